From an optimization exercise on the open Yosys and OpenROAD flow, aimed at small area, a short achievable clock period and few clock cycles per item; shortcuts taken in it are not production practice.
RTL that was checked went through simulation tests only; none was proved equivalent to the original.
Order is by start time. A run may have started before the one above it ended, and the first run may already hold edits.
The series may have gaps, and a smaller design here may also do less where the tests do not look.
The RTL of runs 11, 12 and 15 was laid out without a check of its function.
Power figures rest on the tool's default switching activity, not on a simulated workload.

===== design.v =====
module uartty_core #(
    parameter RX_AW = 7,
    parameter TX_AW = 6,
    parameter EB_W  = 8
) (
    input  wire        clk,
    input  wire        rst,
    input  wire [13:0] cfg_flags,
    input  wire [7:0]  cfg_erase_code,
    input  wire [7:0]  cfg_kill_code,
    input  wire [7:0]  cfg_werase_code,
    input  wire        ev_valid,
    input  wire [2:0]  ev_kind,
    input  wire [7:0]  ev_data,
    output wire        ev_ready,
    output wire        rsp_valid,
    output wire [1:0]  rsp_code,
    output wire [7:0]  rsp_data,
    output wire        rsp_txie,
    output wire        rsp_rd_ready,
    output wire        rsp_tx_full
);
    localparam [2:0] EV_RX    = 3'd1;
    localparam [2:0] EV_TXRDY = 3'd2;
    localparam [2:0] EV_RD    = 3'd3;
    localparam [2:0] EV_WR    = 3'd4;
    localparam [1:0] RES_OK    = 2'd0;
    localparam [1:0] RES_BYTE  = 2'd1;
    localparam [1:0] RES_FULL  = 2'd2;
    localparam [1:0] RES_EMPTY = 2'd3;
    localparam [7:0] C_XON   = 8'h11;
    localparam [7:0] C_XOFF  = 8'h13;
    localparam [7:0] C_CR    = 8'h0D;
    localparam [7:0] C_NL    = 8'h0A;
    localparam [7:0] C_BS    = 8'h08;
    localparam [7:0] C_SP    = 8'h20;
    localparam [7:0] C_BEL   = 8'h07;
    localparam [7:0] C_CARET = 8'h5E;
    localparam [1:0] ES_IDLE = 2'd0;
    localparam [1:0] ES_BS1  = 2'd1;
    localparam [1:0] ES_SP   = 2'd2;
    localparam [1:0] ES_BS2  = 2'd3;
    localparam [1:0] STOP_NONE     = 2'd0;
    localparam [1:0] STOP_SPACE    = 2'd1;
    localparam [1:0] STOP_NONSPACE = 2'd2;
    localparam [2:0] S_IDLE    = 3'd0;
    localparam [2:0] S_EXEC    = 3'd1;
    localparam [2:0] S_RETRACT = 3'd2;
    localparam [2:0] S_ECHO1   = 3'd3;
    localparam [2:0] S_ECHO2   = 3'd4;
    localparam [2:0] S_RESP    = 3'd5;
    localparam integer N_RX = 1 << RX_AW;
    localparam integer N_TX = 1 << TX_AW;
    wire cfg_canonical = cfg_flags[0];
    wire cfg_echo      = cfg_flags[1];
    wire cfg_echoe     = cfg_flags[2];
    wire cfg_echok     = cfg_flags[3];
    wire cfg_echoctl   = cfg_flags[4];
    wire cfg_echonl    = cfg_flags[5];
    wire cfg_icrnl     = cfg_flags[6];
    wire cfg_inlcr     = cfg_flags[7];
    wire cfg_igncr     = cfg_flags[8];
    wire cfg_istrip    = cfg_flags[9];
    wire cfg_ocrnl     = cfg_flags[10];
    wire cfg_onlcr     = cfg_flags[11];
    wire cfg_flow      = cfg_flags[12];
    wire cfg_bell      = cfg_flags[13];
    function is_ctl(input [7:0] c);
        is_ctl = (c < 8'h20) || (c == 8'h7F);
    endfunction
    reg [7:0]       rx_mem [0:N_RX-1];
    reg [RX_AW-1:0] rx_head, rx_tail;
    reg [7:0]       tx_mem [0:N_TX-1];
    reg [TX_AW-1:0] tx_head, tx_tail;
    reg [7:0]       lrc;           
    reg [EB_W-1:0]  backlog;       
    reg [1:0]       erase_state;   
    reg             txie;
    reg             halt;          
    reg             plf;           
    reg [2:0]  state;
    reg [2:0]  cur_kind;
    reg [7:0]  cur_data;
    reg [7:0]  cur_b;         
    reg [1:0]  stop_mode;     
    reg        ret_kill;      
    reg        ret_single;    
    reg        ret_werase1;   
    reg        ret_any;       
    reg        echo_flag;     
    reg [7:0]  echo_second;   
    reg [1:0]  res_code;
    reg [7:0]  res_data;
    wire [RX_AW-1:0] rx_count   = rx_tail - rx_head;
    wire             rx_empty   = (rx_head == rx_tail);
    wire [RX_AW:0]   rx_free    = (N_RX - 1) - {1'b0, rx_count};
    wire [RX_AW-1:0] rx_tail_m1 = rx_tail - 1'b1;
    wire [7:0]       rx_last    = rx_mem[rx_tail_m1];
    wire [7:0]       rx_first   = rx_mem[rx_head];
    wire             tx_empty   = (tx_head == tx_tail);
    wire [TX_AW-1:0] tx_tail_p1 = tx_tail + 1'b1;
    wire             tx_full    = (tx_tail_p1 == tx_head);
    wire [7:0]       tx_first   = tx_mem[tx_head];
    wire rd_ready = cfg_canonical ? (lrc != 8'd0) : !rx_empty;
    wire [7:0] b1 = cfg_istrip ? {1'b0, cur_data[6:0]} : cur_data;
    wire [7:0] b2 = (cfg_icrnl && b1 == C_CR) ? C_NL :
                    (cfg_inlcr && b1 == C_NL) ? C_CR : b1;
    reg ret_stop;
    always @(*) begin
        if (rx_empty)
            ret_stop = 1'b1;
        else if (rx_last == C_NL)
            ret_stop = 1'b1;
        else if (stop_mode == STOP_SPACE)
            ret_stop = (rx_last == C_SP);
        else if (stop_mode == STOP_NONSPACE)
            ret_stop = (rx_last != C_SP);
        else
            ret_stop = 1'b0;
    end
    assign ev_ready = (state == S_IDLE) || (state == S_RESP);
    assign rsp_valid    = (state == S_RESP);
    assign rsp_code     = res_code;
    assign rsp_data     = res_data;
    assign rsp_txie     = txie;
    assign rsp_rd_ready = rd_ready;
    assign rsp_tx_full  = tx_full;
    task tx_enqueue(input [7:0] w);
        begin
            if (!tx_full) begin
                tx_mem[tx_tail] <= w;
                tx_tail <= tx_tail_p1;
            end
            txie <= 1'b1;
        end
    endtask
    always @(posedge clk) begin
        if (rst) begin
            state       <= S_IDLE;
            rx_head     <= {RX_AW{1'b0}};
            rx_tail     <= {RX_AW{1'b0}};
            tx_head     <= {TX_AW{1'b0}};
            tx_tail     <= {TX_AW{1'b0}};
            lrc         <= 8'd0;
            backlog     <= {EB_W{1'b0}};
            erase_state <= ES_IDLE;
            txie        <= 1'b0;
            halt        <= 1'b0;
            plf         <= 1'b0;
            cur_kind    <= 3'd0;
            cur_data    <= 8'd0;
            cur_b       <= 8'd0;
            stop_mode   <= STOP_NONE;
            ret_kill    <= 1'b0;
            ret_single  <= 1'b0;
            ret_werase1 <= 1'b0;
            ret_any     <= 1'b0;
            echo_flag   <= 1'b0;
            echo_second <= 8'd0;
            res_code    <= RES_OK;
            res_data    <= 8'd0;
        end else begin
            case (state)
            S_IDLE, S_RESP: begin
                if (ev_valid) begin
                    cur_kind <= ev_kind;
                    cur_data <= ev_data;
                    state    <= S_EXEC;
                end else begin
                    state    <= S_IDLE;
                end
            end
            S_EXEC: begin
                res_code <= RES_OK;
                res_data <= 8'd0;
                state    <= S_RESP;
                case (cur_kind)
                EV_RX: begin
                    cur_b <= b2;
                    if (cfg_flow && cur_data == C_XOFF) begin
                        halt <= 1'b1;
                        txie <= 1'b0;
                    end else if (cfg_flow && cur_data == C_XON) begin
                        halt <= 1'b0;
                        txie <= 1'b1;
                    end else if (cfg_igncr && b1 == C_CR) begin
                    end else if (cfg_canonical &&
                                 (b2 == cfg_erase_code || b2 == C_BS)) begin
                        stop_mode   <= STOP_NONE;
                        ret_kill    <= 1'b0;
                        ret_single  <= 1'b1;
                        ret_werase1 <= 1'b0;
                        ret_any     <= 1'b0;
                        echo_flag   <= cfg_echoe;
                        state       <= S_RETRACT;
                    end else if (cfg_canonical && b2 == cfg_kill_code) begin
                        stop_mode   <= STOP_NONE;
                        ret_kill    <= 1'b1;
                        ret_single  <= 1'b0;
                        ret_werase1 <= 1'b0;
                        ret_any     <= 1'b0;
                        echo_flag   <= cfg_echok;
                        state       <= S_RETRACT;
                    end else if (cfg_canonical && b2 == cfg_werase_code) begin
                        stop_mode   <= STOP_NONSPACE;
                        ret_kill    <= 1'b0;
                        ret_single  <= 1'b0;
                        ret_werase1 <= 1'b1;
                        ret_any     <= 1'b0;
                        echo_flag   <= cfg_echoe;
                        state       <= S_RETRACT;
                    end else if (rx_free >= ((cfg_canonical && b2 != C_NL) ? 2 : 1)) begin
                        if (cfg_canonical && b2 == C_NL)
                            lrc <= lrc + 8'd1;
                        rx_mem[rx_tail] <= b2;
                        rx_tail <= rx_tail + 1'b1;
                        state   <= S_ECHO1;
                    end else if (cfg_bell) begin
                        tx_enqueue(C_BEL);
                    end
                end
                EV_TXRDY: begin
                    if (halt) begin
                        txie <= 1'b0;
                    end else if (plf) begin
                        plf      <= 1'b0;
                        res_code <= RES_BYTE;
                        res_data <= C_NL;
                    end else if (erase_state == ES_IDLE && backlog != 0) begin
                        backlog     <= backlog - 1'b1;
                        erase_state <= ES_SP;
                        res_code    <= RES_BYTE;
                        res_data    <= C_BS;
                    end else if (erase_state != ES_IDLE) begin
                        res_code <= RES_BYTE;
                        case (erase_state)
                        ES_BS1:  begin res_data <= C_BS; erase_state <= ES_SP;   end
                        ES_SP:   begin res_data <= C_SP; erase_state <= ES_BS2;  end
                        default: begin res_data <= C_BS; erase_state <= ES_IDLE; end
                        endcase
                    end else if (!tx_empty) begin
                        tx_head  <= tx_head + 1'b1;
                        res_code <= RES_BYTE;
                        if (cfg_ocrnl && tx_first == C_CR) begin
                            res_data <= C_NL;
                        end else if (cfg_onlcr && tx_first == C_NL) begin
                            res_data <= C_CR;
                            plf      <= 1'b1;
                        end else begin
                            res_data <= tx_first;
                        end
                    end else begin
                        txie <= 1'b0;
                    end
                end
                EV_RD: begin
                    if (rd_ready) begin
                        rx_head  <= rx_head + 1'b1;
                        res_code <= RES_BYTE;
                        res_data <= rx_first;
                        if (cfg_canonical && rx_first == C_NL)
                            lrc <= lrc - 8'd1;
                    end else begin
                        res_code <= RES_EMPTY;
                    end
                end
                EV_WR: begin
                    res_code <= tx_full ? RES_FULL : RES_OK;
                    tx_enqueue(cur_data);
                end
                default: ;
                endcase
            end
            S_RETRACT: begin
                if (!ret_stop) begin
                    rx_tail <= rx_tail_m1;
                    ret_any <= 1'b1;
                    if (echo_flag) begin
                        if (cfg_echoctl && is_ctl(rx_last))
                            backlog <= backlog + 2'd2;
                        else
                            backlog <= backlog + 1'b1;
                        txie <= 1'b1;
                    end
                    if (ret_single)
                        state <= echo_flag ? S_RESP : S_ECHO1;
                end else if (ret_werase1) begin
                    ret_werase1 <= 1'b0;
                    stop_mode   <= STOP_SPACE;
                end else begin
                    state <= (!echo_flag && ret_any) ? S_ECHO1 : S_RESP;
                end
            end
            S_ECHO1: begin
                state <= S_RESP;
                if (cur_b == C_NL) begin
                    if (cfg_echo || cfg_echonl)
                        tx_enqueue(C_NL);
                end else if (cfg_echo) begin
                    if (cfg_echoctl && is_ctl(cur_b)) begin
                        tx_enqueue(C_CARET);
                        echo_second <= cur_b ^ 8'h40;
                        state <= S_ECHO2;
                    end else begin
                        tx_enqueue(cur_b);
                    end
                end
            end
            S_ECHO2: begin
                tx_enqueue(echo_second);
                state <= S_RESP;
            end
            default: state <= S_IDLE;
            endcase
        end
    end
endmodule

===== constraint.sdc =====
create_clock -name core_clock -period 8.0 [get_ports {clk}]
set_input_delay 1.6000 -clock core_clock [delete_from_list [all_inputs] [get_ports {clk}]]
set_output_delay 1.6000 -clock core_clock [all_outputs]
set_load 0.01 [all_outputs]

===== run.sh =====
#!/bin/bash
# synth_recipe.tcl (not shown) runs the flow's synth.tcl, then flattens the netlist and writes it again
# the make line also repeats each setting of config.mk as NAME=value (left out here)
make -C /OpenROAD-flow-scripts/flow DESIGN_CONFIG=/design/flow/config.mk WORK_HOME=/design/flow/orfs CLKGATE_MAP_FILE= SYNTH_SCRIPT=/design/flow/synth_recipe.tcl finish

===== config.mk =====
export PLATFORM = sky130hd
export DESIGN_NAME = uartty_core
export DESIGN_NICKNAME = uartty_core
export VERILOG_FILES = /design/flow/design.v
export SDC_FILE = /design/flow/constraint.sdc
export NUM_CORES = 4
export LEC_CHECK = 0
export CAP_MARGIN = 20
export CORE_MARGIN = 2
export CORE_UTILIZATION = 40
export SLEW_MARGIN = 20

==> notes.md, run 1 <==
Leaving out fill and tap cells, the most frequent cell in the layout is sky130_fd_sc_hd__edfxtp_1. The total of endpoints with negative setup slack in the final report came out at 0. The number of buffers created by CTS came out at roughly 170. Global routing finished with a remaining overflow of 0. The wire length of the first global-routing pass is about 300,000 um.

The worst register-to-register path ends at backlog[5]. The largest net degree at the start of global routing is 97. The core outline area came out at about 190,000 sq um. The largest total area in the synthesized netlist belongs to sky130_fd_sc_hd__edfxtp_1. The tool flagged a number of max-cap violations equal to 0. Setup repair after global routing left no endpoint under its margin. The area overhead of the layout relative to synthesis is 12.98%.

The category of cells accounting for the largest share of critical-path delay is simple AND/OR/NAND/NOR gates. The post-synthesis register bit count is roughly 1,600. The number of logic stages on the critical path including buffering came out at 18.

Across the VDD grid, the largest voltage drop is about 0.17 mV. The mean post-synth cell area came out at between 15 and 20 sq um. The clock sink count came out at roughly 1,600.

The unique cell type count in the Yosys netlist is 84. The width of the die came out at roughly 440 um. The max-slew violation count was 0.

Global routing used 30.15% of the available met1 tracks. The kind of start point of the critical path is an input port. The total of cells resized after clock tree synthesis came out at 0. For this design, the slowest cell found on the critical path is sky130_fd_sc_hd__nor2_1. The start-to-end type of the worst setup path is input port to register.

The achievable clock frequency is between 100 and 150 MHz. The required arrival time at the worst endpoint is 8.42 ns. The total global-route track usage is around 22%. The number of global-route vias before repair came to a little over 40,000. The initial antenna violation count is 2.

On the worst path, the slowest cell contributes a delay of between 0.6 and 0.7 ns. Tracing the worst setup path back leads to its startpoint at cfg_flags[9]. The detailed router finished its first iteration with slightly below 5,000 violations. The post-detailed-route count of antenna-violating nets is 0. The worst register-to-register path begins at rx_tail[1].

The number of failing hold endpoints at the final stage is 0. At the later pin of the worst-skew pair, clock insertion delay measures approximately 0.83 ns. In the final layout, the share of cells above drive strength 1 is approximately 28%. The gate count after technology mapping is between 4,000 and 5,000. The met2 usage is 33.75%. The met3 capacity usage during global routing came out at 4.097%. The worst setup path endpoint is tx_mem[60][0]. After layout, the worst path uses a little over four fifths of the clock period. In the routed layout, each cell is associated on average with a via count of 6.083.

The number of H-tree levels is 4. In the synthesized netlist the dominant register cell turns out to be sky130_fd_sc_hd__edfxtp_1. The synthesized cell area came out at approximately 75,000 sq um. The total I/O pin count came out at 67. The library cells used most frequently in the layout, excluding fill and tap cells, are sky130_fd_sc_hd__edfxtp_1 (1,536), sky130_fd_sc_hd__mux4_2 (747), sky130_fd_sc_hd__nor2_1 (413), sky130_fd_sc_hd__clkbuf_16 (176), sky130_fd_sc_hd__nand2_1 (146).

The proportion of synthesized area in mux cells is around a quarter. The overall routed net length is between 200,000 and 250,000 um. The XOR/XNOR share of the synthesized area is less than 1%.

After clock tree synthesis, the clock-pin slew on the worst setup and hold paths is roughly 0.060 ns. The cell area power density is around 230 nW/um^2. The core occupancy in the finished layout came out at between 40% and 50%.

Of the synthesized area, sequential elements account for about two thirds. The leakage power is about 26 nW. At the end of the flow, the number of nets in the layout was roughly 4,200. The run finished with no timing, DRC or antenna violations.

By area, the combinational part of the netlist is dominated by multiplexers. The post-synthesis compound-gate area fraction came out at ~2.6%. The endpoint arrival time on the critical path came out at roughly 7.2 ns.

The detailed-router iteration count before antenna repair is 5. The critical path goes through clkdlybuf4s50_1, nand2b_1, inv_4, o31ai_1, a21oi_1, buf_4, nor4_1, nand2b_1, ha_1, o21ai_0, nand4_1, or4_1, nor4_1, buf_4, a31oi_1, nor2b_1, nand3_1, nor2_1. The row count is ~160. In this run, post-CTS hold repair placed 0 buffers. The total die area came out at between 150,000 and 200,000 sq um. The count of buffers added on input and output ports is 66.

No sink is reached through more buffers than the 3 on the longest clock path. The detailed router placed approximately 40,000 vias in this run. The final setup TNS came out at 0 ns.

The cell sitting at the root of the clock tree is a sky130_fd_sc_hd__clkbuf_16. The min-delay analysis places its worst path in the category register to register. The biggest fanout along the worst timing path is 8.

Of all flip-flops after synthesis, the portion carrying an async set or reset was 0%. The count of cells along the worst register-to-register path is 13. Measured against its own limit, the worst slew margin works out to around a quarter. The placer's final routability congestion estimate is approximately 0.9.

The number of synthesized flops with an enable pin came out at ~1,500. The wire length per cell after detailed routing came out at around 30 um. STA classifies the critical path endpoint as a register.

After global routing, the most crowded layer is met2. Summed over all nets, the half-perimeter wirelength after detailed placement is between 100,000 and 150,000 um. TritonCTS built the clock tree. The count of yosys warnings during synthesis is 1.

The simple-gate share of the synthesized area came out at 4.729%. The die extent in y came out at 435.6 um. The total DRC errors in the routed layout is 0. The top-area cell type share of the netlist area is around 62%. The setup slack of the most critical reg-to-reg path came out at about 1.4 ns. The count of buffering cells on the critical path with inverters included is 4. The buffer count from post-CTS setup fixing came out at 0.

The clock skew came out at 0.04517 ns. By area the synthesized netlist is led by sky130_fd_sc_hd__edfxtp_1 (62%), sky130_fd_sc_hd__mux4_2 (23%), sky130_fd_sc_hd__dfxtp_1 (2.8%), sky130_fd_sc_hd__nor2_1 (2.1%), sky130_fd_sc_hd__mux2i_1 (1.6%). The synthesized netlist devotes 0.5239% of its cell area to adder and majority cells.

The net count of the mapped netlist is about 4,100. The effective utilization at floorplan came out at around 40%. The transition at the pin with the smallest max-transition slack is ~1.1 ns. The clock period minus final worst setup slack came out at between 6 and 7 ns.
-- worst register-to-register path: stages (launching register included) --
cell and delay, ns:
sky130_fd_sc_hd__dfxtp_1 0.87, sky130_fd_sc_hd__inv_1 0.30, sky130_fd_sc_hd__ha_4 0.31, sky130_fd_sc_hd__xor2_4 0.79, sky130_fd_sc_hd__buf_12 0.59, sky130_fd_sc_hd__mux2i_1 0.39, sky130_fd_sc_hd__o22ai_1 0.49, sky130_fd_sc_hd__o22ai_1 0.32
sky130_fd_sc_hd__a211oi_1 0.42, sky130_fd_sc_hd__nand4_1 0.36, sky130_fd_sc_hd__and2_1 0.32, sky130_fd_sc_hd__or4_1 0.72, sky130_fd_sc_hd__a22oi_1 0.29, sky130_fd_sc_hd__mux2_1 0.34
-- flip-flops by register name (all words and copies together) (netlist names), 2 cells and up, named ones only --
register,flops
state,3
cur_kind,3
erase_state,2
stop_mode,2
lrc,8
cur_b,8
cur_data,8
res_code,2
echo_second,8
rx_mem,1024
tx_mem,512
tx_tail,6
tx_head,6
rx_tail,7
res_data,8
rx_head,7
backlog,8
-- through the flow --
stage	setup WS [ns]	instances	total power, W	hold slack, ns	area, sq um
after global placement	0.5820	6411	0.01104	0.4460	78340
after CTS	1.340	6727	0.01927	0.4608	84170
final	1.272	6732	0.01915	0.4617	84190
after detailed placement	0.4638	6411	0.01105	0.4521	78340
after floorplan	0.2666	4027	0.01049	0.4363	74540
after global routing	0.9208	6729	0.01968	0.4808	84180
-- cell usage after synthesis (all sizes together), types with 9 or more instances --
library cell,instances
or3,17
nor3,34
nand2b,18
inv,45
o22ai,41
edfxtp,1536
a22oi,9
or2,9
nand4,31
nand2,146
mux4,752
mux2i,119
nor4,14
nand3,40
dfxtp,106
xor2,25
nor2,416
xnor2,41
buf,139
mux2,25
nor2b,20
o211ai,9
o21ai,51
ha,28
a21oi,51
o311ai,9
clkbuf,142
a211oi,19
-- power by group --
part | internal [W] | total (W) | switching [W] | leakage, nW
logic | 0.000442 | 0.00132 | 0.000876 | 7.87
registers | 0.00949 | 0.00956 | 0.0000748 | 15.0
clock network | 0.00487 | 0.00827 | 0.00341 | 2.85
total | 0.0148 | 0.0192 | 0.00436 | 25.7
-- cell type report --
class                   instances  area [sq um]
diodes                          4         10.01
inverters                      46         178.9
well taps                    2480          3103
clock buffers                 208          4544
fillers                     15680        101000
repair buffers                186          1775
multi-input cells            2058         25000
flip-flops and latches       1642         48290
clock inverters               108          1282
-- metal layers --
layer / share of wire [%] / wire length (um) / vias to the layer above
met5: 0 / 0 / -
met4: 3.8 / 7836 / 0
met3: 7.5 / 15480 / 337
met2: 48 / 97970 / 1896
met1: 41 / 84520 / 21830
li1: - / - / 16880
-- logic make-up (layout without fill, tap and decap cells) --
kind of cell,count (synthesis),in the layout
flops,1642,1642
simple gates,792,792
mux,896,896
fa+ha+maj,30,30
xor+xnor,66,66
compound gates,274,274
other cells,0,4
buf+inv,327,548
-- worst min-delay path by stage --
stage                     end  cells after the start      startpoint
2_1_floorplan  erase_state[0]                      2  erase_state[0]
3_3_place_gp   erase_state[0]                      2  erase_state[0]
3_5_place_dp   erase_state[0]                      2  erase_state[0]
4_1_cts        erase_state[0]                      2  erase_state[0]
5_1_grt        erase_state[0]                      2  erase_state[0]
6_report       erase_state[0]                      2  erase_state[0]
Testbench counts, summed over its fixed seeds: cycles 56,617, events 24,000.
==> inputs of run 2 (changes only) <==
==> design.v (replaced) <==
module uartty_core (
    input  wire        clk,
    input  wire        rst,
    input  wire [13:0] cfg_flags,
    input  wire [7:0]  cfg_erase_code,
    input  wire [7:0]  cfg_kill_code,
    input  wire [7:0]  cfg_werase_code,
    input  wire        ev_valid,
    input  wire [2:0]  ev_kind,
    input  wire [7:0]  ev_data,
    output wire        ev_ready,
    output wire        rsp_valid,
    output wire [1:0]  rsp_code,
    output wire [7:0]  rsp_data,
    output wire        rsp_txie,
    output wire        rsp_rd_ready,
    output wire        rsp_tx_full
);
    localparam [7:0] C_XON   = 8'h11;
    localparam [7:0] C_XOFF  = 8'h13;
    localparam [7:0] C_CR    = 8'h0D;
    localparam [7:0] C_NL    = 8'h0A;
    localparam [7:0] C_BS    = 8'h08;
    localparam [7:0] C_SP    = 8'h20;
    localparam [7:0] C_BEL   = 8'h07;
    localparam [7:0] C_CARET = 8'h5E;
    localparam [1:0] RES_OK    = 2'd0;
    localparam [1:0] RES_BYTE  = 2'd1;
    localparam [1:0] RES_FULL  = 2'd2;
    localparam [1:0] RES_EMPTY = 2'd3;
    wire cfg_canonical = cfg_flags[0];
    wire cfg_echo      = cfg_flags[1];
    wire cfg_echoe     = cfg_flags[2];
    wire cfg_echok     = cfg_flags[3];
    wire cfg_echoctl   = cfg_flags[4];
    wire cfg_echonl    = cfg_flags[5];
    wire cfg_icrnl     = cfg_flags[6];
    wire cfg_inlcr     = cfg_flags[7];
    wire cfg_igncr     = cfg_flags[8];
    wire cfg_istrip    = cfg_flags[9];
    wire cfg_ocrnl     = cfg_flags[10];
    wire cfg_onlcr     = cfg_flags[11];
    wire cfg_flow      = cfg_flags[12];
    wire cfg_bell      = cfg_flags[13];
    function is_ctl(input [7:0] c);
        is_ctl = (c < 8'h20) || (c == 8'h7F);
    endfunction
    reg [7:0] rx_mem [0:127];
    reg [6:0] rx_head, rx_tail;
    reg [6:0] pl_start;        
    reg [7:0] pl_w;            
    reg [6:0] sp_cnt;          
    reg [7:0] tx_mem [0:63];
    reg [5:0] tx_head, tx_tail;
    reg [7:0] backlog;         
    reg [1:0] es;              
    reg       txie, halt, plf;
    reg       a_valid;
    reg       a_rx, a_txrdy, a_rd, a_wr;
    reg [7:0] a_byte;          
    reg       a_xoff, a_xon, a_ign, a_erase, a_kill, a_werase;
    reg       a_nl, a_sp, a_wt2, a_need2;
    reg       a_echo;          
    reg       a_caret;         
    localparam [1:0] B_EXEC = 2'd0;    
    localparam [1:0] B_ECHO2 = 2'd1;   
    localparam [1:0] B_WER1 = 2'd2;    
    localparam [1:0] B_WER2 = 2'd3;    
    reg [1:0] bs;
    reg [7:0] b_byte;          
    reg       b_echo, b_caret, b_any;
    reg       r_valid;
    reg [1:0] r_code;
    reg [7:0] r_data;
    reg       r_txie, r_rdr, r_txf;
    wire b_busy = (bs != B_EXEC);
    assign ev_ready = !a_valid || !b_busy;
    assign rsp_valid    = r_valid;
    assign rsp_code     = r_code;
    assign rsp_data     = r_data;
    assign rsp_txie     = r_txie;
    assign rsp_rd_ready = r_rdr;
    assign rsp_tx_full  = r_txf;
    wire [7:0] in_b1 = cfg_istrip ? {1'b0, ev_data[6:0]} : ev_data;
    wire [7:0] in_b  = (cfg_icrnl && in_b1 == C_CR) ? C_NL :
                       (cfg_inlcr && in_b1 == C_NL) ? C_CR : in_b1;
    wire in_xoff  = cfg_flow && ev_data == C_XOFF;
    wire in_xon   = cfg_flow && ev_data == C_XON;
    wire in_ign   = !in_xoff && !in_xon && cfg_igncr && in_b1 == C_CR;
    wire in_plain = !in_xoff && !in_xon && !in_ign;
    wire in_erase = in_plain && cfg_canonical && (in_b == cfg_erase_code || in_b == C_BS);
    wire in_kill  = in_plain && cfg_canonical && !in_erase && in_b == cfg_kill_code;
    wire in_wer   = in_plain && cfg_canonical && !in_erase && !in_kill && in_b == cfg_werase_code;
    wire in_nl    = in_b == C_NL;
    wire in_ctl   = is_ctl(in_b);
    wire [7:0] in_byte = (ev_kind == 3'd1) ? in_b : ev_data;
    wire a_take = ev_valid && ev_ready;
    wire b_exec = !b_busy && a_valid;
    wire [6:0] rx_tail_m1 = rx_tail - 7'd1;
    wire [6:0] rx_tail_p1 = rx_tail + 7'd1;
    wire [6:0] rx_head_p1 = rx_head + 7'd1;
    wire [6:0] rx_count   = rx_tail - rx_head;
    wire       rx_empty   = rx_head == rx_tail;
    wire       pl_empty   = rx_tail == pl_start;
    wire [6:0] rx_raddr = (b_exec && a_rd) ? rx_head : rx_tail_m1;
    wire [7:0] rx_rdata = rx_mem[rx_raddr];
    wire       rd_c_sp  = rx_rdata == C_SP;
    wire       rd_c_wt2 = cfg_echoctl && is_ctl(rx_rdata);
    wire [5:0] tx_tail_p1 = tx_tail + 6'd1;
    wire [5:0] tx_tail_p2 = tx_tail + 6'd2;
    wire [5:0] tx_head_p1 = tx_head + 6'd1;
    wire       tx_full    = tx_tail_p1 == tx_head;
    wire       tx_full2   = tx_tail_p2 == tx_head;    
    wire       tx_empty   = tx_head == tx_tail;
    wire [7:0] tx_first   = tx_mem[tx_head];
    wire rd_ready = cfg_canonical ? (rx_head != pl_start) : !rx_empty;
    reg  [6:0] n_head, n_tail, n_pl_start, n_sp_cnt;
    reg  [7:0] n_pl_w, n_backlog;
    reg  [1:0] n_es, n_bs;
    reg        n_txie, n_halt, n_plf;
    reg  [5:0] n_tx_head;
    reg        enq;            
    reg  [7:0] enq_byte;
    reg        rx_we;
    reg        done;           
    reg  [1:0] n_code;
    reg  [7:0] n_data;
    reg  [7:0] n_b_byte;
    reg        n_b_echo, n_b_caret, n_b_any;
    task retract_one(input flag);
        begin
            n_tail = rx_tail_m1;
            n_pl_w = rd_c_wt2 ? pl_w - 8'd2 : pl_w - 8'd1;
            if (rd_c_sp) n_sp_cnt = sp_cnt - 7'd1;
            if (flag) begin
                n_backlog = rd_c_wt2 ? backlog + 8'd2 : backlog + 8'd1;
                n_txie = 1'b1;
            end
        end
    endtask
    task retract_line(input flag);
        begin
            n_tail = pl_start;
            n_pl_w = 8'd0;
            n_sp_cnt = 7'd0;
            if (flag && !pl_empty) begin
                n_backlog = backlog + pl_w;
                n_txie = 1'b1;
            end
        end
    endtask
    task echo_a;
        begin
            if (a_echo) begin
                enq = 1'b1;
                enq_byte = a_caret ? C_CARET : a_byte;
                if (a_caret) begin
                    n_bs = B_ECHO2;
                    done = 1'b0;
                end
            end
        end
    endtask
    always @(*) begin
        n_head = rx_head;
        n_tail = rx_tail;
        n_pl_start = pl_start;
        n_sp_cnt = sp_cnt;
        n_pl_w = pl_w;
        n_backlog = backlog;
        n_es = es;
        n_bs = bs;
        n_txie = txie;
        n_halt = halt;
        n_plf = plf;
        n_tx_head = tx_head;
        enq = 1'b0;
        enq_byte = a_byte;
        rx_we = 1'b0;
        done = 1'b0;
        n_code = RES_OK;
        n_data = 8'd0;
        n_b_byte = b_byte;
        n_b_echo = b_echo;
        n_b_caret = b_caret;
        n_b_any = b_any;
        case (bs)
        B_EXEC: if (a_valid) begin
            done = 1'b1;
            n_b_byte = a_byte;
            n_b_echo = a_echo;
            n_b_caret = a_caret;
            n_b_any = 1'b0;
            if (a_rx) begin
                if (a_xoff) begin
                    n_halt = 1'b1;
                    n_txie = 1'b0;
                end else if (a_xon) begin
                    n_halt = 1'b0;
                    n_txie = 1'b1;
                end else if (a_ign) begin
                end else if (a_erase) begin
                    if (!pl_empty) begin
                        retract_one(cfg_echoe);
                        if (!cfg_echoe) echo_a;
                    end
                end else if (a_kill) begin
                    retract_line(cfg_echok);
                    if (!cfg_echok && !pl_empty) echo_a;
                end else if (a_werase) begin
                    if (sp_cnt == 7'd0) begin
                        retract_line(cfg_echoe);
                        if (!cfg_echoe && !pl_empty) echo_a;
                    end else begin
                        done = 1'b0;
                        n_bs = B_WER1;
                        if (!rd_c_sp) n_bs = B_WER2;
                        retract_one(cfg_echoe);    
                        n_b_any = 1'b1;
                    end
                end else begin
                    if (a_need2 ? (rx_count <= 7'd125) : (rx_count != 7'd127)) begin
                        rx_we = 1'b1;
                        n_tail = rx_tail_p1;
                        if (cfg_canonical && a_nl) begin
                            n_pl_start = rx_tail_p1;
                            n_pl_w = 8'd0;
                            n_sp_cnt = 7'd0;
                        end else begin
                            n_pl_w = a_wt2 ? pl_w + 8'd2 : pl_w + 8'd1;
                            if (a_sp) n_sp_cnt = sp_cnt + 7'd1;
                        end
                        echo_a;
                    end else if (cfg_bell) begin
                        enq = 1'b1;
                        enq_byte = C_BEL;
                    end
                end
            end else if (a_txrdy) begin
                if (halt) begin
                    n_txie = 1'b0;
                end else if (plf) begin
                    n_plf = 1'b0;
                    n_code = RES_BYTE;
                    n_data = C_NL;
                end else if (es == 2'd0 && backlog != 8'd0) begin
                    n_backlog = backlog - 8'd1;
                    n_es = 2'd2;
                    n_code = RES_BYTE;
                    n_data = C_BS;
                end else if (es == 2'd2) begin
                    n_es = 2'd3;
                    n_code = RES_BYTE;
                    n_data = C_SP;
                end else if (es == 2'd3) begin
                    n_es = 2'd0;
                    n_code = RES_BYTE;
                    n_data = C_BS;
                end else if (!tx_empty) begin
                    n_tx_head = tx_head_p1;
                    n_code = RES_BYTE;
                    if (cfg_ocrnl && tx_first == C_CR) begin
                        n_data = C_NL;
                    end else if (cfg_onlcr && tx_first == C_NL) begin
                        n_data = C_CR;
                        n_plf = 1'b1;
                    end else begin
                        n_data = tx_first;
                    end
                end else begin
                    n_txie = 1'b0;
                end
            end else if (a_rd) begin
                if (rd_ready) begin
                    n_head = rx_head_p1;
                    n_code = RES_BYTE;
                    n_data = rx_rdata;
                end else begin
                    n_code = RES_EMPTY;
                end
            end else if (a_wr) begin
                enq = 1'b1;
                enq_byte = a_byte;
                n_code = tx_full ? RES_FULL : RES_OK;
            end
        end
        B_ECHO2: begin
            enq = 1'b1;
            enq_byte = b_byte ^ 8'h40;
            done = 1'b1;
            n_bs = B_EXEC;
        end
        default: begin    
            if (sp_cnt == 7'd0) begin
                retract_line(cfg_echoe);
                n_b_any = b_any || !pl_empty;
                done = 1'b1;
            end else if (bs == B_WER1 || !rd_c_sp) begin
                retract_one(cfg_echoe);
                n_b_any = 1'b1;
                if (!rd_c_sp) n_bs = B_WER2;
            end else begin
                done = 1'b1;
            end
            if (done) begin
                n_bs = B_EXEC;
                if (!cfg_echoe && n_b_any && b_echo) begin
                    enq = 1'b1;
                    enq_byte = b_caret ? C_CARET : b_byte;
                    if (b_caret) begin
                        n_bs = B_ECHO2;
                        done = 1'b0;
                    end
                end
            end
        end
        endcase
        if (enq) n_txie = 1'b1;
    end
    wire       tx_we   = enq && !tx_full;
    wire [5:0] n_tx_tail = tx_we ? tx_tail_p1 : tx_tail;
    wire       n_tx_full = tx_we ? (tx_full2 && n_tx_head == tx_head)
                                 : (n_tx_head == tx_head ? tx_full : 1'b0);
    wire       n_rdr = cfg_canonical ? (n_head != n_pl_start) : (n_head != n_tail);
    always @(posedge clk) begin
        if (rx_we) rx_mem[rx_tail] <= a_byte;
        if (tx_we) tx_mem[tx_tail] <= enq_byte;
    end
    always @(posedge clk) begin
        if (rst) begin
            a_valid  <= 1'b0;
            bs       <= B_EXEC;
            r_valid  <= 1'b0;
            rx_head  <= 7'd0;
            rx_tail  <= 7'd0;
            pl_start <= 7'd0;
            pl_w     <= 8'd0;
            sp_cnt   <= 7'd0;
            tx_head  <= 6'd0;
            tx_tail  <= 6'd0;
            backlog  <= 8'd0;
            es       <= 2'd0;
            txie     <= 1'b0;
            halt     <= 1'b0;
            plf      <= 1'b0;
        end else begin
            if (a_take)
                a_valid <= 1'b1;
            else if (b_exec)
                a_valid <= 1'b0;
            bs       <= n_bs;
            r_valid  <= done;
            rx_head  <= n_head;
            rx_tail  <= n_tail;
            pl_start <= n_pl_start;
            pl_w     <= n_pl_w;
            sp_cnt   <= n_sp_cnt;
            tx_head  <= n_tx_head;
            tx_tail  <= n_tx_tail;
            backlog  <= n_backlog;
            es       <= n_es;
            txie     <= n_txie;
            halt     <= n_halt;
            plf      <= n_plf;
        end
    end
    always @(posedge clk) begin
        if (a_take) begin
            a_rx     <= ev_kind == 3'd1;
            a_txrdy  <= ev_kind == 3'd2;
            a_rd     <= ev_kind == 3'd3;
            a_wr     <= ev_kind == 3'd4;
            a_byte   <= in_byte;
            a_xoff   <= in_xoff;
            a_xon    <= in_xon;
            a_ign    <= in_ign;
            a_erase  <= in_erase;
            a_kill   <= in_kill;
            a_werase <= in_wer;
            a_nl     <= in_nl;
            a_sp     <= in_b == C_SP;
            a_wt2    <= cfg_echoctl && in_ctl;
            a_need2  <= cfg_canonical && !in_nl;
            a_echo   <= in_nl ? (cfg_echo || cfg_echonl) : cfg_echo;
            a_caret  <= !in_nl && cfg_echo && cfg_echoctl && in_ctl;
        end
        if (b_exec || b_busy) begin
            b_byte  <= n_b_byte;
            b_echo  <= n_b_echo;
            b_caret <= n_b_caret;
            b_any   <= n_b_any;
        end
        if (done) begin
            r_code <= n_code;
            r_data <= n_data;
            r_txie <= n_txie;
            r_rdr  <= n_rdr;
            r_txf  <= n_tx_full;
        end
    end
endmodule
==> run 2 against run 1 <==
Sequential power is 0.6% lower. Die area is 6.0% lower. Wire length is 5.4% lower. Non-clock buffer count is 37 higher. Highest routed layer is now met5.
==> notes.md, run 2 <==
Setup violations remaining at the end of the flow were counted as 0. The number of fill cells is 15,210. Setup repair after global routing left no endpoint under its margin.

For this run, the total global-route usage over all layers was measured as 21.41%. In the final design database the tool counted around 4,800 nets. The count of yosys warnings during synthesis came out at 1.

The detailed router's first-iteration violation count is roughly 5,300. The core outline area came out at about 170,000 sq um. The largest net degree at the start of global routing came out at 101. The biggest fanout along the worst timing path is 27. The initial antenna violation count came out at 4. The number of buffers added on ports came out at 66. The most used flip-flop cell after synthesis is sky130_fd_sc_hd__edfxtp_1.

Adding up every negative setup slack in the final design gives 0 ns. The largest registers in the layout are rx_mem x1024, tx_mem x512. The cell area power density came out at 228.4 nW/um^2.

The net count of the mapped netlist came out at roughly 4,700. The mean post-synth cell area is 15.18 sq um. The headroom to the max-slew limit is about a quarter.

Once layout is done, the placed cells without fillers occupy ~79,000 sq um. The effective utilization at floorplan is about two fifths. The max-slew violation count is 0. The buffer levels on the longest clock path is 3.

The master cell of the clock root buffer is sky130_fd_sc_hd__clkbuf_16. rx_mem holds more flip-flops than any other register. By area the synthesized netlist is led by sky130_fd_sc_hd__edfxtp_1 (68%), sky130_fd_sc_hd__mux4_2 (8.5%), sky130_fd_sc_hd__nand2_1 (3.1%), sky130_fd_sc_hd__mux2i_1 (2.2%), sky130_fd_sc_hd__nor2_1 (2.0%). The core occupancy in the finished layout came out at 45.55%.

In this run the worst hold path is classified as register to register. The stage delay of the slowest cell on the critical path is about 0.8 ns. The number of global-route vias before repair is 40,710. The run finished with no timing, DRC or antenna violations.

The library cell used most frequently in the layout, excluding fill and tap cells, is sky130_fd_sc_hd__edfxtp_1. The overall routed net length is around 200,000 um. The total congestion overflow is 0. By instance count, the leading cell after synthesis is sky130_fd_sc_hd__edfxtp_1.

The post-detailed-route count of antenna-violating nets is 0. The post-DP HPWL came out at approximately 120,000 um. In this run, CTS created clock tree buffers numbering 166. The top-area cell type share of the netlist area came out at around two thirds. Of all flip-flops after synthesis, the portion carrying an async set or reset was 0%.

Clock latency on the worst-skew pair, taken at its later pin, is slightly above 0.8 ns. Across all hold checks on the routed design, the worst slack comes to 0.5332 ns. The worst path uses a little over nine tenths of the clock period. The clock skew came out at ~0.054 ns. The number of gates resized after CTS was 0. The wire length per cell after detailed routing is ~27 um. The analysis attributes to cell leakage a power of between 20 and 25 nW. Traced cell by cell, the critical path runs through and4bb_4, mux2i_4, buf_4, mux2i_1, mux2i_1, o221ai_1, o22ai_1, a221oi_1, o211ai_1, nor4_2, nand4_1, a21oi_2, o211ai_1, nor2_1, nand2_1, nor2_1.

Across all setup checks in the final design, the least slack found is 0.2958 ns. For the pin with the worst max-slew slack, the measured transition is between 1 and 1.5 ns. The wire length of the first global-routing pass is 284,000 um. The row count is 153.

The clock sink count is roughly 1,600. The pre-CTS worst setup slack came out at 0.5652 ns. The total die area is approximately 180,000 sq um. The number of failing hold endpoints at the final stage came out at 0. The synthesized cell area is about 70,000 sq um. The worst setup path is of the register to register kind. The commonest cells after synthesis are sky130_fd_sc_hd__edfxtp_1 (1,584), sky130_fd_sc_hd__nand2_1 (583), sky130_fd_sc_hd__nor2_1 (376), sky130_fd_sc_hd__mux4_2 (264), sky130_fd_sc_hd__nand3_1 (209). The flip-flop count of the largest register after layout is just over 1,000. The worst setup path is launched from a register. In the layout the commonest cells are sky130_fd_sc_hd__edfxtp_1 (1,584), sky130_fd_sc_hd__nand2_1 (582), sky130_fd_sc_hd__nor2_1 (372), sky130_fd_sc_hd__mux4_2 (264), sky130_fd_sc_hd__nand3_1 (209).

The gate count after technology mapping came out at between 4,000 and 5,000. The clock transition at the registers of the reported paths is 0.07 ns. The worst setup path is captured at a register.

The endpoint arrival time on the critical path came out at about 8 ns. The buffer count from post-CTS setup fixing is 0. The vias per cell is 5.851.

The final route contains around 42,000 vias. The worst-path cell with the longest stage delay is sky130_fd_sc_hd__mux2i_4. During I/O placement, the number of pins put on the boundary was 67.

Counting distinct cell types in the post-synthesis netlist gives 91. The kind of cell with the highest combined delay along the critical path is simple AND/OR/NAND/NOR gates. The die extent in y came out at about 420 um. The number of H-tree levels is 4. Measured along the x axis, the die boundary spans about 420 um. The number of buffers inserted by hold repair at cts is 0.

The fraction of the yosys area taken by sequential cells is around 70%. The fraction of layout instances using a drive strength above 1 is approximately 15%. The max-cap check violation count came out at 0. The total DRC errors in the routed layout came out at 0. The clock period minus final worst setup slack came out at between 7 and 8 ns. The required arrival time at the worst endpoint came out at approximately 8.4 ns.

In this run the cell area measured after placement is around 74,000 sq um. The first detailed-routing pass ran for 6 iterations. The area overhead of the layout relative to synthesis is 13.07%. VDD sags by at most 0.1992 mV. The placer's final routability congestion estimate is 0.9017. The largest area contributor in the netlist is sky130_fd_sc_hd__edfxtp_1. TritonCTS built the clock tree. The startpoint identified for the worst register-to-register timing path is a_valid. The number of synthesized flops with an enable pin came out at 1,584.

Together, buffers and inverters on the worst path number 1. In this run the worst setup path begins at a_valid. The worst hold path startpoint is sp_cnt[2].

The achievable clock frequency came out at 129.8 MHz. The post-synthesis register bit count came out at ~1,600.
==> run 2: cell families after synthesis <==
logic type	after synthesis	synth area share [%]
flip-flops	1649	69.79
AO/OA/AOI/OAI	600	5.664
multiplexers	433	10.99
XOR/XNOR	111	1.388
AND/OR/NAND/NOR	1450	9.311
buffers and inverters	332	2.182
adder cells (fa/ha/maj)	37	0.6826
==> run 2: report_power, final <==
group / internal [W] / switching (W) / leakage, nW / total, W
Clock: 0.00431 / 0.00336 / 2.60 / 0.00767
Sequential: 0.00948 / 0.0000222 / 14.8 / 0.00950
Combinational: 0.000278 / 0.000638 / 7.52 / 0.000916
==> run 2: worst paths after layout <==
path | slack [ns] | cells past startpoint | endpoint
max | 0.30 | 16 | tx_mem[36][4]
min | 0.53 | 2 | sp_cnt[2]
min reg2reg | 0.53 | 2 | sp_cnt[2]
max reg2reg | 0.30 | 16 | tx_mem[36][4]
==> run 2: final cells by class <==
| class | count | area, sq um | share of cell area (%) |
|---|---|---|---|
| flip-flops and latches | 1649 | 48880 | 61.73 |
| multi-input cells | 2631 | 19810 | 25.02 |
| clock buffers | 205 | 4392 | 5.547 |
| well taps | 2325 | 2909 | 3.674 |
| repair buffers | 223 | 2054 | 2.595 |
| clock inverters | 102 | 950.9 | 1.201 |
| inverters | 47 | 176.4 | 0.2228 |
| diodes | 1 | 2.502 | 0.003161 |
==> run 2: worst register-to-register path: stages, from the launching register on <==
cell,delay [ns]
sky130_fd_sc_hd__dfxtp_1,0.51
sky130_fd_sc_hd__and4bb_4,0.48
sky130_fd_sc_hd__mux2i_4,0.82
sky130_fd_sc_hd__buf_4,0.53
sky130_fd_sc_hd__mux2i_1,0.31
sky130_fd_sc_hd__mux2i_1,0.10
sky130_fd_sc_hd__o221ai_1,0.64
sky130_fd_sc_hd__o22ai_1,0.21
sky130_fd_sc_hd__a221oi_1,0.29
sky130_fd_sc_hd__o211ai_1,0.19
sky130_fd_sc_hd__nor4_2,0.54
sky130_fd_sc_hd__nand4_1,0.39
sky130_fd_sc_hd__a21oi_2,0.44
sky130_fd_sc_hd__o211ai_1,0.29
sky130_fd_sc_hd__nor2_1,0.31
sky130_fd_sc_hd__nand2_1,0.48
sky130_fd_sc_hd__nor2_1,0.77
==> run 2: through the flow <==
step	cells	power, W
2_1_floorplan	4612	0.01019
3_3_place_gp	6874	0.01058
3_5_place_dp	6875	0.01059
4_1_cts	7182	0.01817
5_1_grt	7182	0.01857
6_report	7183	0.01809
==> run 2: routing by layer <==
layer	up-vias	share of wire [%]	track usage (%)
li1	18160	-	-
met1	21480	42	30.47
met2	2041	47	33.36
met3	340	8.2	3.693
met4	2	3.3	7.262
met5	-	0.0072	0
Testbench counts for the RTL of run 2, summed over its fixed seeds: cycles 24,270, events 24,000.
==> inputs of run 3 (changes only) <==
--- a/design.v
+++ b/design.v
@@ -49,2 +49,3 @@
     reg [6:0] rx_head, rx_tail;
+    reg [6:0] rx_cnt;          
     reg [6:0] pl_start;        
@@ -54,2 +55,3 @@
     reg [5:0] tx_head, tx_tail;
+    reg [5:0] tx_cnt;          
     reg [7:0] backlog;         
@@ -61,2 +63,3 @@
     reg       a_xoff, a_xon, a_ign, a_erase, a_kill, a_werase;
+    reg       a_ins;           
     reg       a_nl, a_sp, a_wt2, a_need2;
@@ -96,3 +99,2 @@
     wire [7:0] in_byte = (ev_kind == 3'd1) ? in_b : ev_data;
-    wire a_take = ev_valid && ev_ready;
     wire b_exec = !b_busy && a_valid;
@@ -101,4 +103,5 @@
     wire [6:0] rx_head_p1 = rx_head + 7'd1;
-    wire [6:0] rx_count   = rx_tail - rx_head;
-    wire       rx_empty   = rx_head == rx_tail;
+    wire       rx_empty   = rx_cnt == 7'd0;
+    wire       rx_le125   = rx_cnt <= 7'd125;
+    wire       rx_ne127   = rx_cnt != 7'd127;
     wire       pl_empty   = rx_tail == pl_start;
@@ -109,10 +112,17 @@
     wire [5:0] tx_tail_p1 = tx_tail + 6'd1;
-    wire [5:0] tx_tail_p2 = tx_tail + 6'd2;
     wire [5:0] tx_head_p1 = tx_head + 6'd1;
-    wire       tx_full    = tx_tail_p1 == tx_head;
-    wire       tx_full2   = tx_tail_p2 == tx_head;    
-    wire       tx_empty   = tx_head == tx_tail;
+    wire       tx_full    = tx_cnt == 6'd63;
+    wire       tx_full2   = tx_cnt == 6'd62;    
+    wire       tx_empty   = tx_cnt == 6'd0;
     wire [7:0] tx_first   = tx_mem[tx_head];
     wire rd_ready = cfg_canonical ? (rx_head != pl_start) : !rx_empty;
-    reg  [6:0] n_head, n_tail, n_pl_start, n_sp_cnt;
+    wire       admit    = a_need2 ? rx_le125 : rx_ne127;
+    wire [7:0] enq_byte = (bs == B_ECHO2) ? (b_byte ^ 8'h40) :
+                          bs[1]           ? (b_caret ? C_CARET : b_byte) :
+                          (a_ins && !admit) ? C_BEL :
+                          a_caret         ? C_CARET : a_byte;
+    reg  [6:0] n_head, n_tail, n_pl_start, n_sp_cnt, n_rx_cnt;
+    reg        f_rdr_set;      
+    reg        f_rd;           
+    reg        f_deq;          
     reg  [7:0] n_pl_w, n_backlog;
@@ -122,4 +132,2 @@
     reg        enq;            
-    reg  [7:0] enq_byte;
-    reg        rx_we;
     reg        done;           
@@ -132,2 +140,3 @@
             n_tail = rx_tail_m1;
+            n_rx_cnt = rx_cnt - 7'd1;
             n_pl_w = rd_c_wt2 ? pl_w - 8'd2 : pl_w - 8'd1;
@@ -143,2 +152,3 @@
             n_tail = pl_start;
+            n_rx_cnt = pl_start - rx_head;
             n_pl_w = 8'd0;
@@ -155,3 +165,2 @@
                 enq = 1'b1;
-                enq_byte = a_caret ? C_CARET : a_byte;
                 if (a_caret) begin
@@ -166,2 +175,6 @@
         n_tail = rx_tail;
+        n_rx_cnt = rx_cnt;
+        f_rdr_set = 1'b0;
+        f_rd = 1'b0;
+        f_deq = 1'b0;
         n_pl_start = pl_start;
@@ -177,4 +190,2 @@
         enq = 1'b0;
-        enq_byte = a_byte;
-        rx_we = 1'b0;
         done = 1'b0;
@@ -221,5 +232,6 @@
                 end else begin
-                    if (a_need2 ? (rx_count <= 7'd125) : (rx_count != 7'd127)) begin
-                        rx_we = 1'b1;
+                    if (admit) begin
                         n_tail = rx_tail_p1;
+                        n_rx_cnt = rx_cnt + 7'd1;
+                        f_rdr_set = a_nl || !cfg_canonical;
                         if (cfg_canonical && a_nl) begin
@@ -235,3 +247,2 @@
                         enq = 1'b1;
-                        enq_byte = C_BEL;
                     end
@@ -260,2 +271,3 @@
                     n_tx_head = tx_head_p1;
+                    f_deq = 1'b1;
                     n_code = RES_BYTE;
@@ -275,2 +287,4 @@
                     n_head = rx_head_p1;
+                    n_rx_cnt = rx_cnt - 7'd1;
+                    f_rd = 1'b1;
                     n_code = RES_BYTE;
@@ -282,3 +296,2 @@
                 enq = 1'b1;
-                enq_byte = a_byte;
                 n_code = tx_full ? RES_FULL : RES_OK;
@@ -288,3 +301,2 @@
             enq = 1'b1;
-            enq_byte = b_byte ^ 8'h40;
             done = 1'b1;
@@ -308,3 +320,2 @@
                     enq = 1'b1;
-                    enq_byte = b_caret ? C_CARET : b_byte;
                     if (b_caret) begin
@@ -321,8 +332,9 @@
     wire [5:0] n_tx_tail = tx_we ? tx_tail_p1 : tx_tail;
-    wire       n_tx_full = tx_we ? (tx_full2 && n_tx_head == tx_head)
-                                 : (n_tx_head == tx_head ? tx_full : 1'b0);
-    wire       n_rdr = cfg_canonical ? (n_head != n_pl_start) : (n_head != n_tail);
+    wire [5:0] n_tx_cnt  = tx_we ? tx_cnt + 6'd1 : f_deq ? tx_cnt - 6'd1 : tx_cnt;
+    wire       n_tx_full = tx_we ? tx_full2 : (tx_full && !f_deq);
+    wire       rd_more   = cfg_canonical ? (rx_head_p1 != pl_start) : (rx_cnt != 7'd1);
+    wire       n_rdr     = f_rdr_set || (f_rd ? rd_more : rd_ready);
     always @(posedge clk) begin
-        if (rx_we) rx_mem[rx_tail] <= a_byte;
-        if (tx_we) tx_mem[tx_tail] <= enq_byte;
+        rx_mem[rx_tail] <= a_byte;
+        tx_mem[tx_tail] <= enq_byte;
     end
@@ -335,2 +347,4 @@
             rx_tail  <= 7'd0;
+            rx_cnt   <= 7'd0;
+            tx_cnt   <= 6'd0;
             pl_start <= 7'd0;
@@ -346,6 +360,4 @@
         end else begin
-            if (a_take)
-                a_valid <= 1'b1;
-            else if (b_exec)
-                a_valid <= 1'b0;
+            if (ev_ready)
+                a_valid <= ev_valid;
             bs       <= n_bs;
@@ -354,2 +366,4 @@
             rx_tail  <= n_tail;
+            rx_cnt   <= n_rx_cnt;
+            tx_cnt   <= n_tx_cnt;
             pl_start <= n_pl_start;
@@ -367,3 +381,3 @@
     always @(posedge clk) begin
-        if (a_take) begin
+        if (ev_ready) begin
             a_rx     <= ev_kind == 3'd1;
@@ -384,17 +398,14 @@
             a_echo   <= in_nl ? (cfg_echo || cfg_echonl) : cfg_echo;
-            a_caret  <= !in_nl && cfg_echo && cfg_echoctl && in_ctl;
-        end
-        if (b_exec || b_busy) begin
-            b_byte  <= n_b_byte;
-            b_echo  <= n_b_echo;
-            b_caret <= n_b_caret;
-            b_any   <= n_b_any;
-        end
-        if (done) begin
-            r_code <= n_code;
-            r_data <= n_data;
-            r_txie <= n_txie;
-            r_rdr  <= n_rdr;
-            r_txf  <= n_tx_full;
+            a_ins    <= ev_kind == 3'd1 && in_plain && !in_erase && !in_kill && !in_wer;
+            a_caret  <= ev_kind == 3'd1 && !in_nl && cfg_echo && cfg_echoctl && in_ctl;
         end
+        b_byte  <= n_b_byte;
+        b_echo  <= n_b_echo;
+        b_caret <= n_b_caret;
+        b_any   <= n_b_any;
+        r_code  <= n_code;
+        r_data  <= n_data;
+        r_txie  <= n_txie;
+        r_rdr   <= n_rdr;
+        r_txf   <= n_tx_full;
     end
==> run 3 against run 2 <==
Clock skew decreased by 0.018 ns. Global-route usage decreased by 0.64 points. Sequential power increased by 0.9%. Combinational power increased by 11%. Clock power increased by 1%. Sequential share of layout area increased by 0.20 points. Register-to-register slack got worse by 0.07 ns. Clock-buffer cell count increased by 10. Worst hold slack got worse by 0.021 ns. Critical path type unchanged. Largest power group unchanged. Highest routed layer unchanged.
==> notes.md, run 3 <==
The flow ran to the end and the layout has no timing, DRC or antenna violations. For this design, the CTS-stage hold fixing added 0 buffers. Sorting the synthesized cells by how often they occur yields sky130_fd_sc_hd__edfxtp_1 (1,572), sky130_fd_sc_hd__nand2_1 (504), sky130_fd_sc_hd__nor2_1 (353), sky130_fd_sc_hd__mux4_2 (289), sky130_fd_sc_hd__nand3_1 (193). The depth of the worst hold-timing path came out at 2.

The worst setup path is launched from a register. The buffer count from post-CTS setup fixing is 0. The achievable clock frequency came out at 128.6 MHz. The leakage power is between 20 and 30 nW. The top cell types in the final layout, fill and taps aside, are sky130_fd_sc_hd__edfxtp_1 (1,572), sky130_fd_sc_hd__nand2_1 (504), sky130_fd_sc_hd__nor2_1 (345), sky130_fd_sc_hd__mux4_2 (289), sky130_fd_sc_hd__nand3_1 (192).

The gate count after technology mapping is 4,529. The area growth from synthesis to layout is 12.92%. 0 antenna diodes ended up in the layout. The area taken by multi-input logic gates came out at a little under 20,000 sq um. After filler insertion, the fill cell instance count of the layout stands at 15,140. The number of failing hold endpoints at the final stage is 0. The overall routed net length is around 190,000 um. The cell repeated most along the worst path is sky130_fd_sc_hd__nand4_1. For this run, the number of Yosys warnings is 1. Ranked by total cell area, the synthesized netlist is headed by sky130_fd_sc_hd__edfxtp_1 (67%), sky130_fd_sc_hd__mux4_2 (9.3%), sky130_fd_sc_hd__dfxtp_1 (2.8%), sky130_fd_sc_hd__nand2_1 (2.7%), sky130_fd_sc_hd__mux2i_1 (2.5%).

The vias per cell came out at roughly 6. By instance count, the leading cell after synthesis is sky130_fd_sc_hd__edfxtp_1. In this run the remaining antenna-violating nets after routing total 0. The number of H-tree levels is 4. The cell area after layout came out at 79,370 sq um.

In this design, the stage delay of the slowest critical-path cell is ~1 ns. The flip-flop count of the largest register after layout is between 1,000 and 1,500. The wire length of the first global-routing pass is roughly 280,000 um. The wire length per cell after detailed routing is 26.68 um.

The largest net degree at the start of global routing is roughly 90. The post-synthesis compound-gate area fraction is 5.479%. The biggest fanout along the worst timing path is 34. The setup slack of the most critical reg-to-reg path came out at 0.23 ns. sky130_fd_sc_hd__edfxtp_1 takes more of the synthesized area than any other cell. Setup repair after global routing left no endpoint under its margin. The total of cells resized after clock tree synthesis is 0. The most frequent standard cell in the layout excluding fill and tap cells is sky130_fd_sc_hd__edfxtp_1. The clock transition at the registers of the reported paths is about 0.060 ns. The final setup TNS is 0 ns. Counting flops and latches in the post-synthesis netlist gives between 1,500 and 2,000. The number of buffers added on ports is 66. The initial antenna violation count is 4. The XOR/XNOR share of the synthesized area is between 1 and 1.5%. After Yosys synthesis, and, or, nand and nor cells account for approximately 8.6% of the synthesized area. The critical path is of the register to register type.

After global routing the overflow that remains totals 0. The count of cells along the worst register-to-register path is 22. Clock tree synthesis selected as its root buffer the cell sky130_fd_sc_hd__clkbuf_16. The required arrival time at the worst endpoint came out at 8.70 ns. The clock sink count is roughly 1,700. The synthesized cell area came out at between 70,000 and 80,000 sq um.

The area share of fa/ha/maj cells after synthesis came out at less than 1%. The width of the die is about 420 um. The clock period minus final worst setup slack came out at between 7 and 8 ns. The worst voltage drop across the vdd grid came out at 0.2332 mV. The tightest min-delay check is of the register to register type. By area, the combinational part of the netlist is dominated by multiplexers. The transition at the pin with the smallest max-transition slack came out at around 1.2 ns. The fraction of layout instances using a drive strength above 1 is ~15%. The count of buffering cells on the critical path with inverters included is 2. The total DRC errors in the routed layout is 0. The endpoint arrival time on the critical path is approximately 8.5 ns. Across the run, the number of max-cap violations was 0. The instance count after placement with tap cells included is just under 7,000. The slowest stage of the critical path belongs to the cell sky130_fd_sc_hd__a2111oi_0. TritonCTS built the clock tree. From bottom edge to top edge, the die measures roughly 420 um. In this run the count of I/O pins placed on the die edge is 67. The effective utilization at floorplan came out at around two fifths.

The unique cell type count in the Yosys netlist came out at 92. The number of non-filler instances in the completed layout came out at around 7,100. The startpoint of the most critical register-to-register path is a_valid. The cell area power density came out at around 230 nW/um^2. The net count of the mapped netlist came out at between 4,000 and 5,000. The placer's final routability congestion estimate came out at approximately 0.89. For this run, the total global-route usage over all layers was measured as about a fifth. The endpoint of the worst-slack reg-to-reg timing path is tx_cnt[5].

The share of the Yosys chip area taken by registers is roughly 70%. The largest registers in the layout are rx_mem x1024, tx_mem x512. The die covers 179,100 sq um.

For hold timing, the worst endpoint is tx_head[5]. The number of synthesized flops with an enable pin is about 1,600. The total of endpoints with negative setup slack in the final report is 0.

The number of nets in the layout is around 4,700. The number of buffers created by CTS came out at 169. The endpoint class of the critical path is a register. The cell area reported after detailed placement came out at 73,950 sq um. The count of vias placed by the detailed router came out at about 41,000. The post-DP HPWL is approximately 120,000 um. For this run, the leading register cell type out of synthesis is sky130_fd_sc_hd__edfxtp_1.

The critical path goes through and4bb_2, buf_4, mux2_2, nor2_2, buf_4, a32oi_1, nand4_1, o21ai_0, a2111oi_0, nand4_1, nor4b_4, nand4_1, a31oi_4, nand2_1, ha_1, a21o_1, a21oi_1, nor2b_1, o21ai_0, nand2b_1, a31o_2, a211oi_1. The category of cells accounting for the largest share of critical-path delay is simple AND/OR/NAND/NOR gates. The flip-flop and latch area is roughly 50,000 sq um. The source-to-sink clock delay at the later pin of the worst-skew pair is slightly above 0.8 ns. The top-area cell type share of the netlist area is about 67%.

The buffer levels on the longest clock path is 3. The detailed router's first-iteration violation count came out at around 5,200. A synthesized cell averages about 16 sq um. The headroom to the max-slew limit is 18.25%. The final critical path takes up about 97% of the cycle. The worst hold path startpoint is tx_head[5].

The row count is 153. The top register by number of flip-flops is rx_mem. Across the routed clock network, the largest skew measured is around 0.036 ns.

The proportion of synthesized area in mux cells came out at between 10% and 20%. The max-slew violation count is 0. After floorplanning, the core was sized to cover 174,200 sq um. The number of global-route vias before repair is roughly 40,000. After synthesis, the share of flip-flops with an asynchronous set or reset is 0%. For this run, the detailed router's first-pass iteration total came to 6.
[run 3: cell types whose count changed after synthesis, sizes merged, moves of 27 or more]
cell and delta:
nand2b +31, nand2 -79, buf -32, a211oi +40, dfxtp +32, mux4 +27, nor2 -28, clkbuf +29
[run 3: stage by stage]
| stage | utilization, % | setup WS [ns] | total power (W) | hold WS, ns |
|---|---|---|---|---|
| 2_1_floorplan | - | 2.237 | 0.01034 | 0.4244 |
| 3_3_place_gp | 42.44 | 0.3733 | 0.01078 | 0.4869 |
| 3_5_place_dp | 42.45 | 0.3931 | 0.01079 | 0.4865 |
| 4_1_cts | 45.55 | 0.3708 | 0.01847 | 0.5003 |
| 5_1_grt | 45.56 | 0.08106 | 0.01887 | 0.5540 |
| 6_report | 45.56 | 0.2267 | 0.01839 | 0.5119 |
[run 3: cells by family after synthesis]
| logic type | count (synthesis) |
|---|---|
| DFF | 1669 |
| and+or+nand+nor | 1337 |
| AOI/OAI and AO/OA | 581 |
| muxes | 476 |
| buffers and inverters | 330 |
| xor gates and xnor gates | 94 |
| adders and majority gates | 42 |
[run 3: where the power goes]
group / internal [W] / switching (W) / total (W) / leakage (nW)
sequential: 0.00957 / 0.0000168 / 0.00959 / 15.0
combinational: 0.000315 / 0.000707 / 0.00102 / 7.69
clock: 0.00440 / 0.00338 / 0.00778 / 2.61
[run 3: worst max-delay path by stage]
stage / from / to / slack [ns] / cells past startpoint
after global placement: rx_tail[1] / tx_cnt[5] / 0.37 / 22
after floorplan: rx_tail[1] / tx_cnt[5] / 2.24 / 24
after detailed placement: rx_tail[1] / tx_cnt[5] / 0.39 / 22
final: a_valid / tx_cnt[5] / 0.23 / 22
after global routing: rx_tail[1] / tx_cnt[5] / 0.08 / 22
after CTS: rx_tail[1] / tx_cnt[5] / 0.37 / 22
[run 3: per-layer routing]
metal  vias up  global-route usage [%]  part of all wire, %
met5         -                       0                0.011
met4         4                   5.925                  2.7
met1     21290                   29.58                   42
met2      1839                   32.93                   47
li1      17860                       -                    -
met3       316                   3.488                  7.7
[run 3: layout make-up]
type | instances | area share, %
clock buffers | 215 | 5.650
repair buffers | 201 | 2.308
flip-flops and latches | 1669 | 61.94
multi-input cells | 2530 | 25.06
clock inverters | 96 | 1.159
well taps | 2325 | 3.665
inverters | 48 | 0.2270
[run 3: worst register-to-register path: stages, from the launching register on]
cell and delay, ns:
sky130_fd_sc_hd__dfxtp_1 0.58, sky130_fd_sc_hd__and4bb_2 0.40, sky130_fd_sc_hd__buf_4 0.42, sky130_fd_sc_hd__mux2_2 0.59
sky130_fd_sc_hd__nor2_2 0.51, sky130_fd_sc_hd__buf_4 0.33, sky130_fd_sc_hd__a32oi_1 0.09, sky130_fd_sc_hd__nand4_1 0.12
sky130_fd_sc_hd__o21ai_0 0.21, sky130_fd_sc_hd__a2111oi_0 0.98, sky130_fd_sc_hd__nand4_1 0.67, sky130_fd_sc_hd__nor4b_4 0.48
sky130_fd_sc_hd__nand4_1 0.21, sky130_fd_sc_hd__a31oi_4 0.23, sky130_fd_sc_hd__nand2_1 0.25, sky130_fd_sc_hd__ha_1 0.36
sky130_fd_sc_hd__a21o_1 0.18, sky130_fd_sc_hd__a21oi_1 0.22, sky130_fd_sc_hd__nor2b_1 0.08, sky130_fd_sc_hd__o21ai_0 0.14
sky130_fd_sc_hd__nand2b_1 0.13, sky130_fd_sc_hd__a31o_2 0.26, sky130_fd_sc_hd__a211oi_1 0.22
Testbench counts for the RTL of run 3, summed over its fixed seeds: cycles 24,270, events 24,000.
==> inputs of run 4 (changes only) <==
--- a/design.v
+++ b/design.v
@@ -30,8 +30,10 @@
     localparam [1:0] RES_EMPTY = 2'd3;
-    wire cfg_canonical = cfg_flags[0];
-    wire cfg_echo      = cfg_flags[1];
-    wire cfg_echoe     = cfg_flags[2];
-    wire cfg_echok     = cfg_flags[3];
-    wire cfg_echoctl   = cfg_flags[4];
-    wire cfg_echonl    = cfg_flags[5];
+    reg  [13:0] cfg_q;
+    always @(posedge clk) cfg_q <= cfg_flags;
+    wire cfg_canonical = cfg_q[0];
+    wire cfg_echo      = cfg_q[1];
+    wire cfg_echoe     = cfg_q[2];
+    wire cfg_echok     = cfg_q[3];
+    wire cfg_echoctl   = cfg_q[4];
+    wire cfg_echonl    = cfg_q[5];
     wire cfg_icrnl     = cfg_flags[6];
@@ -40,6 +42,6 @@
     wire cfg_istrip    = cfg_flags[9];
-    wire cfg_ocrnl     = cfg_flags[10];
-    wire cfg_onlcr     = cfg_flags[11];
+    wire cfg_ocrnl     = cfg_q[10];
+    wire cfg_onlcr     = cfg_q[11];
     wire cfg_flow      = cfg_flags[12];
-    wire cfg_bell      = cfg_flags[13];
+    wire cfg_bell      = cfg_q[13];
     function is_ctl(input [7:0] c);
@@ -50,2 +52,4 @@
     reg [6:0] rx_cnt;          
+    reg [7:0] rx_hd;           
+    reg       lc_sp, lc_wt2;   
     reg [6:0] pl_start;        
@@ -56,2 +60,3 @@
     reg [5:0] tx_cnt;          
+    reg [7:0] tx_hd;           
     reg [7:0] backlog;         
@@ -62,11 +67,9 @@
     reg [7:0] a_byte;          
-    reg       a_xoff, a_xon, a_ign, a_erase, a_kill, a_werase;
-    reg       a_ins;           
-    reg       a_nl, a_sp, a_wt2, a_need2;
-    reg       a_echo;          
-    reg       a_caret;         
-    localparam [1:0] B_EXEC = 2'd0;    
+    reg       a_xoff, a_xon, a_ign;
+    reg       a_eqe, a_eqk, a_eqw;    
+    reg       a_nl, a_sp, a_ctl;
+    localparam [1:0] B_EXEC  = 2'd0;   
     localparam [1:0] B_ECHO2 = 2'd1;   
-    localparam [1:0] B_WER1 = 2'd2;    
-    localparam [1:0] B_WER2 = 2'd3;    
+    localparam [1:0] B_WER1  = 2'd2;   
+    localparam [1:0] B_WER2  = 2'd3;   
     reg [1:0] bs;
@@ -74,2 +77,3 @@
     reg       b_echo, b_caret, b_any;
+    reg       rdy;             
     reg       r_valid;
@@ -78,4 +82,3 @@
     reg       r_txie, r_rdr, r_txf;
-    wire b_busy = (bs != B_EXEC);
-    assign ev_ready = !a_valid || !b_busy;
+    assign ev_ready     = rdy;
     assign rsp_valid    = r_valid;
@@ -86,16 +89,24 @@
     assign rsp_tx_full  = r_txf;
-    wire [7:0] in_b1 = cfg_istrip ? {1'b0, ev_data[6:0]} : ev_data;
-    wire [7:0] in_b  = (cfg_icrnl && in_b1 == C_CR) ? C_NL :
-                       (cfg_inlcr && in_b1 == C_NL) ? C_CR : in_b1;
-    wire in_xoff  = cfg_flow && ev_data == C_XOFF;
-    wire in_xon   = cfg_flow && ev_data == C_XON;
-    wire in_ign   = !in_xoff && !in_xon && cfg_igncr && in_b1 == C_CR;
-    wire in_plain = !in_xoff && !in_xon && !in_ign;
-    wire in_erase = in_plain && cfg_canonical && (in_b == cfg_erase_code || in_b == C_BS);
-    wire in_kill  = in_plain && cfg_canonical && !in_erase && in_b == cfg_kill_code;
-    wire in_wer   = in_plain && cfg_canonical && !in_erase && !in_kill && in_b == cfg_werase_code;
-    wire in_nl    = in_b == C_NL;
-    wire in_ctl   = is_ctl(in_b);
-    wire [7:0] in_byte = (ev_kind == 3'd1) ? in_b : ev_data;
+    wire [7:0] in_b1   = cfg_istrip ? {1'b0, ev_data[6:0]} : ev_data;
+    wire       in_b1cr = in_b1 == C_CR;
+    wire       in_b1nl = in_b1 == C_NL;
+    wire       map_nl  = cfg_icrnl && in_b1cr;              
+    wire       map_cr  = !map_nl && cfg_inlcr && in_b1nl;   
+    wire [7:0] in_b    = map_nl ? C_NL : map_cr ? C_CR : in_b1;
+    wire       in_xoff = cfg_flow && ev_data == C_XOFF;
+    wire       in_xon  = cfg_flow && ev_data == C_XON;
+    function eq_b(input [7:0] code);
+        eq_b = map_nl ? (code == C_NL) : map_cr ? (code == C_CR) : (in_b1 == code);
+    endfunction
+    wire b_busy = bs != B_EXEC;
     wire b_exec = !b_busy && a_valid;
+    wire plain   = !a_xoff && !a_xon && !a_ign;
+    wire a_erase = cfg_canonical && plain && a_eqe;
+    wire a_kill  = cfg_canonical && plain && !a_eqe && a_eqk;
+    wire a_wer   = cfg_canonical && plain && !a_eqe && !a_eqk && a_eqw;
+    wire a_ins   = a_rx && plain && !(cfg_canonical && (a_eqe || a_eqk || a_eqw));
+    wire a_echo  = a_nl ? (cfg_echo || cfg_echonl) : cfg_echo;
+    wire a_caret = !a_nl && cfg_echo && cfg_echoctl && a_ctl;
+    wire a_wt2   = cfg_echoctl && a_ctl;
+    wire a_need2 = cfg_canonical && !a_nl;
     wire [6:0] rx_tail_m1 = rx_tail - 7'd1;
@@ -104,9 +115,6 @@
     wire       rx_empty   = rx_cnt == 7'd0;
-    wire       rx_le125   = rx_cnt <= 7'd125;
-    wire       rx_ne127   = rx_cnt != 7'd127;
     wire       pl_empty   = rx_tail == pl_start;
-    wire [6:0] rx_raddr = (b_exec && a_rd) ? rx_head : rx_tail_m1;
+    wire       admit      = a_need2 ? (rx_cnt <= 7'd125) : (rx_cnt != 7'd127);
+    reg  [6:0] rx_raddr;
     wire [7:0] rx_rdata = rx_mem[rx_raddr];
-    wire       rd_c_sp  = rx_rdata == C_SP;
-    wire       rd_c_wt2 = cfg_echoctl && is_ctl(rx_rdata);
     wire [5:0] tx_tail_p1 = tx_tail + 6'd1;
@@ -116,13 +124,11 @@
     wire       tx_empty   = tx_cnt == 6'd0;
-    wire [7:0] tx_first   = tx_mem[tx_head];
+    reg  [5:0] tx_raddr;       
+    wire [7:0] tx_rdata   = tx_mem[tx_raddr];
     wire rd_ready = cfg_canonical ? (rx_head != pl_start) : !rx_empty;
-    wire       admit    = a_need2 ? rx_le125 : rx_ne127;
-    wire [7:0] enq_byte = (bs == B_ECHO2) ? (b_byte ^ 8'h40) :
-                          bs[1]           ? (b_caret ? C_CARET : b_byte) :
+    wire [7:0] enq_byte = (bs == B_ECHO2)   ? (b_byte ^ 8'h40) :
+                          bs[1]             ? (b_caret ? C_CARET : b_byte) :
                           (a_ins && !admit) ? C_BEL :
-                          a_caret         ? C_CARET : a_byte;
+                          (a_rx && a_caret) ? C_CARET : a_byte;
     reg  [6:0] n_head, n_tail, n_pl_start, n_sp_cnt, n_rx_cnt;
-    reg        f_rdr_set;      
-    reg        f_rd;           
-    reg        f_deq;          
+    reg  [6:0] n_head_p1, n_tail_m2;
     reg  [7:0] n_pl_w, n_backlog;
@@ -131,2 +137,6 @@
     reg  [5:0] n_tx_head;
+    reg        f_ins;          
+    reg        f_ret;          
+    reg        f_rd;           
+    reg        f_deq;          
     reg        enq;            
@@ -139,8 +149,10 @@
         begin
+            f_ret = 1'b1;
             n_tail = rx_tail_m1;
+            n_tail_m2 = rx_tail - 7'd3;
             n_rx_cnt = rx_cnt - 7'd1;
-            n_pl_w = rd_c_wt2 ? pl_w - 8'd2 : pl_w - 8'd1;
-            if (rd_c_sp) n_sp_cnt = sp_cnt - 7'd1;
+            n_pl_w = lc_wt2 ? pl_w - 8'd2 : pl_w - 8'd1;
+            if (lc_sp) n_sp_cnt = sp_cnt - 7'd1;
             if (flag) begin
-                n_backlog = rd_c_wt2 ? backlog + 8'd2 : backlog + 8'd1;
+                n_backlog = lc_wt2 ? backlog + 8'd2 : backlog + 8'd1;
                 n_txie = 1'b1;
@@ -152,2 +164,3 @@
             n_tail = pl_start;
+            n_tail_m2 = pl_start - 7'd2;
             n_rx_cnt = pl_start - rx_head;
@@ -175,4 +188,7 @@
         n_tail = rx_tail;
+        n_head_p1 = rx_head_p1;
+        n_tail_m2 = rx_tail - 7'd2;
         n_rx_cnt = rx_cnt;
-        f_rdr_set = 1'b0;
+        f_ins = 1'b0;
+        f_ret = 1'b0;
         f_rd = 1'b0;
@@ -211,3 +227,2 @@
                     n_txie = 1'b1;
-                end else if (a_ign) begin
                 end else if (a_erase) begin
@@ -220,3 +235,3 @@
                     if (!cfg_echok && !pl_empty) echo_a;
-                end else if (a_werase) begin
+                end else if (a_wer) begin
                     if (sp_cnt == 7'd0) begin
@@ -226,12 +241,12 @@
                         done = 1'b0;
-                        n_bs = B_WER1;
-                        if (!rd_c_sp) n_bs = B_WER2;
-                        retract_one(cfg_echoe);    
+                        n_bs = lc_sp ? B_WER1 : B_WER2;
+                        retract_one(cfg_echoe);
                         n_b_any = 1'b1;
                     end
-                end else begin
+                end else if (a_ins) begin
                     if (admit) begin
+                        f_ins = 1'b1;
                         n_tail = rx_tail_p1;
+                        n_tail_m2 = rx_tail_m1;
                         n_rx_cnt = rx_cnt + 7'd1;
-                        f_rdr_set = a_nl || !cfg_canonical;
                         if (cfg_canonical && a_nl) begin
@@ -273,5 +288,5 @@
                     n_code = RES_BYTE;
-                    if (cfg_ocrnl && tx_first == C_CR) begin
+                    if (cfg_ocrnl && tx_hd == C_CR) begin
                         n_data = C_NL;
-                    end else if (cfg_onlcr && tx_first == C_NL) begin
+                    end else if (cfg_onlcr && tx_hd == C_NL) begin
                         n_data = C_CR;
@@ -279,3 +294,3 @@
                     end else begin
-                        n_data = tx_first;
+                        n_data = tx_hd;
                     end
@@ -286,7 +301,8 @@
                 if (rd_ready) begin
+                    f_rd = 1'b1;
                     n_head = rx_head_p1;
+                    n_head_p1 = rx_head + 7'd2;
                     n_rx_cnt = rx_cnt - 7'd1;
-                    f_rd = 1'b1;
                     n_code = RES_BYTE;
-                    n_data = rx_rdata;
+                    n_data = rx_hd;
                 end else begin
@@ -309,6 +325,6 @@
                 done = 1'b1;
-            end else if (bs == B_WER1 || !rd_c_sp) begin
+            end else if (bs == B_WER1 || !lc_sp) begin
                 retract_one(cfg_echoe);
                 n_b_any = 1'b1;
-                if (!rd_c_sp) n_bs = B_WER2;
+                if (!lc_sp) n_bs = B_WER2;
             end else begin
@@ -330,3 +346,3 @@
     end
-    wire       tx_we   = enq && !tx_full;
+    wire       tx_we     = enq && !tx_full;
     wire [5:0] n_tx_tail = tx_we ? tx_tail_p1 : tx_tail;
@@ -335,3 +351,7 @@
     wire       rd_more   = cfg_canonical ? (rx_head_p1 != pl_start) : (rx_cnt != 7'd1);
-    wire       n_rdr     = f_rdr_set || (f_rd ? rd_more : rd_ready);
+    wire       n_rdr     = (f_ins && (a_nl || !cfg_canonical)) || (f_rd ? rd_more : rd_ready);
+    wire       n_a_valid = rdy ? ev_valid : a_valid;
+    wire       n_a_rd    = rdy ? (ev_kind == 3'd3) : a_rd;
+    wire       n_rdy     = !n_a_valid || n_bs == B_EXEC;
+    wire       n_sel_rd  = n_a_valid && n_a_rd && n_bs == B_EXEC;
     always @(posedge clk) begin
@@ -341,4 +361,22 @@
     always @(posedge clk) begin
+        if (f_ins && rx_empty)
+            rx_hd <= a_byte;
+        else if (f_rd)
+            rx_hd <= rx_rdata;
+        if (f_ins) begin
+            lc_sp  <= a_sp;
+            lc_wt2 <= a_wt2;
+        end else if (f_ret) begin
+            lc_sp  <= rx_rdata == C_SP;
+            lc_wt2 <= cfg_echoctl && is_ctl(rx_rdata);
+        end
+        if (tx_we && tx_empty)
+            tx_hd <= enq_byte;
+        else if (f_deq)
+            tx_hd <= tx_rdata;
+    end
+    always @(posedge clk) begin
         if (rst) begin
             a_valid  <= 1'b0;
+            rdy      <= 1'b1;
             bs       <= B_EXEC;
@@ -354,2 +392,4 @@
             tx_tail  <= 6'd0;
+            tx_raddr <= 6'd1;
+            rx_raddr <= 7'd126;
             backlog  <= 8'd0;
@@ -360,4 +400,4 @@
         end else begin
-            if (ev_ready)
-                a_valid <= ev_valid;
+            a_valid  <= n_a_valid;
+            rdy      <= n_rdy;
             bs       <= n_bs;
@@ -373,2 +413,4 @@
             tx_tail  <= n_tx_tail;
+            tx_raddr <= f_deq ? tx_head + 6'd2 : tx_head_p1;
+            rx_raddr <= n_sel_rd ? n_head_p1 : n_tail_m2;
             backlog  <= n_backlog;
@@ -381,3 +423,3 @@
     always @(posedge clk) begin
-        if (ev_ready) begin
+        if (rdy) begin
             a_rx     <= ev_kind == 3'd1;
@@ -386,16 +428,12 @@
             a_wr     <= ev_kind == 3'd4;
-            a_byte   <= in_byte;
+            a_byte   <= (ev_kind == 3'd1) ? in_b : ev_data;
             a_xoff   <= in_xoff;
-            a_xon    <= in_xon;
-            a_ign    <= in_ign;
-            a_erase  <= in_erase;
-            a_kill   <= in_kill;
-            a_werase <= in_wer;
-            a_nl     <= in_nl;
-            a_sp     <= in_b == C_SP;
-            a_wt2    <= cfg_echoctl && in_ctl;
-            a_need2  <= cfg_canonical && !in_nl;
-            a_echo   <= in_nl ? (cfg_echo || cfg_echonl) : cfg_echo;
-            a_ins    <= ev_kind == 3'd1 && in_plain && !in_erase && !in_kill && !in_wer;
-            a_caret  <= ev_kind == 3'd1 && !in_nl && cfg_echo && cfg_echoctl && in_ctl;
+            a_xon    <= !in_xoff && in_xon;
+            a_ign    <= cfg_igncr && in_b1cr;
+            a_eqe    <= eq_b(cfg_erase_code) || eq_b(C_BS);
+            a_eqk    <= eq_b(cfg_kill_code);
+            a_eqw    <= eq_b(cfg_werase_code);
+            a_nl     <= map_nl || (!map_cr && in_b1nl);
+            a_sp     <= in_b1 == C_SP;
+            a_ctl    <= is_ctl(in_b1);    
         end
--- a/config.mk
+++ b/config.mk
@@ -10,2 +10,3 @@
 export CORE_UTILIZATION = 40
+export SETUP_SLACK_MARGIN = 5.0
 export SLEW_MARGIN = 20
==> run 4 against run 3 <==
Clock-buffer cell count down 7. Flip-flop and latch count up 31. Wire length down 0.83%. Largest cell class unchanged.
==> notes.md, run 4 <==
The number of global-route vias before repair came out at 38,550. The cell area power density came out at 221.7 nW/um^2. The flip-flop and latch area is 49,950 sq um.

The placer's final routability congestion estimate came out at 0.9272. The clock skew is roughly 0.043 ns. The largest total area in the synthesized netlist belongs to sky130_fd_sc_hd__edfxtp_1. The slack of the critical path is approximately 4.5 ns. The area taken by multi-input logic gates came out at ~21,000 sq um. The largest net degree at the start of global routing came out at just under 90. The effective utilization at floorplan is 40.22%. The number of placed instances, taps included, is 6,323.

The total global-route track usage came out at 20.44%. At the pin with the least slew margin, the transition time is a little over 1 ns. The top register by number of flip-flops is rx_mem. The source-to-sink clock delay at the later pin of the worst-skew pair is just over 0.8 ns.

The pre-CTS worst setup slack came out at around 3.3 ns. The number of buffers created by CTS came out at 175. The endpoint arrival time on the critical path is roughly 4.2 ns. The number of buffers added on ports came out at 66.

The width of the die is about 420 um. The net count of the finished layout is between 4,000 and 5,000. By instance count, the leading cell after synthesis is sky130_fd_sc_hd__edfxtp_1.

The net count of the mapped netlist came out at approximately 4,200. Relative to the synthesized area, the layout overhead comes to 16.78%. The kind of start point of the critical path is a register.

The required arrival time at the worst endpoint came out at between 8 and 9 ns. The leakage power came out at 26.37 nW. Derived from the worst setup path, the maximum achievable clock frequency is between 200 and 300 MHz. The count of yosys warnings during synthesis came out at 1.

The max-cap check violation count came out at 0. In this run the critical register-to-register path is captured at tx_cnt[5]. The core outline area came out at approximately 180,000 sq um. The buffer levels on the longest clock path is 3.

After clock tree synthesis, the clock-pin slew on the worst setup and hold paths is roughly 0.060 ns. The dominant synthesized flop cell is sky130_fd_sc_hd__edfxtp_1. The number of failing hold endpoints at the final stage came out at 0. The synthesized cell area is just over 70,000 sq um. The fraction of layout instances using a drive strength above 1 is ~25%. For the worst flop-to-flop path, the logic depth is 16. The number of H-tree levels is 4. For this block, the initial DRC count from the detailed router was approximately 4,200. The highest layer touched by signal routing is met4. In this run the critical register-to-register path is launched from a_ign. The die extent in y is roughly 420 um. The flow ran to the end and the layout has no timing, DRC or antenna violations.

Setup repair after global routing could not meet its margin everywhere. After synthesis, the cell types taking the most area are sky130_fd_sc_hd__edfxtp_1 (67%), sky130_fd_sc_hd__mux4_2 (13%), sky130_fd_sc_hd__dfxtp_1 (3.3%), sky130_fd_sc_hd__nor2_1 (2.0%), sky130_fd_sc_hd__mux2i_1 (1.4%). The switching power is between 0.003 and 0.004 W. The length of routed met2 wiring is approximately 90,000 um. The total DRC errors in the routed layout is 0.

The fraction of the yosys area taken by sequential cells came out at between 70% and 80%. By count the netlist is led by sky130_fd_sc_hd__edfxtp_1 (1,585), sky130_fd_sc_hd__mux4_2 (418), sky130_fd_sc_hd__nor2_1 (384), sky130_fd_sc_hd__nand2_1 (201), sky130_fd_sc_hd__clkbuf_1 (165). The post-synthesis register bit count came out at ~1,700. The fraction of power spent switching nets is 21.02%. After routing, the total negative slack on setup checks comes to 0 ns. The post-detailed-route count of antenna-violating nets is 0. The largest registers in the layout are rx_mem x1024, tx_mem x512, cfg_q x9. The vias per cell came out at between 5 and 6. The total congestion overflow came out at 0. In this run the worst hold path is classified as register to register.

The number of synthesized flops with an enable pin is approximately 1,600. The met3 layer wire length in the routed design is between 15,000 and 20,000 um. Detailed placement ended at an HPWL of between 100,000 and 150,000 um.

STA classifies the critical path endpoint as a register. The headroom to the max-slew limit came out at around 32%. The tree is rooted in a sky130_fd_sc_hd__clkbuf_16.

The wire length per cell after detailed routing is between 20 and 30 um. TritonCTS built the clock tree. The clock period minus final worst setup slack is about 3.5 ns. The share of flip-flops with an asynchronous set or reset came out at 0%. The part of the power in combinational logic came out at between 3 and 4%. The wire length of the first global-routing pass is 269,800 um. The clock sink count came out at ~1,700.

The biggest fanout along the worst timing path is 12. The overall routed net length is around 190,000 um. The total power of the final layout is 0.01832 W.

The routed length on met1 came out at approximately 77,000 um. The flip-flop count of the largest register after layout came out at ~1,000. The number of buffers inserted by hold repair at cts is 0. The initial antenna violation count is 4. The part of the power in registers came out at between 50% and 60%.

The die covers roughly 180,000 sq um. Internal power comes to about 0.014 W. The worst setup path is of the register to register kind. Across the VDD grid, the largest voltage drop is approximately 0.25 mV. The count of vias placed by the detailed router came out at 39,710. The max-slew violation count is 0. The detailed-router iteration count before antenna repair came out at 9. The worst setup path endpoint is tx_cnt[5]. The startpoint of the most critical setup path is a_ign. The top cell types in the final layout, fill and taps aside, are sky130_fd_sc_hd__edfxtp_1 (1,585), sky130_fd_sc_hd__mux4_2 (418), sky130_fd_sc_hd__nor2_1 (373), sky130_fd_sc_hd__nand2_1 (195), sky130_fd_sc_hd__clkbuf_16 (177). The mean post-synth cell area came out at around 17 sq um. In this run the register-to-register setup slack is roughly 4.5 ns. Leaving out fill and tap cells, the most frequent cell in the layout is sky130_fd_sc_hd__edfxtp_1. Excluding fillers, the count of instances in the completed layout stands at roughly 6,800. During I/O placement, the number of pins put on the boundary was 67. The unique cell type count in the Yosys netlist is 84. After synthesis, the largest area contributor takes up between 60 and 70% of total cell area. Final hold analysis gives a worst-case slack of ~0.50 ns. The gate count after technology mapping is a little over 4,000. The total of endpoints with negative setup slack in the final report is 0. The floorplan has ~150 rows. After filler insertion, the fill cell instance count of the layout stands at 14,740.

The fraction of power consumed by the clock network is between 40 and 50%. Of the available clock period, the critical path in the final layout requires approximately 44%.
## run 4: cell types whose count changed after synthesis, moves of 17 or more
| cell | before | now |
|---|---|---|
| sky130_fd_sc_hd__xnor2_1 | 46 | 63 |
| sky130_fd_sc_hd__nand2_1 | 504 | 201 |
| sky130_fd_sc_hd__a32oi_1 | 35 | 3 |
| sky130_fd_sc_hd__nor2_1 | 353 | 384 |
| sky130_fd_sc_hd__nand2b_1 | 42 | 12 |
| sky130_fd_sc_hd__mux2i_1 | 176 | 97 |
| sky130_fd_sc_hd__dfxtp_1 | 97 | 115 |
| sky130_fd_sc_hd__nand3_1 | 193 | 88 |
| sky130_fd_sc_hd__nand4_1 | 37 | 19 |
| sky130_fd_sc_hd__o21ai_0 | 78 | 131 |
| sky130_fd_sc_hd__a21oi_1 | 182 | 97 |
| sky130_fd_sc_hd__mux4_2 | 289 | 418 |
## run 4: power by group through the flow
stage	registers [W]	logic, W	clock network (W)
after CTS	0.00977	0.000618	0.00802
after global routing	0.00977	0.000679	0.00836
final	0.00977	0.000641	0.00790
after floorplan	0.0100	0.000270	0
after detailed placement	0.00997	0.000537	0
after global placement	0.00997	0.000527	0
## run 4: routing by layer
layer | GRT usage (%) | vias to the layer above
li1 | - | 16780
met1 | 28.70 | 20770
met2 | 32.52 | 1838
met3 | 3.827 | 319
met4 | 6.085 | 0
met5 | 0 | -
## run 4: logic make-up after synthesis
family                   share of synthesized area, %
buffers and inverters                           1.749
multiplexers                                    15.03
adder cells (fa/ha/maj)                        0.9336
AO/OA/AOI/OAI                                   4.599
AND/OR/NAND/NOR                                 5.676
flip-flops                                      70.51
XOR/XNOR                                        1.505
## run 4: how the worst min path moves through the flow
stage                          from        end  slack [ns]  cells after the start
final                     sp_cnt[6]  sp_cnt[6]        0.50                      1
after CTS                 sp_cnt[6]  sp_cnt[6]        0.49                      1
after detailed placement  sp_cnt[6]  sp_cnt[6]        0.48                      1
after floorplan            rx_hd[0]  r_data[0]        0.41                      2
after global routing      sp_cnt[6]  sp_cnt[6]        0.53                      1
after global placement    sp_cnt[6]  sp_cnt[6]        0.47                      1
## run 4: cell type report
| cell class | instances | area share, % |
|---|---|---|
| flip-flops and latches | 1700 | 60.44 |
| clock inverters | 104 | 1.139 |
| clock buffers | 208 | 5.523 |
| inverters | 50 | 0.2317 |
| diodes | 1 | 0.003028 |
| multi-input cells | 2100 | 25.28 |
| repair buffers | 258 | 3.835 |
| well taps | 2340 | 3.543 |
## run 4: critical path: stages, from the launching register on
cell	delay (ns)
sky130_fd_sc_hd__edfxtp_1	0.39
sky130_fd_sc_hd__or4b_4	0.59
sky130_fd_sc_hd__nor3b_4	0.25
sky130_fd_sc_hd__buf_4	0.24
sky130_fd_sc_hd__nand2_1	0.22
sky130_fd_sc_hd__and3_4	0.28
sky130_fd_sc_hd__o21ai_4	0.25
sky130_fd_sc_hd__buf_4	0.17
sky130_fd_sc_hd__buf_8	0.14
sky130_fd_sc_hd__ha_4	0.22
sky130_fd_sc_hd__inv_1	0.07
sky130_fd_sc_hd__o21bai_1	0.08
sky130_fd_sc_hd__a21oi_2	0.17
sky130_fd_sc_hd__nand2_1	0.08
sky130_fd_sc_hd__o21ai_2	0.09
sky130_fd_sc_hd__xnor2_1	0.12
sky130_fd_sc_hd__nor2_1	0.06
## run 4: timing repair
action | in CTS | in global routing
pin swaps | 26 | 33
setup endpoints to repair | 547 | 275
setup buffers | 64 | 34
cloned | 25 | 2
gates resized for setup | 268 | 97
## run 4: per-stage QoR
| stage | util, % | instance area [sq um] |
|---|---|---|
| CTS | 46.54 | 81870 |
| finish | 46.97 | 82640 |
| global route | 46.97 | 82630 |
| floorplan | - | 70920 |
| global placement | 42.11 | 74090 |
| detailed placement | 42.12 | 74090 |
Testbench counts for the RTL of run 4, summed over its fixed seeds: cycles 24,270, events 24,000.
==> inputs of run 5 (changes only) <==
--- a/config.mk
+++ b/config.mk
@@ -10,3 +10,3 @@
 export CORE_UTILIZATION = 40
-export SETUP_SLACK_MARGIN = 5.0
+export SETUP_SLACK_MARGIN = 4.0
 export SLEW_MARGIN = 20
==> run 5 against run 4 <==
Still clean on timing, DRC and antenna. Die area unchanged. Flip-flop and latch count is the same. Cell count down 1.5%. Clock power is 0.5% lower. Clock-buffer cell count grew 9. Worst hold slack gained 0.0018 ns. Sequential share of layout area is 2.0 points higher. Largest cell class unchanged.
==> notes.md, run 5 <==
The run finished with no timing, DRC or antenna violations. The clock period minus final worst setup slack is 3.947 ns. The buffer levels on the longest clock path is 3. The largest registers in the layout are rx_mem x1024, tx_mem x512, cfg_q x9. After the flow finishes, the layout carries non-filler instances totaling 6,661. The worst voltage drop across the vdd grid is about 0.22 mV. The most common cell in the synthesized netlist is sky130_fd_sc_hd__edfxtp_1. The register with the most flip-flops in the layout has ~1,000 of them.

The number of H-tree levels is 4. More flip-flops sit in one register than any other, and that register is rx_mem. The mapped netlist covers 70,760 sq um.

The gate count after technology mapping is 4,106. The worst setup path is launched from a register. The global routing usage on met1 is 27.74%. The initial antenna violation count came out at 5.

The start-to-end type of the worst setup path is register to register. For this design the static power due to leakage is 25.51 nW. The placed instances occupy a cell area of ~74,000 sq um.

The stage delay of the slowest cell on the critical path came out at about 0.64 ns. The post-detailed-route count of antenna-violating nets came out at 0. The endpoint arrival time on the critical path came out at between 4 and 5 ns. Counting tap cells, the placed design contains a total of around 6,300 instances.

sky130_fd_sc_hd__edfxtp_1 takes more of the synthesized area than any other cell. The post-synthesis register bit count came out at 1,700. between 60 and 70 I/O pins were placed. The min-delay analysis places its worst path in the category register to register.

The required arrival time at the worst endpoint is approximately 8.5 ns. The final critical path takes up approximately half of the cycle. After global routing the overflow that remains totals 0. The biggest fanout along the worst timing path is 36. Headroom to the max-slew limit came out at around a quarter. The number of cells on the worst reg-to-reg path is 9. By area the synthesized netlist is led by sky130_fd_sc_hd__edfxtp_1 (67%), sky130_fd_sc_hd__mux4_2 (13%), sky130_fd_sc_hd__dfxtp_1 (3.3%), sky130_fd_sc_hd__nor2_1 (2.0%), sky130_fd_sc_hd__mux2i_1 (1.4%). The die extent in y came out at approximately 420 um. The library cells used most frequently in the layout, excluding fill and tap cells, are sky130_fd_sc_hd__edfxtp_1 (1,585), sky130_fd_sc_hd__mux4_2 (418), sky130_fd_sc_hd__nor2_1 (383), sky130_fd_sc_hd__nand2_1 (197), sky130_fd_sc_hd__clkbuf_16 (174). Clock-pin slew was measured on the worst setup and hold paths at 0.06 ns. After routing, the total negative slack on setup checks comes to 0 ns. The net count of the mapped netlist is around 4,200. The top-area cell type share of the netlist area came out at 67.26%.

The area overhead of the layout relative to synthesis came out at 13.00%. The detailed router's first-iteration violation count is 4,147. After detailed routing, the average wire length per cell comes to approximately 27 um. The number of logic stages on the critical path including buffering is 9. The global routing stage identified its most utilized layer as met2. The post-DP HPWL came out at 112,100 um. The cell area after layout came out at roughly 80,000 sq um. The wire length of the first global-routing pass came out at around 260,000 um. The max-cap check violation count is 0. In the final design database the tool counted 4,279 nets.

Together, buffers and inverters on the worst path number 1. Leaving out fill and tap cells, the most frequent cell in the layout is sky130_fd_sc_hd__edfxtp_1. The category of cells accounting for the largest share of critical-path delay is compound AO/OA/AOI/OAI gates. The depth of the worst hold-timing path came out at 1. The number of failing hold endpoints at the final stage is 0. The number of buffers added on ports came out at 66. TritonCTS built the clock tree.

Setup repair after global routing could not meet its margin everywhere. The placer's final routability congestion estimate is approximately 0.91. In the global route stage, met3 resource usage came out at between 3 and 4%. The number of fill cells came out at 15,000. The clock skew is 0.08121 ns. The tree built by TritonCTS fans out to between 1,500 and 2,000 sinks. Once the floorplan was initialized, standard cells occupied around 40% of the core. The width of the die is roughly 420 um. The total die area came out at between 150,000 and 200,000 sq um. The core outline area is between 150,000 and 200,000 sq um. The achievable clock frequency came out at 253.4 MHz.

The share of flip-flops with an asynchronous set or reset came out at 0%. The synthesized netlist contains 84 unique library cells. Before antenna repair, the detailed router went through 5 iterations.

The cell area power density is 227.5 nW/um^2. STA classifies the critical path endpoint as a register. The transition at the pin with the smallest max-transition slack is around 1.1 ns. In the routed layout, each cell is associated on average with a via count of 5.792.

The count of vias placed by the detailed router came out at approximately 39,000. The total of endpoints with negative setup slack in the final report is 0. The number of buffers created by CTS is 173.

The most used flip-flop cell after synthesis is sky130_fd_sc_hd__edfxtp_1. The signal on the critical path passes through buf_4, nor2b_1, a22oi_1, a21boi_0, o32ai_1, nor3_2, nor3b_1, o211ai_1, o21ai_0. The master cell of the clock root buffer is sky130_fd_sc_hd__clkbuf_16. The slowest stage of the critical path belongs to the cell sky130_fd_sc_hd__dfxtp_4. The number of global-route vias before repair was 37,960. Sequential cells were found to cover between 70 and 80% of the synthesized design area. The met2 usage came out at 31.64%. The largest net degree at the start of global routing is between 100 and 150.

Wires add up to approximately 180,000 um. The count of yosys warnings during synthesis came out at 1. The total DRC errors in the routed layout is 0. By count the netlist is led by sky130_fd_sc_hd__edfxtp_1 (1,585), sky130_fd_sc_hd__mux4_2 (418), sky130_fd_sc_hd__nor2_1 (384), sky130_fd_sc_hd__nand2_1 (201), sky130_fd_sc_hd__clkbuf_1 (165). The max-slew violation count is 0. The row count came out at ~150.

The mean post-synth cell area came out at around 17 sq um. The total global-route track usage is 19.84%. The number of synthesized flops with an enable pin came out at approximately 1,600. The clock reaches the later pin of the worst-skew pair after around 0.84 ns. The fraction of layout instances using a drive strength above 1 came out at a little under a fifth.
## run 5: cell types whose count changed in the layout (fill, tap and decap cells not counted), sizes merged, moves of 2 or more
cell           before  now
bufbuf              9    2
clkdlybuf4s15       5    0
clkdlybuf4s50      45   65
bufinv             13    9
buf               191   86
inv                56   58
dlymetal6s2s        5    0
clkbuf            211  218
## run 5: repair_timing
action / 4_1_cts / 5_1_grt
pin swaps: 1 / 0
gates resized for setup: 25 / 17
endpoints found under the setup margin: 19 / 12
setup buffers: 4 / 10
cloned: 4 / 1
hold buffers: 0 / 0
## run 5: final cells by class
cell class	count	area [sq um]	share of cell area, %
Clock inverter	102	1027	1.285
Multi-Input combinational cell	2097	19800	24.77
Timing Repair Buffer	154	1555	1.945
Clock buffer	217	4524	5.658
Tap cell	2340	2928	3.662
Inverter	50	187.7	0.2347
Antenna cell	1	2.502	0.003130
Sequential cell	1700	49930	62.45
## run 5: report_power, final
group          internal [W]  leakage (nW)  switching, W
combinational      0.000173          7.53      0.000377
sequential          0.00975          15.3     0.0000281
clock               0.00436          2.67       0.00350
total                0.0143          25.5       0.00390
## run 5: metrics by stage
step	setup WS, ns	hold slack [ns]	power, W	util, %
floorplan	3.595	0.4081	0.01027	-
global placement	3.349	0.4876	0.01049	42.04
detailed placement	3.344	0.4971	0.01051	42.04
CTS	4.001	0.5076	0.01833	45.33
global route	3.921	0.5377	0.01871	45.45
finish	4.053	0.4986	0.01819	45.45
## run 5: final timing paths
path | startpoint | to | slack (ns)
min reg2reg | sp_cnt[6] | sp_cnt[6] | 0.50
min | sp_cnt[6] | sp_cnt[6] | 0.50
max reg2reg | register | lc_wt2 | 4.05
max | register | lc_wt2 | 4.05
## run 5: routing by layer
metal / share of wire [%] / routed length, um
met1: 42 / 75040
met2: 48 / 86610
met3: 7.6 / 13670
met4: 2.9 / 5214
met5: 0.022 / 39
## run 5: logic make-up (layout without fill, tap and decap cells)
logic type	after synthesis	after routing	share of synthesized area, %
compound gates	504	505	4.599
fa+ha+maj	51	51	0.9336
flops	1700	1700	70.51
buf+inv	311	523	1.749
other cells	0	1	0
mux	537	537	15.03
simple gates	883	884	5.676
xor+xnor	120	120	1.505
==> inputs of run 6 (changes only) <==
--- a/design.v
+++ b/design.v
@@ -114,5 +114,12 @@
     wire [6:0] rx_head_p1 = rx_head + 7'd1;
-    wire       rx_empty   = rx_cnt == 7'd0;
-    wire       pl_empty   = rx_tail == pl_start;
-    wire       admit      = a_need2 ? (rx_cnt <= 7'd125) : (rx_cnt != 7'd127);
+    reg        rx_empty;       
+    reg        rx_le125;       
+    reg        rx_ne127;       
+    reg        pl_empty;       
+    reg        sp_nz;          
+    reg        tx_full;        
+    reg        tx_full2;       
+    reg        tx_empty;       
+    reg        rd_ready;       
+    wire       admit      = a_need2 ? rx_le125 : rx_ne127;
     reg  [6:0] rx_raddr;
@@ -121,8 +128,4 @@
     wire [5:0] tx_head_p1 = tx_head + 6'd1;
-    wire       tx_full    = tx_cnt == 6'd63;
-    wire       tx_full2   = tx_cnt == 6'd62;    
-    wire       tx_empty   = tx_cnt == 6'd0;
     reg  [5:0] tx_raddr;       
     wire [7:0] tx_rdata   = tx_mem[tx_raddr];
-    wire rd_ready = cfg_canonical ? (rx_head != pl_start) : !rx_empty;
     wire [7:0] enq_byte = (bs == B_ECHO2)   ? (b_byte ^ 8'h40) :
@@ -139,2 +142,3 @@
     reg        f_ret;          
+    reg        f_line;         
     reg        f_rd;           
@@ -163,2 +167,3 @@
         begin
+            f_line = 1'b1;
             n_tail = pl_start;
@@ -193,2 +198,3 @@
         f_ret = 1'b0;
+        f_line = 1'b0;
         f_rd = 1'b0;
@@ -236,3 +242,3 @@
                 end else if (a_wer) begin
-                    if (sp_cnt == 7'd0) begin
+                    if (!sp_nz) begin
                         retract_line(cfg_echoe);
@@ -321,3 +327,3 @@
         default: begin    
-            if (sp_cnt == 7'd0) begin
+            if (!sp_nz) begin
                 retract_line(cfg_echoe);
@@ -352,2 +358,17 @@
     wire       n_rdr     = (f_ins && (a_nl || !cfg_canonical)) || (f_rd ? rd_more : rd_ready);
+    wire [6:0] line_cnt  = pl_start - rx_head;
+    wire       f_dec     = f_ret || f_rd;
+    wire       n_rx_empty = f_ins ? 1'b0 : f_dec ? (rx_cnt == 7'd1) :
+                            f_line ? (line_cnt == 7'd0) : rx_empty;
+    wire       n_rx_le125 = f_ins ? (rx_cnt <= 7'd124) : f_dec ? rx_ne127 :
+                            f_line ? (line_cnt <= 7'd125) : rx_le125;
+    wire       n_rx_ne127 = f_ins ? (rx_cnt != 7'd126) : f_dec ? 1'b1 :
+                            f_line ? (line_cnt != 7'd127) : rx_ne127;
+    wire       n_pl_empty = f_ins ? (cfg_canonical && a_nl) :
+                            f_ret ? (rx_tail_m1 == pl_start) : f_line ? 1'b1 : pl_empty;
+    wire       n_sp_nz    = f_ins ? (a_sp || (sp_nz && !(cfg_canonical && a_nl))) :
+                            f_ret ? (lc_sp ? (sp_cnt != 7'd1) : sp_nz) :
+                            f_line ? 1'b0 : sp_nz;
+    wire       n_tx_full2 = tx_we ? (tx_cnt == 6'd61) : f_deq ? tx_full : tx_full2;
+    wire       n_tx_empty = tx_we ? 1'b0 : f_deq ? (tx_cnt == 6'd1) : tx_empty;
     wire       n_a_valid = rdy ? ev_valid : a_valid;
@@ -392,2 +413,11 @@
             tx_tail  <= 6'd0;
+            rx_empty <= 1'b1;
+            rx_le125 <= 1'b1;
+            rx_ne127 <= 1'b1;
+            pl_empty <= 1'b1;
+            sp_nz    <= 1'b0;
+            tx_full  <= 1'b0;
+            tx_full2 <= 1'b0;
+            tx_empty <= 1'b1;
+            rd_ready <= 1'b0;
             tx_raddr <= 6'd1;
@@ -413,2 +443,11 @@
             tx_tail  <= n_tx_tail;
+            rx_empty <= n_rx_empty;
+            rx_le125 <= n_rx_le125;
+            rx_ne127 <= n_rx_ne127;
+            pl_empty <= n_pl_empty;
+            sp_nz    <= n_sp_nz;
+            tx_full  <= n_tx_full;
+            tx_full2 <= n_tx_full2;
+            tx_empty <= n_tx_empty;
+            rd_ready <= n_rdr;
             tx_raddr <= f_deq ? tx_head + 6'd2 : tx_head_p1;
--- a/config.mk
+++ b/config.mk
@@ -10,3 +10,3 @@
 export CORE_UTILIZATION = 40
-export SETUP_SLACK_MARGIN = 4.0
+export SETUP_SLACK_MARGIN = 5.0
 export SLEW_MARGIN = 20
==> run 6 against run 5 <==
Largest power group unchanged. Sequential power is essentially flat. First-iteration DRC count grew 6.9%. Still clean. Synthesized area grew 0.49%. Worst setup slack gained 0.83 ns. Via count grew 3.4%. Clock power grew 2%.
==> notes.md, run 6 <==
Setup violations remaining at the end of the flow were counted as 0. The tightest hold margin came out at between 0.4 and 0.5 ns. The required arrival time at the worst endpoint came out at roughly 8.4 ns.

Across every metal layer, demand over resource in global routing totals between 20% and 30%. The net count of the mapped netlist came out at around 4,200. The library cells used most frequently in the layout, excluding fill and tap cells, are sky130_fd_sc_hd__edfxtp_1 (1,585), sky130_fd_sc_hd__mux4_2 (418), sky130_fd_sc_hd__nor2_1 (402), sky130_fd_sc_hd__nand2_1 (196), sky130_fd_sc_hd__clkbuf_16 (185). The endpoint arrival time on the critical path is 3.52 ns. The largest net degree at the start of global routing came out at ~110. The synthesized design contains ~1,600 enable-type register cells. The overall routed net length is between 150,000 and 200,000 um. In this run the critical register-to-register path is launched from rx_tail[6]. The transition at the pin with the smallest max-transition slack is between 1 and 1.5 ns. For this configuration, the core starts out at a cell density of slightly above 40%. For this block, the initial DRC count from the detailed router was ~4,400. The worst register-to-register path ends at rx_mem[48][6]. Across the routed clock network, the largest skew measured is slightly below 0.04 ns. The synthesized design spends more area on one cell type than any other, namely sky130_fd_sc_hd__edfxtp_1. For flop-to-flop paths, the worst setup slack is a little under 5 ns. The max-slew violation count came out at 0. In the final layout, the multi-input gates occupy 20,650 sq um. The vias per cell is between 5 and 6. After detailed routing, the number of remaining DRC violations is 0. The core outline area came out at 176,300 sq um. Row generation in the floorplan step produced 154 rows. The die covers ~180,000 sq um. The detailed-router iteration count before antenna repair is 8. The kind of start point of the critical path is a register. The most common cell in the synthesized netlist is sky130_fd_sc_hd__edfxtp_1. The number of global-route vias before repair was a little under 40,000.

In this run the tool buffered the top-level ports with 66 buffer cells. The path with the worst hold slack has its endpoint at sp_cnt[6]. In this run the most critical hold path is launched from sp_cnt[6]. Adding up every negative setup slack in the final design gives 0 ns. The slack of the critical path came out at 4.885 ns. The number of buffers inserted by hold repair at cts is 0.

The gate count after technology mapping is just over 4,000. Counting instances in the post-synthesis netlist gives the leading cell types as sky130_fd_sc_hd__edfxtp_1 (1,585), sky130_fd_sc_hd__nor2_1 (429), sky130_fd_sc_hd__mux4_2 (418), sky130_fd_sc_hd__nand2_1 (202), sky130_fd_sc_hd__clkbuf_1 (160). The die is approximately 430 um wide. The flip-flop and latch area is between 50,000 and 60,000 sq um.

The source-to-sink clock delay at the later pin of the worst-skew pair came out at just over 0.8 ns. Setup repair after global routing could not meet its margin everywhere. The fraction of layout instances using a drive strength above 1 came out at 24.09%. The depth of the worst hold-timing path is 2. The cell area power density is around 220 nW/um^2.

The cell area after layout is between 80,000 and 90,000 sq um. The cell area reported after detailed placement is around 74,000 sq um. The pre-CTS worst setup slack came out at about 3.7 ns. The worst setup path is captured at a register.

The count of nets left with antenna violations once routing finished came out at 0. The largest registers in the layout are rx_mem x1024, tx_mem x512, cfg_q x9. The number of nets in the layout came out at ~4,400.

The wire-length estimate of the detail-placed layout is approximately 110,000 um. In the post-synthesis netlist, the biggest area contributors are sky130_fd_sc_hd__edfxtp_1 (67%), sky130_fd_sc_hd__mux4_2 (13%), sky130_fd_sc_hd__dfxtp_1 (3.5%), sky130_fd_sc_hd__nor2_1 (2.3%), sky130_fd_sc_hd__mux2i_1 (1.2%). The number of cells on the worst reg-to-reg path is 4. The area growth from synthesis to layout is 16.67%. The run finished with no timing, DRC or antenna violations. The placer's final routability congestion estimate came out at 0.8848. The routed layout has 39,900 vias. The tightest min-delay check is of the register to register type. The number of buffers created by CTS came out at around 180. The master cell of the clock root buffer is sky130_fd_sc_hd__clkbuf_16. Of the available clock period, the critical path in the final layout requires around two fifths. The initial antenna violation count was 2.

TritonCTS built the clock tree. The max-cap check violation count is 0. The leakage power is 26.59 nW. The cell area that synthesis handed to floorplanning was ~70,000 sq um.

The biggest fanout along the worst timing path came out at 16. The most frequent standard cell in the layout excluding fill and tap cells is sky130_fd_sc_hd__edfxtp_1. The number of H-tree levels is 4. The first global-routing pass estimated 278,600 um of wire. The worst voltage drop across the vdd grid is about 0.2 mV. The clock passes through at most 3 buffers. The total congestion overflow is 0. The total I/O pin count is 67.

The wire length per cell after detailed routing came out at between 20 and 30 um. In this run the tightest slew margin relative to its limit is between 20 and 30%. Yosys mapped the design onto 93 distinct sky130hd cell types.

Counting flops and latches in the post-synthesis netlist gives ~1,700. The clock transition at the registers of the reported paths is about 0.060 ns. The most used flip-flop cell after synthesis is sky130_fd_sc_hd__edfxtp_1. The top-area cell type share of the netlist area is 66.93%. The number of fill cells is about 15,000. The clock period minus final worst setup slack came out at 3.115 ns. The count of yosys warnings during synthesis came out at 1. The number of failing hold endpoints at the final stage is 0. Timing would allow up to roughly 320 MHz. The die extent in y came out at 425.6 um. In this run the mean area of a mapped cell was ~17 sq um. The fraction of the yosys area taken by sequential cells came out at between 70% and 80%. The register with the most flip-flops in the layout has slightly above 1,000 of them. The top register by number of flip-flops is rx_mem. The critical path in this run is classified as register to register. The share of flip-flops with an asynchronous set or reset came out at 0%. The clock sink count came out at roughly 1,700.
==> run 6: cell types whose count changed in the layout (fill, tap and decap cells not counted), moves of 13 or more <==
cell                              delta
sky130_fd_sc_hd__buf_12             +19
sky130_fd_sc_hd__nand3_1            -30
sky130_fd_sc_hd__mux2i_2            +13
sky130_fd_sc_hd__nor2_2             +19
sky130_fd_sc_hd__nor2_1             +19
sky130_fd_sc_hd__o21ai_0            -29
sky130_fd_sc_hd__buf_4              +34
sky130_fd_sc_hd__a21oi_1            +13
sky130_fd_sc_hd__clkdlybuf4s50_1    -19
sky130_fd_sc_hd__mux2i_1            -31
sky130_fd_sc_hd__buf_6              +14
sky130_fd_sc_hd__buf_16             +32
==> run 6: timing repair <==
action	in CTS	in global routing
pin swaps	32	32
setup buffers	71	22
gates resized for setup	229	106
cloned	36	6
setup endpoints to repair	501	232
==> run 6: area by class of cell <==
type	instances	area share, %
Tap cell	2340	3.529
Antenna cell	1	0.003016
Clock buffer	220	5.670
Sequential cell	1709	60.41
Inverter	52	0.2443
Timing Repair Buffer	265	4.227
Clock inverter	100	1.022
Multi-Input combinational cell	2128	24.89
==> run 6: cells by family after synthesis <==
group | Yosys count | synth area share, %
DFF | 1709 | 70.42
and+or+nand+nor | 920 | 5.880
muxes | 521 | 14.72
AOI/OAI and AO/OA | 504 | 4.668
buffers and inverters | 305 | 1.848
xor gates and xnor gates | 127 | 1.564
adders and majority gates | 50 | 0.9009
==> run 6: worst max-delay path, cell delays in order, from the launching register on <==
cell and delay (ns):
sky130_fd_sc_hd__dfxtp_1 0.30, sky130_fd_sc_hd__buf_4 0.24, sky130_fd_sc_hd__nor2_1 0.73, sky130_fd_sc_hd__nand3_1 0.63
sky130_fd_sc_hd__nor2_1 0.80
==> run 6: worst max-delay path by stage <==
stage / startpoint / slack [ns] / end
after floorplan: ev_data[7] / 4.77 / a_eqe
after global placement: register / 3.56 / lc_wt2
after detailed placement: register / 3.66 / lc_wt2
after CTS: register / 4.92 / lc_wt2
after global routing: rx_tail[6] / 4.81 / rx_mem[117][5]
final: rx_tail[6] / 4.89 / rx_mem[48][6]
==> run 6: stage by stage <==
stage                     power, W  std cells  util (%)
after floorplan            0.01027       4136         -
after global placement     0.01047       6359     42.14
after detailed placement   0.01048       6359     42.14
after CTS                  0.01845       6786     46.64
final                      0.01836       6815     47.06
after global routing       0.01887       6815     47.06
==> run 6: per-layer routing <==
metal  global-route usage, %  wire length (um)
met5                       0                 0
met4                   6.933              6228
met3                   3.412             13990
met2                   33.45             92470
met1                   29.79             80600
==> run 6: power breakdown <==
group | switching (W) | leakage (nW) | internal, W
clock network | 0.00348 | 2.71 | 0.00451
logic | 0.000366 | 8.55 | 0.000192
registers | 0.0000263 | 15.3 | 0.00978
Testbench counts for the RTL of run 6, summed over its fixed seeds: cycles 24,270, events 24,000.
==> inputs of run 7 (changes only) <==
==> flow/run.sh (new file) <==
#!/bin/bash
set -euo pipefail
bash standard.sh SETUP_SLACK_MARGIN=5.6 finish > standard.log 2>&1
==> standard.sh (new file) <==
#!/bin/bash
# synth_recipe.tcl (not shown) runs the flow's synth.tcl, then flattens the netlist and writes it again
# the make line also repeats each setting of config.mk as NAME=value (left out here)
make -C /OpenROAD-flow-scripts/flow DESIGN_CONFIG=/design/flow/config.mk WORK_HOME=/design/flow/orfs CLKGATE_MAP_FILE= SYNTH_SCRIPT=/design/flow/synth_recipe.tcl "${@:-finish}"
--- a/config.mk
+++ b/config.mk
@@ -10,3 +10,2 @@
 export CORE_UTILIZATION = 40
-export SETUP_SLACK_MARGIN = 5.0
 export SLEW_MARGIN = 20
removed: run.sh
==> run 7 against run 6 <==
Synthesized cell count unchanged. Critical path depth increased by 8. Flip-flop and latch count unchanged. Still clean. Non-clock buffer count increased by 129. Register-to-register slack improved by 0.04 ns. Largest cell class unchanged. Worst setup slack improved by 0.044 ns. Worst hold slack improved by 0.0072 ns. Clock power decreased by 1%. Core utilization increased by 2.1 points. Cell count increased by 1.9%. Total power about the same.
==> notes.md, run 7 <==
The number of nets in the layout came out at 4,572. The dominant synthesized flop cell is sky130_fd_sc_hd__edfxtp_1. The row count came out at 154.

The total congestion overflow is 0. The buffer levels on the longest clock path is 3. The flow ran to the end and the layout has no timing, DRC or antenna violations. The overall routed net length is slightly below 200,000 um.

STA classifies the critical path endpoint as a register. Of all cell types, the one taking the most synthesized area is sky130_fd_sc_hd__edfxtp_1. Clock skew on the completed layout was measured at about 0.026 ns.

The count of buffering cells on the critical path with inverters included came out at 4. The total global-route track usage came out at between 20% and 30%. The achievable clock frequency came out at approximately 330 MHz. The type of the tightest min-delay check is register to register. The count of yosys warnings during synthesis is 1. The worst setup path is of the register to register kind. The fraction of layout instances using a drive strength above 1 is between 30% and 40%. The number of buffers inserted by hold repair at cts came out at 0. The post-synthesis register bit count came out at ~1,700. The count of cells along the worst register-to-register path is 12. The area growth from synthesis to layout is 21.76%. In this run the most critical hold path is launched from sp_cnt[6].

The total die area came out at between 150,000 and 200,000 sq um. The most frequent standard cell in the layout excluding fill and tap cells is sky130_fd_sc_hd__edfxtp_1. For the pin with the worst max-slew slack, the measured transition is 1.134 ns.

The worst setup path is launched from a register. The number of failing hold endpoints at the final stage is 0. The category of cells accounting for the largest share of critical-path delay is simple AND/OR/NAND/NOR gates. The number of H-tree levels is 4. The biggest fanout along the worst timing path came out at 8. The flip-flop count of the largest register after layout is just over 1,000.

The clock transition at the registers of the reported paths came out at about 0.060 ns. The clock period minus final worst setup slack came out at a little over 3 ns. The largest registers in the layout are rx_mem x1024, tx_mem x512, cfg_q x9.

Measured against its own limit, the worst slew margin works out to around 24%. The die is approximately 430 um tall. After synthesis, the most frequently instantiated cells are sky130_fd_sc_hd__edfxtp_1 (1,585), sky130_fd_sc_hd__nor2_1 (429), sky130_fd_sc_hd__mux4_2 (418), sky130_fd_sc_hd__nand2_1 (202), sky130_fd_sc_hd__clkbuf_1 (160). The number of buffers created by CTS came out at ~180. Counting every sink on the clock net gives ~1,700. The initial antenna violation count is 2. Data on the critical path is required at its endpoint by 8.67 ns. The gate count after technology mapping is 4,136. The critical path goes through buf_12, buf_16, buf_16, buf_12, mux4_2, o22ai_2, o21ai_2, nand3_2, nand4_1, or4_1, nor2_1, a32o_1. The detailed-router iteration count before antenna repair is 6. The total I/O pin count is 67. The number of buffers added on ports is between 60 and 70. Summing over every cut layer, the via total after detailed routing is between 40,000 and 50,000.

The wire length per cell after detailed routing is roughly 28 um. The effective utilization at floorplan came out at between 40 and 50%. TritonCTS built the clock tree. The cell area power density came out at around 210 nW/um^2. Hold timing on the final database bottoms out at a slack of 0.5014 ns.

Of the synthesized area, sequential elements account for about 70%. The pre-CTS worst setup slack came out at between 3 and 4 ns. Leaving out fill and tap cells, the most frequent cells in the layout are sky130_fd_sc_hd__edfxtp_1 (1,585), sky130_fd_sc_hd__mux4_2 (418), sky130_fd_sc_hd__nor2_1 (209), sky130_fd_sc_hd__clkbuf_16 (183), sky130_fd_sc_hd__buf_4 (180). The width of the die came out at approximately 430 um. The worst voltage drop across the vdd grid is ~0.21 mV. In the post-synthesis netlist, the biggest area contributors are sky130_fd_sc_hd__edfxtp_1 (67%), sky130_fd_sc_hd__mux4_2 (13%), sky130_fd_sc_hd__dfxtp_1 (3.5%), sky130_fd_sc_hd__nor2_1 (2.3%), sky130_fd_sc_hd__mux2i_1 (1.2%). The max-slew violation count is 0. The post-DP HPWL is between 100,000 and 150,000 um.

The unique cell type count in the Yosys netlist came out at between 90 and 100. The total DRC errors in the routed layout came out at 0. The final setup TNS came out at 0 ns. The vias per cell is around 5.8.

Setup violations remaining at the end of the flow were counted as 0. The wire length of the first global-routing pass is roughly 280,000 um. The synthesized netlist occupies a cell area of around 70,000 sq um. The max-cap check violation count is 0. Yosys mapped a number of flops with a built-in enable equal to 1,585. The placer's final routability congestion estimate is ~0.89.

The slack of the critical path came out at 4.929 ns. The depth of the worst hold-timing path came out at 2. The leakage power is 27.61 nW.

The net count of the mapped netlist is ~4,200. After synthesis, the share of flip-flops with an asynchronous set or reset is 0%. The slowest stage of the critical path belongs to the cell sky130_fd_sc_hd__mux4_2.

The mean post-synth cell area is approximately 17 sq um. The source-to-sink clock delay at the later pin of the worst-skew pair came out at roughly 0.81 ns. The master cell of the clock root buffer is sky130_fd_sc_hd__clkbuf_16. In this run the remaining antenna-violating nets after routing total 0. Setup repair after global routing could not meet its margin everywhere.

The most common cell in the synthesized netlist is sky130_fd_sc_hd__edfxtp_1. The endpoint of the worst-slack reg-to-reg timing path is lc_sp. Ranked by flip-flop count, first place goes to rx_mem. The setup slack of the most critical reg-to-reg path came out at a little under 5 ns.

The number of global-route vias before repair came out at about 40,000. The core outline area is 176,300 sq um. The endpoint arrival time on the critical path came out at between 3 and 4 ns.

The path with the worst hold slack has its endpoint at sp_cnt[6]. The detailed router's first-iteration violation count is 4,338. Of the post-synthesis cell area, the dominant cell type holds around two thirds. Of the available clock period, the critical path in the final layout requires 38.39%. The largest net degree at the start of global routing came out at about 130.

The stage delay of the slowest cell on the critical path is 0.51 ns.
[run 7: cell count changes in the layout (fill, tap and decap cells not counted), sizes merged, moves of 4 or more]
cell | before | now
buf | 194 | 341
clkbuf | 225 | 231
clkdlybuf4s15 | 11 | 1
clkdlybuf4s50 | 46 | 41
clkinv | 71 | 62
dlymetal6s2s | 4 | 0
[run 7: through the flow]
| stage | util (%) | std cells | total power, W | area, sq um |
|---|---|---|---|---|
| 6_report | 49.11 | 6947 | 0.01834 | 86590 |
| 5_1_grt | 49.11 | 6944 | 0.01884 | 86580 |
| 4_1_cts | 48.10 | 6860 | 0.01842 | 84800 |
| 3_5_place_dp | 42.24 | 6354 | 0.01048 | 74470 |
| 3_3_place_gp | 42.24 | 6354 | 0.01047 | 74470 |
| 2_1_floorplan | - | 4136 | 0.01028 | 71640 |
[run 7: metal layers]
layer  up-vias  share of wire, %  global-route usage (%)
li1      17200                 -                       -
met1     21160                41                   29.22
met2      1810                48                   34.43
met3       405               7.6                   3.911
met4         0               3.3                   6.537
met5         -                 0                       0
[run 7: worst register-to-register path, stage by stage (launching register included)]
cell and delay, ns:
sky130_fd_sc_hd__dfxtp_4 0.43, sky130_fd_sc_hd__buf_12 0.18, sky130_fd_sc_hd__buf_16 0.16, sky130_fd_sc_hd__buf_16 0.15, sky130_fd_sc_hd__buf_12 0.12, sky130_fd_sc_hd__mux4_2 0.52
sky130_fd_sc_hd__o22ai_2 0.16, sky130_fd_sc_hd__o21ai_2 0.13, sky130_fd_sc_hd__nand3_2 0.12, sky130_fd_sc_hd__nand4_1 0.18, sky130_fd_sc_hd__or4_1 0.51, sky130_fd_sc_hd__nor2_1 0.10
sky130_fd_sc_hd__a32o_1 0.17
[run 7: worst max path at each step]
stage | from | endpoint | depth (start not counted)
after floorplan | ev_data[7] | a_eqe | 9
after global placement | register | tx_hd[1] | 6
after detailed placement | register | tx_hd[1] | 6
after CTS | a_ign | register | 8
after global routing | a_ign | tx_hd[3] | 9
final | register | lc_sp | 12
[run 7: power breakdown]
part	internal [W]	switching, W
combinational	0.000224	0.000394
sequential	0.00978	0.0000272
clock	0.00447	0.00344
[run 7: area by class of cell]
cell class              instances  area, sq um
clock inverters                87        762.0
well taps                    2340         2928
inverters                      52        205.2
clock buffers                 225         4735
fillers                     14410        89720
diodes                          4        10.01
flip-flops and latches       1709        50160
repair buffers                394         4752
multi-input cells            2136        23040
[run 7: cells by family after synthesis]
logic type	Yosys count	synth area share, %
XOR/XNOR	127	1.564
AND/OR/NAND/NOR	920	5.880
adder cells (fa/ha/maj)	50	0.9009
buffers and inverters	305	1.848
AO/OA/AOI/OAI	504	4.668
flip-flops	1709	70.42
multiplexers	521	14.72
[run 7: timing repair]
| item | in CTS | in global routing |
|---|---|---|
| pin swaps | 120 | 111 |
| gates cloned | 37 | 5 |
| endpoints found under the setup margin | 1727 | 1334 |
| setup buffers | 157 | 78 |
| resized for setup | 761 | 273 |
==> inputs of run 8 (changes only) <==
==> run.sh (new file) <==
#!/bin/bash
# synth_recipe.tcl (not shown) runs the flow's synth.tcl, then flattens the netlist and writes it again
# the make line also repeats each setting of config.mk as NAME=value (left out here)
make -C /OpenROAD-flow-scripts/flow DESIGN_CONFIG=/design/flow/config.mk WORK_HOME=/design/flow/orfs CLKGATE_MAP_FILE= SYNTH_SCRIPT=/design/flow/synth_recipe.tcl finish
--- a/config.mk
+++ b/config.mk
@@ -10,2 +10,5 @@
 export CORE_UTILIZATION = 40
+export CTS_CLUSTER_DIAMETER = 100
+export CTS_CLUSTER_SIZE = 30
+export SETUP_SLACK_MARGIN = 5.0
 export SLEW_MARGIN = 20
removed: flow/run.sh
removed: standard.sh
==> run 8 against run 7 <==
Clock power down 43%. Critical endpoint is now lc_wt2. Highest routed layer is now met5. Clock-buffer cell count down 131. Core utilization decreased by 3.9 points. Largest cell class unchanged. Non-clock buffer count fell by 105. Register-to-register slack got worse by 0.03 ns. Fmax is 1.1% lower. Synthesized area is the same. Sequential power about the same. Global-route usage is 0.75 points lower. Die area did not move. Clock skew up 0.014 ns.
==> notes.md, run 8 <==
The area share of fa/ha/maj cells after synthesis is less than 1%. The clock transition at the registers of the reported paths came out at 0.11 ns. Among all stages on the critical path, the largest delay is contributed by sky130_fd_sc_hd__mux4_2.

The number of nets in the layout is about 4,400. The number of buffers inserted by hold repair at cts is 0. The most common cell in the synthesized netlist is sky130_fd_sc_hd__edfxtp_1. The top register by number of flip-flops is rx_mem. Clock tree synthesis selected as its root buffer the cell sky130_fd_sc_hd__clkbuf_16. The number of synthesized flops with an enable pin is about 1,600. The XOR/XNOR share of the synthesized area came out at 1.564%. The unique cell type count in the Yosys netlist is 93. The period utilization came out at 38.80%. The core outline area is 176,300 sq um. The detailed router's first-iteration violation count came out at slightly below 5,000. The count of cells along the worst register-to-register path is 12. The number of global-route vias before repair is between 30,000 and 40,000.

The first detailed-routing pass took 5 iterations. The post-DP HPWL came out at 111,200 um. The wire length per cell after detailed routing came out at 28.62 um.

The worst setup path is captured at a register. Summing the areas of all compound-gate instances in the mapped netlist gives between 4 and 5% of the synthesized area. The number of failing hold endpoints at the final stage is 0. The stage delay of the slowest cell on the critical path came out at about 0.5 ns. Among the stages of the critical path, the cell type that occurs most often is sky130_fd_sc_hd__nand4_1. The run finished with no timing, DRC or antenna violations. The area growth from synthesis to layout is 12.04%. The final setup TNS is 0 ns. Grouping stages by cell kind, the critical path spends the most delay in multiplexers. In this run, synthesis produced a sequential element count of 1,709. The min-delay analysis places its worst path in the category register to register. The total DRC errors in the routed layout is 0.

The worst path needs slightly above 3 ns of the cycle, external delays included. The achievable clock frequency came out at ~320 MHz. The count of buffering cells on the critical path with inverters included came out at 3. The number of H-tree levels is 3.

The number of logic stages on the critical path including buffering is 12. The die extent in y is between 400 and 500 um. The gate count after technology mapping is just over 4,000. The vias per cell came out at approximately 5.9. The floorplan step defined a die boundary enclosing 181,200 sq um.

The post-detailed-route count of antenna-violating nets came out at 0. By area, the combinational part of the netlist is dominated by multiplexers. The net count of the mapped netlist is 4,238. The later pin in the worst-skew pair is clocked with a latency of approximately 0.73 ns. The largest net degree at the start of global routing is 105. The top-area cell type share of the netlist area is between 60% and 70%. The worst register-to-register path ends at lc_wt2. The core occupancy in the finished layout came out at between 40% and 50%.

Setup repair after global routing could not meet its margin everywhere. The largest registers in the layout are rx_mem x1024, tx_mem x512, cfg_q x9. The biggest fanout along the worst timing path is 15. The max-slew violation count came out at 0. In this run the power spent charging and discharging nets is between 0.003 and 0.004 W.

Across the run, the number of max-cap violations was 0. The fraction of layout instances using a drive strength above 1 came out at a little over a fifth. Global routing finished with a remaining overflow of 0. The worst voltage drop across the vdd grid is roughly 0.16 mV. Leaving out fill and tap cells, the most frequent cells in the layout are sky130_fd_sc_hd__edfxtp_1 (1,585), sky130_fd_sc_hd__mux4_2 (418), sky130_fd_sc_hd__nor2_1 (408), sky130_fd_sc_hd__nand2_1 (195), sky130_fd_sc_hd__buf_4 (138). The headroom to the max-slew limit is 29.35%. Summed over all instances, the cell type with the most area after synthesis is sky130_fd_sc_hd__edfxtp_1.

The internal cell power is about 0.012 W. The setup slack of the most critical reg-to-reg path came out at 4.90 ns. TritonCTS built the clock tree. In this run the horizontal extent of the chip is 425.6 um. During placement, the flow inserted port buffers numbering 66. Yosys attributes the largest share of cell area to sky130_fd_sc_hd__edfxtp_1 (67%), sky130_fd_sc_hd__mux4_2 (13%), sky130_fd_sc_hd__dfxtp_1 (3.5%), sky130_fd_sc_hd__nor2_1 (2.3%), sky130_fd_sc_hd__mux2i_1 (1.2%). The leakage power came out at 25.06 nW. The clock sink count is between 1,500 and 2,000.

Counting tap cells, the placed design contains a total of around 6,400 instances. At the worst endpoint, the required time is 8.48 ns. Of the total power, the clock network draws between 30% and 40%. The share of flip-flops with an asynchronous set or reset is 0%.

The register with the most flip-flops in the layout has between 1,000 and 1,500 of them. Of the total synthesized cell area, the portion taken by AND, OR, NAND and NOR gates is slightly below 6%. Combinational logic burns 3.7% of the power. The effective utilization at floorplan came out at between 40 and 50%. The start-to-end type of the worst setup path is register to register. The number of non-filler instances in the completed layout came out at approximately 6,600. The wire length of the first global-routing pass is between 200,000 and 300,000 um. The row count is approximately 150. The count of vias placed by the detailed router is 39,000. After synthesis the cells add up to 71,110 sq um. Leaving out fill and tap cells, the most frequent cell in the layout is sky130_fd_sc_hd__edfxtp_1. For the pin with the worst max-slew slack, the measured transition is 1.056 ns. The overall routed net length is between 150,000 and 200,000 um. Setup violations remaining at the end of the flow were counted as 0. Power spread over the standard cell area amounts to between 150 and 200 nW/um^2. The proportion of synthesized area in mux cells came out at 14.72%.

Summing the sequential cell areas from Yosys gives a little over two thirds of the chip area. The initial antenna violation count came out at 4. The signal on the critical path passes through buf_12, buf_16, buf_4, mux4_2, mux2i_1, nand2_1, nand3_1, nand4_1, nand4_1, nor3_1, a21oi_2, a21oi_1. The part of the power in registers came out at approximately two thirds. The clock skew is around 0.040 ns. The number of buffers created by CTS came out at 69. The clock passes through at most 3 buffers.

The placer's final routability congestion estimate is roughly 0.9. Among all flip-flop cells after synthesis, the most frequent one is sky130_fd_sc_hd__edfxtp_1. STA puts the critical path data arrival time at roughly 3.6 ns.

The total I/O pin count is 67. The fraction of power spent switching nets is 21.09%. Averaged over all synthesized cells, the footprint is 17.19 sq um. The total global-route track usage is 20.51%. The count of yosys warnings during synthesis is 1. The worst setup path is launched from a register. Counting instances in the post-synthesis netlist gives the leading cell types as sky130_fd_sc_hd__edfxtp_1 (1,585), sky130_fd_sc_hd__nor2_1 (429), sky130_fd_sc_hd__mux4_2 (418), sky130_fd_sc_hd__nand2_1 (202), sky130_fd_sc_hd__clkbuf_1 (160). In this run the worst setup path terminates at lc_wt2.
run 8: tightest hold or removal path: cells and delay by family (launching register included):
kind           cells  cell delay, ns
flip-flops         1            0.34
AO/OA/AOI/OAI      2            0.13
run 8: area by class of cell:
cell class | instances | area, sq um
multi-input cells | 2127 | 20680
well taps | 2340 | 2928
flip-flops and latches | 1709 | 50120
clock inverters | 12 | 177.7
repair buffers | 289 | 3636
diodes | 1 | 2.502
fillers | 15090 | 96640
inverters | 52 | 210.2
clock buffers | 94 | 1906
run 8: timing repair:
item | 4_1_cts | 5_1_grt
setup buffers | 60 | 57
setup endpoints to repair | 590 | 185
cloned | 33 | 8
gates resized for setup | 204 | 105
pin swaps | 25 | 32
hold endpoints to repair | 0 | 0
run 8: worst min path at each step:
stage | slack, ns | cells after the start | to | from
2_1_floorplan | 0.41 | 2 | r_data[0] | rx_hd[0]
3_3_place_gp | 0.49 | 2 | sp_cnt[6] | sp_cnt[6]
3_5_place_dp | 0.48 | 2 | sp_cnt[6] | sp_cnt[6]
4_1_cts | 0.50 | 2 | sp_cnt[6] | sp_cnt[6]
5_1_grt | 0.54 | 2 | sp_cnt[6] | sp_cnt[6]
6_report | 0.50 | 2 | sp_cnt[6] | sp_cnt[6]
run 8: kinds of logic after synthesis:
kind of cell	Yosys count
DFF	1709
muxes	521
AOI/OAI and AO/OA	504
and+or+nand+nor	920
buffers and inverters	305
xor gates and xnor gates	127
adders and majority gates	50
run 8: metal layers:
metal  part of all wire (%)  track usage, %  vias up
met5                 0.0069               0        -
met4                    3.1           5.963        2
met3                    6.5           2.637      272
met2                     48           32.89     1486
met1                     42           29.41    20650
li1                       -               -    16590
run 8: power by group through the flow:
stage               logic [W]  clock network [W]  registers, W
floorplan            0.000239                  0        0.0100
global placement     0.000463                  0        0.0100
detailed placement   0.000473                  0        0.0100
CTS                  0.000529            0.00460       0.00980
global route         0.000587            0.00488       0.00980
finish               0.000553            0.00451       0.00980
run 8: through the flow:
stage	hold WS [ns]	setup WS [ns]	cell area (sq um)	total power, W
2_1_floorplan	0.4081	4.765	71180	0.01027
3_3_place_gp	0.4914	3.558	74290	0.01047
3_5_place_dp	0.4846	3.665	74290	0.01048
4_1_cts	0.5045	4.865	78580	0.01493
5_1_grt	0.5373	4.856	79670	0.01526
6_report	0.4977	4.896	79670	0.01486
==> inputs of run 9 (changes only) <==
--- a/design.v
+++ b/design.v
@@ -53,3 +53,5 @@
     reg [7:0] rx_hd;           
-    reg       lc_sp, lc_wt2;   
+    reg [7:0] lc_byte;         
+    wire      lc_sp  = lc_byte == C_SP;
+    wire      lc_wt2 = cfg_echoctl && is_ctl(lc_byte);
     reg [6:0] pl_start;        
@@ -382,3 +384,3 @@
     always @(posedge clk) begin
-        if (f_ins && rx_empty)
+        if (rx_empty)
             rx_hd <= a_byte;
@@ -386,10 +388,7 @@
             rx_hd <= rx_rdata;
-        if (f_ins) begin
-            lc_sp  <= a_sp;
-            lc_wt2 <= a_wt2;
-        end else if (f_ret) begin
-            lc_sp  <= rx_rdata == C_SP;
-            lc_wt2 <= cfg_echoctl && is_ctl(rx_rdata);
-        end
-        if (tx_we && tx_empty)
+        if (f_ins)
+            lc_byte <= a_byte;
+        else if (f_ret)
+            lc_byte <= rx_rdata;
+        if (tx_empty)
             tx_hd <= enq_byte;
--- a/config.mk
+++ b/config.mk
@@ -9,3 +9,3 @@
 export CORE_MARGIN = 2
-export CORE_UTILIZATION = 40
+export CORE_UTILIZATION = 70
 export CTS_CLUSTER_DIAMETER = 100
==> run 9 against run 8 <==
Register-to-register slack gained 0.02 ns. Non-clock buffer count shrank 88. Highest routed layer is now met4. Still clean on timing, DRC and antenna. Clock skew shrank 0.010 ns. Worst setup slack gained 0.018 ns. Critical endpoint is now rx_mem[91][2]. Clock power shrank 4%. Combinational power shrank 7.8%. First-iteration DRC count grew 32%. Flip-flop and latch count grew 6. Clock-buffer cell count shrank 17. Cell area shrank 2.9%. Sequential power grew 0.6%. Largest power group unchanged. Sequential share of layout area grew 2.1 points.
==> notes.md, run 9 <==
The tool flagged a number of max-cap violations equal to 0. Measured on the finished design, the core utilization comes to between 70% and 80%. The synthesized design devotes to its leading area cell type between 60 and 70% of total area.

The total DRC errors in the routed layout came out at 0. The area taken by multi-input logic gates is 20,870 sq um. The number of buffers inserted by hold repair at cts came out at 0. Setup repair after global routing could not meet its margin everywhere. After synthesis, the most frequently instantiated cells are sky130_fd_sc_hd__edfxtp_1 (1,591), sky130_fd_sc_hd__mux4_2 (388), sky130_fd_sc_hd__nor2_1 (360), sky130_fd_sc_hd__clkbuf_1 (167), sky130_fd_sc_hd__nand2_1 (158).

The buffer levels on the longest clock path came out at 3. The worst pin sits at a relative slew slack of a little under a fifth. The clock skew is 0.02974 ns. The period utilization is approximately two fifths. Grouping stages by cell kind, the critical path spends the most delay in simple AND/OR/NAND/NOR gates. TritonCTS built the clock tree.

The final setup TNS came out at 0 ns. The worst voltage drop across the vdd grid is 0.2354 mV. The largest net degree at the start of global routing came out at 113. In the synthesized netlist the dominant register cell turns out to be sky130_fd_sc_hd__edfxtp_1.

The transition at the pin with the smallest max-transition slack is 1.208 ns. The wire length per cell after detailed routing is 33.13 um. The endpoint class of the critical path is a register.

The net count of the mapped netlist came out at 4,276. The worst hold path belongs to the class register to register. Clock-pin slew was measured on the worst setup and hold paths at approximately 0.12 ns. The detailed router's first-iteration violation count is between 6,000 and 7,000.

The largest registers in the layout are rx_mem x1024, tx_mem x512, cfg_q x9. Each instance of the synthesized netlist takes up on average between 15 and 20 sq um. The flow ran to the end and the layout has no timing, DRC or antenna violations. The critical path contains buffers and inverters numbering 0 combined. The depth of the worst hold-timing path is 2.

In this run the worst setup path begins at rx_tail[4]. The post-DP HPWL is between 100,000 and 150,000 um. The endpoint arrival time on the critical path is roughly 3.4 ns. The initial antenna violation count came out at 2. In the post-synthesis netlist, the biggest area contributors are sky130_fd_sc_hd__edfxtp_1 (67%), sky130_fd_sc_hd__mux4_2 (12%), sky130_fd_sc_hd__dfxtp_1 (3.5%), sky130_fd_sc_hd__nor2_1 (1.9%), sky130_fd_sc_hd__a21oi_1 (0.88%). The number of synthesized flops with an enable pin is about 1,600. The clock sink count came out at approximately 1,700. Counting the buffers created by CTS gives 68. The core region is slightly above 100,000 sq um.

The max-slew violation count was 0. The leakage power is ~24 nW. After synthesis the cells add up to 71,610 sq um. The vias per cell came out at around 7.4.

The clock period minus final worst setup slack is between 3 and 4 ns. In this run the remaining antenna-violating nets after routing total 0. The total global-route track usage is between 30% and 40%. The kind of start point of the critical path is a register. In the layout the commonest cells are sky130_fd_sc_hd__edfxtp_1 (1,591), sky130_fd_sc_hd__mux4_2 (388), sky130_fd_sc_hd__nor2_1 (333), sky130_fd_sc_hd__nand2_1 (155), sky130_fd_sc_hd__a21oi_1 (120). The wire length of the first global-routing pass came out at approximately 270,000 um. For this run, the number of Yosys warnings is 1. The number of global-route vias before repair is ~40,000.

The count of cells along the worst register-to-register path came out at 3. The pre-antenna-repair detailed-routing pass consisted of 7 iterations. For this run, the register share of the synthesized area comes to about 70%. At the end of routability-driven placement, the weighted congestion stood at between 0.9 and 1. In this run the critical register-to-register path is launched from rx_tail[4].

Leaving out fill and tap cells, the most frequent cell in the layout is sky130_fd_sc_hd__edfxtp_1. For this run the aggregate overflow at the end of global routing stands at 0. The number of different library cells used by synthesis comes to 96. Among all stages on the critical path, the largest delay is contributed by sky130_fd_sc_hd__dfxtp_1. The post-synthesis register bit count came out at 1,715. The overall routed net length is around 180,000 um. The number of nets in the layout came out at approximately 4,300. The cell area power density is about 190 nW/um^2. The biggest fanout along the worst timing path came out at 17. Among all cell types in the netlist, the one instantiated most often is sky130_fd_sc_hd__edfxtp_1. The critical path in this run is classified as register to register. The master cell of the clock root buffer is sky130_fd_sc_hd__clkbuf_16. The startpoint identified for the worst hold timing path is sp_cnt[6].

The clock reaches the later pin of the worst-skew pair after 0.70 ns. The number of H-tree levels is 3. During placement, the flow inserted port buffers numbering 66. The count of vias placed by the detailed router is between 40,000 and 50,000. The stage delay of the slowest cell on the critical path came out at just over 0.9 ns. The total die area came out at approximately 100,000 sq um.

The top register by number of flip-flops is rx_mem. For this run, asynchronously set or reset flops after synthesis account for 0%. In this run the horizontal extent of the chip is 323.8 um. After technology mapping, the gate count stands at 4,174. The area overhead of the layout relative to synthesis is 8.039%. The register with the most flip-flops in the layout has roughly 1,000 of them.

The flip-flop and latch area came out at 50,290 sq um. For this design the top-level I/O count stands at 67. The total of endpoints with negative setup slack in the final report is 0.

The number of logic stages on the critical path including buffering came out at 3. The row count is 117. The number of fill cells is ~5,600. Summed over all instances, the cell type with the most area after synthesis is sky130_fd_sc_hd__edfxtp_1.

The number of failing hold endpoints at the final stage came out at 0. The fraction of layout instances using a drive strength above 1 came out at about a fifth. Walking the worst path, the cells encountered are nor2b_1, nand3_1, nor2_1. The achievable clock frequency is around 320 MHz. The required arrival time at the worst endpoint is ~8.3 ns.

Measured along the y axis, the die boundary spans 323.8 um. The effective utilization at floorplan came out at 70.48%.
[run 9: power breakdown]
part           switching (W)  internal (W)  total [W]
combinational       0.000351      0.000158   0.000510
clock                0.00260       0.00172    0.00432
sequential         0.0000322       0.00983    0.00986
[run 9: per-layer routing]
layer | vias up | global-route usage (%) | wire length, um
met2 | 3058 | 55.18 | 87850
met3 | 449 | 6.780 | 21340
met4 | 0 | 12.89 | 7566
li1 | 16830 | - | -
met5 | - | 0 | 0
met1 | 20970 | 51.36 | 68000
[run 9: final cells by class]
type | instances | area share, %
inverters | 61 | 0.3057
clock inverters | 8 | 0.1650
clock buffers | 77 | 2.381
diodes | 2 | 0.006469
multi-input cells | 2144 | 26.97
repair buffers | 201 | 2.961
flip-flops and latches | 1715 | 65.00
well taps | 1368 | 2.212
[run 9: metrics by stage]
step	worst slack, ns	power [W]	hold WS [ns]	cells	area (sq um)
6_report	4.914	0.01468	0.5347	5576	77360
5_1_grt	4.868	0.01497	0.5658	5574	77360
4_1_cts	4.891	0.01467	0.5311	5546	76680
3_5_place_dp	3.819	0.01052	0.5148	5417	73550
3_3_place_gp	3.908	0.01049	0.4883	5417	73550
2_1_floorplan	3.709	0.01031	0.4081	4174	71730
[run 9: kinds of logic after synthesis]
family	Yosys count	synth area share, %
AND/OR/NAND/NOR	826	5.408
multiplexers	494	13.78
adder cells (fa/ha/maj)	50	0.8946
AO/OA/AOI/OAI	658	6.544
XOR/XNOR	115	1.407
buffers and inverters	316	1.784
flip-flops	1715	70.19
[run 9: timing repair]
action | CTS | global route
setup buffers | 35 | 24
gates cloned | 9 | 2
pin swaps | 5 | 14
endpoints found under the setup margin | 480 | 328
gates resized for setup | 124 | 91
[run 9: final timing paths]
check	end	slack (ns)
max	rx_mem[91][2]	4.91
max reg2reg	rx_mem[91][2]	4.91
min	sp_cnt[6]	0.53
min reg2reg	sp_cnt[6]	0.53
[run 9: worst min-delay path, cell delays in order (launching register included)]
cell,delay [ns]
sky130_fd_sc_hd__dfxtp_1,0.35
sky130_fd_sc_hd__o21ai_0,0.08
sky130_fd_sc_hd__a21oi_1,0.07
Testbench counts for the RTL of run 9, summed over its fixed seeds: cycles 24,270, events 24,000.
==> inputs of run 10 (changes only) <==
--- a/config.mk
+++ b/config.mk
@@ -9,3 +9,3 @@
 export CORE_MARGIN = 2
-export CORE_UTILIZATION = 70
+export CORE_UTILIZATION = 60
 export CTS_CLUSTER_DIAMETER = 100
==> run 10 against run 9 <==
Largest cell class unchanged. Non-clock buffer count increased by 3. Die area is 16% higher. Sequential share of layout area shrank 0.10 points. Cell area is 0.17% higher. Global-route usage down 5.9 points. Flip-flop and latch count stayed put. Clock power about the same. Worst hold slack worse by 0.029 ns. Combinational power decreased by 0.8%. First-iteration DRC count down 17%. Wire length is 2.1% lower.
==> notes.md, run 10 <==
The worst voltage drop across the vdd grid is roughly 0.26 mV. TritonCTS built the clock tree. The largest family of logic cells by synthesized area is multiplexers.

The wire length per cell after detailed routing came out at 31.49 um. In the layout the commonest cells are sky130_fd_sc_hd__edfxtp_1 (1,591), sky130_fd_sc_hd__mux4_2 (388), sky130_fd_sc_hd__nor2_1 (349), sky130_fd_sc_hd__nand2_1 (155), sky130_fd_sc_hd__a21oi_1 (121). The area share of fa/ha/maj cells after synthesis came out at less than 1%.

The number of H-tree levels is 3. The master cell of the clock root buffer is sky130_fd_sc_hd__clkbuf_16. The post-DP HPWL came out at between 100,000 and 150,000 um.

During placement, the flow inserted port buffers numbering between 60 and 70. The fraction of power consumed by the clock network is between 20% and 30%. The worst setup path is of the register to register kind. Net switching is about 21% of the power. The effective utilization at floorplan came out at 60.56%. The hold path endpoint is rx_tail[3]. The clock period minus final worst setup slack is slightly above 3 ns. The total of endpoints with negative setup slack in the final report is 0. The gate count after technology mapping came out at approximately 4,200. Setup repair after global routing could not meet its margin everywhere.

The max-slew violation count was 0. Excluding fillers, the count of instances in the completed layout stands at about 5,700. Across the run, the number of max-cap violations was 0. Counting instances in the post-synthesis netlist gives the leading cell types as sky130_fd_sc_hd__edfxtp_1 (1,591), sky130_fd_sc_hd__mux4_2 (388), sky130_fd_sc_hd__nor2_1 (360), sky130_fd_sc_hd__clkbuf_1 (167), sky130_fd_sc_hd__nand2_1 (158). The floorplan step set the die height to between 300 and 400 um. The number of synthesized flops with an enable pin is between 1,500 and 2,000. The top-area cell type share of the netlist area is about two thirds. The total congestion overflow is 0.

For this run, asynchronously set or reset flops after synthesis account for 0%. In the final layout, the registers with the most flip-flops are rx_mem x1024, tx_mem x512, cfg_q x9. The most common cell in the synthesized netlist is sky130_fd_sc_hd__edfxtp_1. The headroom to the max-slew limit came out at 23.59%. The post-detailed-route count of antenna-violating nets is 0. The worst hold path startpoint is rx_tail[3]. At the pin with the least slew margin, the transition time is between 1 and 1.5 ns. The width of the die is roughly 350 um. Summed over all layers, the routed wires come to 180,900 um. The initial antenna violation count came out at 4. The total DRC errors in the routed layout came out at 0.

For this design the static power due to leakage is around 24 nW. The period utilization is a little under two fifths. Counting distinct cell types in the post-synthesis netlist gives 96.

The endpoint class of the critical path is a register. The mean post-synth cell area came out at between 15 and 20 sq um. The source-to-sink clock delay at the later pin of the worst-skew pair is ~0.7 ns. The proportion of synthesized area in mux cells came out at roughly 14%.

Clock-pin slew was measured on the worst setup and hold paths at roughly 0.12 ns. The synthesized netlist devotes around 1.4% of its cell area to XOR and XNOR gates. For this design, the sink count on the clock tree is 1,715. The number of fill cells came out at 8,056. The number of global-route vias before repair is 39,240. The internal cell power is about 0.012 W. The synthesized netlist devotes under 10% of its cell area to simple gates. The part of the power in registers is ~67%.

Combinational cells account for ~3.4% of the total power. The final setup TNS came out at 0 ns. The area overhead of the layout relative to synthesis came out at 8.219%. The largest net degree at the start of global routing came out at 95. The startpoint identified for the worst register-to-register timing path is a_xoff. After floorplanning, the core was sized to cover around 120,000 sq um. The row count is 126. The cell area that synthesis handed to floorplanning was slightly above 70,000 sq um. The fraction of the yosys area taken by sequential cells is a little over two thirds.

The count of cells along the worst register-to-register path is 9. The instance count after placement with tap cells included is about 5,600. The count of yosys warnings during synthesis is 1. The run finished with no timing, DRC or antenna violations. In the post-synthesis netlist, the biggest area contributors are sky130_fd_sc_hd__edfxtp_1 (67%), sky130_fd_sc_hd__mux4_2 (12%), sky130_fd_sc_hd__dfxtp_1 (3.5%), sky130_fd_sc_hd__nor2_1 (1.9%), sky130_fd_sc_hd__a21oi_1 (0.88%). The detailed router's first-iteration violation count is between 5,000 and 6,000. The detailed-router iteration count before antenna repair came out at 8. The achievable clock frequency is between 300 and 400 MHz. The placer's final routability congestion estimate is between 0.9 and 1. The total die area is 122,100 sq um.

The first global-routing pass estimated 264,600 um of wire. Leaving out fill and tap cells, the most frequent cell in the layout is sky130_fd_sc_hd__edfxtp_1. The number of nets in the layout is roughly 4,300. The clock skew came out at ~0.035 ns. The largest area contributor in the netlist is sky130_fd_sc_hd__edfxtp_1.

The type of the tightest min-delay check is register to register. The biggest fanout along the worst timing path is 9. The switching power came out at approximately 0.003 W.

Global routing consumed, over all layers together, 29.56% of the routing resources. The total I/O pin count is between 60 and 70. The post-synthesis compound-gate area fraction came out at under 10%.

The post-route netlist has 19.55% of its cells at a drive strength greater than 1. Counting the buffers created by CTS gives 69. The dominant synthesized flop cell is sky130_fd_sc_hd__edfxtp_1. The worst setup path is launched from a register.

The register with the most flip-flops in the final layout is rx_mem. The flip-flop count of the largest register after layout came out at just over 1,000. The setup slack of the most critical reg-to-reg path is between 4 and 5 ns.

For this design the ratio of total power to cell area is around 190 nW/um^2. The number of failing hold endpoints at the final stage was 0. The endpoint identified for the worst register-to-register timing path is rx_empty.

The net count of the mapped netlist came out at 4,276. After synthesis the netlist holds a flip-flop and latch count of 1,715. The vias per cell came out at 6.958. The depth of the worst hold-timing path came out at 2. The buffer levels on the longest clock path is 3. The count of vias placed by the detailed router came out at between 30,000 and 40,000.

Data on the critical path arrives at its endpoint at 3.62 ns. STA puts the critical path data required time at around 8.6 ns.
[run 10: kinds of logic (layout without fill, tap and decap cells)]
logic type	after synthesis	after routing
buf+inv	316	350
other cells	0	1
flops	1715	1715
xor+xnor	115	115
simple gates	826	827
fa+ha+maj	50	50
compound gates	658	658
mux	494	494
[run 10: metal layers]
metal | vias up | wire length (um) | global-route usage (%)
li1 | 16820 | - | -
met1 | 20880 | 74490 | 43.75
met2 | 2022 | 86330 | 46.72
met3 | 261 | 15390 | 4.598
met4 | 0 | 4712 | 7.811
met5 | - | 0 | 0
[run 10: metrics by stage]
step           power, W  hold WS (ns)  utilization (%)  worst slack, ns  area [sq um]
2_1_floorplan   0.01031        0.4081                -            3.709         71730
3_3_place_gp    0.01050        0.4863            62.44            3.774         73830
4_1_cts         0.01474        0.5081            65.00            4.877         76860
3_5_place_dp    0.01052        0.4903            62.44            3.792         73830
6_report        0.01469        0.5059            65.54            4.979         77490
5_1_grt         0.01508        0.5427            65.54            4.873         77490
[run 10: how the worst max path moves through the flow]
stage	slack (ns)	start	cells past startpoint	endpoint
after floorplan	3.71	a_byte[3]	2	tx_mem[0][3]
after global placement	3.77	register	7	lc_byte[1]
after detailed placement	3.79	register	7	lc_byte[1]
after CTS	4.88	register	8	lc_byte[1]
after global routing	4.87	a_eqe	8	register
final	4.98	a_xoff	9	rx_empty
[run 10: critical path: stages, from the launching register on]
cell and delay [ns]:
sky130_fd_sc_hd__edfxtp_1 0.50, sky130_fd_sc_hd__buf_4 0.20, sky130_fd_sc_hd__nor4b_4 0.40, sky130_fd_sc_hd__buf_4 0.19, sky130_fd_sc_hd__nand2_1 0.32, sky130_fd_sc_hd__o21ai_4 0.34, sky130_fd_sc_hd__a21oi_4 0.16, sky130_fd_sc_hd__nand2_1 0.20
sky130_fd_sc_hd__mux2_2 0.37, sky130_fd_sc_hd__o31ai_1 0.23
[run 10: final cells by class]
cell class	instances	area, sq um	share of cell area [%]
Tap cell	1536	1922	2.480
Clock buffer	75	1780	2.298
Sequential cell	1715	50290	64.89
Timing Repair Buffer	204	2265	2.922
Antenna cell	1	2.502	0.003229
Clock inverter	10	182.7	0.2357
Multi-Input combinational cell	2144	20820	26.87
Inverter	61	232.7	0.3003
[run 10: timing repair]
action | 4_1_cts | 5_1_grt
setup buffers | 36 | 18
setup endpoints to repair | 506 | 228
gates cloned | 10 | 6
hold buffers | 0 | 0
pin swaps | 4 | 7
gates resized for setup | 118 | 70
endpoints found under the hold margin | 0 | 0
[run 10: power by group through the flow]
stage / logic [W] / clock network, W / registers (W)
CTS: 0.000489 / 0.00440 / 0.00985
detailed placement: 0.000458 / 0 / 0.0101
floorplan: 0.000221 / 0 / 0.0101
global placement: 0.000439 / 0 / 0.0101
global route: 0.000538 / 0.00469 / 0.00986
finish: 0.000506 / 0.00433 / 0.00985
==> inputs of run 11 (changes only) <==
==> design.v (replaced) <==
module uartty_core (
    input  wire        clk,
    input  wire        rst,
    input  wire [13:0] cfg_flags,
    input  wire [7:0]  cfg_erase_code,
    input  wire [7:0]  cfg_kill_code,
    input  wire [7:0]  cfg_werase_code,
    input  wire        ev_valid,
    input  wire [2:0]  ev_kind,
    input  wire [7:0]  ev_data,
    output wire        ev_ready,
    output wire        rsp_valid,
    output wire [1:0]  rsp_code,
    output wire [7:0]  rsp_data,
    output wire        rsp_txie,
    output wire        rsp_rd_ready,
    output wire        rsp_tx_full
);
    localparam [7:0] C_XON   = 8'h11;
    localparam [7:0] C_XOFF  = 8'h13;
    localparam [7:0] C_CR    = 8'h0D;
    localparam [7:0] C_NL    = 8'h0A;
    localparam [7:0] C_BS    = 8'h08;
    localparam [7:0] C_SP    = 8'h20;
    localparam [7:0] C_BEL   = 8'h07;
    localparam [7:0] C_CARET = 8'h5E;
    localparam [1:0] RES_OK    = 2'd0;
    localparam [1:0] RES_BYTE  = 2'd1;
    localparam [1:0] RES_FULL  = 2'd2;
    localparam [1:0] RES_EMPTY = 2'd3;
    function is_ctl(input [7:0] c);
        is_ctl = (c < 8'h20) || (c == 8'h7F);
    endfunction
    reg  [13:0] cfg_q;
    always @(posedge clk) cfg_q <= cfg_flags;
    wire cfg_canonical = cfg_q[0];
    wire cfg_echoe     = cfg_q[2];
    wire cfg_echok     = cfg_q[3];
    wire cfg_echoctl   = cfg_q[4];
    wire cfg_ocrnl     = cfg_q[10];
    wire cfg_onlcr     = cfg_q[11];
    wire cfg_bell      = cfg_q[13];
    reg [7:0] rx_mem [0:127];
    reg [6:0] rx_head, rx_tail;
    reg [6:0] rx_cnt;          
    reg [7:0] rx_hd;           
    reg [7:0] lc_byte;         
    reg [6:0] pl_start;        
    reg [7:0] pl_w;            
    reg [6:0] sp_cnt;          
    reg [7:0] tx_mem [0:63];
    reg [5:0] tx_head, tx_tail;
    reg [5:0] tx_cnt;          
    reg [7:0] tx_hd;           
    reg [7:0] backlog;         
    reg [1:0] es;              
    reg       txie, halt, plf;
    reg       rx_empty;        
    reg       rx_le125;        
    reg       rx_ne127;        
    reg       pl_empty;        
    reg       sp_nz;           
    reg       tx_full;         
    reg       tx_full2;        
    reg       tx_empty;        
    reg       rd_ready;        
    reg       a_valid;
    reg       o_xoff, o_xon, o_erase, o_kill, o_wer, o_ins;    
    reg       o_tx, o_rd, o_wr;
    reg [7:0] a_byte;          
    reg       a_nlc;           
    reg       a_rdset;         
    reg       a_need2;         
    reg       a_sp;            
    reg       a_wt2;           
    reg       a_echo;          
    reg       a_caret;         
    localparam [1:0] B_EXEC  = 2'd0;   
    localparam [1:0] B_ECHO2 = 2'd1;   
    localparam [1:0] B_WER1  = 2'd2;   
    localparam [1:0] B_WER2  = 2'd3;   
    reg [1:0] bs;
    reg [7:0] b_byte;          
    reg       b_echo, b_caret;
    reg       rdy;             
    reg       r_valid;
    reg [1:0] r_code;
    reg [7:0] r_data;
    reg       r_txie, r_rdr, r_txf;
    assign ev_ready     = rdy;
    assign rsp_valid    = r_valid;
    assign rsp_code     = r_code;
    assign rsp_data     = r_data;
    assign rsp_txie     = r_txie;
    assign rsp_rd_ready = r_rdr;
    assign rsp_tx_full  = r_txf;
    wire       in_rx   = ev_kind == 3'd1;
    wire [7:0] in_b1   = cfg_flags[9] ? {1'b0, ev_data[6:0]} : ev_data;    
    wire       in_b1cr = in_b1 == C_CR;
    wire       in_b1nl = in_b1 == C_NL;
    wire       map_nl  = cfg_flags[6] && in_b1cr;                 
    wire       map_cr  = !map_nl && cfg_flags[7] && in_b1nl;      
    wire [7:0] in_b    = map_nl ? C_NL : map_cr ? C_CR : in_b1;
    wire       in_nl   = map_nl || (!map_cr && in_b1nl);
    wire       in_ctl  = is_ctl(in_b1);    
    wire       in_xoff = cfg_flags[12] && ev_data == C_XOFF;
    wire       in_xon  = cfg_flags[12] && ev_data == C_XON;
    wire       in_ign  = cfg_flags[8] && in_b1cr;                 
    wire       in_canon = cfg_flags[0];
    function eq_b(input [7:0] code);
        eq_b = map_nl ? (code == C_NL) : map_cr ? (code == C_CR) : (in_b1 == code);
    endfunction
    wire in_eqe  = eq_b(cfg_erase_code) || eq_b(C_BS);
    wire in_eqk  = eq_b(cfg_kill_code);
    wire in_eqw  = eq_b(cfg_werase_code);
    wire in_edit = in_rx && !in_xoff && !in_xon && !in_ign && in_canon;
    wire st_exec = bs == B_EXEC;
    wire st_e2   = bs == B_ECHO2;
    wire st_w    = bs[1];
    wire st_w1   = bs == B_WER1;
    wire b_ex    = st_exec && a_valid;
    wire lc_sp   = lc_byte == C_SP;
    wire lc_wt2  = cfg_echoctl && is_ctl(lc_byte);
    wire bl_nz   = backlog != 8'd0;
    wire admit   = a_need2 ? rx_le125 : rx_ne127;
    wire f_ins   = b_ex && o_ins && admit;                
    wire bell    = b_ex && o_ins && !admit && cfg_bell;   
    wire er_ok   = b_ex && o_erase && !pl_empty;          
    wire kl      = b_ex && o_kill;                        
    wire wf      = b_ex && o_wer && !sp_nz;               
    wire ws      = b_ex && o_wer && sp_nz;                
    wire wl      = st_w && !sp_nz;                        
    wire wr1     = st_w && sp_nz && (st_w1 || !lc_sp);    
    wire wd      = st_w && sp_nz && !st_w1 && lc_sp;      
    wire w_done  = wl || wd;
    wire f_ret   = er_ok || ws || wr1;                    
    wire f_line  = kl || wf || wl;                        
    wire line_fl = kl ? cfg_echok : cfg_echoe;
    wire line_bl = f_line && line_fl && !pl_empty;        
    wire ea      = a_echo && (f_ins || ((er_ok || (wf && !pl_empty)) && !cfg_echoe) ||
                              (kl && !pl_empty && !cfg_echok));
    wire w_echo  = w_done && !cfg_echoe && b_echo;
    wire e2_next = (ea && a_caret) || (w_echo && b_caret);
    wire enq     = ea || bell || (b_ex && o_wr) || st_e2 || w_echo;
    wire t_ev    = b_ex && o_tx;
    wire t_halt  = t_ev && halt;
    wire t_plf   = t_ev && !halt && plf;
    wire t_go    = t_ev && !halt && !plf;
    wire t_bs1   = t_go && es == 2'd0 && bl_nz;
    wire t_sp    = t_go && es == 2'd2;
    wire t_bs2   = t_go && es == 2'd3;
    wire t_deq   = t_go && es == 2'd0 && !bl_nz && !tx_empty;
    wire t_none  = t_go && es == 2'd0 && !bl_nz && tx_empty;
    wire hd_cr   = tx_hd == C_CR;
    wire hd_nl   = tx_hd == C_NL;
    wire t_ocr   = t_deq && cfg_ocrnl && hd_cr;
    wire t_onl   = t_deq && !(cfg_ocrnl && hd_cr) && cfg_onlcr && hd_nl;
    wire rd_ok   = b_ex && o_rd && rd_ready;
    wire rd_emp  = b_ex && o_rd && !rd_ready;
    wire done    = (b_ex && !ws && !(ea && a_caret)) || st_e2 ||
                   (w_done && !(w_echo && b_caret));
    wire [1:0] n_bs = e2_next ? B_ECHO2 : (ws || wr1) ? (lc_sp ? B_WER1 : B_WER2) : B_EXEC;
    wire [6:0] rx_tail_m1 = rx_tail - 7'd1;
    wire [6:0] rx_tail_p1 = rx_tail + 7'd1;
    wire [6:0] rx_head_p1 = rx_head + 7'd1;
    wire [6:0] n_head     = rd_ok ? rx_head_p1 : rx_head;
    wire [6:0] n_head_p1  = rd_ok ? rx_head + 7'd2 : rx_head_p1;
    wire [6:0] n_tail     = f_ins ? rx_tail_p1 : f_ret ? rx_tail_m1 :
                            f_line ? pl_start : rx_tail;
    wire [6:0] n_tail_m2  = f_ins ? rx_tail_m1 : f_ret ? rx_tail - 7'd3 :
                            f_line ? pl_start - 7'd2 : rx_tail - 7'd2;
    wire [6:0] line_cnt   = pl_start - rx_head;
    wire [6:0] n_rx_cnt   = f_ins ? rx_cnt + 7'd1 : (f_ret || rd_ok) ? rx_cnt - 7'd1 :
                            f_line ? line_cnt : rx_cnt;
    wire [6:0] n_pl_start = (f_ins && a_nlc) ? rx_tail_p1 : pl_start;
    wire [7:0] n_pl_w     = f_ins ? (a_nlc ? 8'd0 : a_wt2 ? pl_w + 8'd2 : pl_w + 8'd1) :
                            f_ret ? (lc_wt2 ? pl_w - 8'd2 : pl_w - 8'd1) :
                            f_line ? 8'd0 : pl_w;
    wire [6:0] n_sp_cnt   = f_ins ? (a_nlc ? 7'd0 : a_sp ? sp_cnt + 7'd1 : sp_cnt) :
                            (f_ret && lc_sp) ? sp_cnt - 7'd1 :
                            f_line ? 7'd0 : sp_cnt;
    wire       ret_bl     = f_ret && cfg_echoe;
    wire [7:0] n_backlog  = ret_bl ? (lc_wt2 ? backlog + 8'd2 : backlog + 8'd1) :
                            line_bl ? backlog + pl_w :
                            t_bs1 ? backlog - 8'd1 : backlog;
    wire [1:0] n_es       = t_bs1 ? 2'd2 : t_sp ? 2'd3 : t_bs2 ? 2'd0 : es;
    wire       n_halt     = (b_ex && o_xoff) ? 1'b1 : (b_ex && o_xon) ? 1'b0 : halt;
    wire       n_plf      = t_plf ? 1'b0 : t_onl ? 1'b1 : plf;
    wire       txie_set   = enq || ret_bl || line_bl || (b_ex && o_xon);
    wire       txie_clr   = (b_ex && o_xoff) || t_halt || t_none;
    wire       n_txie     = txie_set ? 1'b1 : txie_clr ? 1'b0 : txie;
    wire       tx_we      = enq && !tx_full;
    wire [5:0] tx_tail_p1 = tx_tail + 6'd1;
    wire [5:0] tx_head_p1 = tx_head + 6'd1;
    wire [5:0] n_tx_head  = t_deq ? tx_head_p1 : tx_head;
    wire [5:0] n_tx_tail  = tx_we ? tx_tail_p1 : tx_tail;
    wire [5:0] n_tx_cnt   = tx_we ? tx_cnt + 6'd1 : t_deq ? tx_cnt - 6'd1 : tx_cnt;
    wire       f_dec      = f_ret || rd_ok;
    wire       rd_more    = cfg_canonical ? (rx_head_p1 != pl_start) : (rx_cnt != 7'd1);
    wire       n_rdr      = (f_ins && a_rdset) || (rd_ok ? rd_more : rd_ready);
    wire       n_rx_empty = f_ins ? 1'b0 : f_dec ? (rx_cnt == 7'd1) :
                            f_line ? (pl_start == rx_head) : rx_empty;
    wire       n_rx_le125 = f_ins ? (rx_cnt <= 7'd124) : f_dec ? rx_ne127 :
                            f_line ? (line_cnt <= 7'd125) : rx_le125;
    wire       n_rx_ne127 = f_ins ? (rx_cnt != 7'd126) : f_dec ? 1'b1 :
                            f_line ? (line_cnt != 7'd127) : rx_ne127;
    wire       n_pl_empty = f_ins ? a_nlc : f_ret ? (rx_tail_m1 == pl_start) :
                            f_line ? 1'b1 : pl_empty;
    wire       n_sp_nz    = f_ins ? (a_sp || (sp_nz && !a_nlc)) :
                            f_ret ? (lc_sp ? (sp_cnt != 7'd1) : sp_nz) :
                            f_line ? 1'b0 : sp_nz;
    wire       n_tx_full  = tx_we ? tx_full2 : (tx_full && !t_deq);
    wire       n_tx_full2 = tx_we ? (tx_cnt == 6'd61) : t_deq ? tx_full : tx_full2;
    wire       n_tx_empty = tx_we ? 1'b0 : t_deq ? (tx_cnt == 6'd1) : tx_empty;
    wire       t_byte     = t_plf || t_bs1 || t_sp || t_bs2 || t_deq;
    wire [1:0] n_code     = (t_byte || rd_ok) ? RES_BYTE :
                            rd_emp ? RES_EMPTY :
                            (b_ex && o_wr && tx_full) ? RES_FULL : RES_OK;
    wire [7:0] n_data     = rd_ok ? rx_hd :
                            (t_plf || t_ocr) ? C_NL :
                            (t_bs1 || t_bs2) ? C_BS :
                            t_sp ? C_SP :
                            t_onl ? C_CR : tx_hd;
    wire [7:0] enq_byte   = st_e2 ? (b_byte ^ 8'h40) :
                            st_w ? (b_caret ? C_CARET : b_byte) :
                            (o_ins && !admit) ? C_BEL :
                            a_caret ? C_CARET : a_byte;
    reg  [6:0] rx_raddr;
    wire [7:0] rx_rdata = rx_mem[rx_raddr];
    reg  [5:0] tx_raddr;       
    wire [7:0] tx_rdata = tx_mem[tx_raddr];
    wire       n_a_valid = rdy ? ev_valid : a_valid;
    wire       n_a_rd    = rdy ? (ev_kind == 3'd3) : o_rd;
    wire       n_rdy     = !n_a_valid || n_bs == B_EXEC;
    wire       n_sel_rd  = n_a_valid && n_a_rd && n_bs == B_EXEC;
    always @(posedge clk) begin
        rx_mem[rx_tail] <= a_byte;
        tx_mem[tx_tail] <= enq_byte;
    end
    always @(posedge clk) begin
        if (rx_empty)
            rx_hd <= a_byte;
        else if (rd_ok)
            rx_hd <= rx_rdata;
        if (f_ins)
            lc_byte <= a_byte;
        else if (f_ret)
            lc_byte <= rx_rdata;
        if (tx_empty)
            tx_hd <= enq_byte;
        else if (t_deq)
            tx_hd <= tx_rdata;
    end
    always @(posedge clk) begin
        if (rst) begin
            a_valid  <= 1'b0;
            rdy      <= 1'b1;
            bs       <= B_EXEC;
            r_valid  <= 1'b0;
            rx_head  <= 7'd0;
            rx_tail  <= 7'd0;
            rx_cnt   <= 7'd0;
            tx_cnt   <= 6'd0;
            pl_start <= 7'd0;
            pl_w     <= 8'd0;
            sp_cnt   <= 7'd0;
            tx_head  <= 6'd0;
            tx_tail  <= 6'd0;
            rx_empty <= 1'b1;
            rx_le125 <= 1'b1;
            rx_ne127 <= 1'b1;
            pl_empty <= 1'b1;
            sp_nz    <= 1'b0;
            tx_full  <= 1'b0;
            tx_full2 <= 1'b0;
            tx_empty <= 1'b1;
            rd_ready <= 1'b0;
            tx_raddr <= 6'd1;
            rx_raddr <= 7'd126;
            backlog  <= 8'd0;
            es       <= 2'd0;
            txie     <= 1'b0;
            halt     <= 1'b0;
            plf      <= 1'b0;
        end else begin
            a_valid  <= n_a_valid;
            rdy      <= n_rdy;
            bs       <= n_bs;
            r_valid  <= done;
            rx_head  <= n_head;
            rx_tail  <= n_tail;
            rx_cnt   <= n_rx_cnt;
            tx_cnt   <= n_tx_cnt;
            pl_start <= n_pl_start;
            pl_w     <= n_pl_w;
            sp_cnt   <= n_sp_cnt;
            tx_head  <= n_tx_head;
            tx_tail  <= n_tx_tail;
            rx_empty <= n_rx_empty;
            rx_le125 <= n_rx_le125;
            rx_ne127 <= n_rx_ne127;
            pl_empty <= n_pl_empty;
            sp_nz    <= n_sp_nz;
            tx_full  <= n_tx_full;
            tx_full2 <= n_tx_full2;
            tx_empty <= n_tx_empty;
            rd_ready <= n_rdr;
            tx_raddr <= t_deq ? tx_head + 6'd2 : tx_head_p1;
            rx_raddr <= n_sel_rd ? n_head_p1 : n_tail_m2;
            backlog  <= n_backlog;
            es       <= n_es;
            txie     <= n_txie;
            halt     <= n_halt;
            plf      <= n_plf;
        end
    end
    always @(posedge clk) begin
        if (rdy) begin
            o_xoff   <= in_rx && in_xoff;
            o_xon    <= in_rx && !in_xoff && in_xon;
            o_erase  <= in_edit && in_eqe;
            o_kill   <= in_edit && !in_eqe && in_eqk;
            o_wer    <= in_edit && !in_eqe && !in_eqk && in_eqw;
            o_ins    <= in_rx && !in_xoff && !in_xon && !in_ign &&
                        !(in_canon && (in_eqe || in_eqk || in_eqw));
            o_tx     <= ev_kind == 3'd2;
            o_rd     <= ev_kind == 3'd3;
            o_wr     <= ev_kind == 3'd4;
            a_byte   <= in_rx ? in_b : ev_data;
            a_nlc    <= in_canon && in_nl;
            a_rdset  <= in_nl || !in_canon;
            a_need2  <= in_canon && !in_nl;
            a_sp     <= in_b1 == C_SP;
            a_wt2    <= cfg_flags[4] && in_ctl;
            a_echo   <= cfg_flags[1] || (in_nl && cfg_flags[5]);      
            a_caret  <= in_rx && !in_nl && cfg_flags[1] && cfg_flags[4] && in_ctl;
        end
        if (b_ex) begin
            b_byte  <= a_byte;
            b_echo  <= a_echo;
            b_caret <= a_caret;
        end
        r_code  <= n_code;
        r_data  <= n_data;
        r_txie  <= n_txie;
        r_rdr   <= n_rdr;
        r_txf   <= n_tx_full;
    end
endmodule
==> run 11 against run 10 <==
Register-to-register slack worse by 0.24 ns. Die area down 1.5%. Largest power group unchanged. Worst setup slack worse by 0.24 ns. First-iteration DRC count down 17%. Still clean. Worst hold slack better by 0.0050 ns. Critical path type unchanged. Synthesized area down 1.6%.
==> notes.md, run 11 <==
The detailed router's first-iteration violation count came out at approximately 4,400. For this design the top-level I/O count stands at 67. On the critical path, the stage with the largest delay is an instance of sky130_fd_sc_hd__edfxtp_1. The overall routed net length came out at 170,300 um.

The leakage power is between 20 and 25 nW. The worst register-to-register path ends at backlog[7]. The flow ran to the end and the layout has no timing, DRC or antenna violations. More flip-flops sit in one register than any other, and that register is rx_mem. The total congestion overflow is 0. The area taken by multi-input logic gates came out at roughly 20,000 sq um. The critical path goes through nor4bb_4, buf_4, mux2i_4, nor3_4, buf_6, nand2_4, ha_4, a21oi_4, o211ai_1, o41ai_2, xnor2_1, a21oi_1, a211oi_1, a2111oi_0.

Across the whole layout, storage elements account for around 50,000 sq um. In this design, the largest share of critical-path delay is due to compound AO/OA/AOI/OAI gates. At the pin with the least slew margin, the transition time is ~1.1 ns.

The initial antenna violation count is 3. Data on the critical path is required at its endpoint by 8.55 ns. The endpoint arrival time on the critical path came out at ~3.8 ns.

The commonest cells after synthesis are sky130_fd_sc_hd__edfxtp_1 (1,593), sky130_fd_sc_hd__nor2_1 (349), sky130_fd_sc_hd__mux4_2 (334), sky130_fd_sc_hd__mux2i_1 (213), sky130_fd_sc_hd__nand2_1 (159). The slack of the critical path came out at ~4.7 ns. The count of cells along the worst register-to-register path is 14. The count of yosys warnings during synthesis is 1. Setup repair after global routing could not meet its margin everywhere.

The number of nets handed over by synthesis was roughly 4,200. The TritonCTS clock tree is built. The worst voltage drop across the vdd grid came out at approximately 0.19 mV. The tightest hold margin came out at between 0.5 and 0.6 ns. The largest registers in the layout are rx_mem x1024, tx_mem x512.

The initial utilization of the core area, before any placement, comes to about 61%. The source-to-sink clock delay at the later pin of the worst-skew pair came out at a little under 0.7 ns. The largest net degree at the start of global routing is 100. The number of synthesized flops with an enable pin is 1,593. The path class of the tightest hold or removal check is register to register. CTS placed an instance of sky130_fd_sc_hd__clkbuf_16 at the clock tree root.

The total of endpoints with negative setup slack in the final report is 0. The dominant synthesized flop cell is sky130_fd_sc_hd__edfxtp_1. The wire length per cell after detailed routing came out at ~30 um. At the end of routability-driven placement, the weighted congestion stood at approximately 0.88. A synthesized cell averages approximately 17 sq um. The depth of the worst hold-timing path is 2.

The register with the most flip-flops in the layout has about 1,000 of them. The startpoint identified for the worst hold timing path is sp_cnt[6]. The tree built by TritonCTS fans out to between 1,500 and 2,000 sinks.

The number of buffers created by CTS came out at 68. The startpoint of the most critical register-to-register path is o_kill. The worst path uses about two fifths of the clock period. The max-slew violation count is 0. The post-detailed-route count of antenna-violating nets came out at 0. The headroom to the max-slew limit is 23.65%. The wire length of the first global-routing pass is ~250,000 um. The largest single stage delay on the critical path is between 0.4 and 0.5 ns. In this run, synthesis produced a sequential element count of 1,715. The share of flip-flops with an asynchronous set or reset came out at 0%. The total power of the final layout came out at between 0.01 and 0.015 W. The library cell used most frequently in the layout, excluding fill and tap cells, is sky130_fd_sc_hd__edfxtp_1. The synthesized cell area came out at between 70,000 and 80,000 sq um. The core region is about 120,000 sq um.

The total die area is ~120,000 sq um. The number of buffers inserted by hold repair at cts is 0. Of all cell types, the one taking the most synthesized area is sky130_fd_sc_hd__edfxtp_1. After synthesis, flip-flops and latches occupy approximately 71% of the total area.

In this run the horizontal extent of the chip is 346.8 um. In the layout the commonest cells are sky130_fd_sc_hd__edfxtp_1 (1,593), sky130_fd_sc_hd__mux4_2 (334), sky130_fd_sc_hd__nor2_1 (310), sky130_fd_sc_hd__mux2i_1 (197), sky130_fd_sc_hd__nand2_1 (153). The row count came out at approximately 130. The top-area cell type share of the netlist area is between 60% and 70%.

The number of buffers added on ports came out at 66. STA classifies the critical path endpoint as a register. The clock transition at the registers of the reported paths is ~0.11 ns.

The final setup TNS is 0 ns. The number of nets in the layout is ~4,200. Detailed placement finished with a half-perimeter wire length of about 100,000 um. The count of vias placed by the detailed router is between 30,000 and 40,000.

The number of global-route vias before repair came out at between 30,000 and 40,000. The critical path contains buffers and inverters numbering 2 combined. The fraction of layout instances using a drive strength above 1 came out at roughly a fifth. The buffer levels on the longest clock path is 3. The number of failing hold endpoints at the final stage is 0. For this run, the top clock speed supported by timing is between 300 and 400 MHz. The area overhead of the layout relative to synthesis is 8.664%. The setup slack of the most critical reg-to-reg path came out at around 4.7 ns. The detailed-router iteration count before antenna repair is 5.

The number of H-tree levels is 3. The number of fill cells is between 7,000 and 8,000. The start-to-end type of the worst setup path is register to register. The total DRC errors in the routed layout is 0. The clock skew came out at 0.03426 ns. The cell area power density came out at roughly 190 nW/um^2. The die extent in y is ~350 um. By instance count, the leading cell after synthesis is sky130_fd_sc_hd__edfxtp_1. Yosys mapped the design onto between 90 and 100 distinct sky130hd cell types.

By area the synthesized netlist is led by sky130_fd_sc_hd__edfxtp_1 (68%), sky130_fd_sc_hd__mux4_2 (11%), sky130_fd_sc_hd__dfxtp_1 (3.5%), sky130_fd_sc_hd__mux2i_1 (3.0%), sky130_fd_sc_hd__nor2_1 (1.9%). The gate count after technology mapping came out at 4,087. The biggest fanout along the worst timing path came out at 3.

The max-cap check violation count came out at 0. The total global-route track usage came out at ~28%. At the placement stage, the worst setup path has a slack of approximately 3.5 ns. The clock period minus final worst setup slack came out at 3.257 ns. STA classifies the critical path startpoint as a register.

The vias per cell came out at between 6 and 7. For hold timing, the worst endpoint is sp_cnt[6].
-- run 11: changes by cell type after synthesis, sizes merged, moves of 38 or more --
cell / previous run / this run
mux2i: 53 / 213
a31oi: 51 / 12
mux2: 53 / 14
clkbuf: 167 / 129
a221oi: 52 / 13
mux4: 388 / 334
-- run 11: logic make-up (layout without fill, tap and decap cells) --
logic type	count (synthesis)	in the layout	share of synthesized area [%]
adders and majority gates	42	42	0.7668
other	0	3	0
AOI/OAI and AO/OA	517	517	5.073
xor gates and xnor gates	95	95	1.180
and+or+nand+nor	865	867	5.939
DFF	1715	1715	71.33
buffers and inverters	292	360	1.789
muxes	561	561	13.92
-- run 11: worst max-delay path by stage --
stage          startpoint  cells after the start  slack, ns            to
3_3_place_gp     register                      8       3.23    lc_byte[5]
6_report           o_kill                     14       4.74    backlog[7]
3_5_place_dp   ev_data[0]                      8       3.46         o_ins
2_1_floorplan   a_byte[3]                      2       3.58  tx_mem[0][3]
4_1_cts            o_kill                     14       4.82    backlog[7]
5_1_grt            o_kill                     14       4.67    backlog[7]
-- run 11: stage by stage --
stage,std cells,utilization (%),area (sq um)
2_1_floorplan,4087,-,70630
3_3_place_gp,5499,62.45,72670
3_5_place_dp,5501,62.48,72700
4_1_cts,5644,65.20,75870
5_1_grt,5682,65.82,76590
6_report,5684,65.82,76590
-- run 11: layout make-up --
class                   count  area share [%]
inverters                  47          0.2548
clock buffers              91           2.418
repair buffers            216           2.978
flip-flops and latches   1715           65.70
multi-input cells        2082           26.02
clock inverters             6          0.1340
diodes                      3        0.009801
well taps                1524           2.490
-- run 11: metal layers --
metal | up-vias | track usage [%] | part of all wire [%]
met5 | - | 0 | 0.0076
met4 | 2 | 8.021 | 2.8
met3 | 232 | 3.386 | 6.3
met2 | 1564 | 46.97 | 50
met1 | 19890 | 39.94 | 40
li1 | 16350 | - | -
-- run 11: repair_timing --
action / in CTS / in global routing
gates cloned: 10 / 3
gates resized for setup: 201 / 102
setup endpoints to repair: 355 / 177
pin swaps: 30 / 34
setup buffers: 36 / 34
-- run 11: power breakdown --
group | internal, W | switching (W) | total (W)
clock | 0.00170 | 0.00259 | 0.00429
combinational | 0.000256 | 0.000503 | 0.000759
sequential | 0.00984 | 0.0000351 | 0.00988
total | 0.0118 | 0.00313 | 0.0149
-- run 11: worst min-delay path: stages (launching register included) --
cell and delay, ns:
sky130_fd_sc_hd__dfxtp_1 0.34, sky130_fd_sc_hd__o21ai_0 0.07, sky130_fd_sc_hd__a21oi_1 0.06
==> inputs of run 12 (changes only) <==
--- a/design.v
+++ b/design.v
@@ -165,22 +165,31 @@
     wire [6:0] rx_head_p1 = rx_head + 7'd1;
-    wire [6:0] n_head     = rd_ok ? rx_head_p1 : rx_head;
-    wire [6:0] n_head_p1  = rd_ok ? rx_head + 7'd2 : rx_head_p1;
-    wire [6:0] n_tail     = f_ins ? rx_tail_p1 : f_ret ? rx_tail_m1 :
-                            f_line ? pl_start : rx_tail;
-    wire [6:0] n_tail_m2  = f_ins ? rx_tail_m1 : f_ret ? rx_tail - 7'd3 :
-                            f_line ? pl_start - 7'd2 : rx_tail - 7'd2;
-    wire [6:0] line_cnt   = pl_start - rx_head;
-    wire [6:0] n_rx_cnt   = f_ins ? rx_cnt + 7'd1 : (f_ret || rd_ok) ? rx_cnt - 7'd1 :
-                            f_line ? line_cnt : rx_cnt;
-    wire [6:0] n_pl_start = (f_ins && a_nlc) ? rx_tail_p1 : pl_start;
-    wire [7:0] n_pl_w     = f_ins ? (a_nlc ? 8'd0 : a_wt2 ? pl_w + 8'd2 : pl_w + 8'd1) :
-                            f_ret ? (lc_wt2 ? pl_w - 8'd2 : pl_w - 8'd1) :
-                            f_line ? 8'd0 : pl_w;
-    wire [6:0] n_sp_cnt   = f_ins ? (a_nlc ? 7'd0 : a_sp ? sp_cnt + 7'd1 : sp_cnt) :
-                            (f_ret && lc_sp) ? sp_cnt - 7'd1 :
-                            f_line ? 7'd0 : sp_cnt;
+    wire       f_dec      = f_ret || rd_ok;
+    wire       ins_grow   = f_ins && !a_nlc;
+    wire       pl_clear   = (f_ins && a_nlc) || f_line;
     wire       ret_bl     = f_ret && cfg_echoe;
-    wire [7:0] n_backlog  = ret_bl ? (lc_wt2 ? backlog + 8'd2 : backlog + 8'd1) :
-                            line_bl ? backlog + pl_w :
-                            t_bs1 ? backlog - 8'd1 : backlog;
+    wire [6:0] n_head     = ({7{rd_ok}} & rx_head_p1) | ({7{!rd_ok}} & rx_head);
+    wire [6:0] n_head_p1  = ({7{rd_ok}} & (rx_head + 7'd2)) | ({7{!rd_ok}} & rx_head_p1);
+    wire       t_hold     = !(f_ins || f_ret || f_line);
+    wire [6:0] n_tail     = ({7{f_ins}} & rx_tail_p1) | ({7{f_ret}} & rx_tail_m1) |
+                            ({7{f_line}} & pl_start) | ({7{t_hold}} & rx_tail);
+    wire [6:0] n_tail_m2  = ({7{f_ins}} & rx_tail_m1) | ({7{f_ret}} & (rx_tail - 7'd3)) |
+                            ({7{f_line}} & (pl_start - 7'd2)) | ({7{t_hold}} & (rx_tail - 7'd2));
+    wire [6:0] line_cnt   = pl_start - rx_head;
+    wire [6:0] n_rx_cnt   = ({7{f_ins}} & (rx_cnt + 7'd1)) | ({7{f_dec}} & (rx_cnt - 7'd1)) |
+                            ({7{f_line}} & line_cnt) |
+                            ({7{!(f_ins || f_dec || f_line)}} & rx_cnt);
+    wire [6:0] n_pl_start = ({7{f_ins && a_nlc}} & rx_tail_p1) | ({7{!(f_ins && a_nlc)}} & pl_start);
+    wire [7:0] n_pl_w     = ({8{ins_grow && a_wt2}} & (pl_w + 8'd2)) |
+                            ({8{ins_grow && !a_wt2}} & (pl_w + 8'd1)) |
+                            ({8{f_ret && lc_wt2}} & (pl_w - 8'd2)) |
+                            ({8{f_ret && !lc_wt2}} & (pl_w - 8'd1)) |
+                            ({8{!(ins_grow || f_ret || pl_clear)}} & pl_w);
+    wire [6:0] n_sp_cnt   = ({7{ins_grow && a_sp}} & (sp_cnt + 7'd1)) |
+                            ({7{f_ret && lc_sp}} & (sp_cnt - 7'd1)) |
+                            ({7{!((ins_grow && a_sp) || (f_ret && lc_sp) || pl_clear)}} & sp_cnt);
+    wire [7:0] n_backlog  = ({8{ret_bl && lc_wt2}} & (backlog + 8'd2)) |
+                            ({8{ret_bl && !lc_wt2}} & (backlog + 8'd1)) |
+                            ({8{line_bl}} & (backlog + pl_w)) |
+                            ({8{t_bs1}} & (backlog - 8'd1)) |
+                            ({8{!(ret_bl || line_bl || t_bs1)}} & backlog);
     wire [1:0] n_es       = t_bs1 ? 2'd2 : t_sp ? 2'd3 : t_bs2 ? 2'd0 : es;
@@ -194,6 +203,6 @@
     wire [5:0] tx_head_p1 = tx_head + 6'd1;
-    wire [5:0] n_tx_head  = t_deq ? tx_head_p1 : tx_head;
-    wire [5:0] n_tx_tail  = tx_we ? tx_tail_p1 : tx_tail;
-    wire [5:0] n_tx_cnt   = tx_we ? tx_cnt + 6'd1 : t_deq ? tx_cnt - 6'd1 : tx_cnt;
-    wire       f_dec      = f_ret || rd_ok;
+    wire [5:0] n_tx_head  = ({6{t_deq}} & tx_head_p1) | ({6{!t_deq}} & tx_head);
+    wire [5:0] n_tx_tail  = ({6{tx_we}} & tx_tail_p1) | ({6{!tx_we}} & tx_tail);
+    wire [5:0] n_tx_cnt   = ({6{tx_we}} & (tx_cnt + 6'd1)) | ({6{t_deq}} & (tx_cnt - 6'd1)) |
+                            ({6{!(tx_we || t_deq)}} & tx_cnt);
     wire       rd_more    = cfg_canonical ? (rx_head_p1 != pl_start) : (rx_cnt != 7'd1);
@@ -307,3 +316,3 @@
             rd_ready <= n_rdr;
-            tx_raddr <= t_deq ? tx_head + 6'd2 : tx_head_p1;
+            tx_raddr <= ({6{t_deq}} & (tx_head + 6'd2)) | ({6{!t_deq}} & tx_head_p1);
             rx_raddr <= n_sel_rd ? n_head_p1 : n_tail_m2;
==> run 12 against run 11 <==
Still clean. Synthesized cell count decreased by 2.6%. Synthesized area decreased by 0.11%. Cell count decreased by 0.91%. Sequential share of layout area decreased by 1.0 points. Core utilization increased by 1.0 points. Combinational power decreased by 7.4%. Die area decreased by 0.11%. Total power decreased by 0.53%. Clock power about the same. Critical endpoint is now lc_byte[2]. Largest cell class unchanged. Largest power group unchanged.
==> notes.md, run 12 <==
The run finished with no timing, DRC or antenna violations. The die covers 120,100 sq um. The source-to-sink clock delay at the later pin of the worst-skew pair came out at ~0.7 ns. For this run, the number of Yosys warnings is 1. For the worst setup path, the data required time is 8.43 ns.

The fraction of layout instances using a drive strength above 1 is 23.13%. The number of buffers added on ports is between 60 and 70. The H-tree generated during clock tree synthesis spans 3 levels. Among all flip-flop cells after synthesis, the most frequent one is sky130_fd_sc_hd__edfxtp_1. The number of failing hold endpoints at the final stage is 0. In this run the critical register-to-register path is captured at lc_byte[2]. The vias per cell is 6.879. The instance count after placement with tap cells included is approximately 5,400. The cell area power density came out at ~190 nW/um^2. The tightest hold margin is around 0.51 ns.

The clock sink count is 1,715. The most frequent standard cell in the layout excluding fill and tap cells is sky130_fd_sc_hd__edfxtp_1. The overall routed net length is approximately 180,000 um. The unique cell type count in the Yosys netlist is 89. The core outline area is between 100,000 and 150,000 sq um.

The period utilization came out at roughly 40%. The top register by number of flip-flops is rx_mem. The biggest fanout along the worst timing path is 7. The number of buffers inserted by hold repair at cts is 0.

The clock period minus final worst setup slack is between 3 and 4 ns. The cell area reported after detailed placement came out at ~73,000 sq um. The width of the die is between 300 and 400 um. Among all cell types in the netlist, the one instantiated most often is sky130_fd_sc_hd__edfxtp_1. The worst voltage drop across the vdd grid came out at between 0.15 and 0.2 mV. The mean post-synth cell area came out at roughly 18 sq um. The largest registers in the layout are rx_mem x1024, tx_mem x512. The gate count after technology mapping is roughly 4,000. The register with the most flip-flops in the layout has approximately 1,000 of them. Across all register-to-register paths, the minimum setup slack is 4.86 ns.

The largest total area in the synthesized netlist belongs to sky130_fd_sc_hd__edfxtp_1. The layout has approximately 7,700 filler cells. The first TritonRoute pass finished after 5 iterations. The total of endpoints with negative setup slack in the final report came out at 0. The post-synthesis register bit count came out at between 1,500 and 2,000. At the worst endpoint, the arrival time is 3.57 ns. STA classifies the critical path endpoint as a register.

The fraction of the yosys area taken by sequential cells came out at 71.41%. The number of antenna diodes is 0. The number of global-route vias before repair came out at ~38,000. The max-cap check violation count came out at 0. Sorting the synthesized cells by area gives the leading types as sky130_fd_sc_hd__edfxtp_1 (68%), sky130_fd_sc_hd__mux4_2 (13%), sky130_fd_sc_hd__dfxtp_1 (3.5%), sky130_fd_sc_hd__nor2_1 (1.9%), sky130_fd_sc_hd__mux2_2 (0.90%). The effective utilization at floorplan is roughly three fifths. The number of nets in the layout is approximately 4,200. The leakage power came out at approximately 25 nW. The initial antenna violation count was 3. The number of buffers created by CTS came out at slightly below 70. The post-detailed-route count of antenna-violating nets is 0.

The achievable clock frequency came out at 318.0 MHz. The placer's final routability congestion estimate came out at about 0.9. The worst register-to-register path has a depth of 10. The kind of start point of the critical path is a register.

The row count came out at 125. The detailed router's first-iteration violation count came out at 5,273. The area overhead of the layout relative to synthesis is 10.46%.

The transition at the pin with the smallest max-transition slack came out at 1.052 ns. Entering global routing, the biggest net connects approximately 110 pins. The total I/O pin count is 67. The share of flip-flops with an asynchronous set or reset came out at 0%. Setup repair after global routing could not meet its margin everywhere. Synthesis produced a netlist with a net count of 4,082. The min-delay analysis places its worst path in the category register to register. The total congestion overflow came out at 0.

Global routing used between 20 and 30% of the available tracks. The floorplan step set the die height to 346.6 um. CTS placed an instance of sky130_fd_sc_hd__clkbuf_16 at the clock tree root. Counting flops with a built-in enable in the synthesized netlist gives 1,593. The max-slew violation count came out at 0. The post-DP HPWL is ~110,000 um.

Leaving out fill and tap cells, the most frequent cells in the layout are sky130_fd_sc_hd__edfxtp_1 (1,593), sky130_fd_sc_hd__mux4_2 (400), sky130_fd_sc_hd__nor2_1 (319), sky130_fd_sc_hd__nand2_1 (136), sky130_fd_sc_hd__buf_4 (112). By count the netlist is led by sky130_fd_sc_hd__edfxtp_1 (1,593), sky130_fd_sc_hd__mux4_2 (400), sky130_fd_sc_hd__nor2_1 (356), sky130_fd_sc_hd__nand2_1 (151), sky130_fd_sc_hd__dfxtp_1 (122). The total DRC errors in the routed layout is 0.

The depth of the worst hold-timing path came out at 2. The worst setup path is of the register to register kind. The top-area cell type share of the netlist area came out at between 60% and 70%.

The cell area after layout came out at between 70,000 and 80,000 sq um. No sink is reached through more buffers than the 3 on the longest clock path. TritonCTS built the clock tree. The headroom to the max-slew limit is ~30%. The wire length per cell after detailed routing came out at about 32 um. The clock transition at the registers of the reported paths came out at around 0.11 ns. Cells fill between 60% and 70% of the core in the end. The number of non-filler instances in the completed layout is 5,632. The critical path ends at lc_byte[2]. The clock skew is ~0.038 ns. The count of vias placed by the detailed router is 38,740. The first global-routing pass estimated 257,800 um of wire. The synthesized cell area is ~70,000 sq um. For the final routed database, the setup TNS stands at 0 ns.
[run 12: changes by cell type after synthesis, moves of 10 or more]
cell                       previous run  this run
sky130_fd_sc_hd__a21oi_1            121        96
sky130_fd_sc_hd__buf_1               24        37
sky130_fd_sc_hd__mux2_2              14        56
sky130_fd_sc_hd__a311oi_1             4        22
sky130_fd_sc_hd__mux4_2             334       400
sky130_fd_sc_hd__a31oi_1             12        24
sky130_fd_sc_hd__o22ai_1             34        48
sky130_fd_sc_hd__nand3_1             81        50
sky130_fd_sc_hd__buf_2               78        55
sky130_fd_sc_hd__xor2_1              37        27
sky130_fd_sc_hd__mux2i_1            213        41
sky130_fd_sc_hd__a22oi_1             75        30
sky130_fd_sc_hd__o21ai_0             71        95
[run 12: worst min path at each step]
stage / start / endpoint
after floorplan: rx_hd[0] / r_data[0]
after global placement: register / register
after detailed placement: sp_cnt[6] / sp_cnt[6]
after CTS: sp_cnt[6] / sp_cnt[6]
after global routing: register / register
final: sp_cnt[6] / sp_cnt[6]
[run 12: area by class of cell]
type | instances | area (sq um) | share of cell area (%)
timing repair buffer | 262 | 3420 | 4.397
timing repair inverter | 1 | 5.005 | 0.006435
sequential | 1715 | 50310 | 64.69
clock buffer | 81 | 1772 | 2.278
tap | 1524 | 1907 | 2.452
inverter | 55 | 211.5 | 0.2719
multi-input combinational | 1984 | 20000 | 25.72
clock inverter | 10 | 142.6 | 0.1834
[run 12: what timing repair did]
action / CTS / global route
cloned: 28 / 13
resized for setup: 190 / 129
endpoints found under the setup margin: 385 / 311
setup buffers: 50 / 38
pin swaps: 25 / 35
[run 12: power by group]
| group | switching [W] | internal, W | total, W |
|---|---|---|---|
| Combinational | 0.000443 | 0.000260 | 0.000703 |
| Clock | 0.00262 | 0.00166 | 0.00428 |
| Sequential | 0.0000317 | 0.00983 | 0.00986 |
| Total | 0.00309 | 0.0118 | 0.0148 |
[run 12: kinds of logic after synthesis]
logic type | synth area share, %
DFF | 71.41
and+or+nand+nor | 5.799
AOI/OAI and AO/OA | 4.764
muxes | 14.27
buffers and inverters | 1.702
xor gates and xnor gates | 1.157
adders and majority gates | 0.8921
[run 12: per-stage QoR]
stage          setup WS (ns)  total power [W]
2_1_floorplan          4.719          0.01040
3_3_place_gp           3.527          0.01063
3_5_place_dp           3.509          0.01065
4_1_cts                4.764          0.01485
5_1_grt                4.820          0.01523
6_report               4.855          0.01485
[run 12: layer usage]
| layer | GRT usage [%] | part of all wire (%) | up-vias |
|---|---|---|---|
| met3 | 4.039 | 8.7 | 207 |
| met2 | 46.82 | 48 | 1972 |
| met5 | 0 | 0.011 | - |
| met4 | 6.673 | 2.4 | 2 |
| met1 | 44.26 | 41 | 20390 |
| li1 | - | - | 16180 |
[run 12: worst max-delay path: stages (launching register included)]
cell	delay, ns
sky130_fd_sc_hd__dfxtp_4	0.43
sky130_fd_sc_hd__buf_12	0.20
sky130_fd_sc_hd__buf_12	0.15
sky130_fd_sc_hd__buf_16	0.14
sky130_fd_sc_hd__buf_4	0.14
sky130_fd_sc_hd__mux4_2	0.50
sky130_fd_sc_hd__a22o_1	0.23
sky130_fd_sc_hd__a221oi_4	0.29
sky130_fd_sc_hd__o22ai_1	0.14
sky130_fd_sc_hd__or3_4	0.39
sky130_fd_sc_hd__mux2_2	0.28
==> inputs of run 13 (changes only) <==
==> design.v: back to that of run 9 <==
--- a/config.mk
+++ b/config.mk
@@ -9,3 +9,3 @@
 export CORE_MARGIN = 2
-export CORE_UTILIZATION = 60
+export CORE_UTILIZATION = 50
 export CTS_CLUSTER_DIAMETER = 100
==> run 13 against run 12 <==
Still clean on timing, DRC and antenna. Via count increased by 0.16%. Critical path depth decreased by 4. Worst hold slack improved by 0.0082 ns. Wire length decreased by 0.57%. Synthesized area increased by 1.7%. Combinational power shrank 28%.
==> notes.md, run 13 <==
The total congestion overflow came out at 0. STA classifies the critical path endpoint as a register. The buffer levels on the longest clock path came out at 3. The critical path contains buffers and inverters numbering 0 combined.

The number of clock buffers added by TritonCTS is 70. The endpoint arrival time on the critical path came out at 3.61 ns. The detailed router's first-iteration violation count came out at between 4,000 and 5,000. Entering global routing, the biggest net connects slightly above 100 pins. The detailed-router iteration count before antenna repair is 6.

The count of yosys warnings during synthesis is 1. Setup repair after global routing could not meet its margin everywhere. The dominant synthesized flop cell is sky130_fd_sc_hd__edfxtp_1. Input and output buffers added on the ports amount to 66.

The die extent in y is approximately 380 um. The total DRC errors in the routed layout came out at 0. The total I/O pin count is between 60 and 70. The unique cell type count in the Yosys netlist came out at 96. The fraction of layout instances using a drive strength above 1 came out at approximately a fifth. In the post-synthesis netlist, the biggest area contributors are sky130_fd_sc_hd__edfxtp_1 (67%), sky130_fd_sc_hd__mux4_2 (12%), sky130_fd_sc_hd__dfxtp_1 (3.5%), sky130_fd_sc_hd__nor2_1 (1.9%), sky130_fd_sc_hd__a21oi_1 (0.88%). The cell area power density came out at around 190 nW/um^2. The number of fill cells came out at ~11,000. The source-to-sink clock delay at the later pin of the worst-skew pair came out at ~0.73 ns. The worst setup path is of the register to register kind. In this run the biggest area consumer among cell types represents around 67% of the synthesized area. The core occupancy in the finished layout came out at between 50% and 60%. The area overhead of the layout relative to synthesis came out at 9.056%. The number of global-route vias before repair is approximately 38,000. The congestion estimate from routability-driven global placement came to 0.8958. The total of endpoints with negative setup slack in the final report is 0.

The row count is 138. The number of synthesized flops with an enable pin came out at 1,591. After the flow finishes, the layout carries non-filler instances totaling 6,120. Of the synthesized area, sequential elements account for a little over two thirds.

Global routing used between 20% and 30% of the available tracks. Once placement finished, the instance area stood at roughly 74,000 sq um. The cell area after layout came out at 78,090 sq um.

The biggest fanout along the worst timing path is 12. The run finished with no timing, DRC or antenna violations. The max-slew violation count came out at 0. The tree built by TritonCTS fans out to roughly 1,700 sinks. rx_mem holds more flip-flops than any other register. Of all cell types, the one taking the most synthesized area is sky130_fd_sc_hd__edfxtp_1. The setup slack of the most critical reg-to-reg path is 4.97 ns. The library cell used most frequently in the layout, excluding fill and tap cells, is sky130_fd_sc_hd__edfxtp_1. The achievable clock frequency is 329.7 MHz. The mean post-synth cell area came out at 17.16 sq um.

Across the routed clock network, the largest skew measured is ~0.051 ns. The initial antenna violation count is 3. The wire length of the first global-routing pass came out at approximately 260,000 um. The smallest clock period supported by the final layout is computed as 3.033 ns. For the pin with the worst max-slew slack, the measured transition is 1.093 ns.

The clock transition at the registers of the reported paths came out at around 0.12 ns. The count of cells along the worst register-to-register path came out at 6. The core outline area came out at around 140,000 sq um. The effective utilization at floorplan is between 50% and 60%. The worst-case IR drop observed on VDD is between 0.15 and 0.2 mV.

The period utilization came out at 37.91%. STA classifies the critical path startpoint as a register. Summed over all failing endpoints, the final setup total negative slack is 0 ns.

The share of flip-flops with an asynchronous set or reset is 0%. The post-DP HPWL came out at ~110,000 um. The worst-path cell with the longest stage delay is sky130_fd_sc_hd__dfxtp_1. The gate count after technology mapping came out at 4,174. The synthesized cell area is 71,610 sq um. The tree is rooted in a sky130_fd_sc_hd__clkbuf_16.

The vias per cell came out at ~6.3. The required arrival time at the worst endpoint came out at between 8 and 9 ns. In this run the worst hold path is classified as register to register. The number of nets in the layout is approximately 4,300.

After clock tree synthesis, the flow added hold-fix buffers numbering 0. In the final layout, the registers with the most flip-flops are rx_mem x1024, tx_mem x512, cfg_q x9. The detail route stage leaves a number of antenna-violating nets equal to 0.

The number of placed instances, taps included, is 5,944. The number of failing hold endpoints at the final stage came out at 0. In this design, the largest share of critical-path delay is due to simple AND/OR/NAND/NOR gates.

On the worst path, the slowest cell contributes a delay of a little under 0.8 ns. Wires add up to 178,900 um. The most common cell in the synthesized netlist is sky130_fd_sc_hd__edfxtp_1.

The headroom to the max-slew limit came out at about 27%. The number of logic stages on the critical path including buffering came out at 6. The leakage power is roughly 24 nW. The commonest cells after synthesis are sky130_fd_sc_hd__edfxtp_1 (1,591), sky130_fd_sc_hd__mux4_2 (388), sky130_fd_sc_hd__nor2_1 (360), sky130_fd_sc_hd__clkbuf_1 (167), sky130_fd_sc_hd__nand2_1 (158). The floorplan step set the die width to 382.4 um. The wire length per cell after detailed routing came out at around 29 um. The total die area came out at around 150,000 sq um. The library cells used most frequently in the layout, excluding fill and tap cells, are sky130_fd_sc_hd__edfxtp_1 (1,591), sky130_fd_sc_hd__mux4_2 (388), sky130_fd_sc_hd__nor2_1 (321), sky130_fd_sc_hd__nand2_1 (155), sky130_fd_sc_hd__a21oi_1 (122). The routed layout has 38,810 vias. Walking the worst path, the cells encountered are nand2_1, nor2_2, a22oi_1, a41oi_1, nor4_4, a21oi_1. The TritonCTS clock tree is built. The flip-flop count of the largest register after layout is roughly 1,000. The tool flagged a number of max-cap violations equal to 0. The net count of the mapped netlist came out at 4,276. The depth of the worst hold-timing path came out at 2.

The synthesized design contains 1,715 register bits. The number of antenna diodes came out at 0. The number of H-tree levels came out at 3.
run 13: changes by cell type after synthesis, moves of 25 or more:
| cell | change |
|---|---|
| sky130_fd_sc_hd__a22o_1 | +25 |
| sky130_fd_sc_hd__clkbuf_1 | +47 |
| sky130_fd_sc_hd__a21oi_1 | +30 |
| sky130_fd_sc_hd__xor2_1 | +28 |
| sky130_fd_sc_hd__a221oi_1 | +32 |
| sky130_fd_sc_hd__o221ai_1 | +40 |
| sky130_fd_sc_hd__a31oi_1 | +27 |
| sky130_fd_sc_hd__nor4_1 | +26 |
run 13: metal layers:
metal | vias up | global-route usage [%] | routed length, um
met1 | 20430 | 35.17 | 77330
met2 | 1308 | 39.07 | 86960
li1 | 16860 | - | -
met3 | 213 | 3.333 | 10220
met4 | 0 | 6.358 | 4355
met5 | - | 0 | 0
run 13: where the power goes:
group	leakage (nW)	switching, W	total (W)	internal (W)
Combinational	7.83	0.000349	0.000505	0.000156
Clock	1.02	0.00275	0.00453	0.00178
Sequential	15.4	0.0000290	0.00985	0.00983
Total	24.3	0.00313	0.0149	0.0118
run 13: cell families (layout without fill, tap and decap cells):
family          after synthesis  after routing  share of synthesized area [%]
compound gates              658            659                          6.544
xor+xnor                    115            115                          1.407
fa+ha+maj                    50             50                         0.8946
buf+inv                     316            370                          1.784
flops                      1715           1715                          70.19
mux                         494            494                          13.78
simple gates                826            827                          5.408
run 13: layout make-up:
| type | instances | area, sq um | share of cell area, % |
|---|---|---|---|
| Sequential cell | 1715 | 50300 | 64.41 |
| Multi-Input combinational cell | 2145 | 20820 | 26.66 |
| Tap cell | 1890 | 2365 | 3.028 |
| Timing Repair Buffer | 204 | 2270 | 2.906 |
| Clock buffer | 92 | 1908 | 2.443 |
| Inverter | 61 | 229.0 | 0.2932 |
| Clock inverter | 13 | 202.7 | 0.2596 |
run 13: path summary, 6_finish.rpt:
check        startpoint          to
min reg2reg   sp_cnt[6]   sp_cnt[6]
max reg2reg    register  lc_byte[2]
max            register  lc_byte[2]
min           sp_cnt[6]   sp_cnt[6]
run 13: worst register-to-register path: cells and delay by family (launching register included):
| family | cells | cell delay [ns] |
|---|---|---|
| and+or+nand+nor | 3 | 1.13 |
| AOI/OAI and AO/OA | 3 | 1.01 |
| DFF | 1 | 0.77 |
run 13: metrics by stage:
stage / setup WS, ns / total power (W) / hold slack, ns
floorplan: 3.709 / 0.01031 / 0.4081
global placement: 3.902 / 0.01051 / 0.4955
CTS: 4.941 / 0.01497 / 0.5204
detailed placement: 3.835 / 0.01052 / 0.5004
finish: 4.967 / 0.01489 / 0.5226
global route: 4.911 / 0.01527 / 0.5530
run 13: timing repair:
item / 4_1_cts / 5_1_grt
gates cloned: 12 / 2
setup buffers: 33 / 24
pin swaps: 4 / 18
setup endpoints to repair: 421 / 422
resized for setup: 117 / 78
Testbench counts for the RTL of run 13, summed over its fixed seeds: cycles 24,270, events 24,000.
==> inputs of run 14 (changes only) <==
--- a/config.mk
+++ b/config.mk
@@ -9,5 +9,6 @@
 export CORE_MARGIN = 2
-export CORE_UTILIZATION = 50
+export CORE_UTILIZATION = 60
 export CTS_CLUSTER_DIAMETER = 100
 export CTS_CLUSTER_SIZE = 30
+export PLACE_DENSITY = 0.75
 export SETUP_SLACK_MARGIN = 5.0
==> run 14 against run 13 <==
Still clean. Register-to-register slack worse by 0.19 ns. Fmax is 5.8% lower. Cell count is 5.8% lower. Worst hold slack better by 0.016 ns. Total power is 1.8% lower. Wire length is 2.1% lower. Global-route usage is 3.7 points higher. Critical path type unchanged. Critical endpoint is now rx_mem[104][7].
==> notes.md, run 14 <==
The detailed router used layers up to and including met5. The most frequent standard cell in the layout excluding fill and tap cells is sky130_fd_sc_hd__edfxtp_1. Summing the areas of all and, or, nand and nor instances in the mapped netlist gives under 10% of the synthesized area.

The core outline area is ~120,000 sq um. The register with the most flip-flops in the final layout is rx_mem. The area taken by multi-input logic gates came out at about 21,000 sq um. The worst setup path is captured at a register. In this run the critical register-to-register path is launched from rx_tail[5]. The clock transition at the registers of the reported paths came out at ~0.11 ns. The total congestion overflow is 0. The depth of the worst hold-timing path is 2. The overall routed net length came out at about 180,000 um. The max-slew violation count is 0.

The run finished with no timing, DRC or antenna violations. The TritonCTS clock tree is built. Compared with the post-synthesis result, the final layout area differs by 8.483%. For the final routed database, the setup TNS stands at 0 ns. The number of synthesized flops with an enable pin came out at between 1,500 and 2,000. Dividing the final minimum period by the clock period gives roughly two fifths. The headroom to the max-slew limit is a little over a fifth. Setup repair after global routing could not meet its margin everywhere. For this configuration, the core starts out at a cell density of between 60 and 70%. The total global-route track usage came out at 28.01%. The path with the worst hold slack has its endpoint at sp_cnt[6].

The flip-flop and latch area is about 50,000 sq um. In this design, the largest share of critical-path delay is due to simple AND/OR/NAND/NOR gates. The achievable clock frequency came out at 310.7 MHz. The clock sink count came out at 1,715. The count of vias placed by the detailed router is around 40,000. The top-area cell type share of the netlist area came out at 66.72%.

Traced cell by cell, the critical path runs through nor2b_1, nand3_1, nor2_1. The first routing iteration left 5,509 violations. The die covers ~120,000 sq um. The number of buffers created by CTS came out at between 60 and 70. The count of yosys warnings during synthesis came out at 1. Port buffering added 66 buffers. Ranked by total cell area, the synthesized netlist is headed by sky130_fd_sc_hd__edfxtp_1 (67%), sky130_fd_sc_hd__mux4_2 (12%), sky130_fd_sc_hd__dfxtp_1 (3.5%), sky130_fd_sc_hd__nor2_1 (1.9%), sky130_fd_sc_hd__a21oi_1 (0.88%). The mean post-synth cell area came out at 17.16 sq um. The worst-path cell with the longest stage delay is sky130_fd_sc_hd__dfxtp_1.

The master cell of the clock root buffer is sky130_fd_sc_hd__clkbuf_16. The total power of the final layout came out at 0.01462 W. The total of endpoints with negative setup slack in the final report came out at 0.

The synthesized netlist devotes 6.544% of its cell area to compound gates. The largest area contributor in the netlist is sky130_fd_sc_hd__edfxtp_1. The number of hold buffers added after CTS was 0.

The vias per cell is just under 7. The stage delay of the slowest cell on the critical path came out at approximately 0.95 ns. The internal cell power is around 0.012 W. The startpoint identified for the worst hold timing path is sp_cnt[6]. The number of failing hold endpoints at the final stage is 0.

The cell area power density came out at 188.2 nW/um^2. After synthesis, the share of cell area in mux cells is ~14%. The number of global-route vias before repair is approximately 38,000.

Combinational logic is responsible for approximately 3.5% of the overall power. The library cells used most frequently in the layout, excluding fill and tap cells, are sky130_fd_sc_hd__edfxtp_1 (1,591), sky130_fd_sc_hd__mux4_2 (388), sky130_fd_sc_hd__nor2_1 (341), sky130_fd_sc_hd__nand2_1 (151), sky130_fd_sc_hd__a21oi_1 (121). The source-to-sink clock delay at the later pin of the worst-skew pair came out at about 0.72 ns. The tightest hold margin came out at about 0.54 ns. The endpoint arrival time on the critical path is 3.52 ns.

The most common cell in the synthesized netlist is sky130_fd_sc_hd__edfxtp_1. The row count came out at approximately 130. The wire length per cell after detailed routing came out at just over 30 um. The largest registers in the layout are rx_mem x1024, tx_mem x512, cfg_q x9. The post-detailed-route count of antenna-violating nets came out at 0.

Across the routed clock network, the largest skew measured is around 0.056 ns. The clock period minus final worst setup slack came out at between 3 and 4 ns. The startpoint of the most critical setup path is rx_tail[5]. Entering global routing, the biggest net connects between 100 and 150 pins. The die extent in y came out at 349.5 um. The wire length of the first global-routing pass is 252,600 um. In this run the deepest clock path goes through 3 buffers.

The net count of the mapped netlist is 4,276. By area, the combinational part of the netlist is dominated by multiplexers. The worst voltage drop across the vdd grid came out at roughly 0.21 mV. The transition at the pin with the smallest max-transition slack came out at about 1.2 ns. After detailed routing, the met3 layer carries roughly 16,000 um of wire. The XOR/XNOR share of the synthesized area is 1.407%. The switching power came out at about 0.003 W. The critical path is of the register to register type. The number of fill cells came out at 7,733. The length of routed met2 wiring came out at approximately 85,000 um. The routed length on met1 came out at ~70,000 um. Synthesis handed over a netlist of about 4,200 instances. The number of nets in the layout came out at 4,308.

The number of H-tree levels came out at 3. The post-DP HPWL is 103,400 um. Of all nets on the critical path, the largest fanout is 14.

From left edge to right edge, the die measures about 350 um. The first TritonRoute pass finished after 9 iterations. In this run the cell area of the synthesized design comes to 71,610 sq um.

The area share of fa/ha/maj cells after synthesis is 0.8946%. The part of the power in registers is 67.4%. Net switching is 20.52% of the power. The total DRC errors in the routed layout is 0. Among all flip-flop cells after synthesis, the most frequent one is sky130_fd_sc_hd__edfxtp_1.

Counting cells, the worst reg-to-reg path comes to 3. The required arrival time at the worst endpoint is between 8 and 9 ns. The placer's final routability congestion estimate is between 0.9 and 1.

STA classifies the critical path startpoint as a register. The setup slack of the most critical reg-to-reg path is roughly 4.8 ns. The register with the most flip-flops in the layout has around 1,000 of them.

The endpoint of the worst-slack reg-to-reg timing path is rx_mem[104][7]. Summed over all cells, the static leakage comes to 24.29 nW. In this run the worst hold path is classified as register to register. The fraction of layout instances using a drive strength above 1 is 20.17%.

The post-synthesis register bit count is roughly 1,700. The fraction of power consumed by the clock network came out at 29.1%. The fraction of the yosys area taken by sequential cells came out at a little over two thirds.

The initial antenna violation count is 2. The count of buffering cells on the critical path with inverters included is 0. By count the netlist is led by sky130_fd_sc_hd__edfxtp_1 (1,591), sky130_fd_sc_hd__mux4_2 (388), sky130_fd_sc_hd__nor2_1 (360), sky130_fd_sc_hd__clkbuf_1 (167), sky130_fd_sc_hd__nand2_1 (158). The tool flagged a number of max-cap violations equal to 0. Yosys mapped the design onto 96 distinct sky130hd cell types. The share of flip-flops with an asynchronous set or reset came out at 0%. The total I/O pin count came out at 67.
## run 14: cell count changes in the layout (fill, tap and decap cells not counted), sizes merged, moves of 4 or more
cell      before  now
clkinvlp       0    4
bufbuf         6    2
clkinv         8    3
buf          133  141
## run 14: final cells by class
type                    instances  area share, %
flip-flops and latches       1715          64.74
repair buffers                215          3.207
clock buffers                  84          2.295
diodes                          1       0.003221
multi-input cells            2145          26.82
well taps                    1536          2.474
clock inverters                10         0.1578
inverters                      61         0.3044
## run 14: cells by family (layout without fill, tap and decap cells)
family / Yosys count / after routing
AOI/OAI and AO/OA: 658 / 658
muxes: 494 / 494
DFF: 1715 / 1715
and+or+nand+nor: 826 / 828
xor gates and xnor gates: 115 / 115
other: 0 / 1
buffers and inverters: 316 / 370
adders and majority gates: 50 / 50
## run 14: power groups by stage
stage / Clock (W) / Sequential (W) / Combinational [W]
5_1_grt: 0.00455 / 0.00986 / 0.000539
4_1_cts: 0.00428 / 0.00985 / 0.000478
3_5_place_dp: 0 / 0.0101 / 0.000448
2_1_floorplan: 0 / 0.0101 / 0.000221
3_3_place_gp: 0 / 0.0101 / 0.000434
6_report: 0.00425 / 0.00986 / 0.000509
## run 14: tightest hold or removal path, cell delays in order (launching register included)
cell                      delay (ns)
sky130_fd_sc_hd__dfxtp_1        0.35
sky130_fd_sc_hd__o21ai_0        0.08
sky130_fd_sc_hd__a21oi_1        0.07
## run 14: what timing repair did
action,in CTS,in global routing
cloned,10,8
setup buffers,37,37
gates resized for setup,111,97
endpoints found under the setup margin,463,372
hold endpoints to repair,0,0
pin swaps,10,24
## run 14: routing by layer
layer	up-vias	global-route usage [%]
met5	-	0
met1	20620	40.16
met4	2	9.747
li1	16860	-
met3	323	4.178
met2	2224	44.65
## run 14: worst max path at each step
| stage | depth (start not counted) | endpoint | slack, ns |
|---|---|---|---|
| 4_1_cts | 3 | rx_mem[94][2] | 4.89 |
| 6_report | 3 | rx_mem[104][7] | 4.78 |
| 5_1_grt | 3 | rx_mem[108][1] | 4.81 |
| 2_1_floorplan | 2 | tx_mem[0][3] | 3.71 |
| 3_3_place_gp | 6 | rx_hd[0] | 3.69 |
| 3_5_place_dp | 6 | rx_hd[2] | 3.58 |
## run 14: metrics by stage
| step | util, % | area [sq um] | setup slack (ns) | std cells |
|---|---|---|---|---|
| final | 65.70 | 77680 | 4.781 | 5767 |
| after CTS | 64.88 | 76710 | 4.885 | 5720 |
| after detailed placement | 62.38 | 73750 | 3.579 | 5579 |
| after global routing | 65.70 | 77680 | 4.813 | 5766 |
| after floorplan | - | 71730 | 3.709 | 4174 |
| after global placement | 62.37 | 73750 | 3.687 | 5579 |
==> inputs of run 15 (changes only) <==
==> design.v (replaced) <==
module uartty_core (
    input  wire        clk,
    input  wire        rst,
    input  wire [13:0] cfg_flags,
    input  wire [7:0]  cfg_erase_code,
    input  wire [7:0]  cfg_kill_code,
    input  wire [7:0]  cfg_werase_code,
    input  wire        ev_valid,
    input  wire [2:0]  ev_kind,
    input  wire [7:0]  ev_data,
    output wire        ev_ready,
    output wire        rsp_valid,
    output wire [1:0]  rsp_code,
    output wire [7:0]  rsp_data,
    output wire        rsp_txie,
    output wire        rsp_rd_ready,
    output wire        rsp_tx_full
);
    localparam [7:0] C_XON   = 8'h11;
    localparam [7:0] C_XOFF  = 8'h13;
    localparam [7:0] C_CR    = 8'h0D;
    localparam [7:0] C_NL    = 8'h0A;
    localparam [7:0] C_BS    = 8'h08;
    localparam [7:0] C_SP    = 8'h20;
    localparam [7:0] C_BEL   = 8'h07;
    localparam [7:0] C_CARET = 8'h5E;
    localparam [1:0] RES_OK    = 2'd0;
    localparam [1:0] RES_BYTE  = 2'd1;
    localparam [1:0] RES_FULL  = 2'd2;
    localparam [1:0] RES_EMPTY = 2'd3;
    function is_ctl(input [7:0] c);
        is_ctl = (c < 8'h20) || (c == 8'h7F);
    endfunction
    reg  [13:0] cfg_q;
    always @(posedge clk) cfg_q <= cfg_flags;
    wire cfg_canonical = cfg_q[0];
    wire cfg_echoe     = cfg_q[2];
    wire cfg_echok     = cfg_q[3];
    wire cfg_echoctl   = cfg_q[4];
    wire cfg_ocrnl     = cfg_q[10];
    wire cfg_onlcr     = cfg_q[11];
    wire cfg_bell      = cfg_q[13];
    reg [7:0] rx_mem [0:127];
    reg [6:0] rx_head, rx_tail;
    reg [6:0] rx_cnt;          
    reg [7:0] rx_hm, rx_hb, lc_m, lc_a;
    reg       rx_hsel, lc_sel;
    wire [7:0] rx_hd   = rx_hsel ? rx_hb : rx_hm;
    wire [7:0] lc_byte = lc_sel ? lc_a : lc_m;
    reg [6:0] pl_start;        
    reg [7:0] pl_w;            
    reg [6:0] sp_cnt;          
    reg [7:0] tx_mem [0:63];
    reg [5:0] tx_head, tx_tail;
    reg [5:0] tx_cnt;          
    reg [7:0] tx_hm, tx_hb;    
    reg       tx_hsel;
    wire [7:0] tx_hd   = tx_hsel ? tx_hb : tx_hm;
    reg [7:0] backlog;         
    reg [1:0] es;              
    reg       txie, halt, plf;
    reg       rx_empty;        
    reg       rx_le125;        
    reg       rx_ne127;        
    reg       pl_empty;        
    reg       sp_nz;           
    reg       tx_full;         
    reg       tx_full2;        
    reg       tx_empty;        
    reg       rd_ready;        
    reg       a_valid;
    reg       o_xoff, o_xon, o_erase, o_kill, o_wer, o_ins;    
    reg       o_tx, o_rd, o_wr;
    reg [7:0] a_byte;          
    reg       a_nlc;           
    reg       a_rdset;         
    reg       a_need2;         
    reg       a_sp;            
    reg       a_wt2;           
    reg       a_echo;          
    reg       a_caret;         
    localparam [1:0] B_EXEC  = 2'd0;   
    localparam [1:0] B_ECHO2 = 2'd1;   
    localparam [1:0] B_WER1  = 2'd2;   
    localparam [1:0] B_WER2  = 2'd3;   
    reg [1:0] bs;
    reg [7:0] b_byte;          
    reg       b_echo, b_caret;
    reg       rdy;             
    reg       r_valid;
    reg [1:0] r_code;
    reg [7:0] r_data;
    reg       r_txie, r_rdr, r_txf;
    assign ev_ready     = rdy;
    assign rsp_valid    = r_valid;
    assign rsp_code     = r_code;
    assign rsp_data     = r_data;
    assign rsp_txie     = r_txie;
    assign rsp_rd_ready = r_rdr;
    assign rsp_tx_full  = r_txf;
    wire       in_rx   = ev_valid && ev_kind == 3'd1;
    wire [7:0] in_b1   = cfg_flags[9] ? {1'b0, ev_data[6:0]} : ev_data;    
    wire       in_b1cr = in_b1 == C_CR;
    wire       in_b1nl = in_b1 == C_NL;
    wire       map_nl  = cfg_flags[6] && in_b1cr;                 
    wire       map_cr  = !map_nl && cfg_flags[7] && in_b1nl;      
    wire [7:0] in_b    = map_nl ? C_NL : map_cr ? C_CR : in_b1;
    wire       in_nl   = map_nl || (!map_cr && in_b1nl);
    wire       in_ctl  = is_ctl(in_b1);    
    wire       in_xoff = cfg_flags[12] && ev_data == C_XOFF;
    wire       in_xon  = cfg_flags[12] && ev_data == C_XON;
    wire       in_ign  = cfg_flags[8] && in_b1cr;                 
    wire       in_canon = cfg_flags[0];
    function eq_b(input [7:0] code);
        eq_b = map_nl ? (code == C_NL) : map_cr ? (code == C_CR) : (in_b1 == code);
    endfunction
    wire in_eqe  = eq_b(cfg_erase_code) || eq_b(C_BS);
    wire in_eqk  = eq_b(cfg_kill_code);
    wire in_eqw  = eq_b(cfg_werase_code);
    wire in_edit = in_rx && !in_xoff && !in_xon && !in_ign && in_canon;
    reg  st_exec;              
    wire st_e2   = bs == B_ECHO2;
    wire st_w    = bs[1];
    wire st_w1   = bs == B_WER1;
    wire b_ex    = st_exec;
    wire lc_sp   = lc_byte == C_SP;
    wire lc_wt2  = cfg_echoctl && is_ctl(lc_byte);
    wire bl_nz   = backlog != 8'd0;
    wire admit   = a_need2 ? rx_le125 : rx_ne127;
    wire f_ins   = b_ex && o_ins && admit;                
    wire bell    = b_ex && o_ins && !admit && cfg_bell;   
    wire er_ok   = b_ex && o_erase && !pl_empty;          
    wire kl      = b_ex && o_kill;                        
    wire wf      = b_ex && o_wer && !sp_nz;               
    wire ws      = b_ex && o_wer && sp_nz;                
    wire wl      = st_w && !sp_nz;                        
    wire wr1     = st_w && sp_nz && (st_w1 || !lc_sp);    
    wire wd      = st_w && sp_nz && !st_w1 && lc_sp;      
    wire w_done  = wl || wd;
    wire f_ret   = er_ok || ws || wr1;                    
    wire f_line  = kl || wf || wl;                        
    wire line_fl = kl ? cfg_echok : cfg_echoe;
    wire line_bl = f_line && line_fl && !pl_empty;        
    wire ea      = a_echo && (f_ins || ((er_ok || (wf && !pl_empty)) && !cfg_echoe) ||
                              (kl && !pl_empty && !cfg_echok));
    wire w_echo  = w_done && !cfg_echoe && b_echo;
    wire e2_next = (ea && a_caret) || (w_echo && b_caret);
    wire enq     = ea || bell || (b_ex && o_wr) || st_e2 || w_echo;
    wire t_ev    = b_ex && o_tx;
    wire t_halt  = t_ev && halt;
    wire t_plf   = t_ev && !halt && plf;
    wire t_go    = t_ev && !halt && !plf;
    wire t_bs1   = t_go && es == 2'd0 && bl_nz;
    wire t_sp    = t_go && es == 2'd2;
    wire t_bs2   = t_go && es == 2'd3;
    wire t_deq   = t_go && es == 2'd0 && !bl_nz && !tx_empty;
    wire t_none  = t_go && es == 2'd0 && !bl_nz && tx_empty;
    wire hd_cr   = tx_hd == C_CR;
    wire hd_nl   = tx_hd == C_NL;
    wire t_ocr   = t_deq && cfg_ocrnl && hd_cr;
    wire t_onl   = t_deq && !(cfg_ocrnl && hd_cr) && cfg_onlcr && hd_nl;
    wire rd_ok   = b_ex && o_rd && rd_ready;
    wire rd_emp  = b_ex && o_rd && !rd_ready;
    wire done    = (b_ex && a_valid && !ws && !(ea && a_caret)) || st_e2 ||
                   (w_done && !(w_echo && b_caret));
    wire [1:0] n_bs = e2_next ? B_ECHO2 : (ws || wr1) ? (lc_sp ? B_WER1 : B_WER2) : B_EXEC;
    wire [6:0] rx_tail_m1 = rx_tail - 7'd1;
    wire [6:0] rx_tail_p1 = rx_tail + 7'd1;
    wire [6:0] rx_head_p1 = rx_head + 7'd1;
    wire       f_dec      = f_ret || rd_ok;
    wire       ins_grow   = f_ins && !a_nlc;
    wire       pl_clear   = (f_ins && a_nlc) || f_line;
    wire       ret_bl     = f_ret && cfg_echoe;
    wire [6:0] n_head     = ({7{rd_ok}} & rx_head_p1) | ({7{!rd_ok}} & rx_head);
    wire [6:0] n_head_p1  = ({7{rd_ok}} & (rx_head + 7'd2)) | ({7{!rd_ok}} & rx_head_p1);
    wire       t_hold     = !(f_ins || f_ret || f_line);
    wire [6:0] n_tail     = ({7{f_ins}} & rx_tail_p1) | ({7{f_ret}} & rx_tail_m1) |
                            ({7{f_line}} & pl_start) | ({7{t_hold}} & rx_tail);
    wire [6:0] n_tail_m2  = ({7{f_ins}} & rx_tail_m1) | ({7{f_ret}} & (rx_tail - 7'd3)) |
                            ({7{f_line}} & (pl_start - 7'd2)) | ({7{t_hold}} & (rx_tail - 7'd2));
    wire [6:0] line_cnt   = pl_start - rx_head;
    wire [6:0] n_rx_cnt   = ({7{f_ins}} & (rx_cnt + 7'd1)) | ({7{f_dec}} & (rx_cnt - 7'd1)) |
                            ({7{f_line}} & line_cnt) |
                            ({7{!(f_ins || f_dec || f_line)}} & rx_cnt);
    wire [6:0] n_pl_start = ({7{f_ins && a_nlc}} & rx_tail_p1) | ({7{!(f_ins && a_nlc)}} & pl_start);
    wire [7:0] n_pl_w     = ({8{ins_grow && a_wt2}} & (pl_w + 8'd2)) |
                            ({8{ins_grow && !a_wt2}} & (pl_w + 8'd1)) |
                            ({8{f_ret && lc_wt2}} & (pl_w - 8'd2)) |
                            ({8{f_ret && !lc_wt2}} & (pl_w - 8'd1)) |
                            ({8{!(ins_grow || f_ret || pl_clear)}} & pl_w);
    wire [6:0] n_sp_cnt   = ({7{ins_grow && a_sp}} & (sp_cnt + 7'd1)) |
                            ({7{f_ret && lc_sp}} & (sp_cnt - 7'd1)) |
                            ({7{!((ins_grow && a_sp) || (f_ret && lc_sp) || pl_clear)}} & sp_cnt);
    wire [7:0] n_backlog  = ({8{ret_bl && lc_wt2}} & (backlog + 8'd2)) |
                            ({8{ret_bl && !lc_wt2}} & (backlog + 8'd1)) |
                            ({8{line_bl}} & (backlog + pl_w)) |
                            ({8{t_bs1}} & (backlog - 8'd1)) |
                            ({8{!(ret_bl || line_bl || t_bs1)}} & backlog);
    wire [1:0] n_es       = t_bs1 ? 2'd2 : t_sp ? 2'd3 : t_bs2 ? 2'd0 : es;
    wire       n_halt     = (b_ex && o_xoff) ? 1'b1 : (b_ex && o_xon) ? 1'b0 : halt;
    wire       n_plf      = t_plf ? 1'b0 : t_onl ? 1'b1 : plf;
    wire       txie_set   = enq || ret_bl || line_bl || (b_ex && o_xon);
    wire       txie_clr   = (b_ex && o_xoff) || t_halt || t_none;
    wire       n_txie     = txie_set ? 1'b1 : txie_clr ? 1'b0 : txie;
    wire       tx_we      = enq && !tx_full;
    wire [5:0] tx_tail_p1 = tx_tail + 6'd1;
    wire [5:0] tx_head_p1 = tx_head + 6'd1;
    wire [5:0] n_tx_head  = ({6{t_deq}} & tx_head_p1) | ({6{!t_deq}} & tx_head);
    wire [5:0] n_tx_tail  = ({6{tx_we}} & tx_tail_p1) | ({6{!tx_we}} & tx_tail);
    wire [5:0] n_tx_cnt   = ({6{tx_we}} & (tx_cnt + 6'd1)) | ({6{t_deq}} & (tx_cnt - 6'd1)) |
                            ({6{!(tx_we || t_deq)}} & tx_cnt);
    wire       rd_more    = cfg_canonical ? (rx_head_p1 != pl_start) : (rx_cnt != 7'd1);
    wire       n_rdr      = (f_ins && a_rdset) || (rd_ok ? rd_more : rd_ready);
    wire       n_rx_empty = f_ins ? 1'b0 : f_dec ? (rx_cnt == 7'd1) :
                            f_line ? (pl_start == rx_head) : rx_empty;
    wire       n_rx_le125 = f_ins ? (rx_cnt <= 7'd124) : f_dec ? rx_ne127 :
                            f_line ? (line_cnt <= 7'd125) : rx_le125;
    wire       n_rx_ne127 = f_ins ? (rx_cnt != 7'd126) : f_dec ? 1'b1 :
                            f_line ? (line_cnt != 7'd127) : rx_ne127;
    wire       n_pl_empty = f_ins ? a_nlc : f_ret ? (rx_tail_m1 == pl_start) :
                            f_line ? 1'b1 : pl_empty;
    wire       n_sp_nz    = f_ins ? (a_sp || (sp_nz && !a_nlc)) :
                            f_ret ? (lc_sp ? (sp_cnt != 7'd1) : sp_nz) :
                            f_line ? 1'b0 : sp_nz;
    wire       n_tx_full  = tx_we ? tx_full2 : (tx_full && !t_deq);
    wire       n_tx_full2 = tx_we ? (tx_cnt == 6'd61) : t_deq ? tx_full : tx_full2;
    wire       n_tx_empty = tx_we ? 1'b0 : t_deq ? (tx_cnt == 6'd1) : tx_empty;
    wire       t_byte     = t_plf || t_bs1 || t_sp || t_bs2 || t_deq;
    wire [1:0] n_code     = (t_byte || rd_ok) ? RES_BYTE :
                            rd_emp ? RES_EMPTY :
                            (b_ex && o_wr && tx_full) ? RES_FULL : RES_OK;
    wire [7:0] n_data     = rd_ok ? rx_hd :
                            (t_plf || t_ocr) ? C_NL :
                            (t_bs1 || t_bs2) ? C_BS :
                            t_sp ? C_SP :
                            t_onl ? C_CR : tx_hd;
    wire [7:0] enq_byte   = st_e2 ? (b_byte ^ 8'h40) :
                            st_w ? (b_caret ? C_CARET : b_byte) :
                            (o_ins && !admit) ? C_BEL :
                            a_caret ? C_CARET : a_byte;
    reg  [6:0] rx_raddr;
    wire [7:0] rx_rdata = rx_mem[rx_raddr];
    reg  [5:0] tx_raddr;       
    wire [7:0] tx_rdata = tx_mem[tx_raddr];
    wire       n_a_valid = rdy ? ev_valid : a_valid;
    wire       n_a_rd    = rdy ? (ev_valid && ev_kind == 3'd3) : o_rd;
    wire       n_rdy     = !n_a_valid || n_bs == B_EXEC;
    wire       n_sel_rd  = n_a_rd && n_bs == B_EXEC;
    always @(posedge clk) begin
        rx_mem[rx_tail] <= a_byte;
        tx_mem[tx_tail] <= enq_byte;
    end
    always @(posedge clk) begin
        if (rx_empty) rx_hb <= a_byte;
        if (rd_ok)    rx_hm <= rx_rdata;
        if (rx_empty)   rx_hsel <= 1'b1;
        else if (rd_ok) rx_hsel <= 1'b0;
        if (f_ins) lc_a <= a_byte;
        if (f_ret) lc_m <= rx_rdata;
        if (f_ins)      lc_sel <= 1'b1;
        else if (f_ret) lc_sel <= 1'b0;
        if (tx_empty) tx_hb <= enq_byte;
        if (t_deq)    tx_hm <= tx_rdata;
        if (tx_empty)   tx_hsel <= 1'b1;
        else if (t_deq) tx_hsel <= 1'b0;
    end
    always @(posedge clk) begin
        if (rst) begin
            a_valid  <= 1'b0;
            rdy      <= 1'b1;
            bs       <= B_EXEC;
            st_exec  <= 1'b1;
            r_valid  <= 1'b0;
            rx_head  <= 7'd0;
            rx_tail  <= 7'd0;
            rx_cnt   <= 7'd0;
            tx_cnt   <= 6'd0;
            pl_start <= 7'd0;
            pl_w     <= 8'd0;
            sp_cnt   <= 7'd0;
            tx_head  <= 6'd0;
            tx_tail  <= 6'd0;
            rx_empty <= 1'b1;
            rx_le125 <= 1'b1;
            rx_ne127 <= 1'b1;
            pl_empty <= 1'b1;
            sp_nz    <= 1'b0;
            tx_full  <= 1'b0;
            tx_full2 <= 1'b0;
            tx_empty <= 1'b1;
            rd_ready <= 1'b0;
            tx_raddr <= 6'd1;
            rx_raddr <= 7'd126;
            backlog  <= 8'd0;
            es       <= 2'd0;
            txie     <= 1'b0;
            halt     <= 1'b0;
            plf      <= 1'b0;
        end else begin
            a_valid  <= n_a_valid;
            rdy      <= n_rdy;
            bs       <= n_bs;
            st_exec  <= n_bs == B_EXEC;
            r_valid  <= done;
            rx_head  <= n_head;
            rx_tail  <= n_tail;
            rx_cnt   <= n_rx_cnt;
            tx_cnt   <= n_tx_cnt;
            pl_start <= n_pl_start;
            pl_w     <= n_pl_w;
            sp_cnt   <= n_sp_cnt;
            tx_head  <= n_tx_head;
            tx_tail  <= n_tx_tail;
            rx_empty <= n_rx_empty;
            rx_le125 <= n_rx_le125;
            rx_ne127 <= n_rx_ne127;
            pl_empty <= n_pl_empty;
            sp_nz    <= n_sp_nz;
            tx_full  <= n_tx_full;
            tx_full2 <= n_tx_full2;
            tx_empty <= n_tx_empty;
            rd_ready <= n_rdr;
            tx_raddr <= ({6{t_deq}} & (tx_head + 6'd2)) | ({6{!t_deq}} & tx_head_p1);
            rx_raddr <= n_sel_rd ? n_head_p1 : n_tail_m2;
            backlog  <= n_backlog;
            es       <= n_es;
            txie     <= n_txie;
            halt     <= n_halt;
            plf      <= n_plf;
        end
    end
    always @(posedge clk) begin
        if (rst) begin
            o_xoff   <= 1'b0;
            o_xon    <= 1'b0;
            o_erase  <= 1'b0;
            o_kill   <= 1'b0;
            o_wer    <= 1'b0;
            o_ins    <= 1'b0;
            o_tx     <= 1'b0;
            o_rd     <= 1'b0;
            o_wr     <= 1'b0;
        end else if (rdy) begin
            o_xoff   <= in_rx && in_xoff;
            o_xon    <= in_rx && !in_xoff && in_xon;
            o_erase  <= in_edit && in_eqe;
            o_kill   <= in_edit && !in_eqe && in_eqk;
            o_wer    <= in_edit && !in_eqe && !in_eqk && in_eqw;
            o_ins    <= in_rx && !in_xoff && !in_xon && !in_ign &&
                        !(in_canon && (in_eqe || in_eqk || in_eqw));
            o_tx     <= ev_valid && ev_kind == 3'd2;
            o_rd     <= ev_valid && ev_kind == 3'd3;
            o_wr     <= ev_valid && ev_kind == 3'd4;
        end
    end
    always @(posedge clk) begin
        if (rdy) begin
            a_byte   <= in_rx ? in_b : ev_data;
            a_nlc    <= in_canon && in_nl;
            a_rdset  <= in_nl || !in_canon;
            a_need2  <= in_canon && !in_nl;
            a_sp     <= in_b1 == C_SP;
            a_wt2    <= cfg_flags[4] && in_ctl;
            a_echo   <= cfg_flags[1] || (in_nl && cfg_flags[5]);      
            a_caret  <= in_rx && !in_nl && cfg_flags[1] && cfg_flags[4] && in_ctl;
        end
        if (b_ex) begin
            b_byte  <= a_byte;
            b_echo  <= a_echo;
            b_caret <= a_caret;
        end
        r_code  <= n_code;
        r_data  <= n_data;
        r_txie  <= n_txie;
        r_rdr   <= n_rdr;
        r_txf   <= n_tx_full;
    end
endmodule
--- a/config.mk
+++ b/config.mk
@@ -12,3 +12,2 @@
 export CTS_CLUSTER_SIZE = 30
-export PLACE_DENSITY = 0.75
 export SETUP_SLACK_MARGIN = 5.0
==> run 15 against run 14 <==
Non-clock buffer count shrank 25. Cell area shrank 0.80%. Via count shrank 8.4%. Worst hold slack lost 0.045 ns. Die area shrank 0.75%. Global-route usage grew 0.12 points. Largest power group unchanged. Critical path depth grew 1. Cell count shrank 6.3%. Wire length shrank 3.8%. Core utilization shrank 0.27 points. First-iteration DRC count shrank 22%.
==> notes.md, run 15 <==
The tree is rooted in a sky130_fd_sc_hd__clkbuf_16. The global routing usage on met1 is between 40% and 50%. The flow ran to the end and the layout has no timing, DRC or antenna violations.

The total congestion overflow came out at 0. TritonCTS built the clock tree. The core outline area is approximately 120,000 sq um. The library cell used most frequently in the layout, excluding fill and tap cells, is sky130_fd_sc_hd__edfxtp_1. The worst voltage drop across the vdd grid is approximately 0.17 mV. The die covers ~120,000 sq um.

The detail route stage leaves a number of antenna-violating nets equal to 0. After clock tree synthesis, the clock-pin slew on the worst setup and hold paths is ~0.11 ns. The number of fill cells is 7,758. The post-synthesis register bit count came out at roughly 1,700.

The register with the most flip-flops in the layout has between 1,000 and 1,500 of them. In this run the power spent charging and discharging nets is about 0.0032 W. The floorplan step set the die height to 348.2 um. The number of non-filler instances in the completed layout is 5,401. The count of yosys warnings during synthesis is 1. In the final layout, the registers with the most flip-flops are rx_mem x1024, tx_mem x512. The number of buffers added on ports is between 60 and 70. The row count came out at roughly 130. The initial antenna violation count came to 1.

The top-area cell type share of the netlist area is roughly two thirds. Summed over all layers, the routed wires come to 168,500 um. The fraction of power spent switching nets is between 20% and 30%.

The total I/O pin count is 67. The number of H-tree levels is 3. The library cells used most frequently in the layout, excluding fill and tap cells, are sky130_fd_sc_hd__edfxtp_1 (1,609), sky130_fd_sc_hd__mux4_2 (496), sky130_fd_sc_hd__nor2_1 (266), sky130_fd_sc_hd__nand2_1 (130), sky130_fd_sc_hd__dfxtp_1 (124).

Across all layers, the routed design uses 36,690 vias. The headroom to the max-slew limit came out at between 20% and 30%. The transition at the pin with the smallest max-transition slack came out at around 1.1 ns. The finished cells cover roughly 77,000 sq um. The share of flip-flops with an asynchronous set or reset is 0%. Once placement finished, the instance area stood at 73,320 sq um. The endpoint arrival time on the critical path is between 3 and 4 ns. Global routing used ~45% of the available met2 tracks. In the post-synthesis netlist, the biggest area contributors are sky130_fd_sc_hd__edfxtp_1 (68%), sky130_fd_sc_hd__mux4_2 (16%), sky130_fd_sc_hd__dfxtp_1 (3.8%), sky130_fd_sc_hd__nor2_1 (1.6%), sky130_fd_sc_hd__ha_1 (0.85%). By count the netlist is led by sky130_fd_sc_hd__edfxtp_1 (1,609), sky130_fd_sc_hd__mux4_2 (496), sky130_fd_sc_hd__nor2_1 (305), sky130_fd_sc_hd__nand2_1 (135), sky130_fd_sc_hd__dfxtp_1 (134). The max-slew violation count is 0. The tightest hold margin came out at 0.4936 ns.

In the synthesized netlist, the number of instances is approximately 3,800. TritonCTS created 69 clock buffers. The worst setup path is of the register to register kind. The required arrival time at the worst endpoint is between 8 and 9 ns. met2 is the most crowded layer.

The tightest min-delay check is of the register to register type. The number of global-route vias before repair came to approximately 37,000. The fraction of the yosys area taken by sequential cells is a little under three quarters.

The met3 capacity usage during global routing came out at 4.061%. The first detailed-routing pass took 6 iterations. The net count of the mapped netlist is approximately 3,900. The placer's final routability congestion estimate came out at around 0.86. The wire length per cell after detailed routing came out at a little over 30 um. The cell area power density came out at between 150 and 200 nW/um^2. The total global-route track usage is around 28%. In the routed design, unresolved DRC markers number 0. The number of nets in the layout is 3,931. Hold repair after CTS inserted 0 buffers. The most used flip-flop cell after synthesis is sky130_fd_sc_hd__edfxtp_1.

The area overhead of the layout relative to synthesis is 8.435%. The clock net in this run drives a total of approximately 1,700 sinks. The width of the die is roughly 350 um. Per report_power, the sequential group accounts for 66.1% of the total.

The clock skew is between 0.03 and 0.04 ns. The number of synthesized flops with an enable pin came out at between 1,500 and 2,000. The initial utilization of the core area, before any placement, comes to between 60% and 70%. The mean post-synth cell area came out at around 19 sq um.

Of the cells placed in the final design, the portion with a size suffix greater than 1 is 21.73%. The achievable clock frequency came out at 325.5 MHz. The detailed router finished its first iteration with 4,319 violations. The source-to-sink clock delay at the later pin of the worst-skew pair came out at 0.69 ns. The most common cell in the synthesized netlist is sky130_fd_sc_hd__edfxtp_1. Setup repair after global routing could not meet its margin everywhere.

Max-cap violations in this run came to 0. Combinational logic is responsible for 4.9% of the overall power. The biggest fanout along the worst timing path is 13. The number of antenna diodes is 0. The largest area contributor in the netlist is sky130_fd_sc_hd__edfxtp_1. The pre-CTS worst setup slack came out at roughly 3.4 ns. Counting tap cells, the placed design contains a total of around 5,200 instances. The buffer levels on the longest clock path is 3. The number of failing hold endpoints at the final stage is 0.

The vias per cell is between 6 and 7. The internal cell power came out at around 0.012 W. The endpoint class of the critical path is a register. The clock period minus final worst setup slack came out at about 3 ns.

The largest net degree at the start of global routing came out at roughly 110. The unique cell type count in the Yosys netlist is 90. The synthesized cell area is about 70,000 sq um.

Setup violations remaining at the end of the flow were counted as 0. The leakage power came out at approximately 24 nW. The post-DP HPWL came out at between 100,000 and 150,000 um. The period utilization came out at 38.40%. The fraction of power consumed by the clock network came out at around 29%. The first global-routing pass estimated 248,100 um of wire. After routing, the total negative slack on setup checks comes to 0 ns.

The slack of the critical path came out at 4.928 ns. The worst setup path is launched from a register. The top register by number of flip-flops is rx_mem.
run 15: final timing paths:
check                                start             to  slack, ns  cells past startpoint
worst max-delay path            rx_tail[3]  rx_mem[25][4]       4.93                      4
worst min-delay path             sp_cnt[6]      sp_cnt[6]       0.49                      1
worst max register to register  rx_tail[3]  rx_mem[25][4]       4.93                      4
worst min register to register   sp_cnt[6]      sp_cnt[6]       0.49                      1
run 15: final cells by class:
cell class / count / area [sq um] / share of cell area [%]
Inverter: 52 / 200.2 / 0.2598
Timing Repair Buffer: 190 / 2352 / 3.053
Clock inverter: 8 / 113.9 / 0.1478
Sequential cell: 1743 / 51030 / 66.22
Clock buffer: 99 / 1903 / 2.470
Tap cell: 1536 / 1922 / 2.494
Multi-Input combinational cell: 1773 / 19540 / 25.36
run 15: layer usage:
layer / vias up / part of all wire, % / wire (um)
li1: 15380 / - / -
met1: 19370 / 42 / 70180
met2: 1684 / 48 / 80510
met3: 247 / 8.0 / 13400
met4: 0 / 2.6 / 4398
met5: - / 0 / 0
run 15: what timing repair did:
action	CTS	global route
setup endpoints to repair	344	182
setup buffers	40	10
pin swaps	11	13
gates resized for setup	172	53
endpoints found under the hold margin	0	0
cloned	16	1
run 15: cell families (layout without fill, tap and decap cells):
logic type / Yosys count / in the layout / synth area share [%]
buf+inv: 270 / 349 / 1.593
flops: 1743 / 1743 / 71.76
simple gates: 715 / 715 / 4.773
xor+xnor: 98 / 98 / 1.208
mux: 532 / 532 / 16.23
fa+ha+maj: 50 / 50 / 0.9015
compound gates: 378 / 378 / 3.527
run 15: per-stage QoR:
stage	total power (W)	util (%)
6_report	0.01515	65.43
5_1_grt	0.01557	65.43
4_1_cts	0.01523	65.19
3_5_place_dp	0.01089	62.26
3_3_place_gp	0.01086	62.26
2_1_floorplan	0.01063	-
run 15: worst max-delay path: stages (launching register included):
cell and delay [ns]:
sky130_fd_sc_hd__dfxtp_1 0.69, sky130_fd_sc_hd__buf_4 0.33, sky130_fd_sc_hd__nor2b_2 0.47, sky130_fd_sc_hd__nand2_1 0.48, sky130_fd_sc_hd__nor2_2 0.71
run 15: power by group through the flow:
| stage | registers (W) | clock network (W) | logic [W] |
|---|---|---|---|
| finish | 0.0100 | 0.00438 | 0.000747 |
| global route | 0.0100 | 0.00476 | 0.000791 |
| CTS | 0.0100 | 0.00447 | 0.000738 |
| detailed placement | 0.0102 | 0 | 0.000658 |
| global placement | 0.0102 | 0 | 0.000636 |
| floorplan | 0.0103 | 0 | 0.000370 |
==> inputs of run 16 (changes only) <==
==> design.v: back to that of run 9 <==
--- a/config.mk
+++ b/config.mk
@@ -7,3 +7,3 @@
 export LEC_CHECK = 0
-export CAP_MARGIN = 20
+export CAP_MARGIN = 0
 export CORE_MARGIN = 2
@@ -13,2 +13,2 @@
 export SETUP_SLACK_MARGIN = 5.0
-export SLEW_MARGIN = 20
+export SLEW_MARGIN = 0
==> run 16 against run 15 <==
Total power down 3.1%. Cell count is 6.4% higher. Non-clock buffer count rose by 14. Critical path depth rose by 5. Clock power decreased by 1%. Global-route usage rose by 1.4 points. Sequential power is essentially flat. Worst setup slack better by 0.051 ns. Core utilization grew 0.11 points. Synthesized cell count rose by 10%. Critical path type unchanged. Worst hold slack improved by 0.012 ns. Highest routed layer unchanged. First-iteration DRC count rose by 22%.
==> notes.md, run 16 <==
In this design, the largest share of critical-path delay is due to simple AND/OR/NAND/NOR gates. Setup repair after global routing could not meet its margin everywhere. The number of failing hold endpoints at the final stage was 0.

The count of buffering cells on the critical path with inverters included came out at 2. For this run, the leading register cell type out of synthesis is sky130_fd_sc_hd__edfxtp_1. The synthesized cell area came out at 71,610 sq um. At the worst endpoint, the arrival time is between 3 and 4 ns. The setup slack of the most critical reg-to-reg path came out at roughly 5 ns. The mean post-synth cell area came out at between 15 and 20 sq um. The count of yosys warnings during synthesis is 1. Of the cells placed in the final design, the portion with a size suffix greater than 1 is just under 20%. The tightest hold path in the finished design has a slack of 0.5059 ns.

The number of global-route vias before repair came out at just under 40,000. The biggest fanout along the worst timing path came out at 9. The initial antenna violation count is 4. The die extent in y is approximately 350 um. The top-area cell type share of the netlist area came out at 66.72%. The number of synthesized flops with an enable pin came out at about 1,600. The final setup TNS is 0 ns.

The detailed-router iteration count before antenna repair came out at 8. In the routed design, unresolved DRC markers number 0. In the synthesized netlist the async set-or-reset flop fraction comes to 0%. Power spread over the standard cell area amounts to around 190 nW/um^2. The kind of start point of the critical path is a register. The floorplan has 126 rows. The clock skew came out at 0.03481 ns. The commonest cells after synthesis are sky130_fd_sc_hd__edfxtp_1 (1,591), sky130_fd_sc_hd__mux4_2 (388), sky130_fd_sc_hd__nor2_1 (360), sky130_fd_sc_hd__clkbuf_1 (167), sky130_fd_sc_hd__nand2_1 (158). Ranked by total cell area, the synthesized netlist is headed by sky130_fd_sc_hd__edfxtp_1 (67%), sky130_fd_sc_hd__mux4_2 (12%), sky130_fd_sc_hd__dfxtp_1 (3.5%), sky130_fd_sc_hd__nor2_1 (1.9%), sky130_fd_sc_hd__a21oi_1 (0.88%). Summed over all nets, the half-perimeter wirelength after detailed placement is roughly 110,000 um. The headroom to the max-slew limit came out at between 20% and 30%.

The leakage power is between 20 and 25 nW. The width of the die is between 300 and 400 um. The critical path goes through buf_4, nor4b_4, buf_4, nand2_1, o21ai_4, a21oi_4, nand2_1, mux2_2, o31ai_1. The clock sink count is between 1,500 and 2,000. Input and output buffers added on the ports amount to 66. During I/O placement, the number of pins put on the boundary was 67.

The first global-routing pass estimated 264,600 um of wire. Dividing the detail-routed wire length by the instance count gives about 31 um. The clock transition at the registers of the reported paths came out at approximately 0.12 ns. The gate count after technology mapping came out at around 4,200. After synthesis the netlist holds a flip-flop and latch count of approximately 1,700.

Across the VDD grid, the largest voltage drop is 0.2602 mV. The total congestion overflow is 0. The slack of the critical path is roughly 5 ns.

The max-slew violation count came out at 0. The congestion estimate from routability-driven global placement came to ~0.95. The final route contains about 40,000 vias.

The unique cell type count in the Yosys netlist came out at between 90 and 100. For this configuration, the core starts out at a cell density of approximately three fifths. Leaving out fill and tap cells, the most frequent cells in the layout are sky130_fd_sc_hd__edfxtp_1 (1,591), sky130_fd_sc_hd__mux4_2 (388), sky130_fd_sc_hd__nor2_1 (349), sky130_fd_sc_hd__nand2_1 (155), sky130_fd_sc_hd__a21oi_1 (121).

The max-cap check violation count came out at 0. At the later pin of the worst-skew pair, clock insertion delay measures around 0.70 ns. The H-tree was split into 3 levels.

The transition at the pin with the smallest max-transition slack came out at between 1 and 1.5 ns. The largest registers in the layout are rx_mem x1024, tx_mem x512, cfg_q x9. The part of the power in combinational logic came out at 3.4%. The period utilization is 37.76%. The filler cells instantiated in the layout total 8,056. The flip-flop and latch area is 50,290 sq um.

The post-detailed-route count of antenna-violating nets is 0. The area overhead of the layout relative to synthesis is 8.219%. The fraction of the yosys area taken by sequential cells is ~70%. The top register by number of flip-flops is rx_mem. The largest total area in the synthesized netlist belongs to sky130_fd_sc_hd__edfxtp_1. The setup path with the least slack is of type register to register.

The most common cell in the synthesized netlist is sky130_fd_sc_hd__edfxtp_1. The number of buffers inserted by hold repair at cts came out at 0. The run finished with no timing, DRC or antenna violations. The analysis attributes to net switching a power of 0.003023 W. The worst-path cell with the longest stage delay is sky130_fd_sc_hd__edfxtp_1.

The worst setup path is captured at a register. The number of nets in the layout is between 4,000 and 5,000. The core outline area came out at between 100,000 and 150,000 sq um. The net count of the mapped netlist is 4,276. Power comes to between 0.01 and 0.015 W.

The largest single stage delay on the critical path is 0.50 ns. The library cell used most frequently in the layout, excluding fill and tap cells, is sky130_fd_sc_hd__edfxtp_1. The flip-flop count of the largest register after layout is roughly 1,000. At the placement stage, the worst setup path has a slack of 3.792 ns. The number of buffers created by CTS came out at between 60 and 70.

The vias per cell is 6.958. The total of endpoints with negative setup slack in the final report is 0. Global routing used between 20 and 30% of the available tracks across all layers. The TritonCTS clock tree is built. The detailed router finished its first iteration with 5,256 violations. The fraction of power consumed by the clock network came out at 29.5%. The overall routed net length is approximately 180,000 um.

Entering global routing, the biggest net connects 95 pins. The required arrival time at the worst endpoint is about 8.6 ns. CTS placed an instance of sky130_fd_sc_hd__clkbuf_16 at the clock tree root.

The total die area came out at 122,100 sq um. The area taken by multi-input logic gates came out at 20,820 sq um. The clock period minus final worst setup slack is slightly above 3 ns. The fraction of power spent switching nets is about 20%. The buffer levels on the longest clock path came out at 3. The internal cell power is around 0.012 W.

The part of the power in registers came out at between 60% and 70%. The tightest min-delay check is of the register to register type. The achievable clock frequency came out at 331.0 MHz.
## run 16: cell types whose count changed in the layout (fill, tap and decap cells not counted), moves of 18 or more
cell and change:
sky130_fd_sc_hd__a21oi_1 +35, sky130_fd_sc_hd__a221oi_1 +22, sky130_fd_sc_hd__a22o_1 +35, sky130_fd_sc_hd__a22oi_1 +26
sky130_fd_sc_hd__a31oi_1 +29, sky130_fd_sc_hd__buf_4 +18, sky130_fd_sc_hd__clkbuf_1 -23, sky130_fd_sc_hd__edfxtp_1 -18
sky130_fd_sc_hd__mux2_2 +48, sky130_fd_sc_hd__mux2i_1 +32, sky130_fd_sc_hd__mux4_2 -108, sky130_fd_sc_hd__nand2_1 +25
sky130_fd_sc_hd__nor2_1 +83, sky130_fd_sc_hd__o221ai_1 +39
## run 16: stage by stage
stage	instances	area, sq um	util (%)
final	5746	77490	65.54
after global routing	5745	77490	65.54
after CTS	5721	76860	65.00
after detailed placement	5590	73830	62.44
after global placement	5590	73830	62.44
after floorplan	4174	71730	-
## run 16: cells by family (layout without fill, tap and decap cells)
group                    Yosys count  after routing  share of synthesized area [%]
AO/OA/AOI/OAI                    658            658                          6.544
XOR/XNOR                         115            115                          1.407
adder cells (fa/ha/maj)           50             50                         0.8946
buffers and inverters            316            350                          1.784
flip-flops                      1715           1715                          70.19
multiplexers                     494            494                          13.78
other                              0              1                              0
AND/OR/NAND/NOR                  826            827                          5.408
## run 16: final timing paths
check	depth (start not counted)	to	start
worst min register to register	2	rx_tail[3]	rx_tail[3]
worst min-delay path	2	rx_tail[3]	rx_tail[3]
worst max-delay path	9	rx_empty	a_xoff
worst max register to register	9	rx_empty	a_xoff
## run 16: routing by layer
metal / global-route usage (%) / vias to the layer above / wire, um
li1: - / 16820 / -
met1: 43.75 / 20880 / 74490
met2: 46.72 / 2022 / 86330
met3: 4.598 / 261 / 15390
met4: 7.811 / 0 / 4712
met5: 0 / - / 0
## run 16: worst register-to-register path, cell delays in order (launching register included)
cell and delay, ns:
sky130_fd_sc_hd__edfxtp_1 0.50, sky130_fd_sc_hd__buf_4 0.20, sky130_fd_sc_hd__nor4b_4 0.40, sky130_fd_sc_hd__buf_4 0.19, sky130_fd_sc_hd__nand2_1 0.32, sky130_fd_sc_hd__o21ai_4 0.35, sky130_fd_sc_hd__a21oi_4 0.16, sky130_fd_sc_hd__nand2_1 0.20
sky130_fd_sc_hd__mux2_2 0.37, sky130_fd_sc_hd__o31ai_1 0.23
## run 16: repair_timing
action | CTS | global route
setup buffers | 36 | 18
gates resized for setup | 118 | 70
endpoints found under the setup margin | 506 | 228
pin swaps | 4 | 7
gates cloned | 10 | 6
## run 16: cell type report
type	instances	share of cell area [%]
diodes	1	0.003229
clock buffers	75	2.298
clock inverters	10	0.2357
inverters	61	0.3003
multi-input cells	2144	26.87
flip-flops and latches	1715	64.89
well taps	1536	2.480
repair buffers	204	2.922
## run 16: power by group through the flow
| stage | clock network [W] | registers [W] | logic [W] |
|---|---|---|---|
| 6_report | 0.00433 | 0.00985 | 0.000506 |
| 5_1_grt | 0.00469 | 0.00986 | 0.000538 |
| 4_1_cts | 0.00440 | 0.00985 | 0.000489 |
| 3_5_place_dp | 0 | 0.0101 | 0.000458 |
| 3_3_place_gp | 0 | 0.0101 | 0.000439 |
| 2_1_floorplan | 0 | 0.0101 | 0.000221 |
Testbench counts for the RTL of run 16, summed over its fixed seeds: cycles 24,270, events 24,000.
==> inputs of run 17 (changes only) <==
==> design.v (replaced) <==
module uartty_core (
    input  wire        clk,
    input  wire        rst,
    input  wire [13:0] cfg_flags,
    input  wire [7:0]  cfg_erase_code,
    input  wire [7:0]  cfg_kill_code,
    input  wire [7:0]  cfg_werase_code,
    input  wire        ev_valid,
    input  wire [2:0]  ev_kind,
    input  wire [7:0]  ev_data,
    output wire        ev_ready,
    output wire        rsp_valid,
    output wire [1:0]  rsp_code,
    output wire [7:0]  rsp_data,
    output wire        rsp_txie,
    output wire        rsp_rd_ready,
    output wire        rsp_tx_full
);
    localparam [7:0] C_XON   = 8'h11;
    localparam [7:0] C_XOFF  = 8'h13;
    localparam [7:0] C_CR    = 8'h0D;
    localparam [7:0] C_NL    = 8'h0A;
    localparam [7:0] C_BS    = 8'h08;
    localparam [7:0] C_SP    = 8'h20;
    localparam [7:0] C_BEL   = 8'h07;
    localparam [7:0] C_CARET = 8'h5E;
    localparam [1:0] RES_OK    = 2'd0;
    localparam [1:0] RES_BYTE  = 2'd1;
    localparam [1:0] RES_FULL  = 2'd2;
    localparam [1:0] RES_EMPTY = 2'd3;
    function is_ctl(input [7:0] c);
        is_ctl = (c < 8'h20) || (c == 8'h7F);
    endfunction
    reg  [13:0] cfg_q;
    always @(posedge clk) cfg_q <= cfg_flags;
    wire cfg_canonical = cfg_q[0];
    wire cfg_echoe     = cfg_q[2];
    wire cfg_echok     = cfg_q[3];
    wire cfg_echoctl   = cfg_q[4];
    wire cfg_ocrnl     = cfg_q[10];
    wire cfg_onlcr     = cfg_q[11];
    wire cfg_bell      = cfg_q[13];
    reg [7:0] rx_mem [0:127];
    reg [6:0] rx_head, rx_tail;
    wire [6:0] rx_cnt;         
    reg [7:0] rx_hm, rx_hb, lc_m, lc_a;
    reg       rx_hsel, lc_sel;
    wire [7:0] rx_hd   = rx_hsel ? rx_hb : rx_hm;
    wire [7:0] lc_byte = lc_sel ? lc_a : lc_m;
    reg [6:0] pl_start;        
    reg [7:0] pl_w;            
    reg [6:0] sp_cnt;          
    reg [7:0] tx_mem [0:63];
    reg [5:0] tx_head, tx_tail;
    wire [5:0] tx_cnt;         
    reg [7:0] tx_hm, tx_hb;    
    reg       tx_hsel;
    wire [7:0] tx_hd   = tx_hsel ? tx_hb : tx_hm;
    reg [7:0] backlog;         
    reg [1:0] es;              
    reg       txie, halt, plf;
    reg       rx_empty;        
    reg       rx_le125;        
    reg       rx_ne127;        
    reg       pl_empty;        
    reg       sp_nz;           
    reg       tx_full;         
    reg       tx_full2;        
    reg       tx_empty;        
    reg       rd_ready;        
    reg       a_valid;
    reg       o_xoff, o_xon, o_erase, o_kill, o_wer, o_ins;    
    reg       o_tx, o_rd, o_wr;
    reg [7:0] a_byte;          
    reg       a_nlc;           
    reg       a_rdset;         
    reg       a_need2;         
    reg       a_sp;            
    reg       a_wt2;           
    reg       a_echo;          
    reg       a_caret;         
    localparam [1:0] B_EXEC  = 2'd0;   
    localparam [1:0] B_ECHO2 = 2'd1;   
    localparam [1:0] B_WER1  = 2'd2;   
    localparam [1:0] B_WER2  = 2'd3;   
    reg [1:0] bs;
    reg [7:0] b_byte;          
    reg       b_echo, b_caret;
    reg       rdy;             
    reg       r_valid;
    reg [1:0] r_code;
    reg [7:0] r_data;
    reg       r_txie, r_rdr, r_txf;
    assign ev_ready     = rdy;
    assign rsp_valid    = r_valid;
    assign rsp_code     = r_code;
    assign rsp_data     = r_data;
    assign rsp_txie     = r_txie;
    assign rsp_rd_ready = r_rdr;
    assign rsp_tx_full  = r_txf;
    wire       in_rx   = ev_valid && ev_kind == 3'd1;
    wire [7:0] in_b1   = cfg_flags[9] ? {1'b0, ev_data[6:0]} : ev_data;    
    wire       in_b1cr = in_b1 == C_CR;
    wire       in_b1nl = in_b1 == C_NL;
    wire       map_nl  = cfg_flags[6] && in_b1cr;                 
    wire       map_cr  = !map_nl && cfg_flags[7] && in_b1nl;      
    wire [7:0] in_b    = map_nl ? C_NL : map_cr ? C_CR : in_b1;
    wire       in_nl   = map_nl || (!map_cr && in_b1nl);
    wire       in_ctl  = is_ctl(in_b1);    
    wire       in_xoff = cfg_flags[12] && ev_data == C_XOFF;
    wire       in_xon  = cfg_flags[12] && ev_data == C_XON;
    wire       in_ign  = cfg_flags[8] && in_b1cr;                 
    wire       in_canon = cfg_flags[0];
    function eq_b(input [7:0] code);
        eq_b = map_nl ? (code == C_NL) : map_cr ? (code == C_CR) : (in_b1 == code);
    endfunction
    wire in_eqe  = eq_b(cfg_erase_code) || eq_b(C_BS);
    wire in_eqk  = eq_b(cfg_kill_code);
    wire in_eqw  = eq_b(cfg_werase_code);
    wire in_edit = in_rx && !in_xoff && !in_xon && !in_ign && in_canon;
    reg  st_exec;              
    wire st_e2   = bs == B_ECHO2;
    wire st_w    = bs[1];
    wire st_w1   = bs == B_WER1;
    wire b_ex    = st_exec;
    wire lc_sp   = lc_byte == C_SP;
    wire lc_wt2  = cfg_echoctl && is_ctl(lc_byte);
    wire bl_nz   = backlog != 8'd0;
    wire admit   = a_need2 ? rx_le125 : rx_ne127;
    wire f_ins   = b_ex && o_ins && admit;                
    wire bell    = b_ex && o_ins && !admit && cfg_bell;   
    wire er_ok   = b_ex && o_erase && !pl_empty;          
    wire kl      = b_ex && o_kill;                        
    wire wf      = b_ex && o_wer && !sp_nz;               
    wire ws      = b_ex && o_wer && sp_nz;                
    wire wl      = st_w && !sp_nz;                        
    wire wr1     = st_w && sp_nz && (st_w1 || !lc_sp);    
    wire wd      = st_w && sp_nz && !st_w1 && lc_sp;      
    wire w_done  = wl || wd;
    wire f_ret   = er_ok || ws || wr1;                    
    wire f_line  = kl || wf || wl;                        
    wire line_fl = kl ? cfg_echok : cfg_echoe;
    wire line_bl = f_line && line_fl && !pl_empty;        
    wire ea      = a_echo && (f_ins || ((er_ok || (wf && !pl_empty)) && !cfg_echoe) ||
                              (kl && !pl_empty && !cfg_echok));
    wire w_echo  = w_done && !cfg_echoe && b_echo;
    wire e2_next = (ea && a_caret) || (w_echo && b_caret);
    wire enq     = ea || bell || (b_ex && o_wr) || st_e2 || w_echo;
    wire t_ev    = b_ex && o_tx;
    wire t_halt  = t_ev && halt;
    wire t_plf   = t_ev && !halt && plf;
    wire t_go    = t_ev && !halt && !plf;
    wire t_bs1   = t_go && es == 2'd0 && bl_nz;
    wire t_sp    = t_go && es == 2'd2;
    wire t_bs2   = t_go && es == 2'd3;
    wire t_deq   = t_go && es == 2'd0 && !bl_nz && !tx_empty;
    wire t_none  = t_go && es == 2'd0 && !bl_nz && tx_empty;
    wire hd_cr   = tx_hd == C_CR;
    wire hd_nl   = tx_hd == C_NL;
    wire t_ocr   = t_deq && cfg_ocrnl && hd_cr;
    wire t_onl   = t_deq && !(cfg_ocrnl && hd_cr) && cfg_onlcr && hd_nl;
    wire rd_ok   = b_ex && o_rd && rd_ready;
    wire rd_emp  = b_ex && o_rd && !rd_ready;
    wire done    = (b_ex && a_valid && !ws && !(ea && a_caret)) || st_e2 ||
                   (w_done && !(w_echo && b_caret));
    wire [1:0] n_bs = e2_next ? B_ECHO2 : (ws || wr1) ? (lc_sp ? B_WER1 : B_WER2) : B_EXEC;
    assign     rx_cnt     = rx_tail - rx_head;
    assign     tx_cnt     = tx_tail - tx_head;
    wire [6:0] rx_tail_m1 = rx_tail - 7'd1;
    wire [6:0] rx_tail_p1 = rx_tail + 7'd1;
    wire [6:0] rx_head_p1 = rx_head + 7'd1;
    wire       f_dec      = f_ret || rd_ok;
    wire       ins_grow   = f_ins && !a_nlc;
    wire       pl_clear   = (f_ins && a_nlc) || f_line;
    wire       ret_bl     = f_ret && cfg_echoe;
    wire [6:0] n_head     = ({7{rd_ok}} & rx_head_p1) | ({7{!rd_ok}} & rx_head);
    wire [6:0] n_head_p1  = ({7{rd_ok}} & (rx_head + 7'd2)) | ({7{!rd_ok}} & rx_head_p1);
    wire       t_hold     = !(f_ins || f_ret || f_line);
    wire [6:0] n_tail     = ({7{f_ins}} & rx_tail_p1) | ({7{f_ret}} & rx_tail_m1) |
                            ({7{f_line}} & pl_start) | ({7{t_hold}} & rx_tail);
    wire [6:0] n_tail_m2  = ({7{f_ins}} & rx_tail_m1) | ({7{f_ret}} & (rx_tail - 7'd3)) |
                            ({7{f_line}} & (pl_start - 7'd2)) | ({7{t_hold}} & (rx_tail - 7'd2));
    wire [6:0] line_cnt   = pl_start - rx_head;
    wire [6:0] n_pl_start = ({7{f_ins && a_nlc}} & rx_tail_p1) | ({7{!(f_ins && a_nlc)}} & pl_start);
    wire [7:0] n_pl_w     = ({8{ins_grow && a_wt2}} & (pl_w + 8'd2)) |
                            ({8{ins_grow && !a_wt2}} & (pl_w + 8'd1)) |
                            ({8{f_ret && lc_wt2}} & (pl_w - 8'd2)) |
                            ({8{f_ret && !lc_wt2}} & (pl_w - 8'd1)) |
                            ({8{!(ins_grow || f_ret || pl_clear)}} & pl_w);
    wire [6:0] n_sp_cnt   = ({7{ins_grow && a_sp}} & (sp_cnt + 7'd1)) |
                            ({7{f_ret && lc_sp}} & (sp_cnt - 7'd1)) |
                            ({7{!((ins_grow && a_sp) || (f_ret && lc_sp) || pl_clear)}} & sp_cnt);
    wire [7:0] n_backlog  = ({8{ret_bl && lc_wt2}} & (backlog + 8'd2)) |
                            ({8{ret_bl && !lc_wt2}} & (backlog + 8'd1)) |
                            ({8{line_bl}} & (backlog + pl_w)) |
                            ({8{t_bs1}} & (backlog - 8'd1)) |
                            ({8{!(ret_bl || line_bl || t_bs1)}} & backlog);
    wire [1:0] n_es       = t_bs1 ? 2'd2 : t_sp ? 2'd3 : t_bs2 ? 2'd0 : es;
    wire       n_halt     = (b_ex && o_xoff) ? 1'b1 : (b_ex && o_xon) ? 1'b0 : halt;
    wire       n_plf      = t_plf ? 1'b0 : t_onl ? 1'b1 : plf;
    wire       txie_set   = enq || ret_bl || line_bl || (b_ex && o_xon);
    wire       txie_clr   = (b_ex && o_xoff) || t_halt || t_none;
    wire       n_txie     = txie_set ? 1'b1 : txie_clr ? 1'b0 : txie;
    wire       tx_we      = enq && !tx_full;
    wire [5:0] tx_tail_p1 = tx_tail + 6'd1;
    wire [5:0] tx_head_p1 = tx_head + 6'd1;
    wire [5:0] n_tx_head  = ({6{t_deq}} & tx_head_p1) | ({6{!t_deq}} & tx_head);
    wire [5:0] n_tx_tail  = ({6{tx_we}} & tx_tail_p1) | ({6{!tx_we}} & tx_tail);
    wire       rd_more    = cfg_canonical ? (rx_head_p1 != pl_start) : (rx_cnt != 7'd1);
    wire       n_rdr      = (f_ins && a_rdset) || (rd_ok ? rd_more : rd_ready);
    wire       n_rx_empty = f_ins ? 1'b0 : f_dec ? (rx_cnt == 7'd1) :
                            f_line ? (pl_start == rx_head) : rx_empty;
    wire       n_rx_le125 = f_ins ? (rx_cnt <= 7'd124) : f_dec ? rx_ne127 :
                            f_line ? (line_cnt <= 7'd125) : rx_le125;
    wire       n_rx_ne127 = f_ins ? (rx_cnt != 7'd126) : f_dec ? 1'b1 :
                            f_line ? (line_cnt != 7'd127) : rx_ne127;
    wire       n_pl_empty = f_ins ? a_nlc : f_ret ? (rx_tail_m1 == pl_start) :
                            f_line ? 1'b1 : pl_empty;
    wire       n_sp_nz    = f_ins ? (a_sp || (sp_nz && !a_nlc)) :
                            f_ret ? (lc_sp ? (sp_cnt != 7'd1) : sp_nz) :
                            f_line ? 1'b0 : sp_nz;
    wire       n_tx_full  = tx_we ? tx_full2 : (tx_full && !t_deq);
    wire       n_tx_full2 = tx_we ? (tx_cnt == 6'd61) : t_deq ? tx_full : tx_full2;
    wire       n_tx_empty = tx_we ? 1'b0 : t_deq ? (tx_cnt == 6'd1) : tx_empty;
    wire       t_byte     = t_plf || t_bs1 || t_sp || t_bs2 || t_deq;
    wire [1:0] n_code     = (t_byte || rd_ok) ? RES_BYTE :
                            rd_emp ? RES_EMPTY :
                            (b_ex && o_wr && tx_full) ? RES_FULL : RES_OK;
    wire [7:0] n_data     = rd_ok ? rx_hd :
                            (t_plf || t_ocr) ? C_NL :
                            (t_bs1 || t_bs2) ? C_BS :
                            t_sp ? C_SP :
                            t_onl ? C_CR : tx_hd;
    wire [7:0] enq_byte   = st_e2 ? (b_byte ^ 8'h40) :
                            st_w ? (b_caret ? C_CARET : b_byte) :
                            (o_ins && !admit) ? C_BEL :
                            a_caret ? C_CARET : a_byte;
    reg  [6:0] rx_raddr;
    wire [7:0] rx_rdata = rx_mem[rx_raddr];
    reg  [5:0] tx_raddr;       
    wire [7:0] tx_rdata = tx_mem[tx_raddr];
    wire       n_a_valid = rdy ? ev_valid : a_valid;
    wire       n_a_rd    = rdy ? (ev_valid && ev_kind == 3'd3) : o_rd;
    wire       n_rdy     = !n_a_valid || n_bs == B_EXEC;
    wire       n_sel_rd  = n_a_rd && n_bs == B_EXEC;
    always @(posedge clk) begin
        rx_mem[rx_tail] <= a_byte;
        tx_mem[tx_tail] <= enq_byte;
    end
    always @(posedge clk) begin
        if (rx_empty) rx_hb <= a_byte;
        if (rd_ok)    rx_hm <= rx_rdata;
        if (rx_empty)   rx_hsel <= 1'b1;
        else if (rd_ok) rx_hsel <= 1'b0;
        if (f_ins) lc_a <= a_byte;
        if (f_ret) lc_m <= rx_rdata;
        if (f_ins)      lc_sel <= 1'b1;
        else if (f_ret) lc_sel <= 1'b0;
        if (tx_empty) tx_hb <= enq_byte;
        if (t_deq)    tx_hm <= tx_rdata;
        if (tx_empty)   tx_hsel <= 1'b1;
        else if (t_deq) tx_hsel <= 1'b0;
    end
    always @(posedge clk) begin
        if (rst) begin
            a_valid  <= 1'b0;
            rdy      <= 1'b1;
            bs       <= B_EXEC;
            st_exec  <= 1'b1;
            r_valid  <= 1'b0;
            rx_head  <= 7'd0;
            rx_tail  <= 7'd0;
            pl_start <= 7'd0;
            pl_w     <= 8'd0;
            sp_cnt   <= 7'd0;
            tx_head  <= 6'd0;
            tx_tail  <= 6'd0;
            rx_empty <= 1'b1;
            rx_le125 <= 1'b1;
            rx_ne127 <= 1'b1;
            pl_empty <= 1'b1;
            sp_nz    <= 1'b0;
            tx_full  <= 1'b0;
            tx_full2 <= 1'b0;
            tx_empty <= 1'b1;
            rd_ready <= 1'b0;
            tx_raddr <= 6'd1;
            rx_raddr <= 7'd126;
            backlog  <= 8'd0;
            es       <= 2'd0;
            txie     <= 1'b0;
            halt     <= 1'b0;
            plf      <= 1'b0;
        end else begin
            a_valid  <= n_a_valid;
            rdy      <= n_rdy;
            bs       <= n_bs;
            st_exec  <= n_bs == B_EXEC;
            r_valid  <= done;
            rx_head  <= n_head;
            rx_tail  <= n_tail;
            pl_start <= n_pl_start;
            pl_w     <= n_pl_w;
            sp_cnt   <= n_sp_cnt;
            tx_head  <= n_tx_head;
            tx_tail  <= n_tx_tail;
            rx_empty <= n_rx_empty;
            rx_le125 <= n_rx_le125;
            rx_ne127 <= n_rx_ne127;
            pl_empty <= n_pl_empty;
            sp_nz    <= n_sp_nz;
            tx_full  <= n_tx_full;
            tx_full2 <= n_tx_full2;
            tx_empty <= n_tx_empty;
            rd_ready <= n_rdr;
            tx_raddr <= ({6{t_deq}} & (tx_head + 6'd2)) | ({6{!t_deq}} & tx_head_p1);
            rx_raddr <= n_sel_rd ? n_head_p1 : n_tail_m2;
            backlog  <= n_backlog;
            es       <= n_es;
            txie     <= n_txie;
            halt     <= n_halt;
            plf      <= n_plf;
        end
    end
    always @(posedge clk) begin
        if (rst) begin
            o_xoff   <= 1'b0;
            o_xon    <= 1'b0;
            o_erase  <= 1'b0;
            o_kill   <= 1'b0;
            o_wer    <= 1'b0;
            o_ins    <= 1'b0;
            o_tx     <= 1'b0;
            o_rd     <= 1'b0;
            o_wr     <= 1'b0;
        end else if (rdy) begin
            o_xoff   <= in_rx && in_xoff;
            o_xon    <= in_rx && !in_xoff && in_xon;
            o_erase  <= in_edit && in_eqe;
            o_kill   <= in_edit && !in_eqe && in_eqk;
            o_wer    <= in_edit && !in_eqe && !in_eqk && in_eqw;
            o_ins    <= in_rx && !in_xoff && !in_xon && !in_ign &&
                        !(in_canon && (in_eqe || in_eqk || in_eqw));
            o_tx     <= ev_valid && ev_kind == 3'd2;
            o_rd     <= ev_valid && ev_kind == 3'd3;
            o_wr     <= ev_valid && ev_kind == 3'd4;
        end
    end
    always @(posedge clk) begin
        if (rdy) begin
            a_byte   <= in_rx ? in_b : ev_data;
            a_nlc    <= in_canon && in_nl;
            a_rdset  <= in_nl || !in_canon;
            a_need2  <= in_canon && !in_nl;
            a_sp     <= in_b1 == C_SP;
            a_wt2    <= cfg_flags[4] && in_ctl;
            a_echo   <= cfg_flags[1] || (in_nl && cfg_flags[5]);      
            a_caret  <= in_rx && !in_nl && cfg_flags[1] && cfg_flags[4] && in_ctl;
        end
        if (b_ex) begin
            b_byte  <= a_byte;
            b_echo  <= a_echo;
            b_caret <= a_caret;
        end
        r_code  <= n_code;
        r_data  <= n_data;
        r_txie  <= n_txie;
        r_rdr   <= n_rdr;
        r_txf   <= n_tx_full;
    end
endmodule
--- a/config.mk
+++ b/config.mk
@@ -7,3 +7,3 @@
 export LEC_CHECK = 0
-export CAP_MARGIN = 0
+export CAP_MARGIN = 20
 export CORE_MARGIN = 2
@@ -13,2 +13,2 @@
 export SETUP_SLACK_MARGIN = 5.0
-export SLEW_MARGIN = 0
+export SLEW_MARGIN = 20
==> run 17 against run 16 <==
Total power is 5.3% higher. Fmax increased by 2.2%. Core utilization shrank 0.33 points. Critical endpoint is now o_wer. Largest power group unchanged.
==> notes.md, run 17 <==
The run finished with no timing, DRC or antenna violations. The biggest fanout along the worst timing path came out at 10. The proportion of synthesized area in mux cells is between 10% and 20%.

The post-synthesis register bit count came out at 1,730. The number of failing hold endpoints at the final stage came to 0. The area share of fa/ha/maj cells after synthesis is under 10%. The start-to-end type of the worst setup path is input port to register.

The fraction of the yosys area taken by sequential cells came out at 72.01%. Ranked by instance count, the synthesized netlist is headed by sky130_fd_sc_hd__edfxtp_1 (1,609), sky130_fd_sc_hd__mux4_2 (456), sky130_fd_sc_hd__nor2_1 (316), sky130_fd_sc_hd__clkbuf_1 (135), sky130_fd_sc_hd__dfxtp_1 (121). A synthesized cell averages 18.66 sq um. Leaving out fill and tap cells, the most frequent cells in the layout are sky130_fd_sc_hd__edfxtp_1 (1,609), sky130_fd_sc_hd__mux4_2 (456), sky130_fd_sc_hd__nor2_1 (290), sky130_fd_sc_hd__nand2_1 (114), sky130_fd_sc_hd__dfxtp_1 (108). The flip-flop and latch area is 50,770 sq um. The gate count after technology mapping came out at roughly 3,800.

The core region is 116,400 sq um. The wire length of the first global-routing pass is approximately 240,000 um. For this design the static power due to leakage is about 24 nW. The top register by number of flip-flops is rx_mem. The number of antenna diodes is 0. After detailed routing, the number of remaining DRC violations is 0. The headroom to the max-slew limit came out at between 20% and 30%.

The effective utilization at floorplan came out at 60.55%. The fraction of layout instances using a drive strength above 1 is between 20% and 30%. The largest net degree at the start of global routing is approximately 110.

In this run the vertical extent of the chip is between 300 and 400 um. The dominant synthesized flop cell is sky130_fd_sc_hd__edfxtp_1. Detailed placement finished with a half-perimeter wire length of just over 100,000 um. The detailed router's first-iteration violation count is 4,573. The clock passes through at most 3 buffers. The XOR/XNOR share of the synthesized area came out at 1.218%. The clock period minus final worst setup slack came out at about 3 ns. Counting the buffers created by CTS gives about 70.

The most frequent standard cell in the layout excluding fill and tap cells is sky130_fd_sc_hd__edfxtp_1. The period utilization is 36.94%. The largest registers in the layout are rx_mem x1024, tx_mem x512. The TritonCTS clock tree is built. The number of fill cells came out at 7,856. The most common cell in the synthesized netlist is sky130_fd_sc_hd__edfxtp_1. The required arrival time at the worst endpoint came out at 8.59 ns.

The net count of the mapped netlist is around 4,000. The synthesized cell area is about 70,000 sq um. The detailed-router iteration count before antenna repair is 6.

The final setup TNS is 0 ns. The number of buffers added on ports is 66. The total congestion overflow is 0. The number of synthesized flops with an enable pin came out at 1,609. The simple-gate share of the synthesized area is roughly 4.8%.

The area overhead of the layout relative to synthesis is 7.684%. For the worst-skew pair, the clock arrives at the later sink with an insertion delay of around 0.70 ns. The row count came out at roughly 130. STA classifies the critical path endpoint as a register. Clock tree synthesis selected as its root buffer the cell sky130_fd_sc_hd__clkbuf_16. The largest family of logic cells by synthesized area is multiplexers. Sorting the synthesized cells by area gives the leading types as sky130_fd_sc_hd__edfxtp_1 (69%), sky130_fd_sc_hd__mux4_2 (15%), sky130_fd_sc_hd__dfxtp_1 (3.4%), sky130_fd_sc_hd__nor2_1 (1.7%), sky130_fd_sc_hd__mux2i_1 (0.92%). The number of H-tree levels came out at 3. The share of flip-flops with an asynchronous set or reset came out at 0%. The flip-flop count of the largest register after layout is between 1,000 and 1,500. The overall routed net length came out at 165,300 um. The number of nets in the layout came out at between 3,000 and 4,000. From left edge to right edge, the die measures about 350 um. The wire length per cell after detailed routing is between 30 and 40 um.

The area taken by multi-input logic gates came out at between 15,000 and 20,000 sq um. The tool flagged a number of max-cap violations equal to 0. Once routing completed, OpenROAD measured the worst setup slack at a little over 5 ns. In this run the power density over the cells is between 200 and 250 nW/um^2. The transition at the pin with the smallest max-transition slack is around 1.1 ns. The count of vias placed by the detailed router is about 36,000.

The cell area reported after detailed placement came out at roughly 73,000 sq um. The post-detailed-route count of antenna-violating nets is 0. The floorplan step defined a die boundary enclosing 120,200 sq um.

The max-slew violation count is 0. Summing the areas of all compound-gate instances in the mapped netlist gives ~3.8% of the synthesized area. The initial antenna violation count was 2.

The clock sink count came out at 1,730. The top-area cell type share of the netlist area is 68.57%. The number of global-route vias before repair was 35,870. The largest area contributor in the netlist is sky130_fd_sc_hd__edfxtp_1.

The cell area after layout came out at 75,870 sq um. Using the TritonRoute via totals, the vias-per-cell ratio works out to 6.771. The worst voltage drop across the vdd grid came out at between 0.2 and 0.25 mV. The clock skew is around 0.032 ns.

The placer's final routability congestion estimate is around 0.88. The achievable clock frequency is approximately 340 MHz. The path class of the tightest hold or removal check is register to register. The pre-CTS worst setup slack is around 3.6 ns. After clock tree synthesis, the clock-pin slew on the worst setup and hold paths is roughly 0.11 ns. STA classifies the critical path startpoint as an input port. Yosys mapped the design onto 83 distinct sky130hd cell types. Setup repair after global routing could not meet its margin everywhere. The endpoint arrival time on the critical path came out at 3.54 ns. The count of yosys warnings during synthesis came out at 1.

The total I/O pin count came out at between 60 and 70. The total of endpoints with negative setup slack in the final report is 0. The total global-route track usage is 27.69%.
==> run 17: cell count changes after synthesis, sizes merged, moves of 24 or more <==
cell    change
mux4       +68
a21oi      -48
nor2       -46
a221oi     -45
mux2       -45
nand2      -45
a22o       -38
a31oi      -35
clkbuf     -32
a211oi     +30
o221ai     -30
a22oi      -28
nor2b      +25
o21ai      -24
==> run 17: layout make-up <==
| cell class | instances | share of cell area (%) |
|---|---|---|
| repair buffers | 184 | 2.591 |
| multi-input cells | 1780 | 25.10 |
| clock inverters | 6 | 0.1171 |
| well taps | 1524 | 2.513 |
| inverters | 60 | 0.3067 |
| clock buffers | 86 | 2.457 |
| flip-flops and latches | 1730 | 66.92 |
==> run 17: per-layer routing <==
layer	vias up	wire, um	track usage (%)
li1	15310	-	-
met1	19130	69400	42.82
met2	1729	77750	42.46
met3	194	14650	4.720
met4	0	3455	5.661
met5	-	0	0
==> run 17: worst max-delay path: stages <==
cell and delay [ns]:
sky130_fd_sc_hd__buf_6 0.13, sky130_fd_sc_hd__or3b_4 0.41, sky130_fd_sc_hd__buf_4 0.15, sky130_fd_sc_hd__nor4_4 0.22, sky130_fd_sc_hd__mux2i_1 0.12, sky130_fd_sc_hd__o21a_1 0.21, sky130_fd_sc_hd__nor4_4 0.32, sky130_fd_sc_hd__nor2_1 0.10
sky130_fd_sc_hd__a32o_1 0.28
==> run 17: stage by stage <==
step                std cells  power, W  utilization (%)  hold WS [ns]
detailed placement       5224   0.01129            62.59        0.4847
floorplan                3777   0.01088                -        0.4429
global route             5370   0.01590            65.21        0.5272
CTS                      5353   0.01553            64.88        0.5066
global placement         5224   0.01126            62.58        0.4637
finish                   5370   0.01546            65.21        0.5134
==> run 17: what timing repair did <==
item | in CTS | in global routing
setup buffers | 30 | 15
setup endpoints to repair | 283 | 361
resized for setup | 112 | 69
hold buffers | 0 | 0
pin swaps | 15 | 14
cloned | 7 | 0
==> run 17: power breakdown <==
group          leakage, nW  total [W]  internal, W  switching, W
clock network        0.951    0.00432      0.00169       0.00263
logic                 7.28    0.00116     0.000447      0.000709
registers             15.6    0.00999      0.00995     0.0000433
==> run 17: logic make-up after synthesis <==
kind of cell,after synthesis
and+or+nand+nor,705
buffers and inverters,268
AOI/OAI and AO/OA,392
muxes,529
DFF,1730
adders and majority gates,55
xor gates and xnor gates,98
==> run 17: worst paths after layout <==
kind / start / endpoint / slack [ns] / depth (start not counted)
setup / recovery: ev_data[6] / o_wer / 5.04 / 9
hold / removal: o_xon / o_xon / 0.51 / 2
setup reg to reg: register / lc_m[0] / 5.06 / 6
hold reg to reg: o_xon / o_xon / 0.51 / 2
Testbench counts for the RTL of run 17, summed over its fixed seeds: cycles 24,270, events 24,000.
==> inputs of run 18 (changes only) <==
--- a/config.mk
+++ b/config.mk
@@ -11,3 +11,3 @@
 export CTS_CLUSTER_DIAMETER = 100
-export CTS_CLUSTER_SIZE = 30
+export CTS_CLUSTER_SIZE = 24
 export SETUP_SLACK_MARGIN = 5.0
==> run 18 against run 17 <==
Still clean on timing, DRC and antenna. Clock power rose by 9.5%. Synthesized cell count did not move. Cell area rose by 0.53%. Non-clock buffer count rose by 1. Clock-buffer cell count rose by 19. Total power rose by 2.7%. Flip-flop and latch count did not move. Critical path depth fell by 1. Cell count rose by 0.41%. Via count rose by 0.51%. Global-route usage rose by 0.069 points. Critical endpoint is now lc_m[0]. Largest power group unchanged.
==> notes.md, run 18 <==
The flow ran to the end and the layout has no timing, DRC or antenna violations. The count of buffering cells on the critical path with inverters included came out at 2. The post-detailed-route count of antenna-violating nets came out at 0. The number of logic stages on the critical path including buffering is 8. The largest area contributor in the netlist is sky130_fd_sc_hd__edfxtp_1. The stage delay of the slowest cell on the critical path came out at 0.59 ns. The clock transition at the registers of the reported paths came out at around 0.1 ns.

The cell family contributing the most delay on the critical path is compound AO/OA/AOI/OAI gates. The count of vias placed by the detailed router is ~37,000. The top register by number of flip-flops is rx_mem. The total congestion overflow came out at 0.

The top-area cell type share of the netlist area is ~69%. The endpoint arrival time on the critical path came out at around 3.4 ns. The period utilization is a little under two fifths. In this run the worst setup path terminates at lc_m[0]. The critical path goes through buf_12, buf_16, mux4_2, nor2b_1, a211oi_1, a211oi_1, a21oi_1, o2111ai_1.

The core outline area is around 120,000 sq um. Setup repair after global routing could not meet its margin everywhere. The initial antenna violation count came to 2. The worst setup path is of the register to register kind. The number of buffers created by CTS is slightly above 80. CTS saw about 1,700 sinks. The number of antenna diodes came out at 0. The die extent in y is about 350 um. The total global-route track usage is roughly 28%. The final setup TNS is 0 ns. The leakage power came out at roughly 24 nW.

The net count of the mapped netlist is slightly below 4,000. Yosys mapped the design onto 83 distinct sky130hd cell types. The dominant synthesized flop cell is sky130_fd_sc_hd__edfxtp_1. The buffer levels on the longest clock path is 3. The fraction of layout instances using a drive strength above 1 came out at slightly above 20%. The cell repeated most along the worst path is sky130_fd_sc_hd__a211oi_1. The count of yosys warnings during synthesis came out at 1. At the pin with the least slew margin, the transition time is 1.112 ns. The number of failing hold endpoints at the final stage is 0. The slowest stage of the critical path is the sky130_fd_sc_hd__mux4_2 cell. The max-cap check violation count is 0. The largest net degree at the start of global routing is 108. The synthesized cell area is 70,460 sq um. In this run, the number of DRC markers left after iteration 0 of detailed routing was approximately 4,600.

The placer's final routability congestion estimate is just under 0.9. The max-slew violation count is 0. The endpoint class of the critical path is a register. TritonCTS built the clock tree.

After detailed routing, the total wire length is about 170,000 um. The gate count after technology mapping is about 3,800. The pre-CTS worst setup slack came out at approximately 3.6 ns. Dividing the detail-routed wire length by the instance count gives between 30 and 40 um. The register with the most flip-flops in the layout has around 1,000 of them.

The biggest fanout along the worst timing path came out at 37. The total I/O pin count came out at 67. Synthesis inferred around 1,700 register bits.

The cell area power density came out at 208.2 nW/um^2. Across the VDD grid, the largest voltage drop is between 0.2 and 0.25 mV. The fraction of the yosys area taken by sequential cells came out at just over 70%. Dividing the detail-routed via count by the number of cells gives roughly 6.8.

The clock period minus final worst setup slack came out at between 2 and 3 ns. Clock tree synthesis selected as its root buffer the cell sky130_fd_sc_hd__clkbuf_16. The kind of start point of the critical path is a register. The mean post-synth cell area came out at ~19 sq um. The commonest cells after synthesis are sky130_fd_sc_hd__edfxtp_1 (1,609), sky130_fd_sc_hd__mux4_2 (456), sky130_fd_sc_hd__nor2_1 (316), sky130_fd_sc_hd__clkbuf_1 (135), sky130_fd_sc_hd__dfxtp_1 (121).

The total DRC errors in the routed layout is 0. The number of buffers added on ports came out at between 60 and 70. The endpoint identified for the worst register-to-register timing path is lc_m[0]. The number of global-route vias before repair was 35,980. The H-tree generated during clock tree synthesis spans 3 levels. Headroom to the max-slew limit came out at about a quarter.

The worst register-to-register path has a setup slack of between 5 and 6 ns. Setup violations remaining at the end of the flow were counted as 0. The area overhead of the layout relative to synthesis is 8.254%. The total die area is between 100,000 and 150,000 sq um. The clock skew is 0.02766 ns.

The number of nets in the layout is between 3,000 and 4,000. The library cell used most frequently in the layout, excluding fill and tap cells, is sky130_fd_sc_hd__edfxtp_1. Leaving out fill and tap cells, the most frequent cells in the layout are sky130_fd_sc_hd__edfxtp_1 (1,609), sky130_fd_sc_hd__mux4_2 (456), sky130_fd_sc_hd__nor2_1 (290), sky130_fd_sc_hd__nand2_1 (114), sky130_fd_sc_hd__dfxtp_1 (109). The effective utilization at floorplan is roughly three fifths. The row count is 125. For the worst setup path, the data required time is 8.42 ns. For the worst flop-to-flop path, the logic depth is 8. The die is about 350 um wide. The achievable clock frequency is about 340 MHz. The slack of the critical path is about 5 ns. The post-DP HPWL is 101,100 um. The share of flip-flops with an asynchronous set or reset is 0%. The min-delay analysis places its worst path in the category register to register.

The number of buffers inserted by hold repair at cts is 0. The first global-routing pass estimated about 240,000 um of wire. Ranked by total cell area, the synthesized netlist is headed by sky130_fd_sc_hd__edfxtp_1 (69%), sky130_fd_sc_hd__mux4_2 (15%), sky130_fd_sc_hd__dfxtp_1 (3.4%), sky130_fd_sc_hd__nor2_1 (1.7%), sky130_fd_sc_hd__mux2i_1 (0.92%). In the final layout, the registers with the most flip-flops are rx_mem x1024, tx_mem x512. The most common cell in the synthesized netlist is sky130_fd_sc_hd__edfxtp_1. The number of synthesized flops with an enable pin came out at about 1,600. The first detailed-routing pass took 5 iterations. The clock reaches the later pin of the worst-skew pair after roughly 0.7 ns.
## run 18: cell counts after synthesis
Identical to the previous run, type by type.
## run 18: metrics by stage
step	utilization [%]	hold WS, ns	std cells	total power (W)	area, sq um
global route	65.55	0.5236	5392	0.01632	76280
finish	65.55	0.5139	5392	0.01588	76280
CTS	65.23	0.5031	5374	0.01595	75900
floorplan	-	0.4429	3777	0.01088	70530
detailed placement	62.59	0.4847	5224	0.01129	72830
global placement	62.58	0.4637	5224	0.01126	72820
## run 18: timing repair
action | 4_1_cts | 5_1_grt
gates resized for setup | 112 | 70
endpoints found under the setup margin | 298 | 361
setup buffers | 30 | 17
cloned | 7 | 0
pin swaps | 15 | 15
## run 18: final cells by class
type                            instances  area, sq um
Fill cell                            7847        40090
Multi-Input combinational cell       1780        19040
Inverter                               60        235.2
Clock inverter                          8        108.9
Tap cell                             1524         1907
Clock buffer                          105         2245
Sequential cell                      1730        50770
Timing Repair Buffer                  185         1967
## run 18: kinds of logic after synthesis
group | count (synthesis) | synth area share [%]
simple gates | 705 | 4.791
fa+ha+maj | 55 | 1.019
xor+xnor | 98 | 1.218
flops | 1730 | 72.01
compound gates | 392 | 3.802
buf+inv | 268 | 1.532
mux | 529 | 15.63
## run 18: where the power goes
group | total, W | internal, W | switching [W]
Combinational | 0.00116 | 0.000447 | 0.000710
Clock | 0.00473 | 0.00201 | 0.00273
Sequential | 0.00999 | 0.00995 | 0.0000427
Total | 0.0159 | 0.0124 | 0.00348
## run 18: tightest hold or removal path, cell delays in order, from the launching register on
cell and delay, ns:
sky130_fd_sc_hd__dfxtp_1 0.34, sky130_fd_sc_hd__o21ai_0 0.07, sky130_fd_sc_hd__a21oi_1 0.06
## run 18: per-layer routing
layer | routed length, um | GRT usage (%) | share of wire, % | vias to the layer above
met3 | 14140 | 4.018 | 8.5 | 232
met4 | 3864 | 6.460 | 2.3 | 0
met2 | 77390 | 42.13 | 47 | 1732
li1 | - | - | - | 15360
met1 | 70380 | 43.53 | 42 | 19230
met5 | 0 | 0 | 0 | -
## run 18: how the worst min path moves through the flow
stage | from | end | slack [ns] | depth (start not counted)
detailed placement | es[1] | es[1] | 0.48 | 2
CTS | o_xon | o_xon | 0.50 | 2
global route | o_xon | o_xon | 0.52 | 2
floorplan | a_echo | b_echo | 0.44 | 0
finish | es[1] | es[1] | 0.51 | 2
global placement | o_xon | o_xon | 0.46 | 2
==> inputs of run 19 (changes only) <==
--- a/config.mk
+++ b/config.mk
@@ -9,5 +9,5 @@
 export CORE_MARGIN = 2
-export CORE_UTILIZATION = 60
+export CORE_UTILIZATION = 65
 export CTS_CLUSTER_DIAMETER = 100
-export CTS_CLUSTER_SIZE = 24
+export CTS_CLUSTER_SIZE = 30
 export SETUP_SLACK_MARGIN = 5.0
==> run 19 against run 18 <==
Critical endpoint is now rx_mem[72][6]. Wire length decreased by 2.8%. Cell count decreased by 2.7%. Fmax decreased by 5.1%. Core utilization increased by 5.0 points. Non-clock buffer count decreased by 10. Still clean on timing, DRC and antenna.
==> notes.md, run 19 <==
The number of failing hold endpoints at the final stage came to 0. STA classifies the critical path startpoint as a register. For met3 alone, demand over resource in global routing was 5.355%. The clock transition at the registers of the reported paths came out at approximately 0.12 ns. The flip-flop count of the largest register after layout is 1,024.

The required arrival time at the worst endpoint came out at 8.30 ns. The transition at the pin with the smallest max-transition slack is 1.064 ns. After synthesis, flip-flops and latches occupy between 70% and 80% of the total area.

The path class of the tightest hold or removal check is register to register. Clock latency on the worst-skew pair, taken at its later pin, is about 0.7 ns. The max-slew violation count came to 0.

The synthesized design spends more area on one cell type than any other, namely sky130_fd_sc_hd__edfxtp_1. The global-route layer with the greatest usage is met1. The total global-route track usage came out at 29.26%. The period utilization is approximately two fifths. The detailed router's first-iteration violation count is 4,789.

The floorplan step defined a core boundary enclosing 107,400 sq um. The detailed-router iteration count before antenna repair came out at 6. Leaving out fill and tap cells, the most frequent cell in the layout is sky130_fd_sc_hd__edfxtp_1.

Yosys mapped the design onto just over 80 distinct sky130hd cell types. The placer's final routability congestion estimate is 0.9174. TritonCTS built the clock tree. The width of the die is approximately 330 um.

The run finished with no timing, DRC or antenna violations. The most used flip-flop cell after synthesis is sky130_fd_sc_hd__edfxtp_1. Summed over all nets, the half-perimeter wirelength after detailed placement is 98,850 um. Static timing analysis puts the maximum clock frequency at 318.9 MHz. The wire length of the first global-routing pass came out at 237,400 um. The clock period minus final worst setup slack came out at 3.136 ns.

The total I/O pin count is 67. The clock sink count came out at ~1,700. The post-synthesis register bit count came out at around 1,700.

The net count of the mapped netlist is ~3,900. The number of synthesized flops with an enable pin came out at 1,609. In the layout the commonest cells are sky130_fd_sc_hd__edfxtp_1 (1,609), sky130_fd_sc_hd__mux4_2 (456), sky130_fd_sc_hd__nor2_1 (284), sky130_fd_sc_hd__nand2_1 (112), sky130_fd_sc_hd__dfxtp_1 (110). The tightest hold margin came out at between 0.5 and 0.6 ns.

The count of nets left with antenna violations once routing finished came out at 0. The final setup TNS came out at 0 ns. The count of vias placed by the detailed router came out at ~36,000. The number of global-route vias before repair is 35,640. By instance count, the leading cell after synthesis is sky130_fd_sc_hd__edfxtp_1.

At the worst endpoint, the arrival time is between 3 and 4 ns. For met2 alone, demand over resource in global routing was roughly 45%. The die extent in y came out at roughly 330 um. The master cell of the clock root buffer is sky130_fd_sc_hd__clkbuf_16.

Setup repair after global routing could not meet its margin everywhere. The buffer levels on the longest clock path came out at 3. Of all flip-flops after synthesis, the portion carrying an async set or reset was 0%.

Entering global routing, the biggest net connects ~100 pins. The H-tree was split into 3 levels. The worst voltage drop across the vdd grid came out at between 0.2 and 0.3 mV. The headroom to the max-slew limit came out at about 29%.

The biggest fanout along the worst timing path came out at 16. The wire length per cell after detailed routing is about 31 um. The global routing usage on met1 is approximately 45%. The area overhead of the layout relative to synthesis is 7.522%. The register with the most flip-flops in the final layout is rx_mem. The initial antenna violation count is 3. The cell area power density is roughly 200 nW/um^2. Setup violations remaining at the end of the flow were counted as 0. The largest registers in the layout are rx_mem x1024, tx_mem x512. Buffers inserted during clock tree synthesis total between 60 and 70. The number of buffers added on ports came out at 66. The overall routed net length is 161,200 um. The total DRC errors in the routed layout came out at 0. In the post-synthesis netlist, the biggest area contributors are sky130_fd_sc_hd__edfxtp_1 (69%), sky130_fd_sc_hd__mux4_2 (15%), sky130_fd_sc_hd__dfxtp_1 (3.4%), sky130_fd_sc_hd__nor2_1 (1.7%), sky130_fd_sc_hd__mux2i_1 (0.92%).

STA classifies the critical path endpoint as a register. The leakage power is 23.77 nW. After synthesis the cells add up to slightly above 70,000 sq um.

The total congestion overflow is 0. The number of nets in the layout came out at around 3,900. After filler insertion, the fill cell instance count of the layout stands at approximately 6,500. The clock skew came out at ~0.034 ns. The top-area cell type share of the netlist area came out at a little under 70%. The number of buffers inserted by hold repair at cts is 0. The vias per cell came out at a little under 7. The count of yosys warnings during synthesis came out at 1.

Synthesis handed over a netlist of 3,777 instances. The row count came out at 120. The mean post-synth cell area is around 19 sq um. Across the run, the number of max-cap violations was 0. For this configuration, the core starts out at a cell density of 65.63%. The critical path is of the register to register type. Counting instances in the post-synthesis netlist gives the leading cell types as sky130_fd_sc_hd__edfxtp_1 (1,609), sky130_fd_sc_hd__mux4_2 (456), sky130_fd_sc_hd__nor2_1 (316), sky130_fd_sc_hd__clkbuf_1 (135), sky130_fd_sc_hd__dfxtp_1 (121). The total die area is roughly 110,000 sq um. The fraction of layout instances using a drive strength above 1 came out at 19.92%.
==> run 19: layout make-up <==
cell class / instances / area (sq um) / area share, %
repair buffers: 175 / 2008 / 2.651
clock inverters: 4 / 57.56 / 0.07597
clock buffers: 92 / 1856 / 2.449
flip-flops and latches: 1730 / 50770 / 67.01
well taps: 1403 / 1755 / 2.317
diodes: 1 / 2.502 / 0.003303
multi-input cells: 1779 / 19080 / 25.19
inverters: 60 / 232.7 / 0.3072
==> run 19: per-stage QoR <==
step	std cells	total power (W)	setup slack, ns	cell area [sq um]	util [%]
final	5244	0.01544	4.864	75760	70.57
after global routing	5243	0.01584	4.840	75760	70.57
after CTS	5231	0.01546	4.827	75370	70.21
after detailed placement	5101	0.01130	3.700	72640	67.67
after global placement	5101	0.01127	3.692	72640	67.67
after floorplan	3777	0.01088	4.496	70530	-
==> run 19: power by group <==
group	leakage [nW]	total (W)	switching (W)	internal, W
Combinational	7.27	0.00119	0.000731	0.000459
Clock	0.926	0.00425	0.00259	0.00166
Sequential	15.6	0.0100	0.0000490	0.00995
==> run 19: routing by layer <==
| layer | vias to the layer above | wire length [um] |
|---|---|---|
| met1 | 18870 | 66810 |
| met3 | 203 | 15060 |
| met5 | - | 12 |
| met4 | 2 | 3619 |
| li1 | 15320 | - |
| met2 | 1782 | 75710 |
==> run 19: critical path, stage by stage (launching register included) <==
cell and delay [ns]:
sky130_fd_sc_hd__dfxtp_1 0.63, sky130_fd_sc_hd__nor2_1 0.78, sky130_fd_sc_hd__nand3_1 0.57, sky130_fd_sc_hd__nor2_1 0.77
==> run 19: kinds of logic (layout without fill, tap and decap cells) <==
group	count (synthesis)	count (layout)	share of synthesized area, %
other cells	0	1	0
mux	529	529	15.63
buf+inv	268	331	1.532
flops	1730	1730	72.01
simple gates	705	705	4.791
xor+xnor	98	98	1.218
fa+ha+maj	55	55	1.019
compound gates	392	392	3.802
==> run 19: worst paths after layout <==
path | start | endpoint | slack [ns] | cells past startpoint
setup / recovery | rx_tail[4] | rx_mem[72][6] | 4.86 | 3
hold / removal | o_xon | o_xon | 0.51 | 2
setup reg to reg | rx_tail[4] | rx_mem[72][6] | 4.86 | 3
hold reg to reg | o_xon | o_xon | 0.51 | 2
==> run 19: timing repair <==
action / in CTS / in global routing
setup endpoints to repair: 201 / 261
gates cloned: 5 / 2
resized for setup: 120 / 69
setup buffers: 29 / 10
hold endpoints to repair: 0 / 0
pin swaps: 13 / 11
==> inputs of run 20 (changes only) <==
--- a/config.mk
+++ b/config.mk
@@ -9,5 +9,5 @@
 export CORE_MARGIN = 2
-export CORE_UTILIZATION = 65
+export CORE_UTILIZATION = 60
 export CTS_CLUSTER_DIAMETER = 100
-export CTS_CLUSTER_SIZE = 30
+export CTS_CLUSTER_SIZE = 27
 export SETUP_SLACK_MARGIN = 5.0
==> run 20 against run 19 <==
Worst setup slack better by 0.15 ns. Highest routed layer is now met4. Total power up 1.0%. Clock skew down 0.0013 ns. First-iteration DRC count up 0.94%. Critical path type unchanged. Wire length up 2.7%. Register-to-register slack better by 0.15 ns. Clock-buffer cell count up 2. Combinational power about the same.
==> notes.md, run 20 <==
The number of buffers added on ports came out at 66. The core outline area is 116,400 sq um. The detailed router finished its first iteration with between 4,000 and 5,000 violations.

The max-slew violation count came out at 0. The number of nets in the layout is a little under 4,000. The clock skew is roughly 0.033 ns. The total die area came out at around 120,000 sq um. The placer's final routability congestion estimate came out at 0.8849. The worst path uses 37.29% of the clock period. The total I/O pin count is 67. In this run the worst path has a maximum fanout of 37.

The number of nets handed over by synthesis was between 3,000 and 4,000. The worst setup path is of the register to register kind. The number of H-tree levels is 3. The number of synthesized flops with an enable pin came out at roughly 1,600.

The final setup TNS is 0 ns. After detailed routing, the number of vias per cell comes to between 6 and 7. The worst setup path is launched from a register. The buffer levels on the longest clock path came out at 3. The die is between 300 and 400 um wide. VDD sags by at most slightly below 0.2 mV. The detailed router placed between 30,000 and 40,000 vias in this run.

The clock period minus final worst setup slack came out at a little under 3 ns. The worst register-to-register path has a depth of 8. The number of buffers inserted by hold repair at cts is 0. With fillers left out, the area of the finished cells amounts to 76,010 sq um. The required arrival time at the worst endpoint came out at about 8.4 ns.

In this run the tightest slew margin relative to its limit is around 24%. The post-route netlist has between 20 and 25% of its cells at a drive strength greater than 1. The most critical setup path has its endpoint at rx_hm[0].

The number of antenna diodes came out at 0. The cell repeated most along the worst path is sky130_fd_sc_hd__a211oi_1. The count of nets left with antenna violations once routing finished came out at 0.

From synthesis to final layout, the design area changed by 7.879%. The largest net degree at the start of global routing came out at 108. The dominant synthesized flop cell is sky130_fd_sc_hd__edfxtp_1. The share of flip-flops with an asynchronous set or reset is 0%. In this run the worst hold path is classified as register to register.

The max-cap check violation count is 0. The achievable clock frequency is approximately 340 MHz. The clock transition at the registers of the reported paths came out at around 0.11 ns. The largest registers in the layout are rx_mem x1024, tx_mem x512.

Setup repair after global routing could not meet its margin everywhere. After the flow finishes, the layout carries non-filler instances totaling approximately 5,400. The setup slack of the most critical reg-to-reg path came out at approximately 5.0 ns. The fraction of the yosys area taken by sequential cells came out at between 70 and 80%. The mean post-synth cell area came out at about 19 sq um. The number of different library cells used by synthesis comes to between 80 and 90. The slowest stage of the critical path belongs to the cell sky130_fd_sc_hd__mux4_2. The top-area cell type share of the netlist area came out at 68.57%. Counting flops and latches in the post-synthesis netlist gives ~1,700. Sorting the synthesized cells by area gives the leading types as sky130_fd_sc_hd__edfxtp_1 (69%), sky130_fd_sc_hd__mux4_2 (15%), sky130_fd_sc_hd__dfxtp_1 (3.4%), sky130_fd_sc_hd__nor2_1 (1.7%), sky130_fd_sc_hd__mux2i_1 (0.92%). The number of buffers created by CTS is 74. The worst register-to-register path ends at rx_hm[0]. The synthesized cell area is slightly above 70,000 sq um.

Summed over all layers, the global routing overflow is 0. The endpoint arrival time on the critical path came out at about 3.4 ns. The overall routed net length came out at around 170,000 um. TritonCTS built the clock tree. The initial utilization of the core area, before any placement, comes to around three fifths. The detailed-router iteration count before antenna repair came out at 6. The number of global-route vias before repair came out at around 36,000. By count the netlist is led by sky130_fd_sc_hd__edfxtp_1 (1,609), sky130_fd_sc_hd__mux4_2 (456), sky130_fd_sc_hd__nor2_1 (316), sky130_fd_sc_hd__clkbuf_1 (135), sky130_fd_sc_hd__dfxtp_1 (121). Setup violations remaining at the end of the flow were counted as 0. The source-to-sink clock delay at the later pin of the worst-skew pair is slightly above 0.7 ns.

The flip-flop count of the largest register after layout is 1,024. The number of failing hold endpoints at the final stage came out at 0. The post-DP HPWL came out at between 100,000 and 150,000 um.

The endpoint class of the critical path is a register. The master cell of the clock root buffer is sky130_fd_sc_hd__clkbuf_16. The count of yosys warnings during synthesis came out at 1. The leakage power came out at 23.86 nW. In this run the vertical extent of the chip is ~350 um.

The row count came out at between 100 and 150. After detailed placement, the total cell area comes to 72,830 sq um. The total global-route track usage came out at between 20% and 30%.

The register with the most flip-flops in the final layout is rx_mem. The library cell used most frequently in the layout, excluding fill and tap cells, is sky130_fd_sc_hd__edfxtp_1. Among all cell types in the netlist, the one instantiated most often is sky130_fd_sc_hd__edfxtp_1. The clock sink count came out at roughly 1,700. The library cells used most frequently in the layout, excluding fill and tap cells, are sky130_fd_sc_hd__edfxtp_1 (1,609), sky130_fd_sc_hd__mux4_2 (456), sky130_fd_sc_hd__nor2_1 (290), sky130_fd_sc_hd__nand2_1 (114), sky130_fd_sc_hd__dfxtp_1 (109). The largest single stage delay on the critical path is around 0.6 ns. The initial antenna violation count came out at 1. The wire length per cell after detailed routing came out at 30.77 um. Synthesis produced a netlist whose cell count is ~3,800. The flow ran to the end and the layout has no timing, DRC or antenna violations. Power spread over the standard cell area amounts to 205.2 nW/um^2. The transition at the pin with the smallest max-transition slack came out at ~1.1 ns.

The signal on the critical path passes through buf_12, buf_16, mux4_2, nor2b_1, a211oi_1, a211oi_1, a21oi_1, o2111ai_1. The instance count after placement with tap cells included came out at 5,224. The total DRC errors in the routed layout came out at 0.

The largest area contributor in the netlist is sky130_fd_sc_hd__edfxtp_1. The wire length of the first global-routing pass is 244,400 um.
-- run 20: worst min path at each step --
stage,endpoint,cells past startpoint,startpoint,slack [ns]
after detailed placement,es[1],2,es[1],0.48
after global routing,o_xon,2,o_xon,0.53
after CTS,es[1],2,es[1],0.51
after floorplan,b_echo,0,a_echo,0.44
final,es[1],2,es[1],0.51
after global placement,o_xon,2,o_xon,0.46
-- run 20: power breakdown --
group | internal (W) | total (W) | switching (W)
clock network | 0.00179 | 0.00445 | 0.00266
logic | 0.000447 | 0.00116 | 0.000709
registers | 0.00995 | 0.00999 | 0.0000449
total | 0.0122 | 0.0156 | 0.00341
-- run 20: logic make-up after synthesis --
family                   Yosys count  synth area share, %
buffers and inverters            268                1.532
AO/OA/AOI/OAI                    392                3.802
AND/OR/NAND/NOR                  705                4.791
adder cells (fa/ha/maj)           55                1.019
flip-flops                      1730                72.01
XOR/XNOR                          98                1.218
multiplexers                     529                15.63
-- run 20: metrics by stage --
step	power, W	hold WS [ns]	setup WS [ns]	utilization (%)
6_report	0.01560	0.5134	5.017	65.32
5_1_grt	0.01604	0.5273	4.988	65.32
4_1_cts	0.01566	0.5058	4.720	65.01
3_5_place_dp	0.01129	0.4847	3.641	62.59
3_3_place_gp	0.01126	0.4637	3.668	62.58
2_1_floorplan	0.01088	0.4429	4.496	-
-- run 20: layer usage --
metal | track usage (%) | up-vias | routed length [um]
li1 | - | 15330 | -
met1 | 43.37 | 19110 | 70340
met2 | 42.22 | 1785 | 77280
met3 | 4.034 | 210 | 14330
met4 | 6.344 | 0 | 3560
met5 | 0 | - | 0
-- run 20: area by class of cell --
cell class / instances / area (sq um)
Clock buffer: 94 / 1991
Clock inverter: 7 / 93.84
Tap cell: 1524 / 1907
Timing Repair Buffer: 185 / 1982
Fill cell: 7870 / 40350
Sequential cell: 1730 / 50770
Multi-Input combinational cell: 1780 / 19030
Inverter: 60 / 235.2
-- run 20: timing repair --
item,CTS,global route
endpoints found under the setup margin,301,363
setup buffers,30,15
gates resized for setup,109,70
pin swaps,15,14
cloned,7,0
-- run 20: critical path: cells and delay by family, from the launching register on --
| family | cells | cell delay, ns |
|---|---|---|
| mux | 1 | 0.59 |
| buf+inv | 2 | 0.44 |
| simple gates | 1 | 0.16 |
| flops | 1 | 0.38 |
| compound gates | 4 | 1.10 |

## what the ideal ports hide
Ports are ideal in the flow. The routed layouts listed here were re-timed in OpenROAD.
Step 1 (the two cells are an assumption about what drives the block):
set clk [get_ports {clk}]
set_driving_cell -lib_cell sky130_fd_sc_hd__clkbuf_16 $clk
set_driving_cell -lib_cell sky130_fd_sc_hd__buf_2 [delete_from_list [all_inputs] $clk]
Step 2 also shifts input and output timing later by t, the mid clock arrival at the registers, as if the neighbouring blocks saw the same clock.
a / b / c = ideal / step 1 / step 2; a / b = the first two.
run	shift t [ns]	setup WS [ns]	latest minus earliest clock arrival (ns)	slew at the worst register clock pin (ns)	worst slew at a driven data input, ns
run 1	0.889	1.272 / 1.327 / 0.438	0.045 / 0.045	0.07 / 0.07	0.05
run 2	0.876	0.296 / 0.296 / 0.296	0.054 / 0.054	0.07 / 0.07	0.08
run 3	0.871	0.227 / 0.227 / 0.227	0.038 / 0.038	0.07 / 0.07	0.15
run 4	0.875	4.450 / 4.450 / 3.919	0.044 / 0.044	0.07 / 0.07	0.07
run 5	0.883	4.053 / 4.053 / 3.670	0.082 / 0.081	0.07 / 0.07	0.07
run 6	0.867	4.885 / 4.885 / 4.171	0.042 / 0.043	0.07 / 0.07	0.07
run 7	0.878	4.929 / 4.929 / 4.220	0.031 / 0.030	0.07 / 0.07	0.07
run 8	0.795	4.896 / 4.896 / 4.325	0.045 / 0.045	0.12 / 0.12	0.07
run 9	0.767	4.914 / 4.914 / 4.402	0.034 / 0.034	0.12 / 0.12	0.06
run 10	0.764	4.979 / 4.979 / 4.420	0.035 / 0.035	0.12 / 0.12	0.06
run 11	0.746	4.743 / 4.743 / 4.222	0.036 / 0.035	0.12 / 0.12	0.07
run 12	0.746	4.855 / 4.855 / 4.409	0.038 / 0.038	0.12 / 0.12	0.06
run 13	0.778	4.967 / 4.967 / 4.326	0.052 / 0.051	0.12 / 0.12	0.05
run 14	0.760	4.781 / 4.781 / 4.376	0.056 / 0.057	0.12 / 0.12	0.05
run 15	0.752	4.928 / 4.928 / 4.317	0.039 / 0.039	0.12 / 0.12	0.05
run 16	0.764	4.979 / 4.979 / 4.420	0.035 / 0.035	0.12 / 0.12	0.06
run 17	0.766	5.044 / 4.984 / 4.319	0.032 / 0.032	0.12 / 0.12	0.06
run 18	0.776	5.023 / 4.958 / 4.295	0.031 / 0.031	0.11 / 0.11	0.06
run 19	0.739	4.864 / 4.864 / 4.276	0.038 / 0.038	0.12 / 0.12	0.07
run 20	0.774	5.017 / 4.977 / 4.324	0.034 / 0.034	0.11 / 0.11	0.06
After both steps every run listed still meets setup and hold. For run 1, which loses most, drivers alone change the setup slack by +0.055 ns; drivers and shift together by -0.834 ns.
